Background: an optimization exercise with open tools, aiming at small area, a short achievable clock period and few clock cycles per item. Do not read the settings as production practice.
At most, simulation tests tie the RTL to the original design; equivalence was not proved.
Runs are listed by start time; runs that overlapped did not see each other's results, and the first one shown may already differ from the original design.
The series may have gaps, and a smaller design here may also do less where the tests do not look.
Only the layout flow was run in runs 1 to 4, 9, 10 and 21; the RTL was not checked for function there.
Power and IR drop assume default switching activity.

$ cat flow/config.mk
export PLATFORM = sky130hd
export DESIGN_NAME = des_core
export DESIGN_NICKNAME = des_core
export VERILOG_FILES = /design/flow/design.v
export SDC_FILE = /design/flow/constraint.sdc
export NUM_CORES = 4
export LEC_CHECK = 0
export CAP_MARGIN = 20
export CORE_MARGIN = 2
export CORE_UTILIZATION = 40
export SLEW_MARGIN = 20
$ cat flow/constraint.sdc
create_clock -name core_clock -period 10.0 [get_ports {clk}]
set_input_delay 2.0000 -clock core_clock [delete_from_list [all_inputs] [get_ports {clk}]]
set_output_delay 2.0000 -clock core_clock [all_outputs]
set_load 0.01 [all_outputs]
$ cat flow/design.v
module des_sbox #(
  parameter integer BOX = 1
) (
  input  wire [5:0] x,
  output reg  [3:0] y
);
  wire [5:0] idx = {x[5], x[0], x[4:1]};    
  always @(*) begin
    case (BOX)
      1: begin
        case (idx)
          6'd0: y = 4'd14;
          6'd1: y = 4'd4;
          6'd2: y = 4'd13;
          6'd3: y = 4'd1;
          6'd4: y = 4'd2;
          6'd5: y = 4'd15;
          6'd6: y = 4'd11;
          6'd7: y = 4'd8;
          6'd8: y = 4'd3;
          6'd9: y = 4'd10;
          6'd10: y = 4'd6;
          6'd11: y = 4'd12;
          6'd12: y = 4'd5;
          6'd13: y = 4'd9;
          6'd14: y = 4'd0;
          6'd15: y = 4'd7;
          6'd16: y = 4'd0;
          6'd17: y = 4'd15;
          6'd18: y = 4'd7;
          6'd19: y = 4'd4;
          6'd20: y = 4'd14;
          6'd21: y = 4'd2;
          6'd22: y = 4'd13;
          6'd23: y = 4'd1;
          6'd24: y = 4'd10;
          6'd25: y = 4'd6;
          6'd26: y = 4'd12;
          6'd27: y = 4'd11;
          6'd28: y = 4'd9;
          6'd29: y = 4'd5;
          6'd30: y = 4'd3;
          6'd31: y = 4'd8;
          6'd32: y = 4'd4;
          6'd33: y = 4'd1;
          6'd34: y = 4'd14;
          6'd35: y = 4'd8;
          6'd36: y = 4'd13;
          6'd37: y = 4'd6;
          6'd38: y = 4'd2;
          6'd39: y = 4'd11;
          6'd40: y = 4'd15;
          6'd41: y = 4'd12;
          6'd42: y = 4'd9;
          6'd43: y = 4'd7;
          6'd44: y = 4'd3;
          6'd45: y = 4'd10;
          6'd46: y = 4'd5;
          6'd47: y = 4'd0;
          6'd48: y = 4'd15;
          6'd49: y = 4'd12;
          6'd50: y = 4'd8;
          6'd51: y = 4'd2;
          6'd52: y = 4'd4;
          6'd53: y = 4'd9;
          6'd54: y = 4'd1;
          6'd55: y = 4'd7;
          6'd56: y = 4'd5;
          6'd57: y = 4'd11;
          6'd58: y = 4'd3;
          6'd59: y = 4'd14;
          6'd60: y = 4'd10;
          6'd61: y = 4'd0;
          6'd62: y = 4'd6;
          6'd63: y = 4'd13;
          default: y = 4'd0;
        endcase
      end
      2: begin
        case (idx)
          6'd0: y = 4'd15;
          6'd1: y = 4'd1;
          6'd2: y = 4'd8;
          6'd3: y = 4'd14;
          6'd4: y = 4'd6;
          6'd5: y = 4'd11;
          6'd6: y = 4'd3;
          6'd7: y = 4'd4;
          6'd8: y = 4'd9;
          6'd9: y = 4'd7;
          6'd10: y = 4'd2;
          6'd11: y = 4'd13;
          6'd12: y = 4'd12;
          6'd13: y = 4'd0;
          6'd14: y = 4'd5;
          6'd15: y = 4'd10;
          6'd16: y = 4'd3;
          6'd17: y = 4'd13;
          6'd18: y = 4'd4;
          6'd19: y = 4'd7;
          6'd20: y = 4'd15;
          6'd21: y = 4'd2;
          6'd22: y = 4'd8;
          6'd23: y = 4'd14;
          6'd24: y = 4'd12;
          6'd25: y = 4'd0;
          6'd26: y = 4'd1;
          6'd27: y = 4'd10;
          6'd28: y = 4'd6;
          6'd29: y = 4'd9;
          6'd30: y = 4'd11;
          6'd31: y = 4'd5;
          6'd32: y = 4'd0;
          6'd33: y = 4'd14;
          6'd34: y = 4'd7;
          6'd35: y = 4'd11;
          6'd36: y = 4'd10;
          6'd37: y = 4'd4;
          6'd38: y = 4'd13;
          6'd39: y = 4'd1;
          6'd40: y = 4'd5;
          6'd41: y = 4'd8;
          6'd42: y = 4'd12;
          6'd43: y = 4'd6;
          6'd44: y = 4'd9;
          6'd45: y = 4'd3;
          6'd46: y = 4'd2;
          6'd47: y = 4'd15;
          6'd48: y = 4'd13;
          6'd49: y = 4'd8;
          6'd50: y = 4'd10;
          6'd51: y = 4'd1;
          6'd52: y = 4'd3;
          6'd53: y = 4'd15;
          6'd54: y = 4'd4;
          6'd55: y = 4'd2;
          6'd56: y = 4'd11;
          6'd57: y = 4'd6;
          6'd58: y = 4'd7;
          6'd59: y = 4'd12;
          6'd60: y = 4'd0;
          6'd61: y = 4'd5;
          6'd62: y = 4'd14;
          6'd63: y = 4'd9;
          default: y = 4'd0;
        endcase
      end
      3: begin
        case (idx)
          6'd0: y = 4'd10;
          6'd1: y = 4'd0;
          6'd2: y = 4'd9;
          6'd3: y = 4'd14;
          6'd4: y = 4'd6;
          6'd5: y = 4'd3;
          6'd6: y = 4'd15;
          6'd7: y = 4'd5;
          6'd8: y = 4'd1;
          6'd9: y = 4'd13;
          6'd10: y = 4'd12;
          6'd11: y = 4'd7;
          6'd12: y = 4'd11;
          6'd13: y = 4'd4;
          6'd14: y = 4'd2;
          6'd15: y = 4'd8;
          6'd16: y = 4'd13;
          6'd17: y = 4'd7;
          6'd18: y = 4'd0;
          6'd19: y = 4'd9;
          6'd20: y = 4'd3;
          6'd21: y = 4'd4;
          6'd22: y = 4'd6;
          6'd23: y = 4'd10;
          6'd24: y = 4'd2;
          6'd25: y = 4'd8;
          6'd26: y = 4'd5;
          6'd27: y = 4'd14;
          6'd28: y = 4'd12;
          6'd29: y = 4'd11;
          6'd30: y = 4'd15;
          6'd31: y = 4'd1;
          6'd32: y = 4'd13;
          6'd33: y = 4'd6;
          6'd34: y = 4'd4;
          6'd35: y = 4'd9;
          6'd36: y = 4'd8;
          6'd37: y = 4'd15;
          6'd38: y = 4'd3;
          6'd39: y = 4'd0;
          6'd40: y = 4'd11;
          6'd41: y = 4'd1;
          6'd42: y = 4'd2;
          6'd43: y = 4'd12;
          6'd44: y = 4'd5;
          6'd45: y = 4'd10;
          6'd46: y = 4'd14;
          6'd47: y = 4'd7;
          6'd48: y = 4'd1;
          6'd49: y = 4'd10;
          6'd50: y = 4'd13;
          6'd51: y = 4'd0;
          6'd52: y = 4'd6;
          6'd53: y = 4'd9;
          6'd54: y = 4'd8;
          6'd55: y = 4'd7;
          6'd56: y = 4'd4;
          6'd57: y = 4'd15;
          6'd58: y = 4'd14;
          6'd59: y = 4'd3;
          6'd60: y = 4'd11;
          6'd61: y = 4'd5;
          6'd62: y = 4'd2;
          6'd63: y = 4'd12;
          default: y = 4'd0;
        endcase
      end
      4: begin
        case (idx)
          6'd0: y = 4'd7;
          6'd1: y = 4'd13;
          6'd2: y = 4'd14;
          6'd3: y = 4'd3;
          6'd4: y = 4'd0;
          6'd5: y = 4'd6;
          6'd6: y = 4'd9;
          6'd7: y = 4'd10;
          6'd8: y = 4'd1;
          6'd9: y = 4'd2;
          6'd10: y = 4'd8;
          6'd11: y = 4'd5;
          6'd12: y = 4'd11;
          6'd13: y = 4'd12;
          6'd14: y = 4'd4;
          6'd15: y = 4'd15;
          6'd16: y = 4'd13;
          6'd17: y = 4'd8;
          6'd18: y = 4'd11;
          6'd19: y = 4'd5;
          6'd20: y = 4'd6;
          6'd21: y = 4'd15;
          6'd22: y = 4'd0;
          6'd23: y = 4'd3;
          6'd24: y = 4'd4;
          6'd25: y = 4'd7;
          6'd26: y = 4'd2;
          6'd27: y = 4'd12;
          6'd28: y = 4'd1;
          6'd29: y = 4'd10;
          6'd30: y = 4'd14;
          6'd31: y = 4'd9;
          6'd32: y = 4'd10;
          6'd33: y = 4'd6;
          6'd34: y = 4'd9;
          6'd35: y = 4'd0;
          6'd36: y = 4'd12;
          6'd37: y = 4'd11;
          6'd38: y = 4'd7;
          6'd39: y = 4'd13;
          6'd40: y = 4'd15;
          6'd41: y = 4'd1;
          6'd42: y = 4'd3;
          6'd43: y = 4'd14;
          6'd44: y = 4'd5;
          6'd45: y = 4'd2;
          6'd46: y = 4'd8;
          6'd47: y = 4'd4;
          6'd48: y = 4'd3;
          6'd49: y = 4'd15;
          6'd50: y = 4'd0;
          6'd51: y = 4'd6;
          6'd52: y = 4'd10;
          6'd53: y = 4'd1;
          6'd54: y = 4'd13;
          6'd55: y = 4'd8;
          6'd56: y = 4'd9;
          6'd57: y = 4'd4;
          6'd58: y = 4'd5;
          6'd59: y = 4'd11;
          6'd60: y = 4'd12;
          6'd61: y = 4'd7;
          6'd62: y = 4'd2;
          6'd63: y = 4'd14;
          default: y = 4'd0;
        endcase
      end
      5: begin
        case (idx)
          6'd0: y = 4'd2;
          6'd1: y = 4'd12;
          6'd2: y = 4'd4;
          6'd3: y = 4'd1;
          6'd4: y = 4'd7;
          6'd5: y = 4'd10;
          6'd6: y = 4'd11;
          6'd7: y = 4'd6;
          6'd8: y = 4'd8;
          6'd9: y = 4'd5;
          6'd10: y = 4'd3;
          6'd11: y = 4'd15;
          6'd12: y = 4'd13;
          6'd13: y = 4'd0;
          6'd14: y = 4'd14;
          6'd15: y = 4'd9;
          6'd16: y = 4'd14;
          6'd17: y = 4'd11;
          6'd18: y = 4'd2;
          6'd19: y = 4'd12;
          6'd20: y = 4'd4;
          6'd21: y = 4'd7;
          6'd22: y = 4'd13;
          6'd23: y = 4'd1;
          6'd24: y = 4'd5;
          6'd25: y = 4'd0;
          6'd26: y = 4'd15;
          6'd27: y = 4'd10;
          6'd28: y = 4'd3;
          6'd29: y = 4'd9;
          6'd30: y = 4'd8;
          6'd31: y = 4'd6;
          6'd32: y = 4'd4;
          6'd33: y = 4'd2;
          6'd34: y = 4'd1;
          6'd35: y = 4'd11;
          6'd36: y = 4'd10;
          6'd37: y = 4'd13;
          6'd38: y = 4'd7;
          6'd39: y = 4'd8;
          6'd40: y = 4'd15;
          6'd41: y = 4'd9;
          6'd42: y = 4'd12;
          6'd43: y = 4'd5;
          6'd44: y = 4'd6;
          6'd45: y = 4'd3;
          6'd46: y = 4'd0;
          6'd47: y = 4'd14;
          6'd48: y = 4'd11;
          6'd49: y = 4'd8;
          6'd50: y = 4'd12;
          6'd51: y = 4'd7;
          6'd52: y = 4'd1;
          6'd53: y = 4'd14;
          6'd54: y = 4'd2;
          6'd55: y = 4'd13;
          6'd56: y = 4'd6;
          6'd57: y = 4'd15;
          6'd58: y = 4'd0;
          6'd59: y = 4'd9;
          6'd60: y = 4'd10;
          6'd61: y = 4'd4;
          6'd62: y = 4'd5;
          6'd63: y = 4'd3;
          default: y = 4'd0;
        endcase
      end
      6: begin
        case (idx)
          6'd0: y = 4'd12;
          6'd1: y = 4'd1;
          6'd2: y = 4'd10;
          6'd3: y = 4'd15;
          6'd4: y = 4'd9;
          6'd5: y = 4'd2;
          6'd6: y = 4'd6;
          6'd7: y = 4'd8;
          6'd8: y = 4'd0;
          6'd9: y = 4'd13;
          6'd10: y = 4'd3;
          6'd11: y = 4'd4;
          6'd12: y = 4'd14;
          6'd13: y = 4'd7;
          6'd14: y = 4'd5;
          6'd15: y = 4'd11;
          6'd16: y = 4'd10;
          6'd17: y = 4'd15;
          6'd18: y = 4'd4;
          6'd19: y = 4'd2;
          6'd20: y = 4'd7;
          6'd21: y = 4'd12;
          6'd22: y = 4'd9;
          6'd23: y = 4'd5;
          6'd24: y = 4'd6;
          6'd25: y = 4'd1;
          6'd26: y = 4'd13;
          6'd27: y = 4'd14;
          6'd28: y = 4'd0;
          6'd29: y = 4'd11;
          6'd30: y = 4'd3;
          6'd31: y = 4'd8;
          6'd32: y = 4'd9;
          6'd33: y = 4'd14;
          6'd34: y = 4'd15;
          6'd35: y = 4'd5;
          6'd36: y = 4'd2;
          6'd37: y = 4'd8;
          6'd38: y = 4'd12;
          6'd39: y = 4'd3;
          6'd40: y = 4'd7;
          6'd41: y = 4'd0;
          6'd42: y = 4'd4;
          6'd43: y = 4'd10;
          6'd44: y = 4'd1;
          6'd45: y = 4'd13;
          6'd46: y = 4'd11;
          6'd47: y = 4'd6;
          6'd48: y = 4'd4;
          6'd49: y = 4'd3;
          6'd50: y = 4'd2;
          6'd51: y = 4'd12;
          6'd52: y = 4'd9;
          6'd53: y = 4'd5;
          6'd54: y = 4'd15;
          6'd55: y = 4'd10;
          6'd56: y = 4'd11;
          6'd57: y = 4'd14;
          6'd58: y = 4'd1;
          6'd59: y = 4'd7;
          6'd60: y = 4'd6;
          6'd61: y = 4'd0;
          6'd62: y = 4'd8;
          6'd63: y = 4'd13;
          default: y = 4'd0;
        endcase
      end
      7: begin
        case (idx)
          6'd0: y = 4'd4;
          6'd1: y = 4'd11;
          6'd2: y = 4'd2;
          6'd3: y = 4'd14;
          6'd4: y = 4'd15;
          6'd5: y = 4'd0;
          6'd6: y = 4'd8;
          6'd7: y = 4'd13;
          6'd8: y = 4'd3;
          6'd9: y = 4'd12;
          6'd10: y = 4'd9;
          6'd11: y = 4'd7;
          6'd12: y = 4'd5;
          6'd13: y = 4'd10;
          6'd14: y = 4'd6;
          6'd15: y = 4'd1;
          6'd16: y = 4'd13;
          6'd17: y = 4'd0;
          6'd18: y = 4'd11;
          6'd19: y = 4'd7;
          6'd20: y = 4'd4;
          6'd21: y = 4'd9;
          6'd22: y = 4'd1;
          6'd23: y = 4'd10;
          6'd24: y = 4'd14;
          6'd25: y = 4'd3;
          6'd26: y = 4'd5;
          6'd27: y = 4'd12;
          6'd28: y = 4'd2;
          6'd29: y = 4'd15;
          6'd30: y = 4'd8;
          6'd31: y = 4'd6;
          6'd32: y = 4'd1;
          6'd33: y = 4'd4;
          6'd34: y = 4'd11;
          6'd35: y = 4'd13;
          6'd36: y = 4'd12;
          6'd37: y = 4'd3;
          6'd38: y = 4'd7;
          6'd39: y = 4'd14;
          6'd40: y = 4'd10;
          6'd41: y = 4'd15;
          6'd42: y = 4'd6;
          6'd43: y = 4'd8;
          6'd44: y = 4'd0;
          6'd45: y = 4'd5;
          6'd46: y = 4'd9;
          6'd47: y = 4'd2;
          6'd48: y = 4'd6;
          6'd49: y = 4'd11;
          6'd50: y = 4'd13;
          6'd51: y = 4'd8;
          6'd52: y = 4'd1;
          6'd53: y = 4'd4;
          6'd54: y = 4'd10;
          6'd55: y = 4'd7;
          6'd56: y = 4'd9;
          6'd57: y = 4'd5;
          6'd58: y = 4'd0;
          6'd59: y = 4'd15;
          6'd60: y = 4'd14;
          6'd61: y = 4'd2;
          6'd62: y = 4'd3;
          6'd63: y = 4'd12;
          default: y = 4'd0;
        endcase
      end
      8: begin
        case (idx)
          6'd0: y = 4'd13;
          6'd1: y = 4'd2;
          6'd2: y = 4'd8;
          6'd3: y = 4'd4;
          6'd4: y = 4'd6;
          6'd5: y = 4'd15;
          6'd6: y = 4'd11;
          6'd7: y = 4'd1;
          6'd8: y = 4'd10;
          6'd9: y = 4'd9;
          6'd10: y = 4'd3;
          6'd11: y = 4'd14;
          6'd12: y = 4'd5;
          6'd13: y = 4'd0;
          6'd14: y = 4'd12;
          6'd15: y = 4'd7;
          6'd16: y = 4'd1;
          6'd17: y = 4'd15;
          6'd18: y = 4'd13;
          6'd19: y = 4'd8;
          6'd20: y = 4'd10;
          6'd21: y = 4'd3;
          6'd22: y = 4'd7;
          6'd23: y = 4'd4;
          6'd24: y = 4'd12;
          6'd25: y = 4'd5;
          6'd26: y = 4'd6;
          6'd27: y = 4'd11;
          6'd28: y = 4'd0;
          6'd29: y = 4'd14;
          6'd30: y = 4'd9;
          6'd31: y = 4'd2;
          6'd32: y = 4'd7;
          6'd33: y = 4'd11;
          6'd34: y = 4'd4;
          6'd35: y = 4'd1;
          6'd36: y = 4'd9;
          6'd37: y = 4'd12;
          6'd38: y = 4'd14;
          6'd39: y = 4'd2;
          6'd40: y = 4'd0;
          6'd41: y = 4'd6;
          6'd42: y = 4'd10;
          6'd43: y = 4'd13;
          6'd44: y = 4'd15;
          6'd45: y = 4'd3;
          6'd46: y = 4'd5;
          6'd47: y = 4'd8;
          6'd48: y = 4'd2;
          6'd49: y = 4'd1;
          6'd50: y = 4'd14;
          6'd51: y = 4'd7;
          6'd52: y = 4'd4;
          6'd53: y = 4'd10;
          6'd54: y = 4'd8;
          6'd55: y = 4'd13;
          6'd56: y = 4'd15;
          6'd57: y = 4'd12;
          6'd58: y = 4'd9;
          6'd59: y = 4'd0;
          6'd60: y = 4'd3;
          6'd61: y = 4'd5;
          6'd62: y = 4'd6;
          6'd63: y = 4'd11;
          default: y = 4'd0;
        endcase
      end
      default: y = 4'd0;
    endcase
  end
endmodule
module des_core (
  input  wire        clk,
  input  wire        rst,
  input  wire        start,
  input  wire [1:0]  op,
  input  wire [63:0] key,
  input  wire [63:0] din,
  output reg         busy,
  output reg         done,
  output reg         err,
  output wire [63:0] dout
);
  function [63:0] ip;
    input [63:0] x;
    begin
      ip[63] = x[6];
      ip[62] = x[14];
      ip[61] = x[22];
      ip[60] = x[30];
      ip[59] = x[38];
      ip[58] = x[46];
      ip[57] = x[54];
      ip[56] = x[62];
      ip[55] = x[4];
      ip[54] = x[12];
      ip[53] = x[20];
      ip[52] = x[28];
      ip[51] = x[36];
      ip[50] = x[44];
      ip[49] = x[52];
      ip[48] = x[60];
      ip[47] = x[2];
      ip[46] = x[10];
      ip[45] = x[18];
      ip[44] = x[26];
      ip[43] = x[34];
      ip[42] = x[42];
      ip[41] = x[50];
      ip[40] = x[58];
      ip[39] = x[0];
      ip[38] = x[8];
      ip[37] = x[16];
      ip[36] = x[24];
      ip[35] = x[32];
      ip[34] = x[40];
      ip[33] = x[48];
      ip[32] = x[56];
      ip[31] = x[7];
      ip[30] = x[15];
      ip[29] = x[23];
      ip[28] = x[31];
      ip[27] = x[39];
      ip[26] = x[47];
      ip[25] = x[55];
      ip[24] = x[63];
      ip[23] = x[5];
      ip[22] = x[13];
      ip[21] = x[21];
      ip[20] = x[29];
      ip[19] = x[37];
      ip[18] = x[45];
      ip[17] = x[53];
      ip[16] = x[61];
      ip[15] = x[3];
      ip[14] = x[11];
      ip[13] = x[19];
      ip[12] = x[27];
      ip[11] = x[35];
      ip[10] = x[43];
      ip[9] = x[51];
      ip[8] = x[59];
      ip[7] = x[1];
      ip[6] = x[9];
      ip[5] = x[17];
      ip[4] = x[25];
      ip[3] = x[33];
      ip[2] = x[41];
      ip[1] = x[49];
      ip[0] = x[57];
    end
  endfunction
  function [63:0] fp;
    input [63:0] x;
    begin
      fp[63] = x[24];
      fp[62] = x[56];
      fp[61] = x[16];
      fp[60] = x[48];
      fp[59] = x[8];
      fp[58] = x[40];
      fp[57] = x[0];
      fp[56] = x[32];
      fp[55] = x[25];
      fp[54] = x[57];
      fp[53] = x[17];
      fp[52] = x[49];
      fp[51] = x[9];
      fp[50] = x[41];
      fp[49] = x[1];
      fp[48] = x[33];
      fp[47] = x[26];
      fp[46] = x[58];
      fp[45] = x[18];
      fp[44] = x[50];
      fp[43] = x[10];
      fp[42] = x[42];
      fp[41] = x[2];
      fp[40] = x[34];
      fp[39] = x[27];
      fp[38] = x[59];
      fp[37] = x[19];
      fp[36] = x[51];
      fp[35] = x[11];
      fp[34] = x[43];
      fp[33] = x[3];
      fp[32] = x[35];
      fp[31] = x[28];
      fp[30] = x[60];
      fp[29] = x[20];
      fp[28] = x[52];
      fp[27] = x[12];
      fp[26] = x[44];
      fp[25] = x[4];
      fp[24] = x[36];
      fp[23] = x[29];
      fp[22] = x[61];
      fp[21] = x[21];
      fp[20] = x[53];
      fp[19] = x[13];
      fp[18] = x[45];
      fp[17] = x[5];
      fp[16] = x[37];
      fp[15] = x[30];
      fp[14] = x[62];
      fp[13] = x[22];
      fp[12] = x[54];
      fp[11] = x[14];
      fp[10] = x[46];
      fp[9] = x[6];
      fp[8] = x[38];
      fp[7] = x[31];
      fp[6] = x[63];
      fp[5] = x[23];
      fp[4] = x[55];
      fp[3] = x[15];
      fp[2] = x[47];
      fp[1] = x[7];
      fp[0] = x[39];
    end
  endfunction
  function [47:0] expand;
    input [31:0] x;
    begin
      expand[47] = x[0];
      expand[46] = x[31];
      expand[45] = x[30];
      expand[44] = x[29];
      expand[43] = x[28];
      expand[42] = x[27];
      expand[41] = x[28];
      expand[40] = x[27];
      expand[39] = x[26];
      expand[38] = x[25];
      expand[37] = x[24];
      expand[36] = x[23];
      expand[35] = x[24];
      expand[34] = x[23];
      expand[33] = x[22];
      expand[32] = x[21];
      expand[31] = x[20];
      expand[30] = x[19];
      expand[29] = x[20];
      expand[28] = x[19];
      expand[27] = x[18];
      expand[26] = x[17];
      expand[25] = x[16];
      expand[24] = x[15];
      expand[23] = x[16];
      expand[22] = x[15];
      expand[21] = x[14];
      expand[20] = x[13];
      expand[19] = x[12];
      expand[18] = x[11];
      expand[17] = x[12];
      expand[16] = x[11];
      expand[15] = x[10];
      expand[14] = x[9];
      expand[13] = x[8];
      expand[12] = x[7];
      expand[11] = x[8];
      expand[10] = x[7];
      expand[9] = x[6];
      expand[8] = x[5];
      expand[7] = x[4];
      expand[6] = x[3];
      expand[5] = x[4];
      expand[4] = x[3];
      expand[3] = x[2];
      expand[2] = x[1];
      expand[1] = x[0];
      expand[0] = x[31];
    end
  endfunction
  function [31:0] pperm;
    input [31:0] x;
    begin
      pperm[31] = x[16];
      pperm[30] = x[25];
      pperm[29] = x[12];
      pperm[28] = x[11];
      pperm[27] = x[3];
      pperm[26] = x[20];
      pperm[25] = x[4];
      pperm[24] = x[15];
      pperm[23] = x[31];
      pperm[22] = x[17];
      pperm[21] = x[9];
      pperm[20] = x[6];
      pperm[19] = x[27];
      pperm[18] = x[14];
      pperm[17] = x[1];
      pperm[16] = x[22];
      pperm[15] = x[30];
      pperm[14] = x[24];
      pperm[13] = x[8];
      pperm[12] = x[18];
      pperm[11] = x[0];
      pperm[10] = x[5];
      pperm[9] = x[29];
      pperm[8] = x[23];
      pperm[7] = x[13];
      pperm[6] = x[19];
      pperm[5] = x[2];
      pperm[4] = x[26];
      pperm[3] = x[10];
      pperm[2] = x[21];
      pperm[1] = x[28];
      pperm[0] = x[7];
    end
  endfunction
  function [55:0] pc1;
    input [63:0] x;
    begin
      pc1[55] = x[7];
      pc1[54] = x[15];
      pc1[53] = x[23];
      pc1[52] = x[31];
      pc1[51] = x[39];
      pc1[50] = x[47];
      pc1[49] = x[55];
      pc1[48] = x[63];
      pc1[47] = x[6];
      pc1[46] = x[14];
      pc1[45] = x[22];
      pc1[44] = x[30];
      pc1[43] = x[38];
      pc1[42] = x[46];
      pc1[41] = x[54];
      pc1[40] = x[62];
      pc1[39] = x[5];
      pc1[38] = x[13];
      pc1[37] = x[21];
      pc1[36] = x[29];
      pc1[35] = x[37];
      pc1[34] = x[45];
      pc1[33] = x[53];
      pc1[32] = x[61];
      pc1[31] = x[4];
      pc1[30] = x[12];
      pc1[29] = x[20];
      pc1[28] = x[28];
      pc1[27] = x[1];
      pc1[26] = x[9];
      pc1[25] = x[17];
      pc1[24] = x[25];
      pc1[23] = x[33];
      pc1[22] = x[41];
      pc1[21] = x[49];
      pc1[20] = x[57];
      pc1[19] = x[2];
      pc1[18] = x[10];
      pc1[17] = x[18];
      pc1[16] = x[26];
      pc1[15] = x[34];
      pc1[14] = x[42];
      pc1[13] = x[50];
      pc1[12] = x[58];
      pc1[11] = x[3];
      pc1[10] = x[11];
      pc1[9] = x[19];
      pc1[8] = x[27];
      pc1[7] = x[35];
      pc1[6] = x[43];
      pc1[5] = x[51];
      pc1[4] = x[59];
      pc1[3] = x[36];
      pc1[2] = x[44];
      pc1[1] = x[52];
      pc1[0] = x[60];
    end
  endfunction
  function [47:0] pc2;
    input [55:0] x;
    begin
      pc2[47] = x[42];
      pc2[46] = x[39];
      pc2[45] = x[45];
      pc2[44] = x[32];
      pc2[43] = x[55];
      pc2[42] = x[51];
      pc2[41] = x[53];
      pc2[40] = x[28];
      pc2[39] = x[41];
      pc2[38] = x[50];
      pc2[37] = x[35];
      pc2[36] = x[46];
      pc2[35] = x[33];
      pc2[34] = x[37];
      pc2[33] = x[44];
      pc2[32] = x[52];
      pc2[31] = x[30];
      pc2[30] = x[48];
      pc2[29] = x[40];
      pc2[28] = x[49];
      pc2[27] = x[29];
      pc2[26] = x[36];
      pc2[25] = x[43];
      pc2[24] = x[54];
      pc2[23] = x[15];
      pc2[22] = x[4];
      pc2[21] = x[25];
      pc2[20] = x[19];
      pc2[19] = x[9];
      pc2[18] = x[1];
      pc2[17] = x[26];
      pc2[16] = x[16];
      pc2[15] = x[5];
      pc2[14] = x[11];
      pc2[13] = x[23];
      pc2[12] = x[8];
      pc2[11] = x[12];
      pc2[10] = x[7];
      pc2[9] = x[17];
      pc2[8] = x[0];
      pc2[7] = x[22];
      pc2[6] = x[3];
      pc2[5] = x[10];
      pc2[4] = x[14];
      pc2[3] = x[6];
      pc2[2] = x[20];
      pc2[1] = x[27];
      pc2[0] = x[24];
    end
  endfunction
  function [27:0] rotl28;
    input [27:0] v;
    input [4:0]  n;
    begin
      rotl28 = (v << n) | (v >> (28 - n));
    end
  endfunction
  function [55:0] rotl56;
    input [55:0] v;
    input [4:0]  n;
    begin
      rotl56 = {rotl28(v[55:28], n), rotl28(v[27:0], n)};
    end
  endfunction
  reg  [31:0] l_half, r_half;
  reg  [55:0] cd;
  reg  [3:0]  cnt;
  reg         dec;
  reg         key_valid;
  wire accept  = start && !busy;
  wire is_ks   = (op == 2'd0);
  wire is_blk  = (op == 2'd1) || (op == 2'd2);
  wire last    = (cnt == 4'd15);
  wire [63:0]  ip_din  = ip(din);
  wire [55:0]  pc1_key = pc1(key);
  reg [55:0] cd_k0;
  always @(*) begin
    cd_k0 = cd;
  end
  wire [47:0] rk0 = pc2(cd_k0);
  reg [55:0] cd_step;
  always @(*) begin
    case ({dec, cnt})
      {1'b0, 4'd0}: cd_step = rotl56(cd, 5'd1);
      {1'b0, 4'd1}: cd_step = rotl56(cd, 5'd2);
      {1'b0, 4'd2}: cd_step = rotl56(cd, 5'd2);
      {1'b0, 4'd3}: cd_step = rotl56(cd, 5'd2);
      {1'b0, 4'd4}: cd_step = rotl56(cd, 5'd2);
      {1'b0, 4'd5}: cd_step = rotl56(cd, 5'd2);
      {1'b0, 4'd6}: cd_step = rotl56(cd, 5'd2);
      {1'b0, 4'd7}: cd_step = rotl56(cd, 5'd1);
      {1'b0, 4'd8}: cd_step = rotl56(cd, 5'd2);
      {1'b0, 4'd9}: cd_step = rotl56(cd, 5'd2);
      {1'b0, 4'd10}: cd_step = rotl56(cd, 5'd2);
      {1'b0, 4'd11}: cd_step = rotl56(cd, 5'd2);
      {1'b0, 4'd12}: cd_step = rotl56(cd, 5'd2);
      {1'b0, 4'd13}: cd_step = rotl56(cd, 5'd2);
      {1'b0, 4'd14}: cd_step = rotl56(cd, 5'd1);
      {1'b0, 4'd15}: cd_step = rotl56(cd, 5'd1);
      {1'b1, 4'd0}: cd_step = rotl56(cd, 5'd27);
      {1'b1, 4'd1}: cd_step = rotl56(cd, 5'd26);
      {1'b1, 4'd2}: cd_step = rotl56(cd, 5'd26);
      {1'b1, 4'd3}: cd_step = rotl56(cd, 5'd26);
      {1'b1, 4'd4}: cd_step = rotl56(cd, 5'd26);
      {1'b1, 4'd5}: cd_step = rotl56(cd, 5'd26);
      {1'b1, 4'd6}: cd_step = rotl56(cd, 5'd26);
      {1'b1, 4'd7}: cd_step = rotl56(cd, 5'd27);
      {1'b1, 4'd8}: cd_step = rotl56(cd, 5'd26);
      {1'b1, 4'd9}: cd_step = rotl56(cd, 5'd26);
      {1'b1, 4'd10}: cd_step = rotl56(cd, 5'd26);
      {1'b1, 4'd11}: cd_step = rotl56(cd, 5'd26);
      {1'b1, 4'd12}: cd_step = rotl56(cd, 5'd26);
      {1'b1, 4'd13}: cd_step = rotl56(cd, 5'd26);
      {1'b1, 4'd14}: cd_step = rotl56(cd, 5'd27);
      {1'b1, 4'd15}: cd_step = rotl56(cd, 5'd0);
      default: cd_step = cd;
    endcase
  end
  wire [31:0] l0 = l_half, r0 = r_half;
  wire [31:0] so0;
  wire [47:0] si0 = expand(r0) ^ rk0;
  genvar g0;
  generate
    for (g0 = 0; g0 < 8; g0 = g0 + 1) begin : g_sbox0
      des_sbox #(.BOX(g0 + 1)) u_sbox (.x(si0[47 - 6*g0 -: 6]), .y(so0[31 - 4*g0 -: 4]));
    end
  endgenerate
  wire [31:0] l1 = r0;
  wire [31:0] r1 = l0 ^ pperm(so0);
  assign dout = fp({r_half, l_half});
  always @(posedge clk) begin
    if (busy) begin
      l_half <= l1;
      r_half <= r1;
    end else begin
      l_half <= ip_din[63:32];
      r_half <= ip_din[31:0];
    end
    cnt <= busy ? cnt + 1'b1 : {4{1'b0}};
    if (busy)
      cd <= cd_step;
    else if (accept && is_ks)
      cd <= rotl56(pc1_key, 5'd1);
    else if (accept && op == 2'd2 && key_valid)
      cd <= rotl56(cd, 5'd27);
    if (rst) begin
      busy      <= 1'b0;
      done      <= 1'b0;
      err       <= 1'b0;
      key_valid <= 1'b0;
    end else begin
      done <= 1'b0;
      err  <= 1'b0;
      if (busy) begin
        if (last) begin
          busy <= 1'b0;
          done <= 1'b1;
        end
      end else if (accept) begin
        if (is_ks) begin
          key_valid <= 1'b1;
          done      <= 1'b1;
        end else if (is_blk && key_valid) begin
          busy <= 1'b1;
          dec  <= op[1];
        end else begin
          done <= 1'b1;
          err  <= 1'b1;
        end
      end
    end
  end
endmodule
$ cat flow/run.sh
#!/bin/bash
# synth_recipe.tcl (not shown) runs the flow's synth.tcl, then flattens the netlist and writes it again
# the make line also repeats each setting of config.mk as NAME=value (left out here)
make -C /OpenROAD-flow-scripts/flow DESIGN_CONFIG=/design/flow/config.mk WORK_HOME=/design/flow/orfs CLKGATE_MAP_FILE= SYNTH_SCRIPT=/design/flow/synth_recipe.tcl finish
==> run_results.csv, run 1 <==
group,metric,value,unit
run_status,status,"finished clean",
worst_setup_path,reg2regPathDepth,9,
timing,setup_tns,0,ns
worst_setup_path,arrival,5.01,ns
clocking,cts_tree,"done",
power_and_ir_drop,ir_drop,0.116,mV
grt,grt_pass1_vias,10200,
timing,maxSlewHeadroom,22.7,%
power_and_ir_drop,cellPowerDensity,143,mW/mm^2
clocking,ctsHoldBuffers,0,
synthesis,yosys.area.top_type_share,14.5,%
worst_hold_path,hold_path_class,"flip-flop to flip-flop",
timing,worst-slew-pin-transition,1.15,ns
worst_setup_path,crit_path_start_kind,"input port",
synthesis,yosys_warnings,9,
worst_setup_path,critical_path.top_delay_family,"buffers and inverters",
synthesis,synth_edf_count,57,
power_and_ir_drop,power_leakage,5.25,nW
clocking,htreeDepth,4,
timing,rsz0062_at_grt,"no",
final_layout,mostFrequentLayoutCells,"191 x clkdlybuf4s50_1, 106 x a21oi_1, 82 x nand3_1",
clocking,post_cts_resized,0,
final_layout,layout.nets,1591,
placement,gp_congestion,0.917,
die,die_area,0.0309,sq mm
die,chipHeight,176,um
grt,grt_overflow,0,
final_layout,fill_cells,2741,
final_layout,drive_above_1_share,12.2,%
detailed_routing,drc_errors,0,
synthesis,ys.flop_type,"dfxtp_1",
grt,grt_max_degree,64,
timing,skew,0.0146,ns
detailed_routing,num_vias,11100,
detailed_routing,ant_nets,0,
grt,track_usage,23.5,%
worst_setup_path,cpMostUsedCell,"buf_4",
timing,min_period_over_period,49.4,%
clocking,cts_buffers,17,
detailed_routing,routed_wl,36900,um
detailed_routing,vias_per_cell,6.20,
synthesis,ys_seq_elements,129,
worst_setup_path,path_class,"input port to flip-flop",
synthesis,synth_top_area_cell,"edfxtp_1",
die,fp-row-count,62,
detailed_routing,dr.pass1.iters,10,
timing,drv_slew,0,
worst_setup_path,critPathCaptureType,"flip-flop",
worst_setup_path,max_stage_delay,0.72,ns
clocking,cts_max_path_buffers,2,
final_layout,area_growth,22.6,%
worst_setup_path,path_depth,8,
worst_setup_path,slowest_stage,"a31oi_4",
placement,dp_hpwl,25900,um
final_layout,instances_no_fill,1788,
synthesis,synth_cell_type_count,64,
worst_setup_path,required,10.07,ns
placement,port_buffers,191,
grt,grt_pass1_wl,58000,um
clocking,post_cts_buffers,0,
clocking,clkLatencyLatePin,0.45,ns
synthesis,avgSynthCellArea,9.16,sq um
clocking,clock_sinks,129,
synthesis,ys_seq_area_share,26.8,%
worst_setup_path,crit_chain,"clkdlybuf4s50_1 > inv_1 > ha_1 > and3_2 > buf_4 > a311oi_1 > a31oi_4 > buf_4",
clocking,path_clk_slew,0.07,ns
placement,dp.cells,1756,
die,die_x,176,um
timing,whs,0.496,ns
die,initial_core_util,40.8,%
run,drv_cap,0,
grt,antenna_found_initial,0,
detailed_routing,avgRoutedWirePerCell,20.6,um
timing,setup_viol,0,
synthesis,synth_async_sr_flop_share,0,%
synthesis,synth.net_count,1487,
worst_setup_path,cp.buffers_inverters,4,
synthesis,yosys-top-cells-area,"edfxtp_1 15%, dfxtp_1 12%, ha_1 7.1%, a221o_1 4.9%, a222oi_1 4.8%",
timing,post-route-min-period,4.94,ns
final_layout,layout_commonest_cell,"clkdlybuf4s50_1",
timing,hold_viol,0,
clocking,cts_root_buffer,"clkbuf_16",
synthesis,postSynthCellCount,1287,
worst_setup_path,crit_path_max_fanout,59,
die,core_area,0.0289,sq mm
worst_hold_path,min_path_cells,1,
detailed_routing,drt_iter0_drc,1535,
die,io_pins,200,
synthesis,synthesis.area,0.0118,sq mm
power_and_ir_drop,power,2.07,mW
timing,fmax,203,MHz
final_layout,insertedDiodeCount,0,
final_layout,fin_util,50.1,%
## layout make-up
type | count | area (sq um) | share of cell area (%)
clock inverters | 13 | 148 | 1.02
clock buffers | 19 | 454 | 3.14
well taps | 384 | 480 | 3.33
multi-input cells | 991 | 7980 | 55.3
flip-flops and latches | 129 | 3160 | 21.8
repair buffers | 213 | 2080 | 14.4
inverters | 39 | 149 | 1.03
## power breakdown
part           total [mW]  leakage [nW]  internal (mW)  switching, mW
logic               0.756          3.82          0.351          0.405
clock network       0.665         0.291          0.387          0.278
registers           0.645          1.13          0.587         0.0584
total                2.07          5.25           1.32          0.742
## sequential cells by signal, indices dropped and copies added (netlist names)
register and flops:
l_half 32, cd 56, done 1, r_half 32, busy 1, err 1, key_valid 1, dec 1
cnt 4
## per-layer routing
layer	share of wire (%)	global-route usage [%]	routed length [um]	vias up
met2	47	37.5	17500	501
met4	2.5	8.02	915	0
met3	7.6	4.16	2820	49
li1	-	-	-	5170
met5	0	0	0	-
met1	42	32.2	15600	5366
## cell usage after synthesis (6+ instances only)
master and n:
o211ai_1 25, clkbuf_1 54, xnor2_2 7, edfxtp_1 57, xor2_2 16, o21ai_0 46, a221o_1 58, nand2_1 64
a2111oi_0 9, mux4_2 20, inv_1 35, nor2_1 80, nor3_1 24, buf_1 17, a222oi_1 56, mux2_2 48
buf_2 48, xnor2_1 63, ha_1 67, dfxtp_1 72, a211oi_1 26, a21oi_1 106, o31ai_1 7, a31oi_1 12
o221ai_1 6, nand3_1 82, o22ai_1 9, a311oi_1 7, o2111ai_1 8, mux2i_1 34, xor2_1 43, buf_4 9
## metrics by stage
step | cell area, sq um | setup WS (ns)
2_1_floorplan | 11800 | 3.46
3_3_place_gp | 13800 | 4.68
6_report | 14400 | 5.06
4_1_cts | 14400 | 5.05
5_1_grt | 14400 | 4.90
3_5_place_dp | 13800 | 4.59
## logic make-up after synthesis
logic type	Yosys count	share of synthesized area, %
AO/OA/AOI/OAI	420	26.3
AND/OR/NAND/NOR	266	9.95
buffers and inverters	167	6.14
XOR/XNOR	133	12.0
flip-flops	129	26.8
multiplexers	105	11.8
adder cells (fa/ha/maj)	67	7.11
## worst paths after layout
path          start    endpoint  slack, ns
max           op[1]      cd[33]       5.06
min          cnt[0]      cnt[0]       0.50
max reg2reg  cd[35]  r_half[14]       6.65
min reg2reg  cnt[0]      cnt[0]       0.50
==> inputs of run 2 (changes only) <==
--- a/flow/design.v
+++ b/flow/design.v
@@ -934,5 +934,5 @@
   reg  [31:0] l_half, r_half;
   reg  [55:0] cd;
-  reg  [3:0]  cnt;
+  reg  [2:0]  cnt;
   reg         dec;
   reg         key_valid;
@@ -940,5 +940,5 @@
   wire is_ks   = (op == 2'd0);
   wire is_blk  = (op == 2'd1) || (op == 2'd2);
-  wire last    = (cnt == 4'd15);
+  wire last    = (cnt == 3'd7);
   wire [63:0]  ip_din  = ip(din);
   wire [55:0]  pc1_key = pc1(key);
@@ -948,39 +948,46 @@
   end
   wire [47:0] rk0 = pc2(cd_k0);
+  reg [55:0] cd_k1;
+  always @(*) begin
+    case ({dec, cnt})
+      {1'b0, 3'd0}: cd_k1 = rotl56(cd, 5'd1);
+      {1'b0, 3'd1}: cd_k1 = rotl56(cd, 5'd2);
+      {1'b0, 3'd2}: cd_k1 = rotl56(cd, 5'd2);
+      {1'b0, 3'd3}: cd_k1 = rotl56(cd, 5'd2);
+      {1'b0, 3'd4}: cd_k1 = rotl56(cd, 5'd2);
+      {1'b0, 3'd5}: cd_k1 = rotl56(cd, 5'd2);
+      {1'b0, 3'd6}: cd_k1 = rotl56(cd, 5'd2);
+      {1'b0, 3'd7}: cd_k1 = rotl56(cd, 5'd1);
+      {1'b1, 3'd0}: cd_k1 = rotl56(cd, 5'd27);
+      {1'b1, 3'd1}: cd_k1 = rotl56(cd, 5'd26);
+      {1'b1, 3'd2}: cd_k1 = rotl56(cd, 5'd26);
+      {1'b1, 3'd3}: cd_k1 = rotl56(cd, 5'd26);
+      {1'b1, 3'd4}: cd_k1 = rotl56(cd, 5'd26);
+      {1'b1, 3'd5}: cd_k1 = rotl56(cd, 5'd26);
+      {1'b1, 3'd6}: cd_k1 = rotl56(cd, 5'd26);
+      {1'b1, 3'd7}: cd_k1 = rotl56(cd, 5'd27);
+      default: cd_k1 = cd;
+    endcase
+  end
+  wire [47:0] rk1 = pc2(cd_k1);
   reg [55:0] cd_step;
   always @(*) begin
     case ({dec, cnt})
-      {1'b0, 4'd0}: cd_step = rotl56(cd, 5'd1);
-      {1'b0, 4'd1}: cd_step = rotl56(cd, 5'd2);
-      {1'b0, 4'd2}: cd_step = rotl56(cd, 5'd2);
-      {1'b0, 4'd3}: cd_step = rotl56(cd, 5'd2);
-      {1'b0, 4'd4}: cd_step = rotl56(cd, 5'd2);
-      {1'b0, 4'd5}: cd_step = rotl56(cd, 5'd2);
-      {1'b0, 4'd6}: cd_step = rotl56(cd, 5'd2);
-      {1'b0, 4'd7}: cd_step = rotl56(cd, 5'd1);
-      {1'b0, 4'd8}: cd_step = rotl56(cd, 5'd2);
-      {1'b0, 4'd9}: cd_step = rotl56(cd, 5'd2);
-      {1'b0, 4'd10}: cd_step = rotl56(cd, 5'd2);
-      {1'b0, 4'd11}: cd_step = rotl56(cd, 5'd2);
-      {1'b0, 4'd12}: cd_step = rotl56(cd, 5'd2);
-      {1'b0, 4'd13}: cd_step = rotl56(cd, 5'd2);
-      {1'b0, 4'd14}: cd_step = rotl56(cd, 5'd1);
-      {1'b0, 4'd15}: cd_step = rotl56(cd, 5'd1);
-      {1'b1, 4'd0}: cd_step = rotl56(cd, 5'd27);
-      {1'b1, 4'd1}: cd_step = rotl56(cd, 5'd26);
-      {1'b1, 4'd2}: cd_step = rotl56(cd, 5'd26);
-      {1'b1, 4'd3}: cd_step = rotl56(cd, 5'd26);
-      {1'b1, 4'd4}: cd_step = rotl56(cd, 5'd26);
-      {1'b1, 4'd5}: cd_step = rotl56(cd, 5'd26);
-      {1'b1, 4'd6}: cd_step = rotl56(cd, 5'd26);
-      {1'b1, 4'd7}: cd_step = rotl56(cd, 5'd27);
-      {1'b1, 4'd8}: cd_step = rotl56(cd, 5'd26);
-      {1'b1, 4'd9}: cd_step = rotl56(cd, 5'd26);
-      {1'b1, 4'd10}: cd_step = rotl56(cd, 5'd26);
-      {1'b1, 4'd11}: cd_step = rotl56(cd, 5'd26);
-      {1'b1, 4'd12}: cd_step = rotl56(cd, 5'd26);
-      {1'b1, 4'd13}: cd_step = rotl56(cd, 5'd26);
-      {1'b1, 4'd14}: cd_step = rotl56(cd, 5'd27);
-      {1'b1, 4'd15}: cd_step = rotl56(cd, 5'd0);
+      {1'b0, 3'd0}: cd_step = rotl56(cd, 5'd3);
+      {1'b0, 3'd1}: cd_step = rotl56(cd, 5'd4);
+      {1'b0, 3'd2}: cd_step = rotl56(cd, 5'd4);
+      {1'b0, 3'd3}: cd_step = rotl56(cd, 5'd3);
+      {1'b0, 3'd4}: cd_step = rotl56(cd, 5'd4);
+      {1'b0, 3'd5}: cd_step = rotl56(cd, 5'd4);
+      {1'b0, 3'd6}: cd_step = rotl56(cd, 5'd4);
+      {1'b0, 3'd7}: cd_step = rotl56(cd, 5'd2);
+      {1'b1, 3'd0}: cd_step = rotl56(cd, 5'd25);
+      {1'b1, 3'd1}: cd_step = rotl56(cd, 5'd24);
+      {1'b1, 3'd2}: cd_step = rotl56(cd, 5'd24);
+      {1'b1, 3'd3}: cd_step = rotl56(cd, 5'd25);
+      {1'b1, 3'd4}: cd_step = rotl56(cd, 5'd24);
+      {1'b1, 3'd5}: cd_step = rotl56(cd, 5'd24);
+      {1'b1, 3'd6}: cd_step = rotl56(cd, 5'd24);
+      {1'b1, 3'd7}: cd_step = rotl56(cd, 5'd27);
       default: cd_step = cd;
     endcase
@@ -997,14 +1004,24 @@
   wire [31:0] l1 = r0;
   wire [31:0] r1 = l0 ^ pperm(so0);
+  wire [31:0] so1;
+  wire [47:0] si1 = expand(r1) ^ rk1;
+  genvar g1;
+  generate
+    for (g1 = 0; g1 < 8; g1 = g1 + 1) begin : g_sbox1
+      des_sbox #(.BOX(g1 + 1)) u_sbox (.x(si1[47 - 6*g1 -: 6]), .y(so1[31 - 4*g1 -: 4]));
+    end
+  endgenerate
+  wire [31:0] l2 = r1;
+  wire [31:0] r2 = l1 ^ pperm(so1);
   assign dout = fp({r_half, l_half});
   always @(posedge clk) begin
     if (busy) begin
-      l_half <= l1;
-      r_half <= r1;
+      l_half <= l2;
+      r_half <= r2;
     end else begin
       l_half <= ip_din[63:32];
       r_half <= ip_din[31:0];
     end
-    cnt <= busy ? cnt + 1'b1 : {4{1'b0}};
+    cnt <= busy ? cnt + 1'b1 : {3{1'b0}};
     if (busy)
       cd <= cd_step;
==> run_results.csv, run 2 <==
group,metric,value,unit
run_status,status,"finished clean",
final_layout,final_cell_area,0.0247,sq mm
die,core_area,0.0538,sq mm
power_and_ir_drop,cellPowerDensity,184,mW/mm^2
timing,post-route-min-period,6.23,ns
timing,whs,0.466,ns
detailed_routing,avgRoutedWirePerCell,24.8,um
detailed_routing,drt_iter0_drc,2886,
synthesis,yosys_warnings,9,
clocking,cts_max_path_buffers,2,
timing,maxSlewHeadroom,25.1,%
worst_setup_path,arrival,6.67,ns
grt,grt_overflow,0,
grt,grt_pass1_vias,21900,
worst_setup_path,crit_chain,"buf_4 > xor2_1 > inv_1 > ha_1 > inv_1 > mux4_2 > nor2_1 > o21ai_1 > a21oi_1 > o21ai_1 > nand2_1 > inv_1 > ha_1 > nor2_1 > and3_1 > a2111oi_0 > o21ai_1 > or3_1 > o2111ai_1",
detailed_routing,dr.pass1.iters,7,
die,die_area,0.0564,sq mm
clocking,post_cts_buffers,0,
placement,port_buffers,191,
synthesis,ys_seq_area_share,14.4,%
die,fp-row-count,85,
synthesis,ys.flop_type,"dfxtp_1",
synthesis,synth_top_area_cell,"edfxtp_1",
clocking,cts_buffers,17,
detailed_routing,vias_per_cell,6.77,
synthesis,postSynthCellCount,2816,
timing,setup_viol,0,
grt,antenna_found_initial,1,
timing,worst-slew-pin-transition,1.11,ns
power_and_ir_drop,ir_drop,0.169,mV
clocking,clkLatencyLatePin,0.52,ns
worst_setup_path,startpoint,"cd[43]",
synthesis,yosys.area.top_type_share,7.85,%
final_layout,area_growth,13.2,%
worst_setup_path,critPathCaptureType,"flip-flop",
worst_setup_path,max_stage_delay,0.82,ns
clocking,cts_root_buffer,"clkbuf_16",
grt,grt_pass1_wl,133000,um
detailed_routing,drc_errors,0,
worst_setup_path,crit_path_start_kind,"flip-flop",
final_layout,mostFrequentLayoutCells,"285 x nand2_1, 191 x clkdlybuf4s50_1, 168 x o21ai_0",
clocking,cts_tree,"done",
timing,rsz0062_at_grt,"no",
detailed_routing,ant_nets,0,
synthesis,synth_async_sr_flop_share,0,%
synthesis,synthesis.area,0.0218,sq mm
synthesis,yosysMostFrequentCell,"nand2_1",
synthesis,synth.net_count,3066,
final_layout,layout.nets,3070,
clocking,ctsHoldBuffers,0,
synthesis,synthTopCellsByCount,"285 x nand2_1, 170 x clkbuf_1, 169 x o21ai_0",
timing,fmax,160,MHz
detailed_routing,num_vias,23900,
worst_setup_path,required,10.43,ns
power_and_ir_drop,power_leakage,9.30,nW
die,initial_core_util,40.5,%
final_layout,largest-register,"cd",
worst_setup_path,crit_path_max_fanout,12,
die,chipHeight,237,um
die,die_x,237,um
run,drv_cap,0,
worst_setup_path,cp.buffers_inverters,4,
worst_setup_path,path_class,"flip-flop to flip-flop",
timing,skew,0.0147,ns
grt,track_usage,30.2,%
worst_setup_path,slowest_stage,"xor2_1",
final_layout,insertedDiodeCount,0,
placement,dp_hpwl,62700,um
final_layout,drive_above_1_share,8.65,%
placement,dp.cells,3497,
synthesis,avgSynthCellArea,7.74,sq um
worst_hold_path,holdCritStartpoint,"cnt[0]",
final_layout,layout_commonest_cell,"nand2_1",
clocking,clock_sinks,128,
placement,gp_congestion,0.945,
worst_setup_path,critical_path.top_delay_family,"compound AO/OA/AOI/OAI gates",
final_layout,top_regs,"cd x56, l_half x32, r_half x32",
grt,grt_max_degree,59,
clocking,post_cts_resized,0,
detailed_routing,routed_wl,87500,um
placement,postPlaceCellArea,0.0240,sq mm
synthesis,ys_seq_elements,128,
die,io_pins,200,
timing,min_period_over_period,62.3,%
final_layout,instances_no_fill,3529,
timing,hold_viol,0,
synthesis,yosys-top-cells-area,"edfxtp_1 7.8%, mux2i_1 7.2%, ha_1 6.7%, dfxtp_1 6.5%, nand2_1 4.9%",
final_layout,largest_register_ffs,56,
synthesis,synth_edf_count,57,
timing,setup_tns,0,ns
worst_setup_path,regToRegStartpoint,"cd[43]",
worst_hold_path,hold_path_class,"flip-flop to flip-flop",
synthesis,synth_cell_type_count,112,
clocking,htreeDepth,4,
clocking,path_clk_slew,0.07,ns
timing,drv_slew,0,
==> run 2: path summary, 6_finish.rpt <==
path	endpoint	slack (ns)	cells past startpoint
hold reg to reg	cnt[0]	0.47	1
setup reg to reg	r_half[7]	3.77	19
setup / recovery	r_half[7]	3.77	19
hold / removal	cnt[0]	0.47	1
==> run 2: cells by family (layout without fill, tap and decap cells) <==
family | after synthesis | after routing | synth area share, %
simple gates | 846 | 846 | 18.5
compound gates | 946 | 946 | 31.6
buf+inv | 366 | 383 | 6.90
mux | 215 | 215 | 11.8
fa+ha+maj | 118 | 118 | 6.76
xor+xnor | 197 | 197 | 10.0
flops | 128 | 128 | 14.4
==> run 2: worst reg2reg max path, delay by kind of cell, from the launching register on <==
family	cells	cell delay, ns
simple gates	5	0.97
flops	1	0.36
compound gates	6	2.15
mux	1	0.25
xor+xnor	1	0.83
fa+ha+maj	2	0.57
buf+inv	4	1.04
==> run 2: metal layers <==
metal	wire length (um)	up-vias	part of all wire, %	GRT usage [%]
met1	36600	11500	42	40.9
met2	38500	1405	44	45.7
met4	3350	0	3.8	12.8
li1	-	10800	-	-
met5	0	-	0	0
met3	9030	176	10	7.22
==> run 2: report_power, final <==
part | internal, mW | total, mW | leakage, nW | switching (mW)
combinational | 1.20 | 3.08 | 7.86 | 1.89
clock | 0.473 | 0.777 | 0.323 | 0.305
sequential | 0.584 | 0.681 | 1.13 | 0.0968
total | 2.25 | 4.54 | 9.30 | 2.29
==> run 2: per-stage QoR <==
stage / total power, mW / utilization [%] / setup WS (ns)
2_1_floorplan: 2.92 / - / 3.22
3_3_place_gp: 3.65 / 44.6 / 3.95
3_5_place_dp: 3.69 / 44.6 / 3.95
4_1_cts: 4.48 / 45.8 / 3.91
5_1_grt: 4.83 / 45.9 / 3.52
6_report: 4.54 / 45.9 / 3.77
==> run 2: layout make-up <==
class                   count  area [sq um]
fillers                  5287         29100
multi-input cells        2322         17300
flip-flops and latches    128          3140
repair buffers            254          2380
well taps                 696           871
clock buffers              18           439
inverters                  97           367
clock inverters            14           235
==> inputs of run 3 (changes only) <==
==> flow/design.v (replaced) <==
module des_sbox1 (input wire [5:0] x, output wire [3:0] y);
  wire new_n11;
  wire new_n12;
  wire new_n13;
  wire new_n14;
  wire new_n15;
  wire new_n16;
  wire new_n17;
  wire new_n18;
  wire new_n19;
  wire new_n20;
  wire new_n21;
  wire new_n22;
  wire new_n23;
  wire new_n24;
  wire new_n25;
  wire new_n26;
  wire new_n27;
  wire new_n28;
  wire new_n29;
  wire new_n30;
  wire new_n31;
  wire new_n32;
  wire new_n33;
  wire new_n34;
  wire new_n35;
  wire new_n36;
  wire new_n37;
  wire new_n38;
  wire new_n39;
  wire new_n40;
  wire new_n41;
  wire new_n42;
  wire new_n43;
  wire new_n44;
  wire new_n45;
  wire new_n46;
  wire new_n47;
  wire new_n48;
  wire new_n49;
  wire new_n50;
  wire new_n52;
  wire new_n53;
  wire new_n54;
  wire new_n55;
  wire new_n56;
  wire new_n57;
  wire new_n58;
  wire new_n59;
  wire new_n60;
  wire new_n61;
  wire new_n62;
  wire new_n63;
  wire new_n64;
  wire new_n65;
  wire new_n66;
  wire new_n67;
  wire new_n69;
  wire new_n70;
  wire new_n71;
  wire new_n72;
  wire new_n73;
  wire new_n74;
  wire new_n75;
  wire new_n76;
  wire new_n77;
  wire new_n78;
  wire new_n79;
  wire new_n80;
  wire new_n81;
  wire new_n83;
  wire new_n84;
  wire new_n85;
  wire new_n86;
  wire new_n87;
  wire new_n88;
  wire new_n89;
  wire pi0 = x[5];
  wire pi1 = x[4];
  wire pi2 = x[3];
  wire pi3 = x[2];
  wire pi4 = x[1];
  wire pi5 = x[0];
  wire po0;
  assign y[3] = po0;
  wire po1;
  assign y[2] = po1;
  wire po2;
  assign y[1] = po2;
  wire po3;
  assign y[0] = po3;
  assign new_n11 = (~(pi0));
  assign new_n12 = (~(pi1));
  assign new_n13 = (~(pi2));
  assign new_n14 = (~(pi3));
  assign new_n15 = (~(pi4));
  assign new_n16 = (~(pi5));
  assign new_n17 = (~(pi4)&~(new_n16));
  assign new_n18 = (~(new_n15)&~(pi5));
  assign new_n19 = (~(new_n17)&~(new_n18));
  assign new_n20 = (~(pi0)&~(new_n13));
  assign new_n21 = (~(new_n20));
  assign new_n22 = (~(pi1)&~(new_n14));
  assign new_n23 = (~(new_n22));
  assign new_n24 = (~(pi0)&~(new_n14));
  assign new_n25 = (~(pi0)&~(new_n23));
  assign new_n26 = (~(new_n25));
  assign new_n27 = (~(new_n15)&~(new_n25));
  assign new_n28 = (~(pi5)&~(new_n27)) | (~(new_n22));
  assign new_n29 = (~(pi3)&~(new_n21)) | (~(new_n28));
  assign new_n30 = (~(pi3)) | (~(new_n15));
  assign new_n31 = (~(new_n12)&~(pi3));
  assign new_n32 = (~(new_n31));
  assign new_n33 = ((new_n22)&(new_n30)) | ((new_n31)&(new_n30)) | ((new_n19)&(new_n30));
  assign new_n34 = ((new_n33)) | (~(pi2));
  assign new_n35 = (~(new_n11)&~(new_n34)) | (~(new_n12)&~(new_n34));
  assign new_n36 = (~(new_n11)&~(pi5));
  assign new_n37 = (~(pi0)&~(new_n16));
  assign new_n38 = (~(new_n36)&~(new_n37)) | (~(new_n23)) | (~(new_n32));
  assign new_n39 = (~(new_n12)&~(new_n17));
  assign new_n40 = (~(pi3)&~(new_n16));
  assign new_n41 = (~(new_n15)&~(new_n40)) | (~(new_n39));
  assign new_n42 = (~(new_n11)&~(pi2));
  assign new_n43 = (~(new_n41)) | (~(new_n42));
  assign new_n44 = (~(new_n38)&~(new_n43));
  assign new_n45 = (~(pi1)&~(pi2));
  assign new_n46 = (~(new_n45));
  assign new_n47 = (~(new_n11)&~(pi1));
  assign new_n48 = (~(new_n36)&~(new_n47)&~(new_n19));
  assign new_n49 = (~(new_n42)&~(new_n45)) | (~(new_n48));
  assign new_n50 = (~(new_n41)&~(new_n42)) | (~(new_n49));
  assign po0 = (~(new_n19)&~(new_n35)&~(new_n50)&~(new_n44)) | (~(new_n29)&~(new_n35)&~(new_n50)&~(new_n44));
  assign new_n52 = (~(new_n42)&~(new_n47));
  assign new_n53 = (~(pi3)&~(new_n52));
  assign new_n54 = (~(pi5)&~(new_n46));
  assign new_n55 = (~(pi3)&~(new_n53)&~(new_n54)) | (~(new_n21)&~(new_n53)&~(new_n54)) | (~(new_n52)&~(new_n53)&~(new_n54));
  assign new_n56 = (~(new_n16)&~(new_n26)) | (~(new_n15)) | (~(new_n55));
  assign new_n57 = (~(new_n11)&~(new_n14));
  assign new_n58 = (~(new_n57));
  assign new_n59 = (~(new_n45)&~(new_n58));
  assign new_n60 = (~(pi4)) | (~(pi5));
  assign new_n61 = (~(new_n46)&~(new_n57));
  assign new_n62 = (~(new_n61));
  assign new_n63 = ((pi0)) | ((new_n40)) | ((new_n19)) | ((new_n33));
  assign new_n64 = (~(pi1)) | (~(new_n42));
  assign new_n65 = (~(new_n18)) | (~(new_n64)) | (~(new_n63));
  assign new_n66 = (~(new_n60)&~(new_n61)&~(new_n59)) | (~(new_n65)) | (~(new_n56));
  assign new_n67 = (~(new_n14)&~(new_n37)) | (~(new_n20)&~(new_n37));
  assign po1 = (~(new_n41)&~(new_n67)) | (~(pi3)&~(new_n34)) | (~(new_n66));
  assign new_n69 = (~(new_n20)&~(new_n38));
  assign new_n70 = (~(pi4)&~(new_n69));
  assign new_n71 = (~(new_n40)) | (~(new_n47));
  assign new_n72 = (~(new_n27)&~(new_n70)) | (~(new_n71)&~(new_n70));
  assign new_n73 = (~(new_n15)&~(pi5)&~(pi2)&~(new_n55));
  assign new_n74 = (~(new_n40)&~(new_n39)) | (~(new_n47)&~(new_n39));
  assign new_n75 = (~(new_n16)&~(new_n13)&~(new_n74)) | (~(new_n58)&~(new_n13)&~(new_n74)) | (~(new_n30)&~(new_n13)&~(new_n74));
  assign new_n76 = (~(new_n14)) | (~(new_n42));
  assign new_n77 = (~(new_n23)) | (~(new_n76));
  assign new_n78 = ((new_n17)&(new_n62)&(new_n77)) | ((new_n75));
  assign new_n79 = (~(new_n72)&~(new_n78)&~(new_n73));
  assign new_n80 = (~(new_n24)) | (~(new_n54));
  assign new_n81 = (~(new_n21)&~(new_n32)) | (~(new_n80));
  assign po2 = (~(new_n81)&(new_n79));
  assign new_n83 = (~(new_n11)&~(new_n60)&~(new_n31));
  assign new_n84 = (~(new_n14)&~(new_n83)) | (~(new_n15)&~(new_n83)) | (~(new_n36)&~(new_n83));
  assign new_n85 = (~(new_n28)&~(new_n13)) | (~(new_n84)&~(new_n13)) | (~(new_n63)&~(new_n13));
  assign new_n86 = ((new_n12)) | ((pi5)) | ((new_n24));
  assign new_n87 = (~(new_n26)&~(pi4)) | (~(new_n64)&~(pi4)) | (~(new_n86)&~(pi4));
  assign new_n88 = (~(pi2)&~(new_n15)&~(new_n38));
  assign new_n89 = ((new_n81)) | ((new_n88)) | ((new_n87)) | ((new_n85));
  assign po3 = ((new_n14)&(new_n42)&(new_n79)) | ((new_n89));
endmodule
module des_sbox2 (input wire [5:0] x, output wire [3:0] y);
  wire new_n11;
  wire new_n12;
  wire new_n13;
  wire new_n14;
  wire new_n15;
  wire new_n16;
  wire new_n17;
  wire new_n18;
  wire new_n19;
  wire new_n20;
  wire new_n21;
  wire new_n22;
  wire new_n23;
  wire new_n24;
  wire new_n25;
  wire new_n26;
  wire new_n27;
  wire new_n28;
  wire new_n29;
  wire new_n30;
  wire new_n31;
  wire new_n32;
  wire new_n33;
  wire new_n34;
  wire new_n35;
  wire new_n36;
  wire new_n37;
  wire new_n38;
  wire new_n39;
  wire new_n40;
  wire new_n41;
  wire new_n42;
  wire new_n43;
  wire new_n44;
  wire new_n45;
  wire new_n46;
  wire new_n47;
  wire new_n49;
  wire new_n50;
  wire new_n51;
  wire new_n52;
  wire new_n53;
  wire new_n54;
  wire new_n55;
  wire new_n56;
  wire new_n57;
  wire new_n58;
  wire new_n59;
  wire new_n60;
  wire new_n61;
  wire new_n62;
  wire new_n63;
  wire new_n64;
  wire new_n65;
  wire new_n66;
  wire new_n67;
  wire new_n68;
  wire new_n70;
  wire new_n71;
  wire new_n72;
  wire new_n73;
  wire new_n74;
  wire new_n75;
  wire new_n77;
  wire new_n78;
  wire new_n79;
  wire new_n80;
  wire new_n81;
  wire new_n82;
  wire new_n83;
  wire pi0 = x[5];
  wire pi1 = x[4];
  wire pi2 = x[3];
  wire pi3 = x[2];
  wire pi4 = x[1];
  wire pi5 = x[0];
  wire po0;
  assign y[3] = po0;
  wire po1;
  assign y[2] = po1;
  wire po2;
  assign y[1] = po2;
  wire po3;
  assign y[0] = po3;
  assign new_n11 = (~(pi0));
  assign new_n12 = (~(pi1));
  assign new_n13 = (~(pi2));
  assign new_n14 = (~(pi3));
  assign new_n15 = (~(pi4));
  assign new_n16 = (~(pi5));
  assign new_n17 = (~(pi2)&~(pi5));
  assign new_n18 = (~(new_n17));
  assign new_n19 = (~(new_n12)) | (~(pi3));
  assign new_n20 = (~(new_n12)&~(pi3)) | (~(new_n19));
  assign new_n21 = (~(pi0)&~(new_n13));
  assign new_n22 = (~(new_n13)&~(new_n16));
  assign new_n23 = (~(new_n22));
  assign new_n24 = (~(new_n11)) | (~(new_n22));
  assign new_n25 = (~(new_n20)) | (~(new_n24));
  assign new_n26 = (~(new_n25));
  assign new_n27 = (~(new_n17)&~(new_n25)) | (~(new_n20)&~(new_n24)) | (~(pi4));
  assign new_n28 = (~(new_n17)&~(new_n22));
  assign new_n29 = (~(new_n28));
  assign new_n30 = (~(new_n11)) | (~(new_n12));
  assign new_n31 = (~(pi0)) | (~(new_n12));
  assign new_n32 = (~(new_n28)&~(new_n29)) | (~(new_n28)&~(new_n31)) | (~(new_n30)&~(new_n29)) | (~(new_n30)&~(new_n31));
  assign new_n33 = ((pi4)&(new_n27)) | ((new_n32)&(new_n27));
  assign new_n34 = (~(new_n12)&~(new_n16));
  assign new_n35 = (~(new_n34));
  assign new_n36 = (~(pi3)&~(pi4));
  assign new_n37 = (~(new_n11)&~(pi2)) | (~(new_n36));
  assign new_n38 = (~(pi0)&~(new_n34)) | (~(new_n19)&~(new_n34));
  assign new_n39 = (~(pi2)&~(new_n15)&~(new_n38)) | (~(new_n35)&~(new_n37));
  assign new_n40 = (~(new_n14)&~(pi5));
  assign new_n41 = (~(new_n14)&~(new_n18)) | (~(new_n23));
  assign new_n42 = (~(new_n11)&~(new_n18)&~(new_n36));
  assign new_n43 = (~(pi0)&~(pi3)) | (~(pi0)&~(new_n15)) | (~(new_n17)&~(pi3)) | (~(new_n17)&~(new_n15));
  assign new_n44 = (~(new_n12)&~(new_n22)&~(new_n42)&~(new_n43));
  assign new_n45 = (~(pi0)&~(pi5)&~(new_n21)) | (~(new_n13)&~(pi5)&~(new_n21));
  assign new_n46 = (~(new_n14)&~(new_n44)) | (~(pi4)&~(new_n44)) | (~(new_n45)&~(new_n44));
  assign new_n47 = (~(new_n46));
  assign po0 = (~(new_n39)&~(new_n47)&~(new_n33)) | (~(new_n41)&~(new_n47)&~(new_n33));
  assign new_n49 = (~(pi1)) | (~(new_n45));
  assign new_n50 = (~(pi2)&~(new_n16));
  assign new_n51 = (~(pi0)&~(pi4));
  assign new_n52 = (~(pi0)&~(new_n51)) | (~(pi4)&~(new_n51));
  assign new_n53 = (~(new_n11)&~(pi3));
  assign new_n54 = ((pi1)&(new_n53)) | ((pi3)&(new_n52));
  assign new_n55 = (~(new_n50)) | (~(new_n54));
  assign new_n56 = (~(new_n46)&~(new_n49)) | (~(new_n26)&~(new_n37)) | (~(new_n55));
  assign new_n57 = (~(pi3)) | (~(new_n15)) | (~(new_n34));
  assign new_n58 = (~(new_n12)&~(new_n15));
  assign new_n59 = (~(new_n28)&(new_n57)) | (~(new_n58)&(new_n57));
  assign new_n60 = (~(pi1)&~(pi5));
  assign new_n61 = (~(new_n51)&~(new_n14)) | (~(new_n60)&~(new_n14));
  assign new_n62 = (~(new_n23)&~(new_n52)) | (~(new_n61));
  assign new_n63 = ((pi2)&(new_n52)) | ((new_n60)&(new_n52));
  assign new_n64 = ((pi3)&(new_n62)) | ((new_n63)&(new_n62));
  assign new_n65 = (~(pi4)&~(new_n50)) | (~(new_n20)&~(new_n50));
  assign new_n66 = (~(new_n34)&~(new_n36)&~(new_n65));
  assign new_n67 = (~(pi0)&~(new_n64)) | (~(new_n66)&~(new_n64));
  assign new_n68 = (~(pi4)&~(new_n49)) | (~(pi0)&~(new_n59)) | (~(new_n67));
  assign po1 = (~(new_n36)&~(new_n68)) | (~(new_n50)&~(new_n68)) | (~(new_n56)&~(new_n68));
  assign new_n70 = ((new_n30)&(new_n57)) | ((new_n61)&(new_n57));
  assign new_n71 = (~(new_n13)&~(new_n70));
  assign new_n72 = (~(pi0)&~(pi2)) | (~(new_n40));
  assign new_n73 = (~(new_n27)&~(new_n72));
  assign new_n74 = (~(pi4)&~(new_n42)) | (~(new_n41)&~(new_n42));
  assign new_n75 = (~(pi1)&~(new_n74));
  assign po2 = ((new_n73)) | ((new_n75)) | ((new_n71)) | ((new_n56));
  assign new_n77 = (~(new_n36)&~(new_n58)) | (~(new_n21));
  assign new_n78 = ((pi3)&(new_n77)) | ((new_n31)&(new_n77));
  assign new_n79 = (~(pi5)&~(new_n78));
  assign new_n80 = (~(new_n23)&~(new_n53));
  assign new_n81 = (~(new_n31)&~(new_n80)) | (~(new_n40)&~(new_n80));
  assign new_n82 = (~(new_n51)&~(new_n58)&~(new_n81));
  assign new_n83 = (~(new_n14)&~(pi4)&~(new_n34));
  assign po3 = (~(new_n72)&~(new_n82)&~(new_n39)&~(new_n79)) | (~(new_n83)&~(new_n82)&~(new_n39)&~(new_n79));
endmodule
module des_sbox3 (input wire [5:0] x, output wire [3:0] y);
  wire new_n11;
  wire new_n12;
  wire new_n13;
  wire new_n14;
  wire new_n15;
  wire new_n16;
  wire new_n17;
  wire new_n18;
  wire new_n19;
  wire new_n20;
  wire new_n21;
  wire new_n22;
  wire new_n23;
  wire new_n24;
  wire new_n25;
  wire new_n26;
  wire new_n27;
  wire new_n28;
  wire new_n29;
  wire new_n30;
  wire new_n31;
  wire new_n32;
  wire new_n33;
  wire new_n34;
  wire new_n35;
  wire new_n36;
  wire new_n37;
  wire new_n38;
  wire new_n39;
  wire new_n40;
  wire new_n41;
  wire new_n42;
  wire new_n43;
  wire new_n44;
  wire new_n45;
  wire new_n46;
  wire new_n47;
  wire new_n49;
  wire new_n50;
  wire new_n51;
  wire new_n52;
  wire new_n53;
  wire new_n54;
  wire new_n55;
  wire new_n56;
  wire new_n57;
  wire new_n59;
  wire new_n60;
  wire new_n61;
  wire new_n62;
  wire new_n63;
  wire new_n64;
  wire new_n65;
  wire new_n66;
  wire new_n67;
  wire new_n68;
  wire new_n69;
  wire new_n70;
  wire new_n72;
  wire new_n73;
  wire new_n74;
  wire new_n75;
  wire new_n76;
  wire new_n77;
  wire pi0 = x[5];
  wire pi1 = x[4];
  wire pi2 = x[3];
  wire pi3 = x[2];
  wire pi4 = x[1];
  wire pi5 = x[0];
  wire po0;
  assign y[3] = po0;
  wire po1;
  assign y[2] = po1;
  wire po2;
  assign y[1] = po2;
  wire po3;
  assign y[0] = po3;
  assign new_n11 = (~(pi0));
  assign new_n12 = (~(pi1));
  assign new_n13 = (~(pi2));
  assign new_n14 = (~(pi3));
  assign new_n15 = (~(pi4));
  assign new_n16 = (~(pi5));
  assign new_n17 = (~(pi0)&~(new_n12));
  assign new_n18 = (~(new_n13)&~(new_n15));
  assign new_n19 = (~(new_n18));
  assign new_n20 = (~(pi2)&~(pi4));
  assign new_n21 = (~(new_n20));
  assign new_n22 = (~(new_n18)&~(new_n20)) | (~(new_n17));
  assign new_n23 = (~(new_n11)&~(pi4));
  assign new_n24 = (~(new_n12)&~(new_n13));
  assign new_n25 = (~(new_n11)&~(pi4)&~(new_n24));
  assign new_n26 = (~(new_n14)&~(pi5));
  assign new_n27 = ((new_n17)&(new_n26)&(new_n22)) | ((new_n18)&(new_n26)&(new_n22)) | ((new_n25)&(new_n26)&(new_n22));
  assign new_n28 = (~(pi1)&~(new_n21));
  assign new_n29 = (~(new_n12)&~(new_n20));
  assign new_n30 = (~(pi0)&~(new_n15));
  assign new_n31 = (~(new_n23)&~(new_n30));
  assign new_n32 = (~(new_n31));
  assign new_n33 = (~(new_n24)) | (~(new_n31));
  assign new_n34 = (~(new_n14)&~(new_n16));
  assign new_n35 = (~(new_n24)&~(new_n31)) | (~(new_n33)) | (~(new_n34));
  assign new_n36 = (~(pi0)&~(pi3)&~(new_n29)&~(new_n28)) | (~(new_n35));
  assign new_n37 = (~(new_n14)&~(new_n18)&~(new_n32)) | (~(pi0)&~(new_n19));
  assign new_n38 = (~(new_n19)&~(new_n37)) | (~(new_n21)&~(new_n37)) | (~(pi0)&~(new_n37));
  assign new_n39 = (~(new_n12)) | (~(new_n18));
  assign new_n40 = (~(new_n12)&~(new_n18)) | (~(new_n39));
  assign new_n41 = (~(new_n13)&~(new_n40)&~(new_n30));
  assign new_n42 = (~(new_n14)) | (~(new_n16));
  assign new_n43 = (~(new_n41)&~(new_n42)&~(new_n38));
  assign new_n44 = (~(new_n25)&~(new_n41));
  assign new_n45 = (~(pi3)&~(new_n16));
  assign new_n46 = (~(new_n45));
  assign new_n47 = (~(new_n44)&~(new_n46));
  assign po0 = (~(new_n27)&~(new_n43)&~(new_n36)&~(new_n47));
  assign new_n49 = (~(new_n15)&~(new_n26));
  assign new_n50 = (~(new_n20)&~(new_n49));
  assign new_n51 = (~(pi1)) | (~(new_n16));
  assign new_n52 = (~(pi1)&~(new_n46)) | (~(new_n51));
  assign new_n53 = (~(pi0)&~(new_n52));
  assign new_n54 = (~(pi0)&~(new_n53)) | (~(new_n52)&~(new_n53));
  assign new_n55 = (~(new_n50)&~(new_n54));
  assign new_n56 = (~(new_n50)&~(new_n13)&~(new_n55)) | (~(new_n50)&~(new_n36)&~(new_n55)) | (~(new_n54)&~(new_n13)&~(new_n55)) | (~(new_n54)&~(new_n36)&~(new_n55));
  assign new_n57 = (~(new_n12)&~(new_n14)) | (~(pi1)&~(new_n46));
  assign po1 = ((new_n11)&(new_n13)&(new_n57)) | ((new_n56));
  assign new_n59 = (~(new_n17)&~(new_n46));
  assign new_n60 = (~(new_n15)&~(new_n59)) | (~(new_n26)&~(new_n59));
  assign new_n61 = (~(new_n20)&~(new_n60));
  assign new_n62 = (~(new_n61));
  assign new_n63 = (~(new_n26)) | (~(new_n30));
  assign new_n64 = (~(pi0)&~(pi4)) | (~(pi1)) | (~(new_n34));
  assign new_n65 = (~(new_n63)&~(new_n18)) | (~(new_n64)&~(new_n18)) | (~(new_n62)&~(new_n18));
  assign new_n66 = (~(new_n44)&~(new_n51));
  assign new_n67 = (~(new_n26)&~(new_n39));
  assign new_n68 = (~(new_n11)&~(new_n67)) | (~(new_n15)&~(new_n67)) | (~(pi2)&~(new_n67));
  assign new_n69 = (~(new_n45)&~(new_n68));
  assign new_n70 = (~(pi1)&~(new_n42)&~(new_n32)) | (~(new_n22)&~(new_n46));
  assign po2 = ((new_n69)) | ((new_n70)) | ((new_n65)) | ((new_n66));
  assign new_n72 = (~(pi1)&~(new_n16)) | (~(new_n51));
  assign new_n73 = (~(new_n38)) | (~(new_n72));
  assign new_n74 = (~(new_n23)&~(new_n40));
  assign new_n75 = (~(new_n41)&~(new_n42)&~(new_n74));
  assign new_n76 = (~(new_n37)&~(new_n61));
  assign new_n77 = (~(new_n26)&~(new_n75)) | (~(new_n41)&~(new_n75));
  assign po3 = (~(new_n66)&~(new_n73)) | (~(new_n72)&~(new_n76)) | (~(new_n77));
endmodule
module des_sbox4 (input wire [5:0] x, output wire [3:0] y);
  wire new_n11;
  wire new_n12;
  wire new_n13;
  wire new_n14;
  wire new_n15;
  wire new_n16;
  wire new_n17;
  wire new_n18;
  wire new_n19;
  wire new_n20;
  wire new_n21;
  wire new_n22;
  wire new_n23;
  wire new_n24;
  wire new_n25;
  wire new_n26;
  wire new_n27;
  wire new_n28;
  wire new_n29;
  wire new_n30;
  wire new_n31;
  wire new_n32;
  wire new_n33;
  wire new_n34;
  wire new_n35;
  wire new_n36;
  wire new_n37;
  wire new_n38;
  wire new_n39;
  wire new_n40;
  wire new_n41;
  wire new_n42;
  wire new_n43;
  wire new_n44;
  wire new_n45;
  wire new_n46;
  wire new_n47;
  wire new_n48;
  wire new_n49;
  wire new_n50;
  wire new_n51;
  wire new_n52;
  wire new_n53;
  wire new_n54;
  wire new_n55;
  wire new_n56;
  wire new_n57;
  wire new_n58;
  wire new_n59;
  wire new_n60;
  wire new_n62;
  wire new_n63;
  wire new_n64;
  wire new_n65;
  wire new_n66;
  wire new_n67;
  wire new_n68;
  wire new_n69;
  wire new_n70;
  wire new_n71;
  wire new_n73;
  wire new_n74;
  wire new_n75;
  wire new_n76;
  wire new_n77;
  wire new_n78;
  wire new_n79;
  wire new_n80;
  wire new_n81;
  wire new_n82;
  wire new_n83;
  wire new_n85;
  wire new_n86;
  wire new_n87;
  wire pi0 = x[5];
  wire pi1 = x[4];
  wire pi2 = x[3];
  wire pi3 = x[2];
  wire pi4 = x[1];
  wire pi5 = x[0];
  wire po0;
  assign y[3] = po0;
  wire po1;
  assign y[2] = po1;
  wire po2;
  assign y[1] = po2;
  wire po3;
  assign y[0] = po3;
  assign new_n11 = (~(pi0));
  assign new_n12 = (~(pi1));
  assign new_n13 = (~(pi2));
  assign new_n14 = (~(pi3));
  assign new_n15 = (~(pi4));
  assign new_n16 = (~(pi5));
  assign new_n17 = (~(new_n15)&~(new_n16));
  assign new_n18 = (~(new_n17));
  assign new_n19 = (~(new_n11)&~(new_n18));
  assign new_n20 = (~(new_n11)&~(new_n18)) | (~(pi2));
  assign new_n21 = (~(pi4)&~(pi5)&~(pi0));
  assign new_n22 = (~(pi2)&~(new_n21)) | (~(new_n20));
  assign new_n23 = (~(new_n12)&~(pi3));
  assign new_n24 = (~(new_n23));
  assign new_n25 = (~(pi1)&~(new_n14)) | (~(new_n24));
  assign new_n26 = (~(pi2)) | (~(new_n15));
  assign new_n27 = (~(new_n15)) | (~(new_n16)) | (~(pi0)) | (~(new_n14));
  assign new_n28 = (~(new_n26)&~(new_n25)) | (~(new_n27)&~(new_n25));
  assign new_n29 = (~(new_n15)&~(new_n24)&~(new_n20));
  assign new_n30 = (~(new_n28)&~(new_n29));
  assign new_n31 = (~(new_n14)&~(new_n22)) | (~(new_n30));
  assign new_n32 = (~(new_n31));
  assign new_n33 = (~(new_n12)&~(new_n14));
  assign new_n34 = (~(new_n11)&~(new_n12));
  assign new_n35 = (~(pi0)&~(pi1));
  assign new_n36 = (~(new_n34)&~(new_n35));
  assign new_n37 = (~(pi3)) | (~(new_n36));
  assign new_n38 = (~(new_n26)&~(new_n37));
  assign new_n39 = (~(new_n13)&~(new_n36)&~(pi3));
  assign new_n40 = (~(new_n38)&~(new_n39));
  assign new_n41 = (~(new_n11)) | (~(pi3)) | (~(new_n17));
  assign new_n42 = (~(new_n13)) | (~(new_n25));
  assign new_n43 = (~(new_n15)&~(new_n42)) | (~(pi1)&~(new_n41));
  assign new_n44 = (~(pi3)&~(new_n22));
  assign new_n45 = (~(pi0)&~(new_n14)) | (~(new_n11)&~(pi3));
  assign new_n46 = ((new_n45)) | (~(new_n13));
  assign new_n47 = (~(new_n13)&~(new_n34)) | (~(new_n46));
  assign new_n48 = (~(new_n15)&~(pi5));
  assign new_n49 = (~(new_n48));
  assign new_n50 = (~(new_n47)&~(new_n49));
  assign new_n51 = (~(new_n15)) | (~(pi5));
  assign new_n52 = (~(pi1)&~(new_n13));
  assign new_n53 = (~(pi1)&~(pi2));
  assign new_n54 = (~(new_n53));
  assign new_n55 = (~(new_n23)&~(new_n52));
  assign new_n56 = (~(new_n11)) | (~(new_n55));
  assign new_n57 = (~(new_n11)&~(new_n55)) | (~(new_n56));
  assign new_n58 = (~(new_n51)&~(new_n57));
  assign new_n59 = (~(new_n43)&~(new_n58)&~(new_n44)&~(new_n50));
  assign new_n60 = (~(pi5)&~(new_n40)) | (~(new_n59));
  assign po0 = (~(new_n15)&~(new_n60)) | (~(new_n33)&~(new_n60)) | (~(new_n32)&~(new_n60));
  assign new_n62 = (~(new_n42)) | (~(new_n47));
  assign new_n63 = (~(new_n17)) | (~(new_n62));
  assign new_n64 = (~(new_n46)&~(new_n51));
  assign new_n65 = (~(new_n37)) | (~(new_n64));
  assign new_n66 = (~(new_n13)&~(new_n45));
  assign new_n67 = (~(new_n33)&~(new_n66));
  assign new_n68 = (~(new_n27)&~(new_n53));
  assign new_n69 = (~(new_n14)&~(new_n21)) | (~(new_n48)&~(new_n21));
  assign new_n70 = (~(new_n54)&~(new_n69));
  assign new_n71 = (~(pi5)&~(new_n70)&~(new_n38)&~(new_n68)) | (~(new_n39)&~(new_n70)&~(new_n38)&~(new_n68));
  assign po1 = (~(new_n49)&~(new_n67)) | (~(new_n65)) | (~(new_n71)) | (~(new_n63));
  assign new_n73 = (~(pi2)&~(new_n37));
  assign new_n74 = (~(new_n13)&~(new_n45)) | (~(new_n11)&~(pi2)) | (~(new_n54));
  assign new_n75 = (~(new_n13)&~(new_n25)) | (~(new_n74));
  assign new_n76 = (~(new_n15)&~(new_n73)) | (~(new_n75)&~(new_n73));
  assign new_n77 = (~(pi2)&~(pi3)&~(new_n15)&~(new_n36));
  assign new_n78 = (~(new_n41)&~(new_n52));
  assign new_n79 = (~(pi3)&~(new_n23)) | (~(new_n52)&~(new_n23));
  assign new_n80 = (~(new_n35)&~(new_n49));
  assign new_n81 = (~(new_n66)&~(new_n64)) | (~(new_n80)&~(new_n64));
  assign new_n82 = (~(new_n51)&~(new_n79)) | (~(new_n81));
  assign new_n83 = (~(new_n19)&~(new_n78)&~(new_n77)&~(new_n82)) | (~(new_n52)&~(new_n78)&~(new_n77)&~(new_n82));
  assign po2 = ((pi5)&(new_n83)) | ((new_n76)&(new_n83));
  assign new_n85 = (~(new_n73)&~(new_n77));
  assign new_n86 = (~(new_n16)&~(new_n85));
  assign new_n87 = (~(new_n51)&~(new_n74)) | (~(new_n49)&~(new_n57));
  assign po3 = (~(new_n86)&~(new_n87)&~(new_n31));
endmodule
module des_sbox5 (input wire [5:0] x, output wire [3:0] y);
  wire new_n11;
  wire new_n12;
  wire new_n13;
  wire new_n14;
  wire new_n15;
  wire new_n16;
  wire new_n17;
  wire new_n18;
  wire new_n19;
  wire new_n20;
  wire new_n21;
  wire new_n22;
  wire new_n23;
  wire new_n24;
  wire new_n25;
  wire new_n26;
  wire new_n27;
  wire new_n28;
  wire new_n29;
  wire new_n30;
  wire new_n31;
  wire new_n32;
  wire new_n33;
  wire new_n34;
  wire new_n35;
  wire new_n36;
  wire new_n37;
  wire new_n38;
  wire new_n39;
  wire new_n40;
  wire new_n41;
  wire new_n42;
  wire new_n43;
  wire new_n44;
  wire new_n45;
  wire new_n46;
  wire new_n47;
  wire new_n48;
  wire new_n49;
  wire new_n50;
  wire new_n51;
  wire new_n52;
  wire new_n53;
  wire new_n54;
  wire new_n56;
  wire new_n57;
  wire new_n58;
  wire new_n59;
  wire new_n60;
  wire new_n61;
  wire new_n62;
  wire new_n63;
  wire new_n64;
  wire new_n65;
  wire new_n66;
  wire new_n67;
  wire new_n68;
  wire new_n69;
  wire new_n71;
  wire new_n72;
  wire new_n73;
  wire new_n74;
  wire new_n75;
  wire new_n76;
  wire new_n77;
  wire new_n78;
  wire new_n79;
  wire new_n80;
  wire new_n81;
  wire new_n83;
  wire new_n84;
  wire new_n85;
  wire new_n86;
  wire new_n87;
  wire new_n88;
  wire new_n89;
  wire new_n90;
  wire new_n91;
  wire new_n92;
  wire pi0 = x[5];
  wire pi1 = x[4];
  wire pi2 = x[3];
  wire pi3 = x[2];
  wire pi4 = x[1];
  wire pi5 = x[0];
  wire po0;
  assign y[3] = po0;
  wire po1;
  assign y[2] = po1;
  wire po2;
  assign y[1] = po2;
  wire po3;
  assign y[0] = po3;
  assign new_n11 = (~(pi0));
  assign new_n12 = (~(pi1));
  assign new_n13 = (~(pi2));
  assign new_n14 = (~(pi3));
  assign new_n15 = (~(pi4));
  assign new_n16 = (~(pi5));
  assign new_n17 = (~(new_n13)&~(pi4));
  assign new_n18 = (~(new_n17));
  assign new_n19 = (~(pi2)&~(new_n15));
  assign new_n20 = (~(new_n17)&~(new_n19));
  assign new_n21 = (~(new_n20));
  assign new_n22 = (~(new_n11)&~(new_n21));
  assign new_n23 = (~(new_n14)&~(pi5));
  assign new_n24 = (~(new_n23));
  assign new_n25 = (~(new_n11)&~(pi5)&~(pi3));
  assign new_n26 = (~(pi2)&~(pi5));
  assign new_n27 = (~(new_n12)&~(pi2));
  assign new_n28 = (~(new_n27));
  assign new_n29 = (~(pi5)&~(new_n28)) | (~(pi1)&~(new_n26));
  assign new_n30 = ((new_n22)&(new_n29)) | ((new_n25)&(new_n29));
  assign new_n31 = (~(new_n12)&~(new_n15));
  assign new_n32 = (~(new_n31));
  assign new_n33 = (~(pi1)&~(pi4)) | (~(new_n32));
  assign new_n34 = (~(new_n11)) | (~(new_n16)) | (~(new_n14));
  assign new_n35 = (~(new_n11)&~(new_n14));
  assign new_n36 = (~(new_n35));
  assign new_n37 = (~(pi4)) | (~(new_n16));
  assign new_n38 = (~(new_n36)&~(new_n37)&~(new_n27));
  assign new_n39 = (~(pi0)) | (~(new_n12));
  assign new_n40 = (~(pi3)) | (~(pi5));
  assign new_n41 = (~(pi3)) | (~(pi5)) | (~(new_n39));
  assign new_n42 = (~(pi3)&~(new_n16));
  assign new_n43 = (~(new_n42));
  assign new_n44 = (~(pi1)&~(new_n43));
  assign new_n45 = (~(pi1)&~(new_n43)&~(pi2));
  assign new_n46 = (~(pi2)&~(new_n15)&~(new_n41)) | (~(new_n33)&~(new_n34));
  assign new_n47 = (~(new_n38)&~(new_n45)&~(new_n46)&~(new_n30));
  assign new_n48 = (~(new_n13)&~(new_n32)) | (~(pi5)&~(new_n32));
  assign new_n49 = (~(pi0)&~(new_n48)) | (~(pi1)) | (~(new_n42));
  assign new_n50 = (~(pi4)&~(new_n16)) | (~(new_n37));
  assign new_n51 = (~(new_n12)&(new_n50));
  assign new_n52 = (~(new_n17)&~(new_n51));
  assign new_n53 = (~(pi0)&~(new_n14));
  assign new_n54 = (~(new_n53));
  assign po0 = (~(new_n52)&~(new_n54)) | (~(new_n22)&~(new_n49)) | (~(new_n47));
  assign new_n56 = (~(new_n14)&~(new_n50)&~(pi1));
  assign new_n57 = (~(new_n51)&~(new_n56));
  assign new_n58 = (~(new_n13)&~(new_n35)&~(new_n57));
  assign new_n59 = (~(new_n18)&~(new_n17)) | (~(new_n18)&~(new_n24)) | (~(new_n23)&~(new_n17)) | (~(new_n23)&~(new_n24));
  assign new_n60 = (~(new_n25)&~(new_n44)) | (~(new_n19));
  assign new_n61 = ((new_n21)&(new_n39)&(new_n60)) | ((new_n34)&(new_n39)&(new_n60)) | ((new_n21)&(new_n59)&(new_n60)) | ((new_n34)&(new_n59)&(new_n60));
  assign new_n62 = (~(new_n12)&~(new_n18)) | (~(new_n23));
  assign new_n63 = (~(new_n28)&~(new_n42)) | (~(new_n24)) | (~(new_n32));
  assign new_n64 = (~(new_n62)) | (~(new_n63));
  assign new_n65 = (~(pi0)&~(new_n12));
  assign new_n66 = (~(new_n65));
  assign new_n67 = (~(new_n11)&~(new_n31)) | (~(new_n66));
  assign new_n68 = (~(new_n33)) | (~(new_n67));
  assign new_n69 = (~(new_n43)&~(new_n68)) | (~(new_n36)&~(new_n64)) | (~(new_n61));
  assign po1 = (~(new_n13)&~(new_n58)&~(new_n69)) | (~(new_n53)&~(new_n58)&~(new_n69)) | (~(new_n57)&~(new_n58)&~(new_n69));
  assign new_n71 = ((pi5)&(new_n32)) | ((new_n67)&(new_n32)) | ((pi5)&(new_n40)) | ((new_n67)&(new_n40));
  assign new_n72 = (~(pi0)&~(new_n50));
  assign new_n73 = (~(pi3)&~(new_n65)&~(new_n48));
  assign new_n74 = (~(pi1)&~(new_n72)) | (~(new_n73));
  assign new_n75 = (~(new_n20)&~(new_n21)) | (~(new_n20)&~(new_n43)) | (~(new_n42)&~(new_n21)) | (~(new_n42)&~(new_n43));
  assign new_n76 = (~(new_n39)&~(new_n75)) | (~(new_n74));
  assign new_n77 = (~(new_n13)&~(new_n16)) | (~(new_n15));
  assign new_n78 = (~(new_n26)&~(new_n77)) | (~(new_n28));
  assign new_n79 = (~(new_n45)&~(new_n53)) | (~(new_n78));
  assign new_n80 = (~(new_n12)&~(new_n43)&~(new_n18)) | (~(new_n79));
  assign new_n81 = (~(new_n76)&~(new_n80));
  assign po2 = (~(new_n13)&~(new_n71)) | (~(new_n81));
  assign new_n83 = (~(pi0)&~(new_n72)) | (~(new_n16)&~(new_n72)) | (~(pi4)&~(new_n72));
  assign new_n84 = (~(pi3)&~(new_n83)) | (~(new_n41)&~(new_n65));
  assign new_n85 = ((pi2)&(new_n84)) | ((new_n44)&(new_n84));
  assign new_n86 = (~(new_n44)&~(new_n56));
  assign new_n87 = (~(new_n14)&~(new_n18));
  assign new_n88 = (~(new_n15)&~(new_n23)) | (~(pi5)&~(new_n23));
  assign new_n89 = (~(new_n11)&~(new_n40));
  assign new_n90 = (~(new_n16)&~(new_n89)) | (~(new_n27)&~(new_n89));
  assign new_n91 = ((new_n66)&(new_n15)) | ((new_n66)&(new_n90)) | ((new_n88)&(new_n15)) | ((new_n87)&(new_n15)) | ((new_n88)&(new_n90)) | ((new_n87)&(new_n90));
  assign new_n92 = (~(new_n68)&~(new_n86)) | (~(new_n20)&~(new_n62)) | (~(new_n91));
  assign po3 = ((new_n62)&(new_n63)&(new_n76)) | ((new_n92)) | ((new_n85));
endmodule
module des_sbox6 (input wire [5:0] x, output wire [3:0] y);
  wire new_n11;
  wire new_n12;
  wire new_n13;
  wire new_n14;
  wire new_n15;
  wire new_n16;
  wire new_n17;
  wire new_n18;
  wire new_n19;
  wire new_n20;
  wire new_n21;
  wire new_n22;
  wire new_n23;
  wire new_n24;
  wire new_n25;
  wire new_n26;
  wire new_n27;
  wire new_n28;
  wire new_n29;
  wire new_n30;
  wire new_n31;
  wire new_n32;
  wire new_n33;
  wire new_n34;
  wire new_n35;
  wire new_n36;
  wire new_n37;
  wire new_n38;
  wire new_n39;
  wire new_n40;
  wire new_n41;
  wire new_n42;
  wire new_n43;
  wire new_n45;
  wire new_n46;
  wire new_n47;
  wire new_n48;
  wire new_n49;
  wire new_n50;
  wire new_n51;
  wire new_n52;
  wire new_n53;
  wire new_n54;
  wire new_n55;
  wire new_n56;
  wire new_n57;
  wire new_n58;
  wire new_n59;
  wire new_n60;
  wire new_n61;
  wire new_n62;
  wire new_n63;
  wire new_n64;
  wire new_n65;
  wire new_n66;
  wire new_n67;
  wire new_n68;
  wire new_n70;
  wire new_n71;
  wire new_n72;
  wire new_n73;
  wire new_n74;
  wire new_n75;
  wire new_n76;
  wire new_n77;
  wire new_n78;
  wire new_n79;
  wire new_n80;
  wire new_n82;
  wire new_n83;
  wire new_n84;
  wire new_n85;
  wire new_n86;
  wire new_n87;
  wire new_n88;
  wire new_n89;
  wire new_n90;
  wire new_n91;
  wire pi0 = x[5];
  wire pi1 = x[4];
  wire pi2 = x[3];
  wire pi3 = x[2];
  wire pi4 = x[1];
  wire pi5 = x[0];
  wire po0;
  assign y[3] = po0;
  wire po1;
  assign y[2] = po1;
  wire po2;
  assign y[1] = po2;
  wire po3;
  assign y[0] = po3;
  assign new_n11 = (~(pi0));
  assign new_n12 = (~(pi1));
  assign new_n13 = (~(pi2));
  assign new_n14 = (~(pi3));
  assign new_n15 = (~(pi4));
  assign new_n16 = (~(pi5));
  assign new_n17 = (~(new_n12)&~(pi2));
  assign new_n18 = (~(new_n17));
  assign new_n19 = (~(new_n11)&~(pi3));
  assign new_n20 = (~(pi0)&~(new_n14));
  assign new_n21 = (~(new_n19)&~(new_n20));
  assign new_n22 = (~(new_n21));
  assign new_n23 = (~(new_n18)&~(new_n21)) | (~(new_n17)&~(new_n22));
  assign new_n24 = (~(pi0)&~(pi2));
  assign new_n25 = ((new_n19)&(new_n23)) | ((new_n24)&(new_n23));
  assign new_n26 = (~(new_n14)&~(pi4));
  assign new_n27 = (~(pi2)&~(pi4));
  assign new_n28 = (~(new_n27));
  assign new_n29 = (~(new_n12)&~(new_n25)) | (~(new_n28)&~(new_n25)) | (~(new_n26)&~(new_n25));
  assign new_n30 = (~(new_n12)&~(new_n14));
  assign new_n31 = (~(new_n21)&~(new_n30));
  assign new_n32 = (~(new_n15)&~(new_n16)&~(new_n31));
  assign new_n33 = (~(pi2)) | (~(new_n20));
  assign new_n34 = (~(new_n11)&~(new_n13));
  assign new_n35 = (~(new_n34));
  assign new_n36 = (~(new_n15)&~(new_n32)) | (~(new_n16)&~(new_n32)) | (~(new_n35)&~(new_n32)) | (~(new_n33)&~(new_n32));
  assign new_n37 = (~(pi4)&~(new_n16));
  assign new_n38 = (~(new_n37));
  assign new_n39 = (~(pi1)&~(new_n38));
  assign new_n40 = (~(new_n26)&~(new_n39));
  assign new_n41 = (~(new_n15)&~(pi5));
  assign new_n42 = (~(new_n41));
  assign new_n43 = ((new_n17)&(new_n23)) | ((new_n36)&(new_n23)) | ((new_n17)&(new_n42)) | ((new_n36)&(new_n42));
  assign po0 = (~(new_n35)&~(new_n40)) | (~(new_n16)&~(new_n29)) | (~(new_n43));
  assign new_n45 = (~(new_n13)) | (~(pi4));
  assign new_n46 = (~(new_n30)&~(new_n45)&~(new_n23)) | (~(new_n12)&~(new_n13));
  assign new_n47 = (~(pi3)&~(new_n15));
  assign new_n48 = (~(pi3)&~(new_n15)) | (~(new_n14)&~(pi4));
  assign new_n49 = ((new_n11)) | ((new_n13)) | ((new_n48));
  assign new_n50 = (~(pi1)&~(pi3));
  assign new_n51 = (~(new_n50));
  assign new_n52 = (~(new_n13)&~(pi5));
  assign new_n53 = (~(new_n24)&~(new_n52)) | (~(new_n37)&~(new_n52));
  assign new_n54 = (~(new_n51)&~(new_n53));
  assign new_n55 = (~(new_n37)&~(new_n41));
  assign new_n56 = (~(new_n33)&~(new_n55));
  assign new_n57 = (~(pi1)&~(new_n49));
  assign new_n58 = (~(pi0)&~(pi5));
  assign new_n59 = (~(new_n11)&~(new_n16));
  assign new_n60 = (~(new_n58)&~(new_n59)) | (~(new_n51));
  assign new_n61 = (~(new_n60));
  assign new_n62 = (~(pi0)&~(new_n42)&~(new_n61)) | (~(new_n18)&~(new_n42)&~(new_n61));
  assign new_n63 = (~(new_n54)&~(new_n57)&~(new_n56)&~(new_n62));
  assign new_n64 = (~(new_n12)&~(new_n61)) | (~(new_n16)&~(new_n61)) | (~(new_n19)&~(new_n61));
  assign new_n65 = (~(pi4)&~(new_n58));
  assign new_n66 = (~(new_n27)&~(new_n59)&~(new_n12));
  assign new_n67 = (~(new_n13)&~(new_n65)) | (~(new_n66));
  assign new_n68 = (~(new_n11)&~(new_n67)) | (~(new_n28)&~(new_n64)) | (~(new_n63));
  assign po1 = (~(pi5)&~(new_n68)) | (~(new_n49)&~(new_n68)) | (~(new_n46)&~(new_n68));
  assign new_n70 = (~(new_n13)) | (~(new_n58));
  assign new_n71 = (~(new_n67)) | (~(new_n70));
  assign new_n72 = (~(pi1)&~(new_n71)) | (~(new_n26)&~(new_n71));
  assign new_n73 = (~(pi3)&~(new_n72)) | (~(new_n71)&~(new_n72));
  assign new_n74 = (~(new_n60)&~(new_n67));
  assign new_n75 = (~(new_n14)&~(new_n35)) | (~(pi3)&~(new_n34));
  assign new_n76 = (~(new_n30)&~(new_n50));
  assign new_n77 = (~(new_n15)&~(new_n16)&~(new_n13)&~(new_n76));
  assign new_n78 = (~(new_n22)&~(new_n77)) | (~(new_n39)&~(new_n77));
  assign new_n79 = (~(pi1)&~(pi4)&~(pi5));
  assign new_n80 = (~(new_n24)&~(new_n30)&~(new_n15)&~(new_n75)) | (~(new_n78));
  assign po2 = (~(new_n75)&~(new_n80)&~(new_n74)&~(new_n73)) | (~(new_n79)&~(new_n80)&~(new_n74)&~(new_n73));
  assign new_n82 = (~(new_n29)&~(new_n45));
  assign new_n83 = (~(pi1)&~(new_n27)&~(new_n47)) | (~(new_n55)) | (~(pi0));
  assign new_n84 = (~(pi5)&~(new_n33));
  assign new_n85 = (~(new_n11)&~(new_n41)) | (~(pi2)&~(new_n41));
  assign new_n86 = ((new_n47)) | ((new_n84)) | ((new_n85));
  assign new_n87 = (~(new_n13)&~(new_n38)) | (~(new_n12)) | (~(new_n86)) | (~(new_n83));
  assign new_n88 = (~(new_n82)&~(new_n87));
  assign new_n89 = (~(new_n48)&~(new_n83));
  assign new_n90 = ((new_n11)&(new_n48)) | ((new_n52)&(new_n48));
  assign new_n91 = (~(new_n27)&~(new_n90)&~(new_n84)&~(new_n89)) | (~(new_n59)&~(new_n90)&~(new_n84)&~(new_n89));
  assign po3 = (~(pi1)&~(new_n88)) | (~(new_n91)&~(new_n88));
endmodule
module des_sbox7 (input wire [5:0] x, output wire [3:0] y);
  wire new_n11;
  wire new_n12;
  wire new_n13;
  wire new_n14;
  wire new_n15;
  wire new_n16;
  wire new_n17;
  wire new_n18;
  wire new_n19;
  wire new_n20;
  wire new_n21;
  wire new_n22;
  wire new_n23;
  wire new_n24;
  wire new_n25;
  wire new_n26;
  wire new_n27;
  wire new_n28;
  wire new_n29;
  wire new_n30;
  wire new_n31;
  wire new_n32;
  wire new_n33;
  wire new_n34;
  wire new_n35;
  wire new_n36;
  wire new_n37;
  wire new_n38;
  wire new_n39;
  wire new_n40;
  wire new_n41;
  wire new_n42;
  wire new_n43;
  wire new_n45;
  wire new_n46;
  wire new_n47;
  wire new_n48;
  wire new_n49;
  wire new_n50;
  wire new_n51;
  wire new_n52;
  wire new_n53;
  wire new_n54;
  wire new_n55;
  wire new_n56;
  wire new_n57;
  wire new_n58;
  wire new_n59;
  wire new_n60;
  wire new_n62;
  wire new_n63;
  wire new_n64;
  wire new_n65;
  wire new_n66;
  wire new_n67;
  wire new_n68;
  wire new_n69;
  wire new_n70;
  wire new_n71;
  wire new_n72;
  wire new_n73;
  wire new_n74;
  wire new_n76;
  wire new_n77;
  wire new_n78;
  wire new_n79;
  wire new_n80;
  wire new_n81;
  wire new_n82;
  wire new_n83;
  wire new_n84;
  wire new_n85;
  wire pi0 = x[5];
  wire pi1 = x[4];
  wire pi2 = x[3];
  wire pi3 = x[2];
  wire pi4 = x[1];
  wire pi5 = x[0];
  wire po0;
  assign y[3] = po0;
  wire po1;
  assign y[2] = po1;
  wire po2;
  assign y[1] = po2;
  wire po3;
  assign y[0] = po3;
  assign new_n11 = (~(pi0));
  assign new_n12 = (~(pi1));
  assign new_n13 = (~(pi2));
  assign new_n14 = (~(pi3));
  assign new_n15 = (~(pi4));
  assign new_n16 = (~(pi5));
  assign new_n17 = (~(new_n11)&~(new_n14));
  assign new_n18 = (~(pi4)&~(pi5));
  assign new_n19 = (~(pi3)&~(new_n15));
  assign new_n20 = (~(new_n19));
  assign new_n21 = (~(pi3)) | (~(new_n15));
  assign new_n22 = (~(new_n20)) | (~(new_n21));
  assign new_n23 = (~(pi0)&~(new_n22));
  assign new_n24 = (~(pi0)&~(new_n23)) | (~(new_n22)&~(new_n23));
  assign new_n25 = (~(new_n17)&~(pi5)) | (~(new_n17)&~(new_n24)) | (~(new_n18)&~(pi5)) | (~(new_n18)&~(new_n24));
  assign new_n26 = (~(new_n13)&~(new_n25));
  assign new_n27 = (~(pi2)&~(pi0)) | (~(pi3)&~(pi0));
  assign new_n28 = (~(new_n13)&~(new_n27)) | (~(new_n14)&~(new_n27));
  assign new_n29 = (~(new_n16)&~(new_n22));
  assign new_n30 = (~(new_n13)) | (~(new_n29));
  assign new_n31 = (~(pi5)&~(new_n23)&~(new_n28)) | (~(new_n30));
  assign new_n32 = (~(pi0)) | (~(new_n13));
  assign new_n33 = (~(new_n13)&~(pi5));
  assign new_n34 = (~(pi3)) | (~(new_n33));
  assign new_n35 = (~(new_n34));
  assign new_n36 = (~(pi3)&~(new_n33));
  assign new_n37 = (~(new_n35)&~(new_n36));
  assign new_n38 = (~(new_n11)&~(new_n37));
  assign new_n39 = (~(pi2)&~(new_n16));
  assign new_n40 = (~(pi0)&~(new_n39)&~(new_n33));
  assign new_n41 = (~(pi0)&~(new_n40)&~(new_n35)) | (~(new_n39)&~(new_n40)&~(new_n35));
  assign new_n42 = (~(pi4)&~(new_n40)&~(new_n38)) | (~(new_n15)&~(new_n41));
  assign new_n43 = (~(new_n12)&~(new_n31)&~(new_n26)) | (~(pi1)&~(new_n42));
  assign po0 = (~(new_n14)&~(new_n15)&~(new_n32)) | (~(new_n43));
  assign new_n45 = (~(new_n15)&~(new_n16));
  assign new_n46 = (~(new_n18)&~(new_n45));
  assign new_n47 = (~(new_n46));
  assign new_n48 = (~(new_n13)&~(new_n47)) | (~(pi2)&~(new_n46));
  assign new_n49 = (~(pi0)) | (~(new_n12));
  assign new_n50 = (~(new_n27)&~(new_n35)) | (~(new_n20)) | (~(new_n21));
  assign new_n51 = (~(new_n11)) | (~(pi2));
  assign new_n52 = (~(new_n45)&~(new_n51)) | (~(new_n32));
  assign new_n53 = (~(new_n52));
  assign new_n54 = (~(pi4)&~(pi5)&~(new_n32));
  assign new_n55 = (~(new_n20)&~(new_n32));
  assign new_n56 = (~(new_n17)&~(new_n47)&~(new_n52));
  assign new_n57 = (~(new_n45)&~(new_n54));
  assign new_n58 = (~(new_n14)&~(new_n57));
  assign new_n59 = (~(new_n46)&~(new_n51));
  assign new_n60 = (~(new_n58)&~(new_n59)&~(new_n56)&~(new_n55)) | (~(pi1));
  assign po1 = (~(pi1)&~(new_n50)) | (~(new_n48)&~(new_n49)) | (~(new_n60));
  assign new_n62 = (~(new_n19)) | (~(new_n48));
  assign new_n63 = (~(new_n19)&~(new_n48)) | (~(new_n62));
  assign new_n64 = (~(new_n15)&~(pi5)) | (~(new_n14));
  assign new_n65 = (~(new_n64));
  assign new_n66 = (~(new_n52)) | (~(new_n65)) | (~(new_n63));
  assign new_n67 = (~(new_n53)&~(new_n54)) | (~(new_n64));
  assign new_n68 = (~(pi0)&~(new_n65));
  assign new_n69 = (~(new_n63)&~(new_n68));
  assign new_n70 = (~(pi2)&~(pi3)) | (~(new_n34));
  assign new_n71 = (~(new_n15)&~(new_n39));
  assign new_n72 = ((new_n70)) | ((new_n71));
  assign new_n73 = (~(new_n70)) | (~(new_n71));
  assign new_n74 = (~(new_n11)&~(new_n12)&~(new_n69)) | (~(new_n72)&~(new_n12)&~(new_n69)) | (~(new_n73)&~(new_n12)&~(new_n69));
  assign po2 = (~(new_n12)&~(new_n74)) | (~(new_n67)&~(new_n74)) | (~(new_n66)&~(new_n74));
  assign new_n76 = (~(pi0)&~(new_n12)) | (~(new_n49));
  assign new_n77 = (~(pi5)&~(new_n20)) | (~(new_n76));
  assign new_n78 = (~(new_n29)&~(new_n77));
  assign new_n79 = (~(new_n21)&~(new_n76));
  assign new_n80 = (~(new_n11)&~(new_n79)) | (~(new_n19)&~(new_n79));
  assign new_n81 = (~(new_n68)&~(new_n80));
  assign new_n82 = (~(new_n16)&~(new_n76)&~(new_n81)) | (~(new_n20)&~(new_n76)&~(new_n81));
  assign new_n83 = ((new_n80)) | (~(pi5));
  assign new_n84 = (~(pi0)) | (~(new_n12)) | (~(new_n29));
  assign new_n85 = (~(pi5)&~(new_n24)) | (~(pi2)) | (~(new_n84)) | (~(new_n83));
  assign po3 = ((pi2)&(new_n85)) | ((new_n78)&(new_n85)) | ((new_n82)&(new_n85));
endmodule
module des_sbox8 (input wire [5:0] x, output wire [3:0] y);
  wire new_n11;
  wire new_n12;
  wire new_n13;
  wire new_n14;
  wire new_n15;
  wire new_n16;
  wire new_n17;
  wire new_n18;
  wire new_n19;
  wire new_n20;
  wire new_n21;
  wire new_n22;
  wire new_n23;
  wire new_n24;
  wire new_n25;
  wire new_n26;
  wire new_n27;
  wire new_n28;
  wire new_n29;
  wire new_n30;
  wire new_n31;
  wire new_n32;
  wire new_n33;
  wire new_n34;
  wire new_n35;
  wire new_n36;
  wire new_n37;
  wire new_n38;
  wire new_n39;
  wire new_n40;
  wire new_n41;
  wire new_n42;
  wire new_n43;
  wire new_n44;
  wire new_n45;
  wire new_n46;
  wire new_n47;
  wire new_n48;
  wire new_n49;
  wire new_n50;
  wire new_n51;
  wire new_n53;
  wire new_n54;
  wire new_n55;
  wire new_n56;
  wire new_n57;
  wire new_n58;
  wire new_n59;
  wire new_n60;
  wire new_n61;
  wire new_n62;
  wire new_n63;
  wire new_n64;
  wire new_n65;
  wire new_n67;
  wire new_n68;
  wire new_n69;
  wire new_n70;
  wire new_n71;
  wire new_n72;
  wire new_n73;
  wire new_n74;
  wire new_n76;
  wire new_n77;
  wire new_n78;
  wire new_n79;
  wire new_n80;
  wire new_n81;
  wire new_n82;
  wire pi0 = x[5];
  wire pi1 = x[4];
  wire pi2 = x[3];
  wire pi3 = x[2];
  wire pi4 = x[1];
  wire pi5 = x[0];
  wire po0;
  assign y[3] = po0;
  wire po1;
  assign y[2] = po1;
  wire po2;
  assign y[1] = po2;
  wire po3;
  assign y[0] = po3;
  assign new_n11 = (~(pi0));
  assign new_n12 = (~(pi1));
  assign new_n13 = (~(pi2));
  assign new_n14 = (~(pi4));
  assign new_n15 = (~(pi5));
  assign new_n16 = (~(pi2)&~(new_n14));
  assign new_n17 = (~(new_n16));
  assign new_n18 = (~(new_n11)) | (~(pi3));
  assign new_n19 = (~(new_n13)&~(pi4));
  assign new_n20 = (~(new_n19));
  assign new_n21 = (~(new_n12)&~(new_n18)&~(new_n19));
  assign new_n22 = (~(pi1)&~(new_n13)&~(new_n18));
  assign new_n23 = (~(pi0)&~(new_n22)) | (~(pi3)&~(new_n22)) | (~(new_n16)&~(new_n22));
  assign new_n24 = (~(pi4)&~(new_n15)) | (~(new_n14)&~(pi5));
  assign new_n25 = (~(new_n24));
  assign new_n26 = (~(new_n13)&~(pi3)&~(new_n25)&~(new_n12));
  assign new_n27 = (~(new_n17)&~(new_n26)) | (~(new_n21)&~(new_n26));
  assign new_n28 = (~(new_n15)&~(new_n23)) | (~(new_n27));
  assign new_n29 = (~(new_n11)&~(pi3));
  assign new_n30 = (~(new_n29));
  assign new_n31 = (~(new_n11)&~(new_n12));
  assign new_n32 = (~(new_n12)&~(new_n30));
  assign new_n33 = ((new_n12)&(pi3)) | ((new_n32));
  assign new_n34 = (~(pi0)&~(pi1));
  assign new_n35 = (~(new_n14)&~(pi4)) | (~(new_n14)&~(new_n34)) | (~(new_n29)&~(pi4)) | (~(new_n29)&~(new_n34));
  assign new_n36 = (~(pi2)&~(pi5)) | (~(new_n13)&~(new_n15));
  assign new_n37 = (~(new_n36));
  assign new_n38 = (~(new_n35)&~(new_n37));
  assign new_n39 = (~(pi3)&~(pi5));
  assign new_n40 = (~(new_n31)&~(new_n39));
  assign new_n41 = (~(new_n20)&~(new_n29)&~(new_n40));
  assign new_n42 = (~(pi4)&~(new_n41)&~(new_n38)) | (~(new_n15)&~(new_n41)&~(new_n38)) | (~(new_n33)&~(new_n41)&~(new_n38));
  assign new_n43 = (~(pi3)&~(new_n15));
  assign new_n44 = (~(pi2)&~(pi4));
  assign new_n45 = (~(new_n31)&~(new_n44));
  assign new_n46 = (~(new_n12)&~(pi2));
  assign new_n47 = (~(new_n45)&~(new_n46));
  assign new_n48 = (~(new_n45)&~(new_n47)) | (~(new_n46)&~(new_n47));
  assign new_n49 = (~(new_n11)&~(pi2)&~(pi1));
  assign new_n50 = (~(new_n25)) | (~(new_n49));
  assign new_n51 = (~(pi3)&~(new_n15)&~(new_n48)) | (~(new_n50)) | (~(new_n42));
  assign po0 = (~(new_n28)&~(new_n51));
  assign new_n53 = (~(new_n18)&~(new_n25));
  assign new_n54 = (~(new_n13)&~(new_n28)) | (~(new_n53));
  assign new_n55 = (~(pi5)&(pi3));
  assign new_n56 = (~(new_n43)&~(new_n55)&~(new_n16));
  assign new_n57 = (~(new_n12)&~(pi5));
  assign new_n58 = (~(new_n20)&~(new_n57));
  assign new_n59 = (~(pi1)) | (~(new_n43));
  assign new_n60 = (~(new_n20)&~(new_n58)) | (~(new_n59)&~(new_n58));
  assign new_n61 = (~(new_n31)&~(new_n43));
  assign new_n62 = (~(new_n11)&~(new_n15));
  assign new_n63 = (~(pi0)) | (~(pi3)) | (~(new_n12));
  assign new_n64 = (~(new_n17)&~(new_n62)&~(new_n61)) | (~(new_n24)&~(new_n63));
  assign new_n65 = (~(new_n12)&~(new_n64)&~(new_n60)) | (~(new_n20)&~(new_n64)&~(new_n60)) | (~(new_n56)&~(new_n64)&~(new_n60));
  assign po1 = (~(new_n20)&~(new_n32)&~(new_n42)) | (~(new_n65)) | (~(new_n54));
  assign new_n67 = (~(new_n12)&~(pi5)&~(new_n46)) | (~(pi2)&~(pi5)&~(new_n46));
  assign new_n68 = (~(new_n13)&~(new_n67)) | (~(new_n24)&~(new_n67));
  assign new_n69 = (~(new_n31)&~(new_n34));
  assign new_n70 = (~(pi0)&~(pi1)&~(new_n14)&~(pi3));
  assign new_n71 = (~(new_n30)&~(new_n70)) | (~(new_n44)&~(new_n70)) | (~(new_n57)&~(new_n70));
  assign new_n72 = (~(new_n13)&~(new_n15)&~(new_n14)&~(new_n33));
  assign new_n73 = ((new_n20)&(new_n36)) | ((new_n20)&(new_n63)) | ((new_n57)&(new_n36)) | ((new_n69)&(new_n36)) | ((new_n57)&(new_n63)) | ((new_n69)&(new_n63));
  assign new_n74 = (~(new_n21)&~(new_n72));
  assign po2 = (~(new_n30)&~(new_n68)) | (~(new_n74)) | (~(new_n71)) | (~(new_n73));
  assign new_n76 = (~(pi4)&~(new_n34));
  assign new_n77 = (~(new_n39)&~(new_n70)&~(new_n32)&~(new_n53)) | (~(new_n76)&~(new_n70)&~(new_n32)&~(new_n53));
  assign new_n78 = (~(new_n22)&~(new_n31)) | (~(new_n14)) | (~(new_n37));
  assign new_n79 = (~(new_n31)&~(new_n39)&~(new_n71)) | (~(new_n78));
  assign new_n80 = (~(pi0)&~(new_n49)) | (~(pi3)&~(new_n49)) | (~(new_n36)&~(new_n49));
  assign new_n81 = (~(new_n48)&~(new_n62)&~(new_n55));
  assign new_n82 = (~(new_n79)&~(new_n81));
  assign po3 = (~(new_n14)&~(new_n80)) | (~(new_n13)&~(new_n77)) | (~(new_n82));
endmodule
module des_sbox #(
  parameter integer BOX = 1
) (
  input  wire [5:0] x,
  output wire [3:0] y
);
  generate
    case (BOX)
      1: des_sbox1 u (.x(x), .y(y));
      2: des_sbox2 u (.x(x), .y(y));
      3: des_sbox3 u (.x(x), .y(y));
      4: des_sbox4 u (.x(x), .y(y));
      5: des_sbox5 u (.x(x), .y(y));
      6: des_sbox6 u (.x(x), .y(y));
      7: des_sbox7 u (.x(x), .y(y));
      default: des_sbox8 u (.x(x), .y(y));
    endcase
  endgenerate
endmodule
module des_core (
  input  wire        clk,
  input  wire        rst,
  input  wire        start,
  input  wire [1:0]  op,
  input  wire [63:0] key,
  input  wire [63:0] din,
  output reg         busy,
  output reg         done,
  output reg         err,
  output wire [63:0] dout
);
  function [63:0] ip;
    input [63:0] x;
    begin
      ip[63] = x[6];
      ip[62] = x[14];
      ip[61] = x[22];
      ip[60] = x[30];
      ip[59] = x[38];
      ip[58] = x[46];
      ip[57] = x[54];
      ip[56] = x[62];
      ip[55] = x[4];
      ip[54] = x[12];
      ip[53] = x[20];
      ip[52] = x[28];
      ip[51] = x[36];
      ip[50] = x[44];
      ip[49] = x[52];
      ip[48] = x[60];
      ip[47] = x[2];
      ip[46] = x[10];
      ip[45] = x[18];
      ip[44] = x[26];
      ip[43] = x[34];
      ip[42] = x[42];
      ip[41] = x[50];
      ip[40] = x[58];
      ip[39] = x[0];
      ip[38] = x[8];
      ip[37] = x[16];
      ip[36] = x[24];
      ip[35] = x[32];
      ip[34] = x[40];
      ip[33] = x[48];
      ip[32] = x[56];
      ip[31] = x[7];
      ip[30] = x[15];
      ip[29] = x[23];
      ip[28] = x[31];
      ip[27] = x[39];
      ip[26] = x[47];
      ip[25] = x[55];
      ip[24] = x[63];
      ip[23] = x[5];
      ip[22] = x[13];
      ip[21] = x[21];
      ip[20] = x[29];
      ip[19] = x[37];
      ip[18] = x[45];
      ip[17] = x[53];
      ip[16] = x[61];
      ip[15] = x[3];
      ip[14] = x[11];
      ip[13] = x[19];
      ip[12] = x[27];
      ip[11] = x[35];
      ip[10] = x[43];
      ip[9] = x[51];
      ip[8] = x[59];
      ip[7] = x[1];
      ip[6] = x[9];
      ip[5] = x[17];
      ip[4] = x[25];
      ip[3] = x[33];
      ip[2] = x[41];
      ip[1] = x[49];
      ip[0] = x[57];
    end
  endfunction
  function [63:0] fp;
    input [63:0] x;
    begin
      fp[63] = x[24];
      fp[62] = x[56];
      fp[61] = x[16];
      fp[60] = x[48];
      fp[59] = x[8];
      fp[58] = x[40];
      fp[57] = x[0];
      fp[56] = x[32];
      fp[55] = x[25];
      fp[54] = x[57];
      fp[53] = x[17];
      fp[52] = x[49];
      fp[51] = x[9];
      fp[50] = x[41];
      fp[49] = x[1];
      fp[48] = x[33];
      fp[47] = x[26];
      fp[46] = x[58];
      fp[45] = x[18];
      fp[44] = x[50];
      fp[43] = x[10];
      fp[42] = x[42];
      fp[41] = x[2];
      fp[40] = x[34];
      fp[39] = x[27];
      fp[38] = x[59];
      fp[37] = x[19];
      fp[36] = x[51];
      fp[35] = x[11];
      fp[34] = x[43];
      fp[33] = x[3];
      fp[32] = x[35];
      fp[31] = x[28];
      fp[30] = x[60];
      fp[29] = x[20];
      fp[28] = x[52];
      fp[27] = x[12];
      fp[26] = x[44];
      fp[25] = x[4];
      fp[24] = x[36];
      fp[23] = x[29];
      fp[22] = x[61];
      fp[21] = x[21];
      fp[20] = x[53];
      fp[19] = x[13];
      fp[18] = x[45];
      fp[17] = x[5];
      fp[16] = x[37];
      fp[15] = x[30];
      fp[14] = x[62];
      fp[13] = x[22];
      fp[12] = x[54];
      fp[11] = x[14];
      fp[10] = x[46];
      fp[9] = x[6];
      fp[8] = x[38];
      fp[7] = x[31];
      fp[6] = x[63];
      fp[5] = x[23];
      fp[4] = x[55];
      fp[3] = x[15];
      fp[2] = x[47];
      fp[1] = x[7];
      fp[0] = x[39];
    end
  endfunction
  function [47:0] expand;
    input [31:0] x;
    begin
      expand[47] = x[0];
      expand[46] = x[31];
      expand[45] = x[30];
      expand[44] = x[29];
      expand[43] = x[28];
      expand[42] = x[27];
      expand[41] = x[28];
      expand[40] = x[27];
      expand[39] = x[26];
      expand[38] = x[25];
      expand[37] = x[24];
      expand[36] = x[23];
      expand[35] = x[24];
      expand[34] = x[23];
      expand[33] = x[22];
      expand[32] = x[21];
      expand[31] = x[20];
      expand[30] = x[19];
      expand[29] = x[20];
      expand[28] = x[19];
      expand[27] = x[18];
      expand[26] = x[17];
      expand[25] = x[16];
      expand[24] = x[15];
      expand[23] = x[16];
      expand[22] = x[15];
      expand[21] = x[14];
      expand[20] = x[13];
      expand[19] = x[12];
      expand[18] = x[11];
      expand[17] = x[12];
      expand[16] = x[11];
      expand[15] = x[10];
      expand[14] = x[9];
      expand[13] = x[8];
      expand[12] = x[7];
      expand[11] = x[8];
      expand[10] = x[7];
      expand[9] = x[6];
      expand[8] = x[5];
      expand[7] = x[4];
      expand[6] = x[3];
      expand[5] = x[4];
      expand[4] = x[3];
      expand[3] = x[2];
      expand[2] = x[1];
      expand[1] = x[0];
      expand[0] = x[31];
    end
  endfunction
  function [31:0] pperm;
    input [31:0] x;
    begin
      pperm[31] = x[16];
      pperm[30] = x[25];
      pperm[29] = x[12];
      pperm[28] = x[11];
      pperm[27] = x[3];
      pperm[26] = x[20];
      pperm[25] = x[4];
      pperm[24] = x[15];
      pperm[23] = x[31];
      pperm[22] = x[17];
      pperm[21] = x[9];
      pperm[20] = x[6];
      pperm[19] = x[27];
      pperm[18] = x[14];
      pperm[17] = x[1];
      pperm[16] = x[22];
      pperm[15] = x[30];
      pperm[14] = x[24];
      pperm[13] = x[8];
      pperm[12] = x[18];
      pperm[11] = x[0];
      pperm[10] = x[5];
      pperm[9] = x[29];
      pperm[8] = x[23];
      pperm[7] = x[13];
      pperm[6] = x[19];
      pperm[5] = x[2];
      pperm[4] = x[26];
      pperm[3] = x[10];
      pperm[2] = x[21];
      pperm[1] = x[28];
      pperm[0] = x[7];
    end
  endfunction
  function [55:0] pc1;
    input [63:0] x;
    begin
      pc1[55] = x[7];
      pc1[54] = x[15];
      pc1[53] = x[23];
      pc1[52] = x[31];
      pc1[51] = x[39];
      pc1[50] = x[47];
      pc1[49] = x[55];
      pc1[48] = x[63];
      pc1[47] = x[6];
      pc1[46] = x[14];
      pc1[45] = x[22];
      pc1[44] = x[30];
      pc1[43] = x[38];
      pc1[42] = x[46];
      pc1[41] = x[54];
      pc1[40] = x[62];
      pc1[39] = x[5];
      pc1[38] = x[13];
      pc1[37] = x[21];
      pc1[36] = x[29];
      pc1[35] = x[37];
      pc1[34] = x[45];
      pc1[33] = x[53];
      pc1[32] = x[61];
      pc1[31] = x[4];
      pc1[30] = x[12];
      pc1[29] = x[20];
      pc1[28] = x[28];
      pc1[27] = x[1];
      pc1[26] = x[9];
      pc1[25] = x[17];
      pc1[24] = x[25];
      pc1[23] = x[33];
      pc1[22] = x[41];
      pc1[21] = x[49];
      pc1[20] = x[57];
      pc1[19] = x[2];
      pc1[18] = x[10];
      pc1[17] = x[18];
      pc1[16] = x[26];
      pc1[15] = x[34];
      pc1[14] = x[42];
      pc1[13] = x[50];
      pc1[12] = x[58];
      pc1[11] = x[3];
      pc1[10] = x[11];
      pc1[9] = x[19];
      pc1[8] = x[27];
      pc1[7] = x[35];
      pc1[6] = x[43];
      pc1[5] = x[51];
      pc1[4] = x[59];
      pc1[3] = x[36];
      pc1[2] = x[44];
      pc1[1] = x[52];
      pc1[0] = x[60];
    end
  endfunction
  function [47:0] pc2;
    input [55:0] x;
    begin
      pc2[47] = x[42];
      pc2[46] = x[39];
      pc2[45] = x[45];
      pc2[44] = x[32];
      pc2[43] = x[55];
      pc2[42] = x[51];
      pc2[41] = x[53];
      pc2[40] = x[28];
      pc2[39] = x[41];
      pc2[38] = x[50];
      pc2[37] = x[35];
      pc2[36] = x[46];
      pc2[35] = x[33];
      pc2[34] = x[37];
      pc2[33] = x[44];
      pc2[32] = x[52];
      pc2[31] = x[30];
      pc2[30] = x[48];
      pc2[29] = x[40];
      pc2[28] = x[49];
      pc2[27] = x[29];
      pc2[26] = x[36];
      pc2[25] = x[43];
      pc2[24] = x[54];
      pc2[23] = x[15];
      pc2[22] = x[4];
      pc2[21] = x[25];
      pc2[20] = x[19];
      pc2[19] = x[9];
      pc2[18] = x[1];
      pc2[17] = x[26];
      pc2[16] = x[16];
      pc2[15] = x[5];
      pc2[14] = x[11];
      pc2[13] = x[23];
      pc2[12] = x[8];
      pc2[11] = x[12];
      pc2[10] = x[7];
      pc2[9] = x[17];
      pc2[8] = x[0];
      pc2[7] = x[22];
      pc2[6] = x[3];
      pc2[5] = x[10];
      pc2[4] = x[14];
      pc2[3] = x[6];
      pc2[2] = x[20];
      pc2[1] = x[27];
      pc2[0] = x[24];
    end
  endfunction
  function [55:0] rotl1;
    input [55:0] v;
    rotl1 = {v[54:28], v[55], v[26:0], v[27]};
  endfunction
  function [55:0] rotl2;
    input [55:0] v;
    rotl2 = {v[53:28], v[55:54], v[25:0], v[27:26]};
  endfunction
  function [55:0] rotr1;
    input [55:0] v;
    rotr1 = {v[28], v[55:29], v[0], v[27:1]};
  endfunction
  function [55:0] rotr2;
    input [55:0] v;
    rotr2 = {v[29:28], v[55:30], v[1:0], v[27:2]};
  endfunction
  reg  [31:0] l_half, r_half;
  reg  [55:0] cd;
  reg  [3:0]  cnt;
  reg         dec;
  reg         key_valid;
  wire accept = start && !busy;
  wire acc_ks  = accept && (op == 2'd0);
  wire acc_blk = accept && (op == 2'd1 || op == 2'd2) && key_valid;
  wire acc_dec = accept && (op == 2'd2) && key_valid;
  wire [47:0] s_in = expand(r_half) ^ pc2(cd);
  wire [31:0] s_out;
  genvar g;
  generate
    for (g = 0; g < 8; g = g + 1) begin : g_sbox
      des_sbox #(.BOX(g + 1)) u_sbox (.x(s_in[47 - 6*g -: 6]), .y(s_out[31 - 4*g -: 4]));
    end
  endgenerate
  wire [31:0] r_next = l_half ^ pperm(s_out);
  wire [63:0] ip_din = ip(din);
  wire one = (cnt == 4'd0) || (cnt == 4'd7) || (cnt == 4'd14) || (cnt == 4'd15);
  reg  [55:0] cd_step;
  always @(*) begin
    case ({dec, one})
      2'b00:   cd_step = rotl2(cd);
      2'b01:   cd_step = rotl1(cd);
      2'b10:   cd_step = rotr2(cd);
      default: cd_step = (cnt == 4'd15) ? cd : rotr1(cd);
    endcase
  end
  assign dout = fp({r_half, l_half});
  always @(posedge clk) begin
    if (busy) begin
      l_half <= r_half;
      r_half <= r_next;
    end else begin
      l_half <= ip_din[63:32];
      r_half <= ip_din[31:0];
    end
    cnt <= busy ? cnt + 4'd1 : 4'd0;
    if (busy)
      cd <= cd_step;
    else if (acc_ks)
      cd <= rotl1(pc1(key));
    else if (acc_dec)
      cd <= rotr1(cd);
    if (acc_blk)
      dec <= op[1];
    if (rst) begin
      busy      <= 1'b0;
      done      <= 1'b0;
      err       <= 1'b0;
      key_valid <= 1'b0;
    end else begin
      done <= 1'b0;
      err  <= 1'b0;
      if (busy) begin
        if (cnt == 4'd15) begin
          busy <= 1'b0;
          done <= 1'b1;
        end
      end else if (accept) begin
        if (op == 2'd0) begin
          key_valid <= 1'b1;
          done      <= 1'b1;
        end else if (acc_blk) begin
          busy <= 1'b1;
        end else begin
          done <= 1'b1;
          err  <= 1'b1;
        end
      end
    end
  end
endmodule
--- a/flow/config.mk
+++ b/flow/config.mk
@@ -6,6 +6,8 @@
 export NUM_CORES = 4
 export LEC_CHECK = 0
+export ABC_CLOCK_PERIOD_IN_PS = 3000
 export CAP_MARGIN = 20
 export CORE_MARGIN = 2
 export CORE_UTILIZATION = 40
+export SETUP_SLACK_MARGIN = 5
 export SLEW_MARGIN = 20
==> run_results.csv, run 3 <==
group,metric,value,unit
run_status,status,"finished clean",
detailed_routing,drc_errors,0,
timing,whs,0.471,ns
timing,setup_viol,0,
grt,grt_pass1_vias,10100,
worst_setup_path,cp.buffers_inverters,1,
timing,maxSlewHeadroom,23.7,%
final_layout,largest-register,"cd",
worst_setup_path,arrival,1.80,ns
timing,rsz0062_at_grt,"no",
worst_setup_path,slowest_stage,"dfxtp_4",
detailed_routing,num_vias,11100,
synthesis,ys_seq_elements,129,
synthesis,synth.net_count,1448,
grt,grt_overflow,0,
final_layout,top_regs,"cd x56, l_half x32, r_half x32",
grt,antenna_found_initial,0,
synthesis,synth_cell_type_count,84,
placement,dp.cells,1692,
worst_setup_path,max_stage_delay,0.71,ns
worst_hold_path,min_path_cells,1,
timing,worst-slew-pin-transition,1.14,ns
worst_setup_path,crit_path_max_fanout,48,
placement,place_ws,5.25,ns
final_layout,fin_util,50.6,%
clocking,cts_tree,"done",
synthesis,yosys_warnings,1,
synthesis,synth_edf_count,57,
final_layout,fill_cells,2557,
die,chipHeight,169,um
grt,grt_pass1_wl,57400,um
clocking,post_cts_buffers,0,
placement,port_buffers,191,
detailed_routing,ant_nets,0,
synthesis,ys_seq_area_share,28.8,%
timing,min_period_over_period,38.0,%
synthesis,synth_top_area_cell,"edfxtp_1",
final_layout,seqCellArea,0.00316,sq mm
clocking,path_clk_slew,0.06,ns
worst_setup_path,required,8.00,ns
clocking,ctsHoldBuffers,0,
worst_setup_path,reg2regPathDepth,8,
die,fp-row-count,60,
worst_setup_path,critPathCaptureType,"output pin",
placement,gp_congestion,0.927,
synthesis,yosys.area.top_type_share,15.7,%
synthesis,yosys-top-cells-area,"edfxtp_1 16%, dfxtp_1 13%, ha_1 6.5%, a222oi_1 5.4%, o21ai_0 4.9%",
detailed_routing,routed_wl,36800,um
worst_setup_path,r2r-end,"r_half[29]",
final_layout,largest_register_ffs,56,
power_and_ir_drop,cellPowerDensity,145,mW/mm^2
synthesis,postSynthCellCount,1258,
clocking,cts_buffers,17,
worst_hold_path,hold_end,"cnt[0]",
worst_setup_path,startpoint,"busy",
die,core_area,0.0269,sq mm
timing,fmax,263,MHz
synthesis,synthesis.area,0.0109,sq mm
timing,drv_slew,0,
worst_setup_path,regToRegStartpoint,"cd[4]",
timing,setup_tns,0,ns
worst_setup_path,path_depth,1,
clocking,clock_sinks,129,
power_and_ir_drop,power_leakage,4.95,nW
clocking,post_cts_resized,0,
final_layout,drive_above_1_share,10.5,%
clocking,cts_root_buffer,"clkbuf_16",
worst_hold_path,holdCritStartpoint,"cnt[0]",
synthesis,synthTopCellsByCount,"107 x o21ai_0, 81 x a21oi_1, 81 x nor2_1",
timing,skew,0.00711,ns
die,die_area,0.0287,sq mm
synthesis,avgSynthCellArea,8.69,sq um
final_layout,multi_input_area,0.00719,sq mm
detailed_routing,vias_per_cell,6.41,
detailed_routing,dr.pass1.iters,12,
final_layout,insertedDiodeCount,0,
die,io_pins,200,
worst_hold_path,hold_path_class,"flip-flop to flip-flop",
worst_setup_path,path_class,"flip-flop to output pin",
power_and_ir_drop,ir_drop,0.0898,mV
worst_setup_path,crit_chain,"clkdlybuf4s50_1",
final_layout,mostFrequentLayoutCells,"191 x clkdlybuf4s50_1, 107 x o21ai_0, 81 x a21oi_1",
clocking,cts_max_path_buffers,2,
synthesis,ys.flop_type,"dfxtp_1",
synthesis,yosysMostFrequentCell,"o21ai_0",
timing,worst_slack,6.20,ns
grt,track_usage,25.1,%
timing,hold_viol,0,
worst_setup_path,critical_path.top_delay_family,"flip-flops",
die,die_x,169,um
final_layout,instances_no_fill,1725,
worst_setup_path,crit_path_start_kind,"flip-flop",
timing,post-route-min-period,3.80,ns
final_layout,area_growth,24.5,%
placement,dp_hpwl,25700,um
clocking,htreeDepth,4,
final_layout,layout_commonest_cell,"clkdlybuf4s50_1",
final_layout,layout.nets,1561,
clocking,clkLatencyLatePin,0.43,ns
detailed_routing,avgRoutedWirePerCell,21.4,um
worst_setup_path,r2r_slack,6.60,ns
run,drv_cap,0,
die,initial_core_util,40.7,%
detailed_routing,drt_iter0_drc,1666,
synthesis,synth_async_sr_flop_share,0,%
grt,grt_max_degree,58,
[run 3: logic make-up (layout without fill, tap and decap cells)]
logic type	after synthesis	count (layout)	synth area share, %
AOI/OAI and AO/OA	490	490	31.5
and+or+nand+nor	251	251	10.7
buffers and inverters	162	288	6.07
DFF	129	129	28.8
xor gates and xnor gates	113	113	10.7
adders and majority gates	58	58	6.62
muxes	55	55	5.57
[run 3: power breakdown]
part           internal, mW  switching [mW]
sequential            0.584          0.0513
clock                 0.378           0.266
combinational         0.301           0.387
[run 3: per-layer routing]
metal / GRT usage, % / part of all wire [%]
met1: 36.5 / 45
met2: 37.7 / 45
met3: 4.43 / 7.9
met4: 7.80 / 2.7
met5: 0 / 0
[run 3: worst max path at each step]
stage / slack [ns] / to
after floorplan: 5.41 / cd[0]
after global placement: 5.25 / cd[19]
after detailed placement: 5.25 / cd[17]
after CTS: 5.70 / cd[27]
after global routing: 6.09 / cd[27]
final: 6.20 / busy
[run 3: stage by stage]
| step | power, mW | area (sq um) |
|---|---|---|
| after floorplan | 1.10 | 10900 |
| after global placement | 1.32 | 12900 |
| after detailed placement | 1.32 | 12900 |
| after CTS | 1.96 | 13500 |
| after global routing | 2.07 | 13600 |
| final | 1.97 | 13600 |
[run 3: cell type report]
class | instances | area share (%)
clock buffer | 23 | 3.92
sequential | 129 | 23.2
multi-input combinational | 967 | 52.9
tap | 341 | 3.14
inverter | 51 | 1.44
clock inverter | 9 | 0.487
timing repair buffer | 205 | 15.0
==> inputs of run 4 (changes only) <==
--- a/flow/config.mk
+++ b/flow/config.mk
@@ -9,5 +9,5 @@
 export CAP_MARGIN = 20
 export CORE_MARGIN = 2
-export CORE_UTILIZATION = 40
+export CORE_UTILIZATION = 60
 export SETUP_SLACK_MARGIN = 5
 export SLEW_MARGIN = 20
==> run_results.csv, run 4 <==
group,metric,value,unit
run_status,status,"finished clean",
final_layout,largest-register,"cd",
final_layout,mostFrequentLayoutCells,"191 x clkdlybuf4s50_1, 107 x o21ai_0, 81 x a21oi_1",
worst_setup_path,slowest_stage,"nor2_4",
synthesis,synth_edf_count,57,
final_layout,top_regs,"cd x56, l_half x32, r_half x32",
worst_setup_path,path_class,"input port to flip-flop",
timing,min_period_over_period,44.2,%
timing,hold_viol,0,
worst_setup_path,max_stage_delay,0.65,ns
worst_setup_path,r2r_slack,6.67,ns
detailed_routing,wl_met3,3630,um
synthesis,synth_async_sr_flop_share,0,%
timing,setup_tns,0,ns
final_layout,layout_commonest_cell,"clkdlybuf4s50_1",
die,die_x,139,um
clocking,clock_sinks,129,
synthesis,synthTopCellsByCount,"107 x o21ai_0, 81 x a21oi_1, 81 x nor2_1",
grt,grt_max_degree,59,
placement,port_buffers,191,
synthesis,postSynthCellCount,1258,
timing,maxSlewHeadroom,23.7,%
die,io_pins,200,
synthesis,ys_seq_area_share,28.8,%
run,drv_cap,0,
clocking,cts_tree,"done",
detailed_routing,ant_nets,0,
detailed_routing,drc_errors,0,
worst_setup_path,critPathCaptureType,"flip-flop",
worst_setup_path,required,10.26,ns
die,chipHeight,139,um
synthesis,ys.flop_type,"dfxtp_1",
worst_setup_path,crit_chain,"clkdlybuf4s50_1 > inv_1 > ha_1 > and2_2 > buf_4 > nor2_4 > buf_4 > a22oi_1 > o21ai_0",
worst_setup_path,critical_path.top_delay_family,"buffers and inverters",
clocking,post_cts_resized,0,
final_layout,drive_above_1_share,10.7,%
synthesis,synth.net_count,1448,
timing,setup_viol,0,
synthesis,avgSynthCellArea,8.69,sq um
clocking,htreeDepth,4,
detailed_routing,top_layer,"met4",
timing,fmax,226,MHz
final_layout,layout.nets,1560,
power_and_ir_drop,ir_drop,0.134,mV
synthesis,synth_top_area_cell,"edfxtp_1",
timing,skew,0.0124,ns
grt,track_usage,34.3,%
worst_setup_path,regToRegStartpoint,"cd[25]",
grt,grt_overflow,0,
power_and_ir_drop,power_leakage,4.94,nW
worst_setup_path,r2r-end,"r_half[29]",
detailed_routing,num_vias,11200,
worst_setup_path,arrival,4.68,ns
timing,worst-slew-pin-transition,1.14,ns
grt,antenna_found_initial,3,
clocking,cts_root_buffer,"clkbuf_16",
worst_setup_path,reg2regPathDepth,8,
clocking,cts_max_path_buffers,2,
die,core_area,0.0179,sq mm
timing,rsz0062_at_grt,"no",
final_layout,area_growth,23.0,%
synthesis,yosys-top-cells-area,"edfxtp_1 16%, dfxtp_1 13%, ha_1 6.5%, a222oi_1 5.4%, o21ai_0 4.9%",
worst_setup_path,cp.buffers_inverters,4,
detailed_routing,routed_wl,34300,um
worst_hold_path,hold_path_class,"flip-flop to flip-flop",
power_and_ir_drop,cellPowerDensity,144,mW/mm^2
timing,post-route-min-period,4.42,ns
grt,grt_pass1_vias,10200,
clocking,post_cts_buffers,0,
synthesis,yosysMostFrequentCell,"o21ai_0",
detailed_routing,wl_met2,16000,um
worst_setup_path,crit_path_start_kind,"input port",
clocking,clkLatencyLatePin,0.43,ns
die,initial_core_util,61.1,%
detailed_routing,vias_per_cell,6.94,
detailed_routing,drt_iter0_drc,1708,
clocking,path_clk_slew,0.06,ns
die,fp-row-count,49,
clocking,cts_buffers,17,
grt,grt_pass1_wl,54400,um
detailed_routing,avgRoutedWirePerCell,21.2,um
worst_setup_path,path_depth,9,
placement,dp_hpwl,23500,um
worst_setup_path,startpoint,"op[1]",
worst_setup_path,crit_path_max_fanout,58,
timing,drv_slew,0,
clocking,ctsHoldBuffers,0,
detailed_routing,dr.pass1.iters,12,
worst_setup_path,cpMostUsedCell,"buf_4",
synthesis,ys_seq_elements,129,
worst_setup_path,crit_end,"cd[41]",
die,die_area,0.0193,sq mm
detailed_routing,drt-met1-wl,14100,um
synthesis,yosys_warnings,1,
synthesis,yosys.area.top_type_share,15.7,%
synthesis,synth_cell_type_count,84,
synthesis,synthesis.area,0.0109,sq mm
power_and_ir_drop,power,1.94,mW
final_layout,largest_register_ffs,56,
placement,gp_congestion,0.989,
==> run 4: cell type report <==
type	instances	area, sq um
diodes	2	5.00
fillers	1364	4460
inverters	51	196
multi-input cells	967	7200
repair buffers	204	2010
flip-flops and latches	129	3160
clock inverters	11	90.1
well taps	229	287
clock buffers	21	503
==> run 4: worst min path at each step <==
| stage | start | endpoint | slack [ns] | cells after the start |
|---|---|---|---|---|
| 3_5_place_dp | cnt[0] | cnt[0] | 0.44 | 1 |
| 4_1_cts | cnt[0] | cnt[0] | 0.45 | 1 |
| 6_report | cnt[0] | cnt[0] | 0.45 | 1 |
| 2_1_floorplan | cnt[0] | cnt[0] | 0.41 | 1 |
| 5_1_grt | cnt[0] | cnt[0] | 0.49 | 1 |
| 3_3_place_gp | cnt[0] | cnt[0] | 0.43 | 1 |
==> run 4: worst reg2reg max path, cell delays in order, from the launching register on <==
cell and delay [ns]:
edfxtp_1 0.47, xnor2_1 0.82, inv_1 0.27, ha_1 0.38, mux2i_1 0.17, o311ai_1 0.19
a2111oi_2 0.56, xnor2_1 0.11, mux2_2 0.27
==> run 4: kinds of logic after synthesis <==
family,synth area share [%]
AOI/OAI and AO/OA,31.5
and+or+nand+nor,10.7
buffers and inverters,6.07
DFF,28.8
xor gates and xnor gates,10.7
adders and majority gates,6.62
muxes,5.57
==> run 4: where the power goes <==
group          switching (mW)  internal (mW)  total, mW
clock                   0.259          0.365      0.624
combinational           0.382          0.300      0.682
sequential             0.0505          0.584      0.634
==> run 4: metrics by stage <==
step           worst slack [ns]  cells  hold WS (ns)  area [sq um]  utilization (%)
6_report                   5.58   1614         0.447         13400             75.1
5_1_grt                    5.43   1613         0.490         13400             75.1
4_1_cts                    5.66   1612         0.451         13400             74.8
3_5_place_dp               5.23   1580         0.436         12800             71.5
3_3_place_gp               5.30   1580         0.434         12800             71.5
2_1_floorplan              5.41   1258         0.415         10900                -
==> run 4: metal layers <==
metal,global-route usage [%],up-vias
li1,-,5124
met1,47.9,5297
met2,54.6,739
met3,7.39,45
met4,8.45,0
met5,0,-
==> inputs of run 5 (changes only) <==
--- a/flow/design.v
+++ b/flow/design.v
@@ -1717,5 +1717,6 @@
   reg         dec;
   reg         key_valid;
-  wire accept = start && !busy;
+  reg         run;           
+  wire accept = start && !run;
   wire acc_ks  = accept && (op == 2'd0);
   wire acc_blk = accept && (op == 2'd1 || op == 2'd2) && key_valid;
@@ -1743,5 +1744,5 @@
   assign dout = fp({r_half, l_half});
   always @(posedge clk) begin
-    if (busy) begin
+    if (run) begin
       l_half <= r_half;
       r_half <= r_next;
@@ -1750,6 +1751,6 @@
       r_half <= ip_din[31:0];
     end
-    cnt <= busy ? cnt + 4'd1 : 4'd0;
-    if (busy)
+    cnt <= run ? cnt + 4'd1 : 4'd0;
+    if (run)
       cd <= cd_step;
     else if (acc_ks)
@@ -1761,4 +1762,5 @@
     if (rst) begin
       busy      <= 1'b0;
+      run       <= 1'b0;
       done      <= 1'b0;
       err       <= 1'b0;
@@ -1767,7 +1769,8 @@
       done <= 1'b0;
       err  <= 1'b0;
-      if (busy) begin
+      if (run) begin
         if (cnt == 4'd15) begin
           busy <= 1'b0;
+          run  <= 1'b0;
           done <= 1'b1;
         end
@@ -1778,4 +1781,5 @@
         end else if (acc_blk) begin
           busy <= 1'b1;
+          run  <= 1'b1;
         end else begin
           done <= 1'b1;
==> flow/flow/run.sh (new file) <==
#!/bin/bash
# Own layout flow: the standard flow (standard.sh, run whole), with
#  - no half/full-adder extraction in synthesis (ADDER_MAP_FILE empty), so that ABC
#    maps all of the S-box logic,
#  - port buffers of one fixed type (buf_4) instead of the default,
set -euo pipefail
bash standard.sh ADDER_MAP_FILE= SETUP_SLACK_MARGIN=7 \
  "BUFFER_PORTS_ARGS=-buffer_cell sky130_fd_sc_hd__buf_4" finish > standard.log 2>&1
==> flow/standard.sh (new file) <==
#!/bin/bash
# synth_recipe.tcl (not shown) runs the flow's synth.tcl, then flattens the netlist and writes it again
# the make line also repeats each setting of config.mk as NAME=value (left out here)
make -C /OpenROAD-flow-scripts/flow DESIGN_CONFIG=/design/flow/config.mk WORK_HOME=/design/flow/orfs CLKGATE_MAP_FILE= SYNTH_SCRIPT=/design/flow/synth_recipe.tcl "${@:-finish}"
--- a/flow/config.mk
+++ b/flow/config.mk
@@ -9,5 +9,4 @@
 export CAP_MARGIN = 20
 export CORE_MARGIN = 2
-export CORE_UTILIZATION = 60
-export SETUP_SLACK_MARGIN = 5
+export CORE_UTILIZATION = 40
 export SLEW_MARGIN = 20
removed: flow/run.sh
==> run_results.csv, run 5 <==
group,metric,value,unit
run_status,status,"finished clean",
timing,setup_tns,0,ns
power_and_ir_drop,power_leakage,5.60,nW
timing,worst_slack,7.02,ns
worst_setup_path,max_stage_delay,0.41,ns
synthesis,synth_top_area_cell,"edfxtp_1",
die,fp-row-count,62,
timing,setup_viol,0,
worst_setup_path,critPathCaptureType,"output pin",
synthesis,ys.flop_type,"dfxtp_1",
timing,skew,0.0119,ns
worst_hold_path,hold_path_class,"flip-flop to flip-flop",
final_layout,layout_commonest_cell,"buf_4",
final_layout,layout.nets,1687,
clocking,clock_sinks,130,
detailed_routing,wl_met3,3180,um
clocking,cts_buffers,17,
detailed_routing,drt-met1-wl,17500,um
timing,maxSlewHeadroom,29.1,%
synthesis,muxShareOfSynthArea,15.1,%
final_layout,top_regs,"cd x56, l_half x32, r_half x32",
synthesis,yosys-top-cells-area,"edfxtp_1 15%, dfxtp_1 12%, mux4_2 9.9%, xnor2_1 6.5%, nand2_1 6.2%",
detailed_routing,vias_per_cell,6.27,
synthesis,synth_cell_type_count,67,
synthesis,yosys.area_share.simple,15.5,%
synthesis,synth_edf_count,57,
synthesis,postSynthCellCount,1414,
die,io_pins,200,
die,die_area,0.0309,sq mm
die,die_x,176,um
worst_setup_path,crit_path_max_fanout,4,
worst_setup_path,cp.buffers_inverters,1,
die,core_area,0.0289,sq mm
clocking,cts_root_buffer,"clkbuf_16",
synthesis,synth-xor-area-share,11.5,%
final_layout,largest_register_ffs,56,
clocking,cts_max_path_buffers,2,
synthesis,synth_fa_ha_area_share,0.509,%
grt,grt_pass1_vias,10900,
power_and_ir_drop,ir_drop,0.118,mV
clocking,path_clk_slew,0.06,ns
synthesis,yosys_warnings,1,
grt,grt_max_degree,62,
clocking,cts_tree,"done",
final_layout,area_growth,28.2,%
synthesis,synth_compound_area_share,25.2,%
detailed_routing,ant_nets,0,
placement,gp_congestion,0.923,
final_layout,drive_above_1_share,33.0,%
clocking,ctsHoldBuffers,0,
final_layout,fin_util,52.4,%
placement,port_buffers,191,
final_layout,largest-register,"cd",
worst_setup_path,critical_path.top_delay_family,"flip-flops",
timing,drv_slew,0,
final_layout,mostFrequentLayoutCells,"253 x buf_4, 193 x nand2_1, 91 x a21oi_1",
synthesis,yosys.area.top_type_share,14.5,%
synthesis,yosysMostFrequentCell,"nand2_1",
synthesis,ys_seq_elements,130,
timing,fmax,335,MHz
placement,dp_hpwl,26900,um
detailed_routing,drc_errors,0,
worst_setup_path,crit_path_start_kind,"flip-flop",
clocking,htreeDepth,4,
detailed_routing,dr.pass1.iters,5,
grt,track_usage,25.7,%
timing,worst-slew-pin-transition,1.06,ns
final_layout,insertedDiodeCount,0,
detailed_routing,routed_wl,41300,um
timing,min_period_over_period,29.8,%
die,initial_core_util,40.9,%
timing,hold_viol,0,
worst_setup_path,crit_chain,"buf_4",
synthesis,synth_comb_area_leader,"compound AO/OA/AOI/OAI gates",
grt,grt_overflow,0,
worst_setup_path,required,8.00,ns
clocking,clkLatencyLatePin,0.44,ns
run,drv_cap,0,
grt,grt_pass1_wl,62600,um
detailed_routing,drt_iter0_drc,1521,
worst_setup_path,slowest_stage,"dfxtp_4",
synthesis,synth.net_count,1547,
grt,antenna_found_initial,0,
detailed_routing,top_layer,"met4",
worst_setup_path,arrival,0.98,ns
detailed_routing,num_vias,12200,
synthesis,synthesis.area,0.0118,sq mm
synthesis,ys_seq_area_share,26.9,%
synthesis,synthTopCellsByCount,"195 x nand2_1, 110 x clkbuf_1, 91 x a21oi_1",
detailed_routing,wl_met2,19800,um
detailed_routing,avgRoutedWirePerCell,21.1,um
timing,post-route-min-period,2.98,ns
worst_setup_path,path_class,"flip-flop to output pin",
timing,rsz0062_at_grt,"yes",
die,chipHeight,176,um
synthesis,avgSynthCellArea,8.34,sq um
power_and_ir_drop,cellPowerDensity,140,mW/mm^2
placement,place_ws,5.55,ns
synthesis,synth_async_sr_flop_share,0,%
final_layout,fill_cells,2704,
run 5: cell types whose count changed after synthesis, moves of 7 or more:
cell | previous run | this run
a222oi_1 | 59 | 3
inv_2 | 15 | 1
xnor2_1 | 43 | 88
nand3_1 | 36 | 52
clkbuf_1 | 69 | 110
mux4_2 | 0 | 52
nand2_1 | 55 | 195
a31oi_1 | 26 | 33
a21oi_1 | 81 | 91
ha_1 | 57 | 0
o21ai_0 | 107 | 85
nor3_1 | 30 | 62
inv_1 | 35 | 7
a211oi_1 | 16 | 28
run 5: path summary, 6_finish.rpt:
path,start,depth (start not counted),slack [ns],endpoint
max,r_half[2],1,7.02,dout[40]
min,busy,2,0.49,busy
max reg2reg,cd[25],7,7.12,r_half[7]
min reg2reg,busy,2,0.49,busy
run 5: final cells by class:
class	count	area, sq um	area share [%]
clock buffers	28	538	3.56
clock inverters	4	46.3	0.306
inverters	9	33.8	0.223
multi-input cells	1130	8560	56.6
flip-flops and latches	130	3280	21.7
well taps	384	480	3.18
repair buffers	266	2180	14.4
run 5: power breakdown:
| part | total [mW] | switching, mW | leakage, nW | internal [mW] |
|---|---|---|---|---|
| Sequential | 0.648 | 0.0558 | 1.15 | 0.592 |
| Combinational | 0.825 | 0.469 | 4.16 | 0.356 |
| Clock | 0.640 | 0.250 | 0.290 | 0.390 |
| Total | 2.11 | 0.775 | 5.60 | 1.34 |
run 5: kinds of logic after synthesis:
| group | after synthesis |
|---|---|
| DFF | 130 |
| muxes | 108 |
| buffers and inverters | 155 |
| adders and majority gates | 6 |
| AOI/OAI and AO/OA | 445 |
| and+or+nand+nor | 423 |
| xor gates and xnor gates | 147 |
run 5: repair_timing:
action | 4_1_cts | 5_1_grt
pin swaps | 1 | 4
resized for setup | 65 | 26
cloned | 4 | 1
setup buffers | 19 | 13
setup endpoints to repair | 147 | 40
run 5: per-stage QoR:
stage | power, mW | cells | hold slack [ns] | cell area, sq um
5_1_grt | 2.22 | 1951 | 0.517 | 15100
2_1_floorplan | 1.21 | 1414 | 0.436 | 12200
3_5_place_dp | 1.43 | 1880 | 0.469 | 13700
6_report | 2.11 | 1951 | 0.489 | 15100
4_1_cts | 2.09 | 1935 | 0.485 | 14700
3_3_place_gp | 1.42 | 1880 | 0.459 | 13700
run 5: routing by layer:
metal  GRT usage (%)  up-vias
met5               0        -
met4            6.20        0
met3            4.05       54
met2            42.0      597
met1            35.7     5930
li1                -     5656
Testbench counts for the RTL of run 5, summed over its fixed seeds: cycles 8,736, blocks 512.
==> inputs of run 6 (changes only) <==
==> flow/flow/run.sh (replaced) <==
#!/bin/bash
# Own layout flow: the standard flow (standard.sh, run whole), with
#  - port buffers of one fixed type (buf_4) instead of the default,
set -euo pipefail
bash standard.sh SETUP_SLACK_MARGIN=7  \
  "BUFFER_PORTS_ARGS=-buffer_cell sky130_fd_sc_hd__buf_4" finish > standard.log 2>&1
==> run_results.csv, run 6 <==
group,metric,value,unit
die,io_pins,200,
final_layout,largest_register_ffs,56,
final_layout,multi_input_area,0.00766,sq mm
timing,worst-slew-pin-transition,1.08,ns
synthesis,ys.flop_type,"dfxtp_1",
timing,worst_slack,6.99,ns
worst_setup_path,crit_chain,"buf_4",
detailed_routing,drc_errors,0,
synthesis,ys_seq_area_share,28.6,%
worst_setup_path,cp.buffers_inverters,1,
run_status,status,"finished clean",
worst_setup_path,critical_path.top_delay_family,"flip-flops",
final_layout,layout.nets,1622,
die,chipHeight,171,um
worst_setup_path,arrival,1.01,ns
detailed_routing,ant_nets,0,
timing,drv_slew,0,
clocking,cts_tree,"done",
final_layout,fill_cells,2573,
detailed_routing,routed_wl,37700,um
detailed_routing,vias_per_cell,6.30,
power_and_ir_drop,power_leakage,5.38,nW
worst_setup_path,crit_path_max_fanout,3,
clocking,cts_buffers,17,
power_and_ir_drop,ir_drop,0.0701,mV
synthesis,synth.net_count,1468,
final_layout,largest-register,"cd",
timing,rsz0062_at_grt,"yes",
placement,place_ws,6.28,ns
run,drv_cap,0,
worst_setup_path,max_stage_delay,0.43,ns
placement,dp_hpwl,25600,um
synthesis,synth_cell_type_count,84,
timing,min_period_over_period,30.1,%
placement,port_buffers,191,
detailed_routing,avgRoutedWirePerCell,20.7,um
timing,skew,0.0107,ns
synthesis,synthesis.area,0.0111,sq mm
final_layout,fin_util,52.2,%
placement,gp_congestion,0.933,
detailed_routing,num_vias,11500,
final_layout,mostFrequentLayoutCells,"245 x buf_4, 86 x nor2_1, 69 x a21oi_1",
final_layout,drive_above_1_share,30.2,%
die,initial_core_util,40.9,%
worst_setup_path,critPathCaptureType,"output pin",
clocking,htreeDepth,4,
clocking,ctsHoldBuffers,0,
timing,setup_viol,0,
detailed_routing,drt_iter0_drc,1938,
timing,post-route-min-period,3.01,ns
synthesis,ys_seq_elements,130,
worst_hold_path,hold_path_class,"flip-flop to flip-flop",
synthesis,avgSynthCellArea,8.68,sq um
synthesis,synthTopCellsByCount,"122 x o21ai_0, 87 x nor2_1, 73 x dfxtp_1",
synthesis,yosys.area.top_type_share,15.4,%
grt,track_usage,24.6,%
final_layout,layout_commonest_cell,"buf_4",
die,core_area,0.0271,sq mm
worst_setup_path,path_class,"flip-flop to output pin",
power_and_ir_drop,cellPowerDensity,144,mW/mm^2
clocking,cts_max_path_buffers,2,
placement,dp.cells,1747,
final_layout,insertedDiodeCount,0,
clocking,cts_root_buffer,"clkbuf_16",
clocking,path_clk_slew,0.06,ns
worst_setup_path,crit_path_start_kind,"flip-flop",
clocking,clkLatencyLatePin,0.43,ns
worst_setup_path,slowest_stage,"dfxtp_2",
detailed_routing,dr.pass1.iters,11,
synthesis,yosys-top-cells-area,"edfxtp_1 15%, dfxtp_1 13%, ha_1 6.4%, o21ai_0 5.5%, a222oi_1 5.1%",
die,die_x,171,um
final_layout,area_growth,27.4,%
die,fp-row-count,60,
worst_setup_path,required,8.00,ns
synthesis,yosys_warnings,1,
power_and_ir_drop,power,2.03,mW
final_layout,instances_no_fill,1817,
grt,grt_overflow,0,
grt,grt_pass1_vias,10300,
synthesis,yosysMostFrequentCell,"o21ai_0",
timing,setup_tns,0,ns
grt,grt_pass1_wl,57000,um
synthesis,synth_top_area_cell,"edfxtp_1",
clocking,clock_sinks,130,
timing,fmax,333,MHz
grt,antenna_found_initial,0,
final_layout,seqCellArea,0.00326,sq mm
final_layout,top_regs,"cd x56, l_half x32, r_half x32",
synthesis,postSynthCellCount,1278,
die,die_area,0.0291,sq mm
grt,grt_max_degree,58,
timing,maxSlewHeadroom,27.3,%
synthesis,synth_async_sr_flop_share,0,%
synthesis,synth_edf_count,57,
timing,hold_viol,0,
-- run 6: logic make-up after synthesis --
kind of cell | after synthesis | share of synthesized area (%)
AOI/OAI and AO/OA | 485 | 30.8
and+or+nand+nor | 272 | 11.8
buffers and inverters | 163 | 6.15
DFF | 130 | 28.6
xor gates and xnor gates | 115 | 10.5
adders and majority gates | 59 | 6.61
muxes | 54 | 5.47
-- run 6: power breakdown --
| group | switching (mW) | internal [mW] | total (mW) |
|---|---|---|---|
| Combinational | 0.432 | 0.336 | 0.768 |
| Clock | 0.259 | 0.362 | 0.621 |
| Sequential | 0.0507 | 0.589 | 0.640 |
| Total | 0.742 | 1.29 | 2.03 |
-- run 6: final timing paths --
check | cells after the start | start | endpoint | slack, ns
max | 1 | r_half[9] | dout[50] | 6.99
min | 1 | cnt[0] | cnt[0] | 0.46
max reg2reg | 10 | cd[0] | r_half[0] | 7.12
min reg2reg | 1 | cnt[0] | cnt[0] | 0.46
-- run 6: area by class of cell --
| cell class | instances | area share [%] |
|---|---|---|
| Multi-Input combinational cell | 985 | 54.2 |
| Sequential cell | 130 | 23.1 |
| Timing Repair Buffer | 253 | 14.1 |
| Tap cell | 372 | 3.29 |
| Clock buffer | 19 | 3.06 |
| Inverter | 45 | 1.50 |
| Clock inverter | 13 | 0.841 |
-- run 6: repair_timing --
item | CTS | global route
pin swaps | 0 | 8
endpoints found under the setup margin | 158 | 134
gates cloned | 0 | 1
setup buffers | 6 | 31
gates resized for setup | 70 | 32
-- run 6: through the flow --
step	hold slack, ns	cell area (sq um)
global placement	0.433	12800
detailed placement	0.447	12800
finish	0.462	14100
global route	0.504	14100
CTS	0.462	13600
floorplan	0.415	11300
-- run 6: per-layer routing --
metal | vias to the layer above | track usage (%) | share of wire, %
met5 | - | 0 | 0
met4 | 0 | 8.58 | 2.9
met3 | 68 | 4.02 | 8.8
met2 | 628 | 39.1 | 47
met1 | 5474 | 33.8 | 42
li1 | 5284 | - | -
==> inputs of run 7 (changes only) <==
==> flow/design.v (replaced) <==
module des_sbox1 (input wire [5:0] x, output wire [3:0] y);
  wire new_n11;
  wire new_n12;
  wire new_n13;
  wire new_n14;
  wire new_n15;
  wire new_n16;
  wire new_n17;
  wire new_n18;
  wire new_n19;
  wire new_n20;
  wire new_n21;
  wire new_n22;
  wire new_n23;
  wire new_n24;
  wire new_n25;
  wire new_n26;
  wire new_n27;
  wire new_n28;
  wire new_n29;
  wire new_n30;
  wire new_n31;
  wire new_n32;
  wire new_n33;
  wire new_n34;
  wire new_n35;
  wire new_n36;
  wire new_n37;
  wire new_n38;
  wire new_n39;
  wire new_n40;
  wire new_n41;
  wire new_n42;
  wire new_n43;
  wire new_n44;
  wire new_n45;
  wire new_n46;
  wire new_n47;
  wire new_n48;
  wire new_n49;
  wire new_n50;
  wire new_n51;
  wire new_n52;
  wire new_n53;
  wire new_n55;
  wire new_n56;
  wire new_n57;
  wire new_n58;
  wire new_n59;
  wire new_n60;
  wire new_n61;
  wire new_n62;
  wire new_n63;
  wire new_n64;
  wire new_n65;
  wire new_n66;
  wire new_n67;
  wire new_n69;
  wire new_n70;
  wire new_n71;
  wire new_n72;
  wire new_n73;
  wire new_n74;
  wire new_n75;
  wire new_n76;
  wire new_n77;
  wire new_n78;
  wire new_n80;
  wire new_n81;
  wire new_n82;
  wire new_n83;
  wire new_n84;
  wire pi0 = x[5];
  wire pi1 = x[4];
  wire pi2 = x[3];
  wire pi3 = x[2];
  wire pi4 = x[1];
  wire pi5 = x[0];
  wire po0;
  assign y[3] = po0;
  wire po1;
  assign y[2] = po1;
  wire po2;
  assign y[1] = po2;
  wire po3;
  assign y[0] = po3;
  assign new_n11 = (~(pi3));
  assign new_n12 = (~(pi1)&~(new_n11));
  assign new_n13 = (~(pi4));
  assign new_n14 = (~(pi5));
  assign new_n15 = (~(new_n13)&~(new_n14));
  assign new_n16 = (~(pi1));
  assign new_n17 = (~(pi3)&~(new_n16));
  assign new_n18 = (~(new_n12)&~(new_n17));
  assign new_n19 = (~(new_n18)) | (~(pi0));
  assign new_n20 = (~(pi4)&~(pi5));
  assign new_n21 = (~(new_n20)&~(new_n12));
  assign new_n22 = (~(new_n19)) | (~(new_n14));
  assign new_n23 = (~(new_n22));
  assign new_n24 = (~(new_n21)&~(new_n23));
  assign new_n25 = (~(new_n15));
  assign new_n26 = (~(new_n17)&~(new_n25)) | (~(new_n21));
  assign new_n27 = (~(new_n26)) | (~(pi4));
  assign new_n28 = (~(pi0));
  assign new_n29 = (~(new_n28)&~(new_n27));
  assign new_n30 = (~(new_n29)&~(new_n24)) | (~(pi2));
  assign new_n31 = (~(pi0)&~(new_n11)) | (~(pi1)) | (~(new_n13)) | (~(new_n14));
  assign new_n32 = (~(pi0)&~(pi2));
  assign new_n33 = (~(new_n32));
  assign new_n34 = (~(new_n27)&~(new_n33)&~(new_n24)) | (~(new_n31)) | (~(new_n30));
  assign new_n35 = (~(pi5)&~(new_n19)&~(new_n34));
  assign new_n36 = (~(new_n20)&~(new_n15));
  assign new_n37 = (~(new_n32)&~(new_n12));
  assign new_n38 = (~(new_n37)) | (~(pi3));
  assign new_n39 = (~(pi1)&~(new_n33)) | (~(new_n38));
  assign new_n40 = (~(pi2)&~(new_n28));
  assign new_n41 = (~(new_n40));
  assign new_n42 = (~(pi2));
  assign new_n43 = (~(pi0)&~(new_n42));
  assign new_n44 = (~(pi1)&~(new_n43)) | (~(pi5)&~(new_n43));
  assign new_n45 = (~(pi3)&~(new_n44)&~(new_n36));
  assign new_n46 = ((new_n41)&(new_n45)) | ((new_n36)&(new_n39)) | ((new_n35));
  assign new_n47 = (~(new_n28)&~(new_n11));
  assign new_n48 = (~(pi1)&~(new_n47)) | (~(new_n20));
  assign new_n49 = (~(new_n40)&~(new_n48));
  assign new_n50 = (~(new_n16)&~(new_n42)) | (~(pi0));
  assign new_n51 = (~(pi1)&~(pi2));
  assign new_n52 = (~(new_n13)) | (~(pi5));
  assign new_n53 = (~(new_n51)&~(new_n52)&~(new_n50));
  assign po0 = (~(new_n12)&~(new_n49)&~(new_n53)&~(new_n46)) | (~(new_n15)&~(new_n49)&~(new_n53)&~(new_n46));
  assign new_n55 = (~(pi0)&~(new_n42)) | (~(pi3)) | (~(new_n50));
  assign new_n56 = (~(pi3)&~(new_n50)) | (~(new_n55));
  assign new_n57 = (~(new_n56));
  assign new_n58 = (~(pi0)&~(new_n18));
  assign new_n59 = (~(pi5)&~(new_n45)) | (~(pi5)&~(new_n58)) | (~(new_n47)&~(new_n45)) | (~(new_n47)&~(new_n58));
  assign new_n60 = (~(new_n59)) | (~(new_n51));
  assign new_n61 = (~(new_n51)&~(new_n59));
  assign new_n62 = (~(new_n36)&~(new_n61));
  assign new_n63 = (~(new_n62)) | (~(new_n60));
  assign new_n64 = (~(new_n12)) | (~(new_n28)) | (~(new_n13));
  assign new_n65 = (~(pi1)&~(new_n42)&~(pi3)) | (~(new_n64)) | (~(new_n36));
  assign new_n66 = (~(new_n13)&~(new_n63)) | (~(new_n13)&~(new_n65)) | (~(new_n56)&~(new_n63)) | (~(new_n56)&~(new_n65));
  assign new_n67 = (~(new_n46)) | (~(pi4)) | (~(new_n14)) | (~(new_n57));
  assign po1 = (~(pi5)&~(new_n57)&~(new_n46)) | (~(new_n66)) | (~(new_n67));
  assign new_n69 = ((new_n15)) | ((new_n35));
  assign new_n70 = (~(pi1)&~(new_n36)&~(new_n57));
  assign new_n71 = (~(pi2)&~(pi5));
  assign new_n72 = (~(new_n16)&~(new_n56)) | (~(new_n71)&~(new_n58)) | (~(pi4));
  assign new_n73 = (~(pi4)&~(pi5)&~(new_n38));
  assign new_n74 = (~(new_n38)&~(new_n73)) | (~(new_n53)&~(new_n73));
  assign new_n75 = (~(new_n33)&~(new_n18));
  assign new_n76 = (~(new_n37)&~(new_n52)&~(new_n75));
  assign new_n77 = (~(new_n17)&~(new_n76)) | (~(new_n43)&~(new_n76));
  assign new_n78 = (~(new_n77)) | (~(new_n72)) | (~(new_n74));
  assign po2 = (~(new_n69)&~(new_n70)&~(new_n78)) | (~(pi1)&~(new_n70)&~(new_n78)) | (~(pi2)&~(new_n70)&~(new_n78));
  assign new_n80 = (~(new_n14)) | (~(pi4));
  assign new_n81 = (~(new_n80)&~(new_n12)) | (~(new_n11)&~(new_n52));
  assign new_n82 = (~(new_n17)&~(new_n81)) | (~(new_n43));
  assign new_n83 = (~(new_n26)&~(new_n41)&~(new_n23));
  assign new_n84 = (~(new_n83)&~(new_n34));
  assign po3 = (~(new_n84)) | (~(new_n64)) | (~(new_n82));
endmodule
module des_sbox2 (input wire [5:0] x, output wire [3:0] y);
  wire new_n11;
  wire new_n12;
  wire new_n13;
  wire new_n14;
  wire new_n15;
  wire new_n16;
  wire new_n17;
  wire new_n18;
  wire new_n19;
  wire new_n20;
  wire new_n21;
  wire new_n22;
  wire new_n23;
  wire new_n24;
  wire new_n25;
  wire new_n26;
  wire new_n27;
  wire new_n28;
  wire new_n29;
  wire new_n30;
  wire new_n31;
  wire new_n32;
  wire new_n33;
  wire new_n34;
  wire new_n35;
  wire new_n36;
  wire new_n37;
  wire new_n38;
  wire new_n39;
  wire new_n40;
  wire new_n41;
  wire new_n42;
  wire new_n43;
  wire new_n44;
  wire new_n45;
  wire new_n46;
  wire new_n47;
  wire new_n48;
  wire new_n49;
  wire new_n50;
  wire new_n51;
  wire new_n52;
  wire new_n53;
  wire new_n54;
  wire new_n55;
  wire new_n56;
  wire new_n57;
  wire new_n58;
  wire new_n59;
  wire new_n60;
  wire new_n61;
  wire new_n62;
  wire new_n63;
  wire new_n64;
  wire new_n65;
  wire new_n66;
  wire new_n68;
  wire new_n69;
  wire new_n70;
  wire new_n71;
  wire new_n72;
  wire new_n73;
  wire new_n74;
  wire new_n75;
  wire new_n77;
  wire new_n78;
  wire new_n79;
  wire new_n80;
  wire new_n81;
  wire new_n82;
  wire new_n83;
  wire new_n84;
  wire new_n85;
  wire pi0 = x[5];
  wire pi1 = x[4];
  wire pi2 = x[3];
  wire pi3 = x[2];
  wire pi4 = x[1];
  wire pi5 = x[0];
  wire po0;
  assign y[3] = po0;
  wire po1;
  assign y[2] = po1;
  wire po2;
  assign y[1] = po2;
  wire po3;
  assign y[0] = po3;
  assign new_n11 = (~(pi3));
  assign new_n12 = (~(pi2));
  assign new_n13 = (~(pi0)&~(new_n12));
  assign new_n14 = (~(new_n13));
  assign new_n15 = (~(pi5));
  assign new_n16 = (~(pi4));
  assign new_n17 = (~(pi1)&~(new_n16));
  assign new_n18 = (~(new_n12)&~(new_n15));
  assign new_n19 = (~(pi2)&~(pi5));
  assign new_n20 = (~(new_n19)&~(new_n18));
  assign new_n21 = (~(new_n20));
  assign new_n22 = (~(new_n21)&~(new_n17)) | (~(new_n16)&~(new_n17));
  assign new_n23 = (~(pi0)&~(new_n11)&~(new_n22));
  assign new_n24 = (~(new_n23)) | (~(new_n15));
  assign new_n25 = (~(pi1));
  assign new_n26 = (~(new_n25)&~(new_n15));
  assign new_n27 = (~(new_n26));
  assign new_n28 = (~(pi3)&~(pi5));
  assign new_n29 = (~(pi4)&~(new_n28)) | (~(new_n13));
  assign new_n30 = (~(pi1)&~(pi5));
  assign new_n31 = (~(new_n30)&~(new_n26));
  assign new_n32 = (~(new_n31));
  assign new_n33 = (~(pi2)&~(new_n16));
  assign new_n34 = (~(new_n33));
  assign new_n35 = (~(pi0));
  assign new_n36 = (~(pi2)&~(new_n35)) | (~(new_n11)) | (~(new_n16));
  assign new_n37 = (~(new_n32)&~(new_n27)) | (~(new_n32)&~(new_n29)) | (~(new_n34)&~(new_n27)) | (~(new_n36)&~(new_n27)) | (~(new_n34)&~(new_n29)) | (~(new_n36)&~(new_n29));
  assign new_n38 = (~(pi1)&~(new_n11));
  assign new_n39 = (~(new_n38));
  assign new_n40 = (~(new_n30)&~(new_n33));
  assign new_n41 = (~(new_n40));
  assign new_n42 = (~(pi5)&~(new_n25));
  assign new_n43 = (~(pi4)&~(new_n35));
  assign new_n44 = (~(new_n42)&~(new_n18)) | (~(new_n43));
  assign new_n45 = (~(new_n11)&~(new_n44)) | (~(new_n39)&~(new_n41));
  assign new_n46 = (~(new_n45)&~(new_n37));
  assign new_n47 = (~(new_n24)) | (~(new_n46));
  assign new_n48 = (~(new_n14)&~(new_n47));
  assign new_n49 = (~(new_n48)) | (~(new_n11));
  assign new_n50 = (~(pi5)&~(new_n16));
  assign new_n51 = (~(pi3)&~(new_n25));
  assign new_n52 = (~(new_n50)&~(new_n51));
  assign new_n53 = (~(new_n52)) | (~(pi4)) | (~(new_n14)) | (~(new_n39));
  assign new_n54 = (~(new_n21)) | (~(new_n35)) | (~(new_n38));
  assign new_n55 = (~(pi0)&~(new_n16));
  assign new_n56 = (~(new_n43)&~(new_n55));
  assign new_n57 = (~(new_n56));
  assign new_n58 = (~(pi1)&~(new_n35)) | (~(pi3));
  assign new_n59 = (~(new_n58)&~(new_n57)) | (~(new_n19));
  assign new_n60 = (~(new_n57)&~(new_n59)) | (~(new_n58)&~(new_n59));
  assign new_n61 = (~(pi4)&~(new_n15));
  assign new_n62 = (~(new_n50)&~(new_n61));
  assign new_n63 = (~(new_n25)&~(new_n12)&~(new_n11)&~(new_n62));
  assign new_n64 = (~(pi0)&~(pi1)) | (~(new_n16)) | (~(new_n20));
  assign new_n65 = (~(pi1)&~(new_n64)) | (~(pi3)&~(new_n64));
  assign new_n66 = (~(new_n63)&~(new_n65)&~(new_n60));
  assign po0 = (~(new_n49)) | (~(new_n53)) | (~(new_n54)) | (~(new_n66));
  assign new_n68 = (~(pi2)&~(new_n32));
  assign new_n69 = (~(new_n11)&~(new_n42));
  assign new_n70 = (~(new_n69)&~(new_n68));
  assign new_n71 = (~(new_n15)&~(new_n39)) | (~(new_n34));
  assign new_n72 = (~(new_n22)&~(new_n70)) | (~(new_n71)&~(new_n70));
  assign new_n73 = (~(pi5)&~(new_n70)) | (~(new_n57));
  assign new_n74 = (~(new_n38)&~(new_n51)) | (~(new_n50));
  assign new_n75 = (~(new_n72)&~(new_n73)) | (~(new_n35)&~(new_n74));
  assign po1 = (~(new_n56)&~(new_n75)) | (~(new_n72)&~(new_n75));
  assign new_n77 = (~(new_n48)) | (~(new_n25));
  assign new_n78 = (~(new_n18)&~(new_n63)) | (~(new_n17)&~(new_n63));
  assign new_n79 = (~(new_n13)&~(new_n25)) | (~(pi5)&~(new_n25));
  assign new_n80 = (~(new_n19)&~(new_n42)) | (~(pi3)&~(pi4));
  assign new_n81 = (~(pi2)&~(new_n28)&~(new_n52)) | (~(new_n80)&~(new_n68));
  assign new_n82 = (~(new_n11)&~(new_n15)) | (~(new_n74));
  assign new_n83 = (~(new_n82)) | (~(new_n57));
  assign new_n84 = (~(pi2)&~(new_n83));
  assign new_n85 = (~(pi0)&~(new_n23)&~(new_n84)) | (~(pi0)&~(new_n42)&~(new_n84)) | (~(new_n81)&~(new_n23)&~(new_n84)) | (~(new_n81)&~(new_n42)&~(new_n84));
  assign po2 = (~(new_n36)&~(new_n79)) | (~(new_n78)) | (~(new_n85)) | (~(new_n77));
  assign po3 = (~(pi0)&~(new_n47)) | (~(new_n39)&~(new_n47)) | (~(new_n41)&~(new_n47));
endmodule
module des_sbox3 (input wire [5:0] x, output wire [3:0] y);
  wire new_n11;
  wire new_n12;
  wire new_n13;
  wire new_n14;
  wire new_n15;
  wire new_n16;
  wire new_n17;
  wire new_n18;
  wire new_n19;
  wire new_n20;
  wire new_n21;
  wire new_n22;
  wire new_n23;
  wire new_n24;
  wire new_n25;
  wire new_n26;
  wire new_n27;
  wire new_n28;
  wire new_n29;
  wire new_n30;
  wire new_n31;
  wire new_n32;
  wire new_n33;
  wire new_n34;
  wire new_n35;
  wire new_n36;
  wire new_n37;
  wire new_n38;
  wire new_n39;
  wire new_n40;
  wire new_n41;
  wire new_n42;
  wire new_n44;
  wire new_n45;
  wire new_n46;
  wire new_n47;
  wire new_n48;
  wire new_n49;
  wire new_n50;
  wire new_n51;
  wire new_n52;
  wire new_n53;
  wire new_n54;
  wire new_n55;
  wire new_n56;
  wire new_n57;
  wire new_n58;
  wire new_n60;
  wire new_n61;
  wire new_n62;
  wire new_n63;
  wire new_n64;
  wire new_n65;
  wire new_n66;
  wire new_n67;
  wire new_n68;
  wire new_n69;
  wire new_n70;
  wire new_n71;
  wire new_n72;
  wire new_n74;
  wire new_n75;
  wire new_n76;
  wire new_n77;
  wire new_n78;
  wire new_n79;
  wire new_n80;
  wire new_n81;
  wire pi0 = x[5];
  wire pi1 = x[4];
  wire pi2 = x[3];
  wire pi3 = x[2];
  wire pi4 = x[1];
  wire pi5 = x[0];
  wire po0;
  assign y[3] = po0;
  wire po1;
  assign y[2] = po1;
  wire po2;
  assign y[1] = po2;
  wire po3;
  assign y[0] = po3;
  assign new_n11 = (~(pi0));
  assign new_n12 = (~(pi2)&~(pi4));
  assign new_n13 = (~(pi2));
  assign new_n14 = (~(pi4));
  assign new_n15 = (~(new_n13)&~(new_n14));
  assign new_n16 = (~(new_n12)&~(new_n15));
  assign new_n17 = (~(new_n11)&~(new_n16));
  assign new_n18 = (~(pi1));
  assign new_n19 = (~(new_n18)) | (~(new_n13));
  assign new_n20 = (~(pi1)) | (~(pi2));
  assign new_n21 = (~(pi0)&~(pi4));
  assign new_n22 = (~(new_n11)&~(new_n14));
  assign new_n23 = (~(new_n21)&~(new_n22));
  assign new_n24 = (~(new_n20)&~(new_n23)) | ((new_n20)&(new_n23));
  assign new_n25 = (~(new_n24)&~(new_n17)) | (~(new_n19)&~(new_n17));
  assign new_n26 = (~(pi3)&~(pi5));
  assign new_n27 = (~(pi0)&~(new_n15));
  assign new_n28 = (~(new_n27));
  assign new_n29 = (~(pi3));
  assign new_n30 = (~(pi5)&~(new_n29));
  assign new_n31 = (~(new_n30));
  assign new_n32 = (~(new_n24));
  assign new_n33 = (~(pi5));
  assign new_n34 = (~(new_n29)&~(new_n33));
  assign new_n35 = (~(new_n32)) | (~(new_n34));
  assign new_n36 = (~(pi0)&~(new_n18));
  assign new_n37 = (~(new_n33)&~(new_n36));
  assign new_n38 = (~(pi4)&~(new_n19));
  assign new_n39 = (~(new_n18)&~(new_n12)) | (~(new_n11));
  assign new_n40 = (~(new_n39)&~(new_n38));
  assign new_n41 = (~(new_n24)&~(new_n40)) | (~(new_n37)&~(new_n40));
  assign new_n42 = (~(pi3)&~(new_n41)) | (~(new_n31)&~(new_n25)) | (~(new_n35));
  assign po0 = (~(new_n25)&~(new_n42)) | (~(new_n26)&~(new_n42)) | (~(new_n28)&~(new_n42));
  assign new_n44 = (~(pi1)&~(new_n11));
  assign new_n45 = (~(new_n44)) | (~(new_n29));
  assign new_n46 = (~(new_n37)) | (~(new_n45));
  assign new_n47 = (~(new_n36)&~(new_n44)) | (~(new_n33));
  assign new_n48 = (~(new_n46)) | (~(new_n47));
  assign new_n49 = (~(new_n48));
  assign new_n50 = (~(new_n14)&~(new_n30)) | (~(new_n49));
  assign new_n51 = (~(new_n18)&~(pi4)) | (~(new_n13)&~(pi4));
  assign new_n52 = (~(new_n12)) | (~(pi0));
  assign new_n53 = (~(pi3)&~(new_n51)) | (~(new_n52));
  assign new_n54 = (~(new_n48)) | (~(new_n53));
  assign new_n55 = (~(pi0)&~(pi4)&~(new_n13));
  assign new_n56 = (~(new_n55)&~(new_n17)) | (~(new_n34));
  assign new_n57 = (~(pi2)&~(new_n29));
  assign new_n58 = (~(new_n36)) | (~(new_n57));
  assign po1 = (~(new_n12)&~(new_n50)) | (~(new_n54)) | (~(new_n56)) | (~(new_n58));
  assign new_n60 = (~(pi4)&~(new_n29));
  assign new_n61 = (~(new_n60));
  assign new_n62 = (~(new_n16)&~(new_n34)&~(new_n48)) | (~(new_n11)&~(new_n61));
  assign new_n63 = (~(new_n62)) | (~(pi1));
  assign new_n64 = (~(new_n15));
  assign new_n65 = (~(new_n21)&~(new_n22)) | (~(new_n26));
  assign new_n66 = (~(new_n65)&~(pi1)) | (~(new_n64)&~(pi1));
  assign new_n67 = (~(new_n55)&~(new_n66)) | (~(new_n34)&~(new_n26));
  assign new_n68 = (~(pi1)&~(new_n33)) | (~(pi2)&~(pi4));
  assign new_n69 = (~(pi0)&~(new_n68)) | (~(new_n33)&~(new_n68));
  assign new_n70 = (~(new_n69)) | (~(new_n57));
  assign new_n71 = (~(new_n60)&~(new_n37));
  assign new_n72 = (~(new_n29)&~(new_n33)) | (~(new_n16));
  assign po2 = (~(new_n71)&~(new_n72)) | (~(new_n67)) | (~(new_n70)) | (~(new_n63));
  assign new_n74 = (~(new_n60)&~(new_n28));
  assign new_n75 = (~(new_n13)&~(new_n29)) | (~(new_n69));
  assign new_n76 = (~(pi1)&~(new_n30)&~(new_n16)) | (~(pi0)) | (~(new_n75));
  assign new_n77 = (~(pi0)&~(new_n49)) | (~(new_n76));
  assign new_n78 = (~(new_n64)&~(new_n11)&~(new_n31)) | (~(pi1)&~(new_n11)&~(new_n31));
  assign new_n79 = (~(new_n16)&~(new_n49)) | (~(new_n78));
  assign new_n80 = (~(new_n74)) | (~(new_n48));
  assign new_n81 = (~(new_n64)) | (~(pi1)) | (~(new_n26));
  assign po3 = (~(new_n74)&~(new_n77)) | (~(new_n79)) | (~(new_n80)) | (~(new_n81));
endmodule
module des_sbox4 (input wire [5:0] x, output wire [3:0] y);
  wire new_n11;
  wire new_n12;
  wire new_n13;
  wire new_n14;
  wire new_n15;
  wire new_n16;
  wire new_n17;
  wire new_n18;
  wire new_n19;
  wire new_n20;
  wire new_n21;
  wire new_n22;
  wire new_n23;
  wire new_n24;
  wire new_n25;
  wire new_n26;
  wire new_n27;
  wire new_n28;
  wire new_n29;
  wire new_n30;
  wire new_n31;
  wire new_n32;
  wire new_n33;
  wire new_n34;
  wire new_n35;
  wire new_n36;
  wire new_n37;
  wire new_n38;
  wire new_n39;
  wire new_n40;
  wire new_n41;
  wire new_n42;
  wire new_n43;
  wire new_n44;
  wire new_n45;
  wire new_n46;
  wire new_n47;
  wire new_n48;
  wire new_n49;
  wire new_n50;
  wire new_n52;
  wire new_n53;
  wire new_n54;
  wire new_n55;
  wire new_n56;
  wire new_n57;
  wire new_n58;
  wire new_n59;
  wire new_n60;
  wire new_n61;
  wire new_n62;
  wire new_n63;
  wire new_n65;
  wire new_n66;
  wire new_n67;
  wire new_n68;
  wire new_n69;
  wire new_n70;
  wire new_n71;
  wire new_n72;
  wire new_n73;
  wire new_n74;
  wire new_n75;
  wire new_n76;
  wire new_n77;
  wire new_n79;
  wire new_n80;
  wire new_n81;
  wire new_n82;
  wire new_n83;
  wire new_n84;
  wire new_n85;
  wire pi0 = x[5];
  wire pi1 = x[4];
  wire pi2 = x[3];
  wire pi3 = x[2];
  wire pi4 = x[1];
  wire pi5 = x[0];
  wire po0;
  assign y[3] = po0;
  wire po1;
  assign y[2] = po1;
  wire po2;
  assign y[1] = po2;
  wire po3;
  assign y[0] = po3;
  assign new_n11 = (~(pi2));
  assign new_n12 = (~(pi0));
  assign new_n13 = (~(pi4));
  assign new_n14 = (~(pi5));
  assign new_n15 = (~(new_n12)) | (~(new_n13)) | (~(new_n14));
  assign new_n16 = (~(new_n15)) | (~(new_n11));
  assign new_n17 = (~(new_n13)&~(new_n14));
  assign new_n18 = (~(new_n17)) | (~(pi0));
  assign new_n19 = (~(new_n18)) | (~(pi2));
  assign new_n20 = (~(new_n19)) | (~(new_n16));
  assign new_n21 = (~(pi1));
  assign new_n22 = (~(new_n12)&~(new_n21));
  assign new_n23 = (~(new_n11)&~(new_n22));
  assign new_n24 = (~(new_n12)) | (~(pi3));
  assign new_n25 = (~(pi3));
  assign new_n26 = (~(new_n25)) | (~(pi0));
  assign new_n27 = (~(new_n11)&~(new_n23)) | (~(new_n24)&~(new_n23)) | (~(new_n26)&~(new_n23));
  assign new_n28 = (~(pi5)&~(new_n13));
  assign new_n29 = (~(new_n27)) | (~(new_n28));
  assign new_n30 = (~(pi3)&~(new_n20)) | (~(new_n29));
  assign new_n31 = (~(pi3)&~(new_n21));
  assign new_n32 = (~(pi1)&~(new_n25));
  assign new_n33 = (~(new_n31)&~(new_n32));
  assign new_n34 = (~(pi2)&~(new_n33));
  assign new_n35 = (~(new_n17)) | (~(new_n12)) | (~(pi3));
  assign new_n36 = (~(new_n21)&~(new_n25));
  assign new_n37 = (~(new_n36)) | (~(new_n13));
  assign new_n38 = (~(pi1)&~(new_n35)) | (~(new_n16)&~(new_n37));
  assign new_n39 = (~(new_n13)) | (~(pi5));
  assign new_n40 = (~(pi1)&~(pi2));
  assign new_n41 = (~(new_n40)&~(new_n36));
  assign new_n42 = ((new_n12)&~(new_n41)) | (~(new_n12)&(new_n41));
  assign new_n43 = (~(pi0)&~(pi1));
  assign new_n44 = (~(new_n43)&~(new_n22));
  assign new_n45 = (~(new_n44));
  assign new_n46 = (~(new_n25)&~(new_n45));
  assign new_n47 = (~(new_n46));
  assign new_n48 = (~(new_n11)&~(pi4)&~(new_n47));
  assign new_n49 = (~(pi2)&~(new_n48)) | (~(new_n25)&~(new_n48)) | (~(new_n45)&~(new_n48));
  assign new_n50 = (~(pi5)&~(new_n49)) | (~(new_n39)&~(new_n42));
  assign po0 = (~(pi4)&~(new_n30)&~(new_n38)&~(new_n50)) | (~(new_n34)&~(new_n30)&~(new_n38)&~(new_n50));
  assign new_n52 = (~(new_n34)&~(new_n27)) | (~(new_n17));
  assign new_n53 = (~(new_n24)) | (~(new_n26));
  assign new_n54 = (~(new_n11)&~(new_n53));
  assign new_n55 = (~(new_n36)&~(new_n54)) | (~(new_n28));
  assign new_n56 = (~(pi2)&~(new_n39)&~(new_n53));
  assign new_n57 = (~(new_n47)) | (~(new_n56));
  assign new_n58 = (~(new_n40));
  assign new_n59 = (~(pi4)&~(pi5)&~(new_n26));
  assign new_n60 = (~(new_n28)) | (~(new_n25));
  assign new_n61 = (~(new_n60)&~(new_n58)) | (~(new_n15)&~(new_n58));
  assign new_n62 = (~(new_n11)&~(pi3)&~(new_n14)&~(new_n44));
  assign new_n63 = (~(new_n58)&~(new_n61)&~(new_n62)&~(new_n48)) | (~(new_n59)&~(new_n61)&~(new_n62)&~(new_n48));
  assign po1 = (~(new_n63)) | (~(new_n52)) | (~(new_n55)) | (~(new_n57));
  assign new_n65 = (~(pi0)&~(pi4)&~(new_n40)&~(new_n54)) | (~(new_n11)&~(pi4)&~(new_n40)&~(new_n54));
  assign new_n66 = (~(new_n11)&~(new_n65)) | (~(new_n46)&~(new_n65));
  assign new_n67 = (~(new_n33)) | (~(pi2)) | (~(new_n13));
  assign new_n68 = (~(new_n66)) | (~(new_n67));
  assign new_n69 = (~(new_n25)&~(new_n39)) | (~(new_n18));
  assign new_n70 = (~(new_n69)&~(new_n56)) | (~(new_n21)&~(new_n56)) | (~(pi2)&~(new_n56));
  assign new_n71 = (~(new_n21)&~(new_n35)) | (~(pi2)&~(new_n35));
  assign new_n72 = (~(new_n13)&~(new_n71)) | (~(pi5)&~(new_n71)) | (~(new_n31)&~(new_n71));
  assign new_n73 = (~(pi2)&~(pi3)&~(new_n13)&~(new_n44));
  assign new_n74 = (~(new_n28));
  assign new_n75 = (~(new_n43)&~(new_n74));
  assign new_n76 = (~(new_n54)&~(new_n73)) | (~(new_n75)&~(new_n73));
  assign new_n77 = (~(new_n76)) | (~(new_n70)) | (~(new_n72));
  assign po2 = (~(new_n68)&~(new_n77)) | (~(new_n14)&~(new_n77));
  assign new_n79 = (~(new_n73));
  assign new_n80 = (~(new_n66)&~(new_n14)) | (~(new_n79)&~(new_n14));
  assign new_n81 = (~(new_n25)&~(new_n20));
  assign new_n82 = (~(new_n18)) | (~(pi2)) | (~(pi4)) | (~(new_n31));
  assign new_n83 = (~(new_n59)) | (~(new_n21));
  assign new_n84 = (~(new_n67)) | (~(new_n82)) | (~(new_n83));
  assign new_n85 = (~(new_n74)&~(new_n42));
  assign po3 = (~(new_n81)&~(new_n84)&~(new_n85)&~(new_n80));
endmodule
module des_sbox5 (input wire [5:0] x, output wire [3:0] y);
  wire new_n11;
  wire new_n12;
  wire new_n13;
  wire new_n14;
  wire new_n15;
  wire new_n16;
  wire new_n17;
  wire new_n18;
  wire new_n19;
  wire new_n20;
  wire new_n21;
  wire new_n22;
  wire new_n23;
  wire new_n24;
  wire new_n25;
  wire new_n26;
  wire new_n27;
  wire new_n28;
  wire new_n29;
  wire new_n30;
  wire new_n31;
  wire new_n32;
  wire new_n33;
  wire new_n34;
  wire new_n35;
  wire new_n36;
  wire new_n37;
  wire new_n38;
  wire new_n39;
  wire new_n40;
  wire new_n41;
  wire new_n42;
  wire new_n43;
  wire new_n44;
  wire new_n45;
  wire new_n46;
  wire new_n47;
  wire new_n48;
  wire new_n49;
  wire new_n50;
  wire new_n51;
  wire new_n53;
  wire new_n54;
  wire new_n55;
  wire new_n56;
  wire new_n57;
  wire new_n58;
  wire new_n59;
  wire new_n60;
  wire new_n61;
  wire new_n62;
  wire new_n63;
  wire new_n64;
  wire new_n65;
  wire new_n66;
  wire new_n67;
  wire new_n68;
  wire new_n69;
  wire new_n71;
  wire new_n72;
  wire new_n73;
  wire new_n74;
  wire new_n76;
  wire new_n77;
  wire new_n78;
  wire new_n79;
  wire new_n80;
  wire new_n81;
  wire new_n82;
  wire new_n83;
  wire new_n84;
  wire new_n85;
  wire new_n86;
  wire new_n87;
  wire new_n88;
  wire new_n89;
  wire new_n90;
  wire pi0 = x[5];
  wire pi1 = x[4];
  wire pi2 = x[3];
  wire pi3 = x[2];
  wire pi4 = x[1];
  wire pi5 = x[0];
  wire po0;
  assign y[3] = po0;
  wire po1;
  assign y[2] = po1;
  wire po2;
  assign y[1] = po2;
  wire po3;
  assign y[0] = po3;
  assign new_n11 = (~(pi4));
  assign new_n12 = (~(pi0));
  assign new_n13 = (~(pi3));
  assign new_n14 = (~(pi5));
  assign new_n15 = (~(new_n13)&~(new_n14));
  assign new_n16 = (~(new_n12)&~(pi1)) | (~(new_n15));
  assign new_n17 = (~(pi3)&~(pi5));
  assign new_n18 = ((pi1)&~(pi4)) | (~(pi1)&(pi4));
  assign new_n19 = (~(pi1)&~(pi2));
  assign new_n20 = (~(pi1));
  assign new_n21 = (~(pi0)&~(new_n20));
  assign new_n22 = (~(pi4)&~(new_n14));
  assign new_n23 = (~(pi2));
  assign new_n24 = (~(new_n23)&~(new_n18));
  assign new_n25 = (~(new_n24));
  assign new_n26 = (~(new_n25)&~(new_n22)) | (~(pi1)&~(new_n22));
  assign new_n27 = (~(new_n26)&~(new_n21)) | (~(pi0)&~(new_n21));
  assign new_n28 = (~(pi5)&~(new_n11));
  assign new_n29 = (~(new_n28));
  assign new_n30 = (~(pi2)&~(pi5));
  assign new_n31 = (~(new_n30));
  assign new_n32 = (~(new_n31)) | (~(new_n11));
  assign new_n33 = (~(pi0)&~(new_n19)&~(new_n32)) | (~(new_n29)&~(new_n27));
  assign new_n34 = (~(new_n12)&~(new_n33)) | (~(new_n12)&~(pi3)) | (~(new_n17)&~(new_n33)) | (~(new_n18)&~(new_n33)) | (~(new_n17)&~(pi3)) | (~(new_n18)&~(pi3));
  assign new_n35 = (~(new_n19)&~(new_n21)) | (~(pi5));
  assign new_n36 = (~(pi3)&~(new_n35));
  assign new_n37 = (~(pi2)&~(new_n11));
  assign new_n38 = (~(pi4)&~(new_n23));
  assign new_n39 = (~(new_n37)&~(new_n38));
  assign new_n40 = (~(new_n17)&~(new_n39));
  assign new_n41 = (~(new_n23)&~(new_n14));
  assign new_n42 = (~(new_n41)&~(new_n27));
  assign new_n43 = (~(new_n29)) | (~(new_n13));
  assign new_n44 = (~(new_n24)&~(new_n43)&~(new_n42));
  assign new_n45 = (~(new_n44)&~(new_n36)) | (~(new_n40)&~(new_n36));
  assign new_n46 = (~(new_n21)&~(new_n45)) | (~(new_n25)&~(new_n45));
  assign new_n47 = (~(new_n17)&~(new_n39)) | (~(pi0));
  assign new_n48 = (~(new_n31)) | (~(new_n20));
  assign new_n49 = (~(new_n30)) | (~(pi1));
  assign new_n50 = (~(new_n48)&~(new_n47)) | (~(new_n49)&~(new_n47));
  assign new_n51 = (~(new_n50)&~(new_n46));
  assign po0 = (~(pi2)&~(new_n11)&~(new_n16)) | (~(new_n34)) | (~(new_n51));
  assign new_n53 = (~(new_n13)&~(new_n41));
  assign new_n54 = (~(new_n53));
  assign new_n55 = (~(pi0)&~(new_n54)&~(new_n26));
  assign new_n56 = (~(new_n55));
  assign new_n57 = (~(new_n54)) | (~(new_n32));
  assign new_n58 = (~(pi5)&~(new_n38)) | (~(new_n53));
  assign new_n59 = (~(pi1)) | (~(pi3));
  assign new_n60 = (~(new_n57)&~(new_n59)) | (~(new_n58)&~(new_n59));
  assign new_n61 = (~(new_n20)&~(new_n60)) | (~(new_n57)&~(new_n60)) | (~(new_n58)&~(new_n60));
  assign new_n62 = (~(new_n61)) | (~(new_n47));
  assign new_n63 = (~(new_n22)&~(new_n28));
  assign new_n64 = (~(new_n63)&~(pi1)) | (~(pi3)&~(pi1));
  assign new_n65 = (~(new_n20)&~(new_n22)&~(new_n28));
  assign new_n66 = (~(new_n12)&~(new_n13)) | (~(pi2));
  assign new_n67 = (~(new_n39)) | (~(new_n12)) | (~(new_n17));
  assign new_n68 = (~(new_n65)&~(new_n66)&~(new_n64)) | (~(new_n67));
  assign new_n69 = (~(pi4)&~(new_n62)&~(new_n68)) | (~(pi4)&~(new_n37)&~(new_n68)) | (~(new_n36)&~(new_n62)&~(new_n68)) | (~(new_n36)&~(new_n37)&~(new_n68));
  assign po1 = ((new_n12)&(new_n33)&(new_n69)) | ((new_n61)&(new_n33)&(new_n69)) | ((new_n12)&(new_n56)&(new_n69)) | ((new_n61)&(new_n56)&(new_n69));
  assign new_n71 = (~(new_n18)&~(new_n21)) | (~(pi0)&~(new_n21));
  assign new_n72 = (~(new_n71)) | (~(pi2)) | (~(new_n14));
  assign new_n73 = (~(new_n12)&~(pi1)&~(new_n39));
  assign new_n74 = (~(new_n43)&~(new_n44)) | (~(new_n73)&~(new_n44));
  assign po2 = (~(new_n57)&~(new_n59)) | (~(new_n56)) | (~(new_n72)) | (~(new_n74));
  assign new_n76 = (~(pi4)&~(pi0)) | (~(pi5)&~(pi0));
  assign new_n77 = (~(new_n17)&~(new_n15));
  assign new_n78 = (~(new_n12)&~(new_n11));
  assign new_n79 = (~(new_n78));
  assign new_n80 = (~(new_n77)) | (~(new_n79));
  assign new_n81 = (~(new_n13)&~(new_n69)) | (~(new_n76)&~(new_n80));
  assign new_n82 = (~(new_n81)) | (~(new_n20));
  assign new_n83 = (~(new_n21)&~(new_n16));
  assign new_n84 = (~(new_n12)&~(new_n83)) | (~(new_n13)&~(new_n83)) | (~(new_n63)&~(new_n83));
  assign new_n85 = (~(new_n38)) | (~(pi3));
  assign new_n86 = (~(new_n11)&~(new_n14)) | (~(new_n21)) | (~(new_n85));
  assign new_n87 = (~(new_n30)&~(new_n79)&~(new_n77));
  assign new_n88 = (~(pi1)&~(new_n87)) | (~(pi4)&~(new_n87)) | (~(new_n30)&~(new_n87));
  assign new_n89 = (~(new_n23)&~(new_n84)) | (~(new_n17)&~(new_n86)) | (~(new_n88));
  assign new_n90 = (~(new_n44)&~(new_n89)) | (~(new_n23)&~(new_n89)) | (~(new_n65)&~(new_n89));
  assign po3 = (~(new_n82)) | (~(new_n90));
endmodule
module des_sbox6 (input wire [5:0] x, output wire [3:0] y);
  wire new_n11;
  wire new_n12;
  wire new_n13;
  wire new_n14;
  wire new_n15;
  wire new_n16;
  wire new_n17;
  wire new_n18;
  wire new_n19;
  wire new_n20;
  wire new_n21;
  wire new_n22;
  wire new_n23;
  wire new_n24;
  wire new_n25;
  wire new_n26;
  wire new_n27;
  wire new_n28;
  wire new_n29;
  wire new_n30;
  wire new_n31;
  wire new_n32;
  wire new_n33;
  wire new_n34;
  wire new_n35;
  wire new_n36;
  wire new_n37;
  wire new_n38;
  wire new_n39;
  wire new_n41;
  wire new_n42;
  wire new_n43;
  wire new_n44;
  wire new_n45;
  wire new_n46;
  wire new_n47;
  wire new_n48;
  wire new_n49;
  wire new_n50;
  wire new_n51;
  wire new_n52;
  wire new_n53;
  wire new_n54;
  wire new_n55;
  wire new_n56;
  wire new_n57;
  wire new_n58;
  wire new_n59;
  wire new_n60;
  wire new_n61;
  wire new_n62;
  wire new_n63;
  wire new_n64;
  wire new_n65;
  wire new_n66;
  wire new_n67;
  wire new_n69;
  wire new_n70;
  wire new_n71;
  wire new_n72;
  wire new_n73;
  wire new_n74;
  wire new_n75;
  wire new_n76;
  wire new_n77;
  wire new_n78;
  wire new_n79;
  wire new_n80;
  wire new_n81;
  wire new_n83;
  wire new_n84;
  wire new_n85;
  wire new_n86;
  wire new_n87;
  wire new_n88;
  wire new_n89;
  wire new_n90;
  wire pi0 = x[5];
  wire pi1 = x[4];
  wire pi2 = x[3];
  wire pi3 = x[2];
  wire pi4 = x[1];
  wire pi5 = x[0];
  wire po0;
  assign y[3] = po0;
  wire po1;
  assign y[2] = po1;
  wire po2;
  assign y[1] = po2;
  wire po3;
  assign y[0] = po3;
  assign new_n11 = (~(pi0));
  assign new_n12 = (~(pi3));
  assign new_n13 = (~(new_n11)&~(new_n12));
  assign new_n14 = (~(pi0)&~(pi3));
  assign new_n15 = (~(new_n14)&~(new_n13));
  assign new_n16 = (~(new_n15));
  assign new_n17 = (~(pi5));
  assign new_n18 = (~(pi1));
  assign new_n19 = (~(pi2)&~(new_n18));
  assign new_n20 = (~(new_n19));
  assign new_n21 = (~(pi2));
  assign new_n22 = (~(pi4)&~(new_n21));
  assign new_n23 = (~(new_n19)&~(new_n22));
  assign new_n24 = (~(new_n23)) | (~(new_n17));
  assign new_n25 = (~(new_n17)&~(new_n20)) | (~(new_n24));
  assign new_n26 = (~(pi4)&~(pi5));
  assign new_n27 = (~(new_n20)) | (~(new_n26));
  assign new_n28 = (~(pi4));
  assign new_n29 = (~(pi5)&~(new_n28));
  assign new_n30 = (~(new_n19)) | (~(new_n29));
  assign new_n31 = (~(new_n16)) | (~(new_n27)) | (~(new_n30));
  assign new_n32 = (~(new_n16)&~(new_n25)) | (~(new_n31));
  assign new_n33 = (~(pi1)&~(new_n17)&~(new_n16));
  assign new_n34 = (~(new_n13)&~(new_n33)) | (~(new_n22));
  assign new_n35 = (~(new_n18)&~(new_n12));
  assign new_n36 = (~(new_n35));
  assign new_n37 = (~(pi4)&~(new_n12));
  assign new_n38 = (~(new_n37)&~(new_n15)) | (~(new_n36));
  assign new_n39 = (~(new_n38)) | (~(pi5)) | (~(new_n23));
  assign po0 = (~(new_n34)) | (~(new_n32)) | (~(new_n39));
  assign new_n41 = (~(pi0)&~(pi2));
  assign new_n42 = (~(new_n11)&~(new_n21));
  assign new_n43 = (~(pi1)&~(pi3));
  assign new_n44 = (~(new_n41)&~(new_n43)&~(new_n42));
  assign new_n45 = (~(pi1)&~(new_n28));
  assign new_n46 = (~(new_n42));
  assign new_n47 = (~(new_n12)) | (~(pi4));
  assign new_n48 = (~(new_n46)&~(new_n47)) | (~(new_n30)&~(new_n47));
  assign new_n49 = (~(new_n44)&~(new_n33)&~(new_n48)) | (~(new_n44)&~(new_n28)&~(new_n48)) | (~(new_n45)&~(new_n33)&~(new_n48)) | (~(new_n45)&~(new_n28)&~(new_n48));
  assign new_n50 = (~(new_n29));
  assign new_n51 = (~(new_n11)) | (~(pi2)) | (~(pi3));
  assign new_n52 = (~(new_n14)&~(new_n19)) | (~(pi0)&~(new_n18));
  assign new_n53 = (~(new_n52)&~(new_n50)) | (~(new_n51)&~(new_n50));
  assign new_n54 = (~(pi1)&~(new_n21));
  assign new_n55 = (~(new_n54));
  assign new_n56 = (~(new_n37));
  assign new_n57 = (~(pi3)&~(pi5));
  assign new_n58 = (~(new_n56)&~(new_n57)) | (~(new_n47)&~(new_n57)) | (~(pi0)&~(new_n57));
  assign new_n59 = (~(new_n21)&~(new_n28)) | (~(new_n15));
  assign new_n60 = (~(new_n21)&~(new_n18)) | (~(new_n28)&~(new_n18));
  assign new_n61 = (~(new_n58)) | (~(new_n59)) | (~(new_n60));
  assign new_n62 = (~(new_n55)&~(new_n58)) | (~(new_n61));
  assign new_n63 = (~(new_n41)&~(new_n44)) | (~(new_n43)&~(new_n44));
  assign new_n64 = (~(pi4)&~(pi5)&~(new_n54));
  assign new_n65 = (~(new_n63)) | (~(new_n64));
  assign new_n66 = (~(new_n28)) | (~(pi5));
  assign new_n67 = (~(new_n63)&~(new_n66)) | (~(new_n65));
  assign po1 = (~(new_n49)&~(new_n53)&~(new_n62)&~(new_n67)) | (~(new_n33)&~(new_n53)&~(new_n62)&~(new_n67));
  assign new_n69 = (~(new_n43)&~(new_n35));
  assign new_n70 = (~(new_n28)&~(new_n17)&~(new_n69));
  assign new_n71 = (~(new_n36)&~(new_n70)) | (~(new_n64)&~(new_n70));
  assign new_n72 = (~(pi4)&~(new_n15)&~(new_n63)) | (~(new_n71));
  assign new_n73 = (~(new_n65)) | (~(pi1)) | (~(new_n37)) | (~(new_n51));
  assign new_n74 = (~(new_n41));
  assign new_n75 = (~(new_n12)&~(new_n17));
  assign new_n76 = (~(new_n74)&~(new_n75));
  assign new_n77 = (~(new_n57)&~(new_n60)) | (~(new_n76));
  assign new_n78 = (~(new_n13));
  assign new_n79 = (~(new_n19)&~(new_n42)&~(new_n69)) | (~(new_n78)&~(new_n55));
  assign new_n80 = (~(new_n79)) | (~(new_n26));
  assign new_n81 = (~(new_n49)) | (~(new_n73)) | (~(new_n77)) | (~(new_n80));
  assign po2 = (~(pi2)&~(new_n81)) | (~(new_n32)&~(new_n81)) | (~(new_n72)&~(new_n81));
  assign new_n83 = (~(pi0)&~(new_n21)&~(new_n50)) | (~(new_n56)) | (~(new_n47));
  assign new_n84 = (~(new_n17)) | (~(pi2));
  assign new_n85 = (~(new_n84)&~(new_n18)) | (~(pi0)&~(new_n18));
  assign new_n86 = (~(new_n20)&~(new_n66)) | (~(new_n71));
  assign new_n87 = (~(new_n83)&~(new_n86)) | (~(new_n83)&~(pi0)) | (~(new_n85)&~(new_n86)) | (~(new_n85)&~(pi0));
  assign new_n88 = (~(pi0)&~(new_n83)) | (~(new_n66));
  assign new_n89 = (~(new_n78)&~(new_n28)&~(new_n35)&~(new_n75)) | (~(new_n74)&~(new_n28)&~(new_n35)&~(new_n75));
  assign new_n90 = (~(new_n88)&~(new_n89)) | (~(new_n54)&~(new_n89));
  assign po3 = (~(new_n87)) | (~(new_n90));
endmodule
module des_sbox7 (input wire [5:0] x, output wire [3:0] y);
  wire new_n11;
  wire new_n12;
  wire new_n13;
  wire new_n14;
  wire new_n15;
  wire new_n16;
  wire new_n17;
  wire new_n18;
  wire new_n19;
  wire new_n20;
  wire new_n21;
  wire new_n22;
  wire new_n23;
  wire new_n24;
  wire new_n25;
  wire new_n26;
  wire new_n27;
  wire new_n28;
  wire new_n29;
  wire new_n30;
  wire new_n31;
  wire new_n32;
  wire new_n33;
  wire new_n34;
  wire new_n35;
  wire new_n36;
  wire new_n37;
  wire new_n38;
  wire new_n39;
  wire new_n40;
  wire new_n41;
  wire new_n42;
  wire new_n43;
  wire new_n44;
  wire new_n45;
  wire new_n46;
  wire new_n47;
  wire new_n48;
  wire new_n50;
  wire new_n51;
  wire new_n52;
  wire new_n53;
  wire new_n54;
  wire new_n55;
  wire new_n56;
  wire new_n57;
  wire new_n58;
  wire new_n59;
  wire new_n60;
  wire new_n61;
  wire new_n62;
  wire new_n64;
  wire new_n65;
  wire new_n66;
  wire new_n67;
  wire new_n68;
  wire new_n69;
  wire new_n70;
  wire new_n71;
  wire new_n72;
  wire new_n73;
  wire new_n74;
  wire new_n75;
  wire new_n76;
  wire new_n78;
  wire new_n79;
  wire new_n80;
  wire new_n81;
  wire new_n82;
  wire new_n83;
  wire pi0 = x[5];
  wire pi1 = x[4];
  wire pi2 = x[3];
  wire pi3 = x[2];
  wire pi4 = x[1];
  wire pi5 = x[0];
  wire po0;
  assign y[3] = po0;
  wire po1;
  assign y[2] = po1;
  wire po2;
  assign y[1] = po2;
  wire po3;
  assign y[0] = po3;
  assign new_n11 = (~(pi2));
  assign new_n12 = (~(pi2)&~(pi5));
  assign new_n13 = (~(pi5));
  assign new_n14 = (~(new_n11)&~(new_n13));
  assign new_n15 = (~(new_n12)&~(new_n14));
  assign new_n16 = ((pi4)&~(new_n15)) | (~(pi4)&(new_n15));
  assign new_n17 = (~(new_n16));
  assign new_n18 = (~(pi0));
  assign new_n19 = (~(pi3));
  assign new_n20 = (~(pi4)&~(new_n19));
  assign new_n21 = (~(new_n20));
  assign new_n22 = (~(new_n18)&~(new_n21));
  assign new_n23 = (~(pi4));
  assign new_n24 = (~(pi2)&~(new_n18));
  assign new_n25 = (~(new_n24));
  assign new_n26 = (~(new_n23)&~(new_n25));
  assign new_n27 = (~(new_n22)&~(new_n26)) | (~(pi5));
  assign new_n28 = (~(pi5)&~(new_n23));
  assign new_n29 = (~(new_n24)&~(new_n28)) | (~(pi3));
  assign new_n30 = (~(pi5)&~(new_n11));
  assign new_n31 = (~(pi3)&~(pi4));
  assign new_n32 = (~(new_n30)&~(pi1)) | (~(new_n31)&~(pi1));
  assign new_n33 = (~(pi0)&~(new_n17)) | (~(new_n27)) | (~(new_n29)) | (~(new_n32));
  assign new_n34 = (~(new_n19)&~(new_n23));
  assign new_n35 = (~(new_n31)&~(new_n34));
  assign new_n36 = (~(new_n13)&~(new_n35));
  assign new_n37 = (~(pi3)&~(new_n23));
  assign new_n38 = (~(new_n37));
  assign new_n39 = (~(pi5)&~(new_n38));
  assign new_n40 = (~(new_n39)&~(new_n36));
  assign new_n41 = (~(pi2)&~(pi3)&~(pi5));
  assign new_n42 = (~(new_n41)&~(new_n36)) | (~(pi0));
  assign new_n43 = (~(pi0)&~(new_n15));
  assign new_n44 = (~(new_n43)) | (~(new_n20));
  assign new_n45 = (~(pi1));
  assign new_n46 = (~(pi0)&~(new_n38));
  assign new_n47 = (~(new_n22)&~(pi2)&~(new_n45)) | (~(new_n22)&~(new_n46)&~(new_n45)) | (~(new_n30)&~(pi2)&~(new_n45)) | (~(new_n30)&~(new_n46)&~(new_n45));
  assign new_n48 = (~(pi2)&~(new_n40)) | (~(new_n42)) | (~(new_n44)) | (~(new_n47));
  assign po0 = ((pi0)&(new_n11)&(new_n34)) | ((new_n33)&(new_n48));
  assign new_n50 = (~(pi4)) | (~(pi5));
  assign new_n51 = (~(new_n25)&~(new_n50)) | (~(new_n19)&~(new_n50));
  assign new_n52 = (~(new_n20)) | (~(new_n12));
  assign new_n53 = (~(new_n14)&~(new_n39)) | (~(new_n31)&~(new_n39));
  assign new_n54 = (~(new_n53)&~(new_n18)) | (~(new_n52)&~(new_n18));
  assign new_n55 = (~(new_n51)&~(new_n54)) | (~(pi1));
  assign new_n56 = (~(new_n35));
  assign new_n57 = (~(pi2)&~(pi0)) | (~(pi3)&~(pi0));
  assign new_n58 = (~(new_n28)&~(new_n57)) | (~(new_n56));
  assign new_n59 = (~(new_n45)) | (~(pi0));
  assign new_n60 = (~(new_n18)) | (~(pi1));
  assign new_n61 = (~(new_n59)) | (~(new_n60));
  assign new_n62 = (~(new_n61));
  assign po1 = (~(new_n62)&~(new_n17)) | (~(pi1)&~(new_n58)) | (~(new_n55));
  assign new_n64 = (~(new_n24)) | (~(pi5));
  assign new_n65 = (~(new_n50)) | (~(new_n18)) | (~(pi2));
  assign new_n66 = (~(pi3)&~(new_n28));
  assign new_n67 = (~(new_n66)&~(new_n26));
  assign new_n68 = (~(new_n67)) | (~(new_n64)) | (~(new_n65));
  assign new_n69 = (~(pi3)&~(new_n64)) | (~(new_n68));
  assign new_n70 = (~(pi0)&~(new_n32)) | (~(new_n45)&~(new_n32));
  assign new_n71 = (~(new_n70)&~(new_n69));
  assign new_n72 = (~(new_n30));
  assign new_n73 = (~(new_n68)) | (~(new_n19)) | (~(new_n72)) | (~(new_n64));
  assign new_n74 = (~(new_n17)) | (~(pi0)) | (~(new_n38));
  assign new_n75 = (~(pi0)&~(new_n72)&~(new_n56));
  assign new_n76 = (~(new_n43)&~(new_n75)) | (~(new_n34)&~(new_n75));
  assign po2 = (~(new_n74)&~(new_n71)) | (~(new_n73)&~(new_n71)) | (~(pi1)&~(new_n71)) | (~(new_n76)&~(new_n71));
  assign new_n78 = (~(new_n18)&~(new_n21)) | (~(pi5)&~(new_n37));
  assign new_n79 = (~(new_n46)&~(new_n62)) | (~(new_n46)&~(new_n78)) | (~(new_n45)&~(new_n62)) | (~(pi5)&~(new_n62)) | (~(new_n45)&~(new_n78)) | (~(pi5)&~(new_n78));
  assign new_n80 = (~(new_n62)&~(new_n40)) | (~(new_n79));
  assign new_n81 = (~(new_n11)&~(new_n13)&~(new_n46));
  assign new_n82 = (~(new_n35)&~(new_n59)) | (~(new_n21)&~(new_n61)) | (~(new_n81));
  assign new_n83 = (~(new_n18)&~(new_n72)&~(new_n35)) | (~(new_n82));
  assign po3 = (~(new_n80)&~(new_n75)&~(new_n83)) | (~(new_n11)&~(new_n75)&~(new_n83));
endmodule
module des_sbox8 (input wire [5:0] x, output wire [3:0] y);
  wire new_n11;
  wire new_n12;
  wire new_n13;
  wire new_n14;
  wire new_n15;
  wire new_n16;
  wire new_n17;
  wire new_n18;
  wire new_n19;
  wire new_n20;
  wire new_n21;
  wire new_n22;
  wire new_n23;
  wire new_n24;
  wire new_n25;
  wire new_n26;
  wire new_n27;
  wire new_n28;
  wire new_n29;
  wire new_n30;
  wire new_n31;
  wire new_n32;
  wire new_n33;
  wire new_n34;
  wire new_n35;
  wire new_n36;
  wire new_n37;
  wire new_n38;
  wire new_n39;
  wire new_n40;
  wire new_n41;
  wire new_n42;
  wire new_n43;
  wire new_n44;
  wire new_n45;
  wire new_n46;
  wire new_n47;
  wire new_n48;
  wire new_n49;
  wire new_n50;
  wire new_n51;
  wire new_n53;
  wire new_n54;
  wire new_n55;
  wire new_n56;
  wire new_n57;
  wire new_n58;
  wire new_n59;
  wire new_n60;
  wire new_n61;
  wire new_n62;
  wire new_n63;
  wire new_n64;
  wire new_n65;
  wire new_n66;
  wire new_n67;
  wire new_n68;
  wire new_n69;
  wire new_n70;
  wire new_n72;
  wire new_n73;
  wire new_n74;
  wire new_n75;
  wire new_n76;
  wire new_n77;
  wire new_n78;
  wire new_n80;
  wire new_n81;
  wire new_n82;
  wire new_n83;
  wire new_n84;
  wire pi0 = x[5];
  wire pi1 = x[4];
  wire pi2 = x[3];
  wire pi3 = x[2];
  wire pi4 = x[1];
  wire pi5 = x[0];
  wire po0;
  assign y[3] = po0;
  wire po1;
  assign y[2] = po1;
  wire po2;
  assign y[1] = po2;
  wire po3;
  assign y[0] = po3;
  assign new_n11 = (~(pi1));
  assign new_n12 = (~(pi3));
  assign new_n13 = (~(pi2));
  assign new_n14 = (~(pi4));
  assign new_n15 = (~(pi5)&~(new_n14));
  assign new_n16 = (~(pi5));
  assign new_n17 = (~(pi4)&~(new_n16));
  assign new_n18 = (~(new_n15)&~(new_n17));
  assign new_n19 = (~(new_n13)&~(new_n18));
  assign new_n20 = (~(pi2)&~(new_n14));
  assign new_n21 = (~(new_n20));
  assign new_n22 = (~(pi4)&~(new_n13));
  assign new_n23 = (~(pi0)&~(new_n12)&~(new_n22));
  assign new_n24 = (~(new_n21)&~(new_n19)) | (~(new_n21)&~(new_n12)) | (~(new_n23)&~(new_n19)) | (~(new_n23)&~(new_n12));
  assign new_n25 = (~(new_n11)&~(new_n24));
  assign new_n26 = (~(pi0)&~(pi1));
  assign new_n27 = (~(new_n26));
  assign new_n28 = (~(new_n12)&~(new_n16));
  assign new_n29 = (~(pi0)&~(pi2)) | (~(new_n28));
  assign new_n30 = (~(new_n21)&~(new_n29)) | (~(new_n27)&~(new_n29));
  assign new_n31 = (~(pi0)&~(new_n11));
  assign new_n32 = (~(pi0));
  assign new_n33 = (~(new_n32)&~(new_n11));
  assign new_n34 = (~(new_n33));
  assign new_n35 = (~(new_n13)&~(new_n34));
  assign new_n36 = (~(new_n20)&~(new_n35)) | (~(new_n31)&~(new_n35));
  assign new_n37 = (~(pi1)&~(pi2)&~(new_n20)) | (~(new_n36));
  assign new_n38 = (~(pi3)&~(new_n16));
  assign new_n39 = (~(pi1)&~(new_n32));
  assign new_n40 = (~(new_n33)) | (~(new_n12));
  assign new_n41 = (~(pi1)&~(new_n12)) | (~(new_n40));
  assign new_n42 = (~(new_n13)&~(new_n41)) | (~(new_n13)&~(new_n15)) | (~(new_n18)&~(new_n41)) | (~(new_n39)&~(new_n41)) | (~(new_n18)&~(new_n15)) | (~(new_n39)&~(new_n15));
  assign new_n43 = (~(pi3)&~(pi4));
  assign new_n44 = (~(new_n26)&~(new_n43)) | (~(pi0)&~(pi4));
  assign new_n45 = (~(pi3)&~(pi5)) | (~(new_n34));
  assign new_n46 = (~(pi2)&~(pi5));
  assign new_n47 = (~(new_n13)&~(new_n16));
  assign new_n48 = (~(new_n46)&~(new_n47));
  assign new_n49 = (~(new_n44)&~(new_n48));
  assign new_n50 = (~(new_n45)&~(new_n49)) | (~(new_n22)&~(new_n49)) | (~(new_n44)&~(new_n49));
  assign new_n51 = (~(new_n50)) | (~(new_n42));
  assign po0 = (~(new_n37)&~(new_n30)&~(new_n51)&~(new_n25)) | (~(new_n38)&~(new_n30)&~(new_n51)&~(new_n25));
  assign new_n53 = (~(new_n38)&~(new_n33)) | (~(new_n32)&~(new_n16)) | (~(new_n20));
  assign new_n54 = (~(new_n22));
  assign new_n55 = (~(pi3)&~(pi5));
  assign new_n56 = (~(new_n55)&~(new_n28)) | (~(new_n11)) | (~(new_n21)) | (~(new_n54));
  assign new_n57 = (~(new_n11)&~(new_n28)&~(new_n46)&~(new_n19));
  assign new_n58 = (~(new_n18));
  assign new_n59 = (~(pi0)&~(new_n12));
  assign new_n60 = (~(new_n13)&~(new_n30)&~(new_n25)) | (~(new_n58)) | (~(new_n59));
  assign new_n61 = (~(new_n31)&~(new_n39)) | (~(pi5)&~(new_n39));
  assign new_n62 = (~(new_n61));
  assign new_n63 = (~(new_n26)&~(new_n47));
  assign new_n64 = (~(new_n54)&~(new_n63)&~(new_n62));
  assign new_n65 = (~(new_n64)) | (~(pi3));
  assign new_n66 = (~(new_n65)) | (~(new_n14)) | (~(new_n27)) | (~(new_n45));
  assign new_n67 = (~(new_n12)&~(new_n14));
  assign new_n68 = (~(new_n27)&~(new_n43)&~(new_n67)) | (~(new_n66));
  assign new_n69 = (~(new_n50)&~(new_n68)) | (~(new_n60));
  assign new_n70 = (~(pi3)&~(new_n57)&~(new_n69)) | (~(new_n18)&~(new_n57)&~(new_n69)) | (~(new_n39)&~(new_n57)&~(new_n69));
  assign po1 = (~(new_n70)) | (~(new_n53)) | (~(new_n56));
  assign new_n72 = (~(new_n46));
  assign new_n73 = (~(pi4)&~(new_n26)&~(new_n72));
  assign new_n74 = (~(new_n14)&~(new_n63));
  assign new_n75 = (~(new_n23)&~(new_n73)&~(new_n74));
  assign new_n76 = (~(new_n58)&~(pi3)) | (~(pi0)&~(pi3)) | (~(new_n13)&~(pi3));
  assign new_n77 = (~(new_n48)&~(new_n12)) | (~(new_n39)&~(new_n12));
  assign new_n78 = (~(new_n35)&~(new_n64)) | (~(new_n55)&~(new_n64));
  assign po2 = (~(new_n76)&~(new_n77)) | (~(new_n41)&~(new_n75)) | (~(new_n78));
  assign new_n80 = (~(new_n68)) | (~(new_n72));
  assign new_n81 = (~(new_n73)&~(new_n19)) | (~(new_n59));
  assign new_n82 = (~(new_n67)) | (~(pi0));
  assign new_n83 = (~(new_n21)&~(new_n61)) | (~(new_n82)&~(new_n48));
  assign new_n84 = (~(new_n37)&~(new_n83)) | (~(new_n76)&~(new_n83));
  assign po3 = (~(new_n80)) | (~(new_n81)) | (~(new_n84));
endmodule
module des_sbox #(
  parameter integer BOX = 1
) (
  input  wire [5:0] x,
  output wire [3:0] y
);
  generate
    case (BOX)
      1: des_sbox1 u (.x(x), .y(y));
      2: des_sbox2 u (.x(x), .y(y));
      3: des_sbox3 u (.x(x), .y(y));
      4: des_sbox4 u (.x(x), .y(y));
      5: des_sbox5 u (.x(x), .y(y));
      6: des_sbox6 u (.x(x), .y(y));
      7: des_sbox7 u (.x(x), .y(y));
      default: des_sbox8 u (.x(x), .y(y));
    endcase
  endgenerate
endmodule
module des_core (
  input  wire        clk,
  input  wire        rst,
  input  wire        start,
  input  wire [1:0]  op,
  input  wire [63:0] key,
  input  wire [63:0] din,
  output reg         busy,
  output reg         done,
  output reg         err,
  output wire [63:0] dout
);
  function [63:0] ip;
    input [63:0] x;
    begin
      ip[63] = x[6];
      ip[62] = x[14];
      ip[61] = x[22];
      ip[60] = x[30];
      ip[59] = x[38];
      ip[58] = x[46];
      ip[57] = x[54];
      ip[56] = x[62];
      ip[55] = x[4];
      ip[54] = x[12];
      ip[53] = x[20];
      ip[52] = x[28];
      ip[51] = x[36];
      ip[50] = x[44];
      ip[49] = x[52];
      ip[48] = x[60];
      ip[47] = x[2];
      ip[46] = x[10];
      ip[45] = x[18];
      ip[44] = x[26];
      ip[43] = x[34];
      ip[42] = x[42];
      ip[41] = x[50];
      ip[40] = x[58];
      ip[39] = x[0];
      ip[38] = x[8];
      ip[37] = x[16];
      ip[36] = x[24];
      ip[35] = x[32];
      ip[34] = x[40];
      ip[33] = x[48];
      ip[32] = x[56];
      ip[31] = x[7];
      ip[30] = x[15];
      ip[29] = x[23];
      ip[28] = x[31];
      ip[27] = x[39];
      ip[26] = x[47];
      ip[25] = x[55];
      ip[24] = x[63];
      ip[23] = x[5];
      ip[22] = x[13];
      ip[21] = x[21];
      ip[20] = x[29];
      ip[19] = x[37];
      ip[18] = x[45];
      ip[17] = x[53];
      ip[16] = x[61];
      ip[15] = x[3];
      ip[14] = x[11];
      ip[13] = x[19];
      ip[12] = x[27];
      ip[11] = x[35];
      ip[10] = x[43];
      ip[9] = x[51];
      ip[8] = x[59];
      ip[7] = x[1];
      ip[6] = x[9];
      ip[5] = x[17];
      ip[4] = x[25];
      ip[3] = x[33];
      ip[2] = x[41];
      ip[1] = x[49];
      ip[0] = x[57];
    end
  endfunction
  function [63:0] fp;
    input [63:0] x;
    begin
      fp[63] = x[24];
      fp[62] = x[56];
      fp[61] = x[16];
      fp[60] = x[48];
      fp[59] = x[8];
      fp[58] = x[40];
      fp[57] = x[0];
      fp[56] = x[32];
      fp[55] = x[25];
      fp[54] = x[57];
      fp[53] = x[17];
      fp[52] = x[49];
      fp[51] = x[9];
      fp[50] = x[41];
      fp[49] = x[1];
      fp[48] = x[33];
      fp[47] = x[26];
      fp[46] = x[58];
      fp[45] = x[18];
      fp[44] = x[50];
      fp[43] = x[10];
      fp[42] = x[42];
      fp[41] = x[2];
      fp[40] = x[34];
      fp[39] = x[27];
      fp[38] = x[59];
      fp[37] = x[19];
      fp[36] = x[51];
      fp[35] = x[11];
      fp[34] = x[43];
      fp[33] = x[3];
      fp[32] = x[35];
      fp[31] = x[28];
      fp[30] = x[60];
      fp[29] = x[20];
      fp[28] = x[52];
      fp[27] = x[12];
      fp[26] = x[44];
      fp[25] = x[4];
      fp[24] = x[36];
      fp[23] = x[29];
      fp[22] = x[61];
      fp[21] = x[21];
      fp[20] = x[53];
      fp[19] = x[13];
      fp[18] = x[45];
      fp[17] = x[5];
      fp[16] = x[37];
      fp[15] = x[30];
      fp[14] = x[62];
      fp[13] = x[22];
      fp[12] = x[54];
      fp[11] = x[14];
      fp[10] = x[46];
      fp[9] = x[6];
      fp[8] = x[38];
      fp[7] = x[31];
      fp[6] = x[63];
      fp[5] = x[23];
      fp[4] = x[55];
      fp[3] = x[15];
      fp[2] = x[47];
      fp[1] = x[7];
      fp[0] = x[39];
    end
  endfunction
  function [47:0] expand;
    input [31:0] x;
    begin
      expand[47] = x[0];
      expand[46] = x[31];
      expand[45] = x[30];
      expand[44] = x[29];
      expand[43] = x[28];
      expand[42] = x[27];
      expand[41] = x[28];
      expand[40] = x[27];
      expand[39] = x[26];
      expand[38] = x[25];
      expand[37] = x[24];
      expand[36] = x[23];
      expand[35] = x[24];
      expand[34] = x[23];
      expand[33] = x[22];
      expand[32] = x[21];
      expand[31] = x[20];
      expand[30] = x[19];
      expand[29] = x[20];
      expand[28] = x[19];
      expand[27] = x[18];
      expand[26] = x[17];
      expand[25] = x[16];
      expand[24] = x[15];
      expand[23] = x[16];
      expand[22] = x[15];
      expand[21] = x[14];
      expand[20] = x[13];
      expand[19] = x[12];
      expand[18] = x[11];
      expand[17] = x[12];
      expand[16] = x[11];
      expand[15] = x[10];
      expand[14] = x[9];
      expand[13] = x[8];
      expand[12] = x[7];
      expand[11] = x[8];
      expand[10] = x[7];
      expand[9] = x[6];
      expand[8] = x[5];
      expand[7] = x[4];
      expand[6] = x[3];
      expand[5] = x[4];
      expand[4] = x[3];
      expand[3] = x[2];
      expand[2] = x[1];
      expand[1] = x[0];
      expand[0] = x[31];
    end
  endfunction
  function [31:0] pperm;
    input [31:0] x;
    begin
      pperm[31] = x[16];
      pperm[30] = x[25];
      pperm[29] = x[12];
      pperm[28] = x[11];
      pperm[27] = x[3];
      pperm[26] = x[20];
      pperm[25] = x[4];
      pperm[24] = x[15];
      pperm[23] = x[31];
      pperm[22] = x[17];
      pperm[21] = x[9];
      pperm[20] = x[6];
      pperm[19] = x[27];
      pperm[18] = x[14];
      pperm[17] = x[1];
      pperm[16] = x[22];
      pperm[15] = x[30];
      pperm[14] = x[24];
      pperm[13] = x[8];
      pperm[12] = x[18];
      pperm[11] = x[0];
      pperm[10] = x[5];
      pperm[9] = x[29];
      pperm[8] = x[23];
      pperm[7] = x[13];
      pperm[6] = x[19];
      pperm[5] = x[2];
      pperm[4] = x[26];
      pperm[3] = x[10];
      pperm[2] = x[21];
      pperm[1] = x[28];
      pperm[0] = x[7];
    end
  endfunction
  function [55:0] pc1;
    input [63:0] x;
    begin
      pc1[55] = x[7];
      pc1[54] = x[15];
      pc1[53] = x[23];
      pc1[52] = x[31];
      pc1[51] = x[39];
      pc1[50] = x[47];
      pc1[49] = x[55];
      pc1[48] = x[63];
      pc1[47] = x[6];
      pc1[46] = x[14];
      pc1[45] = x[22];
      pc1[44] = x[30];
      pc1[43] = x[38];
      pc1[42] = x[46];
      pc1[41] = x[54];
      pc1[40] = x[62];
      pc1[39] = x[5];
      pc1[38] = x[13];
      pc1[37] = x[21];
      pc1[36] = x[29];
      pc1[35] = x[37];
      pc1[34] = x[45];
      pc1[33] = x[53];
      pc1[32] = x[61];
      pc1[31] = x[4];
      pc1[30] = x[12];
      pc1[29] = x[20];
      pc1[28] = x[28];
      pc1[27] = x[1];
      pc1[26] = x[9];
      pc1[25] = x[17];
      pc1[24] = x[25];
      pc1[23] = x[33];
      pc1[22] = x[41];
      pc1[21] = x[49];
      pc1[20] = x[57];
      pc1[19] = x[2];
      pc1[18] = x[10];
      pc1[17] = x[18];
      pc1[16] = x[26];
      pc1[15] = x[34];
      pc1[14] = x[42];
      pc1[13] = x[50];
      pc1[12] = x[58];
      pc1[11] = x[3];
      pc1[10] = x[11];
      pc1[9] = x[19];
      pc1[8] = x[27];
      pc1[7] = x[35];
      pc1[6] = x[43];
      pc1[5] = x[51];
      pc1[4] = x[59];
      pc1[3] = x[36];
      pc1[2] = x[44];
      pc1[1] = x[52];
      pc1[0] = x[60];
    end
  endfunction
  function [47:0] pc2;
    input [55:0] x;
    begin
      pc2[47] = x[42];
      pc2[46] = x[39];
      pc2[45] = x[45];
      pc2[44] = x[32];
      pc2[43] = x[55];
      pc2[42] = x[51];
      pc2[41] = x[53];
      pc2[40] = x[28];
      pc2[39] = x[41];
      pc2[38] = x[50];
      pc2[37] = x[35];
      pc2[36] = x[46];
      pc2[35] = x[33];
      pc2[34] = x[37];
      pc2[33] = x[44];
      pc2[32] = x[52];
      pc2[31] = x[30];
      pc2[30] = x[48];
      pc2[29] = x[40];
      pc2[28] = x[49];
      pc2[27] = x[29];
      pc2[26] = x[36];
      pc2[25] = x[43];
      pc2[24] = x[54];
      pc2[23] = x[15];
      pc2[22] = x[4];
      pc2[21] = x[25];
      pc2[20] = x[19];
      pc2[19] = x[9];
      pc2[18] = x[1];
      pc2[17] = x[26];
      pc2[16] = x[16];
      pc2[15] = x[5];
      pc2[14] = x[11];
      pc2[13] = x[23];
      pc2[12] = x[8];
      pc2[11] = x[12];
      pc2[10] = x[7];
      pc2[9] = x[17];
      pc2[8] = x[0];
      pc2[7] = x[22];
      pc2[6] = x[3];
      pc2[5] = x[10];
      pc2[4] = x[14];
      pc2[3] = x[6];
      pc2[2] = x[20];
      pc2[1] = x[27];
      pc2[0] = x[24];
    end
  endfunction
  function [55:0] rotl1;
    input [55:0] v;
    rotl1 = {v[54:28], v[55], v[26:0], v[27]};
  endfunction
  function [55:0] rotl2;
    input [55:0] v;
    rotl2 = {v[53:28], v[55:54], v[25:0], v[27:26]};
  endfunction
  function [55:0] rotr1;
    input [55:0] v;
    rotr1 = {v[28], v[55:29], v[0], v[27:1]};
  endfunction
  function [55:0] rotr2;
    input [55:0] v;
    rotr2 = {v[29:28], v[55:30], v[1:0], v[27:2]};
  endfunction
  reg  [31:0] l_half, r_half;
  reg  [55:0] cd;
  reg  [3:0]  cnt;
  reg         dec;
  reg         key_valid;
  reg         run;           
  wire accept = start && !run;
  wire acc_ks  = accept && (op == 2'd0);
  wire acc_blk = accept && (op == 2'd1 || op == 2'd2) && key_valid;
  wire acc_dec = accept && (op == 2'd2) && key_valid;
  wire [47:0] s_in = expand(r_half) ^ pc2(cd);
  wire [31:0] s_out;
  genvar g;
  generate
    for (g = 0; g < 8; g = g + 1) begin : g_sbox
      des_sbox #(.BOX(g + 1)) u_sbox (.x(s_in[47 - 6*g -: 6]), .y(s_out[31 - 4*g -: 4]));
    end
  endgenerate
  wire [31:0] r_next = l_half ^ pperm(s_out);
  wire [63:0] ip_din = ip(din);
  wire one = (cnt == 4'd0) || (cnt == 4'd7) || (cnt == 4'd14) || (cnt == 4'd15);
  reg  [55:0] cd_step;
  always @(*) begin
    case ({dec, one})
      2'b00:   cd_step = rotl2(cd);
      2'b01:   cd_step = rotl1(cd);
      2'b10:   cd_step = rotr2(cd);
      default: cd_step = (cnt == 4'd15) ? cd : rotr1(cd);
    endcase
  end
  assign dout = fp({r_half, l_half});
  always @(posedge clk) begin
    if (run) begin
      l_half <= r_half;
      r_half <= r_next;
    end else begin
      l_half <= ip_din[63:32];
      r_half <= ip_din[31:0];
    end
    cnt <= run ? cnt + 4'd1 : 4'd0;
    if (run)
      cd <= cd_step;
    else if (acc_ks)
      cd <= rotl1(pc1(key));
    else if (acc_dec)
      cd <= rotr1(cd);
    if (acc_blk)
      dec <= op[1];
    if (rst) begin
      busy      <= 1'b0;
      run       <= 1'b0;
      done      <= 1'b0;
      err       <= 1'b0;
      key_valid <= 1'b0;
    end else begin
      done <= 1'b0;
      err  <= 1'b0;
      if (run) begin
        if (cnt == 4'd15) begin
          busy <= 1'b0;
          run  <= 1'b0;
          done <= 1'b1;
        end
      end else if (accept) begin
        if (op == 2'd0) begin
          key_valid <= 1'b1;
          done      <= 1'b1;
        end else if (acc_blk) begin
          busy <= 1'b1;
          run  <= 1'b1;
        end else begin
          done <= 1'b1;
          err  <= 1'b1;
        end
      end
    end
  end
endmodule
==> flow/flow/run.sh (replaced) <==
#!/bin/bash
# Own layout flow: the standard flow (standard.sh, run whole), with
#  - port buffers of one fixed type instead of the default,
#  - other make settings given below.
# The clock period, constraints, power grid, placement, CTS and routing steps are the
# standard ones.  make's full output goes to standard.log in the work folder.
set -euo pipefail
bash standard.sh SETUP_SLACK_MARGIN=7 ADDER_MAP_FILE= "BUFFER_PORTS_ARGS=-buffer_cell sky130_fd_sc_hd__buf_1" finish > standard.log 2>&1
--- a/flow/config.mk
+++ b/flow/config.mk
@@ -6,7 +6,8 @@
 export NUM_CORES = 4
 export LEC_CHECK = 0
-export ABC_CLOCK_PERIOD_IN_PS = 3000
+export ABC_AREA = 1
 export CAP_MARGIN = 20
 export CORE_MARGIN = 2
 export CORE_UTILIZATION = 40
+export CTS_BUF_LIST = sky130_fd_sc_hd__clkbuf_4 sky130_fd_sc_hd__clkbuf_8
 export SLEW_MARGIN = 20
==> run_results.csv, run 7 <==
group,metric,value,unit
clocking,clock_sinks,130,
synthesis,yosys.area.top_type_share,16.7,%
worst_setup_path,regToRegStartpoint,"run",
timing,worst-slew-pin-transition,1.01,ns
power_and_ir_drop,power_leakage,5.69,nW
synthesis,yosys_warnings,1,
final_layout,mostFrequentLayoutCells,"473 x nand2_1, 136 x inv_1, 128 x buf_1",
final_layout,seqCellArea,0.00333,sq mm
timing,skew,0.0220,ns
timing,fmax,334,MHz
placement,dp_hpwl,28800,um
synthesis,postSynthCellCount,1598,
grt,groute.layer.met3.usage,3.33,%
worst_setup_path,path_class,"flip-flop to output pin",
run,drv_cap,0,
final_layout,layout_commonest_cell,"nand2_1",
final_layout,largest_register_ffs,56,
detailed_routing,avgRoutedWirePerCell,18.8,um
final_layout,multi_input_area,0.00671,sq mm
grt,grt_max_degree,88,
worst_setup_path,crit_path_start_kind,"flip-flop",
worst_setup_path,max_stage_delay,0.41,ns
detailed_routing,vias_per_cell,5.75,
worst_setup_path,cp.buffers_inverters,1,
die,fp-row-count,59,
timing,worst_slack,7.01,ns
final_layout,fill_cells,2720,
placement,gp_congestion,0.920,
synthesis,yosys-top-cells-area,"nand2_1 17%, edfxtp_1 16%, dfxtp_1 14%, o21ai_0 5.0%, inv_1 4.9%",
synthesis,synth_edf_count,57,
final_layout,area_growth,19.8,%
detailed_routing,drc_errors,0,
synthesis,avgSynthCellArea,6.68,sq um
timing,min_period_over_period,29.9,%
worst_hold_path,min_path_cells,2,
timing,post-route-min-period,2.99,ns
synthesis,synth_cell_type_count,56,
grt,grt_overflow,0,
detailed_routing,num_vias,12400,
timing,rsz0062_at_grt,"yes",
die,io_pins,200,
synthesis,ys.flop_type,"dfxtp_1",
clocking,path_clk_slew,0.10,ns
synthesis,synthesis.area,0.0107,sq mm
clocking,htreeDepth,4,
worst_setup_path,arrival,0.99,ns
grt,use_met1,39.4,%
detailed_routing,ant_nets,0,
die,die_area,0.0280,sq mm
synthesis,ys_seq_area_share,29.7,%
detailed_routing,routed_wl,40400,um
die,chipHeight,167,um
synthesis,yosysMostFrequentCell,"nand2_1",
final_layout,drive_above_1_share,16.8,%
worst_setup_path,path_depth,1,
worst_setup_path,slowest_stage,"dfxtp_4",
placement,postPlaceCellArea,0.0117,sq mm
timing,setup_viol,0,
worst_setup_path,r2r-end,"cd[1]",
die,initial_core_util,40.9,%
detailed_routing,dr.pass1.iters,17,
final_layout,largest-register,"cd",
worst_setup_path,required,8.00,ns
clocking,clkLatencyLatePin,0.48,ns
worst_setup_path,critPathCaptureType,"output pin",
grt,antenna_found_initial,0,
die,core_area,0.0261,sq mm
grt,grt_pass1_vias,11000,
synthesis,synthTopCellsByCount,"476 x nand2_1, 139 x inv_1, 128 x nor2_1",
worst_setup_path,crit_end,"dout[4]",
clocking,cts_root_buffer,"clkbuf_8",
worst_setup_path,crit_chain,"buf_6",
worst_setup_path,startpoint,"r_half[23]",
clocking,cts_tree,"done",
run_status,status,"finished clean",
grt,grt_pass1_wl,62000,um
timing,hold_viol,0,
clocking,cts_buffers,17,
timing,maxSlewHeadroom,32.3,%
clocking,cts_max_path_buffers,2,
final_layout,top_regs,"cd x56, l_half x32, r_half x32",
detailed_routing,drt_iter0_drc,1491,
timing,drv_slew,0,
worst_setup_path,reg2regPathDepth,7,
power_and_ir_drop,ir_drop,0.0643,mV
final_layout,layout.nets,1937,
synthesis,synth.net_count,1731,
final_layout,fin_util,49.0,%
placement,place_ws,5.96,ns
synthesis,synth_async_sr_flop_share,0,%
grt,busiest_layer,"met2",
final_layout,final_cell_area,0.0128,sq mm
grt,use_met2,44.8,%
synthesis,synth_top_area_cell,"nand2_1",
worst_setup_path,critical_path.top_delay_family,"flip-flops",
worst_setup_path,crit_path_max_fanout,2,
worst_hold_path,hold_path_class,"flip-flop to flip-flop",
grt,track_usage,28.0,%
power_and_ir_drop,cellPowerDensity,140,mW/mm^2
timing,setup_tns,0,ns
worst_setup_path,r2r_slack,7.25,ns
die,die_x,167,um
synthesis,ys_seq_elements,130,
placement,port_buffers,191,
-- run 7: kinds of logic (layout without fill, tap and decap cells) --
| kind of cell | count (synthesis) | count (layout) | share of synthesized area (%) |
|---|---|---|---|
| AO/OA/AOI/OAI | 387 | 387 | 22.3 |
| other | 0 | 1 | 0 |
| XOR/XNOR | 78 | 78 | 9.00 |
| flip-flops | 130 | 130 | 29.7 |
| buffers and inverters | 219 | 437 | 8.07 |
| AND/OR/NAND/NOR | 784 | 785 | 30.9 |
-- run 7: worst min-delay path by stage --
stage	start	endpoint	slack, ns
2_1_floorplan	cnt[0]	cnt[0]	0.43
3_3_place_gp	cnt[0]	cnt[0]	0.45
3_5_place_dp	cnt[0]	cnt[0]	0.46
4_1_cts	busy	busy	0.48
5_1_grt	r_half[25]	l_half[25]	0.49
6_report	busy	busy	0.47
-- run 7: area by class of cell --
| type | count | share of cell area (%) |
|---|---|---|
| clock inverter | 15 | 1.24 |
| sequential | 130 | 26.1 |
| tap | 335 | 3.28 |
| timing repair inverter | 1 | 0.0685 |
| clock buffer | 17 | 1.83 |
| inverter | 161 | 4.92 |
| multi-input combinational | 1250 | 52.4 |
| timing repair buffer | 243 | 10.1 |
| antenna | 1 | 0.0196 |
-- run 7: metrics by stage --
step	total power [mW]	hold slack [ns]	instances
2_1_floorplan	1.09	0.432	1598
3_3_place_gp	1.27	0.448	2073
3_5_place_dp	1.27	0.459	2073
4_1_cts	1.78	0.477	2139
5_1_grt	1.90	0.492	2152
6_report	1.79	0.469	2153
-- run 7: routing by layer --
layer | share of wire, % | vias to the layer above
li1 | - | 5866
met1 | 43 | 5785
met2 | 45 | 638
met3 | 8.4 | 84
met4 | 3.3 | 0
met5 | 0 | -
-- run 7: power breakdown --
group / total [mW] / switching (mW) / leakage, nW / internal (mW)
sequential: 0.633 / 0.0412 / 1.16 / 0.592
clock: 0.485 / 0.276 / 0.201 / 0.209
combinational: 0.672 / 0.430 / 4.33 / 0.241
-- run 7: timing repair --
item,in CTS,in global routing
gates cloned,2,2
hold buffers,0,0
setup buffers,32,11
setup endpoints to repair,172,136
pin swaps,2,1
gates resized for setup,159,35
Testbench counts for the RTL of run 7, summed over its fixed seeds: cycles 8,736, blocks 512.
==> inputs of run 8 (changes only) <==
--- a/flow/config.mk
+++ b/flow/config.mk
@@ -9,5 +9,5 @@
 export CAP_MARGIN = 20
 export CORE_MARGIN = 2
-export CORE_UTILIZATION = 40
+export CORE_UTILIZATION = 55
 export CTS_BUF_LIST = sky130_fd_sc_hd__clkbuf_4 sky130_fd_sc_hd__clkbuf_8
 export SLEW_MARGIN = 20
==> run_results.csv, run 8 <==
group,metric,value,unit
worst_setup_path,required,10.20,ns
synthesis,ys_seq_area_share,29.7,%
synthesis,yosys_warnings,1,
power_and_ir_drop,p_sw,0.745,mW
worst_setup_path,path_depth,11,
worst_setup_path,arrival,3.29,ns
timing,rsz0062_at_grt,"yes",
die,initial_core_util,56.5,%
clocking,cts_tree,"done",
synthesis,yosys-top-cells-area,"nand2_1 17%, edfxtp_1 16%, dfxtp_1 14%, o21ai_0 5.0%, inv_1 4.9%",
timing,hold_viol,0,
worst_setup_path,crit_path_max_fanout,4,
synthesis,ys_seq_elements,130,
synthesis,synth.net_count,1731,
detailed_routing,vias_per_cell,6.10,
die,core_area,0.0189,sq mm
worst_hold_path,min_path_cells,2,
synthesis,ys.flop_type,"dfxtp_1",
detailed_routing,routed_wl,40000,um
power_and_ir_drop,cellPowerDensity,138,mW/mm^2
timing,min_period_over_period,30.9,%
worst_setup_path,slowest_stage,"clkbuf_16",
final_layout,top_regs,"cd x56, l_half x32, r_half x32",
detailed_routing,drc_errors,0,
worst_setup_path,path_class,"input port to flip-flop",
grt,grt_pass1_wl,59600,um
synthesis,synth_edf_count,57,
worst_setup_path,cp.buffers_inverters,6,
synthesis,avgSynthCellArea,6.68,sq um
run,drv_cap,0,
final_layout,mostFrequentLayoutCells,"473 x nand2_1, 137 x inv_1, 125 x nor2_1, 125 x buf_1",
timing,post-route-min-period,3.09,ns
synthesis,synth_top_area_cell,"nand2_1",
final_layout,layout.nets,1953,
synthesis,yosysMostFrequentCell,"nand2_1",
placement,port_buffers,191,
synthesis,synthesis.area,0.0107,sq mm
timing,skew,0.0174,ns
grt,grt_overflow,0,
detailed_routing,drt_iter0_drc,1815,
die,die_x,143,um
power_and_ir_drop,pwr-share-clk,26.4,%
clocking,clock_sinks,130,
final_layout,insertedDiodeCount,0,
die,io_pins,200,
detailed_routing,num_vias,12800,
worst_setup_path,critPathCaptureType,"flip-flop",
run_status,status,"finished clean",
clocking,clkLatencyLatePin,0.49,ns
worst_setup_path,crit_path_start_kind,"input port",
grt,grt_max_degree,88,
timing,drv_slew,0,
clocking,ctsHoldBuffers,0,
detailed_routing,ant_nets,0,
timing,whs,0.470,ns
power_and_ir_drop,ir_drop,0.0840,mV
synthesis,synthTopCellsByCount,"476 x nand2_1, 139 x inv_1, 128 x nor2_1",
die,chipHeight,143,um
timing,setup_tns,0,ns
grt,grt_pass1_vias,11300,
worst_setup_path,reg2regPathDepth,6,
synthesis,postSynthCellCount,1598,
power_and_ir_drop,comb_power_share,38.5,%
worst_setup_path,critical_path.top_delay_family,"buffers and inverters",
synthesis,synth_async_sr_flop_share,0,%
final_layout,layout_commonest_cell,"nand2_1",
power_and_ir_drop,p_int,1.06,mW
power_and_ir_drop,power,1.80,mW
placement,dp_hpwl,26600,um
die,die_area,0.0205,sq mm
timing,setup_viol,0,
detailed_routing,avgRoutedWirePerCell,19.1,um
final_layout,largest_register_ffs,56,
final_layout,largest-register,"cd",
clocking,htreeDepth,4,
detailed_routing,dr.pass1.iters,8,
placement,gp_congestion,1.04,
clocking,cts_buffers,17,
worst_setup_path,crit_chain,"buf_8 > nor2_4 > inv_2 > nor2_4 > buf_12 > nor2_4 > inv_2 > o21ai_4 > clkbuf_16 > inv_6 > o221ai_1",
synthesis,synth_cell_type_count,56,
synthesis,yosys.area.top_type_share,16.7,%
die,fp-row-count,50,
worst_setup_path,cpMostUsedCell,"nor2_4",
worst_hold_path,hold_path_class,"flip-flop to flip-flop",
worst_setup_path,max_stage_delay,0.24,ns
timing,fmax,324,MHz
timing,worst-slew-pin-transition,0.930,ns
final_layout,drive_above_1_share,18.5,%
grt,antenna_found_initial,0,
clocking,cts_max_path_buffers,2,
clocking,path_clk_slew,0.10,ns
grt,track_usage,37.3,%
final_layout,fill_cells,1631,
power_and_ir_drop,seq_power_share,35.2,%
timing,maxSlewHeadroom,38.0,%
power_and_ir_drop,netSwitchingFraction,41.3,%
clocking,cts_root_buffer,"clkbuf_8",
power_and_ir_drop,power_leakage,5.87,nW
final_layout,area_growth,22.5,%
==> run 8: worst reg2reg max path: cells and delay by family, from the launching register on <==
kind / cells / cell delay [ns]
simple gates: 1 / 0.58
compound gates: 3 / 0.71
buf+inv: 2 / 0.82
flops: 1 / 0.64
==> run 8: cell type report <==
class	count	area, sq um	area share [%]
repair buffers	257	1610	12.3
clock buffers	17	234	1.79
well taps	260	325	2.49
clock inverters	15	159	1.21
multi-input cells	1250	6770	51.7
flip-flops and latches	130	3330	25.4
repair inverters	3	33.8	0.258
inverters	161	626	4.78
==> run 8: metal layers <==
metal / share of wire [%] / track usage [%] / up-vias
li1: - / - / 5916
met1: 38 / 49.0 / 5700
met2: 43 / 56.6 / 960
met3: 13 / 10.1 / 188
met4: 6.1 / 19.0 / 0
met5: 0 / 0 / -
==> run 8: power by group through the flow <==
stage | Clock (mW) | Sequential (mW) | Combinational, mW
2_1_floorplan | 0 | 0.645 | 0.450
4_1_cts | 0.475 | 0.631 | 0.653
5_1_grt | 0.496 | 0.637 | 0.764
3_5_place_dp | 0 | 0.661 | 0.594
3_3_place_gp | 0 | 0.661 | 0.592
6_report | 0.476 | 0.634 | 0.694
==> run 8: logic make-up after synthesis <==
family / after synthesis / synth area share [%]
buffers and inverters: 219 / 8.07
AOI/OAI and AO/OA: 387 / 22.3
xor gates and xnor gates: 78 / 9.00
DFF: 130 / 29.7
and+or+nand+nor: 784 / 30.9
==> run 8: timing repair <==
action,CTS,global route
pin swaps,3,6
gates resized for setup,160,59
cloned,7,8
setup buffers,38,10
setup endpoints to repair,172,140
==> run 8: path summary, 6_finish.rpt <==
kind                            slack [ns]  endpoint  startpoint
worst min-delay path                  0.47      busy        busy
worst max register to register        7.10    cd[44]         dec
worst max-delay path                  6.91    cd[27]       op[1]
worst min register to register        0.47      busy        busy
==> run 8: per-stage QoR <==
stage	area, sq um	std cells	setup slack [ns]	utilization, %
2_1_floorplan	10700	1598	6.29	-
6_report	13100	2093	6.91	69.2
5_1_grt	13100	2093	6.89	69.2
3_5_place_dp	11600	1998	5.34	61.2
4_1_cts	12700	2075	6.99	67.2
3_3_place_gp	11600	1998	5.40	61.2
==> inputs of run 9 (changes only) <==
--- a/flow/design.v
+++ b/flow/design.v
@@ -1726,5 +1726,5 @@
   wire [31:0] r_next = l_half ^ pperm(s_out);
   wire [63:0] ip_din = ip(din);
-  wire one = (cnt == 4'd0) || (cnt == 4'd7) || (cnt == 4'd14) || (cnt == 4'd15);
+  reg one, fin;
   reg  [55:0] cd_step;
   always @(*) begin
@@ -1733,5 +1733,5 @@
       2'b01:   cd_step = rotl1(cd);
       2'b10:   cd_step = rotr2(cd);
-      default: cd_step = (cnt == 4'd15) ? cd : rotr1(cd);
+      default: cd_step = fin ? cd : rotr1(cd);
     endcase
   end
@@ -1746,4 +1746,6 @@
     end
     cnt <= run ? cnt + 4'd1 : 4'd0;
+    one <= run ? (cnt == 4'd6 || cnt == 4'd13 || cnt == 4'd14) : 1'b1;
+    fin <= run && cnt == 4'd14;
     if (run)
       cd <= cd_step;
@@ -1764,5 +1766,5 @@
       err  <= 1'b0;
       if (run) begin
-        if (cnt == 4'd15) begin
+        if (fin) begin
           busy <= 1'b0;
           run  <= 1'b0;
--- a/flow/config.mk
+++ b/flow/config.mk
@@ -9,5 +9,5 @@
 export CAP_MARGIN = 20
 export CORE_MARGIN = 2
-export CORE_UTILIZATION = 55
+export CORE_UTILIZATION = 40
 export CTS_BUF_LIST = sky130_fd_sc_hd__clkbuf_4 sky130_fd_sc_hd__clkbuf_8
 export SLEW_MARGIN = 20
==> run_results.csv, run 9 <==
group,metric,value,unit
worst_setup_path,regToRegStartpoint,"dec",
worst_setup_path,startpoint,"op[0]",
grt,grt_overflow,0,
synthesis,yosys.area.top_type_share,18.0,%
worst_setup_path,crit_path_max_fanout,7,
detailed_routing,avgRoutedWirePerCell,18.8,um
run,drv_cap,0,
timing,fmax,328,MHz
power_and_ir_drop,power_leakage,5.67,nW
placement,gp_congestion,0.955,
die,die_area,0.0272,sq mm
synthesis,postSynthCellCount,1559,
clocking,ctsHoldBuffers,0,
die,initial_core_util,40.9,%
detailed_routing,dr.pass1.iters,7,
synthesis,synthTopCellsByCount,"498 x nand2_1, 147 x inv_1, 110 x nand3_1",
detailed_routing,vias_per_cell,5.69,
die,io_pins,200,
synthesis,synth_cell_type_count,50,
worst_setup_path,cp.buffers_inverters,7,
power_and_ir_drop,ir_drop,0.0926,mV
detailed_routing,drc_errors,0,
power_and_ir_drop,power,1.77,mW
final_layout,top_regs,"cd x56, l_half x32, r_half x32",
worst_setup_path,cpMostUsedCell,"buf_6",
grt,track_usage,28.7,%
clocking,cts_tree,"done",
placement,port_buffers,191,
grt,grt_pass1_vias,10800,
final_layout,multi_input_area,0.00649,sq mm
synthesis,synth_edf_count,57,
worst_setup_path,critical_path.top_delay_family,"buffers and inverters",
synthesis,ys_seq_elements,132,
placement,dp_hpwl,27900,um
timing,hold_viol,0,
timing,rsz0062_at_grt,"yes",
final_layout,insertedDiodeCount,0,
power_and_ir_drop,cellPowerDensity,138,mW/mm^2
timing,drv_slew,0,
synthesis,yosysMostFrequentCell,"nand2_1",
final_layout,area_growth,23.9,%
detailed_routing,drt_iter0_drc,1332,
die,die_x,165,um
placement,dp.cells,2035,
placement,postPlaceCellArea,0.0114,sq mm
clocking,cts_max_path_buffers,2,
clocking,htreeDepth,4,
final_layout,final_cell_area,0.0128,sq mm
final_layout,fin_util,50.7,%
worst_setup_path,path_class,"input port to flip-flop",
final_layout,seqCellArea,0.00337,sq mm
synthesis,synthesis.area,0.0104,sq mm
worst_setup_path,critPathCaptureType,"flip-flop",
timing,skew,0.0208,ns
worst_setup_path,slowest_stage,"a21oi_4",
synthesis,synth_top_area_cell,"nand2_1",
timing,min_period_over_period,30.5,%
clocking,clock_sinks,132,
final_layout,largest-register,"cd",
die,core_area,0.0253,sq mm
worst_hold_path,holdCritStartpoint,"cnt[0]",
timing,worst-slew-pin-transition,0.945,ns
final_layout,mostFrequentLayoutCells,"497 x nand2_1, 145 x inv_1, 127 x buf_1",
worst_setup_path,required,10.20,ns
clocking,path_clk_slew,0.11,ns
synthesis,yosys_warnings,1,
worst_hold_path,hold_path_class,"flip-flop to flip-flop",
final_layout,instances_no_fill,2118,
worst_setup_path,crit_path_start_kind,"input port",
grt,antenna_found_initial,0,
final_layout,layout.nets,1908,
synthesis,synth.net_count,1692,
final_layout,layout_commonest_cell,"nand2_1",
final_layout,fill_cells,2584,
detailed_routing,ant_nets,0,
final_layout,drive_above_1_share,17.4,%
worst_setup_path,arrival,3.25,ns
grt,grt_max_degree,78,
clocking,cts_buffers,17,
detailed_routing,num_vias,12000,
timing,post-route-min-period,3.05,ns
clocking,cts_root_buffer,"clkbuf_8",
worst_setup_path,r2r_slack,7.13,ns
synthesis,yosys-top-cells-area,"nand2_1 18%, edfxtp_1 17%, dfxtp_1 14%, inv_1 5.3%, nand3_1 5.3%",
final_layout,largest_register_ffs,56,
die,fp-row-count,58,
timing,setup_viol,0,
die,chipHeight,165,um
timing,setup_tns,0,ns
worst_setup_path,max_stage_delay,0.18,ns
synthesis,ys_seq_area_share,31.0,%
timing,maxSlewHeadroom,36.6,%
grt,grt_pass1_wl,59800,um
detailed_routing,routed_wl,39800,um
synthesis,avgSynthCellArea,6.65,sq um
worst_setup_path,crit_chain,"buf_6 > nor2_4 > inv_2 > nor2_4 > buf_12 > inv_6 > a21oi_4 > buf_6 > buf_6 > clkbuf_16 > o221ai_2",
synthesis,synth_async_sr_flop_share,0,%
run_status,status,"finished clean",
synthesis,ys.flop_type,"dfxtp_1",
clocking,clkLatencyLatePin,0.48,ns
-- run 9: worst paths after layout --
check,to,depth (start not counted)
setup / recovery,cd[39],11
hold / removal,cnt[0],1
setup reg to reg,cd[29],7
hold reg to reg,cnt[0],1
-- run 9: cell type report --
type / count / share of cell area, %
clock inverters: 15 / 1.23
clock buffers: 17 / 1.82
flip-flops and latches: 132 / 26.3
multi-input cells: 1210 / 50.5
repair buffers: 251 / 12.1
inverters: 163 / 4.81
well taps: 330 / 3.22
-- run 9: cell families (layout without fill, tap and decap cells) --
family	count (synthesis)	after routing	synth area share (%)
simple gates	790	790	31.8
compound gates	340	340	20.5
xor+xnor	80	80	8.64
flops	132	132	31.0
buf+inv	217	446	8.06
-- run 9: layer usage --
layer / wire length [um] / vias to the layer above / share of wire (%) / track usage, %
met5: 0 / - / 0 / 0
met4: 1320 / 0 / 3.3 / 11.0
met3: 3890 / 73 / 9.8 / 4.62
met2: 17600 / 688 / 44 / 44.4
met1: 17000 / 5507 / 43 / 40.2
li1: - / 5774 / - / -
-- run 9: power by group --
| part | switching [mW] | internal, mW |
|---|---|---|
| Clock | 0.289 | 0.188 |
| Sequential | 0.0392 | 0.600 |
| Combinational | 0.418 | 0.241 |
| Total | 0.747 | 1.03 |
-- run 9: metrics by stage --
stage	hold WS (ns)	setup WS [ns]
3_3_place_gp	0.445	5.70
3_5_place_dp	0.453	5.69
6_report	0.477	6.95
5_1_grt	0.496	6.91
2_1_floorplan	0.426	6.27
4_1_cts	0.478	6.97
-- run 9: repair_timing --
action                     in CTS  in global routing
gates resized for setup       172                 42
setup buffers                  35                  9
cloned                          6                  1
setup endpoints to repair     174                 76
pin swaps                       2                  5
==> inputs of run 10 (changes only) <==
--- a/flow/config.mk
+++ b/flow/config.mk
@@ -10,4 +10,6 @@
 export CORE_MARGIN = 2
 export CORE_UTILIZATION = 40
-export CTS_BUF_LIST = sky130_fd_sc_hd__clkbuf_4 sky130_fd_sc_hd__clkbuf_8
+export CTS_BUF_LIST = sky130_fd_sc_hd__clkbuf_8 sky130_fd_sc_hd__clkbuf_16
+export CTS_CLUSTER_DIAMETER = 150
+export CTS_CLUSTER_SIZE = 40
 export SLEW_MARGIN = 20
==> run_results.csv, run 10 <==
group,metric,value,unit
synthesis,synth-xor-area-share,8.64,%
synthesis,muxShareOfSynthArea,0,%
timing,rsz0062_at_grt,"yes",
worst_setup_path,required,10.16,ns
grt,antenna_found_initial,0,
clocking,cts_tree,"done",
grt,grt_pass1_wl,60200,um
final_layout,fill_cells,2543,
worst_hold_path,holdCritStartpoint,"cnt[0]",
die,die_x,165,um
detailed_routing,num_vias,12200,
die,fp-row-count,58,
timing,post-route-min-period,3.11,ns
timing,setup_viol,0,
detailed_routing,drc_errors,0,
detailed_routing,dr.pass1.iters,6,
clocking,cts_root_buffer,"clkbuf_16",
synthesis,synth.net_count,1692,
detailed_routing,ant_nets,0,
synthesis,synth_fa_ha_area_share,0,%
final_layout,mostFrequentLayoutCells,"497 x nand2_1, 145 x inv_1, 141 x buf_1",
die,chipHeight,165,um
grt,grt_overflow,0,
worst_setup_path,arrival,3.27,ns
power_and_ir_drop,p_sw,0.770,mW
die,core_area,0.0253,sq mm
synthesis,synth_edf_count,57,
final_layout,insertedDiodeCount,0,
run_status,status,"finished clean",
final_layout,area_growth,25.9,%
die,io_pins,200,
final_layout,drive_above_1_share,15.6,%
final_layout,layout.nets,1903,
placement,dp_hpwl,27900,um
power_and_ir_drop,pwr-share-clk,32.9,%
synthesis,postSynthCellCount,1559,
die,initial_core_util,40.9,%
final_layout,final_cell_area,0.0131,sq mm
synthesis,yosys-top-cells-area,"nand2_1 18%, edfxtp_1 17%, dfxtp_1 14%, inv_1 5.3%, nand3_1 5.3%",
final_layout,layout_commonest_cell,"nand2_1",
synthesis,synth_comb_area_leader,"simple AND/OR/NAND/NOR gates",
grt,track_usage,29.1,%
final_layout,largest_register_ffs,56,
clocking,ctsHoldBuffers,0,
detailed_routing,drt_iter0_drc,1474,
synthesis,synth_compound_area_share,20.5,%
detailed_routing,routed_wl,40700,um
timing,worst-slew-pin-transition,0.927,ns
grt,grt_pass1_vias,10900,
synthesis,synth_top_area_cell,"nand2_1",
timing,hold_viol,0,
synthesis,yosys.area_share.simple,31.8,%
final_layout,fin_util,51.5,%
worst_setup_path,max_stage_delay,0.20,ns
worst_setup_path,slowest_stage,"a21oi_4",
clocking,path_clk_slew,0.08,ns
synthesis,synthTopCellsByCount,"498 x nand2_1, 147 x inv_1, 110 x nand3_1",
synthesis,yosysMostFrequentCell,"nand2_1",
die,die_area,0.0272,sq mm
worst_setup_path,regToRegStartpoint,"dec",
synthesis,yosys_warnings,1,
final_layout,top_regs,"cd x56, l_half x32, r_half x32",
power_and_ir_drop,cellPowerDensity,149,mW/mm^2
timing,maxSlewHeadroom,37.8,%
worst_setup_path,crit_path_max_fanout,7,
power_and_ir_drop,netSwitchingFraction,39.6,%
timing,skew,0.0166,ns
worst_setup_path,startpoint,"op[1]",
worst_setup_path,crit_path_start_kind,"input port",
final_layout,multi_input_area,0.00651,sq mm
final_layout,seqCellArea,0.00333,sq mm
detailed_routing,vias_per_cell,5.78,
synthesis,yosys.area.top_type_share,18.0,%
worst_setup_path,critPathCaptureType,"flip-flop",
synthesis,synth_async_sr_flop_share,0,%
run,drv_cap,0,
synthesis,synthesis.area,0.0104,sq mm
synthesis,ys_seq_area_share,31.0,%
power_and_ir_drop,p_int,1.18,mW
power_and_ir_drop,power_leakage,5.73,nW
placement,gp_congestion,0.955,
placement,port_buffers,191,
placement,place_ws,5.69,ns
clocking,clock_sinks,132,
timing,fmax,321,MHz
clocking,htreeDepth,4,
synthesis,ys.flop_type,"dfxtp_1",
worst_setup_path,path_class,"input port to flip-flop",
detailed_routing,avgRoutedWirePerCell,19.2,um
synthesis,ys_seq_elements,132,
synthesis,avgSynthCellArea,6.65,sq um
placement,postPlaceCellArea,0.0114,sq mm
clocking,cts_max_path_buffers,2,
timing,setup_tns,0,ns
grt,grt_max_degree,78,
clocking,cts_buffers,17,
clocking,clkLatencyLatePin,0.44,ns
timing,worst_slack,6.89,ns
final_layout,largest-register,"cd",
power_and_ir_drop,seq_power_share,33.0,%
worst_hold_path,hold_path_class,"flip-flop to flip-flop",
power_and_ir_drop,ir_drop,0.0901,mV
synthesis,synth_cell_type_count,50,
timing,drv_slew,0,
timing,min_period_over_period,31.1,%
power_and_ir_drop,comb_power_share,34.1,%
worst_setup_path,crit_chain,"buf_8 > nor2_4 > inv_2 > nor2_4 > buf_12 > inv_8 > a21oi_4 > buf_6 > buf_12 > clkbuf_16 > o221ai_1",
## run 10: cell counts after synthesis
No cell type changed its count.
## run 10: final cells by class
cell class	instances	area share, %
Tap cell	330	3.16
Multi-Input combinational cell	1210	49.9
Inverter	163	4.76
Clock buffer	17	3.26
Sequential cell	132	25.5
Timing Repair Buffer	246	12.2
Clock inverter	15	1.21
## run 10: power by group through the flow
stage | clock network [mW] | registers [mW] | logic, mW
2_1_floorplan | 0 | 0.651 | 0.429
5_1_grt | 0.667 | 0.646 | 0.731
3_3_place_gp | 0 | 0.667 | 0.582
6_report | 0.641 | 0.643 | 0.663
3_5_place_dp | 0 | 0.667 | 0.576
4_1_cts | 0.648 | 0.644 | 0.632
## run 10: critical path, delay by kind of cell
| family | cells | cell delay (ns) |
|---|---|---|
| AND/OR/NAND/NOR | 2 | 0.21 |
| buffers and inverters | 7 | 0.74 |
| AO/OA/AOI/OAI | 2 | 0.31 |
## run 10: timing repair
| action | CTS | global route |
|---|---|---|
| gates cloned | 8 | 7 |
| pin swaps | 3 | 2 |
| resized for setup | 138 | 36 |
| endpoints found under the setup margin | 154 | 138 |
| setup buffers | 26 | 5 |
## run 10: path summary, 6_finish.rpt
check        endpoint  slack [ns]  cells past startpoint
min            cnt[0]        0.47                      1
max reg2reg    cd[54]        7.08                      7
min reg2reg    cnt[0]        0.47                      1
max            cd[28]        6.89                     11
## run 10: logic make-up after synthesis
kind of cell | after synthesis
DFF | 132
AOI/OAI and AO/OA | 340
and+or+nand+nor | 790
xor gates and xnor gates | 80
buffers and inverters | 217
## run 10: layer usage
metal | global-route usage [%] | wire (um)
met3 | 5.12 | 3680
met4 | 13.9 | 1770
met5 | 0 | 0
met2 | 44.6 | 17900
met1 | 39.6 | 17300
## run 10: through the flow
| step | hold WS, ns | power [mW] | std cells |
|---|---|---|---|
| after floorplan | 0.426 | 1.08 | 1559 |
| after global placement | 0.445 | 1.25 | 2035 |
| after detailed placement | 0.453 | 1.24 | 2035 |
| after CTS | 0.470 | 1.92 | 2101 |
| after global routing | 0.497 | 2.04 | 2113 |
| final | 0.470 | 1.95 | 2113 |
==> inputs of run 11 (changes only) <==
==> flow/design.v (replaced) <==
module des_sbox1 (input wire [5:0] x, output wire [3:0] y);
  wire new_n11;
  wire new_n12;
  wire new_n13;
  wire new_n14;
  wire new_n15;
  wire new_n16;
  wire new_n17;
  wire new_n18;
  wire new_n19;
  wire new_n20;
  wire new_n21;
  wire new_n22;
  wire new_n23;
  wire new_n24;
  wire new_n25;
  wire new_n26;
  wire new_n27;
  wire new_n28;
  wire new_n29;
  wire new_n30;
  wire new_n31;
  wire new_n32;
  wire new_n33;
  wire new_n34;
  wire new_n35;
  wire new_n36;
  wire new_n37;
  wire new_n38;
  wire new_n39;
  wire new_n40;
  wire new_n41;
  wire new_n42;
  wire new_n43;
  wire new_n44;
  wire new_n45;
  wire new_n46;
  wire new_n47;
  wire new_n48;
  wire new_n49;
  wire new_n50;
  wire new_n51;
  wire new_n52;
  wire new_n53;
  wire new_n55;
  wire new_n56;
  wire new_n57;
  wire new_n58;
  wire new_n59;
  wire new_n60;
  wire new_n61;
  wire new_n62;
  wire new_n63;
  wire new_n64;
  wire new_n65;
  wire new_n66;
  wire new_n67;
  wire new_n69;
  wire new_n70;
  wire new_n71;
  wire new_n72;
  wire new_n73;
  wire new_n74;
  wire new_n75;
  wire new_n76;
  wire new_n77;
  wire new_n78;
  wire new_n80;
  wire new_n81;
  wire new_n82;
  wire new_n83;
  wire new_n84;
  wire pi0 = x[5];
  wire pi1 = x[4];
  wire pi2 = x[3];
  wire pi3 = x[2];
  wire pi4 = x[1];
  wire pi5 = x[0];
  wire po0;
  assign y[3] = po0;
  wire po1;
  assign y[2] = po1;
  wire po2;
  assign y[1] = po2;
  wire po3;
  assign y[0] = po3;
  assign new_n11 = (~(pi3));
  assign new_n12 = (~(pi1)&~(new_n11));
  assign new_n13 = (~(pi4));
  assign new_n14 = (~(pi5));
  assign new_n15 = (~(new_n13)&~(new_n14));
  assign new_n16 = (~(pi1));
  assign new_n17 = (~(pi3)&~(new_n16));
  assign new_n18 = (~(new_n12)&~(new_n17));
  assign new_n19 = (~(new_n18)) | (~(pi0));
  assign new_n20 = (~(pi4)&~(pi5));
  assign new_n21 = (~(new_n20)&~(new_n12));
  assign new_n22 = (~(new_n19)) | (~(new_n14));
  assign new_n23 = (~(new_n22));
  assign new_n24 = (~(new_n21)&~(new_n23));
  assign new_n25 = (~(new_n15));
  assign new_n26 = (~(new_n17)&~(new_n25)) | (~(new_n21));
  assign new_n27 = (~(new_n26)) | (~(pi4));
  assign new_n28 = (~(pi0));
  assign new_n29 = (~(new_n28)&~(new_n27));
  assign new_n30 = (~(new_n29)&~(new_n24)) | (~(pi2));
  assign new_n31 = (~(pi0)&~(new_n11)) | (~(pi1)) | (~(new_n13)) | (~(new_n14));
  assign new_n32 = (~(pi0)&~(pi2));
  assign new_n33 = (~(new_n32));
  assign new_n34 = (~(new_n27)&~(new_n33)&~(new_n24)) | (~(new_n31)) | (~(new_n30));
  assign new_n35 = (~(pi5)&~(new_n19)&~(new_n34));
  assign new_n36 = (~(new_n20)&~(new_n15));
  assign new_n37 = (~(new_n32)&~(new_n12));
  assign new_n38 = (~(new_n37)) | (~(pi3));
  assign new_n39 = (~(pi1)&~(new_n33)) | (~(new_n38));
  assign new_n40 = (~(pi2)&~(new_n28));
  assign new_n41 = (~(new_n40));
  assign new_n42 = (~(pi2));
  assign new_n43 = (~(pi0)&~(new_n42));
  assign new_n44 = (~(pi1)&~(new_n43)) | (~(pi5)&~(new_n43));
  assign new_n45 = (~(pi3)&~(new_n44)&~(new_n36));
  assign new_n46 = ((new_n41)&(new_n45)) | ((new_n36)&(new_n39)) | ((new_n35));
  assign new_n47 = (~(new_n28)&~(new_n11));
  assign new_n48 = (~(pi1)&~(new_n47)) | (~(new_n20));
  assign new_n49 = (~(new_n40)&~(new_n48));
  assign new_n50 = (~(new_n16)&~(new_n42)) | (~(pi0));
  assign new_n51 = (~(pi1)&~(pi2));
  assign new_n52 = (~(new_n13)) | (~(pi5));
  assign new_n53 = (~(new_n51)&~(new_n52)&~(new_n50));
  assign po0 = (~(new_n12)&~(new_n49)&~(new_n53)&~(new_n46)) | (~(new_n15)&~(new_n49)&~(new_n53)&~(new_n46));
  assign new_n55 = (~(pi0)&~(new_n42)) | (~(pi3)) | (~(new_n50));
  assign new_n56 = (~(pi3)&~(new_n50)) | (~(new_n55));
  assign new_n57 = (~(new_n56));
  assign new_n58 = (~(pi0)&~(new_n18));
  assign new_n59 = (~(pi5)&~(new_n45)) | (~(pi5)&~(new_n58)) | (~(new_n47)&~(new_n45)) | (~(new_n47)&~(new_n58));
  assign new_n60 = (~(new_n59)) | (~(new_n51));
  assign new_n61 = (~(new_n51)&~(new_n59));
  assign new_n62 = (~(new_n36)&~(new_n61));
  assign new_n63 = (~(new_n62)) | (~(new_n60));
  assign new_n64 = (~(new_n12)) | (~(new_n28)) | (~(new_n13));
  assign new_n65 = (~(pi1)&~(new_n42)&~(pi3)) | (~(new_n64)) | (~(new_n36));
  assign new_n66 = (~(new_n13)&~(new_n63)) | (~(new_n13)&~(new_n65)) | (~(new_n56)&~(new_n63)) | (~(new_n56)&~(new_n65));
  assign new_n67 = (~(new_n46)) | (~(pi4)) | (~(new_n14)) | (~(new_n57));
  assign po1 = (~(pi5)&~(new_n57)&~(new_n46)) | (~(new_n66)) | (~(new_n67));
  assign new_n69 = ((new_n15)) | ((new_n35));
  assign new_n70 = (~(pi1)&~(new_n36)&~(new_n57));
  assign new_n71 = (~(pi2)&~(pi5));
  assign new_n72 = (~(new_n16)&~(new_n56)) | (~(new_n71)&~(new_n58)) | (~(pi4));
  assign new_n73 = (~(pi4)&~(pi5)&~(new_n38));
  assign new_n74 = (~(new_n38)&~(new_n73)) | (~(new_n53)&~(new_n73));
  assign new_n75 = (~(new_n33)&~(new_n18));
  assign new_n76 = (~(new_n37)&~(new_n52)&~(new_n75));
  assign new_n77 = (~(new_n17)&~(new_n76)) | (~(new_n43)&~(new_n76));
  assign new_n78 = (~(new_n77)) | (~(new_n72)) | (~(new_n74));
  assign po2 = (~(new_n69)&~(new_n70)&~(new_n78)) | (~(pi1)&~(new_n70)&~(new_n78)) | (~(pi2)&~(new_n70)&~(new_n78));
  assign new_n80 = (~(new_n14)) | (~(pi4));
  assign new_n81 = (~(new_n80)&~(new_n12)) | (~(new_n11)&~(new_n52));
  assign new_n82 = (~(new_n17)&~(new_n81)) | (~(new_n43));
  assign new_n83 = (~(new_n26)&~(new_n41)&~(new_n23));
  assign new_n84 = (~(new_n83)&~(new_n34));
  assign po3 = (~(new_n84)) | (~(new_n64)) | (~(new_n82));
endmodule
module des_sbox2 (input wire [5:0] x, output wire [3:0] y);
  wire new_n11;
  wire new_n12;
  wire new_n13;
  wire new_n14;
  wire new_n15;
  wire new_n16;
  wire new_n17;
  wire new_n18;
  wire new_n19;
  wire new_n20;
  wire new_n21;
  wire new_n22;
  wire new_n23;
  wire new_n24;
  wire new_n25;
  wire new_n26;
  wire new_n27;
  wire new_n28;
  wire new_n29;
  wire new_n30;
  wire new_n31;
  wire new_n32;
  wire new_n33;
  wire new_n34;
  wire new_n35;
  wire new_n36;
  wire new_n37;
  wire new_n38;
  wire new_n39;
  wire new_n40;
  wire new_n41;
  wire new_n42;
  wire new_n43;
  wire new_n44;
  wire new_n45;
  wire new_n46;
  wire new_n47;
  wire new_n49;
  wire new_n50;
  wire new_n51;
  wire new_n52;
  wire new_n53;
  wire new_n54;
  wire new_n55;
  wire new_n56;
  wire new_n57;
  wire new_n58;
  wire new_n59;
  wire new_n61;
  wire new_n62;
  wire new_n63;
  wire new_n64;
  wire new_n65;
  wire new_n66;
  wire new_n67;
  wire new_n68;
  wire new_n69;
  wire new_n70;
  wire new_n71;
  wire new_n72;
  wire new_n73;
  wire new_n74;
  wire new_n75;
  wire new_n77;
  wire new_n78;
  wire new_n79;
  wire new_n80;
  wire new_n81;
  wire new_n82;
  wire new_n83;
  wire new_n84;
  wire new_n85;
  wire new_n86;
  wire pi0 = x[5];
  wire pi1 = x[4];
  wire pi2 = x[3];
  wire pi3 = x[2];
  wire pi4 = x[1];
  wire pi5 = x[0];
  wire po0;
  assign y[3] = po0;
  wire po1;
  assign y[2] = po1;
  wire po2;
  assign y[1] = po2;
  wire po3;
  assign y[0] = po3;
  assign new_n11 = (~(pi2)&~(pi4));
  assign new_n12 = (~(pi2));
  assign new_n13 = (~(pi4));
  assign new_n14 = (~(new_n12)&~(new_n13));
  assign new_n15 = (~(new_n11)&~(new_n14));
  assign new_n16 = (~(pi3)&~(new_n13));
  assign new_n17 = (~(new_n11)&~(new_n16));
  assign new_n18 = (~(new_n17));
  assign new_n19 = (~(pi0)&~(new_n12)&~(new_n16));
  assign new_n20 = (~(pi0));
  assign new_n21 = (~(new_n15));
  assign new_n22 = (~(new_n21)) | (~(new_n20));
  assign new_n23 = (~(new_n22)&~(new_n19)) | (~(new_n18)&~(new_n19));
  assign new_n24 = (~(pi0)&~(new_n23)) | (~(pi0)&~(new_n18)) | (~(new_n15)&~(new_n23)) | (~(new_n15)&~(new_n18));
  assign new_n25 = (~(pi5)&~(new_n24));
  assign new_n26 = (~(pi1));
  assign new_n27 = (~(pi5));
  assign new_n28 = (~(new_n27)&~(new_n23)) | (~(new_n26));
  assign new_n29 = (~(pi3)&~(pi4));
  assign new_n30 = (~(new_n29)&~(new_n14));
  assign new_n31 = (~(new_n30));
  assign new_n32 = (~(pi0)&~(new_n31));
  assign new_n33 = (~(pi3));
  assign new_n34 = (~(new_n27)&~(new_n15));
  assign new_n35 = (~(pi5)&~(new_n14));
  assign new_n36 = (~(new_n35)&~(new_n34));
  assign new_n37 = (~(pi2)&~(new_n27));
  assign new_n38 = (~(new_n37));
  assign new_n39 = (~(pi0)&~(new_n36)) | (~(new_n21)&~(new_n36)) | (~(new_n38)&~(new_n36));
  assign new_n40 = (~(new_n39)) | (~(new_n33));
  assign new_n41 = (~(new_n32)&~(new_n40));
  assign new_n42 = (~(new_n33)&~(new_n39)) | (~(pi1));
  assign new_n43 = (~(new_n28)&~(new_n25)) | (~(new_n42)&~(new_n41));
  assign new_n44 = (~(pi5)&~(new_n13));
  assign new_n45 = (~(new_n44));
  assign new_n46 = (~(new_n33)&~(new_n45));
  assign new_n47 = (~(new_n32)) | (~(new_n46));
  assign po0 = (~(new_n43)) | (~(new_n47));
  assign new_n49 = (~(pi5)&~(new_n44)) | (~(new_n29)&~(new_n44));
  assign new_n50 = ((pi0)&~(new_n49)) | (~(pi0)&(new_n49));
  assign new_n51 = (~(new_n50)&~(pi1)) | (~(pi5)&~(pi1));
  assign new_n52 = (~(new_n50)) | (~(pi1));
  assign new_n53 = (~(new_n52)) | (~(new_n12));
  assign new_n54 = (~(new_n33)&~(new_n13));
  assign new_n55 = (~(new_n29)&~(new_n54)) | (~(pi0));
  assign new_n56 = (~(pi0)&~(new_n29)&~(new_n54));
  assign new_n57 = (~(pi1)&~(new_n37)&~(new_n56)) | (~(new_n27)&~(new_n37)&~(new_n56));
  assign new_n58 = (~(pi5)&~(new_n18)&~(new_n52));
  assign new_n59 = (~(new_n55)&~(new_n58)) | (~(new_n57)&~(new_n58));
  assign po1 = (~(new_n51)&~(new_n53)) | (~(new_n59));
  assign new_n61 = (~(pi3)&~(new_n44)) | (~(new_n13)&~(new_n44));
  assign new_n62 = (~(new_n12)&~(new_n61));
  assign new_n63 = (~(new_n54)&~(new_n38));
  assign new_n64 = (~(new_n46)&~(new_n63)&~(new_n62));
  assign new_n65 = (~(new_n36)&~(new_n64)) | (~(new_n36)&~(new_n32)) | (~(new_n19)&~(new_n64)) | (~(new_n19)&~(new_n32));
  assign new_n66 = (~(new_n20)&~(new_n64)) | (~(new_n65));
  assign new_n67 = (~(new_n66)) | (~(pi1));
  assign new_n68 = (~(new_n13)) | (~(pi5));
  assign new_n69 = (~(new_n12)) | (~(new_n27));
  assign new_n70 = (~(pi1)&~(new_n45)&~(pi3)) | (~(pi1)&~(pi2)&~(pi3)) | (~(new_n69)&~(new_n45)&~(pi3)) | (~(new_n69)&~(pi2)&~(pi3));
  assign new_n71 = (~(new_n45)&~(new_n70)) | (~(new_n68)&~(new_n70)) | (~(new_n62)&~(new_n70));
  assign new_n72 = (~(pi0)&~(new_n71));
  assign new_n73 = (~(new_n12)&~(new_n61)&~(new_n72));
  assign new_n74 = (~(pi0)&~(new_n56)) | (~(new_n61)&~(new_n56));
  assign new_n75 = (~(pi2)&~(new_n74)) | (~(new_n26));
  assign po2 = (~(new_n75)&~(new_n73)) | (~(new_n67));
  assign new_n77 = (~(pi1)&~(new_n33)) | (~(new_n34));
  assign new_n78 = (~(new_n26)&~(new_n30));
  assign new_n79 = (~(new_n26)&~(new_n78)) | (~(pi3)&~(new_n78));
  assign new_n80 = (~(pi5)&~(new_n79)) | (~(new_n77));
  assign new_n81 = (~(new_n80)) | (~(pi0));
  assign new_n82 = (~(new_n45)&~(new_n31)) | (~(new_n68)&~(new_n31));
  assign new_n83 = (~(pi5)&~(new_n82)) | (~(new_n14)&~(new_n82));
  assign new_n84 = (~(new_n54)) | (~(new_n37));
  assign new_n85 = (~(pi3)&~(new_n68)) | (~(new_n84));
  assign new_n86 = (~(new_n26)&~(new_n72)) | (~(new_n85)&~(new_n72));
  assign po3 = (~(pi0)&~(new_n26)&~(new_n83)) | (~(new_n81)) | (~(new_n86));
endmodule
module des_sbox3 (input wire [5:0] x, output wire [3:0] y);
  wire new_n11;
  wire new_n12;
  wire new_n13;
  wire new_n14;
  wire new_n15;
  wire new_n16;
  wire new_n17;
  wire new_n18;
  wire new_n19;
  wire new_n20;
  wire new_n21;
  wire new_n22;
  wire new_n23;
  wire new_n24;
  wire new_n25;
  wire new_n26;
  wire new_n27;
  wire new_n28;
  wire new_n29;
  wire new_n30;
  wire new_n31;
  wire new_n32;
  wire new_n33;
  wire new_n34;
  wire new_n35;
  wire new_n36;
  wire new_n38;
  wire new_n39;
  wire new_n40;
  wire new_n41;
  wire new_n42;
  wire new_n43;
  wire new_n44;
  wire new_n45;
  wire new_n46;
  wire new_n47;
  wire new_n48;
  wire new_n49;
  wire new_n50;
  wire new_n51;
  wire new_n52;
  wire new_n53;
  wire new_n55;
  wire new_n56;
  wire new_n57;
  wire new_n58;
  wire new_n59;
  wire new_n60;
  wire new_n61;
  wire new_n62;
  wire new_n63;
  wire new_n64;
  wire new_n65;
  wire new_n67;
  wire new_n68;
  wire new_n69;
  wire new_n70;
  wire new_n71;
  wire new_n72;
  wire pi0 = x[5];
  wire pi1 = x[4];
  wire pi2 = x[3];
  wire pi3 = x[2];
  wire pi4 = x[1];
  wire pi5 = x[0];
  wire po0;
  assign y[3] = po0;
  wire po1;
  assign y[2] = po1;
  wire po2;
  assign y[1] = po2;
  wire po3;
  assign y[0] = po3;
  assign new_n11 = (~(pi0));
  assign new_n12 = (~(pi1));
  assign new_n13 = (~(pi4));
  assign new_n14 = (~(pi2)&~(pi4));
  assign new_n15 = (~(pi2));
  assign new_n16 = (~(new_n15)&~(new_n13));
  assign new_n17 = (~(new_n14)&~(new_n16));
  assign new_n18 = (~(new_n12)&~(new_n17));
  assign new_n19 = (~(new_n12)&~(new_n18)) | (~(new_n13)&~(new_n18));
  assign new_n20 = (~(new_n11)&~(new_n19));
  assign new_n21 = (~(new_n20));
  assign new_n22 = (~(pi3));
  assign new_n23 = (~(pi5)&~(new_n22));
  assign new_n24 = (~(pi5));
  assign new_n25 = (~(pi3)&~(new_n24));
  assign new_n26 = (~(new_n23)&~(new_n25));
  assign new_n27 = (~(pi1)&~(new_n17));
  assign new_n28 = (~(new_n22)&~(new_n19)) | (~(new_n22)&~(new_n11)) | (~(new_n27)&~(new_n19)) | (~(new_n27)&~(new_n11));
  assign new_n29 = (~(new_n23));
  assign new_n30 = (~(new_n11)&~(new_n16)) | (~(pi1)&~(new_n16));
  assign new_n31 = (~(new_n29)&~(new_n30)&~(new_n18));
  assign new_n32 = (~(new_n14)) | (~(new_n12));
  assign new_n33 = (~(pi2)&~(pi4)) | (~(pi1));
  assign new_n34 = (~(pi0)&~(pi3));
  assign new_n35 = (~(new_n32)&~(new_n31)) | (~(new_n33)&~(new_n31)) | (~(new_n34)&~(new_n31));
  assign new_n36 = (~(new_n26)&~(new_n21)) | (~(new_n35));
  assign po0 = (~(new_n21)&~(new_n36)) | (~(new_n26)&~(new_n36)) | (~(new_n28)&~(new_n36));
  assign new_n38 = (~(pi5)&~(new_n12));
  assign new_n39 = (~(pi1)&~(new_n24));
  assign new_n40 = (~(new_n38)&~(new_n39));
  assign new_n41 = (~(new_n13)&~(new_n23));
  assign new_n42 = (~(new_n14)&~(new_n41)) | (~(new_n11));
  assign new_n43 = (~(new_n11)&~(new_n14)&~(new_n41));
  assign new_n44 = (~(new_n43));
  assign new_n45 = (~(new_n22)&~(new_n38));
  assign new_n46 = (~(new_n45)&~(new_n40));
  assign new_n47 = (~(pi2)&~(new_n22)&~(new_n13));
  assign new_n48 = (~(pi5)&~(new_n46)) | (~(new_n47)&~(new_n46));
  assign new_n49 = (~(new_n48)) | (~(new_n44)) | (~(new_n42));
  assign new_n50 = (~(pi1)&~(pi2));
  assign new_n51 = (~(pi4)&~(new_n50)) | (~(new_n34));
  assign new_n52 = (~(new_n11)) | (~(new_n15)) | (~(pi1)) | (~(pi3));
  assign new_n53 = (~(new_n43)) | (~(new_n46));
  assign po1 = (~(new_n40)&~(new_n51)) | (~(new_n52)) | (~(new_n53)) | (~(new_n49));
  assign new_n55 = (~(new_n25));
  assign new_n56 = (~(new_n55)) | (~(new_n11));
  assign new_n57 = (~(new_n49)) | (~(new_n18)) | (~(new_n56));
  assign new_n58 = (~(new_n15)&~(new_n25)) | (~(pi3)&~(new_n25));
  assign new_n59 = (~(new_n21)) | (~(new_n29)) | (~(new_n27)) | (~(new_n58));
  assign new_n60 = (~(new_n11)&~(new_n55)) | (~(pi1)&~(new_n55));
  assign new_n61 = (~(pi4)&~(new_n56)) | (~(new_n15)&~(new_n29));
  assign new_n62 = (~(new_n60)&~(new_n61)) | (~(new_n17));
  assign new_n63 = (~(new_n13)&~(new_n23)) | (~(new_n12));
  assign new_n64 = (~(pi4)&~(new_n22)) | (~(pi1));
  assign new_n65 = (~(new_n63)&~(new_n44)) | (~(new_n63)&~(new_n47)) | (~(pi0)&~(new_n44)) | (~(new_n64)&~(new_n44)) | (~(pi0)&~(new_n47)) | (~(new_n64)&~(new_n47));
  assign po2 = (~(new_n39)&~(new_n65)) | (~(new_n57)) | (~(new_n62)) | (~(new_n59));
  assign new_n67 = (~(new_n11)&~(new_n14)&~(new_n58));
  assign new_n68 = (~(pi3)&~(new_n16)) | (~(new_n13)&~(new_n16));
  assign new_n69 = (~(new_n40)&~(new_n67)&(new_n68));
  assign new_n70 = (~(pi0)&~(new_n69)) | (~(new_n29)&~(new_n69)) | (~(new_n27)&~(new_n69));
  assign new_n71 = (~(pi0)&~(new_n68));
  assign new_n72 = (~(new_n71)&~(new_n67)) | (~(new_n40));
  assign po3 = (~(new_n15)&~(new_n29)&~(new_n21)) | (~(new_n70)) | (~(new_n72));
endmodule
module des_sbox4 (input wire [5:0] x, output wire [3:0] y);
  wire new_n11;
  wire new_n12;
  wire new_n13;
  wire new_n14;
  wire new_n15;
  wire new_n16;
  wire new_n17;
  wire new_n18;
  wire new_n19;
  wire new_n20;
  wire new_n21;
  wire new_n22;
  wire new_n23;
  wire new_n24;
  wire new_n25;
  wire new_n26;
  wire new_n27;
  wire new_n28;
  wire new_n29;
  wire new_n30;
  wire new_n31;
  wire new_n32;
  wire new_n33;
  wire new_n34;
  wire new_n35;
  wire new_n36;
  wire new_n37;
  wire new_n38;
  wire new_n39;
  wire new_n40;
  wire new_n41;
  wire new_n42;
  wire new_n43;
  wire new_n44;
  wire new_n45;
  wire new_n46;
  wire new_n47;
  wire new_n48;
  wire new_n49;
  wire new_n51;
  wire new_n52;
  wire new_n53;
  wire new_n54;
  wire new_n55;
  wire new_n56;
  wire new_n57;
  wire new_n58;
  wire new_n59;
  wire new_n60;
  wire new_n61;
  wire new_n62;
  wire new_n63;
  wire new_n64;
  wire new_n65;
  wire new_n66;
  wire new_n67;
  wire new_n68;
  wire new_n69;
  wire new_n70;
  wire new_n71;
  wire new_n72;
  wire new_n73;
  wire new_n74;
  wire new_n76;
  wire new_n77;
  wire new_n79;
  wire pi0 = x[5];
  wire pi1 = x[4];
  wire pi2 = x[3];
  wire pi3 = x[2];
  wire pi4 = x[1];
  wire pi5 = x[0];
  wire po0;
  assign y[3] = po0;
  wire po1;
  assign y[2] = po1;
  wire po2;
  assign y[1] = po2;
  wire po3;
  assign y[0] = po3;
  assign new_n11 = (~(pi5));
  assign new_n12 = (~(pi2));
  assign new_n13 = (~(pi3));
  assign new_n14 = (~(pi4));
  assign new_n15 = (~(new_n13)&~(new_n14));
  assign new_n16 = (~(pi0)&~(pi3));
  assign new_n17 = (~(pi0));
  assign new_n18 = (~(new_n17)&~(new_n13));
  assign new_n19 = (~(new_n16)&~(new_n18));
  assign new_n20 = (~(new_n19));
  assign new_n21 = (~(new_n20)) | (~(pi1));
  assign new_n22 = (~(pi1));
  assign new_n23 = (~(new_n19)) | (~(new_n22));
  assign new_n24 = (~(new_n21)) | (~(new_n23));
  assign new_n25 = (~(new_n18));
  assign new_n26 = (~(new_n16)&~(new_n14)) | (~(new_n22)&~(new_n14));
  assign new_n27 = (~(new_n22)&~(new_n25)) | (~(new_n12)) | (~(new_n26));
  assign new_n28 = (~(new_n12)&~(new_n15)&~(new_n24)) | (~(new_n27));
  assign new_n29 = (~(pi4)&~(new_n11));
  assign new_n30 = (~(new_n29));
  assign new_n31 = (~(new_n15));
  assign new_n32 = (~(pi0)&~(pi2)&~(new_n11));
  assign new_n33 = (~(new_n17)&~(new_n12));
  assign new_n34 = (~(new_n33)&~(new_n32)) | (~(new_n11)&~(new_n32));
  assign new_n35 = ((new_n31)) | ((new_n34));
  assign new_n36 = (~(new_n35)&~(new_n21)) | (~(new_n30)&~(new_n21));
  assign new_n37 = (~(pi0)&~(pi2));
  assign new_n38 = (~(new_n37)&~(new_n33));
  assign new_n39 = (~(new_n38));
  assign new_n40 = (~(pi3)&~(new_n14)) | (~(pi5));
  assign new_n41 = (~(pi5)&~(new_n14));
  assign new_n42 = (~(new_n29)&~(new_n41));
  assign new_n43 = (~(new_n39)) | (~(new_n34)) | (~(new_n42));
  assign new_n44 = (~(new_n43));
  assign new_n45 = (~(pi3)&~(pi4));
  assign new_n46 = (~(new_n22)&~(new_n15)&~(new_n45)&~(new_n44));
  assign new_n47 = (~(new_n46)) | (~(new_n12));
  assign new_n48 = (~(pi1)&~(new_n39)&~(new_n40)) | (~(new_n47));
  assign new_n49 = (~(pi1)&~(pi2)&~(new_n31)) | (~(pi3)&~(new_n43));
  assign po0 = (~(new_n11)&~(new_n36)&~(new_n49)&~(new_n48)) | (~(new_n28)&~(new_n36)&~(new_n49)&~(new_n48));
  assign new_n51 = (~(pi4)&~(new_n13)) | (~(new_n11));
  assign new_n52 = (~(pi4)&~(new_n17));
  assign new_n53 = (~(new_n52));
  assign new_n54 = (~(new_n51)&~(new_n53));
  assign new_n55 = (~(new_n16)&~(new_n12)) | (~(pi1)&~(new_n12));
  assign new_n56 = (~(pi1)&~(new_n25)) | (~(new_n55));
  assign new_n57 = (~(pi2)&~(new_n45)&~(new_n24)) | (~(pi4)&~(new_n56));
  assign new_n58 = (~(new_n39)&~(new_n51)) | (~(new_n53)&~(new_n51));
  assign new_n59 = (~(new_n58));
  assign new_n60 = (~(pi1)&~(new_n59)) | (~(new_n13)&~(new_n43));
  assign new_n61 = ((new_n57)&(pi5)) | ((new_n46)&(pi2)) | ((new_n60));
  assign new_n62 = (~(new_n13)&~(new_n42)&~(new_n61));
  assign new_n63 = (~(new_n54)&~(new_n62)) | (~(pi1)&~(pi2));
  assign new_n64 = (~(new_n41));
  assign new_n65 = (~(new_n45)&~(new_n15));
  assign new_n66 = (~(new_n18)&~(new_n65));
  assign new_n67 = (~(new_n12)&~(new_n16)&~(new_n66));
  assign new_n68 = (~(pi3)&~(new_n64)&~(new_n67));
  assign new_n69 = (~(new_n32)&~(new_n47)) | (~(new_n32)&~(new_n68)) | (~(new_n45)&~(new_n47)) | (~(new_n45)&~(new_n68));
  assign new_n70 = (~(new_n59)) | (~(new_n64)) | (~(new_n66));
  assign new_n71 = (~(new_n69)&~(new_n22)) | (~(new_n70)&~(new_n22));
  assign new_n72 = (~(new_n67)) | (~(new_n22));
  assign new_n73 = (~(new_n11)&~(new_n72));
  assign new_n74 = (~(pi2)&~(new_n19)&~(new_n30)) | (~(new_n35));
  assign po2 = (~(new_n40)&~(new_n73)&~(new_n74)&~(new_n71)) | (~(new_n57)&~(new_n73)&~(new_n74)&~(new_n71));
  assign new_n76 = (~(po2)) | (~(new_n44));
  assign new_n77 = (~(new_n28)) | (~(new_n51));
  assign po1 = (~(new_n76)) | (~(new_n63)) | (~(new_n69)) | (~(new_n77));
  assign new_n79 = (~(new_n69)&~(new_n21)) | (~(new_n64)&~(new_n21));
  assign po3 = (~(new_n61)&~(new_n79));
endmodule
module des_sbox5 (input wire [5:0] x, output wire [3:0] y);
  wire new_n11;
  wire new_n12;
  wire new_n13;
  wire new_n14;
  wire new_n15;
  wire new_n16;
  wire new_n17;
  wire new_n18;
  wire new_n19;
  wire new_n20;
  wire new_n21;
  wire new_n22;
  wire new_n23;
  wire new_n24;
  wire new_n25;
  wire new_n26;
  wire new_n27;
  wire new_n28;
  wire new_n29;
  wire new_n30;
  wire new_n31;
  wire new_n32;
  wire new_n33;
  wire new_n34;
  wire new_n35;
  wire new_n36;
  wire new_n37;
  wire new_n38;
  wire new_n39;
  wire new_n40;
  wire new_n41;
  wire new_n42;
  wire new_n43;
  wire new_n44;
  wire new_n45;
  wire new_n46;
  wire new_n47;
  wire new_n48;
  wire new_n49;
  wire new_n50;
  wire new_n51;
  wire new_n52;
  wire new_n53;
  wire new_n55;
  wire new_n56;
  wire new_n57;
  wire new_n58;
  wire new_n59;
  wire new_n60;
  wire new_n61;
  wire new_n62;
  wire new_n63;
  wire new_n64;
  wire new_n65;
  wire new_n66;
  wire new_n67;
  wire new_n68;
  wire new_n69;
  wire new_n70;
  wire new_n71;
  wire new_n72;
  wire new_n73;
  wire new_n74;
  wire new_n76;
  wire new_n77;
  wire new_n78;
  wire new_n79;
  wire new_n80;
  wire new_n81;
  wire new_n82;
  wire new_n83;
  wire new_n85;
  wire new_n86;
  wire new_n87;
  wire new_n88;
  wire new_n89;
  wire new_n90;
  wire new_n91;
  wire new_n92;
  wire pi0 = x[5];
  wire pi1 = x[4];
  wire pi2 = x[3];
  wire pi3 = x[2];
  wire pi4 = x[1];
  wire pi5 = x[0];
  wire po0;
  assign y[3] = po0;
  wire po1;
  assign y[2] = po1;
  wire po2;
  assign y[1] = po2;
  wire po3;
  assign y[0] = po3;
  assign new_n11 = (~(pi3));
  assign new_n12 = (~(pi5));
  assign new_n13 = (~(pi0));
  assign new_n14 = (~(pi1)&~(new_n13));
  assign new_n15 = (~(pi1));
  assign new_n16 = (~(pi0)&~(new_n15));
  assign new_n17 = (~(pi4));
  assign new_n18 = (~(pi5)&~(new_n17));
  assign new_n19 = (~(pi3)&~(new_n18));
  assign new_n20 = (~(pi4)&~(new_n12));
  assign new_n21 = (~(new_n20));
  assign new_n22 = (~(new_n19)) | (~(new_n21)) | (~(new_n13));
  assign new_n23 = (~(new_n11)&~(new_n12)&~(new_n14)&~(new_n16)) | (~(new_n22));
  assign new_n24 = (~(new_n23)) | (~(pi2));
  assign new_n25 = (~(new_n24));
  assign new_n26 = (~(pi2));
  assign new_n27 = (~(pi4)&~(new_n26));
  assign new_n28 = (~(pi2)&~(new_n17));
  assign new_n29 = (~(new_n27)&~(new_n28));
  assign new_n30 = (~(new_n13)&~(new_n29)) | (~(pi1));
  assign new_n31 = (~(pi3)&~(new_n12));
  assign new_n32 = (~(new_n31));
  assign new_n33 = (~(pi1)&~(new_n26));
  assign new_n34 = (~(new_n33)&~(new_n32));
  assign new_n35 = (~(new_n30)&~(new_n25)) | (~(new_n34));
  assign new_n36 = (~(pi4)&~(new_n26)&~(new_n11));
  assign new_n37 = (~(pi5)&~(new_n11));
  assign new_n38 = (~(new_n31)&~(new_n37));
  assign new_n39 = (~(new_n38));
  assign new_n40 = (~(pi1)&~(new_n18));
  assign new_n41 = (~(new_n15)&~(new_n17));
  assign new_n42 = (~(new_n40)&~(new_n41)&~(new_n39));
  assign new_n43 = (~(new_n36)&~(new_n42)) | (~(new_n13));
  assign new_n44 = (~(pi2)&~(pi5));
  assign new_n45 = (~(new_n15)&~(new_n44)) | (~(pi0));
  assign new_n46 = (~(new_n15)&~(new_n45)) | (~(new_n44)&~(new_n45));
  assign new_n47 = (~(pi0)&~(pi5));
  assign new_n48 = (~(new_n47)) | (~(new_n15));
  assign new_n49 = (~(new_n48)) | (~(pi3));
  assign new_n50 = (~(new_n49)&~(new_n46));
  assign new_n51 = (~(new_n18)&~(new_n28)) | (~(new_n50));
  assign new_n52 = (~(pi3)&~(pi5));
  assign new_n53 = (~(new_n52)&~(new_n29)) | (~(new_n46));
  assign po0 = (~(new_n35)) | (~(new_n43)) | (~(new_n51)) | (~(new_n53));
  assign new_n55 = (~(new_n27)&~(new_n39));
  assign new_n56 = (~(new_n29)) | (~(new_n31));
  assign new_n57 = (~(new_n29));
  assign new_n58 = (~(new_n57)) | (~(new_n32));
  assign new_n59 = (~(new_n58)) | (~(new_n56));
  assign new_n60 = (~(new_n59)&~(new_n55)) | (~(pi2)&~(new_n55)) | (~(new_n39)&~(new_n55));
  assign new_n61 = (~(pi0)&~(new_n33));
  assign new_n62 = (~(new_n11)&~(new_n14)&~(new_n61)&~(new_n60));
  assign new_n63 = (~(new_n28));
  assign new_n64 = (~(pi1)&~(new_n38));
  assign new_n65 = (~(pi0)&~(new_n64)) | (~(new_n52)&~(new_n64));
  assign new_n66 = (~(new_n63)&~(new_n65));
  assign new_n67 = (~(new_n26)&~(new_n31));
  assign new_n68 = (~(new_n17)&~(new_n12));
  assign new_n69 = (~(new_n68)) | (~(new_n16));
  assign new_n70 = (~(pi4)&~(pi5)) | (~(pi2));
  assign new_n71 = (~(new_n15)&~(new_n70)&~(new_n68)) | (~(new_n69)&~(new_n67));
  assign new_n72 = (~(new_n11)&~(new_n16)) | (~(new_n71));
  assign new_n73 = (~(new_n13)&~(new_n47)) | (~(new_n15)&~(new_n47));
  assign new_n74 = (~(new_n73)&~(new_n57)&~(new_n64)) | (~(new_n72));
  assign po1 = (~(new_n14)&~(new_n66)&~(new_n74)&~(new_n62)) | (~(new_n60)&~(new_n66)&~(new_n74)&~(new_n62));
  assign new_n76 = (~(pi1)&~(new_n17)) | (~(new_n13)) | (~(new_n70));
  assign new_n77 = (~(pi0)&~(pi1)&~(new_n27));
  assign new_n78 = (~(new_n26)&~(new_n17)) | (~(new_n76));
  assign new_n79 = (~(new_n15)&~(new_n78));
  assign new_n80 = (~(new_n77)&~(new_n79)) | (~(new_n19));
  assign new_n81 = (~(pi1)) | (~(pi4));
  assign new_n82 = (~(new_n81)&~(new_n47)) | (~(new_n48));
  assign new_n83 = (~(new_n67)&~(new_n59)) | (~(new_n67)&~(new_n14)) | (~(new_n82)&~(new_n59)) | (~(new_n82)&~(new_n14));
  assign po2 = (~(new_n49)&~(new_n76)) | (~(new_n80)) | (~(new_n83));
  assign new_n85 = (~(new_n17)&~(pi5)) | (~(new_n80));
  assign new_n86 = (~(new_n85)) | (~(pi1)) | (~(new_n26)) | (~(new_n21));
  assign new_n87 = (~(new_n52)&~(new_n68)&~(new_n36)&(new_n16));
  assign new_n88 = (~(new_n87)&~(new_n25));
  assign new_n89 = (~(pi0)&~(new_n63)) | (~(new_n58));
  assign new_n90 = (~(new_n89)) | (~(new_n64));
  assign new_n91 = (~(new_n17)&~(new_n44));
  assign new_n92 = (~(new_n91)&~(new_n64)) | (~(new_n17)&~(new_n38)) | (~(pi0));
  assign po3 = (~(new_n86)) | (~(new_n88)) | (~(new_n90)) | (~(new_n92));
endmodule
module des_sbox6 (input wire [5:0] x, output wire [3:0] y);
  wire new_n11;
  wire new_n12;
  wire new_n13;
  wire new_n14;
  wire new_n15;
  wire new_n16;
  wire new_n17;
  wire new_n18;
  wire new_n19;
  wire new_n20;
  wire new_n21;
  wire new_n22;
  wire new_n23;
  wire new_n24;
  wire new_n25;
  wire new_n26;
  wire new_n27;
  wire new_n28;
  wire new_n29;
  wire new_n30;
  wire new_n31;
  wire new_n32;
  wire new_n33;
  wire new_n34;
  wire new_n35;
  wire new_n36;
  wire new_n37;
  wire new_n38;
  wire new_n39;
  wire new_n40;
  wire new_n41;
  wire new_n42;
  wire new_n43;
  wire new_n44;
  wire new_n45;
  wire new_n46;
  wire new_n47;
  wire new_n48;
  wire new_n49;
  wire new_n50;
  wire new_n52;
  wire new_n53;
  wire new_n54;
  wire new_n55;
  wire new_n56;
  wire new_n57;
  wire new_n58;
  wire new_n59;
  wire new_n60;
  wire new_n61;
  wire new_n62;
  wire new_n63;
  wire new_n64;
  wire new_n65;
  wire new_n66;
  wire new_n68;
  wire new_n69;
  wire new_n70;
  wire new_n71;
  wire new_n72;
  wire new_n73;
  wire new_n74;
  wire new_n75;
  wire new_n76;
  wire new_n77;
  wire new_n78;
  wire new_n79;
  wire new_n81;
  wire new_n82;
  wire new_n83;
  wire new_n84;
  wire new_n85;
  wire new_n86;
  wire new_n87;
  wire pi0 = x[5];
  wire pi1 = x[4];
  wire pi2 = x[3];
  wire pi3 = x[2];
  wire pi4 = x[1];
  wire pi5 = x[0];
  wire po0;
  assign y[3] = po0;
  wire po1;
  assign y[2] = po1;
  wire po2;
  assign y[1] = po2;
  wire po3;
  assign y[0] = po3;
  assign new_n11 = (~(pi0));
  assign new_n12 = (~(pi2));
  assign new_n13 = (~(new_n11)&~(new_n12));
  assign new_n14 = (~(new_n13));
  assign new_n15 = (~(pi1));
  assign new_n16 = (~(new_n15)&~(new_n12));
  assign new_n17 = (~(pi0)&~(new_n16)) | (~(new_n15)&~(new_n16));
  assign new_n18 = (~(new_n17));
  assign new_n19 = (~(pi3));
  assign new_n20 = (~(new_n15)&~(new_n19));
  assign new_n21 = (~(pi0)&~(new_n12));
  assign new_n22 = (~(new_n15)) | (~(pi3));
  assign new_n23 = (~(new_n19)) | (~(pi1));
  assign new_n24 = (~(new_n22)) | (~(new_n23));
  assign new_n25 = (~(new_n21)&~(new_n24)) | (~(pi0)&~(new_n20));
  assign new_n26 = (~(pi0)&~(pi2));
  assign new_n27 = (~(new_n26)&~(new_n13)) | (~(new_n22)) | (~(new_n23));
  assign new_n28 = (~(new_n25)&~(new_n18)) | (~(new_n27)&~(new_n18));
  assign new_n29 = (~(new_n21));
  assign new_n30 = (~(pi1)&~(new_n12));
  assign new_n31 = (~(pi4)&~(new_n19));
  assign new_n32 = (~(new_n30)) | (~(new_n31));
  assign new_n33 = (~(pi4));
  assign new_n34 = (~(pi3)&~(new_n33));
  assign new_n35 = (~(new_n34));
  assign new_n36 = (~(new_n29)&~(new_n35)) | (~(new_n32));
  assign new_n37 = (~(pi3)&~(new_n36)&~(new_n28)) | (~(pi4)&~(new_n36)&~(new_n28)) | (~(new_n18)&~(new_n36)&~(new_n28));
  assign new_n38 = (~(pi5)&~(new_n33));
  assign new_n39 = (~(new_n37)) | (~(new_n38));
  assign new_n40 = (~(new_n25));
  assign new_n41 = (~(new_n19)&~(new_n40)) | (~(new_n17)&~(new_n40));
  assign new_n42 = (~(pi5));
  assign new_n43 = (~(pi4)&~(new_n42));
  assign new_n44 = (~(new_n41)) | (~(new_n43));
  assign new_n45 = (~(new_n19)&~(new_n33)&~(new_n29));
  assign new_n46 = (~(pi5)&~(new_n45)) | ((new_n37));
  assign new_n47 = (~(new_n41)) | (~(new_n30));
  assign new_n48 = (~(pi4)&~(pi5));
  assign new_n49 = (~(new_n12)&~(new_n40)) | (~(pi1));
  assign new_n50 = (~(new_n47)) | (~(new_n48)) | (~(new_n49));
  assign po0 = (~(new_n14)&~(new_n44)) | (~(new_n39)) | (~(new_n50)) | (~(new_n46));
  assign new_n52 = (~(new_n30));
  assign new_n53 = (~(new_n37)) | (~(pi4)) | (~(pi5));
  assign new_n54 = (~(pi4)&~(pi5)) | (~(new_n53));
  assign new_n55 = (~(new_n19)&~(new_n26)&~(new_n13));
  assign new_n56 = (~(new_n28)&~(new_n55)) | (~(new_n19)&~(new_n55));
  assign new_n57 = (~(new_n38));
  assign new_n58 = (~(pi0)&~(new_n57)) | (~(new_n15)&~(new_n57));
  assign new_n59 = (~(new_n43)&~(new_n58)) | ((new_n56));
  assign new_n60 = (~(new_n31)&~(new_n34));
  assign new_n61 = (~(new_n60)) | (~(pi0));
  assign new_n62 = (~(new_n61)) | (~(pi5)) | (~(new_n16));
  assign new_n63 = (~(new_n19)) | (~(new_n42));
  assign new_n64 = (~(new_n61)) | (~(new_n63));
  assign new_n65 = (~(new_n64)) | (~(new_n30));
  assign new_n66 = (~(new_n59)) | (~(new_n62)) | (~(new_n65));
  assign po1 = (~(new_n54)&~(new_n66)) | (~(new_n29)&~(new_n66)) | (~(new_n52)&~(new_n66)) | (~(new_n56)&~(new_n66));
  assign new_n68 = (~(new_n26));
  assign new_n69 = (~(new_n59)&~(new_n63)) | (~(new_n68)&~(new_n63));
  assign new_n70 = (~(new_n13)&~(new_n27)) | (~(new_n13)&~(new_n48)) | (~(new_n34)&~(new_n27)) | (~(new_n34)&~(new_n48));
  assign new_n71 = (~(new_n24)&~(new_n70)) | (~(new_n14)&~(new_n70));
  assign new_n72 = (~(new_n33)&~(new_n42)&~(new_n24));
  assign new_n73 = (~(pi4)&~(new_n30)&~(new_n20));
  assign new_n74 = (~(new_n73)&~(new_n72));
  assign new_n75 = (~(new_n15)&~(new_n68)) | (~(pi4)&~(new_n68));
  assign new_n76 = (~(new_n15)&~(pi4)) | (~(new_n75)) | (~(new_n74));
  assign new_n77 = (~(new_n55)) | (~(new_n15)) | (~(pi4));
  assign new_n78 = (~(new_n72)) | (~(pi2));
  assign new_n79 = (~(new_n44)) | (~(new_n76)) | (~(new_n77)) | (~(new_n78));
  assign po2 = (~(new_n71)&~(new_n79)&~(new_n69));
  assign new_n81 = (~(new_n42)&~(new_n11)) | (~(pi2)&~(new_n11));
  assign new_n82 = (~(new_n81)&~(new_n60)) | (~(new_n29)&~(new_n57));
  assign new_n83 = (~(new_n11)&~(new_n18)) | (~(new_n52));
  assign new_n84 = (~(pi1)&~(new_n83)) | (~(pi1)&~(new_n43)) | (~(new_n82)&~(new_n83)) | (~(new_n82)&~(new_n43));
  assign new_n85 = (~(new_n11)&~(new_n43)&~(new_n74));
  assign new_n86 = (~(new_n22)&~(new_n57)) | (~(pi0)&~(new_n35));
  assign new_n87 = (~(new_n29)&~(new_n85)) | (~(new_n86)&~(new_n85));
  assign po3 = (~(pi0)&~(new_n52)&~(new_n82)) | (~(new_n84)) | (~(new_n87));
endmodule
module des_sbox7 (input wire [5:0] x, output wire [3:0] y);
  wire new_n11;
  wire new_n12;
  wire new_n13;
  wire new_n14;
  wire new_n15;
  wire new_n16;
  wire new_n17;
  wire new_n18;
  wire new_n19;
  wire new_n20;
  wire new_n21;
  wire new_n22;
  wire new_n23;
  wire new_n24;
  wire new_n25;
  wire new_n26;
  wire new_n27;
  wire new_n28;
  wire new_n29;
  wire new_n30;
  wire new_n31;
  wire new_n32;
  wire new_n33;
  wire new_n34;
  wire new_n35;
  wire new_n36;
  wire new_n37;
  wire new_n38;
  wire new_n39;
  wire new_n40;
  wire new_n41;
  wire new_n42;
  wire new_n43;
  wire new_n44;
  wire new_n45;
  wire new_n47;
  wire new_n48;
  wire new_n49;
  wire new_n50;
  wire new_n51;
  wire new_n52;
  wire new_n53;
  wire new_n54;
  wire new_n55;
  wire new_n56;
  wire new_n57;
  wire new_n58;
  wire new_n60;
  wire new_n61;
  wire new_n62;
  wire new_n63;
  wire new_n64;
  wire new_n65;
  wire new_n66;
  wire new_n67;
  wire new_n68;
  wire new_n69;
  wire new_n71;
  wire new_n72;
  wire new_n73;
  wire new_n74;
  wire new_n75;
  wire new_n76;
  wire pi0 = x[5];
  wire pi1 = x[4];
  wire pi2 = x[3];
  wire pi3 = x[2];
  wire pi4 = x[1];
  wire pi5 = x[0];
  wire po0;
  assign y[3] = po0;
  wire po1;
  assign y[2] = po1;
  wire po2;
  assign y[1] = po2;
  wire po3;
  assign y[0] = po3;
  assign new_n11 = (~(pi2));
  assign new_n12 = (~(pi5)&~(new_n11));
  assign new_n13 = (~(pi5));
  assign new_n14 = (~(pi2)&~(new_n13));
  assign new_n15 = (~(new_n12)&~(new_n14));
  assign new_n16 = (~(pi0));
  assign new_n17 = (~(pi2)&~(new_n16));
  assign new_n18 = (~(pi3));
  assign new_n19 = (~(new_n11)&~(new_n18));
  assign new_n20 = (~(new_n17)&~(new_n19)&~(new_n15));
  assign new_n21 = (~(pi4)&~(new_n18));
  assign new_n22 = (~(pi4));
  assign new_n23 = (~(pi3)&~(new_n22));
  assign new_n24 = (~(new_n21)&~(new_n23));
  assign new_n25 = ((new_n16)&~(new_n24)) | (~(new_n16)&(new_n24));
  assign new_n26 = (~(new_n11)&~(new_n25));
  assign new_n27 = (~(new_n23)) | (~(new_n13));
  assign new_n28 = (~(new_n27));
  assign new_n29 = (~(new_n24)&~(new_n28)) | (~(pi5)&~(new_n28));
  assign new_n30 = (~(new_n29)&~(new_n26));
  assign new_n31 = (~(new_n21));
  assign new_n32 = (~(new_n12));
  assign new_n33 = (~(new_n16)&~(new_n31)&~(new_n32));
  assign new_n34 = (~(new_n25)&~(new_n33)&~(new_n30)) | (~(new_n15)&~(new_n33)&~(new_n30));
  assign new_n35 = (~(new_n34));
  assign new_n36 = (~(pi0)&~(new_n20)) | (~(new_n15)&~(new_n20));
  assign new_n37 = (~(new_n15)) | (~(pi4));
  assign new_n38 = (~(new_n12)&~(new_n14)) | (~(new_n22));
  assign new_n39 = (~(new_n36)&~(new_n35)) | (~(new_n37)&~(new_n35)) | (~(new_n38)&~(new_n35));
  assign new_n40 = (~(pi4)&~(new_n20)&~(new_n39));
  assign new_n41 = (~(pi1));
  assign new_n42 = (~(new_n22)&~(new_n36)) | (~(new_n41));
  assign new_n43 = (~(new_n35)) | (~(pi1));
  assign new_n44 = (~(new_n25)) | (~(new_n13));
  assign new_n45 = (~(pi4)&~(pi5)) | (~(new_n17));
  assign po0 = (~(new_n42)&~(new_n40)) | (~(new_n44)&~(new_n45)) | (~(new_n43));
  assign new_n47 = (~(new_n24));
  assign new_n48 = (~(pi3)) | (~(pi5));
  assign new_n49 = (~(new_n37)) | (~(new_n16)) | (~(pi2));
  assign new_n50 = (~(new_n11)&~(new_n29)) | (~(new_n18)&~(new_n29));
  assign new_n51 = (~(new_n47)&~(new_n50)) | (~(new_n47)&~(new_n49)) | (~(new_n17)&~(new_n50)) | (~(new_n48)&~(new_n50)) | (~(new_n17)&~(new_n49)) | (~(new_n48)&~(new_n49));
  assign new_n52 = (~(new_n22)&~(new_n32)) | (~(pi0)&~(new_n19));
  assign new_n53 = (~(new_n52)) | (~(new_n41)) | (~(new_n24));
  assign new_n54 = (~(new_n37)) | (~(new_n38));
  assign new_n55 = (~(new_n41)) | (~(pi0));
  assign new_n56 = (~(new_n16)) | (~(pi1));
  assign new_n57 = (~(new_n55)) | (~(new_n56));
  assign new_n58 = (~(new_n54)) | (~(new_n57));
  assign po1 = (~(new_n41)&~(new_n51)) | (~(new_n53)) | (~(new_n58));
  assign new_n60 = (~(new_n23)&~(new_n54)) | (~(pi3)&~(new_n37));
  assign new_n61 = (~(pi3)&~(new_n28));
  assign new_n62 = (~(new_n14)&~(new_n60)) | (~(new_n16));
  assign new_n63 = (~(new_n49)) | (~(new_n45));
  assign new_n64 = (~(new_n63)&~(pi0)) | (~(new_n61)&~(pi0));
  assign new_n65 = (~(new_n61)&~(new_n62)) | (~(new_n60)&~(new_n64));
  assign new_n66 = (~(new_n63)) | (~(new_n61));
  assign new_n67 = (~(new_n60)&~(new_n66));
  assign new_n68 = (~(new_n61)&~(new_n63)) | (~(new_n41));
  assign new_n69 = (~(new_n68)&~(new_n67));
  assign po2 = (~(new_n65)&~(new_n69)) | (~(pi1)&~(new_n69));
  assign new_n71 = (~(new_n23)&~(new_n13)) | (~(new_n16)&~(new_n13));
  assign new_n72 = (~(new_n55)&~(new_n47)) | (~(new_n31)&~(new_n57)) | (~(new_n71));
  assign new_n73 = (~(new_n44)&~(new_n11)) | (~(new_n72)&~(new_n11));
  assign new_n74 = (~(pi0)&~(new_n57)) | (~(new_n21)&~(new_n57));
  assign new_n75 = (~(new_n71)&~(new_n28)) | (~(new_n74));
  assign new_n76 = (~(new_n29)&~(pi2)) | (~(new_n57)&~(pi2));
  assign po3 = (~(new_n75)&~(new_n73)) | (~(new_n76)&~(new_n73));
endmodule
module des_sbox8 (input wire [5:0] x, output wire [3:0] y);
  wire new_n11;
  wire new_n12;
  wire new_n13;
  wire new_n14;
  wire new_n15;
  wire new_n16;
  wire new_n17;
  wire new_n18;
  wire new_n19;
  wire new_n20;
  wire new_n21;
  wire new_n22;
  wire new_n23;
  wire new_n24;
  wire new_n25;
  wire new_n26;
  wire new_n27;
  wire new_n28;
  wire new_n29;
  wire new_n30;
  wire new_n31;
  wire new_n32;
  wire new_n33;
  wire new_n34;
  wire new_n35;
  wire new_n36;
  wire new_n37;
  wire new_n38;
  wire new_n39;
  wire new_n40;
  wire new_n41;
  wire new_n42;
  wire new_n43;
  wire new_n44;
  wire new_n45;
  wire new_n46;
  wire new_n47;
  wire new_n48;
  wire new_n49;
  wire new_n50;
  wire new_n51;
  wire new_n52;
  wire new_n53;
  wire new_n55;
  wire new_n56;
  wire new_n57;
  wire new_n58;
  wire new_n59;
  wire new_n60;
  wire new_n61;
  wire new_n62;
  wire new_n63;
  wire new_n64;
  wire new_n65;
  wire new_n66;
  wire new_n67;
  wire new_n68;
  wire new_n69;
  wire new_n70;
  wire new_n71;
  wire new_n72;
  wire new_n74;
  wire new_n75;
  wire new_n76;
  wire new_n77;
  wire new_n78;
  wire new_n79;
  wire new_n81;
  wire new_n82;
  wire new_n83;
  wire new_n84;
  wire new_n85;
  wire new_n86;
  wire pi0 = x[5];
  wire pi1 = x[4];
  wire pi2 = x[3];
  wire pi3 = x[2];
  wire pi4 = x[1];
  wire pi5 = x[0];
  wire po0;
  assign y[3] = po0;
  wire po1;
  assign y[2] = po1;
  wire po2;
  assign y[1] = po2;
  wire po3;
  assign y[0] = po3;
  assign new_n11 = (~(pi5));
  assign new_n12 = (~(pi1));
  assign new_n13 = (~(pi2));
  assign new_n14 = (~(pi4));
  assign new_n15 = (~(new_n12)&~(new_n13)&~(new_n14));
  assign new_n16 = (~(new_n13)) | (~(new_n14)) | (~(pi1));
  assign new_n17 = (~(pi1)&~(new_n13)) | (~(new_n16));
  assign new_n18 = (~(new_n15)&~(new_n17));
  assign new_n19 = (~(pi0)&~(pi1));
  assign new_n20 = (~(new_n19));
  assign new_n21 = (~(new_n14)&~(new_n20));
  assign new_n22 = (~(pi0));
  assign new_n23 = (~(new_n22)&~(new_n12));
  assign new_n24 = (~(new_n11)&~(new_n21)&~(new_n23)&~(new_n18));
  assign new_n25 = (~(new_n23)&~(new_n21));
  assign new_n26 = (~(new_n25)&~(new_n15)) | (~(pi5)&~(new_n15));
  assign new_n27 = (~(pi3)&~(new_n26)&~(new_n24));
  assign new_n28 = (~(pi3)&~(new_n22));
  assign new_n29 = (~(new_n28));
  assign new_n30 = (~(new_n14)&~(new_n21)) | (~(new_n28)&~(new_n21));
  assign new_n31 = (~(pi2)&~(pi5));
  assign new_n32 = (~(new_n13)&~(new_n11));
  assign new_n33 = (~(new_n31)&~(new_n32));
  assign new_n34 = (~(new_n33)&~(new_n30));
  assign new_n35 = (~(new_n23));
  assign new_n36 = (~(pi3));
  assign new_n37 = (~(new_n36)) | (~(new_n11));
  assign new_n38 = (~(new_n35)) | (~(new_n37));
  assign new_n39 = (~(pi4)&~(new_n13));
  assign new_n40 = (~(new_n29)&~(new_n34)) | (~(new_n38)&~(new_n34)) | (~(new_n39)&~(new_n34));
  assign new_n41 = (~(pi1)&~(new_n36));
  assign new_n42 = (~(new_n28)&~(new_n41)) | (~(pi1)&~(new_n41));
  assign new_n43 = (~(new_n42));
  assign new_n44 = (~(pi5)&~(new_n14));
  assign new_n45 = (~(new_n43)) | (~(new_n44));
  assign new_n46 = (~(new_n36)&~(new_n14));
  assign new_n47 = (~(pi4)&~(new_n11));
  assign new_n48 = (~(new_n44)&~(new_n47));
  assign new_n49 = (~(new_n12)&~(new_n46)) | (~(pi0)) | (~(new_n13)) | (~(new_n48));
  assign new_n50 = (~(new_n40)) | (~(new_n45)) | (~(new_n49));
  assign new_n51 = (~(pi0)&~(new_n36));
  assign new_n52 = (~(new_n51));
  assign new_n53 = (~(new_n11)&~(new_n52)&~(new_n18)) | (~(new_n39)&~(new_n52)&~(new_n18));
  assign po0 = (~(new_n27)&~(new_n53)&~(new_n50));
  assign new_n55 = (~(pi2)&~(new_n14));
  assign new_n56 = (~(pi3)) | (~(pi5));
  assign new_n57 = (~(new_n37)&~(pi1)&~(new_n55)) | (~(new_n56)&~(pi1)&~(new_n55));
  assign new_n58 = (~(new_n11)&~(new_n39)&~(new_n20)&~(new_n46));
  assign new_n59 = (~(new_n31)&~(new_n58)) | (~(new_n57)&~(new_n58));
  assign new_n60 = (~(pi5)&~(new_n35)) | (~(new_n59));
  assign new_n61 = (~(new_n60)) | (~(new_n55));
  assign new_n62 = (~(new_n48)&~(new_n52)) | (~(new_n61));
  assign new_n63 = (~(pi5)&~(new_n17));
  assign new_n64 = (~(new_n33)&~(new_n63)) | (~(new_n52));
  assign new_n65 = (~(new_n21)&~(new_n64));
  assign new_n66 = (~(new_n13)&~(pi4)&~(new_n63));
  assign new_n67 = (~(new_n35)) | (~(new_n20));
  assign new_n68 = (~(new_n66)) | (~(new_n67));
  assign new_n69 = (~(new_n47)&~(new_n63));
  assign new_n70 = (~(new_n29)&~(new_n32)&~(new_n69));
  assign new_n71 = (~(pi1)&~(new_n22)&~(new_n36));
  assign new_n72 = (~(new_n33)&~(new_n70)) | (~(new_n71)&~(new_n70));
  assign po2 = (~(new_n39)&~(new_n43)&~(new_n65)) | (~(new_n68)) | (~(new_n72));
  assign new_n74 = (~(new_n13)&~(po2)) | (~(new_n62));
  assign new_n75 = (~(new_n13)&~(pi3)&~(new_n25));
  assign new_n76 = (~(new_n75)&~(new_n40)) | (~(new_n66));
  assign new_n77 = (~(new_n39)&~(new_n57));
  assign new_n78 = (~(new_n12)&~(pi3)&~(new_n11)) | (~(new_n77));
  assign new_n79 = (~(new_n48)&~(new_n76)) | (~(new_n48)&~(new_n78)) | (~(new_n71)&~(new_n76)) | (~(new_n71)&~(new_n78));
  assign po1 = (~(new_n74)) | (~(new_n79));
  assign new_n81 = (~(pi5)&~(new_n39)&~(new_n18));
  assign new_n82 = (~(new_n66)&~(new_n81)) | (~(new_n51));
  assign new_n83 = (~(new_n22)&~(new_n36)&~(new_n14)&~(new_n33));
  assign new_n84 = (~(new_n83)&~(new_n75));
  assign new_n85 = (~(new_n11)&~(pi2)&~(new_n14)&~(new_n67)) | (~(new_n51)&~(pi2)&~(new_n14)&~(new_n67));
  assign new_n86 = (~(new_n14)&~(new_n85)) | (~(new_n20)&~(new_n85)) | (~(new_n33)&~(new_n85)) | (~(new_n38)&~(new_n85));
  assign po3 = (~(new_n86)) | (~(new_n59)) | (~(new_n82)) | (~(new_n84));
endmodule
module des_sbox #(
  parameter integer BOX = 1
) (
  input  wire [5:0] x,
  output wire [3:0] y
);
  generate
    case (BOX)
      1: des_sbox1 u (.x(x), .y(y));
      2: des_sbox2 u (.x(x), .y(y));
      3: des_sbox3 u (.x(x), .y(y));
      4: des_sbox4 u (.x(x), .y(y));
      5: des_sbox5 u (.x(x), .y(y));
      6: des_sbox6 u (.x(x), .y(y));
      7: des_sbox7 u (.x(x), .y(y));
      default: des_sbox8 u (.x(x), .y(y));
    endcase
  endgenerate
endmodule
module des_core (
  input  wire        clk,
  input  wire        rst,
  input  wire        start,
  input  wire [1:0]  op,
  input  wire [63:0] key,
  input  wire [63:0] din,
  output reg         busy,
  output reg         done,
  output reg         err,
  output wire [63:0] dout
);
  function [63:0] ip;
    input [63:0] x;
    begin
      ip[63] = x[6];
      ip[62] = x[14];
      ip[61] = x[22];
      ip[60] = x[30];
      ip[59] = x[38];
      ip[58] = x[46];
      ip[57] = x[54];
      ip[56] = x[62];
      ip[55] = x[4];
      ip[54] = x[12];
      ip[53] = x[20];
      ip[52] = x[28];
      ip[51] = x[36];
      ip[50] = x[44];
      ip[49] = x[52];
      ip[48] = x[60];
      ip[47] = x[2];
      ip[46] = x[10];
      ip[45] = x[18];
      ip[44] = x[26];
      ip[43] = x[34];
      ip[42] = x[42];
      ip[41] = x[50];
      ip[40] = x[58];
      ip[39] = x[0];
      ip[38] = x[8];
      ip[37] = x[16];
      ip[36] = x[24];
      ip[35] = x[32];
      ip[34] = x[40];
      ip[33] = x[48];
      ip[32] = x[56];
      ip[31] = x[7];
      ip[30] = x[15];
      ip[29] = x[23];
      ip[28] = x[31];
      ip[27] = x[39];
      ip[26] = x[47];
      ip[25] = x[55];
      ip[24] = x[63];
      ip[23] = x[5];
      ip[22] = x[13];
      ip[21] = x[21];
      ip[20] = x[29];
      ip[19] = x[37];
      ip[18] = x[45];
      ip[17] = x[53];
      ip[16] = x[61];
      ip[15] = x[3];
      ip[14] = x[11];
      ip[13] = x[19];
      ip[12] = x[27];
      ip[11] = x[35];
      ip[10] = x[43];
      ip[9] = x[51];
      ip[8] = x[59];
      ip[7] = x[1];
      ip[6] = x[9];
      ip[5] = x[17];
      ip[4] = x[25];
      ip[3] = x[33];
      ip[2] = x[41];
      ip[1] = x[49];
      ip[0] = x[57];
    end
  endfunction
  function [63:0] fp;
    input [63:0] x;
    begin
      fp[63] = x[24];
      fp[62] = x[56];
      fp[61] = x[16];
      fp[60] = x[48];
      fp[59] = x[8];
      fp[58] = x[40];
      fp[57] = x[0];
      fp[56] = x[32];
      fp[55] = x[25];
      fp[54] = x[57];
      fp[53] = x[17];
      fp[52] = x[49];
      fp[51] = x[9];
      fp[50] = x[41];
      fp[49] = x[1];
      fp[48] = x[33];
      fp[47] = x[26];
      fp[46] = x[58];
      fp[45] = x[18];
      fp[44] = x[50];
      fp[43] = x[10];
      fp[42] = x[42];
      fp[41] = x[2];
      fp[40] = x[34];
      fp[39] = x[27];
      fp[38] = x[59];
      fp[37] = x[19];
      fp[36] = x[51];
      fp[35] = x[11];
      fp[34] = x[43];
      fp[33] = x[3];
      fp[32] = x[35];
      fp[31] = x[28];
      fp[30] = x[60];
      fp[29] = x[20];
      fp[28] = x[52];
      fp[27] = x[12];
      fp[26] = x[44];
      fp[25] = x[4];
      fp[24] = x[36];
      fp[23] = x[29];
      fp[22] = x[61];
      fp[21] = x[21];
      fp[20] = x[53];
      fp[19] = x[13];
      fp[18] = x[45];
      fp[17] = x[5];
      fp[16] = x[37];
      fp[15] = x[30];
      fp[14] = x[62];
      fp[13] = x[22];
      fp[12] = x[54];
      fp[11] = x[14];
      fp[10] = x[46];
      fp[9] = x[6];
      fp[8] = x[38];
      fp[7] = x[31];
      fp[6] = x[63];
      fp[5] = x[23];
      fp[4] = x[55];
      fp[3] = x[15];
      fp[2] = x[47];
      fp[1] = x[7];
      fp[0] = x[39];
    end
  endfunction
  function [47:0] expand;
    input [31:0] x;
    begin
      expand[47] = x[0];
      expand[46] = x[31];
      expand[45] = x[30];
      expand[44] = x[29];
      expand[43] = x[28];
      expand[42] = x[27];
      expand[41] = x[28];
      expand[40] = x[27];
      expand[39] = x[26];
      expand[38] = x[25];
      expand[37] = x[24];
      expand[36] = x[23];
      expand[35] = x[24];
      expand[34] = x[23];
      expand[33] = x[22];
      expand[32] = x[21];
      expand[31] = x[20];
      expand[30] = x[19];
      expand[29] = x[20];
      expand[28] = x[19];
      expand[27] = x[18];
      expand[26] = x[17];
      expand[25] = x[16];
      expand[24] = x[15];
      expand[23] = x[16];
      expand[22] = x[15];
      expand[21] = x[14];
      expand[20] = x[13];
      expand[19] = x[12];
      expand[18] = x[11];
      expand[17] = x[12];
      expand[16] = x[11];
      expand[15] = x[10];
      expand[14] = x[9];
      expand[13] = x[8];
      expand[12] = x[7];
      expand[11] = x[8];
      expand[10] = x[7];
      expand[9] = x[6];
      expand[8] = x[5];
      expand[7] = x[4];
      expand[6] = x[3];
      expand[5] = x[4];
      expand[4] = x[3];
      expand[3] = x[2];
      expand[2] = x[1];
      expand[1] = x[0];
      expand[0] = x[31];
    end
  endfunction
  function [31:0] pperm;
    input [31:0] x;
    begin
      pperm[31] = x[16];
      pperm[30] = x[25];
      pperm[29] = x[12];
      pperm[28] = x[11];
      pperm[27] = x[3];
      pperm[26] = x[20];
      pperm[25] = x[4];
      pperm[24] = x[15];
      pperm[23] = x[31];
      pperm[22] = x[17];
      pperm[21] = x[9];
      pperm[20] = x[6];
      pperm[19] = x[27];
      pperm[18] = x[14];
      pperm[17] = x[1];
      pperm[16] = x[22];
      pperm[15] = x[30];
      pperm[14] = x[24];
      pperm[13] = x[8];
      pperm[12] = x[18];
      pperm[11] = x[0];
      pperm[10] = x[5];
      pperm[9] = x[29];
      pperm[8] = x[23];
      pperm[7] = x[13];
      pperm[6] = x[19];
      pperm[5] = x[2];
      pperm[4] = x[26];
      pperm[3] = x[10];
      pperm[2] = x[21];
      pperm[1] = x[28];
      pperm[0] = x[7];
    end
  endfunction
  function [55:0] pc1;
    input [63:0] x;
    begin
      pc1[55] = x[7];
      pc1[54] = x[15];
      pc1[53] = x[23];
      pc1[52] = x[31];
      pc1[51] = x[39];
      pc1[50] = x[47];
      pc1[49] = x[55];
      pc1[48] = x[63];
      pc1[47] = x[6];
      pc1[46] = x[14];
      pc1[45] = x[22];
      pc1[44] = x[30];
      pc1[43] = x[38];
      pc1[42] = x[46];
      pc1[41] = x[54];
      pc1[40] = x[62];
      pc1[39] = x[5];
      pc1[38] = x[13];
      pc1[37] = x[21];
      pc1[36] = x[29];
      pc1[35] = x[37];
      pc1[34] = x[45];
      pc1[33] = x[53];
      pc1[32] = x[61];
      pc1[31] = x[4];
      pc1[30] = x[12];
      pc1[29] = x[20];
      pc1[28] = x[28];
      pc1[27] = x[1];
      pc1[26] = x[9];
      pc1[25] = x[17];
      pc1[24] = x[25];
      pc1[23] = x[33];
      pc1[22] = x[41];
      pc1[21] = x[49];
      pc1[20] = x[57];
      pc1[19] = x[2];
      pc1[18] = x[10];
      pc1[17] = x[18];
      pc1[16] = x[26];
      pc1[15] = x[34];
      pc1[14] = x[42];
      pc1[13] = x[50];
      pc1[12] = x[58];
      pc1[11] = x[3];
      pc1[10] = x[11];
      pc1[9] = x[19];
      pc1[8] = x[27];
      pc1[7] = x[35];
      pc1[6] = x[43];
      pc1[5] = x[51];
      pc1[4] = x[59];
      pc1[3] = x[36];
      pc1[2] = x[44];
      pc1[1] = x[52];
      pc1[0] = x[60];
    end
  endfunction
  function [47:0] pc2;
    input [55:0] x;
    begin
      pc2[47] = x[42];
      pc2[46] = x[39];
      pc2[45] = x[45];
      pc2[44] = x[32];
      pc2[43] = x[55];
      pc2[42] = x[51];
      pc2[41] = x[53];
      pc2[40] = x[28];
      pc2[39] = x[41];
      pc2[38] = x[50];
      pc2[37] = x[35];
      pc2[36] = x[46];
      pc2[35] = x[33];
      pc2[34] = x[37];
      pc2[33] = x[44];
      pc2[32] = x[52];
      pc2[31] = x[30];
      pc2[30] = x[48];
      pc2[29] = x[40];
      pc2[28] = x[49];
      pc2[27] = x[29];
      pc2[26] = x[36];
      pc2[25] = x[43];
      pc2[24] = x[54];
      pc2[23] = x[15];
      pc2[22] = x[4];
      pc2[21] = x[25];
      pc2[20] = x[19];
      pc2[19] = x[9];
      pc2[18] = x[1];
      pc2[17] = x[26];
      pc2[16] = x[16];
      pc2[15] = x[5];
      pc2[14] = x[11];
      pc2[13] = x[23];
      pc2[12] = x[8];
      pc2[11] = x[12];
      pc2[10] = x[7];
      pc2[9] = x[17];
      pc2[8] = x[0];
      pc2[7] = x[22];
      pc2[6] = x[3];
      pc2[5] = x[10];
      pc2[4] = x[14];
      pc2[3] = x[6];
      pc2[2] = x[20];
      pc2[1] = x[27];
      pc2[0] = x[24];
    end
  endfunction
  function [55:0] rotl1;
    input [55:0] v;
    rotl1 = {v[54:28], v[55], v[26:0], v[27]};
  endfunction
  function [55:0] rotl2;
    input [55:0] v;
    rotl2 = {v[53:28], v[55:54], v[25:0], v[27:26]};
  endfunction
  function [55:0] rotr1;
    input [55:0] v;
    rotr1 = {v[28], v[55:29], v[0], v[27:1]};
  endfunction
  function [55:0] rotr2;
    input [55:0] v;
    rotr2 = {v[29:28], v[55:30], v[1:0], v[27:2]};
  endfunction
  reg  [31:0] l_half, r_half;
  reg  [55:0] cd;
  reg  [3:0]  cnt;
  reg         dec;
  reg         key_valid;
  reg         run;           
  wire accept = start && !run;
  wire acc_ks  = accept && (op == 2'd0);
  wire acc_blk = accept && (op == 2'd1 || op == 2'd2) && key_valid;
  wire acc_dec = accept && (op == 2'd2) && key_valid;
  wire [47:0] s_in = expand(r_half) ^ pc2(cd);
  wire [31:0] s_out;
  genvar g;
  generate
    for (g = 0; g < 8; g = g + 1) begin : g_sbox
      des_sbox #(.BOX(g + 1)) u_sbox (.x(s_in[47 - 6*g -: 6]), .y(s_out[31 - 4*g -: 4]));
    end
  endgenerate
  wire [31:0] r_next = l_half ^ pperm(s_out);
  wire [63:0] ip_din = ip(din);
  wire one = (cnt == 4'd0) || (cnt == 4'd7) || (cnt == 4'd14) || (cnt == 4'd15);
  reg  [55:0] cd_step;
  always @(*) begin
    case ({dec, one})
      2'b00:   cd_step = rotl2(cd);
      2'b01:   cd_step = rotl1(cd);
      2'b10:   cd_step = rotr2(cd);
      default: cd_step = (cnt == 4'd15) ? cd : rotr1(cd);
    endcase
  end
  assign dout = fp({r_half, l_half});
  always @(posedge clk) begin
    if (run) begin
      l_half <= r_half;
      r_half <= r_next;
    end else begin
      l_half <= ip_din[63:32];
      r_half <= ip_din[31:0];
    end
    cnt <= run ? cnt + 4'd1 : 4'd0;
    if (run)
      cd <= cd_step;
    else if (acc_ks)
      cd <= rotl1(pc1(key));
    else if (acc_dec)
      cd <= rotr1(cd);
    if (acc_blk)
      dec <= op[1];
    if (rst) begin
      busy      <= 1'b0;
      run       <= 1'b0;
      done      <= 1'b0;
      err       <= 1'b0;
      key_valid <= 1'b0;
    end else begin
      done <= 1'b0;
      err  <= 1'b0;
      if (run) begin
        if (cnt == 4'd15) begin
          busy <= 1'b0;
          run  <= 1'b0;
          done <= 1'b1;
        end
      end else if (accept) begin
        if (op == 2'd0) begin
          key_valid <= 1'b1;
          done      <= 1'b1;
        end else if (acc_blk) begin
          busy <= 1'b1;
          run  <= 1'b1;
        end else begin
          done <= 1'b1;
          err  <= 1'b1;
        end
      end
    end
  end
endmodule
--- a/flow/config.mk
+++ b/flow/config.mk
@@ -10,6 +10,4 @@
 export CORE_MARGIN = 2
 export CORE_UTILIZATION = 40
-export CTS_BUF_LIST = sky130_fd_sc_hd__clkbuf_8 sky130_fd_sc_hd__clkbuf_16
-export CTS_CLUSTER_DIAMETER = 150
-export CTS_CLUSTER_SIZE = 40
+export CTS_BUF_LIST = sky130_fd_sc_hd__clkbuf_4 sky130_fd_sc_hd__clkbuf_8
 export SLEW_MARGIN = 20
==> run_results.csv, run 11 <==
group,metric,value,unit
die,initial_core_util,40.4,%
power_and_ir_drop,comb_power_share,36.0,%
grt,grt_max_degree,95,
power_and_ir_drop,ir_drop,0.0822,mV
die,core_area,0.0258,sq mm
grt,track_usage,29.4,%
worst_setup_path,crit_path_start_kind,"flip-flop",
power_and_ir_drop,pwr-share-clk,28.3,%
detailed_routing,drc_errors,0,
timing,drv_slew,0,
worst_setup_path,max_stage_delay,0.42,ns
placement,port_buffers,191,
timing,skew,0.0242,ns
die,die_area,0.0273,sq mm
power_and_ir_drop,p_sw,0.708,mW
worst_setup_path,arrival,1.03,ns
timing,rsz0062_at_grt,"yes",
worst_setup_path,crit_path_max_fanout,2,
synthesis,synth_cell_type_count,50,
timing,setup_tns,0,ns
grt,grt_pass1_vias,10900,
detailed_routing,vias_per_cell,5.75,
power_and_ir_drop,seq_power_share,35.7,%
synthesis,synth_compound_area_share,22.0,%
synthesis,ys.flop_type,"dfxtp_1",
synthesis,synth_edf_count,57,
timing,min_period_over_period,30.3,%
run_status,status,"finished clean",
placement,gp_congestion,0.903,
final_layout,largest-register,"cd",
timing,fmax,330,MHz
clocking,clock_sinks,130,
synthesis,avgSynthCellArea,6.49,sq um
final_layout,mostFrequentLayoutCells,"504 x nand2_1, 142 x inv_1, 133 x nor2_1",
final_layout,largest_register_ffs,56,
worst_setup_path,cp.buffers_inverters,1,
worst_hold_path,hold_path_class,"flip-flop to flip-flop",
synthesis,ys_seq_elements,130,
worst_setup_path,path_class,"flip-flop to output pin",
die,io_pins,200,
power_and_ir_drop,p_int,1.07,mW
die,chipHeight,165,um
final_layout,area_growth,20.9,%
grt,grt_pass1_wl,61500,um
detailed_routing,routed_wl,40700,um
synthesis,postSynthCellCount,1602,
synthesis,ys_seq_area_share,30.5,%
worst_setup_path,critPathCaptureType,"output pin",
synthesis,synthesis.area,0.0104,sq mm
timing,hold_viol,0,
detailed_routing,dr.pass1.iters,6,
synthesis,yosys_warnings,1,
final_layout,top_regs,"cd x56, l_half x32, r_half x32",
die,fp-row-count,59,
timing,post-route-min-period,3.03,ns
timing,whs,0.473,ns
detailed_routing,drt_iter0_drc,1716,
detailed_routing,num_vias,12400,
synthesis,yosys.area_share.simple,32.2,%
synthesis,yosys-top-cells-area,"nand2_1 18%, edfxtp_1 16%, dfxtp_1 14%, o21ai_0 6.3%, inv_1 5.2%",
clocking,htreeDepth,4,
synthesis,synthTopCellsByCount,"506 x nand2_1, 145 x inv_1, 136 x nor2_1",
clocking,cts_tree,"done",
power_and_ir_drop,netSwitchingFraction,39.9,%
clocking,cts_root_buffer,"clkbuf_8",
power_and_ir_drop,cellPowerDensity,141,mW/mm^2
worst_setup_path,required,8.00,ns
grt,antenna_found_initial,1,
synthesis,synth_async_sr_flop_share,0,%
clocking,path_clk_slew,0.10,ns
synthesis,muxShareOfSynthArea,0,%
synthesis,synth-xor-area-share,7.31,%
final_layout,drive_above_1_share,15.2,%
run,drv_cap,0,
clocking,clkLatencyLatePin,0.49,ns
placement,dp_hpwl,28400,um
clocking,cts_max_path_buffers,2,
timing,worst-slew-pin-transition,1.03,ns
detailed_routing,avgRoutedWirePerCell,18.8,um
synthesis,synth_top_area_cell,"nand2_1",
final_layout,layout_commonest_cell,"nand2_1",
die,die_x,165,um
worst_setup_path,slowest_stage,"dfxtp_4",
worst_setup_path,critical_path.top_delay_family,"flip-flops",
timing,maxSlewHeadroom,31.5,%
final_layout,layout.nets,1947,
timing,setup_viol,0,
synthesis,synth.net_count,1735,
synthesis,yosysMostFrequentCell,"nand2_1",
synthesis,yosys.area.top_type_share,18.3,%
worst_setup_path,crit_chain,"buf_6",
detailed_routing,ant_nets,0,
grt,grt_overflow,0,
power_and_ir_drop,power_leakage,5.67,nW
synthesis,synth_comb_area_leader,"simple AND/OR/NAND/NOR gates",
clocking,cts_buffers,17,
synthesis,synth_fa_ha_area_share,0,%
run 11: cell count changes in the layout (fill, tap and decap cells not counted), sizes merged, moves of 17 or more:
| cell | before | now |
|---|---|---|
| a21oi | 102 | 58 |
| o21ai | 80 | 154 |
| o22ai | 61 | 28 |
| a22oi | 1 | 47 |
| buf | 220 | 237 |
| nand3 | 111 | 93 |
| o221ai | 59 | 31 |
| nor2 | 112 | 142 |
run 11: final cells by class:
class,count,area (sq um)
diodes,1,2.50
clock buffers,19,249
clock inverters,13,160
fillers,2683,13200
inverters,162,631
multi-input cells,1256,6460
flip-flops and latches,130,3330
well taps,335,419
repair buffers,245,1310
repair inverters,2,23.8
run 11: cells by family after synthesis:
group	Yosys count
flops	130
buf+inv	218
compound gates	370
xor+xnor	74
simple gates	810
run 11: per-stage QoR:
stage          total power [mW]  setup slack, ns  area [sq um]  std cells  util, %
6_report                   1.78             6.97         12600       2163     48.8
5_1_grt                    1.88             6.94         12600       2163     48.8
4_1_cts                    1.75             6.96         12400       2146     48.0
3_5_place_dp               1.23             5.62         11400       2081     44.3
3_3_place_gp               1.24             5.64         11400       2081     44.3
2_1_floorplan              1.06             6.28         10500       1602        -
run 11: power by group through the flow:
stage               logic (mW)  clock network, mW  registers [mW]
global placement         0.580                  0           0.658
global route             0.716              0.523           0.637
finish                   0.640              0.503           0.634
detailed placement       0.575                  0           0.659
floorplan                0.421                  0           0.642
CTS                      0.617              0.503           0.634
run 11: timing repair:
action                                  in CTS  in global routing
pin swaps                                    3                  3
resized for setup                          156                 38
setup buffers                               28                 16
hold buffers                                 0                  0
endpoints found under the setup margin     165                132
cloned                                       5                  0
run 11: path summary, 6_finish.rpt:
check | depth (start not counted) | slack (ns) | to | start
worst max register to register | 10 | 7.11 | cd[16] | cnt[0]
worst min register to register | 1 | 0.47 | cnt[0] | cnt[0]
worst min-delay path | 1 | 0.47 | cnt[0] | cnt[0]
worst max-delay path | 1 | 6.97 | dout[2] | r_half[15]
run 11: layer usage:
metal  track usage (%)  up-vias  part of all wire, %
met4              6.68        0                  2.0
met5                 0        -                    0
met3              7.09       69                   11
met1              41.0     5685                   43
li1                  -     5897                    -
met2              45.9      789                   44
Testbench counts for the RTL of run 11, summed over its fixed seeds: cycles 8,736, blocks 512.
==> inputs of run 12 (changes only) <==
==> flow/flow/run.sh (replaced) <==
#!/bin/bash
# Own layout flow: the standard flow (standard.sh), with
#  - synthesis run by standard.sh with the ORFS scripts unchanged except the ABC
#    script that ABC_AREA=1 selects, which is replaced by flow/abc_area.script
#    (area mapping with map -a); no half/full-adder extraction (ADDER_MAP_FILE empty),
#  - port buffers of one fixed type (buf_1) instead of the default; timing repair
#    resizes them where needed,
set -euo pipefail
ARGS=(SETUP_SLACK_MARGIN=7 ADDER_MAP_FILE= "BUFFER_PORTS_ARGS=-buffer_cell sky130_fd_sc_hd__buf_1")
rm -rf own_scripts
cp -r "$FLOW_HOME/scripts" own_scripts
cp flow/abc_area.script own_scripts/abc_area.script
bash standard.sh "${ARGS[@]}" SCRIPTS_DIR="$PWD/own_scripts" synth > synth.log 2>&1
bash standard.sh "${ARGS[@]}" finish > standard.log 2>&1
==> flow/flow/abc_area.script (new file) <==
strash
dch
map -a
topo
stime -c
buffer -c
upsize -c
dnsize -c
==> run_results.csv, run 12 <==
group,metric,value,unit
run_status,status,"finished clean",
synthesis,avgSynthCellArea,6.56,sq um
timing,setup_viol,0,
run,drv_cap,0,
placement,dp_hpwl,26800,um
die,core_area,0.0242,sq mm
grt,track_usage,29.2,%
final_layout,largest_register_ffs,56,
synthesis,synth.net_count,1626,
timing,setup_tns,0,ns
timing,worst-slew-pin-transition,1.07,ns
detailed_routing,num_vias,11900,
synthesis,yosys_warnings,1,
grt,antenna_found_initial,0,
detailed_routing,drc_errors,0,
final_layout,fill_cells,2444,
worst_setup_path,path_class,"input port to flip-flop",
placement,gp_congestion,0.980,
clocking,path_clk_slew,0.09,ns
timing,skew,0.0209,ns
synthesis,synth_cell_type_count,53,
final_layout,area_growth,26.5,%
synthesis,synth_async_sr_flop_share,0,%
timing,post-route-min-period,3.04,ns
final_layout,seqCellArea,0.00327,sq mm
clocking,clock_sinks,130,
power_and_ir_drop,power_leakage,5.26,nW
power_and_ir_drop,cellPowerDensity,145,mW/mm^2
synthesis,synthesis.area,0.00979,sq mm
clocking,cts_root_buffer,"clkbuf_8",
detailed_routing,routed_wl,38900,um
synthesis,synth_top_area_cell,"edfxtp_1",
final_layout,top_regs,"cd x56, l_half x32, r_half x32",
clocking,cts_max_path_buffers,2,
timing,min_period_over_period,30.4,%
die,chipHeight,160,um
detailed_routing,avgRoutedWirePerCell,19.0,um
grt,grt_overflow,0,
worst_setup_path,critical_path.top_delay_family,"buffers and inverters",
timing,whs,0.468,ns
worst_setup_path,reg2regPathDepth,13,
synthesis,postSynthCellCount,1493,
worst_setup_path,crit_path_start_kind,"input port",
timing,rsz0062_at_grt,"yes",
worst_setup_path,cp.buffers_inverters,6,
power_and_ir_drop,power,1.80,mW
worst_setup_path,arrival,3.20,ns
final_layout,drive_above_1_share,17.8,%
final_layout,mostFrequentLayoutCells,"262 x nand2_1, 215 x nor2_1, 171 x inv_1",
clocking,cts_buffers,17,
timing,maxSlewHeadroom,28.3,%
worst_setup_path,slowest_stage,"buf_6",
grt,grt_max_degree,84,
final_layout,largest-register,"cd",
timing,fmax,329,MHz
die,die_area,0.0257,sq mm
synthesis,yosysMostFrequentCell,"nand2_1",
placement,port_buffers,191,
grt,grt_pass1_vias,10700,
worst_setup_path,crit_chain,"buf_6 > nor2_4 > nand2_4 > inv_4 > buf_12 > nor2_4 > buf_6 > a21oi_4 > buf_6 > buf_16 > o221ai_1",
worst_setup_path,critPathCaptureType,"flip-flop",
synthesis,ys_seq_area_share,32.4,%
die,io_pins,200,
worst_setup_path,max_stage_delay,0.18,ns
clocking,clkLatencyLatePin,0.46,ns
die,die_x,160,um
synthesis,synth_edf_count,57,
timing,drv_slew,0,
synthesis,ys_seq_elements,130,
detailed_routing,ant_nets,0,
clocking,ctsHoldBuffers,0,
synthesis,yosys.area.top_type_share,17.5,%
grt,grt_pass1_wl,59300,um
synthesis,yosys-top-cells-area,"edfxtp_1 17%, dfxtp_1 15%, nand2_1 11%, nor2_1 8.8%, a21oi_1 7.3%",
power_and_ir_drop,ir_drop,0.0723,mV
worst_setup_path,cpMostUsedCell,"buf_6",
synthesis,ys.flop_type,"dfxtp_1",
final_layout,insertedDiodeCount,0,
worst_hold_path,hold_path_class,"flip-flop to flip-flop",
clocking,htreeDepth,4,
worst_hold_path,min_path_cells,1,
final_layout,layout.nets,1844,
detailed_routing,dr.pass1.iters,7,
die,initial_core_util,40.5,%
worst_setup_path,required,10.16,ns
timing,hold_viol,0,
final_layout,multi_input_area,0.00600,sq mm
synthesis,synthTopCellsByCount,"277 x nand2_1, 230 x nor2_1, 176 x inv_1",
final_layout,layout_commonest_cell,"nand2_1",
clocking,cts_tree,"done",
die,fp-row-count,57,
detailed_routing,vias_per_cell,5.80,
worst_setup_path,path_depth,11,
detailed_routing,drt_iter0_drc,1380,
worst_setup_path,crit_path_max_fanout,4,
## run 12: cell families after synthesis
family | count (synthesis) | share of synthesized area, %
AND/OR/NAND/NOR | 577 | 23.4
AO/OA/AOI/OAI | 482 | 30.2
buffers and inverters | 261 | 10.0
flip-flops | 130 | 32.4
XOR/XNOR | 42 | 3.91
multiplexers | 1 | 0.102
## run 12: final timing paths
check,from,endpoint,slack [ns]
hold reg to reg,cnt[0],cnt[0],0.47
hold / removal,cnt[0],cnt[0],0.47
setup / recovery,op[1],cd[15],6.96
setup reg to reg,cd[22],r_half[0],7.10
## run 12: layer usage
layer	GRT usage [%]	vias up	part of all wire, %
met5	0	-	0
met3	4.70	107	10
met1	41.6	5403	43
li1	-	5601	-
met4	11.1	0	4.0
met2	44.4	759	43
## run 12: layout make-up
type	instances	area share [%]
Multi-Input combinational cell	1103	48.4
Sequential cell	130	26.4
Clock buffer	18	2.00
Clock inverter	14	1.64
Timing Repair Buffer	250	11.9
Inverter	209	6.39
Tap cell	324	3.27
## run 12: power by group
group	total (mW)	switching, mW	internal, mW
registers	0.633	0.0365	0.596
logic	0.633	0.401	0.231
clock network	0.535	0.252	0.282
total	1.80	0.690	1.11
## run 12: repair_timing
item                       in CTS  in global routing
setup buffers                  26                 18
pin swaps                       3                 14
gates cloned                    5                  1
resized for setup             111                111
setup endpoints to repair     162                144
## run 12: stage by stage
stage          worst slack [ns]  instance area [sq um]  std cells  util, %
3_5_place_dp               5.38                  10800       1966     44.8
6_report                   6.96                  12400       2048     51.2
2_1_floorplan              5.42                   9850       1493        -
5_1_grt                    6.91                  12400       2048     51.2
4_1_cts                    7.00                  11900       2029     49.1
3_3_place_gp               5.39                  10800       1966     44.8
==> inputs of run 13 (changes only) <==
==> flow/flow/abc_area.script (replaced) <==
strash
dch
map -a
==> run_results.csv, run 13 <==
group,metric,value,unit
die,fp-row-count,56,
worst_setup_path,r2r-end,"r_half[12]",
synthesis,yosys-top-cells-area,"edfxtp_1 18%, dfxtp_1 15%, nand2_1 11%, nor2_1 9.1%, clkinv_1 8.2%",
die,io_pins,200,
power_and_ir_drop,ir_drop,0.0692,mV
timing,drv_slew,0,
timing,hold_viol,0,
grt,track_usage,29.2,%
die,die_x,158,um
final_layout,layout.nets,1846,
detailed_routing,ant_nets,0,
timing,whs,0.462,ns
detailed_routing,drt_iter0_drc,1133,
worst_setup_path,crit_path_start_kind,"flip-flop",
placement,port_buffers,191,
synthesis,yosysMostFrequentCell,"nand2_1",
worst_setup_path,path_class,"flip-flop to flip-flop",
clocking,htreeDepth,4,
final_layout,insertedDiodeCount,0,
timing,worst-slew-pin-transition,0.793,ns
grt,grt_overflow,0,
grt,grt_pass1_vias,10200,
timing,post-route-min-period,3.00,ns
timing,setup_tns,0,ns
worst_setup_path,arrival,3.38,ns
synthesis,synth_edf_count,57,
synthesis,ys_seq_elements,130,
detailed_routing,avgRoutedWirePerCell,18.5,um
detailed_routing,drt-met1-wl,16300,um
die,initial_core_util,40.6,%
placement,dp_hpwl,26600,um
grt,grt_max_degree,105,
synthesis,avgSynthCellArea,6.62,sq um
synthesis,ys_seq_area_share,33.3,%
power_and_ir_drop,cellPowerDensity,145,mW/mm^2
final_layout,fill_cells,2393,
detailed_routing,routed_wl,37800,um
synthesis,yosys.area.top_type_share,17.9,%
synthesis,postSynthCellCount,1441,
clocking,cts_max_path_buffers,2,
power_and_ir_drop,pwr-share-clk,29.5,%
synthesis,synthesis.area,0.00954,sq mm
detailed_routing,dr.pass1.iters,5,
grt,grt_pass1_wl,56400,um
run_status,status,"finished clean",
final_layout,largest_register_ffs,56,
timing,setup_viol,0,
worst_setup_path,r2r_slack,7.00,ns
worst_setup_path,reg2regPathDepth,17,
clocking,clock_sinks,130,
final_layout,drive_above_1_share,17.7,%
synthesis,synthTopCellsByCount,"279 x nand2_1, 232 x nor2_1, 209 x clkinv_1",
worst_hold_path,hold_path_class,"flip-flop to flip-flop",
detailed_routing,wl_met3,3620,um
power_and_ir_drop,comb_power_share,35.1,%
final_layout,area_growth,28.6,%
timing,fmax,334,MHz
synthesis,synth.net_count,1574,
final_layout,layout_commonest_cell,"nand2_1",
detailed_routing,vias_per_cell,5.74,
synthesis,synth_cell_type_count,37,
run,drv_cap,0,
final_layout,multi_input_area,0.00592,sq mm
placement,gp_congestion,0.919,
final_layout,mostFrequentLayoutCells,"257 x nand2_1, 212 x nor2_1, 185 x clkinv_1",
timing,min_period_over_period,30.0,%
final_layout,seqCellArea,0.00328,sq mm
worst_setup_path,startpoint,"cd[40]",
power_and_ir_drop,p_int,1.10,mW
clocking,cts_root_buffer,"clkbuf_8",
final_layout,largest-register,"cd",
die,chipHeight,158,um
timing,skew,0.0153,ns
worst_setup_path,regToRegStartpoint,"cd[40]",
detailed_routing,top_layer,"met5",
worst_setup_path,crit_path_max_fanout,4,
power_and_ir_drop,p_sw,0.681,mW
power_and_ir_drop,netSwitchingFraction,38.3,%
synthesis,ys.flop_type,"dfxtp_1",
timing,maxSlewHeadroom,46.8,%
timing,rsz0062_at_grt,"yes",
worst_setup_path,required,10.38,ns
power_and_ir_drop,seq_power_share,35.4,%
synthesis,synth_async_sr_flop_share,0,%
power_and_ir_drop,power,1.78,mW
power_and_ir_drop,power_leakage,4.64,nW
clocking,ctsHoldBuffers,0,
detailed_routing,drc_errors,0,
worst_setup_path,crit_end,"r_half[12]",
clocking,cts_buffers,17,
final_layout,top_regs,"cd x56, l_half x32, r_half x32",
detailed_routing,wl_met2,17000,um
grt,antenna_found_initial,1,
synthesis,synth_top_area_cell,"edfxtp_1",
worst_setup_path,critPathCaptureType,"flip-flop",
die,die_area,0.0251,sq mm
clocking,path_clk_slew,0.09,ns
clocking,cts_tree,"done",
die,core_area,0.0235,sq mm
synthesis,yosys_warnings,1,
detailed_routing,num_vias,11700,
clocking,clkLatencyLatePin,0.48,ns
==> run 13: changes by cell type after synthesis, moves of 21 or more <==
| cell | delta |
|---|---|
| inv_1 | -176 |
| inv_2 | -32 |
| clkinv_1 | +208 |
| o21ai_0 | +22 |
| clkbuf_1 | -51 |
| o21ai_1 | -21 |
==> run 13: what timing repair did <==
item | 4_1_cts | 5_1_grt
endpoints found under the setup margin | 152 | 118
gates resized for setup | 122 | 121
gates cloned | 3 | 1
pin swaps | 7 | 10
setup buffers | 17 | 31
==> run 13: worst min path at each step <==
stage	start	to	slack, ns	cells past startpoint
finish	cnt[0]	cnt[0]	0.46	1
global route	cnt[0]	cnt[0]	0.48	1
CTS	cnt[0]	cnt[0]	0.46	1
detailed placement	cnt[0]	cnt[0]	0.44	1
global placement	cnt[0]	cnt[0]	0.44	1
floorplan	cnt[0]	cnt[0]	0.42	1
==> run 13: routing by layer <==
layer | global-route usage (%) | up-vias
met5 | 0 | -
met4 | 9.31 | 2
met3 | 5.80 | 57
met2 | 45.1 | 619
met1 | 41.1 | 5424
li1 | - | 5630
==> run 13: final cells by class <==
| class | count | area share [%] |
|---|---|---|
| clock buffers | 17 | 1.91 |
| clock inverters | 15 | 1.67 |
| inverters | 209 | 6.86 |
| multi-input cells | 1102 | 48.2 |
| flip-flops and latches | 130 | 26.7 |
| well taps | 319 | 3.25 |
| repair buffers | 251 | 11.1 |
| repair inverters | 2 | 0.265 |
==> run 13: power groups by stage <==
stage | combinational (mW) | sequential [mW] | clock [mW]
after floorplan | 0.363 | 0.645 | 0
after global placement | 0.537 | 0.646 | 0
after detailed placement | 0.532 | 0.646 | 0
after CTS | 0.573 | 0.631 | 0.525
after global routing | 0.689 | 0.634 | 0.550
final | 0.625 | 0.630 | 0.525
==> run 13: cells by family (layout without fill, tap and decap cells) <==
kind of cell | Yosys count | after routing | synth area share, %
AND/OR/NAND/NOR | 577 | 577 | 23.8
AO/OA/AOI/OAI | 482 | 482 | 30.8
buffers and inverters | 209 | 494 | 8.22
flip-flops | 130 | 130 | 33.3
XOR/XNOR | 42 | 42 | 3.86
multiplexers | 1 | 1 | 0.105
==> run 13: critical path, stage by stage (launching register included) <==
cell	delay, ns
edfxtp_1	0.46
clkinv_1	0.11
nand2_1	0.05
nand2_1	0.15
clkinv_1	0.20
nor2_4	0.16
nor2_1	0.07
nor2_1	0.17
nor2_1	0.10
nand3_1	0.07
o21ai_0	0.18
a22o_2	0.28
a221oi_2	0.19
nand3_1	0.13
a22oi_2	0.21
a2111oi_4	0.07
xor2_1	0.15
o21ai_0	0.14
==> run 13: stage by stage <==
| step | cells | util, % | setup slack, ns | cell area (sq um) |
|---|---|---|---|---|
| 3_3_place_gp | 1961 | 46.1 | 5.14 | 10800 |
| 2_1_floorplan | 1441 | - | 5.37 | 9610 |
| 4_1_cts | 2013 | 50.0 | 6.99 | 11700 |
| 5_1_grt | 2045 | 52.3 | 6.79 | 12300 |
| 6_report | 2045 | 52.3 | 7.00 | 12300 |
| 3_5_place_dp | 1961 | 46.1 | 5.15 | 10800 |
==> inputs of run 14 (changes only) <==
--- a/flow/flow/run.sh
+++ b/flow/flow/run.sh
@@ -7,5 +7,5 @@
 #    resizes them where needed,
 set -euo pipefail
-ARGS=(SETUP_SLACK_MARGIN=7 ADDER_MAP_FILE= "BUFFER_PORTS_ARGS=-buffer_cell sky130_fd_sc_hd__buf_1")
+ARGS=(SETUP_SLACK_MARGIN=6.7 ADDER_MAP_FILE= "BUFFER_PORTS_ARGS=-buffer_cell sky130_fd_sc_hd__buf_1")
 rm -rf own_scripts
 cp -r "$FLOW_HOME/scripts" own_scripts
==> run_results.csv, run 14 <==
group,metric,value,unit
run_status,status,"finished clean",
placement,place_ws,5.19,ns
timing,hold_viol,0,
worst_setup_path,path_class,"input port to flip-flop",
die,fp-row-count,56,
detailed_routing,drc_errors,0,
detailed_routing,routed_wl,36900,um
timing,drv_slew,0,
final_layout,mostFrequentLayoutCells,"277 x nand2_1, 223 x nor2_1, 203 x clkinv_1",
die,chipHeight,158,um
worst_setup_path,required,10.16,ns
worst_hold_path,hold_path_class,"flip-flop to flip-flop",
placement,dp_hpwl,26900,um
power_and_ir_drop,comb_power_share,32.5,%
grt,grt_pass1_wl,56300,um
placement,dp.cells,1961,
timing,setup_tns,0,ns
clocking,cts_max_path_buffers,2,
final_layout,top_regs,"cd x56, l_half x32, r_half x32",
synthesis,ys.flop_type,"dfxtp_1",
synthesis,synth_edf_count,57,
synthesis,synth.net_count,1574,
clocking,path_clk_slew,0.09,ns
final_layout,largest_register_ffs,56,
grt,track_usage,29.0,%
worst_setup_path,slowest_stage,"buf_6",
worst_setup_path,arrival,3.38,ns
detailed_routing,num_vias,11600,
synthesis,yosys_warnings,1,
timing,post-route-min-period,3.22,ns
final_layout,instances_no_fill,2010,
die,die_area,0.0251,sq mm
timing,fmax,310,MHz
die,io_pins,200,
grt,grt_pass1_vias,10400,
worst_setup_path,crit_path_start_kind,"input port",
power_and_ir_drop,ir_drop,0.0740,mV
clocking,cts_tree,"done",
final_layout,layout_commonest_cell,"nand2_1",
timing,rsz0062_at_grt,"yes",
worst_setup_path,max_stage_delay,0.25,ns
die,core_area,0.0235,sq mm
synthesis,yosysMostFrequentCell,"nand2_1",
die,die_x,158,um
synthesis,synth_cell_type_count,37,
final_layout,area_growth,21.0,%
power_and_ir_drop,power_leakage,4.20,nW
clocking,cts_root_buffer,"clkbuf_8",
synthesis,yosys-top-cells-area,"edfxtp_1 18%, dfxtp_1 15%, nand2_1 11%, nor2_1 9.1%, clkinv_1 8.2%",
power_and_ir_drop,pwr-share-clk,31.0,%
power_and_ir_drop,netSwitchingFraction,37.4,%
power_and_ir_drop,cellPowerDensity,151,mW/mm^2
final_layout,largest-register,"cd",
worst_setup_path,crit_path_max_fanout,68,
synthesis,yosys.area.top_type_share,17.9,%
timing,worst_slack,6.78,ns
die,initial_core_util,40.6,%
grt,grt_overflow,0,
timing,setup_viol,0,
detailed_routing,drt_iter0_drc,1097,
detailed_routing,dr.pass1.iters,6,
detailed_routing,vias_per_cell,5.75,
power_and_ir_drop,seq_power_share,36.4,%
clocking,clkLatencyLatePin,0.47,ns
timing,maxSlewHeadroom,46.6,%
clocking,cts_buffers,17,
synthesis,synthTopCellsByCount,"279 x nand2_1, 232 x nor2_1, 209 x clkinv_1",
clocking,htreeDepth,4,
synthesis,ys_seq_elements,130,
power_and_ir_drop,p_sw,0.654,mW
final_layout,insertedDiodeCount,0,
timing,min_period_over_period,32.2,%
timing,skew,0.0142,ns
detailed_routing,avgRoutedWirePerCell,18.4,um
synthesis,ys_seq_area_share,33.3,%
synthesis,postSynthCellCount,1441,
placement,gp_congestion,0.913,
synthesis,synthesis.area,0.00954,sq mm
timing,worst-slew-pin-transition,0.800,ns
clocking,clock_sinks,130,
worst_setup_path,critPathCaptureType,"flip-flop",
synthesis,synth_async_sr_flop_share,0,%
final_layout,layout.nets,1811,
worst_setup_path,crit_chain,"buf_1 > nor2_4 > nand2_4 > clkinv_16 > nor2_4 > buf_4 > a22oi_2 > buf_4 > buf_6",
clocking,ctsHoldBuffers,0,
synthesis,synth_top_area_cell,"edfxtp_1",
detailed_routing,ant_nets,0,
synthesis,avgSynthCellArea,6.62,sq um
grt,antenna_found_initial,0,
placement,port_buffers,191,
final_layout,drive_above_1_share,5.85,%
grt,grt_max_degree,105,
power_and_ir_drop,p_int,1.09,mW
run,drv_cap,0,
run 14: power groups by stage:
stage / clock [mW] / sequential, mW / combinational, mW
after CTS: 0.549 / 0.635 / 0.545
after global routing: 0.569 / 0.641 / 0.632
after global placement: 0 / 0.647 / 0.533
final: 0.542 / 0.637 / 0.569
after detailed placement: 0 / 0.647 / 0.531
after floorplan: 0 / 0.645 / 0.362
run 14: what timing repair did:
| item | 4_1_cts | 5_1_grt |
|---|---|---|
| endpoints found under the setup margin | 91 | 62 |
| setup buffers | 7 | 9 |
| pin swaps | 2 | 5 |
| cloned | 0 | 1 |
| endpoints found under the hold margin | 0 | 0 |
| gates resized for setup | 14 | 23 |
run 14: area by class of cell:
class	count	area (sq um)
Tap cell	319	399
Inverter	209	821
Clock inverter	14	209
Sequential cell	130	3180
Fill cell	2464	11900
Timing Repair Buffer	218	941
Multi-Input combinational cell	1102	5750
Clock buffer	18	248
run 14: critical path: cells and delay by family:
| family | cells | cell delay [ns] |
|---|---|---|
| AOI/OAI and AO/OA | 1 | 0.18 |
| buffers and inverters | 5 | 0.86 |
| and+or+nand+nor | 3 | 0.33 |
run 14: final timing paths:
path | startpoint | end | slack (ns) | cells past startpoint
worst max-delay path | op[1] | cd[4] | 6.78 | 9
worst min-delay path | cnt[0] | cnt[0] | 0.47 | 1
worst max register to register | cd[29] | r_half[12] | 6.82 | 13
worst min register to register | cnt[0] | cnt[0] | 0.47 | 1
run 14: logic make-up (layout without fill, tap and decap cells):
| group | after synthesis | after routing | share of synthesized area [%] |
|---|---|---|---|
| multiplexers | 1 | 1 | 0.105 |
| flip-flops | 130 | 130 | 33.3 |
| AND/OR/NAND/NOR | 577 | 577 | 23.8 |
| XOR/XNOR | 42 | 42 | 3.86 |
| AO/OA/AOI/OAI | 482 | 482 | 30.8 |
| buffers and inverters | 209 | 459 | 8.22 |
run 14: metrics by stage:
stage                     power, mW  area, sq um  hold slack [ns]  utilization [%]
after detailed placement       1.18        10800            0.449             46.0
after global routing           1.84        11500            0.497             49.2
final                          1.75        11500            0.467             49.2
after floorplan                1.01         9590            0.424                -
after global placement         1.18        10800            0.439             46.0
after CTS                      1.73        11400            0.469             48.4
run 14: metal layers:
metal / GRT usage [%] / vias to the layer above / wire length (um) / share of wire (%)
met3: 4.79 / 78 / 3430 / 9.3
met1: 40.1 / 5249 / 15900 / 43
li1: - / 5561 / - / -
met4: 10.4 / 0 / 977 / 2.6
met5: 0 / - / 0 / 0
met2: 45.9 / 664 / 16600 / 45
==> inputs of run 15 (changes only) <==
--- a/flow/flow/run.sh
+++ b/flow/flow/run.sh
@@ -7,5 +7,5 @@
 #    resizes them where needed,
 set -euo pipefail
-ARGS=(SETUP_SLACK_MARGIN=6.7 ADDER_MAP_FILE= "BUFFER_PORTS_ARGS=-buffer_cell sky130_fd_sc_hd__buf_1")
+ARGS=(SETUP_SLACK_MARGIN=7.3 ADDER_MAP_FILE= "BUFFER_PORTS_ARGS=-buffer_cell sky130_fd_sc_hd__buf_1")
 rm -rf own_scripts
 cp -r "$FLOW_HOME/scripts" own_scripts
==> run_results.csv, run 15 <==
group,metric,value,unit
worst_setup_path,slowest_stage,"dfxtp_4",
synthesis,postSynthCellCount,1441,
grt,grt_pass1_vias,11500,
detailed_routing,drt_iter0_drc,1319,
run_status,status,"finished clean",
die,io_pins,200,
grt,grt_max_degree,105,
worst_setup_path,max_stage_delay,0.42,ns
detailed_routing,vias_per_cell,5.88,
synthesis,synth_edf_count,57,
final_layout,insertedDiodeCount,0,
clocking,htreeDepth,4,
timing,rsz0062_at_grt,"yes",
final_layout,mostFrequentLayoutCells,"231 x nand2_1, 178 x nor2_1, 167 x buf_4",
final_layout,area_growth,60.3,%
synthesis,yosys-top-cells-area,"edfxtp_1 18%, dfxtp_1 15%, nand2_1 11%, nor2_1 9.1%, clkinv_1 8.2%",
timing,hold_viol,0,
worst_setup_path,cp.buffers_inverters,1,
final_layout,fill_cells,2014,
timing,drv_slew,0,
synthesis,synth_async_sr_flop_share,0,%
final_layout,largest-register,"cd",
timing,post-route-min-period,3.02,ns
timing,fmax,332,MHz
detailed_routing,ant_nets,0,
clocking,clkLatencyLatePin,0.48,ns
detailed_routing,num_vias,13000,
worst_setup_path,r2r_slack,7.07,ns
final_layout,drive_above_1_share,35.3,%
final_layout,largest_register_ffs,56,
synthesis,synthTopCellsByCount,"279 x nand2_1, 232 x nor2_1, 209 x clkinv_1",
final_layout,multi_input_area,0.00681,sq mm
final_layout,fin_util,65.1,%
placement,postPlaceCellArea,0.0108,sq mm
placement,dp.cells,1960,
synthesis,synth_cell_type_count,37,
grt,grt_overflow,0,
synthesis,synth.net_count,1574,
worst_setup_path,critPathCaptureType,"output pin",
timing,whs,0.467,ns
synthesis,yosys_warnings,1,
synthesis,synthesis.area,0.00954,sq mm
synthesis,ys.flop_type,"dfxtp_1",
worst_setup_path,crit_path_max_fanout,4,
die,die_x,158,um
final_layout,layout.nets,2006,
grt,track_usage,32.5,%
final_layout,top_regs,"cd x56, l_half x32, r_half x32",
synthesis,ys_seq_area_share,33.3,%
power_and_ir_drop,ir_drop,0.0735,mV
timing,setup_viol,0,
worst_setup_path,arrival,1.02,ns
timing,worst-slew-pin-transition,0.905,ns
placement,gp_congestion,0.970,
final_layout,seqCellArea,0.00330,sq mm
detailed_routing,drc_errors,0,
synthesis,yosys.area.top_type_share,17.9,%
grt,grt_pass1_wl,62300,um
final_layout,instances_no_fill,2205,
timing,setup_tns,0,ns
final_layout,final_cell_area,0.0153,sq mm
synthesis,ys_seq_elements,130,
die,die_area,0.0251,sq mm
worst_setup_path,crit_chain,"buf_6",
synthesis,synth_top_area_cell,"edfxtp_1",
clocking,path_clk_slew,0.09,ns
clocking,cts_tree,"done",
detailed_routing,dr.pass1.iters,6,
clocking,ctsHoldBuffers,0,
power_and_ir_drop,cellPowerDensity,130,mW/mm^2
worst_setup_path,crit_path_start_kind,"flip-flop",
detailed_routing,routed_wl,43900,um
detailed_routing,avgRoutedWirePerCell,19.9,um
worst_setup_path,required,8.00,ns
die,core_area,0.0235,sq mm
run,drv_cap,0,
die,initial_core_util,40.6,%
worst_setup_path,critical_path.top_delay_family,"flip-flops",
synthesis,avgSynthCellArea,6.62,sq um
clocking,cts_max_path_buffers,2,
clocking,cts_root_buffer,"clkbuf_8",
timing,maxSlewHeadroom,39.6,%
power_and_ir_drop,power_leakage,5.91,nW
timing,min_period_over_period,30.2,%
grt,antenna_found_initial,0,
placement,port_buffers,191,
placement,dp_hpwl,26600,um
clocking,clock_sinks,130,
worst_setup_path,path_class,"flip-flop to output pin",
die,chipHeight,158,um
final_layout,layout_commonest_cell,"nand2_1",
clocking,cts_buffers,17,
die,fp-row-count,56,
synthesis,yosysMostFrequentCell,"nand2_1",
worst_hold_path,hold_path_class,"flip-flop to flip-flop",
timing,skew,0.0128,ns
==> run 15: cell types whose count changed in the layout (fill, tap and decap cells not counted), moves of 25 or more <==
cell / previous run / this run
clkinv_1: 203 / 147
buf_6: 1 / 89
nor2_1: 223 / 178
dfxtp_2: 3 / 49
nor2_2: 6 / 31
buf_1: 191 / 121
nand2_2: 0 / 25
dfxtp_1: 70 / 6
o21ai_1: 0 / 41
o221ai_1: 30 / 1
nand2_1: 277 / 231
buf_4: 25 / 167
o21ai_0: 148 / 95
o221ai_2: 0 / 29
==> run 15: path summary, 6_finish.rpt <==
path | from | to | depth (start not counted)
worst min register to register | cnt[0] | cnt[0] | 1
worst max register to register | cd[36] | r_half[12] | 16
worst min-delay path | cnt[0] | cnt[0] | 1
worst max-delay path | r_half[16] | dout[60] | 1
==> run 15: timing repair <==
item / in CTS / in global routing
endpoints found under the setup margin: 206 / 208
setup buffers: 120 / 76
pin swaps: 36 / 73
cloned: 15 / 2
gates resized for setup: 429 / 225
==> run 15: area by class of cell <==
class                      instances  area share (%)
timing repair buffer             405            21.6
tap                              319            2.61
clock inverter                    15            1.10
inverter                         209            6.15
clock buffer                      17            1.53
timing repair inverter             7           0.917
multi-input combinational       1103            44.5
sequential                       130            21.6
==> run 15: layer usage <==
layer / global-route usage [%] / wire (um)
met5: 0 / 0
met4: 12.0 / 2260
met3: 7.16 / 4360
met2: 53.7 / 20200
met1: 41.6 / 17100
==> run 15: kinds of logic (layout without fill, tap and decap cells) <==
family / Yosys count / count (layout) / synth area share, %
flops: 130 / 130 / 33.3
compound gates: 482 / 483 / 30.8
xor+xnor: 42 / 42 / 3.86
simple gates: 577 / 577 / 23.8
buf+inv: 209 / 653 / 8.22
mux: 1 / 1 / 0.105
==> run 15: power by group <==
group | leakage (nW) | internal, mW | switching (mW)
clock network | 0.209 | 0.229 | 0.258
logic | 4.55 | 0.366 | 0.498
registers | 1.15 | 0.597 | 0.0339
total | 5.91 | 1.19 | 0.790
==> run 15: metrics by stage <==
| step | setup slack (ns) | power [mW] |
|---|---|---|
| after floorplan | 5.37 | 1.01 |
| after global placement | 5.84 | 1.18 |
| after detailed placement | 5.83 | 1.18 |
| after CTS | 6.99 | 1.84 |
| after global routing | 6.91 | 2.08 |
| final | 6.98 | 1.98 |
==> inputs of run 16 (changes only) <==
--- a/flow/flow/run.sh
+++ b/flow/flow/run.sh
@@ -7,5 +7,5 @@
 #    resizes them where needed,
 set -euo pipefail
-ARGS=(SETUP_SLACK_MARGIN=7.3 ADDER_MAP_FILE= "BUFFER_PORTS_ARGS=-buffer_cell sky130_fd_sc_hd__buf_1")
+ARGS=(SETUP_SLACK_MARGIN=6.4 ADDER_MAP_FILE= "BUFFER_PORTS_ARGS=-buffer_cell sky130_fd_sc_hd__buf_1")
 rm -rf own_scripts
 cp -r "$FLOW_HOME/scripts" own_scripts
==> run_results.csv, run 16 <==
group,metric,value,unit
run_status,status,"finished clean",
final_layout,area_growth,18.8,%
grt,grt_overflow,0,
timing,skew,0.0102,ns
worst_setup_path,r2r_slack,6.47,ns
clocking,htreeDepth,4,
grt,track_usage,29.0,%
final_layout,top_regs,"cd x56, l_half x32, r_half x32",
synthesis,synth_cell_type_count,37,
worst_hold_path,hold_path_class,"flip-flop to flip-flop",
placement,gp_congestion,0.953,
worst_setup_path,required,10.33,ns
worst_setup_path,max_stage_delay,0.47,ns
final_layout,layout_commonest_cell,"nand2_1",
power_and_ir_drop,p_sw,0.653,mW
final_layout,layout.nets,1795,
die,chipHeight,158,um
worst_setup_path,crit_path_start_kind,"flip-flop",
die,fp-row-count,56,
placement,dp_hpwl,26600,um
worst_setup_path,reg2regPathDepth,15,
worst_setup_path,critPathCaptureType,"flip-flop",
worst_setup_path,startpoint,"r_half[15]",
worst_setup_path,critical_path.top_delay_family,"compound AO/OA/AOI/OAI gates",
final_layout,fin_util,48.3,%
final_layout,instances_no_fill,1994,
detailed_routing,num_vias,11400,
timing,worst-slew-pin-transition,0.971,ns
timing,fmax,283,MHz
timing,setup_viol,0,
grt,antenna_found_initial,0,
synthesis,synth.net_count,1574,
timing,min_period_over_period,35.3,%
power_and_ir_drop,power_leakage,4.10,nW
worst_setup_path,regToRegStartpoint,"r_half[15]",
power_and_ir_drop,p_int,1.07,mW
synthesis,synth_edf_count,57,
power_and_ir_drop,seq_power_share,36.8,%
worst_setup_path,arrival,3.85,ns
clocking,cts_max_path_buffers,2,
power_and_ir_drop,pwr-share-clk,31.3,%
detailed_routing,drt_iter0_drc,1436,
synthesis,postSynthCellCount,1441,
worst_hold_path,holdCritStartpoint,"cnt[0]",
timing,worst_slack,6.47,ns
worst_hold_path,min_path_cells,1,
detailed_routing,dr.pass1.iters,6,
final_layout,mostFrequentLayoutCells,"277 x nand2_1, 226 x nor2_1, 205 x clkinv_1",
power_and_ir_drop,cellPowerDensity,152,mW/mm^2
worst_setup_path,r2r-end,"r_half[12]",
synthesis,ys_seq_area_share,33.3,%
timing,drv_slew,0,
die,initial_core_util,40.6,%
grt,grt_max_degree,105,
clocking,clock_sinks,130,
timing,maxSlewHeadroom,35.1,%
synthesis,yosys-top-cells-area,"edfxtp_1 18%, dfxtp_1 15%, nand2_1 11%, nor2_1 9.1%, clkinv_1 8.2%",
final_layout,largest-register,"cd",
power_and_ir_drop,ir_drop,0.0715,mV
clocking,ctsHoldBuffers,0,
worst_setup_path,slowest_stage,"dfxtp_1",
worst_setup_path,cp.buffers_inverters,3,
synthesis,synthTopCellsByCount,"279 x nand2_1, 232 x nor2_1, 209 x clkinv_1",
power_and_ir_drop,netSwitchingFraction,37.9,%
worst_setup_path,crit_path_max_fanout,6,
detailed_routing,avgRoutedWirePerCell,18.2,um
clocking,cts_root_buffer,"clkbuf_8",
synthesis,synth_async_sr_flop_share,0,%
clocking,path_clk_slew,0.09,ns
final_layout,largest_register_ffs,56,
final_layout,final_cell_area,0.0113,sq mm
worst_setup_path,path_class,"flip-flop to flip-flop",
grt,grt_pass1_wl,56400,um
clocking,clkLatencyLatePin,0.47,ns
detailed_routing,ant_nets,0,
synthesis,synthesis.area,0.00954,sq mm
worst_setup_path,crit_chain,"clkinv_1 > nand2_1 > nand2_1 > clkinv_1 > nor2_1 > nor2_1 > clkinv_1 > nor3_4 > nor4_1 > o21ai_1 > o21ai_0 > o2111a_1 > a2111oi_4 > xor2_1 > o21ai_0",
placement,postPlaceCellArea,0.0108,sq mm
run,drv_cap,0,
timing,hold_viol,0,
detailed_routing,vias_per_cell,5.74,
synthesis,ys_seq_elements,130,
final_layout,insertedDiodeCount,0,
timing,rsz0062_at_grt,"yes",
final_layout,drive_above_1_share,4.18,%
power_and_ir_drop,power,1.73,mW
die,core_area,0.0235,sq mm
placement,dp.cells,1960,
die,die_x,158,um
synthesis,avgSynthCellArea,6.62,sq um
power_and_ir_drop,comb_power_share,31.9,%
timing,whs,0.460,ns
timing,setup_tns,0,ns
synthesis,ys.flop_type,"dfxtp_1",
synthesis,yosys.area.top_type_share,17.9,%
worst_setup_path,cpMostUsedCell,"clkinv_1",
synthesis,yosys_warnings,1,
clocking,cts_buffers,17,
synthesis,yosysMostFrequentCell,"nand2_1",
die,die_area,0.0251,sq mm
placement,place_ws,5.76,ns
grt,grt_pass1_vias,10400,
placement,port_buffers,191,
timing,post-route-min-period,3.53,ns
detailed_routing,drc_errors,0,
synthesis,synth_top_area_cell,"edfxtp_1",
worst_hold_path,hold_end,"cnt[0]",
detailed_routing,routed_wl,36200,um
die,io_pins,200,
clocking,cts_tree,"done",
[run 16: cell types whose count changed in the layout (fill, tap and decap cells not counted), sizes merged]
| cell | delta |
|---|---|
| bufinv | +2 |
| clkinvlp | -15 |
| inv | -41 |
| buf | -202 |
| clkbuf | +2 |
| clkinv | +44 |
| a21oi | -1 |
[run 16: layer usage]
layer	share of wire (%)	up-vias	GRT usage [%]
met5	0	-	0
met4	2.8	0	10.2
met3	8.2	69	4.30
met2	43	591	44.2
met1	46	5254	41.7
li1	-	5528	-
[run 16: layout make-up]
class	count	area [sq um]
multi-input cells	1102	5690
clock inverters	12	178
flip-flops and latches	130	3170
inverters	209	807
well taps	319	399
repair buffers	202	803
fillers	2486	12100
clock buffers	20	275
[run 16: how the worst max path moves through the flow]
stage | depth (start not counted) | end
global route | 15 | r_half[12]
CTS | 15 | r_half[12]
global placement | 12 | r_half[12]
finish | 15 | r_half[12]
detailed placement | 7 | cd[9]
floorplan | 5 | cd[0]
[run 16: logic make-up (layout without fill, tap and decap cells)]
| kind of cell | Yosys count | count (layout) | share of synthesized area [%] |
|---|---|---|---|
| buf+inv | 209 | 443 | 8.22 |
| xor+xnor | 42 | 42 | 3.86 |
| flops | 130 | 130 | 33.3 |
| simple gates | 577 | 577 | 23.8 |
| compound gates | 482 | 482 | 30.8 |
| mux | 1 | 1 | 0.105 |
[run 16: what timing repair did]
item,CTS,global route
setup buffers,2,0
gates resized for setup,4,10
endpoints found under the setup margin,77,67
pin swaps,1,0
[run 16: power by group through the flow]
stage | clock [mW] | combinational (mW) | sequential (mW)
2_1_floorplan | 0 | 0.362 | 0.645
3_3_place_gp | 0 | 0.533 | 0.647
3_5_place_dp | 0 | 0.531 | 0.646
4_1_cts | 0.540 | 0.537 | 0.635
5_1_grt | 0.563 | 0.616 | 0.640
6_report | 0.539 | 0.550 | 0.636
==> inputs of run 17 (changes only) <==
--- a/flow/flow/run.sh
+++ b/flow/flow/run.sh
@@ -7,5 +7,5 @@
 #    resizes them where needed,
 set -euo pipefail
-ARGS=(SETUP_SLACK_MARGIN=6.4 ADDER_MAP_FILE= "BUFFER_PORTS_ARGS=-buffer_cell sky130_fd_sc_hd__buf_1")
+ARGS=(SETUP_SLACK_MARGIN=7 ADDER_MAP_FILE= "BUFFER_PORTS_ARGS=-buffer_cell sky130_fd_sc_hd__buf_1")
 rm -rf own_scripts
 cp -r "$FLOW_HOME/scripts" own_scripts
--- a/flow/config.mk
+++ b/flow/config.mk
@@ -12,2 +12,3 @@
 export CTS_BUF_LIST = sky130_fd_sc_hd__clkbuf_4 sky130_fd_sc_hd__clkbuf_8
 export SLEW_MARGIN = 20
+export TNS_END_PERCENT = 10
==> run_results.csv, run 17 <==
group,metric,value,unit
timing,rsz0062_at_grt,"yes",
detailed_routing,vias_per_cell,5.84,
final_layout,largest-register,"cd",
die,die_x,158,um
timing,drv_slew,0,
synthesis,ys.flop_type,"dfxtp_1",
detailed_routing,drt_iter0_drc,1469,
die,chipHeight,158,um
worst_setup_path,r2r-end,"r_half[12]",
synthesis,avgSynthCellArea,6.62,sq um
power_and_ir_drop,ir_drop,0.0760,mV
placement,dp_hpwl,26600,um
die,io_pins,200,
timing,setup_viol,0,
timing,post-route-min-period,3.07,ns
synthesis,synth_top_area_cell,"edfxtp_1",
timing,skew,0.0141,ns
detailed_routing,dr.pass1.iters,7,
power_and_ir_drop,power_leakage,4.46,nW
timing,worst-slew-pin-transition,0.992,ns
clocking,clkLatencyLatePin,0.48,ns
final_layout,top_regs,"cd x56, l_half x32, r_half x32",
timing,min_period_over_period,30.7,%
detailed_routing,ant_nets,0,
clocking,cts_tree,"done",
power_and_ir_drop,power,1.79,mW
placement,port_buffers,191,
grt,antenna_found_initial,0,
synthesis,ys_seq_area_share,33.3,%
final_layout,insertedDiodeCount,0,
grt,grt_pass1_wl,58400,um
synthesis,synth_async_sr_flop_share,0,%
placement,dp.cells,1960,
die,die_area,0.0251,sq mm
timing,hold_viol,0,
synthesis,synth.net_count,1574,
synthesis,ys_seq_elements,130,
clocking,cts_buffers,17,
timing,maxSlewHeadroom,33.8,%
worst_setup_path,path_class,"input port to flip-flop",
power_and_ir_drop,cellPowerDensity,149,mW/mm^2
worst_setup_path,r2r_slack,7.04,ns
die,initial_core_util,40.6,%
placement,postPlaceCellArea,0.0108,sq mm
synthesis,synthesis.area,0.00954,sq mm
grt,track_usage,30.2,%
final_layout,final_cell_area,0.0121,sq mm
clocking,path_clk_slew,0.09,ns
final_layout,largest_register_ffs,56,
detailed_routing,avgRoutedWirePerCell,19.2,um
detailed_routing,wl_met2,16900,um
synthesis,synth_edf_count,57,
grt,grt_max_degree,105,
worst_setup_path,critPathCaptureType,"flip-flop",
detailed_routing,drt-met1-wl,16900,um
timing,worst_slack,6.93,ns
placement,place_ws,5.76,ns
worst_setup_path,startpoint,"start",
detailed_routing,num_vias,11900,
worst_setup_path,crit_end,"cd[40]",
final_layout,fill_cells,2446,
final_layout,fin_util,51.4,%
die,fp-row-count,56,
synthesis,yosysMostFrequentCell,"nand2_1",
grt,grt_overflow,0,
clocking,clock_sinks,130,
detailed_routing,routed_wl,39000,um
clocking,ctsHoldBuffers,0,
final_layout,layout.nets,1833,
worst_setup_path,crit_path_start_kind,"input port",
run,drv_cap,0,
worst_setup_path,regToRegStartpoint,"cd[36]",
final_layout,area_growth,26.4,%
worst_setup_path,crit_path_max_fanout,14,
grt,grt_pass1_vias,10600,
worst_setup_path,required,10.24,ns
synthesis,yosys.area.top_type_share,17.9,%
worst_hold_path,hold_path_class,"flip-flop to flip-flop",
timing,setup_tns,0,ns
detailed_routing,top_layer,"met4",
synthesis,synth_cell_type_count,37,
detailed_routing,drc_errors,0,
die,core_area,0.0235,sq mm
synthesis,synthTopCellsByCount,"279 x nand2_1, 232 x nor2_1, 209 x clkinv_1",
run_status,status,"finished clean",
synthesis,postSynthCellCount,1441,
final_layout,mostFrequentLayoutCells,"263 x nand2_1, 211 x nor2_1, 182 x buf_1",
final_layout,drive_above_1_share,12.3,%
detailed_routing,wl_met3,3770,um
timing,fmax,325,MHz
placement,gp_congestion,0.953,
clocking,cts_root_buffer,"clkbuf_8",
synthesis,yosys-top-cells-area,"edfxtp_1 18%, dfxtp_1 15%, nand2_1 11%, nor2_1 9.1%, clkinv_1 8.2%",
final_layout,layout_commonest_cell,"nand2_1",
worst_setup_path,reg2regPathDepth,16,
worst_setup_path,arrival,3.31,ns
synthesis,yosys_warnings,1,
timing,whs,0.459,ns
clocking,cts_max_path_buffers,2,
clocking,htreeDepth,4,
final_layout,instances_no_fill,2032,
-- run 17: cell counts after synthesis --
No cell type changed its count.
-- run 17: cell families (layout without fill, tap and decap cells) --
family / count (synthesis) / after routing / synth area share [%]
AND/OR/NAND/NOR: 577 / 578 / 23.8
flip-flops: 130 / 130 / 33.3
buffers and inverters: 209 / 480 / 8.22
AO/OA/AOI/OAI: 482 / 482 / 30.8
multiplexers: 1 / 1 / 0.105
XOR/XNOR: 42 / 42 / 3.86
-- run 17: routing by layer --
layer  vias to the layer above  track usage [%]
met4                         0             10.5
li1                       5619                -
met3                       109             4.65
met1                      5459             43.2
met2                       685             46.5
met5                         -                0
-- run 17: repair_timing --
action | in CTS | in global routing
gates resized for setup | 20 | 129
setup buffers | 10 | 24
endpoints found under the setup margin | 163 | 165
pin swaps | 5 | 15
cloned | 4 | 2
-- run 17: how the worst min path moves through the flow --
| stage | startpoint | depth (start not counted) | to |
|---|---|---|---|
| finish | cnt[0] | 1 | cnt[0] |
| global route | cnt[0] | 1 | cnt[0] |
| CTS | cnt[0] | 1 | cnt[0] |
| detailed placement | cnt[0] | 1 | cnt[0] |
| global placement | cnt[0] | 1 | cnt[0] |
| floorplan | cnt[0] | 1 | cnt[0] |
-- run 17: worst max-delay path: stages --
cell and delay [ns]:
buf_1 0.10, nand2_4 0.09, clkinv_4 0.10, nand2_8 0.10, clkinv_16 0.06, nor2_4 0.25, a22oi_2 0.15, buf_6 0.16
bufbuf_16 0.29
-- run 17: report_power, final --
part           leakage [nW]  switching, mW  internal [mW]
registers              1.14         0.0410          0.596
clock network         0.234          0.245          0.293
logic                  3.08          0.399          0.219
-- run 17: final cells by class --
cell class                      count  area [sq um]  share of cell area, %
Clock buffer                       20           275                   2.28
Clock inverter                     12           178                   1.47
Inverter                          209           832                   6.90
Multi-Input combinational cell   1103          5970                   49.5
Sequential cell                   130          3210                   26.6
Tap cell                          319           399                   3.31
Timing Repair Buffer              236          1160                   9.59
Timing Repair inverter              3          41.3                  0.342
==> inputs of run 18 (changes only) <==
--- a/flow/flow/run.sh
+++ b/flow/flow/run.sh
@@ -7,5 +7,5 @@
 #    resizes them where needed,
 set -euo pipefail
-ARGS=(SETUP_SLACK_MARGIN=7 ADDER_MAP_FILE= "BUFFER_PORTS_ARGS=-buffer_cell sky130_fd_sc_hd__buf_1")
+ARGS=(SETUP_SLACK_MARGIN=6.85 ADDER_MAP_FILE= "BUFFER_PORTS_ARGS=-buffer_cell sky130_fd_sc_hd__buf_1")
 rm -rf own_scripts
 cp -r "$FLOW_HOME/scripts" own_scripts
==> run_results.csv, run 18 <==
group,metric,value,unit
worst_hold_path,min_path_cells,1,
placement,dp_hpwl,26600,um
placement,postPlaceCellArea,0.0108,sq mm
synthesis,yosysMostFrequentCell,"nand2_1",
synthesis,yosys.area.top_type_share,17.9,%
die,die_x,158,um
detailed_routing,drc_errors,0,
die,die_area,0.0251,sq mm
worst_setup_path,crit_path_max_fanout,17,
power_and_ir_drop,power_leakage,4.31,nW
clocking,cts_buffers,17,
clocking,clkLatencyLatePin,0.48,ns
synthesis,avgSynthCellArea,6.62,sq um
worst_setup_path,required,10.24,ns
timing,skew,0.0120,ns
synthesis,yosys_warnings,1,
clocking,ctsHoldBuffers,0,
detailed_routing,drt_iter0_drc,1363,
final_layout,area_growth,23.3,%
detailed_routing,vias_per_cell,5.80,
final_layout,instances_no_fill,2019,
detailed_routing,dr.pass1.iters,6,
timing,hold_viol,0,
run,drv_cap,0,
synthesis,synth_top_area_cell,"edfxtp_1",
grt,grt_overflow,0,
power_and_ir_drop,ir_drop,0.0749,mV
final_layout,top_regs,"cd x56, l_half x32, r_half x32",
die,io_pins,200,
synthesis,synthTopCellsByCount,"279 x nand2_1, 232 x nor2_1, 209 x clkinv_1",
final_layout,mostFrequentLayoutCells,"271 x nand2_1, 219 x nor2_1, 194 x clkinv_1",
timing,worst_slack,6.81,ns
worst_hold_path,hold_path_class,"flip-flop to flip-flop",
placement,gp_congestion,0.953,
clocking,htreeDepth,4,
worst_setup_path,arrival,3.42,ns
detailed_routing,routed_wl,38000,um
final_layout,insertedDiodeCount,0,
grt,grt_pass1_vias,10500,
timing,post-route-min-period,3.19,ns
grt,grt_max_degree,105,
synthesis,ys.flop_type,"dfxtp_1",
clocking,cts_tree,"done",
final_layout,largest_register_ffs,56,
worst_setup_path,path_class,"input port to flip-flop",
synthesis,postSynthCellCount,1441,
run_status,status,"finished clean",
timing,rsz0062_at_grt,"yes",
die,initial_core_util,40.6,%
final_layout,layout_commonest_cell,"nand2_1",
detailed_routing,avgRoutedWirePerCell,18.8,um
synthesis,yosys-top-cells-area,"edfxtp_1 18%, dfxtp_1 15%, nand2_1 11%, nor2_1 9.1%, clkinv_1 8.2%",
placement,dp.cells,1960,
worst_setup_path,critPathCaptureType,"flip-flop",
timing,maxSlewHeadroom,37.9,%
placement,place_ws,5.76,ns
clocking,path_clk_slew,0.09,ns
synthesis,synth_async_sr_flop_share,0,%
worst_setup_path,crit_path_start_kind,"input port",
clocking,cts_max_path_buffers,2,
power_and_ir_drop,cellPowerDensity,150,mW/mm^2
synthesis,synth_edf_count,57,
timing,min_period_over_period,31.9,%
die,fp-row-count,56,
synthesis,ys_seq_area_share,33.3,%
final_layout,layout.nets,1820,
die,chipHeight,158,um
synthesis,synth_cell_type_count,37,
final_layout,fin_util,50.1,%
final_layout,largest-register,"cd",
detailed_routing,ant_nets,0,
final_layout,final_cell_area,0.0118,sq mm
final_layout,drive_above_1_share,8.06,%
detailed_routing,num_vias,11700,
timing,worst-slew-pin-transition,0.929,ns
timing,setup_viol,0,
timing,fmax,314,MHz
timing,setup_tns,0,ns
grt,track_usage,29.9,%
timing,drv_slew,0,
grt,antenna_found_initial,0,
clocking,cts_root_buffer,"clkbuf_8",
synthesis,ys_seq_elements,130,
die,core_area,0.0235,sq mm
synthesis,synthesis.area,0.00954,sq mm
placement,port_buffers,191,
grt,grt_pass1_wl,57800,um
worst_setup_path,reg2regPathDepth,15,
clocking,clock_sinks,130,
synthesis,synth.net_count,1574,
==> run 18: changes by cell type in the layout (fill, tap and decap cells not counted), moves of 7 or more <==
cell	delta
clkinv_1	+16
inv_2	-13
clkbuf_2	-8
nand2_1	+8
dfxtp_2	-10
buf_1	+8
buf_4	-8
dfxtp_1	+14
nor2_2	-7
nor2_1	+8
==> run 18: power by group <==
group | total [mW] | internal, mW | switching, mW | leakage (nW)
sequential | 0.636 | 0.595 | 0.0410 | 1.14
combinational | 0.591 | 0.205 | 0.386 | 2.93
clock | 0.540 | 0.293 | 0.247 | 0.234
total | 1.77 | 1.09 | 0.674 | 4.31
==> run 18: final cells by class <==
type	instances	area, sq um
fillers	2470	11700
multi-input cells	1102	5850
flip-flops and latches	130	3180
repair buffers	225	1030
inverters	209	822
well taps	319	399
clock buffers	20	275
clock inverters	12	178
repair inverters	2	27.5
==> run 18: kinds of logic (layout without fill, tap and decap cells) <==
| logic type | after synthesis | in the layout | synth area share, % |
|---|---|---|---|
| compound gates | 482 | 482 | 30.8 |
| xor+xnor | 42 | 42 | 3.86 |
| simple gates | 577 | 577 | 23.8 |
| mux | 1 | 1 | 0.105 |
| buf+inv | 209 | 468 | 8.22 |
| flops | 130 | 130 | 33.3 |
==> run 18: critical path, stage by stage <==
cell and delay, ns:
buf_1 0.10, nand2_4 0.09, clkinv_4 0.10, nand2_8 0.11, clkinv_16 0.09, nor2_4 0.28, a22oi_2 0.13, buf_4 0.18
bufbuf_16 0.29
==> run 18: worst paths after layout <==
kind              startpoint    endpoint  slack (ns)
setup / recovery       start      cd[45]        6.81
hold / removal        cnt[0]      cnt[0]        0.46
setup reg to reg  r_half[16]  r_half[12]        6.89
hold reg to reg       cnt[0]      cnt[0]        0.46
==> run 18: what timing repair did <==
action / 4_1_cts / 5_1_grt
resized for setup: 18 / 53
setup endpoints to repair: 115 / 94
setup buffers: 7 / 16
gates cloned: 3 / 1
pin swaps: 5 / 11
==> run 18: per-stage QoR <==
| step | hold WS, ns | total power [mW] |
|---|---|---|
| final | 0.459 | 1.77 |
| after global routing | 0.481 | 1.86 |
| after CTS | 0.465 | 1.73 |
| after detailed placement | 0.445 | 1.18 |
| after global placement | 0.439 | 1.18 |
| after floorplan | 0.424 | 1.01 |
==> run 18: per-layer routing <==
layer  vias up  share of wire [%]  track usage [%]
met1      5410                 44             42.7
met3        88                9.4             4.55
met4         0                3.1             10.1
met5         -                  0                0
met2       633                 44             45.9
li1       5579                  -                -
==> inputs of run 19 (changes only) <==
--- a/flow/config.mk
+++ b/flow/config.mk
@@ -12,3 +12,2 @@
 export CTS_BUF_LIST = sky130_fd_sc_hd__clkbuf_4 sky130_fd_sc_hd__clkbuf_8
 export SLEW_MARGIN = 20
-export TNS_END_PERCENT = 10
==> run_results.csv, run 19 <==
group,metric,value,unit
detailed_routing,ant_nets,0,
timing,setup_viol,0,
grt,antenna_found_initial,0,
run,drv_cap,0,
final_layout,drive_above_1_share,7.62,%
placement,dp.cells,1959,
detailed_routing,vias_per_cell,5.81,
timing,skew,0.0155,ns
synthesis,ys.flop_type,"dfxtp_1",
timing,hold_viol,0,
worst_setup_path,r2r_slack,6.92,ns
final_layout,insertedDiodeCount,0,
die,core_area,0.0235,sq mm
detailed_routing,drc_errors,0,
final_layout,instances_no_fill,2013,
worst_setup_path,critPathCaptureType,"output pin",
synthesis,synth_cell_type_count,37,
clocking,path_clk_slew,0.08,ns
clocking,ctsHoldBuffers,0,
die,die_area,0.0251,sq mm
power_and_ir_drop,seq_power_share,36.0,%
final_layout,final_cell_area,0.0117,sq mm
clocking,cts_tree,"done",
timing,setup_tns,0,ns
synthesis,synth_async_sr_flop_share,0,%
worst_setup_path,crit_path_max_fanout,4,
placement,gp_congestion,0.888,
grt,grt_overflow,0,
worst_setup_path,arrival,1.11,ns
clocking,clkLatencyLatePin,0.47,ns
final_layout,largest_register_ffs,56,
timing,rsz0062_at_grt,"yes",
synthesis,yosys_warnings,1,
timing,whs,0.466,ns
synthesis,synth_edf_count,57,
synthesis,synth_top_area_cell,"edfxtp_1",
final_layout,largest-register,"cd",
detailed_routing,wl_met2,16100,um
synthesis,synthTopCellsByCount,"279 x nand2_1, 232 x nor2_1, 209 x clkinv_1",
worst_setup_path,slowest_stage,"dfxtp_1",
grt,grt_pass1_vias,10300,
timing,drv_slew,0,
detailed_routing,drt-met1-wl,16600,um
detailed_routing,drt_iter0_drc,1268,
run_status,status,"finished clean",
power_and_ir_drop,cellPowerDensity,151,mW/mm^2
detailed_routing,top_layer,"met4",
power_and_ir_drop,power,1.77,mW
synthesis,avgSynthCellArea,6.62,sq um
synthesis,ys_seq_area_share,33.3,%
worst_setup_path,max_stage_delay,0.44,ns
die,die_x,158,um
synthesis,yosys.area.top_type_share,17.9,%
worst_setup_path,crit_end,"dout[26]",
synthesis,synth.net_count,1574,
worst_setup_path,startpoint,"r_half[12]",
detailed_routing,dr.pass1.iters,5,
timing,min_period_over_period,31.1,%
worst_setup_path,reg2regPathDepth,13,
detailed_routing,avgRoutedWirePerCell,18.6,um
detailed_routing,num_vias,11700,
clocking,cts_buffers,17,
die,fp-row-count,56,
final_layout,layout.nets,1814,
die,io_pins,200,
worst_setup_path,critical_path.top_delay_family,"flip-flops",
final_layout,mostFrequentLayoutCells,"272 x nand2_1, 223 x nor2_1, 198 x clkinv_1",
detailed_routing,routed_wl,37500,um
synthesis,yosys-top-cells-area,"edfxtp_1 18%, dfxtp_1 15%, nand2_1 11%, nor2_1 9.1%, clkinv_1 8.2%",
clocking,clock_sinks,130,
worst_setup_path,crit_chain,"buf_1",
power_and_ir_drop,netSwitchingFraction,37.4,%
placement,dp_hpwl,26200,um
worst_setup_path,required,8.00,ns
synthesis,yosysMostFrequentCell,"nand2_1",
worst_setup_path,path_class,"flip-flop to output pin",
final_layout,layout_commonest_cell,"nand2_1",
power_and_ir_drop,pwr-share-clk,30.9,%
clocking,cts_root_buffer,"clkbuf_8",
die,initial_core_util,40.6,%
power_and_ir_drop,power_leakage,4.27,nW
power_and_ir_drop,comb_power_share,33.1,%
worst_setup_path,cp.buffers_inverters,1,
placement,postPlaceCellArea,0.0108,sq mm
synthesis,ys_seq_elements,130,
grt,grt_max_degree,105,
power_and_ir_drop,p_sw,0.662,mW
worst_hold_path,hold_path_class,"flip-flop to flip-flop",
grt,track_usage,29.3,%
clocking,htreeDepth,4,
grt,grt_pass1_wl,56300,um
die,chipHeight,158,um
synthesis,synthesis.area,0.00954,sq mm
timing,post-route-min-period,3.11,ns
detailed_routing,wl_met3,3580,um
placement,place_ws,5.75,ns
final_layout,fin_util,49.9,%
timing,maxSlewHeadroom,41.6,%
final_layout,area_growth,22.9,%
final_layout,top_regs,"cd x56, l_half x32, r_half x32",
timing,worst-slew-pin-transition,0.876,ns
synthesis,postSynthCellCount,1441,
power_and_ir_drop,ir_drop,0.0740,mV
worst_setup_path,crit_path_start_kind,"flip-flop",
timing,fmax,322,MHz
clocking,cts_max_path_buffers,2,
worst_setup_path,regToRegStartpoint,"cd[29]",
timing,worst_slack,6.89,ns
worst_setup_path,path_depth,1,
power_and_ir_drop,p_int,1.11,mW
placement,port_buffers,191,
worst_setup_path,r2r-end,"r_half[12]",
## run 19: kinds of logic (layout without fill, tap and decap cells)
family / after synthesis / count (layout) / share of synthesized area [%]
AOI/OAI and AO/OA: 482 / 483 / 30.8
xor gates and xnor gates: 42 / 42 / 3.86
buffers and inverters: 209 / 461 / 8.22
DFF: 130 / 130 / 33.3
muxes: 1 / 1 / 0.105
and+or+nand+nor: 577 / 577 / 23.8
## run 19: per-layer routing
metal	vias up	track usage, %
li1	5596	-
met1	5374	41.7
met2	654	43.3
met3	73	5.61
met4	0	12.3
met5	-	0
## run 19: worst min path at each step
stage / start / to / slack [ns] / cells past startpoint
after floorplan: cnt[0] / cnt[0] / 0.42 / 1
after global placement: cnt[0] / cnt[0] / 0.44 / 1
after detailed placement: cnt[0] / cnt[0] / 0.45 / 1
after CTS: key_valid / key_valid / 0.47 / 2
after global routing: key_valid / key_valid / 0.48 / 2
final: key_valid / key_valid / 0.47 / 2
## run 19: power by group through the flow
stage / sequential [mW] / combinational (mW) / clock (mW)
floorplan: 0.645 / 0.362 / 0
global placement: 0.647 / 0.533 / 0
detailed placement: 0.647 / 0.531 / 0
CTS: 0.635 / 0.555 / 0.553
global route: 0.641 / 0.647 / 0.575
finish: 0.637 / 0.586 / 0.546
## run 19: final cells by class
cell class / count / area, sq um
tap: 319 / 399
multi-input combinational: 1103 / 5840
inverter: 209 / 825
timing repair inverter: 2 / 32.5
clock inverter: 13 / 203
clock buffer: 19 / 262
fill: 2485 / 11700
sequential: 130 / 3190
timing repair buffer: 218 / 973
## run 19: repair_timing
item / 4_1_cts / 5_1_grt
pin swaps: 6 / 3
setup endpoints to repair: 112 / 76
setup buffers: 8 / 10
hold endpoints to repair: 0 / 0
cloned: 4 / 0
gates resized for setup: 28 / 40
==> inputs of run 20 (changes only) <==
--- a/flow/flow/run.sh
+++ b/flow/flow/run.sh
@@ -3,5 +3,5 @@
 #  - synthesis run by standard.sh with the ORFS scripts unchanged except the ABC
 #    script that ABC_AREA=1 selects, which is replaced by flow/abc_area.script
-#    (area mapping with map -a); no half/full-adder extraction (ADDER_MAP_FILE empty),
+#    (area mapping with amap); no half/full-adder extraction (ADDER_MAP_FILE empty),
 #  - port buffers of one fixed type (buf_1) instead of the default; timing repair
 #    resizes them where needed,
==> flow/flow/abc_area.script (replaced) <==
strash
dch -f
amap
==> run_results.csv, run 20 <==
group,metric,value,unit
run_status,status,"finished clean",
detailed_routing,drc_errors,0,
synthesis,synth_cell_type_count,43,
clocking,clock_sinks,130,
synthesis,synth_comb_area_leader,"compound AO/OA/AOI/OAI gates",
clocking,cts_max_path_buffers,2,
worst_setup_path,crit_path_start_kind,"flip-flop",
worst_setup_path,max_stage_delay,0.52,ns
synthesis,ys_seq_elements,130,
final_layout,mostFrequentLayoutCells,"189 x buf_1, 186 x nor2_1, 172 x clkinv_1",
grt,grt_max_degree,83,
detailed_routing,routed_wl,38300,um
worst_setup_path,slowest_stage,"dfxtp_1",
synthesis,synth_compound_area_share,40.8,%
synthesis,yosys_warnings,1,
die,fp-row-count,55,
worst_setup_path,cp.buffers_inverters,1,
synthesis,synth.net_count,1417,
placement,port_buffers,191,
detailed_routing,dr.pass1.iters,6,
synthesis,postSynthCellCount,1284,
placement,gp_congestion,0.926,
timing,fmax,316,MHz
worst_setup_path,r2r-end,"r_half[28]",
worst_setup_path,arrival,1.16,ns
grt,grt_overflow,0,
die,initial_core_util,40.9,%
final_layout,top_regs,"cd x56, l_half x32, r_half x32",
clocking,cts_buffers,17,
timing,drv_slew,0,
timing,skew,0.0189,ns
power_and_ir_drop,ir_drop,0.0759,mV
synthesis,yosysMostFrequentCell,"clkinv_1",
worst_hold_path,hold_path_class,"flip-flop to flip-flop",
worst_setup_path,reg2regPathDepth,13,
detailed_routing,vias_per_cell,6.35,
timing,worst-slew-pin-transition,0.909,ns
final_layout,fin_util,53.5,%
synthesis,synth_top_area_cell,"edfxtp_1",
power_and_ir_drop,cellPowerDensity,142,mW/mm^2
worst_hold_path,hold_end,"cnt[0]",
timing,setup_viol,0,
worst_setup_path,crit_path_max_fanout,4,
synthesis,yosys-top-cells-area,"edfxtp_1 18%, dfxtp_1 16%, o22ai_1 10%, clkinv_1 8.6%, nor2_1 8.2%",
synthesis,synth_fa_ha_area_share,0,%
synthesis,synth_async_sr_flop_share,0,%
timing,min_period_over_period,31.6,%
synthesis,synth-xor-area-share,0,%
synthesis,ys.flop_type,"dfxtp_1",
synthesis,yosys.area.top_type_share,18.4,%
clocking,htreeDepth,4,
synthesis,ys_seq_area_share,34.2,%
timing,hold_viol,0,
worst_setup_path,regToRegStartpoint,"cd[26]",
worst_setup_path,r2r_slack,6.96,ns
die,die_area,0.0244,sq mm
power_and_ir_drop,power,1.73,mW
power_and_ir_drop,power_leakage,3.96,nW
synthesis,synthTopCellsByCount,"212 x clkinv_1, 203 x nor2_1, 152 x o22ai_1",
detailed_routing,drt_iter0_drc,1578,
clocking,clkLatencyLatePin,0.47,ns
worst_setup_path,path_class,"flip-flop to output pin",
die,chipHeight,156,um
run,drv_cap,0,
clocking,cts_tree,"done",
final_layout,largest_register_ffs,56,
grt,grt_pass1_wl,57500,um
worst_setup_path,crit_chain,"buf_1",
die,die_x,156,um
clocking,path_clk_slew,0.08,ns
detailed_routing,ant_nets,0,
worst_setup_path,required,8.00,ns
timing,maxSlewHeadroom,39.4,%
final_layout,largest-register,"cd",
clocking,cts_root_buffer,"clkbuf_8",
detailed_routing,avgRoutedWirePerCell,20.6,um
final_layout,layout_commonest_cell,"buf_1",
worst_hold_path,min_path_cells,1,
die,io_pins,200,
synthesis,synth_edf_count,57,
timing,setup_tns,0,ns
placement,dp_hpwl,26300,um
synthesis,muxShareOfSynthArea,0,%
worst_setup_path,critPathCaptureType,"output pin",
worst_setup_path,critical_path.top_delay_family,"flip-flops",
grt,track_usage,30.1,%
synthesis,yosys.area_share.simple,16.4,%
timing,post-route-min-period,3.16,ns
grt,grt_pass1_vias,10400,
final_layout,layout.nets,1693,
timing,rsz0062_at_grt,"yes",
grt,antenna_found_initial,0,
worst_hold_path,holdCritStartpoint,"cnt[0]",
die,core_area,0.0227,sq mm
final_layout,insertedDiodeCount,0,
synthesis,synthesis.area,0.00928,sq mm
final_layout,drive_above_1_share,15.6,%
synthesis,avgSynthCellArea,7.23,sq um
detailed_routing,num_vias,11800,
final_layout,area_growth,30.8,%
[run 20: cell families after synthesis]
kind of cell | Yosys count
AOI/OAI and AO/OA | 575
buffers and inverters | 212
DFF | 130
and+or+nand+nor | 367
[run 20: how the worst max path moves through the flow]
stage / slack [ns] / endpoint / start / cells past startpoint
finish: 6.84 / dout[2] / r_half[15] / 1
global route: 6.70 / r_half[15] / cd[39] / 17
CTS: 6.82 / dout[20] / r_half[21] / 1
detailed placement: 5.49 / cd[21] / op[1] / 6
global placement: 5.47 / cd[21] / op[1] / 6
floorplan: 6.09 / cd[0] / op[1] / 5
[run 20: area by class of cell]
type	instances	area (sq um)
clock inverters	13	136
inverters	212	858
clock buffers	19	262
fillers	2260	10600
well taps	285	357
multi-input cells	943	6060
repair buffers	256	1270
flip-flops and latches	130	3200
[run 20: per-stage QoR]
| step | worst slack [ns] | instance area [sq um] | cells | hold WS, ns |
|---|---|---|---|---|
| after floorplan | 6.09 | 9330 | 1284 | 0.411 |
| after global placement | 5.47 | 10500 | 1775 | 0.423 |
| after detailed placement | 5.49 | 10500 | 1775 | 0.439 |
| after CTS | 6.82 | 11500 | 1817 | 0.461 |
| after global routing | 6.70 | 12100 | 1858 | 0.488 |
| final | 6.84 | 12100 | 1858 | 0.460 |
[run 20: per-layer routing]
metal  vias up  wire length [um]  track usage (%)
li1       5501                 -                -
met1      5472             15300             39.5
met2       724             17700             49.0
met3       100              3890             6.20
met4         0              1390             11.2
met5         -                 0                0
[run 20: where the power goes]
part	internal [mW]	switching (mW)	total (mW)
Clock	0.233	0.240	0.473
Sequential	0.595	0.0462	0.641
Combinational	0.227	0.386	0.613
Total	1.06	0.672	1.73
[run 20: timing repair]
item	4_1_cts	5_1_grt
pin swaps	8	18
cloned	2	0
endpoints found under the setup margin	142	119
gates resized for setup	105	103
setup buffers	8	41
hold buffers	0	0
==> inputs of run 21 (changes only) <==
--- a/flow/design.v
+++ b/flow/design.v
@@ -1648,71 +1648,118 @@
     end
   endfunction
-  function [55:0] rotl1;
-    input [55:0] v;
-    rotl1 = {v[54:28], v[55], v[26:0], v[27]};
-  endfunction
-  function [55:0] rotl2;
-    input [55:0] v;
-    rotl2 = {v[53:28], v[55:54], v[25:0], v[27:26]};
-  endfunction
-  function [55:0] rotr1;
-    input [55:0] v;
-    rotr1 = {v[28], v[55:29], v[0], v[27:1]};
+  function [27:0] rotl28;
+    input [27:0] v;
+    input [4:0]  n;
+    begin
+      rotl28 = (v << n) | (v >> (28 - n));
+    end
   endfunction
-  function [55:0] rotr2;
+  function [55:0] rotl56;
     input [55:0] v;
-    rotr2 = {v[29:28], v[55:30], v[1:0], v[27:2]};
+    input [4:0]  n;
+    begin
+      rotl56 = {rotl28(v[55:28], n), rotl28(v[27:0], n)};
+    end
   endfunction
   reg  [31:0] l_half, r_half;
   reg  [55:0] cd;
-  reg  [3:0]  cnt;
+  reg  [2:0]  cnt;
   reg         dec;
   reg         key_valid;
-  reg         run;           
-  wire accept = start && !run;
-  wire acc_ks  = accept && (op == 2'd0);
-  wire acc_blk = accept && (op == 2'd1 || op == 2'd2) && key_valid;
-  wire acc_dec = accept && (op == 2'd2) && key_valid;
-  wire [47:0] s_in = expand(r_half) ^ pc2(cd);
-  wire [31:0] s_out;
-  genvar g;
-  generate
-    for (g = 0; g < 8; g = g + 1) begin : g_sbox
-      des_sbox #(.BOX(g + 1)) u_sbox (.x(s_in[47 - 6*g -: 6]), .y(s_out[31 - 4*g -: 4]));
-    end
-  endgenerate
-  wire [31:0] r_next = l_half ^ pperm(s_out);
-  wire [63:0] ip_din = ip(din);
-  wire one = (cnt == 4'd0) || (cnt == 4'd7) || (cnt == 4'd14) || (cnt == 4'd15);
-  reg  [55:0] cd_step;
+  wire accept  = start && !busy;
+  wire is_ks   = (op == 2'd0);
+  wire is_blk  = (op == 2'd1) || (op == 2'd2);
+  wire last    = (cnt == 3'd7);
+  wire [63:0]  ip_din  = ip(din);
+  wire [55:0]  pc1_key = pc1(key);
+  reg [55:0] cd_k0;
   always @(*) begin
-    case ({dec, one})
-      2'b00:   cd_step = rotl2(cd);
-      2'b01:   cd_step = rotl1(cd);
-      2'b10:   cd_step = rotr2(cd);
-      default: cd_step = (cnt == 4'd15) ? cd : rotr1(cd);
+    cd_k0 = cd;
+  end
+  wire [47:0] rk0 = pc2(cd_k0);
+  reg [55:0] cd_k1;
+  always @(*) begin
+    case ({dec, cnt})
+      {1'b0, 3'd0}: cd_k1 = rotl56(cd, 5'd1);
+      {1'b0, 3'd1}: cd_k1 = rotl56(cd, 5'd2);
+      {1'b0, 3'd2}: cd_k1 = rotl56(cd, 5'd2);
+      {1'b0, 3'd3}: cd_k1 = rotl56(cd, 5'd2);
+      {1'b0, 3'd4}: cd_k1 = rotl56(cd, 5'd2);
+      {1'b0, 3'd5}: cd_k1 = rotl56(cd, 5'd2);
+      {1'b0, 3'd6}: cd_k1 = rotl56(cd, 5'd2);
+      {1'b0, 3'd7}: cd_k1 = rotl56(cd, 5'd1);
+      {1'b1, 3'd0}: cd_k1 = rotl56(cd, 5'd27);
+      {1'b1, 3'd1}: cd_k1 = rotl56(cd, 5'd26);
+      {1'b1, 3'd2}: cd_k1 = rotl56(cd, 5'd26);
+      {1'b1, 3'd3}: cd_k1 = rotl56(cd, 5'd26);
+      {1'b1, 3'd4}: cd_k1 = rotl56(cd, 5'd26);
+      {1'b1, 3'd5}: cd_k1 = rotl56(cd, 5'd26);
+      {1'b1, 3'd6}: cd_k1 = rotl56(cd, 5'd26);
+      {1'b1, 3'd7}: cd_k1 = rotl56(cd, 5'd27);
+      default: cd_k1 = cd;
     endcase
   end
+  wire [47:0] rk1 = pc2(cd_k1);
+  reg [55:0] cd_step;
+  always @(*) begin
+    case ({dec, cnt})
+      {1'b0, 3'd0}: cd_step = rotl56(cd, 5'd3);
+      {1'b0, 3'd1}: cd_step = rotl56(cd, 5'd4);
+      {1'b0, 3'd2}: cd_step = rotl56(cd, 5'd4);
+      {1'b0, 3'd3}: cd_step = rotl56(cd, 5'd3);
+      {1'b0, 3'd4}: cd_step = rotl56(cd, 5'd4);
+      {1'b0, 3'd5}: cd_step = rotl56(cd, 5'd4);
+      {1'b0, 3'd6}: cd_step = rotl56(cd, 5'd4);
+      {1'b0, 3'd7}: cd_step = rotl56(cd, 5'd2);
+      {1'b1, 3'd0}: cd_step = rotl56(cd, 5'd25);
+      {1'b1, 3'd1}: cd_step = rotl56(cd, 5'd24);
+      {1'b1, 3'd2}: cd_step = rotl56(cd, 5'd24);
+      {1'b1, 3'd3}: cd_step = rotl56(cd, 5'd25);
+      {1'b1, 3'd4}: cd_step = rotl56(cd, 5'd24);
+      {1'b1, 3'd5}: cd_step = rotl56(cd, 5'd24);
+      {1'b1, 3'd6}: cd_step = rotl56(cd, 5'd24);
+      {1'b1, 3'd7}: cd_step = rotl56(cd, 5'd27);
+      default: cd_step = cd;
+    endcase
+  end
+  wire [31:0] l0 = l_half, r0 = r_half;
+  wire [31:0] so0;
+  wire [47:0] si0 = expand(r0) ^ rk0;
+  genvar g0;
+  generate
+    for (g0 = 0; g0 < 8; g0 = g0 + 1) begin : g_sbox0
+      des_sbox #(.BOX(g0 + 1)) u_sbox (.x(si0[47 - 6*g0 -: 6]), .y(so0[31 - 4*g0 -: 4]));
+    end
+  endgenerate
+  wire [31:0] l1 = r0;
+  wire [31:0] r1 = l0 ^ pperm(so0);
+  wire [31:0] so1;
+  wire [47:0] si1 = expand(r1) ^ rk1;
+  genvar g1;
+  generate
+    for (g1 = 0; g1 < 8; g1 = g1 + 1) begin : g_sbox1
+      des_sbox #(.BOX(g1 + 1)) u_sbox (.x(si1[47 - 6*g1 -: 6]), .y(so1[31 - 4*g1 -: 4]));
+    end
+  endgenerate
+  wire [31:0] l2 = r1;
+  wire [31:0] r2 = l1 ^ pperm(so1);
   assign dout = fp({r_half, l_half});
   always @(posedge clk) begin
-    if (run) begin
-      l_half <= r_half;
-      r_half <= r_next;
+    if (busy) begin
+      l_half <= l2;
+      r_half <= r2;
     end else begin
       l_half <= ip_din[63:32];
       r_half <= ip_din[31:0];
     end
-    cnt <= run ? cnt + 4'd1 : 4'd0;
-    if (run)
+    cnt <= busy ? cnt + 1'b1 : {3{1'b0}};
+    if (busy)
       cd <= cd_step;
-    else if (acc_ks)
-      cd <= rotl1(pc1(key));
-    else if (acc_dec)
-      cd <= rotr1(cd);
-    if (acc_blk)
-      dec <= op[1];
+    else if (accept && is_ks)
+      cd <= rotl56(pc1_key, 5'd1);
+    else if (accept && op == 2'd2 && key_valid)
+      cd <= rotl56(cd, 5'd27);
     if (rst) begin
       busy      <= 1'b0;
-      run       <= 1'b0;
       done      <= 1'b0;
       err       <= 1'b0;
@@ -1721,17 +1768,16 @@
       done <= 1'b0;
       err  <= 1'b0;
-      if (run) begin
-        if (cnt == 4'd15) begin
+      if (busy) begin
+        if (last) begin
           busy <= 1'b0;
-          run  <= 1'b0;
           done <= 1'b1;
         end
       end else if (accept) begin
-        if (op == 2'd0) begin
+        if (is_ks) begin
           key_valid <= 1'b1;
           done      <= 1'b1;
-        end else if (acc_blk) begin
+        end else if (is_blk && key_valid) begin
           busy <= 1'b1;
-          run  <= 1'b1;
+          dec  <= op[1];
         end else begin
           done <= 1'b1;
--- a/flow/flow/run.sh
+++ b/flow/flow/run.sh
@@ -3,9 +3,9 @@
 #  - synthesis run by standard.sh with the ORFS scripts unchanged except the ABC
 #    script that ABC_AREA=1 selects, which is replaced by flow/abc_area.script
-#    (area mapping with amap); no half/full-adder extraction (ADDER_MAP_FILE empty),
+#    (area mapping with map -a); no half/full-adder extraction (ADDER_MAP_FILE empty),
 #  - port buffers of one fixed type (buf_1) instead of the default; timing repair
 #    resizes them where needed,
 set -euo pipefail
-ARGS=(SETUP_SLACK_MARGIN=6.85 ADDER_MAP_FILE= "BUFFER_PORTS_ARGS=-buffer_cell sky130_fd_sc_hd__buf_1")
+ARGS=(SETUP_SLACK_MARGIN=5.3 ADDER_MAP_FILE= "BUFFER_PORTS_ARGS=-buffer_cell sky130_fd_sc_hd__buf_1")
 rm -rf own_scripts
 cp -r "$FLOW_HOME/scripts" own_scripts
==> flow/flow/abc_area.script (replaced) <==
strash
dch
map -a
==> run_results.csv, run 21 <==
group,metric,value,unit
worst_hold_path,hold_path_class,"flip-flop to flip-flop",
worst_setup_path,crit_path_max_fanout,7,
worst_setup_path,regToRegStartpoint,"cd[36]",
synthesis,yosys.area_share.simple,29.2,%
synthesis,synth_edf_count,57,
worst_hold_path,holdCritStartpoint,"cnt[0]",
synthesis,yosysMostFrequentCell,"nand2_1",
clocking,htreeDepth,4,
timing,worst-slew-pin-transition,1.02,ns
final_layout,top_regs,"cd x56, l_half x32, r_half x32",
die,core_area,0.0367,sq mm
detailed_routing,vias_per_cell,6.41,
synthesis,ys_seq_area_share,21.0,%
synthesis,ys_seq_elements,128,
synthesis,synth.net_count,2618,
worst_setup_path,reg2regPathDepth,28,
clocking,clkLatencyLatePin,0.52,ns
placement,gp_congestion,0.959,
worst_hold_path,hold_end,"cnt[0]",
detailed_routing,drc_errors,0,
die,initial_core_util,40.6,%
clocking,cts_buffers,17,
timing,drv_slew,0,
synthesis,yosys.area.top_type_share,12.6,%
worst_setup_path,required,10.43,ns
worst_setup_path,max_stage_delay,0.54,ns
synthesis,yosys-top-cells-area,"nand2_1 13%, edfxtp_1 11%, nor2_1 11%, dfxtp_1 9.5%, o21ai_0 8.5%",
synthesis,synth_fa_ha_area_share,0,%
grt,track_usage,36.5,%
synthesis,ys.flop_type,"dfxtp_1",
die,die_area,0.0389,sq mm
clocking,path_clk_slew,0.09,ns
final_layout,mostFrequentLayoutCells,"420 x nand2_1, 319 x buf_4, 297 x nor2_1",
grt,grt_pass1_wl,111000,um
power_and_ir_drop,cellPowerDensity,209,mW/mm^2
synthesis,avgSynthCellArea,6.00,sq um
clocking,cts_max_path_buffers,2,
synthesis,synth_comb_area_leader,"compound AO/OA/AOI/OAI gates",
worst_setup_path,arrival,5.49,ns
final_layout,final_cell_area,0.0224,sq mm
detailed_routing,num_vias,22600,
grt,antenna_found_initial,0,
timing,setup_viol,0,
die,io_pins,200,
timing,hold_viol,0,
synthesis,synthesis.area,0.0149,sq mm
die,chipHeight,197,um
worst_setup_path,critPathCaptureType,"flip-flop",
synthesis,synth-xor-area-share,5.70,%
worst_setup_path,slowest_stage,"edfxtp_1",
timing,min_period_over_period,50.5,%
worst_setup_path,path_class,"flip-flop to flip-flop",
detailed_routing,drt_iter0_drc,3133,
worst_setup_path,crit_path_start_kind,"flip-flop",
placement,port_buffers,191,
final_layout,drive_above_1_share,31.4,%
grt,grt_pass1_vias,19600,
grt,grt_max_degree,77,
detailed_routing,avgRoutedWirePerCell,22.3,um
timing,rsz0062_at_grt,"yes",
timing,skew,0.0256,ns
clocking,cts_root_buffer,"clkbuf_8",
final_layout,area_growth,50.0,%
final_layout,largest-register,"cd",
synthesis,synthTopCellsByCount,"499 x nand2_1, 422 x nor2_1, 335 x clkinv_1",
detailed_routing,dr.pass1.iters,12,
grt,grt_overflow,0,
detailed_routing,ant_nets,0,
worst_setup_path,r2r_slack,4.95,ns
timing,setup_tns,0,ns
worst_setup_path,r2r-end,"r_half[28]",
placement,dp_hpwl,48400,um
synthesis,yosys_warnings,1,
synthesis,synth_top_area_cell,"nand2_1",
run,drv_cap,0,
synthesis,synth_cell_type_count,41,
detailed_routing,routed_wl,78600,um
placement,postPlaceCellArea,0.0164,sq mm
synthesis,synth_compound_area_share,35.7,%
clocking,cts_tree,"done",
final_layout,layout_commonest_cell,"nand2_1",
synthesis,muxShareOfSynthArea,0,%
power_and_ir_drop,power_leakage,8.79,nW
timing,fmax,198,MHz
clocking,ctsHoldBuffers,0,
die,die_x,197,um
run_status,status,"finished clean",
final_layout,largest_register_ffs,56,
clocking,clock_sinks,128,
die,fp-row-count,70,
timing,maxSlewHeadroom,31.9,%
power_and_ir_drop,ir_drop,0.132,mV
timing,post-route-min-period,5.05,ns
final_layout,layout.nets,3178,
worst_hold_path,min_path_cells,1,
synthesis,synth_async_sr_flop_share,0,%
synthesis,postSynthCellCount,2485,
-- run 21: changes by cell type after synthesis, moves of 39 or more --
cell      change
o22ai_1      -66
nor2_1      +219
a21oi_1      +82
a22oi_1      +75
nand2_1     +424
o22a_1       -40
clkinv_1    +123
o21ai_0     +134
or2_2        +39
xor2_1       +60
-- run 21: stage by stage --
stage | power [mW] | utilization, % | instances | setup WS, ns | hold slack [ns]
3_5_place_dp | 2.78 | 44.8 | 3160 | 3.75 | 0.432
2_1_floorplan | 2.16 | - | 2485 | 3.23 | 0.417
3_3_place_gp | 2.79 | 44.8 | 3160 | 3.76 | 0.431
5_1_grt | 4.92 | 61.0 | 3526 | 4.85 | 0.490
4_1_cts | 3.88 | 53.5 | 3355 | 5.09 | 0.450
6_report | 4.68 | 61.0 | 3527 | 4.95 | 0.443
-- run 21: critical path, delay by kind of cell, from the launching register on --
kind,cells,cell delay [ns]
simple gates,15,2.19
compound gates,6,1.08
buf+inv,5,0.62
flops,1,0.54
xor+xnor,2,0.52
-- run 21: worst max path at each step --
stage	from	endpoint	slack, ns	depth (start not counted)
floorplan	op[1]	cd[0]	3.23	2
global placement	cd[29]	r_half[28]	3.76	28
global route	cd[36]	r_half[28]	4.85	28
CTS	cd[36]	r_half[28]	5.09	28
detailed placement	cd[29]	r_half[28]	3.75	28
finish	cd[36]	r_half[28]	4.95	28
-- run 21: power breakdown --
part           switching (mW)  internal (mW)
Clock                   0.263          0.303
Sequential             0.0555          0.589
Combinational            2.13           1.34
-- run 21: repair_timing --
action | in CTS | in global routing
setup buffers | 163 | 171
endpoints found under the setup margin | 32 | 32
gates resized for setup | 403 | 398
pin swaps | 95 | 168
-- run 21: logic make-up after synthesis --
family,count (synthesis)
compound gates,838
flops,128
simple gates,1087
xor+xnor,97
buf+inv,335
-- run 21: final cells by class --
cell class | instances | area [sq um]
fillers | 3382 | 14300
diodes | 1 | 2.50
clock inverters | 14 | 213
flip-flops and latches | 128 | 3160
well taps | 468 | 586
multi-input cells | 2022 | 13100
clock buffers | 18 | 248
inverters | 335 | 1570
repair buffers | 541 | 3500
-- run 21: per-layer routing --
layer	vias up	track usage [%]	part of all wire, %
met5	-	0	0
met4	0	18.8	6.7
met3	467	10.3	13
met2	1788	56.1	43
met1	10400	46.6	37
li1	9983	-	-
==> inputs of run 22 (changes only) <==
==> flow/design.v: back to that of run 11 <==
--- a/flow/flow/run.sh
+++ b/flow/flow/run.sh
@@ -7,5 +7,5 @@
 #    resizes them where needed,
 set -euo pipefail
-ARGS=(SETUP_SLACK_MARGIN=5.3 ADDER_MAP_FILE= "BUFFER_PORTS_ARGS=-buffer_cell sky130_fd_sc_hd__buf_1")
+ARGS=(SETUP_SLACK_MARGIN=6.85 ADDER_MAP_FILE= "BUFFER_PORTS_ARGS=-buffer_cell sky130_fd_sc_hd__buf_1")
 rm -rf own_scripts
 cp -r "$FLOW_HOME/scripts" own_scripts
--- a/flow/config.mk
+++ b/flow/config.mk
@@ -9,5 +9,5 @@
 export CAP_MARGIN = 20
 export CORE_MARGIN = 2
-export CORE_UTILIZATION = 40
+export CORE_UTILIZATION = 30
 export CTS_BUF_LIST = sky130_fd_sc_hd__clkbuf_4 sky130_fd_sc_hd__clkbuf_8
 export SLEW_MARGIN = 20
==> run_results.csv, run 22 <==
group,metric,value,unit
synthesis,yosysMostFrequentCell,"nand2_1",
synthesis,yosys.area.top_type_share,17.9,%
worst_setup_path,arrival,1.12,ns
synthesis,synth_edf_count,57,
run_status,status,"finished clean",
detailed_routing,wl_met2,17700,um
synthesis,yosys-top-cells-area,"edfxtp_1 18%, dfxtp_1 15%, nand2_1 11%, nor2_1 9.1%, clkinv_1 8.2%",
timing,drv_slew,0,
detailed_routing,drc_errors,0,
die,initial_core_util,30.4,%
detailed_routing,wl_met3,3390,um
worst_setup_path,required,8.00,ns
clocking,cts_buffers,17,
timing,skew,0.0195,ns
power_and_ir_drop,comb_power_share,34.5,%
worst_setup_path,critical_path.top_delay_family,"flip-flops",
grt,grt_pass1_wl,60300,um
power_and_ir_drop,p_int,1.09,mW
timing,post-route-min-period,3.12,ns
worst_setup_path,crit_path_start_kind,"flip-flop",
power_and_ir_drop,seq_power_share,36.3,%
power_and_ir_drop,pwr-share-clk,29.2,%
synthesis,avgSynthCellArea,6.62,sq um
clocking,ctsHoldBuffers,0,
timing,whs,0.464,ns
worst_setup_path,path_class,"flip-flop to output pin",
worst_setup_path,reg2regPathDepth,16,
final_layout,instances_no_fill,2117,
clocking,path_clk_slew,0.08,ns
worst_hold_path,holdCritStartpoint,"cnt[0]",
synthesis,yosys_warnings,1,
final_layout,top_regs,"cd x56, l_half x32, r_half x32",
final_layout,mostFrequentLayoutCells,"268 x nand2_1, 214 x nor2_1, 194 x clkinv_1",
placement,dp.cells,2043,
grt,track_usage,23.3,%
synthesis,postSynthCellCount,1441,
detailed_routing,top_layer,"met5",
die,io_pins,200,
worst_hold_path,min_path_cells,1,
grt,grt_overflow,0,
synthesis,ys_seq_area_share,33.3,%
worst_setup_path,crit_chain,"buf_1",
worst_setup_path,cp.buffers_inverters,1,
timing,setup_tns,0,ns
timing,fmax,320,MHz
synthesis,synth_top_area_cell,"edfxtp_1",
synthesis,ys_seq_elements,130,
worst_hold_path,hold_path_class,"flip-flop to flip-flop",
clocking,clkLatencyLatePin,0.48,ns
synthesis,synth_cell_type_count,37,
clocking,cts_max_path_buffers,2,
timing,worst_slack,6.88,ns
worst_setup_path,r2r_slack,6.97,ns
worst_setup_path,r2r-end,"r_half[9]",
worst_setup_path,slowest_stage,"dfxtp_2",
timing,rsz0062_at_grt,"yes",
synthesis,synth_async_sr_flop_share,0,%
die,fp-row-count,65,
power_and_ir_drop,p_sw,0.672,mW
die,chipHeight,182,um
clocking,cts_tree,"done",
detailed_routing,avgRoutedWirePerCell,18.9,um
detailed_routing,num_vias,11800,
placement,gp_congestion,0.914,
clocking,htreeDepth,4,
die,core_area,0.0314,sq mm
clocking,clock_sinks,130,
worst_hold_path,hold_end,"cnt[0]",
die,die_x,182,um
detailed_routing,dr.pass1.iters,5,
final_layout,area_growth,25.9,%
timing,hold_viol,0,
grt,grt_max_degree,79,
synthesis,synth.net_count,1574,
grt,grt_pass1_vias,10800,
final_layout,largest_register_ffs,56,
detailed_routing,drt-met1-wl,17200,um
detailed_routing,ant_nets,0,
timing,min_period_over_period,31.2,%
synthesis,synthesis.area,0.00954,sq mm
placement,dp_hpwl,28800,um
detailed_routing,routed_wl,40100,um
worst_setup_path,crit_path_max_fanout,3,
placement,port_buffers,191,
power_and_ir_drop,ir_drop,0.110,mV
final_layout,largest-register,"cd",
synthesis,synthTopCellsByCount,"279 x nand2_1, 232 x nor2_1, 209 x clkinv_1",
final_layout,layout_commonest_cell,"nand2_1",
clocking,cts_root_buffer,"clkbuf_8",
timing,setup_viol,0,
run,drv_cap,0,
power_and_ir_drop,power_leakage,4.35,nW
placement,place_ws,5.10,ns
detailed_routing,drt_iter0_drc,1279,
final_layout,layout.nets,1834,
timing,maxSlewHeadroom,24.6,%
grt,antenna_found_initial,2,
detailed_routing,vias_per_cell,5.60,
worst_setup_path,regToRegStartpoint,"cd[39]",
synthesis,ys.flop_type,"dfxtp_1",
worst_setup_path,critPathCaptureType,"output pin",
power_and_ir_drop,cellPowerDensity,147,mW/mm^2
final_layout,drive_above_1_share,9.74,%
power_and_ir_drop,netSwitchingFraction,38.1,%
worst_setup_path,max_stage_delay,0.46,ns
timing,worst-slew-pin-transition,1.12,ns
die,die_area,0.0332,sq mm
run 22: changes by cell type in the layout (fill, tap and decap cells not counted), sizes merged, moves of 25 or more:
| cell | delta |
|---|---|
| a21oi | -27 |
| o221ai | -25 |
| a22oi | -31 |
| buf | -304 |
| inv | -55 |
| nand2 | -220 |
| xor2 | -40 |
| nand3 | -34 |
| nor2 | -190 |
| o21ai | -105 |
| a2111oi | -34 |
| or2 | -37 |
| clkinv | -54 |
| o22ai | -59 |
run 22: logic make-up after synthesis:
family          count (synthesis)  synth area share (%)
simple gates                  577                  23.8
compound gates                482                  30.8
buf+inv                       209                  8.22
flops                         130                  33.3
xor+xnor                       42                  3.86
mux                             1                 0.105
run 22: repair_timing:
action,4_1_cts,5_1_grt
endpoints found under the setup margin,118,56
resized for setup,33,58
pin swaps,5,10
setup buffers,9,28
cloned,3,1
run 22: power by group through the flow:
stage               sequential (mW)  clock, mW  combinational [mW]
global route                  0.643      0.545               0.670
floorplan                     0.645          0               0.362
detailed placement            0.650          0               0.538
finish                        0.639      0.515               0.608
global placement              0.649          0               0.542
CTS                           0.638      0.525               0.562
run 22: routing by layer:
layer / vias to the layer above / global-route usage (%)
li1: 5633 / -
met1: 5494 / 31.7
met2: 626 / 36.4
met3: 94 / 3.45
met4: 2 / 11.2
met5: - / 0
run 22: layout make-up:
class / instances / area, sq um
Antenna cell: 1 / 2.50
Clock buffer: 21 / 264
Clock inverter: 11 / 161
Fill cell: 3435 / 19400
Inverter: 209 / 836
Multi-Input combinational cell: 1103 / 5900
Sequential cell: 130 / 3190
Tap cell: 402 / 503
Timing Repair Buffer: 238 / 1120
Timing Repair inverter: 2 / 27.5
run 22: through the flow:
stage,utilization [%],power (mW),area (sq um)
after floorplan,-,1.01,9590
after global placement,34.7,1.19,10900
after detailed placement,34.7,1.19,10900
after CTS,36.9,1.73,11600
after global routing,38.3,1.86,12000
final,38.3,1.76,12000
run 22: worst max-delay path by stage:
stage | end | slack (ns) | start | cells after the start
2_1_floorplan | cd[0] | 5.36 | op[1] | 5
3_3_place_gp | cd[10] | 5.12 | op[1] | 7
3_5_place_dp | cd[10] | 5.10 | op[1] | 7
4_1_cts | r_half[12] | 6.76 | cd[29] | 12
5_1_grt | r_half[15] | 6.75 | cd[55] | 17
6_report | dout[44] | 6.88 | r_half[18] | 1
Testbench counts for the RTL of run 22, summed over its fixed seeds: cycles 8,736, blocks 512.
==> inputs of run 23 (changes only) <==
--- a/flow/config.mk
+++ b/flow/config.mk
@@ -9,5 +9,5 @@
 export CAP_MARGIN = 20
 export CORE_MARGIN = 2
-export CORE_UTILIZATION = 30
+export CORE_UTILIZATION = 50
 export CTS_BUF_LIST = sky130_fd_sc_hd__clkbuf_4 sky130_fd_sc_hd__clkbuf_8
 export SLEW_MARGIN = 20
==> run_results.csv, run 23 <==
group,metric,value,unit
timing,rsz0062_at_grt,"yes",
final_layout,layout.nets,1825,
timing,setup_tns,0,ns
worst_setup_path,r2r-end,"r_half[12]",
synthesis,yosys.area_share.simple,23.8,%
worst_setup_path,crit_path_start_kind,"flip-flop",
synthesis,ys.flop_type,"dfxtp_1",
worst_setup_path,slowest_stage,"dfxtp_1",
clocking,clock_sinks,130,
power_and_ir_drop,cellPowerDensity,147,mW/mm^2
final_layout,largest-register,"cd",
timing,maxSlewHeadroom,37.9,%
synthesis,synth_async_sr_flop_share,0,%
worst_hold_path,hold_end,"cnt[0]",
worst_hold_path,hold_path_class,"flip-flop to flip-flop",
clocking,cts_root_buffer,"clkbuf_8",
worst_setup_path,max_stage_delay,0.45,ns
power_and_ir_drop,power,1.71,mW
clocking,cts_buffers,17,
synthesis,avgSynthCellArea,6.62,sq um
grt,track_usage,34.9,%
power_and_ir_drop,power_leakage,4.30,nW
timing,setup_viol,0,
detailed_routing,dr.pass1.iters,6,
timing,post-route-min-period,3.11,ns
final_layout,layout_commonest_cell,"nand2_1",
clocking,cts_tree,"done",
die,chipHeight,142,um
synthesis,postSynthCellCount,1441,
detailed_routing,ant_nets,0,
synthesis,muxShareOfSynthArea,0.105,%
synthesis,yosys-top-cells-area,"edfxtp_1 18%, dfxtp_1 15%, nand2_1 11%, nor2_1 9.1%, clkinv_1 8.2%",
synthesis,synthesis.area,0.00954,sq mm
worst_setup_path,crit_path_max_fanout,4,
worst_setup_path,crit_chain,"buf_1",
detailed_routing,drt_iter0_drc,1526,
synthesis,ys_seq_elements,130,
die,core_area,0.0187,sq mm
final_layout,multi_input_area,0.00584,sq mm
synthesis,synth_edf_count,57,
clocking,clkLatencyLatePin,0.48,ns
synthesis,yosys_warnings,1,
timing,drv_slew,0,
synthesis,synth_cell_type_count,37,
synthesis,synthTopCellsByCount,"279 x nand2_1, 232 x nor2_1, 209 x clkinv_1",
final_layout,mostFrequentLayoutCells,"271 x nand2_1, 218 x nor2_1, 195 x clkinv_1",
grt,grt_max_degree,105,
grt,antenna_found_initial,0,
timing,min_period_over_period,31.1,%
clocking,path_clk_slew,0.10,ns
worst_setup_path,path_class,"flip-flop to output pin",
worst_setup_path,r2r_slack,7.02,ns
worst_setup_path,reg2regPathDepth,13,
timing,worst-slew-pin-transition,0.919,ns
die,die_area,0.0202,sq mm
final_layout,insertedDiodeCount,0,
final_layout,final_cell_area,0.0116,sq mm
die,die_x,142,um
timing,whs,0.477,ns
placement,dp_hpwl,24900,um
worst_setup_path,required,8.00,ns
worst_hold_path,holdCritStartpoint,"cnt[0]",
run_status,status,"finished clean",
synthesis,ys_seq_area_share,33.3,%
synthesis,synth_comb_area_leader,"compound AO/OA/AOI/OAI gates",
placement,gp_congestion,0.936,
synthesis,yosys.area.top_type_share,17.9,%
final_layout,fill_cells,1803,
timing,skew,0.0181,ns
grt,grt_pass1_vias,10600,
final_layout,largest_register_ffs,56,
final_layout,fin_util,62.3,%
synthesis,yosysMostFrequentCell,"nand2_1",
die,initial_core_util,51.0,%
worst_setup_path,critical_path.top_delay_family,"flip-flops",
run,drv_cap,0,
detailed_routing,routed_wl,36100,um
synthesis,synth-xor-area-share,3.86,%
worst_setup_path,arrival,1.11,ns
clocking,htreeDepth,4,
synthesis,synth_top_area_cell,"edfxtp_1",
synthesis,synth_compound_area_share,30.8,%
timing,hold_viol,0,
grt,grt_pass1_wl,55400,um
die,fp-row-count,50,
placement,port_buffers,191,
final_layout,top_regs,"cd x56, l_half x32, r_half x32",
final_layout,area_growth,22.1,%
synthesis,synth_fa_ha_area_share,0,%
clocking,cts_max_path_buffers,2,
die,io_pins,200,
detailed_routing,drc_errors,0,
detailed_routing,vias_per_cell,6.08,
final_layout,drive_above_1_share,8.45,%
grt,grt_overflow,0,
worst_setup_path,cp.buffers_inverters,1,
final_layout,seqCellArea,0.00319,sq mm
worst_setup_path,regToRegStartpoint,"cd[29]",
timing,fmax,321,MHz
detailed_routing,num_vias,11800,
worst_hold_path,min_path_cells,1,
power_and_ir_drop,ir_drop,0.0843,mV
synthesis,synth.net_count,1574,
worst_setup_path,critPathCaptureType,"output pin",
detailed_routing,avgRoutedWirePerCell,18.6,um
placement,postPlaceCellArea,0.0107,sq mm
[run 23: layout make-up]
type                       instances  area share (%)
timing repair buffer             229            9.29
clock buffer                      17            2.01
tap                              234            2.51
multi-input combinational       1103            50.1
clock inverter                    15            1.43
sequential                       130            27.3
timing repair inverter             2           0.236
inverter                         209            7.07
[run 23: how the worst max path moves through the flow]
stage / start / to / slack, ns / cells past startpoint
floorplan: op[1] / cd[0] / 5.36 / 5
global placement: op[1] / cd[36] / 5.83 / 7
detailed placement: start / cd[7] / 5.81 / 8
CTS: cd[29] / r_half[12] / 6.82 / 12
global route: cd[11] / r_half[3] / 6.81 / 17
finish: r_half[3] / dout[32] / 6.89 / 1
[run 23: timing repair]
| item | CTS | global route |
|---|---|---|
| resized for setup | 22 | 50 |
| setup buffers | 7 | 21 |
| cloned | 3 | 2 |
| endpoints found under the setup margin | 109 | 72 |
| pin swaps | 4 | 11 |
| hold buffers | 0 | 0 |
[run 23: power breakdown]
part	internal [mW]	switching, mW
clock	0.228	0.257
combinational	0.206	0.384
sequential	0.596	0.0393
total	1.03	0.680
[run 23: routing by layer]
layer | up-vias | wire length, um | track usage [%]
met5 | - | 0 | 0
met4 | 0 | 1210 | 12.4
met3 | 110 | 4170 | 6.70
met2 | 799 | 15800 | 54.6
met1 | 5289 | 14900 | 48.3
li1 | 5597 | - | -
[run 23: per-stage QoR]
stage	cells	worst slack (ns)
3_5_place_dp	1874	5.81
2_1_floorplan	1441	5.36
3_3_place_gp	1874	5.83
5_1_grt	1939	6.81
6_report	1939	6.89
4_1_cts	1916	6.82
[run 23: kinds of logic after synthesis]
kind of cell,count (synthesis)
AND/OR/NAND/NOR,577
buffers and inverters,209
XOR/XNOR,42
multiplexers,1
flip-flops,130
AO/OA/AOI/OAI,482
==> inputs of run 24 (changes only) <==
--- a/flow/config.mk
+++ b/flow/config.mk
@@ -9,5 +9,5 @@
 export CAP_MARGIN = 20
 export CORE_MARGIN = 2
-export CORE_UTILIZATION = 50
+export CORE_UTILIZATION = 60
 export CTS_BUF_LIST = sky130_fd_sc_hd__clkbuf_4 sky130_fd_sc_hd__clkbuf_8
 export SLEW_MARGIN = 20
==> run_results.csv, run 24 <==
group,metric,value,unit
run_status,status,"finished clean",
power_and_ir_drop,cellPowerDensity,148,mW/mm^2
timing,setup_tns,0,ns
clocking,cts_buffers,17,
die,die_area,0.0169,sq mm
synthesis,postSynthCellCount,1441,
clocking,cts_tree,"done",
clocking,path_clk_slew,0.08,ns
timing,skew,0.0103,ns
timing,maxSlewHeadroom,28.7,%
die,initial_core_util,60.7,%
detailed_routing,num_vias,12000,
detailed_routing,dr.pass1.iters,6,
final_layout,largest_register_ffs,56,
worst_setup_path,arrival,3.54,ns
detailed_routing,routed_wl,34600,um
power_and_ir_drop,power_leakage,4.21,nW
timing,post-route-min-period,3.22,ns
clocking,cts_max_path_buffers,2,
clocking,htreeDepth,4,
grt,grt_max_degree,105,
synthesis,synth_async_sr_flop_share,0,%
clocking,clock_sinks,130,
worst_setup_path,crit_chain,"clkinv_1 > nand2_1 > nand2_1 > clkinv_1 > nor2_1 > nor2_1 > clkinv_1 > nor3_4 > nor4_1 > o21ai_2 > o21ai_0 > o2111a_1 > a2111oi_4 > xor2_1 > o21ai_0",
final_layout,top_regs,"cd x56, l_half x32, r_half x32",
timing,rsz0062_at_grt,"yes",
synthesis,synth_cell_type_count,37,
die,core_area,0.0157,sq mm
worst_setup_path,slowest_stage,"dfxtp_2",
worst_setup_path,cp.buffers_inverters,3,
detailed_routing,avgRoutedWirePerCell,18.1,um
synthesis,ys_seq_area_share,33.3,%
timing,worst_slack,6.78,ns
final_layout,insertedDiodeCount,0,
power_and_ir_drop,p_sw,0.652,mW
placement,port_buffers,191,
placement,gp_congestion,1.00,
timing,hold_viol,0,
timing,drv_slew,0,
grt,grt_pass1_wl,52500,um
worst_hold_path,holdCritStartpoint,"cnt[0]",
timing,fmax,311,MHz
worst_setup_path,max_stage_delay,0.44,ns
synthesis,avgSynthCellArea,6.62,sq um
power_and_ir_drop,seq_power_share,37.5,%
power_and_ir_drop,ir_drop,0.0929,mV
clocking,ctsHoldBuffers,0,
timing,worst-slew-pin-transition,1.06,ns
worst_setup_path,reg2regPathDepth,15,
final_layout,mostFrequentLayoutCells,"276 x nand2_1, 220 x nor2_1, 200 x clkinv_1",
synthesis,synthesis.area,0.00954,sq mm
placement,postPlaceCellArea,0.0107,sq mm
grt,antenna_found_initial,0,
clocking,cts_root_buffer,"clkbuf_8",
timing,min_period_over_period,32.2,%
worst_setup_path,r2r-end,"r_half[12]",
final_layout,final_cell_area,0.0114,sq mm
detailed_routing,drc_errors,0,
final_layout,largest-register,"cd",
synthesis,synth_edf_count,57,
grt,track_usage,39.8,%
worst_hold_path,hold_end,"cnt[0]",
die,chipHeight,130,um
power_and_ir_drop,comb_power_share,33.9,%
synthesis,ys.flop_type,"dfxtp_1",
final_layout,drive_above_1_share,6.51,%
worst_setup_path,required,10.32,ns
placement,place_ws,5.85,ns
final_layout,area_growth,20.0,%
placement,dp_hpwl,23900,um
detailed_routing,drt_iter0_drc,1676,
power_and_ir_drop,pwr-share-clk,28.6,%
worst_setup_path,critPathCaptureType,"flip-flop",
die,die_x,130,um
power_and_ir_drop,netSwitchingFraction,38.5,%
final_layout,layout.nets,1811,
timing,setup_viol,0,
grt,grt_pass1_vias,10600,
worst_hold_path,hold_path_class,"flip-flop to flip-flop",
die,io_pins,200,
power_and_ir_drop,p_int,1.04,mW
synthesis,yosys-top-cells-area,"edfxtp_1 18%, dfxtp_1 15%, nand2_1 11%, nor2_1 9.1%, clkinv_1 8.2%",
synthesis,synth.net_count,1574,
synthesis,yosysMostFrequentCell,"nand2_1",
worst_setup_path,r2r_slack,6.78,ns
worst_setup_path,cpMostUsedCell,"clkinv_1",
synthesis,yosys_warnings,1,
clocking,clkLatencyLatePin,0.47,ns
worst_setup_path,crit_path_start_kind,"flip-flop",
detailed_routing,vias_per_cell,6.31,
final_layout,layout_commonest_cell,"nand2_1",
synthesis,synth_top_area_cell,"edfxtp_1",
worst_setup_path,path_class,"flip-flop to flip-flop",
worst_setup_path,regToRegStartpoint,"r_half[15]",
worst_setup_path,critical_path.top_delay_family,"compound AO/OA/AOI/OAI gates",
worst_hold_path,min_path_cells,1,
run,drv_cap,0,
detailed_routing,ant_nets,0,
synthesis,synthTopCellsByCount,"279 x nand2_1, 232 x nor2_1, 209 x clkinv_1",
synthesis,yosys.area.top_type_share,17.9,%
die,fp-row-count,46,
synthesis,ys_seq_elements,130,
worst_setup_path,crit_path_max_fanout,6,
grt,grt_overflow,0,
[run 24: how the worst max path moves through the flow]
stage,startpoint,end,depth (start not counted)
finish,r_half[15],r_half[12],15
global route,cd[29],r_half[12],12
CTS,op[1],cd[17],8
detailed placement,op[1],cd[8],7
global placement,start,cd[5],8
floorplan,op[1],cd[0],5
[run 24: cells by family after synthesis]
group	synth area share (%)
flops	33.3
simple gates	23.8
xor+xnor	3.86
mux	0.105
compound gates	30.8
buf+inv	8.22
[run 24: area by class of cell]
class	instances	area, sq um
clock buffers	18	241
clock inverters	14	159
fillers	1326	4270
inverters	209	821
repair buffers	216	970
flip-flops and latches	130	3180
multi-input cells	1102	5780
well taps	216	270
repair inverters	2	27.5
[run 24: per-stage QoR]
stage	cells	total power, mW	hold slack [ns]	utilization (%)
2_1_floorplan	1441	1.01	0.424	-
3_3_place_gp	1856	1.16	0.437	67.8
3_5_place_dp	1856	1.16	0.453	67.8
4_1_cts	1895	1.65	0.473	71.3
5_1_grt	1907	1.77	0.487	72.8
6_report	1907	1.69	0.472	72.8
[run 24: power groups by stage]
| stage | registers (mW) | clock network [mW] | logic, mW |
|---|---|---|---|
| after floorplan | 0.645 | 0 | 0.362 |
| after global placement | 0.644 | 0 | 0.516 |
| after detailed placement | 0.645 | 0 | 0.520 |
| after CTS | 0.633 | 0.481 | 0.536 |
| after global routing | 0.638 | 0.505 | 0.629 |
| final | 0.635 | 0.484 | 0.573 |
[run 24: worst reg2reg max path, stage by stage, from the launching register on]
cell       delay (ns)
dfxtp_2          0.44
clkinv_1         0.23
nand2_1          0.12
nand2_1          0.15
clkinv_1         0.16
nor2_1           0.10
nor2_1           0.13
clkinv_1         0.14
nor3_4           0.29
nor4_1           0.12
o21ai_2          0.23
o21ai_0          0.12
o2111a_1         0.21
a2111oi_4        0.38
xor2_1           0.18
o21ai_0          0.08
[run 24: repair_timing]
action	in CTS	in global routing
pin swaps	3	6
gates cloned	2	2
setup buffers	5	9
setup endpoints to repair	101	80
resized for setup	17	33
[run 24: metal layers]
layer	part of all wire (%)	wire length, um	vias to the layer above	global-route usage (%)
met2	43	14800	956	60.6
met1	38	13300	5306	52.1
met4	5.7	1980	0	22.0
met5	0	0	-	0
li1	-	-	5578	-
met3	13	4590	190	9.76

[separate check: timing with driven ports]
The flow's constraints put no driver on any port. The routed layouts listed below were extracted and timed again, unchanged, in two steps. Step 1 assumes that a clkbuf_16 drives the clock port and a buf_2 every other input. Step 2 times the ports against the registers' clock, not the clock port: input delays grow and output delays shrink by t, the midpoint of the rising clock arrivals with the driver on. Three values: ideal, step 1, step 2; two values: the first two.
| run | shift t [ns] | slack for setup (ns) | worst setup path at the end | clock arrival spread, ns | worst data-port slew with drivers (ns) |
|---|---|---|---|---|---|
| run 1 | 0.485 | 5.062 / 5.075 / 4.590 | input to register | 0.018 / 0.018 | 0.06 |
| run 2 | 0.569 | 3.765 / 3.765 / 3.765 | register to register | 0.015 / 0.015 | 0.08 |
| run 3 | 0.475 | 6.203 / 6.155 / 5.774 | input to register | 0.008 / 0.008 | 0.06 |
| run 4 | 0.475 | 5.581 / 5.608 / 5.133 | input to register | 0.013 / 0.013 | 0.08 |
| run 5 | 0.482 | 7.019 / 6.966 / 6.580 | input to register | 0.012 / 0.012 | 0.06 |
| run 6 | 0.474 | 6.994 / 6.946 / 6.585 | input to register | 0.011 / 0.011 | 0.07 |
| run 7 | 0.513 | 7.005 / 6.962 / 6.555 | input to register | 0.022 / 0.022 | 0.06 |
| run 8 | 0.520 | 6.912 / 6.915 / 6.394 | input to register | 0.017 / 0.017 | 0.06 |
| run 9 | 0.512 | 6.954 / 6.963 / 6.451 | input to register | 0.021 / 0.021 | 0.09 |
| run 10 | 0.486 | 6.888 / 6.894 / 6.408 | input to register | 0.016 / 0.016 | 0.09 |
| run 11 | 0.520 | 6.968 / 6.924 / 6.529 | input to register | 0.025 / 0.025 | 0.08 |
| run 12 | 0.496 | 6.958 / 6.970 / 6.473 | input to register | 0.021 / 0.021 | 0.04 |
| run 13 | 0.515 | 7.004 / 6.967 / 6.553 | input to register | 0.015 / 0.016 | 0.08 |
| run 14 | 0.506 | 6.776 / 6.777 / 6.287 | input to register | 0.014 / 0.014 | 0.07 |
| run 15 | 0.516 | 6.984 / 6.940 / 6.507 | input to register | 0.012 / 0.013 | 0.07 |
| run 16 | 0.509 | 6.471 / 6.471 / 6.028 | input to register | 0.010 / 0.010 | 0.07 |
| run 17 | 0.513 | 6.927 / 6.897 / 6.436 | input to register | 0.015 / 0.014 | 0.07 |
| run 18 | 0.514 | 6.815 / 6.782 / 6.324 | input to register | 0.012 / 0.012 | 0.07 |
| run 19 | 0.502 | 6.894 / 6.853 / 6.427 | input to register | 0.015 / 0.015 | 0.06 |
| run 20 | 0.504 | 6.838 / 6.797 / 6.363 | input to register | 0.020 / 0.020 | 0.05 |
| run 21 | 0.554 | 4.947 / 4.947 / 4.947 | register to register | 0.025 / 0.026 | 0.07 |
| run 22 | 0.516 | 6.876 / 6.833 / 6.402 | input to register | 0.021 / 0.021 | 0.07 |
| run 23 | 0.515 | 6.889 / 6.846 / 6.424 | input to register | 0.019 / 0.018 | 0.04 |
| run 24 | 0.507 | 6.783 / 6.783 / 6.397 | input to register | 0.010 / 0.010 | 0.04 |
After both steps every run listed still meets setup and hold. For run 8, which loses most, drivers alone change the setup slack by +0.003 ns; drivers and shift together by -0.518 ns.
